Context: an optimization exercise on an open-source flow, tuned for small area, a short achievable clock period and few clock cycles. The choices shown serve that exercise and are no tape-out recipe. Where RTL was checked, it was by simulation tests only, not by an equivalence proof against the original. Order is by start time. A run may have started before the one above it ended, and the first run may already hold edits. The series may have gaps, and a smaller design here may also do less where the tests do not look. The RTL of runs 2 to 13, 15, 16, 18, 20 and 41 to 43 was laid out without a check of its function. No activity file was given, so power comes from the tool's default toggle rates.

File: flow/design.v
module rvf_curve_builder (
    input  wire        clk,
    input  wire        rst,
    input  wire        start,
    input  wire [6:0]  bw,           
    input  wire [6:0]  bh,           
    output wire        idle,
    output reg         wr_valid,
    output reg  [11:0] wr_addr,      
    output reg  [11:0] wr_data,      
    output reg         done
);
    localparam S_IDLE = 2'd0, S_SETUP = 2'd1, S_RUN = 2'd2, S_DONE = 2'd3;
    reg [1:0]  state;
    reg [6:0]  gw, gh;       
    reg [2:0]  k;            
    reg [6:0]  ox, oy;       
    reg [12:0] t;            
    reg [12:0] last_t;       
    reg [12:0] seq;
    wire [12:0] nb = gw * gh;
    wire [6:0] m = (gw > gh) ? gw : gh;
    reg  [2:0] k_calc;
    always @(*) begin
        if      (m <= 7'd1)  k_calc = 3'd0;
        else if (m <= 7'd2)  k_calc = 3'd1;
        else if (m <= 7'd4)  k_calc = 3'd2;
        else if (m <= 7'd8)  k_calc = 3'd3;
        else if (m <= 7'd16) k_calc = 3'd4;
        else if (m <= 7'd32) k_calc = 3'd5;
        else                 k_calc = 3'd6;
    end
    wire [6:0] n_calc = 7'd1 << k_calc;
    reg [6:0] hx, hy, tmp, h;
    reg [1:0] d;
    integer i;
    always @(*) begin
        case (t[1:0])
            2'd0: begin hx = 7'd0; hy = 7'd0; end
            2'd1: begin hx = 7'd0; hy = 7'd1; end
            2'd2: begin hx = 7'd1; hy = 7'd1; end
            default: begin hx = 7'd1; hy = 7'd0; end
        endcase
        for (i = 1; i < 6; i = i + 1) begin
            if (i < k) begin
                h = 7'd1 << i;
                d = t[2*i +: 2];
                case (d)
                    2'd0: begin tmp = hx; hx = hy; hy = tmp; end
                    2'd1: begin hy = hy + h; end
                    2'd2: begin hx = hx + h; hy = hy + h; end
                    default: begin
                        tmp = hx;
                        hx  = 2*h - 7'd1 - hy;
                        hy  = h - 7'd1 - tmp;
                    end
                endcase
            end
        end
    end
    wire in_x   = (hx >= ox) && (hx < ox + gw);
    wire in_y   = (hy >= oy) && (hy < oy + gh);
    wire in_grid = in_x && in_y;
    wire [6:0]  bx = hx - ox;
    wire [6:0]  by = hy - oy;
    wire [12:0] raddr = {6'd0, bx} + by * gw;
    assign idle = (state == S_IDLE);
    always @(posedge clk) begin
        if (rst) begin
            state    <= S_IDLE;
            wr_valid <= 1'b0;
            done     <= 1'b0;
        end else begin
            wr_valid <= 1'b0;
            done     <= 1'b0;
            case (state)
                S_IDLE: if (start) begin
                    gw    <= bw;
                    gh    <= bh;
                    state <= S_SETUP;
                end
                S_SETUP: begin
                    k      <= k_calc;
                    ox     <= (n_calc - gw) >> 1;
                    oy     <= (n_calc - gh) >> 1;
                    last_t <= ({6'd0, n_calc} * {6'd0, n_calc}) - 13'd1;
                    t      <= 13'd0;
                    seq    <= 13'd0;
                    state  <= S_RUN;
                end
                S_RUN: begin
                    if (in_grid) begin
                        wr_valid <= 1'b1;
                        wr_addr  <= raddr[11:0];
                        wr_data  <= seq[11:0];
                        seq      <= seq + 13'd1;
                    end
                    t <= t + 13'd1;
                    if ((in_grid && seq + 13'd1 == nb) || t == last_t)
                        state <= S_DONE;
                end
                S_DONE: begin
                    done  <= 1'b1;
                    state <= S_IDLE;
                end
            endcase
        end
    end
endmodule
File: flow/run.sh
#!/bin/bash
# synth_recipe.tcl (not shown) runs the flow's synth.tcl, then flattens the netlist and writes it again
# the make line also repeats each setting of config.mk as NAME=value (left out here)
make -C /OpenROAD-flow-scripts/flow DESIGN_CONFIG=/design/flow/config.mk WORK_HOME=/design/flow/orfs CLKGATE_MAP_FILE= SYNTH_SCRIPT=/design/flow/synth_recipe.tcl finish
File: flow/config.mk
export PLATFORM = sky130hd
export DESIGN_NAME = rvf_curve_builder
export DESIGN_NICKNAME = rvf_curve_builder
export VERILOG_FILES = /design/flow/design.v
export SDC_FILE = /design/flow/constraint.sdc
export NUM_CORES = 4
export LEC_CHECK = 0
export CAP_MARGIN = 20
export CORE_MARGIN = 2
export CORE_UTILIZATION = 40
export PLACE_DENSITY = 0.6
export SLEW_MARGIN = 20
File: flow/constraint.sdc
create_clock -name core_clock -period 10.0 [get_ports {clk}]
set_input_delay 2.0000 -clock core_clock [delete_from_list [all_inputs] [get_ports {clk}]]
set_output_delay 2.0000 -clock core_clock [all_outputs]
set_load 0.01 [all_outputs]
==> reports/metrics.csv, run 1 <==
metric,value,unit
status,"complete, no violations",
global_route_usage_over_all_layers,17.6,%
detail_route.wirelength,25500,µm
cts_post_setup_buffers_inserted,0,
timing.critical_path.to_type,flip-flop,
floorplan.core_area,28000,µm²
areaGrowthSynthToFinish,11.8,%
wl_per_cell,15.5,µm
overflow,0,
synth_top_area_share,23.9,%
die_height,173,µm
clock_tree_from_tritoncts,built,
timing.critical_path.required,10.12,ns
num-fill-cells,2735,
yosys_warnings,1,
multiInputGateArea,8060,µm²
postSynthAreaPerCell,9.61,µm²
reg2reg_setup_slack,1.62,ns
max_cap_viol_count,0,
timing.clock.skew,0.00871,ns
dieArea,30000,µm²
crit_path_top_delay_cell,sky130_fd_sc_hd__fa_1,
clock_latency,0.36,ns
synthesis.instances,1191,
placement.io_buffers,43,
synth_area_leader_cell,sky130_fd_sc_hd__edfxtp_1,
timing.final.max_slew_violations,0,
clkSinkCount,95,
tritoncts.num_buffers,9,
critical_path_peak_fanout,7,
finalNonFillerCells,1645,
synth_async_sr_flop_share,0,%
initial_antenna_violation_count,0,
h-tree-depth,3,
route.detailed.vias_per_inst,5.18,
first_global_vias,8631,
via_count,8515,
start_kind,flip-flop,
timing.final.ws_setup,1.62,ns
synth_sequential_area_ratio,24.6,%
timing.final.crit_period,8.38,ns
first_pass_iters,5,
slew-limit-headroom,42.0,%
holdBufCountCts,0,
gp_congestion,0.872,
max_slew.worst_pin.slew,0.871,ns
wire_length_of_the_first_global_routing_pass,42700,µm
clock.fmax,0.119,GHz
top_count_cell_post_synth,sky130_fd_sc_hd__ha_1,
cts.clk_slew.worst_paths,0.08,ns
grt_setup_unrepaired,no,
worstHoldPathType,reg2reg,
synth.lib_cells_used.distinct,69,
nNetsFinal,1533,
dr.first_iter.drc_count,521,
half_perimeter_wire_length_after_placement,20500,µm
drc_errors,0,
synthFlopType,sky130_fd_sc_hd__edfxtp_1,
placement.setup.worst_slack,1.65,ns
worst-endpoint-arrival,8.50,ns
drt.antenna.violating_nets,0,
synth_enable_flop_cells,91,
cts_buffer_depth,2,
postLayoutCoreUtil,45.7,%
clock-root-buffer,sky130_fd_sc_hd__clkbuf_16,
initial_utilization,40.9,%
critPathKind,reg2reg,
timing_hold_violations_final,0,
post-place-cells,1629,
core.rowCount,61,
grt_max_degree,28,
boundaryPins,44,
setup_viol_count_final,0,
synth.area.top_cells,"sky130_fd_sc_hd__edfxtp_1 24%, sky130_fd_sc_hd__ha_1 19%, sky130_fd_sc_hd__fa_1 14%, sky130_fd_sc_hd__xnor2_1 5.7%, sky130_fd_sc_hd__inv_1 5.0%",
netlist_area,11400,µm²
synth_commonest_cells,"174 x sky130_fd_sc_hd__ha_1, 152 x sky130_fd_sc_hd__inv_1, 110 x sky130_fd_sc_hd__nor2_1",
cpPeakStageDelay,0.54,ns
finalCritPeriodShare,83.8,%
antenna_cells,0,
regArea,2810,µm²
synth.ff_latch_count,95,
final.setup.tns,0,ns
cts_resized,0,
floorplan.die.width,173,µm
layout-drive-gt1-share,3.16,%
[kinds of logic (layout without fill, tap and decap cells)]
group	count (synthesis)	in the layout	share of synthesized area [%]
xor+xnor	112	112	8.57
fa+ha+maj	254	254	33.0
other cells	2	36	0.0656
mux	16	16	1.49
simple gates	328	328	14.0
buf+inv	186	228	6.18
flops	95	95	24.6
compound gates	198	198	12.1
[worst max-delay path: cells and delay by family (launching register included)]
| family | cells | cell delay (ns) |
|---|---|---|
| compound gates | 15 | 3.13 |
| buf+inv | 4 | 0.26 |
| fa+ha+maj | 7 | 2.97 |
| flops | 1 | 0.47 |
| simple gates | 6 | 0.57 |
| xor+xnor | 2 | 0.37 |
| mux | 1 | 0.38 |
[sequential cells by signal, indices dropped and copies added, names as in the netlist]
signal,count
done,1
gh,7
gw,7
k,3
last_t,12
ox,6
oy,6
seq,13
state,2
t,13
wr_addr,12
wr_data,12
wr_valid,1
[metal layers]
metal  part of all wire (%)  global-route usage (%)  up-vias  wire, µm
li1                       -                       -     4189         -
met5                      0                       0        -         0
met2                     46                    29.5      199     11800
met4                    1.3                    3.71        0       323
met1                     47                    24.1     4102     12100
met3                    5.1                    2.57       25      1300
[cells in the final DEF, fill, tap and decap left out, types with 5 or more instances in the layout]
cell / n
sky130_fd_sc_hd__nand3_1: 18
sky130_fd_sc_hd__ha_1: 174
sky130_fd_sc_hd__edfxtp_1: 91
sky130_fd_sc_hd__conb_1: 36
sky130_fd_sc_hd__xnor2_1: 74
sky130_fd_sc_hd__clkdlybuf4s50_1: 43
sky130_fd_sc_hd__clkinv_1: 8
sky130_fd_sc_hd__nand2_1: 63
sky130_fd_sc_hd__mux2i_1: 11
sky130_fd_sc_hd__o21ai_0: 32
sky130_fd_sc_hd__a21boi_0: 6
sky130_fd_sc_hd__inv_1: 152
sky130_fd_sc_hd__and3_1: 7
sky130_fd_sc_hd__o21bai_1: 9
sky130_fd_sc_hd__o22ai_1: 7
sky130_fd_sc_hd__nor3_1: 21
sky130_fd_sc_hd__xor2_1: 38
sky130_fd_sc_hd__nor4_1: 9
sky130_fd_sc_hd__a32oi_1: 7
sky130_fd_sc_hd__fa_1: 80
sky130_fd_sc_hd__o31ai_1: 5
sky130_fd_sc_hd__nand4_1: 10
sky130_fd_sc_hd__a31oi_1: 7
sky130_fd_sc_hd__a21oi_1: 40
sky130_fd_sc_hd__nand2b_1: 17
sky130_fd_sc_hd__clkbuf_16: 9
sky130_fd_sc_hd__nor2_1: 110
sky130_fd_sc_hd__o211ai_1: 5
sky130_fd_sc_hd__o21a_1: 13
sky130_fd_sc_hd__a21o_1: 27
sky130_fd_sc_hd__and2_1: 31
sky130_fd_sc_hd__nor2b_1: 20
sky130_fd_sc_hd__buf_4: 9
sky130_fd_sc_hd__or3_1: 6
[layout make-up]
class / count / area share [%]
repair buffers: 52 / 3.89
well taps: 378 / 3.70
clock inverters: 7 / 0.997
flip-flops and latches: 95 / 22.0
clock buffers: 9 / 1.76
inverters: 160 / 4.69
multi-input cells: 944 / 63.0
[stage by stage]
stage | hold WS [ns] | area, µm²
6_report | 0.490 | 12800
5_1_grt | 0.497 | 12800
4_1_cts | 0.490 | 12800
3_5_place_dp | 0.474 | 12400
3_3_place_gp | 0.463 | 12400
2_1_floorplan | 0.445 | 11600
[worst paths after layout]
path,startpoint,to,depth (start not counted)
setup reg to reg,t[3],wr_addr[11],35
hold reg to reg,seq[5],wr_data[5],0
setup / recovery,t[3],wr_addr[11],35
hold / removal,seq[5],wr_data[5],0
Testbench counts, summed over its fixed seeds: cycles 271,785.
Power of run 1 is not shown: the default activity estimate is doubtful for this run.
==> run 2: changes to the inputs <==
==> flow/design.v (replaced) <==
module rvf_curve_builder (
    input  wire        clk,
    input  wire        rst,
    input  wire        start,
    input  wire [6:0]  bw,           
    input  wire [6:0]  bh,           
    output wire        idle,
    output reg         wr_valid,
    output reg  [11:0] wr_addr,      
    output reg  [11:0] wr_data,      
    output reg         done
);
    reg        idle_r;
    reg        su1, su2;         
    reg        run;              
    reg        f1, f2;           
    reg [6:0]  gw, gh;           
    reg [2:0]  k;                
    reg [5:0]  ox, oy;           
    reg [5:0]  xh, yh;           
    reg [11:0] t;                
    reg        ev;               
    reg [5:0]  bx, by;           
    assign idle = idle_r;
    wire [6:0] m = (gw > gh) ? gw : gh;
    reg  [2:0] k_calc;
    always @(*) begin
        if      (m <= 7'd1)  k_calc = 3'd0;
        else if (m <= 7'd2)  k_calc = 3'd1;
        else if (m <= 7'd4)  k_calc = 3'd2;
        else if (m <= 7'd8)  k_calc = 3'd3;
        else if (m <= 7'd16) k_calc = 3'd4;
        else if (m <= 7'd32) k_calc = 3'd5;
        else                 k_calc = 3'd6;
    end
    wire [7:0] n = 8'd1 << k;
    wire [7:0] ox_w = (n - {1'b0, gw}) >> 1;
    wire [7:0] oy_w = (n - {1'b0, gh}) >> 1;
    wire [7:0] xh_w = ((n + {1'b0, gw}) >> 1) - 8'd1;
    wire [7:0] yh_w = ((n + {1'b0, gh}) >> 1) - 8'd1;
    reg [5:0] x, y;
    reg       sw, cp;
    reg [1:0] d;
    integer j;
    always @(*) begin
        sw = k[0];
        cp = 1'b0;
        for (j = 5; j >= 0; j = j - 1) begin
            d = t[2*j +: 2];
            x[j] = (sw ? (d[1] ^ d[0]) : d[1]) ^ cp;
            y[j] = (sw ? d[1] : (d[1] ^ d[0])) ^ cp;
            sw = sw ^ (d[1] == d[0]);
            cp = cp ^ (d == 2'd3);
        end
    end
    reg [5:0] out;
    reg       xlt, xgt, ylt, ygt;      
    reg       xel, xeh, yel, yeh;      
    always @(*) begin
        xlt = 1'b0; xgt = 1'b0; ylt = 1'b0; ygt = 1'b0;
        xel = 1'b1; xeh = 1'b1; yel = 1'b1; yeh = 1'b1;
        for (j = 5; j >= 0; j = j - 1) begin
            xlt = xlt | (xel & ~x[j] & ox[j]);
            xgt = xgt | (xeh & x[j] & ~xh[j]);
            ylt = ylt | (yel & ~y[j] & oy[j]);
            ygt = ygt | (yeh & y[j] & ~yh[j]);
            xel = xel & (x[j] ~^ ox[j]);
            xeh = xeh & (x[j] ~^ xh[j]);
            yel = yel & (y[j] ~^ oy[j]);
            yeh = yeh & (y[j] ~^ yh[j]);
            out[j] = xlt | xgt | ylt | ygt;
        end
    end
    wire [5:0] sk;
    assign sk[0] = out[0];
    genvar gj;
    generate for (gj = 1; gj < 6; gj = gj + 1) begin : g_sk
        assign sk[gj] = out[gj] && (t[2*gj-1:0] == 0);
    end endgenerate
    wire [12:0] c;
    wire [11:0] t_inc;
    assign c[0] = !sk[1];
    generate for (gj = 0; gj < 12; gj = gj + 1) begin : g_inc
        assign t_inc[gj] = t[gj] ^ c[gj];
        if (gj % 2 == 1 && gj < 11) begin : g_lev
            if (gj == 9) begin : g_top
                assign c[gj+1] = (t[gj] & c[gj]) | sk[5];
            end else begin : g_mid
                assign c[gj+1] = (t[gj] & c[gj]) | (sk[(gj+1)/2] & !sk[(gj+3)/2]);
            end
        end else begin : g_carry
            assign c[gj+1] = t[gj] & c[gj];
        end
    end endgenerate
    wire [12:0] t_next = {c[12], t_inc};
    wire        t_end  = t_next[{k, 1'b0}];
    wire [11:0] raddr = {6'd0, bx} + by * gw;
    always @(posedge clk) begin
        if (rst) begin
            idle_r   <= 1'b1;
            su1      <= 1'b0;
            su2      <= 1'b0;
            run      <= 1'b0;
            f1       <= 1'b0;
            f2       <= 1'b0;
            ev       <= 1'b0;
            wr_valid <= 1'b0;
            done     <= 1'b0;
        end else begin
            su1      <= idle_r && start;
            su2      <= su1;
            f1       <= run && t_end;
            f2       <= f1;
            done     <= f2;
            ev       <= run && !out[0];
            wr_valid <= ev;
            if (idle_r && start) idle_r <= 1'b0;
            if (f2) idle_r <= 1'b1;
            if (su2) run <= 1'b1;
            if (run && t_end) run <= 1'b0;
        end
        if (idle_r && start) begin
            gw <= bw;
            gh <= bh;
        end
        if (su1) k <= k_calc;
        if (su2) begin
            ox <= ox_w[5:0];
            oy <= oy_w[5:0];
            xh <= xh_w[5:0];
            yh <= yh_w[5:0];
            t  <= 12'd0;
        end
        if (run) t <= t_next[11:0];
        bx <= x - ox;
        by <= y - oy;
        wr_addr <= raddr;
        if (su2) wr_data <= 12'd0;
        else wr_data <= wr_data + {11'd0, wr_valid};
    end
endmodule
==> run 2 against run 1 <==
Still clean. Register-to-register slack improved by 0.92 ns. Clock skew decreased by 0.0014 ns. Setup slack improved by 0.92 ns. Core utilization about the same. Synthesized cell count decreased by 36%. Worst hold slack got worse by 0.039 ns. Count of clock-buffer cells in the layout increased by 1. Sequential share of layout area increased by 7.3 points. Final cell count decreased by 37%. Critical path depth increased by 1. First-iteration DRC count decreased by 48%. Highest routed layer unchanged.
==> reports/metrics.csv, run 2 <==
metric,value,unit,change
timing.clock.skew,0.00726,ns,was 0.00871 ns
critPathKind,reg2reg,,unchanged
final_cell_area,8520,µm²,was 12800 µm²
holdCritStartpoint,f2,,was seq[5]
num-fill-cells,1793,,was 2735
synth_sequential_area_ratio,32.8,%,was 24.6%
synthFlopType,sky130_fd_sc_hd__edfxtp_1,,unchanged
timing.rr.end,run,,was wr_addr[11]
finalCritPeriodShare,74.7,%,was 83.8%
top_count_cell_post_synth,sky130_fd_sc_hd__ha_1,,unchanged
final.setup.tns,0,ns,unchanged
multiInputGateArea,4680,µm²,was 8060 µm²
synth-xor-area-share,12.5,%,was 8.57%
nNetsFinal,935,,was 1533
largest_family_of_logic_cells_by_synthesized_area,adder cells,,unchanged
layout-drive-gt1-share,4.87,%,was 3.16%
timing_hold_violations_final,0,,unchanged
netlist_area,7590,µm²,was 11400 µm²
synth_commonest_cells,"94 x sky130_fd_sc_hd__ha_1, 93 x sky130_fd_sc_hd__inv_1, 54 x sky130_fd_sc_hd__xnor2_1",,"was 174 x sky130_fd_sc_hd__ha_1, 152 x sky130_fd_sc_hd__inv_1, 110 x sky130_fd_sc_hd__nor2_1"
timing.critical_path.required,10.27,ns,was 10.12 ns
use_met1,21.1,%,was 24.1%
total_leakage_power,3.86,nW,
timing.critical_path.to_type,flip-flop,,unchanged
p_per_area,263,nW/µm²,
detail_route.wirelength,14800,µm,was 25500 µm
layer_with_the_highest_usage,met2,,unchanged
grt_setup_unrepaired,no,,unchanged
setup_viol_count_final,0,,unchanged
synth.lib_cells_used.distinct,61,,was 69
first_global_vias,5083,,was 8631
grt_max_degree,38,,was 28
floorplan.die.width,142,µm,was 173 µm
wl_per_cell,14.3,µm,was 15.5 µm
overflow,0,,unchanged
commonest_cells_after_routing_fill_and_taps_aside,"94 x sky130_fd_sc_hd__ha_1, 93 x sky130_fd_sc_hd__inv_1, 54 x sky130_fd_sc_hd__xnor2_1, 53 x sky130_fd_sc_hd__edfxtp_1, 46 x sky130_fd_sc_hd__nand2_1",,"was 174 x sky130_fd_sc_hd__ha_1, 152 x sky130_fd_sc_hd__inv_1, 110 x sky130_fd_sc_hd__nor2_1, 91 x sky130_fd_sc_hd__edfxtp_1, 80 x sky130_fd_sc_hd__fa_1"
globalRouteMet2Util,26.9,%,was 29.5%
cpPeakStageDelay,0.53,ns,was 0.54 ns
synth.area.top_cells,"sky130_fd_sc_hd__edfxtp_1 21%, sky130_fd_sc_hd__ha_1 15%, sky130_fd_sc_hd__dfxtp_1 12%, sky130_fd_sc_hd__fa_1 7.4%, sky130_fd_sc_hd__xnor2_1 6.2%",,"was sky130_fd_sc_hd__edfxtp_1 24%, sky130_fd_sc_hd__ha_1 19%, sky130_fd_sc_hd__fa_1 14%, sky130_fd_sc_hd__xnor2_1 5.7%, sky130_fd_sc_hd__inv_1 5.0%"
crit_path_top_delay_cell,sky130_fd_sc_hd__xnor3_2,,was sky130_fd_sc_hd__fa_1
use_met3,3.48,%,was 2.57%
clock_latency,0.35,ns,was 0.36 ns
dr.first_iter.drc_count,270,,was 521
timing.critical_path.to,run,,was wr_addr[11]
largest_registers_in_the_final_layout,"t (12), wr_addr (12), wr_data (12)",,"was seq (13), t (13)"
post_synthesis_compound_gate_area_fraction,8.34,%,was 12.1%
synth_async_sr_flop_share,0,%,unchanged
multiplexer_share_of_the_synthesized_area,2.59,%,was 1.49%
reg2reg_from,t[9],,was t[3]
synth_simple_gate_area_share,14.8,%,was 14.0%
reg2reg_setup_slack,2.53,ns,was 1.62 ns
wire_length_of_the_first_global_routing_pass,25200,µm,was 42700 µm
holdBufCountCts,0,,unchanged
total_power,2.24,mW,
route.detailed.vias_per_inst,4.89,,was 5.18
half_perimeter_wire_length_after_placement,12100,µm,was 20500 µm
synth_area_leader_cell,sky130_fd_sc_hd__edfxtp_1,,unchanged
boundaryPins,44,,unchanged
dieArea,20100,µm²,was 30000 µm²
critical_path_peak_fanout,9,,was 7
placed_cell_area,8250,µm²,was 12400 µm²
clock-root-buffer,sky130_fd_sc_hd__clkbuf_16,,unchanged
gp_congestion,0.864,,was 0.872
drc_errors,0,,unchanged
floorplan.core_area,18600,µm²,was 28000 µm²
cts_buffer_depth,2,,unchanged
synth_enable_flop_cells,53,,was 91
postSynthAreaPerCell,10.0,µm²,was 9.61 µm²
layout_commonest_cell,sky130_fd_sc_hd__ha_1,,unchanged
core.rowCount,50,,was 61
yosys_warnings,1,,unchanged
worst_r2r_path_depth,36,,was 35
startpoint,t[9],,was t[3]
max_cap_viol_count,0,,unchanged
regArea,2490,µm²,was 2810 µm²
clkSinkCount,98,,was 95
max_slew.worst_pin.slew,0.925,ns,was 0.871 ns
clock.fmax,0.134,GHz,was 0.119 GHz
drt.antenna.violating_nets,0,,unchanged
synthesis.instances,758,,was 1191
cts_resized,0,,unchanged
h-tree-depth,3,,unchanged
synth_top_area_share,21.0,%,was 23.9%
worstHoldPathType,reg2reg,,unchanged
cts_post_setup_buffers_inserted,0,,unchanged
vdd_drop_max,294,µV,
antenna_cells,0,,unchanged
status,"complete, no violations",,unchanged
initial_antenna_violation_count,0,,unchanged
first_pass_iters,4,,was 5
slew-limit-headroom,37.9,%,was 42.0%
tritoncts.num_buffers,9,,unchanged
initial_utilization,40.7,%,was 40.9%
timing.final.max_slew_violations,0,,unchanged
areaGrowthSynthToFinish,12.2,%,was 11.8%
global_route_usage_over_all_layers,16.0,%,was 17.6%
via_count,5059,,was 8515
cts.clk_slew.worst_paths,0.07,ns,was 0.08 ns
placement.io_buffers,43,,unchanged
critical_path.most_common_cell,sky130_fd_sc_hd__ha_1,,
clock_tree_from_tritoncts,built,,unchanged
synth.ff_latch_count,98,,was 95
worst-endpoint-arrival,7.74,ns,was 8.50 ns
timing.final.crit_period,7.47,ns,was 8.38 ns
start_kind,flip-flop,,unchanged
yosys.area_share.adder,23.5,%,was 33.0%
die_height,142,µm,was 173 µm
[run 2: how the worst min path moves through the flow]
stage / endpoint / slack (ns) / cells after the start
after CTS: idle_r / 0.46 / 2
after floorplan: idle_r / 0.41 / 2
after global placement: idle_r / 0.44 / 2
final: idle_r / 0.45 / 2
after detailed placement: idle_r / 0.44 / 2
after global routing: done / 0.49 / 1
[run 2: routing by layer]
layer | part of all wire [%] | vias to the layer above
met5 | 0 | -
met4 | 1.2 | 0
met3 | 3.3 | 13
met1 | 49 | 2340
met2 | 46 | 70
li1 | - | 2636
[run 2: cell families (layout without fill, tap and decap cells)]
logic type,after synthesis,count (layout)
multiplexers,19,19
AO/OA/AOI/OAI,100,100
AND/OR/NAND/NOR,213,213
XOR/XNOR,92,92
flip-flops,98,98
adder cells (fa/ha/maj),126,126
buffers and inverters,110,153
[run 2: layout make-up]
class / instances / share of cell area [%]
timing repair buffer: 44 / 5.14
tap: 234 / 3.44
clock inverter: 6 / 0.397
clock buffer: 10 / 2.69
sequential: 98 / 29.3
inverter: 93 / 4.10
multi-input combinational: 550 / 55.0
[run 2: critical path, delay by kind of cell, from the launching register on]
family	cells	cell delay [ns]
xor+xnor	3	1.10
compound gates	11	1.95
flops	1	0.50
simple gates	5	0.60
mux	2	0.48
fa+ha+maj	12	2.50
buf+inv	3	0.25
[run 2: power by group]
part | switching, mW | internal [mW]
Combinational | 0.693 | 0.659
Clock | 0.149 | 0.167
Sequential | 0.0506 | 0.519
Total | 0.893 | 1.34
[run 2: per-stage QoR]
stage               worst slack (ns)  cells  hold WS [ns]  utilization (%)
floorplan                       3.28    758         0.409                -
global placement                2.73   1019         0.437             44.3
detailed placement              2.56   1019         0.441             44.3
CTS                             2.53   1035         0.458             45.7
global route                    2.00   1035         0.488             45.7
finish                          2.53   1035         0.451             45.7
==> run 3: changes to the inputs <==
--- a/flow/config.mk
+++ b/flow/config.mk
@@ -6,7 +6,9 @@
 export NUM_CORES = 4
 export LEC_CHECK = 0
+export ABC_CLOCK_PERIOD_IN_PS = 3000
 export CAP_MARGIN = 20
 export CORE_MARGIN = 2
 export CORE_UTILIZATION = 40
 export PLACE_DENSITY = 0.6
+export SETUP_SLACK_MARGIN = 5
 export SLEW_MARGIN = 20
==> run 3 against run 2 <==
Largest cell class unchanged. Highest routed layer unchanged. Clock power is about 10% higher. First-iteration DRC count rose by 1.1%. Non-clock buffer count increased by 48.
==> reports/metrics.csv, run 3 <==
metric,value,unit,change
yosys_warnings,1,,unchanged
clkSinkCount,98,,unchanged
setup_viol_count_final,0,,unchanged
h-tree-depth,3,,unchanged
final.setup.tns,0,ns,unchanged
half_perimeter_wire_length_after_placement,12100,µm,about the same
drt.antenna.violating_nets,0,,unchanged
detail_route.wirelength,16600,µm,was 14800 µm
critPathKind,reg2reg,,unchanged
timing.critical_path.required,10.28,ns,was 10.27 ns
boundaryPins,44,,unchanged
via_count,5399,,was 5059
reg2reg_setup_slack,3.49,ns,was 2.53 ns
placement.io_buffers,43,,unchanged
timing_hold_violations_final,0,,unchanged
clock_tree_from_tritoncts,built,,unchanged
synthesis.instances,758,,unchanged
cts.clk_slew.worst_paths,0.07,ns,about the same
critical_path_peak_fanout,4,,was 9
max_slew.worst_pin.slew,1.09,ns,was 0.925 ns
max_cap_viol_count,0,,unchanged
initial_utilization,40.7,%,unchanged
worstHoldPathType,reg2reg,,unchanged
core.rowCount,50,,unchanged
antenna_cells,0,,unchanged
synth.lib_cells_used.distinct,61,,unchanged
floorplan.core_area,18600,µm²,unchanged
cts_buffer_depth,2,,unchanged
timing.critical_path.to_type,flip-flop,,unchanged
slew-limit-headroom,26.8,%,was 37.9%
multiInputGateArea,4980,µm²,was 4680 µm²
num-fill-cells,1689,,was 1793
grt_setup_unrepaired,yes,,was no
wl_per_cell,15.3,µm,was 14.3 µm
synth.ff_latch_count,98,,unchanged
timing.final.crit_period,6.51,ns,was 7.47 ns
synth_enable_flop_cells,53,,unchanged
final_cell_area,9330,µm²,was 8520 µm²
p_per_area,255,nW/µm²,was 263 nW/µm²
first_pass_iters,5,,was 4
synth_commonest_cells,"94 x sky130_fd_sc_hd__ha_1, 93 x sky130_fd_sc_hd__inv_1, 54 x sky130_fd_sc_hd__xnor2_1",,unchanged
synthFlopType,sky130_fd_sc_hd__edfxtp_1,,unchanged
largest_registers_in_the_final_layout,"t (12), wr_addr (12), wr_data (12)",,unchanged
tritoncts.num_buffers,9,,unchanged
synth_top_area_share,21.0,%,unchanged
vdd_drop_max,245,µV,was 294 µV
gp_congestion,0.849,,was 0.864
drc_errors,0,,unchanged
netlist_area,7590,µm²,unchanged
nNetsFinal,983,,was 935
cpPeakStageDelay,0.46,ns,was 0.53 ns
crit_path_top_delay_cell,sky130_fd_sc_hd__xnor3_2,,unchanged
regArea,2490,µm²,unchanged
floorplan.die.width,142,µm,unchanged
first_global_vias,5141,,was 5083
clock-root-buffer,sky130_fd_sc_hd__clkbuf_16,,unchanged
synth_area_leader_cell,sky130_fd_sc_hd__edfxtp_1,,unchanged
dieArea,20100,µm²,unchanged
postLayoutCoreUtil,50.0,%,was 45.7%
timing.clock.skew,0.0113,ns,was 0.00726 ns
dr.first_iter.drc_count,273,,was 270
critical_path.most_common_cell,sky130_fd_sc_hd__buf_6,,was sky130_fd_sc_hd__ha_1
clock_latency,0.36,ns,was 0.35 ns
route.detailed.vias_per_inst,4.99,,was 4.89
finalHoldWorstSlack,0.459,ns,was 0.451 ns
clock.fmax,0.154,GHz,was 0.134 GHz
worst-endpoint-arrival,6.79,ns,was 7.74 ns
layout-drive-gt1-share,14.5,%,was 4.87%
top_count_cell_post_synth,sky130_fd_sc_hd__ha_1,,unchanged
timing.final.max_slew_violations,0,,unchanged
synth_sequential_area_ratio,32.8,%,unchanged
commonest_cells_after_routing_fill_and_taps_aside,"90 x sky130_fd_sc_hd__inv_1, 81 x sky130_fd_sc_hd__ha_1, 53 x sky130_fd_sc_hd__edfxtp_1, 51 x sky130_fd_sc_hd__xnor2_1",,"was 94 x sky130_fd_sc_hd__ha_1, 93 x sky130_fd_sc_hd__inv_1, 54 x sky130_fd_sc_hd__xnor2_1, 53 x sky130_fd_sc_hd__edfxtp_1, 46 x sky130_fd_sc_hd__nand2_1"
synth.area.top_cells,"sky130_fd_sc_hd__edfxtp_1 21%, sky130_fd_sc_hd__ha_1 15%, sky130_fd_sc_hd__dfxtp_1 12%, sky130_fd_sc_hd__fa_1 7.4%, sky130_fd_sc_hd__xnor2_1 6.2%",,unchanged
synth_async_sr_flop_share,0,%,unchanged
status,"complete, no violations",,unchanged
layout_commonest_cell,sky130_fd_sc_hd__inv_1,,was sky130_fd_sc_hd__ha_1
initial_antenna_violation_count,0,,unchanged
global_route_usage_over_all_layers,16.7,%,was 16.0%
areaGrowthSynthToFinish,22.9,%,was 12.2%
total_leakage_power,4.18,nW,was 3.86 nW
grt_max_degree,38,,unchanged
die_height,142,µm,unchanged
postSynthAreaPerCell,10.0,µm²,unchanged
start_kind,flip-flop,,unchanged
wire_length_of_the_first_global_routing_pass,26000,µm,was 25200 µm
finalCritPeriodShare,65.1,%,was 74.7%
overflow,0,,unchanged
placed_cell_area,8370,µm²,was 8250 µm²
run 3: cell types whose count changed in the layout (fill, tap and decap cells not counted), moves of 3 or more:
cell / previous run / this run
sky130_fd_sc_hd__buf_6: 0 / 28
sky130_fd_sc_hd__buf_4: 1 / 21
sky130_fd_sc_hd__ha_1: 94 / 81
sky130_fd_sc_hd__ha_4: 0 / 12
sky130_fd_sc_hd__and2_1: 38 / 33
sky130_fd_sc_hd__and2_4: 0 / 5
sky130_fd_sc_hd__inv_1: 93 / 90
sky130_fd_sc_hd__xnor2_1: 54 / 51
run 3: path summary, 6_finish.rpt:
path,startpoint,endpoint,depth (start not counted)
max,t[9],ev,46
min,f2,idle_r,2
max reg2reg,t[9],ev,46
min reg2reg,f2,idle_r,2
run 3: layout make-up:
class / count / share of cell area [%]
Clock buffer: 13 / 3.02
Tap cell: 234 / 3.14
Clock inverter: 3 / 0.201
Multi-Input combinational cell: 550 / 53.5
Timing Repair Buffer: 92 / 9.69
Sequential cell: 98 / 26.7
Inverter: 93 / 3.77
run 3: critical path, delay by kind of cell, from the launching register on:
| kind | cells | cell delay, ns |
|---|---|---|
| AO/OA/AOI/OAI | 1 | 0.09 |
| multiplexers | 1 | 0.29 |
| adder cells (fa/ha/maj) | 2 | 0.44 |
| AND/OR/NAND/NOR | 4 | 0.71 |
| XOR/XNOR | 3 | 0.82 |
| buffers and inverters | 35 | 3.63 |
| flip-flops | 1 | 0.44 |
run 3: logic make-up after synthesis:
logic type | count (synthesis) | share of synthesized area (%)
simple gates | 213 | 14.8
fa+ha+maj | 126 | 23.5
buf+inv | 110 | 5.47
compound gates | 100 | 8.34
flops | 98 | 32.8
xor+xnor | 92 | 12.5
mux | 19 | 2.59
run 3: report_power, final:
| group | switching, mW | internal, mW |
|---|---|---|
| Combinational | 0.739 | 0.717 |
| Sequential | 0.0518 | 0.520 |
| Clock | 0.151 | 0.197 |
run 3: per-layer routing:
layer  GRT usage [%]  wire [µm]  vias to the layer above
met1            22.4       7670                     2503
met4            5.68        399                        0
met5               0          0                        -
met2            27.2       7770                      146
met3            3.04        748                       27
li1                -          -                     2723
run 3: what timing repair did:
action	CTS	global route
setup buffers	44	4
gates resized for setup	20	38
pin swaps	17	3
endpoints found under the setup margin	9	9
hold buffers	0	0
run 3: stage by stage:
step                power, mW  setup slack, ns  instances
CTS                      2.38             3.70       1079
global route             2.64             3.29       1083
global placement         1.95             3.30       1019
finish                   2.38             3.49       1083
detailed placement       1.96             3.10       1019
floorplan                1.66             3.65        758
==> run 4: changes to the inputs <==
==> flow/design.v (replaced) <==
module rvf_curve_builder (
    input  wire        clk,
    input  wire        rst,
    input  wire        start,
    input  wire [6:0]  bw,           
    input  wire [6:0]  bh,           
    output wire        idle,
    output reg         wr_valid,
    output reg  [11:0] wr_addr,      
    output reg  [11:0] wr_data,      
    output reg         done
);
    reg        idle_r;
    reg        su1, su2;         
    reg        run;              
    reg        f1, f2;           
    reg [6:0]  gw, gh;           
    reg        k0;               
    reg [5:0]  ox, oy;           
    reg [5:0]  xh, yh;           
    reg [11:0] t;                
    reg [5:0]  ty;               
    reg [11:0] rb;               
    reg        ev;               
    reg [5:0]  xa;               
    assign idle = idle_r;
    wire [5:0] th;
    genvar gj;
    generate for (gj = 0; gj < 6; gj = gj + 1) begin : g_th
        assign th[gj] = (gw > (7'd1 << gj)) || (gh > (7'd1 << gj));
    end endgenerate
    wire [6:0] nw = -gw;
    wire [6:0] nh = -gh;
    wire [5:0] ox_w = {1'b0, nw[5:1] & th[5:1]};
    wire [5:0] oy_w = {1'b0, nh[5:1] & th[5:1]};
    wire [5:0] d1, d0, sw, cp;
    wire [5:0] x, y;
    generate for (gj = 0; gj < 6; gj = gj + 1) begin : g_pos
        assign d1[gj] = t[2*gj+1];
        assign d0[gj] = t[2*gj];
        if (gj == 5) begin : g_top
            assign sw[gj] = k0;
            assign cp[gj] = 1'b0;
        end else begin : g_low
            assign sw[gj] = k0 ^ ((5 - gj) % 2 == 1) ^ (^d1[5:gj+1]) ^ (^d0[5:gj+1]);
            assign cp[gj] = ^(d1[5:gj+1] & d0[5:gj+1]);
        end
        assign x[gj] = d1[gj] ^ cp[gj] ^ (d0[gj] & sw[gj]);
        assign y[gj] = d1[gj] ^ cp[gj] ^ (d0[gj] & ~sw[gj]);
    end endgenerate
    wire [5:0] glx = ~x & ox, elx = ~(x ^ ox);
    wire [5:0] ghx = x & ~xh, ehx = ~(x ^ xh);
    wire [5:0] gly = ~y & oy, ely = ~(y ^ oy);
    wire [5:0] ghy = y & ~yh, ehy = ~(y ^ yh);
    wire [5:0] ltx, gtx, lty, gty, out;
    generate for (gj = 0; gj < 6; gj = gj + 1) begin : g_cmp
        if (gj == 5) begin : g_top
            assign ltx[gj] = glx[gj];
            assign gtx[gj] = ghx[gj];
            assign lty[gj] = gly[gj];
            assign gty[gj] = ghy[gj];
        end else begin : g_low
            assign ltx[gj] = ltx[gj+1] | (glx[gj] & (&elx[5:gj+1]));
            assign gtx[gj] = gtx[gj+1] | (ghx[gj] & (&ehx[5:gj+1]));
            assign lty[gj] = lty[gj+1] | (gly[gj] & (&ely[5:gj+1]));
            assign gty[gj] = gty[gj+1] | (ghy[gj] & (&ehy[5:gj+1]));
        end
        assign out[gj] = ltx[gj] | gtx[gj] | lty[gj] | gty[gj];
    end endgenerate
    wire [6:0] sk;
    assign sk[0] = out[0];
    generate for (gj = 1; gj < 6; gj = gj + 1) begin : g_sk
        assign sk[gj] = out[gj] & ~(|t[2*gj-1:0]);
    end endgenerate
    assign sk[6] = 1'b0;
    wire [11:0] m;
    generate for (gj = 0; gj < 12; gj = gj + 1) begin : g_m
        assign m[gj] = sk[gj/2 + 1];
    end endgenerate
    wire [11:0] tm = t | m;
    wire [11:0] cy;              
    wire [11:0] t_step;
    generate for (gj = 0; gj < 12; gj = gj + 1) begin : g_step
        if (gj == 0) begin : g_b0
            assign cy[gj] = 1'b1;
        end else begin : g_bn
            assign cy[gj] = &tm[gj-1:0];
        end
        assign t_step[gj] = (tm[gj] ^ cy[gj]) & ~m[gj];
    end endgenerate
    wire t_last = &tm;           
    wire [5:0] ty_p = ty + 6'd1;
    wire [5:0] ty_m = ty - 6'd1;
    wire       y_eq = (y == ty);
    wire [5:0] gu = y & ~ty, eu = ~(y ^ ty);
    wire [5:0] upc;              
    generate for (gj = 0; gj < 6; gj = gj + 1) begin : g_up
        if (gj == 5) begin : g_top
            assign upc[gj] = gu[gj];
        end else begin : g_low
            assign upc[gj] = upc[gj+1] | (gu[gj] & (&eu[5:gj+1]));
        end
    end endgenerate
    wire       y_up = upc[0];
    wire       y_dn = ~y_up & ~y_eq;
    wire       near = y_eq | (y == ty_p) | (y == ty_m);
    wire       emit = run & ~out[0];
    wire       stall = emit & ~near;
    wire [11:0] rb_p = rb + {5'd0, gw};
    wire [11:0] rb_m = rb - {5'd0, gw};
    always @(posedge clk) begin
        if (rst) begin
            idle_r   <= 1'b1;
            su1      <= 1'b0;
            su2      <= 1'b0;
            run      <= 1'b0;
            f1       <= 1'b0;
            f2       <= 1'b0;
            ev       <= 1'b0;
            wr_valid <= 1'b0;
            done     <= 1'b0;
        end else begin
            su1      <= idle_r & start;
            su2      <= su1;
            f1       <= run & t_last & ~stall;
            f2       <= f1;
            done     <= f2;
            ev       <= emit & near;
            wr_valid <= ev;
            if (idle_r & start) idle_r <= 1'b0;
            if (f2) idle_r <= 1'b1;
            if (su2) run <= 1'b1;
            if (run & t_last & ~stall) run <= 1'b0;
        end
        if (idle_r & start) begin
            gw <= bw;
            gh <= bh;
        end
        if (su1) begin
            k0 <= ^th;
            ox <= ox_w;
            oy <= oy_w;
        end
        if (su2) begin
            xh <= ox + gw[5:0] - 6'd1;
            yh <= oy + gh[5:0] - 6'd1;
            t  <= 12'd0;
            ty <= oy;
            rb <= -{6'd0, ox};
        end else if (run) begin
            if (!stall) t <= t_step;
            ty <= ({6{y_up}} & ty_p) | ({6{y_dn}} & ty_m) | ({6{y_eq}} & ty);
            rb <= ({12{y_up}} & rb_p) | ({12{y_dn}} & rb_m) | ({12{y_eq}} & rb);
        end
        xa <= x;
        wr_addr <= rb + {6'd0, xa};
        if (su2) wr_data <= 12'd0;
        else wr_data <= wr_data + {11'd0, wr_valid};
    end
endmodule
--- a/flow/config.mk
+++ b/flow/config.mk
@@ -6,9 +6,7 @@
 export NUM_CORES = 4
 export LEC_CHECK = 0
-export ABC_CLOCK_PERIOD_IN_PS = 3000
 export CAP_MARGIN = 20
 export CORE_MARGIN = 2
 export CORE_UTILIZATION = 40
 export PLACE_DENSITY = 0.6
-export SETUP_SLACK_MARGIN = 5
 export SLEW_MARGIN = 20
==> run 4 against run 3 <==
Still clean on timing, DRC and antenna. Critical path depth shrank 32. Sequential cell count grew 8. Worst hold slack gained 0.0085 ns. Routed wire length grew 4.4%. Power shrank 30%. Critical endpoint is now ty[2]. Largest power group unchanged.
==> reports/metrics.csv, run 4 <==
metric,value,unit,change
postSynthAreaPerCell,9.45,µm²,was 10.0 µm²
clock_latency,0.36,ns,about the same
die_height,142,µm,about the same
areaGrowthSynthToFinish,11.8,%,was 22.9%
initial_antenna_violation_count,0,,unchanged
end_point_of_the_worst_hold_path,idle_r,,unchanged
synthFlopType,sky130_fd_sc_hd__edfxtp_1,,unchanged
p_per_area,196,nW/µm²,was 255 nW/µm²
crit_path_top_delay_cell,sky130_fd_sc_hd__nor2_1,,was sky130_fd_sc_hd__xnor3_2
floorplan.die.width,142,µm,about the same
drc_errors,0,,unchanged
worstHoldPathType,reg2reg,,unchanged
grt_setup_unrepaired,no,,was yes
synth_top_area_share,21.7,%,was 21.0%
clock_tree_from_tritoncts,built,,unchanged
overflow,0,,unchanged
clock.fmax,0.198,GHz,was 0.154 GHz
synth.lib_cells_used.distinct,76,,was 61
worst_r2r_path_depth,14,,was 46
vdd_drop_max,97.2,µV,was 245 µV
critical_path.most_common_cell,sky130_fd_sc_hd__a21o_1,,was sky130_fd_sc_hd__buf_6
timing.final.ws_setup,4.95,ns,was 3.49 ns
finalCritPeriodShare,50.5,%,was 65.1%
post-place-cells,1057,,was 1019
detail_route.wirelength,17300,µm,was 16600 µm
finalHoldWorstSlack,0.468,ns,was 0.459 ns
boundaryPins,44,,unchanged
netlist_area,7610,µm²,was 7590 µm²
critical_path_peak_fanout,16,,was 4
synthesis.instances,805,,was 758
cpPeakStageDelay,0.79,ns,was 0.46 ns
timing_hold_violations_final,0,,unchanged
total_power,1.67,mW,was 2.38 mW
cts_post_setup_buffers_inserted,0,,was 44
timing.final.crit_period,5.05,ns,was 6.51 ns
synth_commonest_cells,"103 x sky130_fd_sc_hd__inv_1, 76 x sky130_fd_sc_hd__ha_1, 55 x sky130_fd_sc_hd__edfxtp_1",,"was 94 x sky130_fd_sc_hd__ha_1, 93 x sky130_fd_sc_hd__inv_1, 54 x sky130_fd_sc_hd__xnor2_1"
nNetsFinal,932,,was 983
timing.critical_path.required,10.24,ns,was 10.28 ns
wire_length_of_the_first_global_routing_pass,28200,µm,was 26000 µm
dr.first_iter.drc_count,280,,was 273
wl_per_cell,16.1,µm,was 15.3 µm
timing.clock.skew,0.00880,ns,was 0.0113 ns
max_cap_viol_count,0,,unchanged
grt_max_degree,43,,was 38
start_kind,flip-flop,,unchanged
synth_area_leader_cell,sky130_fd_sc_hd__edfxtp_1,,unchanged
dieArea,20100,µm²,about the same
antenna_cells,0,,unchanged
route.detailed.vias_per_inst,5.36,,was 4.99
synth.ff_latch_count,106,,was 98
first_global_vias,5439,,was 5141
setup_viol_count_final,0,,unchanged
core.rowCount,50,,unchanged
h-tree-depth,3,,unchanged
total_leakage_power,3.71,nW,was 4.18 nW
reg2reg_setup_slack,4.95,ns,was 3.49 ns
cts_resized,0,,was 20
critPathKind,reg2reg,,unchanged
synth.area.top_cells,"sky130_fd_sc_hd__edfxtp_1 22%, sky130_fd_sc_hd__dfxtp_1 13%, sky130_fd_sc_hd__ha_1 12%, sky130_fd_sc_hd__inv_1 5.1%, sky130_fd_sc_hd__xnor2_1 4.8%",,"was sky130_fd_sc_hd__edfxtp_1 21%, sky130_fd_sc_hd__ha_1 15%, sky130_fd_sc_hd__dfxtp_1 12%, sky130_fd_sc_hd__fa_1 7.4%, sky130_fd_sc_hd__xnor2_1 6.2%"
global_route_usage_over_all_layers,18.0,%,was 16.7%
via_count,5755,,was 5399
worst_hold_path.num_cells,2,,unchanged
timing.critical_path.to_type,flip-flop,,unchanged
synth_sequential_area_ratio,35.1,%,was 32.8%
placement.io_buffers,43,,unchanged
drt.antenna.violating_nets,0,,unchanged
gp_congestion,0.861,,was 0.849
clkSinkCount,106,,was 98
clock-root-buffer,sky130_fd_sc_hd__clkbuf_16,,unchanged
synth_async_sr_flop_share,0,%,unchanged
commonest_cells_after_routing_fill_and_taps_aside,"103 x sky130_fd_sc_hd__inv_1, 76 x sky130_fd_sc_hd__ha_1, 55 x sky130_fd_sc_hd__edfxtp_1, 52 x sky130_fd_sc_hd__nor2_1, 52 x sky130_fd_sc_hd__nand2_1",,"was 90 x sky130_fd_sc_hd__inv_1, 81 x sky130_fd_sc_hd__ha_1, 53 x sky130_fd_sc_hd__edfxtp_1, 51 x sky130_fd_sc_hd__xnor2_1"
floorplan.core_area,18700,µm²,was 18600 µm²
cts.clk_slew.worst_paths,0.07,ns,about the same
timing.final.max_slew_violations,0,,unchanged
first_pass_iters,4,,was 5
final.setup.tns,0,ns,unchanged
num-fill-cells,1859,,was 1689
cts_buffer_depth,2,,unchanged
tritoncts.num_buffers,9,,unchanged
holdBufCountCts,0,,unchanged
yosys_warnings,1,,unchanged
holdCritStartpoint,f2,,unchanged
layout-drive-gt1-share,5.01,%,was 14.5%
half_perimeter_wire_length_after_placement,13500,µm,was 12100 µm
reg2reg_from,t[10],,was t[9]
top_count_cell_post_synth,sky130_fd_sc_hd__inv_1,,was sky130_fd_sc_hd__ha_1
slew-limit-headroom,31.4,%,was 26.8%
worst-endpoint-arrival,5.29,ns,was 6.79 ns
status,"complete, no violations",,unchanged
synth_enable_flop_cells,55,,was 53
layout_commonest_cell,sky130_fd_sc_hd__inv_1,,unchanged
initial_utilization,40.7,%,about the same
finalNonFillerCells,1073,,was 1083
timing.critical_path.cells,and2_1 -> xnor3_2 -> xor3_1 -> xor2_1 -> ha_1 -> a21o_1 -> a21o_1 -> a21o_1 -> a21o_1 -> a21o_1 -> nor2_1 -> a221oi_1 -> a311oi_1 -> a21o_1,,
timing.rr.end,ty[2],,was ev
placement.setup.worst_slack,5.03,ns,was 3.10 ns
max_slew.worst_pin.slew,1.03,ns,was 1.09 ns
## run 4: cell count changes in the layout (fill, tap and decap cells not counted), moves of 8 or more
cell	previous run	this run
sky130_fd_sc_hd__buf_6	28	0
sky130_fd_sc_hd__fa_1	28	5
sky130_fd_sc_hd__and2_1	33	12
sky130_fd_sc_hd__buf_4	21	3
sky130_fd_sc_hd__inv_1	90	103
sky130_fd_sc_hd__a21o_1	9	21
sky130_fd_sc_hd__ha_4	12	0
sky130_fd_sc_hd__a21oi_1	36	47
sky130_fd_sc_hd__o21ai_0	13	24
sky130_fd_sc_hd__xnor2_1	51	42
sky130_fd_sc_hd__nor2_1	44	52
sky130_fd_sc_hd__nor3_1	4	12
## run 4: final cells by class
cell class | instances | area, µm² | share of cell area [%]
Clock buffer | 10 | 229 | 2.69
Clock inverter | 6 | 48.8 | 0.574
Inverter | 104 | 390 | 4.59
Multi-Input combinational cell | 567 | 4420 | 51.9
Sequential cell | 106 | 2670 | 31.4
Tap cell | 234 | 293 | 3.44
Timing Repair Buffer | 46 | 453 | 5.33
## run 4: worst max-delay path, delay by kind of cell, from the launching register on
kind | cells | cell delay [ns]
adder cells (fa/ha/maj) | 1 | 0.32
AND/OR/NAND/NOR | 2 | 1.12
flip-flops | 1 | 0.53
AO/OA/AOI/OAI | 8 | 1.69
XOR/XNOR | 3 | 1.27
## run 4: power breakdown
part / leakage [nW] / switching, mW / total (mW) / internal [mW]
registers: 0.930 / 0.0572 / 0.578 / 0.521
logic: 2.64 / 0.409 / 0.748 / 0.339
clock network: 0.140 / 0.168 / 0.341 / 0.173
total: 3.71 / 0.634 / 1.67 / 1.03
## run 4: logic make-up (layout without fill, tap and decap cells)
family	count (synthesis)	count (layout)	synth area share, %
AND/OR/NAND/NOR	224	224	15.1
AO/OA/AOI/OAI	168	168	14.9
buffers and inverters	132	166	6.91
flip-flops	106	106	35.1
XOR/XNOR	85	85	12.9
adder cells (fa/ha/maj)	81	81	13.8
multiplexers	9	9	1.25
## run 4: how the worst max path moves through the flow
stage	start	endpoint	slack (ns)	cells after the start
CTS	t[10]	ty[2]	5.01	14
global placement	t[10]	ty[2]	5.09	14
finish	t[10]	ty[2]	4.95	14
detailed placement	t[10]	ty[2]	5.03	14
global route	t[10]	ty[2]	4.65	14
floorplan	t[11]	rb[11]	5.97	16
## run 4: per-layer routing
metal	global-route usage (%)	vias to the layer above	wire (µm)
li1	-	2885	-
met1	24.9	2726	8500
met2	29.5	125	7950
met3	2.86	19	632
met4	4.89	0	231
met5	0	-	0
## run 4: per-stage QoR
step           utilization (%)  instance area [µm²]
2_1_floorplan                -                 7610
6_report                  45.5                 8500
4_1_cts                   45.5                 8500
3_3_place_gp              44.0                 8230
5_1_grt                   45.5                 8500
3_5_place_dp              44.0                 8230
==> run 5: changes to the inputs <==
--- a/flow/config.mk
+++ b/flow/config.mk
@@ -6,7 +6,9 @@
 export NUM_CORES = 4
 export LEC_CHECK = 0
+export ABC_AREA = 1
 export CAP_MARGIN = 20
 export CORE_MARGIN = 2
 export CORE_UTILIZATION = 40
 export PLACE_DENSITY = 0.6
+export SETUP_SLACK_MARGIN = 5
 export SLEW_MARGIN = 20
==> run 5 against run 4 <==
Global-route usage increased by 2.7 points. Sequential power is essentially flat. Synthesized cell count is 28% higher. Final cell count rose by 24%. Largest cell class unchanged. Setup slack improved by 0.70 ns. Critical endpoint is now rb[7]. Sequential share of layout area down 0.85 points. Die area grew 2.0%. Highest routed layer unchanged. Sequential cell count stayed put. Count of clock-buffer cells in the layout decreased by 1. Non-clock buffer count decreased by 2. Critical path type unchanged.
==> reports/metrics.csv, run 5 <==
metric,value,unit,change
synth_sequential_area_ratio,34.4,%,was 35.1%
holdBufCountCts,0,,unchanged
timing.critical_path.cells,nand2_1 -> nand2_1 -> nand2_1 -> inv_1 -> nand2_1 -> nand2_1 -> nand3_1 -> nand2_1 -> inv_1 -> ha_1 -> nand3_1 -> inv_1 -> nand3_1 -> inv_1 -> nor2_1 -> inv_1 -> nor3_1 -> o21ai_0 -> nand3_1 -> nand2_1,,was and2_1 -> xnor3_2 -> xor3_1 -> xor2_1 -> ha_1 -> a21o_1 -> a21o_1 -> a21o_1 -> a21o_1 -> a21o_1 -> nor2_1 -> a221oi_1 -> a311oi_1 -> a21o_1
critical_path_peak_fanout,12,,was 16
synth_async_sr_flop_share,0,%,unchanged
vdd_drop_max,100,µV,was 97.2 µV
multiplexer_share_of_the_synthesized_area,0,%,was 1.25%
timing.final.max_slew_violations,0,,unchanged
timing.clock.skew,0.00928,ns,was 0.00880 ns
reg2reg_setup_slack,5.65,ns,was 4.95 ns
placed_cell_area,8420,µm²,was 8230 µm²
placement.setup.worst_slack,5.73,ns,was 5.03 ns
synth_enable_flop_cells,55,,unchanged
slew-limit-headroom,36.4,%,was 31.4%
total_leakage_power,4.22,nW,was 3.71 nW
yosys.area_share.adder,13.5,%,was 13.8%
layout-drive-gt1-share,5.59,%,was 5.01%
timing.rr.end,rb[7],,was ty[2]
largest_family_of_logic_cells_by_synthesized_area,simple AND/OR/NAND/NOR gates,,unchanged
overflow,0,,unchanged
finalCritPeriodShare,43.5,%,was 50.5%
clock.fmax,0.230,GHz,was 0.198 GHz
start_kind,flip-flop,,unchanged
end_point_of_the_worst_hold_path,wr_valid,,was idle_r
synth-xor-area-share,5.07,%,was 12.9%
clock-root-buffer,sky130_fd_sc_hd__clkbuf_16,,unchanged
top_count_cell_post_synth,sky130_fd_sc_hd__nand2_1,,was sky130_fd_sc_hd__inv_1
synth.ff_latch_count,106,,unchanged
global_route_usage_over_all_layers,20.7,%,was 18.0%
grt_setup_unrepaired,no,,unchanged
drt.antenna.violating_nets,0,,unchanged
wl_per_cell,15.0,µm,was 16.1 µm
via_count,6684,,was 5755
initial_utilization,41.1,%,was 40.7%
wire_length_of_the_first_global_routing_pass,32600,µm,was 28200 µm
max_slew.worst_pin.slew,0.954,ns,was 1.03 ns
worst_hold_path.num_cells,2,,unchanged
postSynthAreaPerCell,7.51,µm²,was 9.45 µm²
commonest_cells_after_routing_fill_and_taps_aside,"224 x sky130_fd_sc_hd__nand2_1, 164 x sky130_fd_sc_hd__inv_1, 94 x sky130_fd_sc_hd__nor2_1, 90 x sky130_fd_sc_hd__nand3_1, 76 x sky130_fd_sc_hd__ha_1",,"was 103 x sky130_fd_sc_hd__inv_1, 76 x sky130_fd_sc_hd__ha_1, 55 x sky130_fd_sc_hd__edfxtp_1, 52 x sky130_fd_sc_hd__nor2_1, 52 x sky130_fd_sc_hd__nand2_1"
crit_path_top_delay_cell,sky130_fd_sc_hd__nor2_1,,unchanged
clock_latency,0.37,ns,was 0.36 ns
p_per_area,189,nW/µm²,was 196 nW/µm²
timing.final.ws_setup,5.65,ns,was 4.95 ns
route.detailed.vias_per_inst,5.01,,was 5.36
netlist_area,7770,µm²,was 7610 µm²
initial_antenna_violation_count,1,,was 0
dieArea,20500,µm²,was 20100 µm²
timing.critical_path.buf_inv,5,,was 0
synth.area.top_cells,"sky130_fd_sc_hd__edfxtp_1 21%, sky130_fd_sc_hd__dfxtp_1 13%, sky130_fd_sc_hd__ha_1 12%, sky130_fd_sc_hd__nand2_1 11%, sky130_fd_sc_hd__inv_1 7.9%",,"was sky130_fd_sc_hd__edfxtp_1 22%, sky130_fd_sc_hd__dfxtp_1 13%, sky130_fd_sc_hd__ha_1 12%, sky130_fd_sc_hd__inv_1 5.1%, sky130_fd_sc_hd__xnor2_1 4.8%"
yosys_warnings,1,,unchanged
cts.clk_slew.worst_paths,0.08,ns,was 0.07 ns
detail_route.wirelength,20000,µm,was 17300 µm
tritoncts.num_buffers,9,,unchanged
first_global_vias,6407,,was 5439
nNetsFinal,1166,,was 932
areaGrowthSynthToFinish,12.5,%,was 11.8%
synthFlopType,sky130_fd_sc_hd__edfxtp_1,,unchanged
layout_commonest_cell,sky130_fd_sc_hd__nand2_1,,was sky130_fd_sc_hd__inv_1
boundaryPins,44,,unchanged
gp_congestion,0.928,,was 0.861
dr.first_iter.drc_count,369,,was 280
h-tree-depth,3,,unchanged
final.setup.tns,0,ns,unchanged
clkSinkCount,106,,unchanged
synth_top_area_share,21.3,%,was 21.7%
grt_max_degree,38,,was 43
cpPeakStageDelay,0.67,ns,was 0.79 ns
timing.critical_path.max_delay_family,simple AND/OR/NAND/NOR gates,,was compound AO/OA/AOI/OAI gates
clock_tree_from_tritoncts,built,,unchanged
drc_errors,0,,unchanged
setup_viol_count_final,0,,unchanged
holdCritStartpoint,ev,,was f2
timing.final.crit_period,4.35,ns,was 5.05 ns
post_synthesis_compound_gate_area_fraction,9.33,%,was 14.9%
synthesis.instances,1034,,was 805
critPathKind,reg2reg,,unchanged
worst-endpoint-arrival,4.45,ns,was 5.29 ns
half_perimeter_wire_length_after_placement,15700,µm,was 13500 µm
floorplan.die.width,143,µm,was 142 µm
max_cap_viol_count,0,,unchanged
cts_buffer_depth,2,,unchanged
cts_resized,0,,unchanged
status,"complete, no violations",,unchanged
synth_simple_gate_area_share,27.9,%,was 15.1%
synth_area_leader_cell,sky130_fd_sc_hd__edfxtp_1,,unchanged
synth.lib_cells_used.distinct,49,,was 76
critical_path.most_common_cell,sky130_fd_sc_hd__nand2_1,,was sky130_fd_sc_hd__a21o_1
timing_hold_violations_final,0,,unchanged
worstHoldPathType,reg2reg,,unchanged
worst_r2r_path_depth,20,,was 14
reg2reg_from,t[6],,was t[10]
core.rowCount,50,,unchanged
cts_post_setup_buffers_inserted,0,,unchanged
antenna_cells,0,,unchanged
timing.critical_path.required,10.10,ns,was 10.24 ns
final_cell_area,8740,µm²,was 8500 µm²
placement.io_buffers,43,,unchanged
first_pass_iters,5,,was 4
die_height,143,µm,was 142 µm
synth_commonest_cells,"224 x sky130_fd_sc_hd__nand2_1, 164 x sky130_fd_sc_hd__inv_1, 94 x sky130_fd_sc_hd__nor2_1",,"was 103 x sky130_fd_sc_hd__inv_1, 76 x sky130_fd_sc_hd__ha_1, 55 x sky130_fd_sc_hd__edfxtp_1"
floorplan.core_area,18900,µm²,was 18700 µm²
timing.critical_path.to_type,flip-flop,,unchanged
==> run 5: cell types whose count changed in the layout (fill, tap and decap cells not counted), moves of 12 or more <==
cell	previous run	this run
sky130_fd_sc_hd__a21o_1	21	0
sky130_fd_sc_hd__and2_1	12	0
sky130_fd_sc_hd__inv_1	103	164
sky130_fd_sc_hd__nand2_1	52	224
sky130_fd_sc_hd__nand2_2	1	15
sky130_fd_sc_hd__nand3_1	23	90
sky130_fd_sc_hd__nor2_1	52	94
sky130_fd_sc_hd__nor2b_1	13	0
sky130_fd_sc_hd__o21ai_0	24	39
sky130_fd_sc_hd__xnor2_1	42	11
==> run 5: kinds of logic (layout without fill, tap and decap cells) <==
| logic type | after synthesis | count (layout) |
|---|---|---|
| compound gates | 124 | 124 |
| xor+xnor | 45 | 45 |
| fa+ha+maj | 81 | 81 |
| buf+inv | 194 | 233 |
| flops | 106 | 106 |
| simple gates | 484 | 484 |
==> run 5: worst min-delay path: stages, from the launching register on <==
cell                      delay [ns]
sky130_fd_sc_hd__dfxtp_1        0.30
sky130_fd_sc_hd__inv_1          0.05
sky130_fd_sc_hd__nor2_1         0.03
==> run 5: where the power goes <==
| part | switching (mW) | internal (mW) | leakage, nW |
|---|---|---|---|
| logic | 0.436 | 0.259 | 3.14 |
| registers | 0.0534 | 0.526 | 0.931 |
| clock network | 0.196 | 0.182 | 0.152 |
==> run 5: how the worst max path moves through the flow <==
stage	startpoint	to	slack, ns	cells past startpoint
floorplan	k0	t[9]	6.95	27
global placement	t[6]	rb[7]	5.85	20
detailed placement	t[6]	rb[7]	5.73	20
CTS	t[6]	rb[7]	5.71	20
global route	t[6]	rb[7]	5.09	21
finish	t[6]	rb[7]	5.65	20
==> run 5: final cells by class <==
type                            count  area [µm²]
Fill cell                        1924       10200
Multi-Input combinational cell    734        4340
Sequential cell                   106        2670
Inverter                          173         649
Timing Repair Buffer               44         438
Tap cell                          260         325
Clock buffer                        9         225
Clock inverter                      7        88.8
==> run 5: per-layer routing <==
layer / vias up / wire length [µm] / global-route usage, % / share of wire [%]
met1: 3045 / 9160 / 26.4 / 46
met2: 149 / 9400 / 35.2 / 47
met3: 30 / 816 / 3.33 / 4.1
li1: 3460 / - / - / -
met4: 0 / 575 / 7.79 / 2.9
met5: - / 0 / 0 / 0
==> run 5: stage by stage <==
stage | hold slack [ns] | util [%] | total power, mW | instances
5_1_grt | 0.446 | 46.2 | 1.79 | 1333
6_report | 0.421 | 46.2 | 1.65 | 1333
2_1_floorplan | 0.388 | - | 1.09 | 1034
3_5_place_dp | 0.405 | 44.6 | 1.27 | 1317
4_1_cts | 0.425 | 46.2 | 1.66 | 1333
3_3_place_gp | 0.412 | 44.6 | 1.27 | 1317
==> run 6: changes to the inputs <==
--- a/flow/config.mk
+++ b/flow/config.mk
@@ -11,4 +11,3 @@
 export CORE_UTILIZATION = 40
 export PLACE_DENSITY = 0.6
-export SETUP_SLACK_MARGIN = 5
 export SLEW_MARGIN = 20
==> run 6 against run 5 <==
Design area unchanged. First-iteration DRC count stayed put. Sequential share of layout area unchanged. Routed wire length unchanged. Setup slack stayed put. Largest power group unchanged. Combinational power barely moved. Via count did not move.
==> reports/metrics.csv, run 6 <==
metric,value,unit,change
total_leakage_power,4.22,nW,unchanged
tritoncts.num_buffers,9,,unchanged
first_pass_iters,5,,unchanged
initial_utilization,41.1,%,unchanged
clock_latency,0.37,ns,about the same
commonest_cells_after_routing_fill_and_taps_aside,"224 x sky130_fd_sc_hd__nand2_1, 164 x sky130_fd_sc_hd__inv_1, 94 x sky130_fd_sc_hd__nor2_1, 90 x sky130_fd_sc_hd__nand3_1, 76 x sky130_fd_sc_hd__ha_1",,unchanged
crit_path_top_delay_cell,sky130_fd_sc_hd__nor2_1,,unchanged
h-tree-depth,3,,unchanged
synth.ff_latch_count,106,,unchanged
timing.clock.skew,0.00928,ns,unchanged
drt.antenna.violating_nets,0,,unchanged
netlist_area,7770,µm²,unchanged
startpoint,t[6],,unchanged
synth_top_area_share,21.3,%,unchanged
num-fill-cells,1924,,unchanged
timing.final.max_slew_violations,0,,unchanged
yosys_warnings,1,,unchanged
synth.lib_cells_used.distinct,49,,unchanged
first_global_vias,6407,,unchanged
drc_errors,0,,unchanged
synthesis.instances,1034,,unchanged
layout_commonest_cell,sky130_fd_sc_hd__nand2_1,,unchanged
half_perimeter_wire_length_after_placement,15700,µm,unchanged
detail_route.wirelength,20000,µm,unchanged
vdd_drop_max,100,µV,unchanged
max_slew.worst_pin.slew,0.954,ns,unchanged
cts_buffer_depth,2,,unchanged
critical_path.most_common_cell,sky130_fd_sc_hd__nand2_1,,unchanged
clock.fmax,0.230,GHz,unchanged
areaGrowthSynthToFinish,12.5,%,unchanged
timing.critical_path.required,10.10,ns,about the same
synth.area.top_cells,"sky130_fd_sc_hd__edfxtp_1 21%, sky130_fd_sc_hd__dfxtp_1 13%, sky130_fd_sc_hd__ha_1 12%, sky130_fd_sc_hd__nand2_1 11%, sky130_fd_sc_hd__inv_1 7.9%",,unchanged
synthFlopType,sky130_fd_sc_hd__edfxtp_1,,unchanged
critical_path_peak_fanout,12,,unchanged
gp_congestion,0.928,,unchanged
synth_sequential_area_ratio,34.4,%,unchanged
critPathKind,reg2reg,,unchanged
synth_commonest_cells,"224 x sky130_fd_sc_hd__nand2_1, 164 x sky130_fd_sc_hd__inv_1, 94 x sky130_fd_sc_hd__nor2_1",,unchanged
initial_antenna_violation_count,1,,unchanged
reg2reg_from,t[6],,unchanged
status,"complete, no violations",,unchanged
clkSinkCount,106,,unchanged
placement.io_buffers,43,,unchanged
reg2reg_setup_slack,5.65,ns,about the same
core.rowCount,50,,unchanged
die_height,143,µm,unchanged
p_per_area,189,nW/µm²,unchanged
finalCritPeriodShare,43.5,%,unchanged
boundaryPins,44,,unchanged
synth_enable_flop_cells,55,,unchanged
timing.critical_path.to_type,flip-flop,,unchanged
cpPeakStageDelay,0.67,ns,about the same
post-place-cells,1317,,unchanged
via_count,6684,,unchanged
finalHoldWorstSlack,0.421,ns,unchanged
floorplan.core_area,18900,µm²,unchanged
clock-root-buffer,sky130_fd_sc_hd__clkbuf_16,,unchanged
route.detailed.vias_per_inst,5.01,,unchanged
holdBufCountCts,0,,unchanged
clock_tree_from_tritoncts,built,,unchanged
antenna_cells,0,,unchanged
slew-limit-headroom,36.4,%,unchanged
global_route_usage_over_all_layers,20.7,%,unchanged
cts.clk_slew.worst_paths,0.08,ns,about the same
final_cell_area,8740,µm²,unchanged
cts_post_setup_buffers_inserted,0,,unchanged
holdCritStartpoint,ev,,unchanged
setup_viol_count_final,0,,unchanged
synth_async_sr_flop_share,0,%,unchanged
cts_resized,0,,unchanged
floorplan.die.width,143,µm,unchanged
total_power,1.65,mW,unchanged
finalNonFillerCells,1333,,unchanged
postSynthAreaPerCell,7.51,µm²,unchanged
dr.first_iter.drc_count,369,,unchanged
grt_setup_unrepaired,no,,unchanged
placed_cell_area,8420,µm²,unchanged
overflow,0,,unchanged
synth_area_leader_cell,sky130_fd_sc_hd__edfxtp_1,,unchanged
timing_hold_violations_final,0,,unchanged
grt_max_degree,38,,unchanged
worst-endpoint-arrival,4.45,ns,about the same
wl_per_cell,15.0,µm,unchanged
final.setup.tns,0,ns,unchanged
layout-drive-gt1-share,5.59,%,unchanged
wire_length_of_the_first_global_routing_pass,32600,µm,unchanged
worstHoldPathType,reg2reg,,unchanged
nNetsFinal,1166,,unchanged
timing.critical_path.cells,nand2_1 -> nand2_1 -> nand2_1 -> inv_1 -> nand2_1 -> nand2_1 -> nand3_1 -> nand2_1 -> inv_1 -> ha_1 -> nand3_1 -> inv_1 -> nand3_1 -> inv_1 -> nor2_1 -> inv_1 -> nor3_1 -> o21ai_0 -> nand3_1 -> nand2_1,,unchanged
top_count_cell_post_synth,sky130_fd_sc_hd__nand2_1,,unchanged
timing.final.crit_period,4.35,ns,unchanged
dieArea,20500,µm²,unchanged
start_kind,flip-flop,,unchanged
max_cap_viol_count,0,,unchanged
## run 6: cell counts after synthesis
Identical to the previous run, type by type.
## run 6: final timing paths
kind | depth (start not counted) | endpoint
min | 2 | wr_valid
max | 20 | rb[7]
max reg2reg | 20 | rb[7]
min reg2reg | 2 | wr_valid
## run 6: kinds of logic (layout without fill, tap and decap cells)
| logic type | Yosys count | count (layout) | synth area share, % |
|---|---|---|---|
| and+or+nand+nor | 484 | 484 | 27.9 |
| buffers and inverters | 194 | 233 | 9.76 |
| adders and majority gates | 81 | 81 | 13.5 |
| xor gates and xnor gates | 45 | 45 | 5.07 |
| DFF | 106 | 106 | 34.4 |
| AOI/OAI and AO/OA | 124 | 124 | 9.33 |
## run 6: critical path, delay by kind of cell, from the launching register on
kind	cells	cell delay, ns
buffers and inverters	5	0.74
adders and majority gates	1	0.27
DFF	1	0.60
and+or+nand+nor	13	2.36
AOI/OAI and AO/OA	1	0.11
## run 6: metrics by stage
step           util [%]  setup slack [ns]
6_report           46.2              5.65
5_1_grt            46.2              5.09
4_1_cts            46.2              5.71
3_5_place_dp       44.6              5.73
3_3_place_gp       44.6              5.85
2_1_floorplan         -              6.95
## run 6: final cells by class
type                            count  area (µm²)  area share (%)
Sequential cell                   106        2670            30.6
Timing Repair Buffer               44         438            5.01
Multi-Input combinational cell    734        4340            49.6
Inverter                          173         649            7.43
Tap cell                          260         325            3.72
Clock buffer                        9         225            2.58
Clock inverter                      7        88.8            1.02
## run 6: power breakdown
part	total (mW)	internal [mW]	switching, mW
combinational	0.695	0.259	0.436
clock	0.377	0.182	0.196
sequential	0.579	0.526	0.0534
## run 6: metal layers
metal,share of wire [%],vias up,wire length (µm),global-route usage (%)
li1,-,3460,-,-
met1,46,3045,9160,26.4
met2,47,149,9400,35.2
met3,4.1,30,816,3.33
met4,2.9,0,575,7.79
met5,0,-,0,0
==> run 7: changes to the inputs <==
--- a/flow/design.v
+++ b/flow/design.v
@@ -12,11 +12,12 @@
 );
     reg        idle_r;
-    reg        su1, su2;         
+    reg        su;               
     reg        run;              
     reg        f1, f2;           
-    reg [6:0]  gw, gh;           
+    reg [6:0]  gw;               
     reg        k0;               
     reg [5:0]  ox, oy;           
-    reg [5:0]  xh, yh;           
+    reg [5:0]  xh;               
+    reg [6:0]  yh;               
     reg [11:0] t;                
     reg [5:0]  ty;               
@@ -25,4 +26,5 @@
     reg [5:0]  xa;               
     assign idle = idle_r;
+    wire [6:0] gh = yh;
     wire [5:0] th;
     genvar gj;
@@ -30,8 +32,13 @@
         assign th[gj] = (gw > (7'd1 << gj)) || (gh > (7'd1 << gj));
     end endgenerate
+    wire [5:0] hn = {1'b0, th[5:1]} ^ th;     
     wire [6:0] nw = -gw;
     wire [6:0] nh = -gh;
     wire [5:0] ox_w = {1'b0, nw[5:1] & th[5:1]};
     wire [5:0] oy_w = {1'b0, nh[5:1] & th[5:1]};
+    wire       fw = ~|(gw[5:0] & th);
+    wire       fh = ~|(gh[5:0] & th);
+    wire [5:0] xh_w = fw ? th : ((hn | gw[6:1]) - 6'd1);
+    wire [5:0] yh_w = fh ? th : ((hn | gh[6:1]) - 6'd1);
     wire [5:0] d1, d0, sw, cp;
     wire [5:0] x, y;
@@ -52,5 +59,5 @@
     wire [5:0] ghx = x & ~xh, ehx = ~(x ^ xh);
     wire [5:0] gly = ~y & oy, ely = ~(y ^ oy);
-    wire [5:0] ghy = y & ~yh, ehy = ~(y ^ yh);
+    wire [5:0] ghy = y & ~yh[5:0], ehy = ~(y ^ yh[5:0]);
     wire [5:0] ltx, gtx, lty, gty, out;
     generate for (gj = 0; gj < 6; gj = gj + 1) begin : g_cmp
@@ -112,6 +119,5 @@
         if (rst) begin
             idle_r   <= 1'b1;
-            su1      <= 1'b0;
-            su2      <= 1'b0;
+            su       <= 1'b0;
             run      <= 1'b0;
             f1       <= 1'b0;
@@ -121,6 +127,5 @@
             done     <= 1'b0;
         end else begin
-            su1      <= idle_r & start;
-            su2      <= su1;
+            su       <= idle_r & start;
             f1       <= run & t_last & ~stall;
             f2       <= f1;
@@ -130,23 +135,23 @@
             if (idle_r & start) idle_r <= 1'b0;
             if (f2) idle_r <= 1'b1;
-            if (su2) run <= 1'b1;
+            if (su) run <= 1'b1;
             if (run & t_last & ~stall) run <= 1'b0;
         end
         if (idle_r & start) begin
             gw <= bw;
-            gh <= bh;
+            yh <= bh;
         end
-        if (su1) begin
+        if (su) begin
             k0 <= ^th;
             ox <= ox_w;
             oy <= oy_w;
+            xh <= xh_w;
+            yh <= {1'b0, yh_w};
         end
-        if (su2) begin
-            xh <= ox + gw[5:0] - 6'd1;
-            yh <= oy + gh[5:0] - 6'd1;
+        if (su) begin
             t  <= 12'd0;
-            ty <= oy;
-            rb <= -{6'd0, ox};
-        end else if (run) begin
+            ty <= oy_w;
+            rb <= -{6'd0, ox_w};
+        end else begin
             if (!stall) t <= t_step;
             ty <= ({6{y_up}} & ty_p) | ({6{y_dn}} & ty_m) | ({6{y_eq}} & ty);
@@ -155,5 +160,5 @@
         xa <= x;
         wr_addr <= rb + {6'd0, xa};
-        if (su2) wr_data <= 12'd0;
+        if (su) wr_data <= 12'd0;
         else wr_data <= wr_data + {11'd0, wr_valid};
     end
==> run 7 against run 6 <==
Highest routed layer unchanged. Worst hold slack worse by 0.018 ns. Critical path depth down 3. Power up 51%. Combinational power up 110%. Sequential share of layout area down 3.7 points. Final cell count up 5.2%. Clock skew up 0.0044 ns.
==> reports/metrics.csv, run 7 <==
metric,value,unit,change
status,"complete, no violations",,unchanged
wire_length_of_the_first_global_routing_pass,33600,µm,was 32600 µm
antenna_cells,0,,unchanged
critical_path_peak_fanout,14,,was 12
yosys_warnings,1,,unchanged
initial_utilization,40.5,%,was 41.1%
postLayoutCoreUtil,45.6,%,was 46.2%
timing.critical_path.to,t[6],,was rb[7]
start_kind,flip-flop,,unchanged
overflow,0,,unchanged
cellInternalPower,1.28,mW,was 966 µW
startpoint,t[10],,was t[6]
synthFlopType,sky130_fd_sc_hd__dfxtp_1,,was sky130_fd_sc_hd__edfxtp_1
finalCritPeriodShare,39.7,%,was 43.5%
top_count_cell_post_synth,sky130_fd_sc_hd__nand2_1,,unchanged
seq_power_share,26.3,%,was 35.1%
initial_antenna_violation_count,0,,was 1
synth_top_area_share,18.3,%,was 21.3%
route.detailed.vias_per_inst,5.11,,was 5.01
areaGrowthSynthToFinish,12.5,%,about the same
post-place-cells,1386,,was 1317
clkSinkCount,99,,was 106
half_perimeter_wire_length_after_placement,16000,µm,was 15700 µm
first_pass_iters,5,,unchanged
tritoncts.num_buffers,9,,unchanged
reg2reg_from,t[10],,was t[6]
timing.rr.end,t[6],,was rb[7]
clock.fmax,0.252,GHz,was 0.230 GHz
slew-limit-headroom,36.7,%,was 36.4%
commonest_cells_after_routing_fill_and_taps_aside,"312 x sky130_fd_sc_hd__nand2_1, 159 x sky130_fd_sc_hd__inv_1, 112 x sky130_fd_sc_hd__nand3_1, 100 x sky130_fd_sc_hd__nor2_1, 68 x sky130_fd_sc_hd__dfxtp_1",,"was 224 x sky130_fd_sc_hd__nand2_1, 164 x sky130_fd_sc_hd__inv_1, 94 x sky130_fd_sc_hd__nor2_1, 90 x sky130_fd_sc_hd__nand3_1, 76 x sky130_fd_sc_hd__ha_1"
synth_commonest_cells,"312 x sky130_fd_sc_hd__nand2_1, 159 x sky130_fd_sc_hd__inv_1, 112 x sky130_fd_sc_hd__nand3_1",,"was 224 x sky130_fd_sc_hd__nand2_1, 164 x sky130_fd_sc_hd__inv_1, 94 x sky130_fd_sc_hd__nor2_1"
multiInputGateArea,4520,µm²,was 4340 µm²
timing.clock.skew,0.0136,ns,was 0.00928 ns
boundaryPins,44,,unchanged
timing.critical_path.required,10.23,ns,was 10.10 ns
synth_sequential_area_ratio,30.2,%,was 34.4%
h-tree-depth,3,,unchanged
timing_hold_violations_final,0,,unchanged
synth_async_sr_flop_share,0,%,unchanged
core.rowCount,50,,unchanged
synth.ff_latch_count,99,,was 106
cts_resized,0,,unchanged
synth.area.top_cells,"sky130_fd_sc_hd__dfxtp_1 18%, sky130_fd_sc_hd__nand2_1 16%, sky130_fd_sc_hd__edfxtp_1 12%, sky130_fd_sc_hd__ha_1 10%, sky130_fd_sc_hd__inv_1 7.9%",,"was sky130_fd_sc_hd__edfxtp_1 21%, sky130_fd_sc_hd__dfxtp_1 13%, sky130_fd_sc_hd__ha_1 12%, sky130_fd_sc_hd__nand2_1 11%, sky130_fd_sc_hd__inv_1 7.9%"
placement.io_buffers,43,,unchanged
global_route_usage_over_all_layers,21.2,%,was 20.7%
via_count,7169,,was 6684
setup_viol_count_final,0,,unchanged
floorplan.core_area,18600,µm²,was 18900 µm²
vdd_drop_max,133,µV,was 100 µV
synthesis.instances,1133,,was 1034
gp_congestion,0.931,,was 0.928
regArea,2280,µm²,was 2670 µm²
first_global_vias,6696,,was 6407
worst-endpoint-arrival,4.20,ns,was 4.45 ns
clock_tree_from_tritoncts,built,,unchanged
netlist_area,7550,µm²,was 7770 µm²
timing.critical_path.to_type,flip-flop,,unchanged
cts_post_setup_buffers_inserted,0,,unchanged
wl_per_cell,14.6,µm,was 15.0 µm
placement.setup.worst_slack,6.11,ns,was 5.73 ns
synth_enable_flop_cells,30,,was 55
synth.lib_cells_used.distinct,49,,unchanged
timing.final.max_slew_violations,0,,unchanged
p_per_area,294,nW/µm²,was 189 nW/µm²
die_height,141,µm,was 143 µm
synth_area_leader_cell,sky130_fd_sc_hd__dfxtp_1,,was sky130_fd_sc_hd__edfxtp_1
detail_route.wirelength,20400,µm,was 20000 µm
final.setup.tns,0,ns,unchanged
reg2reg_setup_slack,6.03,ns,was 5.65 ns
worst_r2r_path_depth,17,,was 20
max_cap_viol_count,0,,unchanged
timing.final.ws_setup,6.03,ns,was 5.65 ns
timing.final.crit_period,3.97,ns,was 4.35 ns
critPathKind,reg2reg,,unchanged
switchingPower,1.22,mW,was 685 µW
worstHoldPathType,reg2reg,,unchanged
nNetsFinal,1245,,was 1166
dr.first_iter.drc_count,557,,was 369
cts_buffer_depth,2,,unchanged
cts.clk_slew.worst_paths,0.07,ns,was 0.08 ns
floorplan.die.width,141,µm,was 143 µm
total_leakage_power,4.19,nW,was 4.22 nW
clock-root-buffer,sky130_fd_sc_hd__clkbuf_16,,unchanged
clock_latency,0.36,ns,was 0.37 ns
placed_cell_area,8180,µm²,was 8420 µm²
num-fill-cells,1922,,was 1924
max_slew.worst_pin.slew,0.940,ns,was 0.954 ns
clockPowerShare,15.1,%,was 22.9%
layout-drive-gt1-share,4.54,%,was 5.59%
postSynthAreaPerCell,6.67,µm²,was 7.51 µm²
grt_setup_unrepaired,no,,unchanged
comb_power_share,58.6,%,was 42.1%
grt_max_degree,49,,was 38
dieArea,20000,µm²,was 20500 µm²
drc_errors,0,,unchanged
holdBufCountCts,0,,unchanged
final_cell_area,8500,µm²,was 8740 µm²
netSwitchingFraction,48.6,%,was 41.5%
layout_commonest_cell,sky130_fd_sc_hd__nand2_1,,unchanged
finalNonFillerCells,1402,,was 1333
drt.antenna.violating_nets,0,,unchanged
==> run 7: cell types whose count changed after synthesis, sizes merged, moves of 6 or more <==
cell    delta
nand2     +82
edfxtp    -25
dfxtp     +18
a21oi     +17
nand3     +17
ha        -14
inv        -8
nor2       +6
o22ai      +6
==> run 7: cell type report <==
| cell class | instances | area share, % |
|---|---|---|
| Timing Repair Buffer | 46 | 5.33 |
| Clock buffer | 11 | 3.11 |
| Sequential cell | 99 | 26.9 |
| Clock inverter | 5 | 0.677 |
| Inverter | 166 | 7.33 |
| Multi-Input combinational cell | 841 | 53.2 |
| Tap cell | 234 | 3.45 |
==> run 7: logic make-up after synthesis <==
group	Yosys count	synth area share, %
AOI/OAI and AO/OA	144	10.6
adders and majority gates	65	11.1
xor gates and xnor gates	41	4.75
DFF	99	30.2
buffers and inverters	193	9.89
and+or+nand+nor	591	33.5
==> run 7: worst min path at each step <==
| stage | start | to | slack (ns) | cells after the start |
|---|---|---|---|---|
| after global placement | ev | wr_valid | 0.39 | 2 |
| after CTS | ev | wr_valid | 0.41 | 2 |
| after global routing | ev | wr_valid | 0.43 | 2 |
| after detailed placement | ev | wr_valid | 0.40 | 2 |
| final | ev | wr_valid | 0.40 | 2 |
| after floorplan | f1 | f2 | 0.39 | 2 |
==> run 7: critical path, stage by stage (launching register included) <==
cell	delay [ns]
sky130_fd_sc_hd__dfxtp_1	0.62
sky130_fd_sc_hd__nand2_2	0.26
sky130_fd_sc_hd__xor2_1	0.32
sky130_fd_sc_hd__inv_1	0.09
sky130_fd_sc_hd__nand2_1	0.07
sky130_fd_sc_hd__nand2_1	0.10
sky130_fd_sc_hd__xor2_1	0.35
sky130_fd_sc_hd__inv_1	0.10
sky130_fd_sc_hd__ha_1	0.30
sky130_fd_sc_hd__nand2_1	0.05
sky130_fd_sc_hd__nor4b_1	0.68
sky130_fd_sc_hd__nand3_1	0.18
sky130_fd_sc_hd__nand3_2	0.16
sky130_fd_sc_hd__nor2_4	0.09
sky130_fd_sc_hd__nand2_2	0.26
sky130_fd_sc_hd__nand2_1	0.09
sky130_fd_sc_hd__nand2_1	0.07
sky130_fd_sc_hd__nor2_1	0.03
==> run 7: routing by layer <==
| metal | wire length, µm | GRT usage (%) |
|---|---|---|
| met1 | 9520 | 28.0 |
| met2 | 9400 | 35.5 |
| met3 | 1070 | 3.51 |
| met4 | 425 | 6.37 |
| met5 | 0 | 0 |
==> run 7: power by group through the flow <==
stage                     Clock (mW)  Sequential (mW)  Combinational [mW]
final                          0.377            0.658                1.46
after global routing           0.403            0.671                1.68
after CTS                      0.384            0.653                1.46
after detailed placement           0            0.662                1.45
after global placement             0            0.663                1.44
after floorplan                    0            0.609                1.11
==> run 7: per-stage QoR <==
step | total power, mW | hold slack (ns)
6_report | 2.50 | 0.403
5_1_grt | 2.76 | 0.427
4_1_cts | 2.50 | 0.407
3_5_place_dp | 2.11 | 0.398
3_3_place_gp | 2.11 | 0.394
2_1_floorplan | 1.72 | 0.388
==> run 8: changes to the inputs <==
--- a/flow/config.mk
+++ b/flow/config.mk
@@ -7,7 +7,7 @@
 export LEC_CHECK = 0
 export ABC_AREA = 1
-export CAP_MARGIN = 20
+export CAP_MARGIN = 70
 export CORE_MARGIN = 2
 export CORE_UTILIZATION = 40
 export PLACE_DENSITY = 0.6
-export SLEW_MARGIN = 20
+export SLEW_MARGIN = 70
==> run 8 against run 7 <==
Global-route usage is 0.27 points lower. Power is 0.64% lower. Die area stayed put. Synthesized cell count stayed put. Highest routed layer unchanged. Routed wire length is 0.26% lower. Count of clock-buffer cells in the layout stayed put. Sequential share of layout area is 0.12 points lower. Clock power is 8.8% lower. Sequential cell count stayed put. Non-clock buffer count is 1 higher. Maximum frequency is 5.1% higher. Design area is 0.62% higher.
==> reports/metrics.csv, run 8 <==
metric,value,unit,change
timing_hold_violations_final,0,,unchanged
post-place-cells,1387,,was 1386
synth_async_sr_flop_share,0,%,unchanged
initial_utilization,40.5,%,unchanged
timing.critical_path.to_type,flip-flop,,unchanged
global_route_usage_over_all_layers,20.9,%,was 21.2%
floorplan.die.width,141,µm,unchanged
drt.antenna.violating_nets,0,,unchanged
synth_area_leader_cell,sky130_fd_sc_hd__dfxtp_1,,unchanged
holdBufCountCts,0,,unchanged
floorplan.core_area,18600,µm²,unchanged
finalCritPeriodShare,37.8,%,was 39.7%
critical_path.most_common_cell,sky130_fd_sc_hd__nand2_1,,unchanged
worst-endpoint-arrival,4.06,ns,was 4.20 ns
cpPeakStageDelay,0.53,ns,was 0.68 ns
timing.final.crit_period,3.78,ns,was 3.97 ns
slew-limit-headroom,69.6,%,was 36.7%
wire_length_of_the_first_global_routing_pass,33200,µm,was 33600 µm
final.setup.tns,0,ns,unchanged
timing.final.max_slew_violations,0,,unchanged
first_pass_iters,6,,was 5
first_global_vias,6671,,was 6696
holdCritStartpoint,ev,,unchanged
postLayoutCoreUtil,45.9,%,was 45.6%
dr.first_iter.drc_count,520,,was 557
via_count,7233,,was 7169
overflow,0,,unchanged
layer_with_the_highest_usage,met2,,unchanged
antenna_cells,0,,unchanged
p_per_area,290,nW/µm²,was 294 nW/µm²
dieArea,20000,µm²,unchanged
max_cap_viol_count,0,,unchanged
timing.rr.end,rb[8],,was t[6]
synth.lib_cells_used.distinct,49,,unchanged
synthesis.instances,1133,,unchanged
detail_route.wirelength,20400,µm,about the same
postSynthAreaPerCell,6.67,µm²,unchanged
vdd_drop_max,127,µV,was 133 µV
grt_setup_unrepaired,no,,unchanged
reg2reg_setup_slack,6.22,ns,was 6.03 ns
crit_path_top_delay_cell,sky130_fd_sc_hd__dfxtp_1,,was sky130_fd_sc_hd__nor4b_1
synth_commonest_cells,"312 x sky130_fd_sc_hd__nand2_1, 159 x sky130_fd_sc_hd__inv_1, 112 x sky130_fd_sc_hd__nand3_1",,unchanged
grt_max_degree,49,,unchanged
synth.area.top_cells,"sky130_fd_sc_hd__dfxtp_1 18%, sky130_fd_sc_hd__nand2_1 16%, sky130_fd_sc_hd__edfxtp_1 12%, sky130_fd_sc_hd__ha_1 10%, sky130_fd_sc_hd__inv_1 7.9%",,unchanged
die_height,141,µm,unchanged
netlist_area,7550,µm²,unchanged
tritoncts.num_buffers,9,,unchanged
commonest_cells_after_routing_fill_and_taps_aside,"312 x sky130_fd_sc_hd__nand2_1, 156 x sky130_fd_sc_hd__inv_1, 111 x sky130_fd_sc_hd__nand3_1, 98 x sky130_fd_sc_hd__nor2_1, 65 x sky130_fd_sc_hd__dfxtp_1",,"was 312 x sky130_fd_sc_hd__nand2_1, 159 x sky130_fd_sc_hd__inv_1, 112 x sky130_fd_sc_hd__nand3_1, 100 x sky130_fd_sc_hd__nor2_1, 68 x sky130_fd_sc_hd__dfxtp_1"
end_point_of_the_worst_hold_path,wr_valid,,unchanged
setup_viol_count_final,0,,unchanged
timing.critical_path.cells,nand2_2 -> nand2_1 -> inv_2 -> nor2_2 -> nand2_1 -> nand2_1 -> nand3_1 -> nand2_2 -> inv_1 -> ha_1 -> nand2_1 -> nor2_1 -> nand2_1 -> nand4_1 -> a31oi_1 -> buf_4 -> clkinv_1 -> nand2_1 -> nand2_1 -> a21oi_1 -> o21ai_0 -> o21ai_0,,was nand2_2 -> xor2_1 -> inv_1 -> nand2_1 -> nand2_1 -> xor2_1 -> inv_1 -> ha_1 -> nand2_1 -> nor4b_1 -> nand3_1 -> nand3_2 -> nor2_4 -> nand2_2 -> nand2_1 -> nand2_1 -> nor2_1
clkSinkCount,99,,unchanged
nNetsFinal,1246,,was 1245
worstHoldPathType,reg2reg,,unchanged
reg2reg_from,t[11],,was t[10]
synth_enable_flop_cells,30,,unchanged
boundaryPins,44,,unchanged
route.detailed.vias_per_inst,5.16,,was 5.11
timing.critical_path.required,10.28,ns,was 10.23 ns
cts_resized,0,,unchanged
synth_top_area_share,18.3,%,unchanged
synth_sequential_area_ratio,30.2,%,unchanged
layout_commonest_cell,sky130_fd_sc_hd__nand2_1,,unchanged
half_perimeter_wire_length_after_placement,16100,µm,was 16000 µm
critPathKind,reg2reg,,unchanged
total_power,2.48,mW,was 2.50 mW
clock-root-buffer,sky130_fd_sc_hd__clkbuf_16,,unchanged
clock_tree_from_tritoncts,built,,unchanged
timing.clock.skew,0.0149,ns,was 0.0136 ns
stages_on_worst_setup_path,22,,was 17
placement.io_buffers,43,,unchanged
timing.critical_path.buf_inv,4,,was 2
worst_r2r_path_depth,22,,was 17
cts_post_setup_buffers_inserted,0,,unchanged
synth.ff_latch_count,99,,unchanged
core.rowCount,50,,unchanged
clock.fmax,0.265,GHz,was 0.252 GHz
max_slew.worst_pin.slew,0.455,ns,was 0.940 ns
drc_errors,0,,unchanged
worst_hold_path.num_cells,2,,unchanged
areaGrowthSynthToFinish,13.2,%,was 12.5%
globalRouteMet2Util,35.2,%,was 35.5%
multiInputGateArea,4590,µm²,was 4520 µm²
use_met1,27.5,%,was 28.0%
status,"complete, no violations",,unchanged
start_kind,flip-flop,,unchanged
synthFlopType,sky130_fd_sc_hd__dfxtp_1,,unchanged
yosys_warnings,1,,unchanged
total_leakage_power,4.19,nW,about the same
finalNonFillerCells,1403,,was 1402
layout-drive-gt1-share,5.82,%,was 4.54%
wl_per_cell,14.5,µm,was 14.6 µm
critical_path_peak_fanout,12,,was 14
cts.clk_slew.worst_paths,0.08,ns,was 0.07 ns
num-fill-cells,1953,,was 1922
cts_buffer_depth,2,,unchanged
regArea,2290,µm²,was 2280 µm²
timing.critical_path.max_delay_family,simple AND/OR/NAND/NOR gates,,unchanged
use_met3,3.10,%,was 3.51%
initial_antenna_violation_count,0,,unchanged
h-tree-depth,3,,unchanged
clock_latency,0.36,ns,about the same
top_count_cell_post_synth,sky130_fd_sc_hd__nand2_1,,unchanged
gp_congestion,0.931,,unchanged
[run 8: cell count changes in the layout (fill, tap and decap cells not counted), sizes merged]
cell,before,now
buf,3,4
bufinv,1,0
clkinv,5,6
clkinvlp,0,1
inv,165,164
[run 8: worst max-delay path by stage]
stage	start	end
CTS	t[10]	rb[8]
floorplan	t[8]	t[9]
detailed placement	t[10]	rb[8]
global placement	t[10]	t[6]
finish	t[11]	rb[8]
global route	t[11]	t[9]
[run 8: where the power goes]
group | internal [mW] | switching [mW] | leakage [nW]
clock network | 0.185 | 0.159 | 0.141
logic | 0.544 | 0.936 | 3.20
registers | 0.529 | 0.130 | 0.857
[run 8: through the flow]
| stage | hold WS (ns) | area, µm² | worst slack [ns] |
|---|---|---|---|
| 4_1_cts | 0.412 | 8540 | 6.18 |
| 5_1_grt | 0.427 | 8550 | 5.87 |
| 3_3_place_gp | 0.394 | 8180 | 6.21 |
| 2_1_floorplan | 0.388 | 7550 | 6.98 |
| 6_report | 0.410 | 8550 | 6.22 |
| 3_5_place_dp | 0.403 | 8250 | 6.21 |
[run 8: kinds of logic (layout without fill, tap and decap cells)]
group                      count (synthesis)  in the layout  synth area share (%)
buffers and inverters                    193            229                  9.89
adders and majority gates                 65             65                  11.1
DFF                                       99             99                  30.2
and+or+nand+nor                          591            591                  33.5
AOI/OAI and AO/OA                        144            144                  10.6
xor gates and xnor gates                  41             41                  4.75
[run 8: area by class of cell]
cell class	instances	share of cell area, %
repair buffers	47	5.44
clock inverters	5	0.410
well taps	234	3.42
inverters	166	7.29
flip-flops and latches	99	26.8
multi-input cells	841	53.7
clock buffers	11	2.97
[run 8: per-layer routing]
layer	part of all wire, %	up-vias
met2	46	158
met3	4.4	29
met1	47	3304
li1	-	3742
met4	2.8	0
met5	0	-
[run 8: worst min-delay path, delay by kind of cell (launching register included)]
kind,cells,cell delay (ns)
buffers and inverters,1,0.04
flip-flops,1,0.30
AND/OR/NAND/NOR,1,0.03
==> run 9: changes to the inputs <==
==> flow/flow/run.sh (new file) <==
#!/bin/bash
# Standard layout, with timing repair aimed at a setup margin of 7 ns.
set -euo pipefail
bash standard.sh SETUP_SLACK_MARGIN=7 finish > standard_flow.log 2>&1
==> flow/standard.sh (new file) <==
#!/bin/bash
# synth_recipe.tcl (not shown) runs the flow's synth.tcl, then flattens the netlist and writes it again
# the make line also repeats each setting of config.mk as NAME=value (left out here)
make -C /OpenROAD-flow-scripts/flow DESIGN_CONFIG=/design/flow/config.mk WORK_HOME=/design/flow/orfs CLKGATE_MAP_FILE= SYNTH_SCRIPT=/design/flow/synth_recipe.tcl "${@:-finish}"
--- a/flow/config.mk
+++ b/flow/config.mk
@@ -7,7 +7,7 @@
 export LEC_CHECK = 0
 export ABC_AREA = 1
-export CAP_MARGIN = 70
+export CAP_MARGIN = 20
 export CORE_MARGIN = 2
 export CORE_UTILIZATION = 40
 export PLACE_DENSITY = 0.6
-export SLEW_MARGIN = 70
+export SLEW_MARGIN = 20
removed: flow/run.sh
==> run 9 against run 8 <==
Setup slack better by 0.49 ns. Clock skew is 0.0016 ns lower. Count of clock-buffer cells in the layout is 1 higher. Design area is 20% higher. Maximum frequency is 15% higher. Critical path depth is 1 higher. Synthesized area stayed put. Worst hold slack worse by 0.0099 ns. Final cell count is 6.2% higher. Global-route usage is 1.7 points higher. Power is 34% higher. Via count is 8.6% higher. Critical path type unchanged. Critical endpoint is now t[7].
==> reports/metrics.csv, run 9 <==
metric,value,unit,change
timing.final.ws_setup,6.71,ns,was 6.22 ns
drc_errors,0,,unchanged
grt_max_degree,49,,unchanged
vdd_drop_max,148,µV,was 127 µV
timing_hold_violations_final,0,,unchanged
startpoint,k0,,was t[11]
dieArea,20000,µm²,unchanged
yosys.area_share.adder,11.1,%,unchanged
synth-xor-area-share,4.75,%,unchanged
total_leakage_power,4.84,nW,was 4.19 nW
cts.clk_slew.worst_paths,0.07,ns,was 0.08 ns
h-tree-depth,3,,unchanged
timing.critical_path.to_type,flip-flop,,unchanged
initial_antenna_violation_count,0,,unchanged
initial_utilization,40.5,%,unchanged
placement.setup.worst_slack,5.75,ns,was 6.21 ns
critPathKind,reg2reg,,unchanged
cts_buffer_depth,2,,unchanged
drt.antenna.violating_nets,0,,unchanged
first_pass_iters,6,,unchanged
synth.ff_latch_count,99,,unchanged
synthFlopType,sky130_fd_sc_hd__dfxtp_1,,unchanged
via_count,7857,,was 7233
nNetsFinal,1333,,was 1246
timing.final.crit_period,3.29,ns,was 3.78 ns
dr.first_iter.drc_count,483,,was 520
global_route_usage_over_all_layers,22.6,%,was 20.9%
max_cap_viol_count,0,,unchanged
holdCritStartpoint,ev,,unchanged
timing.final.max_slew_violations,0,,unchanged
detail_route.wirelength,23200,µm,was 20400 µm
wire_length_of_the_first_global_routing_pass,36200,µm,was 33200 µm
synthesis.instances,1133,,unchanged
setup_viol_count_final,0,,unchanged
layout-drive-gt1-share,24.4,%,was 5.82%
placement.io_buffers,43,,unchanged
seq_power_share,20.0,%,was 26.5%
synth_commonest_cells,"312 x sky130_fd_sc_hd__nand2_1, 159 x sky130_fd_sc_hd__inv_1, 112 x sky130_fd_sc_hd__nand3_1",,unchanged
critical_path_peak_fanout,4,,was 12
postSynthAreaPerCell,6.67,µm²,unchanged
synth_enable_flop_cells,30,,unchanged
synth_async_sr_flop_share,0,%,unchanged
overflow,0,,unchanged
synth.area.top_cells,"sky130_fd_sc_hd__dfxtp_1 18%, sky130_fd_sc_hd__nand2_1 16%, sky130_fd_sc_hd__edfxtp_1 12%, sky130_fd_sc_hd__ha_1 10%, sky130_fd_sc_hd__inv_1 7.9%",,unchanged
cellInternalPower,1.74,mW,was 1.26 mW
worstHoldPathType,reg2reg,,unchanged
slew-limit-headroom,54.7,%,was 69.6%
clkSinkCount,99,,unchanged
tritoncts.num_buffers,9,,unchanged
yosys_warnings,1,,unchanged
grt_setup_unrepaired,yes,,was no
finalCritPeriodShare,32.9,%,was 37.8%
p_per_area,323,nW/µm²,was 290 nW/µm²
clock_tree_from_tritoncts,built,,unchanged
route.detailed.vias_per_inst,5.27,,was 5.16
netlist_area,7550,µm²,unchanged
commonest_cells_after_routing_fill_and_taps_aside,"257 x sky130_fd_sc_hd__nand2_1, 142 x sky130_fd_sc_hd__inv_1, 86 x sky130_fd_sc_hd__nand3_1, 84 x sky130_fd_sc_hd__nor2_1, 68 x sky130_fd_sc_hd__buf_4",,"was 312 x sky130_fd_sc_hd__nand2_1, 156 x sky130_fd_sc_hd__inv_1, 111 x sky130_fd_sc_hd__nand3_1, 98 x sky130_fd_sc_hd__nor2_1, 65 x sky130_fd_sc_hd__dfxtp_1"
largest_family_of_logic_cells_by_synthesized_area,simple AND/OR/NAND/NOR gates,,unchanged
multiplexer_share_of_the_synthesized_area,0,%,unchanged
clock-root-buffer,sky130_fd_sc_hd__clkbuf_16,,unchanged
synth.lib_cells_used.distinct,49,,unchanged
boundaryPins,44,,unchanged
clock.fmax,0.304,GHz,was 0.265 GHz
synth_top_area_share,18.3,%,unchanged
post_synthesis_compound_gate_area_fraction,10.6,%,unchanged
synth_simple_gate_area_share,33.5,%,unchanged
areaGrowthSynthToFinish,36.2,%,was 13.2%
max_slew.worst_pin.slew,0.674,ns,was 0.455 ns
timing.clock.skew,0.0132,ns,was 0.0149 ns
final_cell_area,10300,µm²,was 8550 µm²
wl_per_cell,15.6,µm,was 14.5 µm
holdBufCountCts,0,,unchanged
comb_power_share,69.0,%,was 59.6%
total_power,3.32,mW,was 2.48 mW
reg2reg_from,k0,,was t[11]
timing.critical_path.required,10.22,ns,was 10.28 ns
die_height,141,µm,unchanged
netSwitchingFraction,47.6,%,was 49.3%
floorplan.core_area,18600,µm²,unchanged
top_count_cell_post_synth,sky130_fd_sc_hd__nand2_1,,unchanged
placed_cell_area,8170,µm²,was 8250 µm²
final.setup.tns,0,ns,unchanged
start_kind,flip-flop,,unchanged
synth_area_leader_cell,sky130_fd_sc_hd__dfxtp_1,,unchanged
layout_commonest_cell,sky130_fd_sc_hd__nand2_1,,unchanged
switchingPower,1.58,mW,was 1.22 mW
clock_latency,0.36,ns,about the same
synth_sequential_area_ratio,30.2,%,unchanged
clockPowerShare,11.0,%,was 13.9%
worst-endpoint-arrival,3.50,ns,was 4.06 ns
antenna_cells,0,,unchanged
status,"complete, no violations",,unchanged
gp_congestion,0.965,,was 0.931
core.rowCount,50,,unchanged
floorplan.die.width,141,µm,unchanged
first_global_vias,7296,,was 6671
half_perimeter_wire_length_after_placement,16100,µm,about the same
[run 9: cell counts after synthesis]
No cell type changed its count.
[run 9: per-stage QoR]
step           util [%]  hold slack, ns  cells
3_3_place_gp       43.8           0.392   1385
5_1_grt            55.2           0.454   1490
3_5_place_dp       43.8           0.392   1385
6_report           55.2           0.400   1490
4_1_cts            50.3           0.401   1445
2_1_floorplan         -           0.388   1133
[run 9: per-layer routing]
metal / GRT usage (%) / vias up / wire length [µm]
li1: - / 3926 / -
met5: 0 / - / 0
met1: 29.7 / 3610 / 10200
met2: 37.4 / 249 / 10900
met3: 3.48 / 72 / 1180
met4: 9.21 / 0 / 886
[run 9: worst paths after layout]
kind	slack [ns]	cells after the start	to
hold reg to reg	0.40	2	wr_valid
hold / removal	0.40	2	wr_valid
setup reg to reg	6.71	23	t[7]
setup / recovery	6.71	23	t[7]
[run 9: worst max-delay path, cell delays in order (launching register included)]
cell	delay (ns)
sky130_fd_sc_hd__edfxtp_1	0.51
sky130_fd_sc_hd__inv_2	0.17
sky130_fd_sc_hd__nand3_4	0.11
sky130_fd_sc_hd__nand3_2	0.12
sky130_fd_sc_hd__nand3_2	0.11
sky130_fd_sc_hd__xor2_2	0.20
sky130_fd_sc_hd__buf_4	0.15
sky130_fd_sc_hd__ha_4	0.26
sky130_fd_sc_hd__nand2_2	0.05
sky130_fd_sc_hd__inv_2	0.06
sky130_fd_sc_hd__nand4_1	0.15
sky130_fd_sc_hd__nand3_1	0.15
sky130_fd_sc_hd__nor2_2	0.05
sky130_fd_sc_hd__nand3_2	0.12
sky130_fd_sc_hd__nand2_4	0.08
sky130_fd_sc_hd__a21oi_4	0.20
sky130_fd_sc_hd__nand2_2	0.10
sky130_fd_sc_hd__buf_6	0.12
sky130_fd_sc_hd__buf_4	0.12
sky130_fd_sc_hd__buf_4	0.12
sky130_fd_sc_hd__nand2_1	0.05
sky130_fd_sc_hd__inv_1	0.04
sky130_fd_sc_hd__nand2_2	0.05
sky130_fd_sc_hd__a21oi_1	0.05
[run 9: power by group through the flow]
stage          logic (mW)  clock network, mW  registers [mW]
5_1_grt              2.51              0.389           0.676
6_report             2.29              0.366           0.663
4_1_cts              1.84              0.371           0.659
3_5_place_dp         1.45                  0           0.660
2_1_floorplan        1.11                  0           0.609
3_3_place_gp         1.44                  0           0.661
[run 9: what timing repair did]
item / 4_1_cts / 5_1_grt
setup buffers: 42 / 45
gates resized for setup: 162 / 142
gates cloned: 2 / 0
pin swaps: 26 / 60
endpoints found under the setup margin: 65 / 62
hold endpoints to repair: 0 / 0
[run 9: layout make-up]
class,count,area (µm²)
inverters,166,656
repair buffers,133,1200
flip-flops and latches,99,2310
clock buffers,12,258
multi-input cells,842,5520
fillers,1748,8360
well taps,234,293
clock inverters,4,48.8
[run 9: cell families (layout without fill, tap and decap cells)]
family                   after synthesis  count (layout)
flip-flops                            99              99
AND/OR/NAND/NOR                      591             592
AO/OA/AOI/OAI                        144             144
buffers and inverters                193             315
XOR/XNOR                              41              41
adder cells (fa/ha/maj)               65              65
==> run 10: changes to the inputs <==
==> flow/flow/run.sh (replaced) <==
#!/bin/bash
# Standard layout, with timing repair aimed at a setup margin of 6 ns.
set -euo pipefail
bash standard.sh SETUP_SLACK_MARGIN=6 finish > standard_flow.log 2>&1
==> run 10 against run 9 <==
Worst hold slack gained 0.0046 ns. Largest power group unchanged. Synthesized cell count is the same. Sequential cell count unchanged. Register-to-register slack got worse by 0.33 ns. Still clean. Power down 25%. First-iteration DRC count is 6.8% higher.
==> reports/metrics.csv, run 10 <==
metric,value,unit,change
top_count_cell_post_synth,sky130_fd_sc_hd__nand2_1,,unchanged
max_slew.worst_pin.slew,0.937,ns,was 0.674 ns
initial_utilization,40.5,%,unchanged
max_cap_viol_count,0,,unchanged
setup_viol_count_final,0,,unchanged
placement.io_buffers,43,,unchanged
crit_path_top_delay_cell,sky130_fd_sc_hd__dfxtp_2,,was sky130_fd_sc_hd__edfxtp_1
areaGrowthSynthToFinish,12.8,%,was 36.2%
timing.final.crit_period,3.61,ns,was 3.29 ns
first_pass_iters,5,,was 6
wire_length_of_the_first_global_routing_pass,33600,µm,was 36200 µm
drc_errors,0,,unchanged
start_kind,flip-flop,,unchanged
postSynthAreaPerCell,6.67,µm²,unchanged
timing.critical_path.required,10.22,ns,about the same
timing.final.max_slew_violations,0,,unchanged
grt_max_degree,49,,unchanged
synth_top_area_share,18.3,%,unchanged
critical_path_peak_fanout,14,,was 4
synthFlopType,sky130_fd_sc_hd__dfxtp_1,,unchanged
synth.ff_latch_count,99,,unchanged
synthesis.instances,1133,,unchanged
critPathKind,reg2reg,,unchanged
postLayoutCoreUtil,45.7,%,was 55.2%
synth_async_sr_flop_share,0,%,unchanged
final.setup.tns,0,ns,unchanged
floorplan.die.width,141,µm,unchanged
gp_congestion,0.931,,was 0.965
dr.first_iter.drc_count,516,,was 483
h-tree-depth,3,,unchanged
yosys_warnings,1,,unchanged
synth_commonest_cells,"312 x sky130_fd_sc_hd__nand2_1, 159 x sky130_fd_sc_hd__inv_1, 112 x sky130_fd_sc_hd__nand3_1",,unchanged
timing_hold_violations_final,0,,unchanged
clock-root-buffer,sky130_fd_sc_hd__clkbuf_16,,unchanged
worstHoldPathType,reg2reg,,unchanged
synth.area.top_cells,"sky130_fd_sc_hd__dfxtp_1 18%, sky130_fd_sc_hd__nand2_1 16%, sky130_fd_sc_hd__edfxtp_1 12%, sky130_fd_sc_hd__ha_1 10%, sky130_fd_sc_hd__inv_1 7.9%",,unchanged
die_height,141,µm,unchanged
wl_per_cell,14.5,µm,was 15.6 µm
critical_path.most_common_cell,sky130_fd_sc_hd__nand2_1,,
holdBufCountCts,0,,unchanged
cpPeakStageDelay,0.49,ns,was 0.51 ns
dieArea,20000,µm²,unchanged
commonest_cells_after_routing_fill_and_taps_aside,"312 x sky130_fd_sc_hd__nand2_1, 159 x sky130_fd_sc_hd__inv_1, 112 x sky130_fd_sc_hd__nand3_1, 100 x sky130_fd_sc_hd__nor2_1, 64 x sky130_fd_sc_hd__a21oi_1",,"was 257 x sky130_fd_sc_hd__nand2_1, 142 x sky130_fd_sc_hd__inv_1, 86 x sky130_fd_sc_hd__nand3_1, 84 x sky130_fd_sc_hd__nor2_1, 68 x sky130_fd_sc_hd__buf_4"
synth_sequential_area_ratio,30.2,%,unchanged
cts_resized,0,,was 162
slew-limit-headroom,36.8,%,was 54.7%
layout_commonest_cell,sky130_fd_sc_hd__nand2_1,,unchanged
clock.fmax,0.277,GHz,was 0.304 GHz
p_per_area,294,nW/µm²,was 323 nW/µm²
nNetsFinal,1245,,was 1333
cts_buffer_depth,2,,unchanged
num-fill-cells,1919,,was 1748
regArea,2290,µm²,was 2310 µm²
placement.setup.worst_slack,6.11,ns,was 5.75 ns
via_count,7162,,was 7857
synth.lib_cells_used.distinct,49,,unchanged
global_route_usage_over_all_layers,21.2,%,was 22.6%
vdd_drop_max,134,µV,was 148 µV
clkSinkCount,99,,unchanged
layout-drive-gt1-share,5.22,%,was 24.4%
timing.critical_path.to_type,flip-flop,,unchanged
timing.final.ws_setup,6.39,ns,was 6.71 ns
cts.clk_slew.worst_paths,0.07,ns,about the same
floorplan.core_area,18600,µm²,unchanged
antenna_cells,0,,unchanged
initial_antenna_violation_count,0,,unchanged
core.rowCount,50,,unchanged
total_leakage_power,4.20,nW,was 4.84 nW
half_perimeter_wire_length_after_placement,16000,µm,was 16100 µm
grt_setup_unrepaired,no,,was yes
synth_enable_flop_cells,30,,unchanged
finalCritPeriodShare,36.1,%,was 32.9%
cts_post_setup_buffers_inserted,0,,was 42
clock_tree_from_tritoncts,built,,unchanged
route.detailed.vias_per_inst,5.11,,was 5.27
multiInputGateArea,4540,µm²,was 5520 µm²
boundaryPins,44,,unchanged
timing.clock.skew,0.0136,ns,was 0.0132 ns
clock_latency,0.36,ns,about the same
detail_route.wirelength,20400,µm,was 23200 µm
drt.antenna.violating_nets,0,,unchanged
synth_area_leader_cell,sky130_fd_sc_hd__dfxtp_1,,unchanged
worst-endpoint-arrival,3.83,ns,was 3.50 ns
total_power,2.50,mW,was 3.32 mW
timing.critical_path.cells,nand2_2 -> nand2_1 -> inv_2 -> nor2_2 -> nand2_1 -> nand2_1 -> nand3_1 -> nand2_2 -> inv_1 -> ha_1 -> nand2_1 -> nor2_1 -> nand3_1 -> nand2_1 -> inv_1 -> nand3_1 -> o21ai_0 -> a21oi_1 -> o21ai_0,,was inv_2 -> nand3_4 -> nand3_2 -> nand3_2 -> xor2_2 -> buf_4 -> ha_4 -> nand2_2 -> inv_2 -> nand4_1 -> nand3_1 -> nor2_2 -> nand3_2 -> nand2_4 -> a21oi_4 -> nand2_2 -> buf_6 -> buf_4 -> buf_4 -> nand2_1 -> inv_1 -> nand2_2 -> a21oi_1
first_global_vias,6696,,was 7296
status,"complete, no violations",,unchanged
overflow,0,,unchanged
tritoncts.num_buffers,9,,unchanged
netlist_area,7550,µm²,unchanged
==> run 10: report_power, final <==
group | switching (mW) | leakage [nW] | internal [mW]
sequential | 0.128 | 0.858 | 0.529
combinational | 0.929 | 3.18 | 0.541
clock | 0.159 | 0.161 | 0.217
total | 1.22 | 4.20 | 1.29
==> run 10: cell families after synthesis <==
family | share of synthesized area [%]
compound gates | 10.6
xor+xnor | 4.75
buf+inv | 9.89
fa+ha+maj | 11.1
flops | 30.2
simple gates | 33.5
==> run 10: worst paths after layout <==
| kind | startpoint | endpoint | cells past startpoint | slack, ns |
|---|---|---|---|---|
| setup reg to reg | t[8] | rb[6] | 19 | 6.39 |
| setup / recovery | t[8] | rb[6] | 19 | 6.39 |
| hold reg to reg | ev | wr_valid | 2 | 0.40 |
| hold / removal | ev | wr_valid | 2 | 0.40 |
==> run 10: area by class of cell <==
type	instances	area share [%]
flip-flops and latches	99	26.9
well taps	234	3.44
repair buffers	46	5.32
clock buffers	11	3.10
multi-input cells	841	53.2
clock inverters	5	0.675
inverters	166	7.31
==> run 10: per-layer routing <==
metal	share of wire [%]	vias to the layer above	track usage, %
met4	2.0	0	6.37
met1	47	3226	28.0
met5	0	-	0
met3	4.9	33	3.51
li1	-	3728	-
met2	46	175	35.5
==> run 10: worst max-delay path: cells and delay by family (launching register included) <==
family / cells / cell delay, ns
simple gates: 12 / 2.06
flops: 1 / 0.49
buf+inv: 3 / 0.35
fa+ha+maj: 1 / 0.30
compound gates: 3 / 0.27
==> run 10: per-stage QoR <==
step	cell area, µm²	instances	hold WS (ns)
detailed placement	8180	1386	0.398
global route	8520	1402	0.427
finish	8520	1402	0.404
CTS	8500	1402	0.407
floorplan	7550	1133	0.388
global placement	8180	1386	0.394
==> run 11: changes to the inputs <==
--- a/flow/design.v
+++ b/flow/design.v
@@ -21,4 +21,6 @@
     reg [6:0]  yh;               
     reg [11:0] t;                
+    reg        vd;               
+    reg [5:0]  xd, yd;           
     reg [5:0]  ty;               
     reg [11:0] rb;               
@@ -56,8 +58,8 @@
         assign y[gj] = d1[gj] ^ cp[gj] ^ (d0[gj] & ~sw[gj]);
     end endgenerate
-    wire [5:0] glx = ~x & ox, elx = ~(x ^ ox);
-    wire [5:0] ghx = x & ~xh, ehx = ~(x ^ xh);
-    wire [5:0] gly = ~y & oy, ely = ~(y ^ oy);
-    wire [5:0] ghy = y & ~yh[5:0], ehy = ~(y ^ yh[5:0]);
+    wire [5:0] glx = ~xd & ox, elx = ~(xd ^ ox);
+    wire [5:0] ghx = xd & ~xh, ehx = ~(xd ^ xh);
+    wire [5:0] gly = ~yd & oy, ely = ~(yd ^ oy);
+    wire [5:0] ghy = yd & ~yh[5:0], ehy = ~(yd ^ yh[5:0]);
     wire [5:0] ltx, gtx, lty, gty, out;
     generate for (gj = 0; gj < 6; gj = gj + 1) begin : g_cmp
@@ -76,7 +78,7 @@
     end endgenerate
     wire [6:0] sk;
-    assign sk[0] = out[0];
+    assign sk[0] = vd & out[0];
     generate for (gj = 1; gj < 6; gj = gj + 1) begin : g_sk
-        assign sk[gj] = out[gj] & ~(|t[2*gj-1:0]);
+        assign sk[gj] = vd & out[gj] & t[0] & ~(|t[2*gj-1:1]);
     end endgenerate
     assign sk[6] = 1'b0;
@@ -96,9 +98,10 @@
         assign t_step[gj] = (tm[gj] ^ cy[gj]) & ~m[gj];
     end endgenerate
-    wire t_last = &tm;           
+    wire t_last = vd & (sk[1] ? (&tm) : ~(|t));
+    wire bubble = sk[1];         
     wire [5:0] ty_p = ty + 6'd1;
     wire [5:0] ty_m = ty - 6'd1;
-    wire       y_eq = (y == ty);
-    wire [5:0] gu = y & ~ty, eu = ~(y ^ ty);
+    wire       y_eq = (yd == ty);
+    wire [5:0] gu = yd & ~ty, eu = ~(yd ^ ty);
     wire [5:0] upc;              
     generate for (gj = 0; gj < 6; gj = gj + 1) begin : g_up
@@ -111,6 +114,6 @@
     wire       y_up = upc[0];
     wire       y_dn = ~y_up & ~y_eq;
-    wire       near = y_eq | (y == ty_p) | (y == ty_m);
-    wire       emit = run & ~out[0];
+    wire       near = y_eq | (yd == ty_p) | (yd == ty_m);
+    wire       emit = run & vd & ~out[0];
     wire       stall = emit & ~near;
     wire [11:0] rb_p = rb + {5'd0, gw};
@@ -124,4 +127,5 @@
             f2       <= 1'b0;
             ev       <= 1'b0;
+            vd       <= 1'b0;
             wr_valid <= 1'b0;
             done     <= 1'b0;
@@ -129,4 +133,6 @@
             su       <= idle_r & start;
             f1       <= run & t_last & ~stall;
+            if (su) vd <= 1'b0;
+            else if (!stall) vd <= ~bubble;
             f2       <= f1;
             done     <= f2;
@@ -138,5 +144,5 @@
             if (run & t_last & ~stall) run <= 1'b0;
         end
-        if (idle_r & start) begin
+        if (idle_r) begin
             gw <= bw;
             yh <= bh;
@@ -154,9 +160,13 @@
             rb <= -{6'd0, ox_w};
         end else begin
-            if (!stall) t <= t_step;
+            if (!stall) begin
+                t  <= t_step;
+                xd <= x;
+                yd <= y;
+            end
             ty <= ({6{y_up}} & ty_p) | ({6{y_dn}} & ty_m) | ({6{y_eq}} & ty);
             rb <= ({12{y_up}} & rb_p) | ({12{y_dn}} & rb_m) | ({12{y_eq}} & rb);
         end
-        xa <= x;
+        xa <= xd;
         wr_addr <= rb + {6'd0, xa};
         if (su) wr_data <= 12'd0;
==> flow/flow/run.sh (replaced) <==
#!/bin/bash
# Standard layout, with timing repair aimed at a setup margin of 6.7 ns.
set -euo pipefail
bash standard.sh SETUP_SLACK_MARGIN=6.7 finish > standard_flow.log 2>&1
==> run 11 against run 10 <==
Still clean. Clock skew shrank 0.0017 ns. Design area grew 3.0%. Sequential share of layout area grew 3.5 points. Via count shrank 2.6%. Combinational power shrank about 20%. Global-route usage shrank 1.1 points. Maximum frequency grew 11%. Count of clock-buffer cells in the layout shrank 1. Synthesized area grew 2.7%. Largest cell class unchanged. Largest power group unchanged.
==> reports/metrics.csv, run 11 <==
metric,value,unit,change
placement.io_buffers,43,,unchanged
grt_setup_unrepaired,no,,unchanged
synth_area_leader_cell,sky130_fd_sc_hd__dfxtp_1,,unchanged
timing.critical_path.required,8.00,ns,was 10.22 ns
worstHoldPathType,reg2reg,,unchanged
synth_top_area_share,18.1,%,was 18.3%
worst-endpoint-arrival,1.26,ns,was 3.83 ns
slew-limit-headroom,54.6,%,was 36.8%
timing.final.max_slew_violations,0,,unchanged
critical_path_peak_fanout,4,,was 14
synth_enable_flop_cells,42,,was 30
netlist_area,7760,µm²,was 7550 µm²
clock_tree_from_tritoncts,built,,unchanged
boundaryPins,44,,unchanged
gp_congestion,0.922,,was 0.931
cts.clk_slew.worst_paths,0.08,ns,was 0.07 ns
wire_length_of_the_first_global_routing_pass,32200,µm,was 33600 µm
commonest_cells_after_routing_fill_and_taps_aside,"270 x sky130_fd_sc_hd__nand2_1, 157 x sky130_fd_sc_hd__inv_1, 115 x sky130_fd_sc_hd__nor2_1, 94 x sky130_fd_sc_hd__nand3_1, 69 x sky130_fd_sc_hd__dfxtp_1",,"was 312 x sky130_fd_sc_hd__nand2_1, 159 x sky130_fd_sc_hd__inv_1, 112 x sky130_fd_sc_hd__nand3_1, 100 x sky130_fd_sc_hd__nor2_1, 64 x sky130_fd_sc_hd__a21oi_1"
cts_buffer_depth,2,,unchanged
max_slew.worst_pin.slew,0.673,ns,was 0.937 ns
grt_max_degree,52,,was 49
max_cap_viol_count,0,,unchanged
final.setup.tns,0,ns,unchanged
synth.ff_latch_count,112,,was 99
synthFlopType,sky130_fd_sc_hd__dfxtp_1,,unchanged
top_count_cell_post_synth,sky130_fd_sc_hd__nand2_1,,unchanged
met3_length,1070,µm,was 997 µm
dr.first_iter.drc_count,580,,was 516
global_route_usage_over_all_layers,20.0,%,was 21.2%
clock.fmax,0.307,GHz,was 0.277 GHz
route.detailed.vias_per_inst,5.03,,was 5.11
vdd_drop_max,93.5,µV,was 134 µV
synth_sequential_area_ratio,34.3,%,was 30.2%
met1_length,9350,µm,was 9610 µm
synth.lib_cells_used.distinct,50,,was 49
synth.area.top_cells,"sky130_fd_sc_hd__dfxtp_1 18%, sky130_fd_sc_hd__edfxtp_1 16%, sky130_fd_sc_hd__nand2_1 13%, sky130_fd_sc_hd__ha_1 9.8%, sky130_fd_sc_hd__inv_1 7.6%",,"was sky130_fd_sc_hd__dfxtp_1 18%, sky130_fd_sc_hd__nand2_1 16%, sky130_fd_sc_hd__edfxtp_1 12%, sky130_fd_sc_hd__ha_1 10%, sky130_fd_sc_hd__inv_1 7.9%"
overflow,0,,unchanged
p_per_area,265,nW/µm²,was 294 nW/µm²
setup_viol_count_final,0,,unchanged
wl_per_cell,14.3,µm,was 14.5 µm
finalCritPeriodShare,32.6,%,was 36.1%
crit_path_top_delay_cell,sky130_fd_sc_hd__clkdlybuf4s50_1,,was sky130_fd_sc_hd__dfxtp_2
detail_route.wirelength,19800,µm,was 20400 µm
met2_length,8920,µm,was 9360 µm
initial_antenna_violation_count,0,,unchanged
via_count,6976,,was 7162
clkSinkCount,112,,was 99
dieArea,20500,µm²,was 20000 µm²
timing.critical_path.buf_inv,1,,was 3
synth_async_sr_flop_share,0,%,unchanged
timing.critical_path.max_delay_family,buffers and inverters,,was simple AND/OR/NAND/NOR gates
die_height,143,µm,was 141 µm
nNetsFinal,1203,,was 1245
postSynthAreaPerCell,7.16,µm²,was 6.67 µm²
tritoncts.num_buffers,9,,unchanged
initial_utilization,41.1,%,was 40.5%
timing_hold_violations_final,0,,unchanged
start_kind,flip-flop,,unchanged
synth_commonest_cells,"270 x sky130_fd_sc_hd__nand2_1, 158 x sky130_fd_sc_hd__inv_1, 116 x sky130_fd_sc_hd__nor2_1",,"was 312 x sky130_fd_sc_hd__nand2_1, 159 x sky130_fd_sc_hd__inv_1, 112 x sky130_fd_sc_hd__nand3_1"
cpPeakStageDelay,0.53,ns,was 0.49 ns
drt.antenna.violating_nets,0,,unchanged
clock-root-buffer,sky130_fd_sc_hd__clkbuf_16,,unchanged
top_layer,met4,,unchanged
layout_commonest_cell,sky130_fd_sc_hd__nand2_1,,unchanged
half_perimeter_wire_length_after_placement,15200,µm,was 16000 µm
layout-drive-gt1-share,4.44,%,was 5.22%
floorplan.die.width,143,µm,was 141 µm
h-tree-depth,3,,unchanged
timing.critical_path.to_type,primary output,,was flip-flop
clock_latency,0.37,ns,was 0.36 ns
areaGrowthSynthToFinish,13.1,%,was 12.8%
finalHoldWorstSlack,0.404,ns,about the same
yosys_warnings,1,,unchanged
first_pass_iters,5,,unchanged
timing.clock.skew,0.0119,ns,was 0.0136 ns
total_leakage_power,4.30,nW,was 4.20 nW
status,"complete, no violations",,unchanged
first_global_vias,6368,,was 6696
drc_errors,0,,unchanged
timing.final.crit_period,3.26,ns,was 3.61 ns
antenna_cells,0,,unchanged
critPathKind,reg2out,,was reg2reg
core.rowCount,50,,unchanged
floorplan.core_area,18900,µm²,was 18600 µm²
synthesis.instances,1083,,was 1133
timing.critical_path.cells,clkdlybuf4s50_1,,was nand2_2 -> nand2_1 -> inv_2 -> nor2_2 -> nand2_1 -> nand2_1 -> nand3_1 -> nand2_2 -> inv_1 -> ha_1 -> nand2_1 -> nor2_1 -> nand3_1 -> nand2_1 -> inv_1 -> nand3_1 -> o21ai_0 -> a21oi_1 -> o21ai_0
## run 11: routing by layer
layer  up-vias  track usage, %
met1      3168            26.7
met4         0            7.53
met2       197            32.3
li1       3579               -
met3        32            3.79
met5         -               0
## run 11: kinds of logic (layout without fill, tap and decap cells)
| family | Yosys count | count (layout) | synth area share (%) |
|---|---|---|---|
| AOI/OAI and AO/OA | 132 | 132 | 9.52 |
| xor gates and xnor gates | 56 | 56 | 7.08 |
| adders and majority gates | 64 | 64 | 10.6 |
| buffers and inverters | 185 | 229 | 9.35 |
| DFF | 112 | 112 | 34.3 |
| and+or+nand+nor | 534 | 534 | 29.1 |
## run 11: path summary, 6_finish.rpt
check	start	end	slack, ns	cells past startpoint
setup reg to reg	yh[5]	yd[1]	7.02	12
hold reg to reg	f1	f2	0.40	2
setup / recovery	idle_r	idle	6.74	1
hold / removal	f1	f2	0.40	2
## run 11: cell type report
| class | instances | area [µm²] |
|---|---|---|
| tap | 260 | 325 |
| inverter | 161 | 604 |
| sequential | 112 | 2670 |
| clock buffer | 10 | 229 |
| clock inverter | 6 | 76.3 |
| fill | 1978 | 10100 |
| multi-input combinational | 786 | 4380 |
| timing repair buffer | 52 | 497 |
## run 11: power by group
part	internal, mW	total [mW]	leakage, nW	switching [mW]
sequential	0.617	0.763	1.00	0.145
combinational	0.474	1.18	3.14	0.709
clock	0.199	0.382	0.149	0.183
## run 11: what timing repair did
action	4_1_cts	5_1_grt
endpoints found under the setup margin	18	27
gates resized for setup	8	4
gates cloned	0	0
hold buffers	0	0
setup buffers	0	7
pin swaps	0	1
## run 11: through the flow
step           cells  total power [mW]  utilization (%)  area [µm²]  setup slack (ns)
2_1_floorplan   1083              1.62                -        7760              7.47
3_5_place_dp    1364              1.94             44.5        8410              6.62
5_1_grt         1387              2.54             46.5        8780              6.71
3_3_place_gp    1364              1.93             44.5        8410              6.69
6_report        1387              2.33             46.5        8780              6.74
4_1_cts         1380              2.32             46.1        8710              6.63
==> run 12: changes to the inputs <==
==> flow/run.sh (new file) <==
#!/bin/bash
# synth_recipe.tcl (not shown) runs the flow's synth.tcl, then flattens the netlist and writes it again
# the make line also repeats each setting of config.mk as NAME=value (left out here)
make -C /OpenROAD-flow-scripts/flow DESIGN_CONFIG=/design/flow/config.mk WORK_HOME=/design/flow/orfs CLKGATE_MAP_FILE= SYNTH_SCRIPT=/design/flow/synth_recipe.tcl finish
--- a/flow/config.mk
+++ b/flow/config.mk
@@ -7,7 +7,7 @@
 export LEC_CHECK = 0
 export ABC_AREA = 1
-export CAP_MARGIN = 20
+export CAP_MARGIN = 70
 export CORE_MARGIN = 2
 export CORE_UTILIZATION = 40
 export PLACE_DENSITY = 0.6
-export SLEW_MARGIN = 20
+export SLEW_MARGIN = 70
removed: flow/flow/run.sh
removed: flow/standard.sh
==> run 12 against run 11 <==
Largest power group unchanged. Via count shrank 0.66%. Core utilization decreased by 0.11 points. Register-to-register slack improved by 0.04 ns. Highest routed layer unchanged. Sequential share of layout area hardly changed. Design area fell by 0.23%. Setup slack got worse by 0.15 ns. Synthesized area unchanged. Power is 0.58% lower. Still clean. Clock skew is 0.0034 ns lower. Maximum frequency decreased by 4.5%. Final cell count fell by 0.43%. First-iteration DRC count decreased by 12%. Critical endpoint unchanged.
==> reports/metrics.csv, run 12 <==
metric,value,unit,change
via_count,6930,,was 6976
timing.final.crit_period,3.41,ns,was 3.26 ns
tritoncts.num_buffers,9,,unchanged
netSwitchingFraction,44.8,%,was 44.6%
commonest_cells_after_routing_fill_and_taps_aside,"269 x sky130_fd_sc_hd__nand2_1, 156 x sky130_fd_sc_hd__inv_1, 115 x sky130_fd_sc_hd__nor2_1, 94 x sky130_fd_sc_hd__nand3_1, 69 x sky130_fd_sc_hd__dfxtp_1",,"was 270 x sky130_fd_sc_hd__nand2_1, 157 x sky130_fd_sc_hd__inv_1, 115 x sky130_fd_sc_hd__nor2_1, 94 x sky130_fd_sc_hd__nand3_1, 69 x sky130_fd_sc_hd__dfxtp_1"
finalCritPeriodShare,34.1,%,was 32.6%
timing.final.max_slew_violations,0,,unchanged
h-tree-depth,3,,unchanged
final.setup.tns,0,ns,unchanged
synth_commonest_cells,"270 x sky130_fd_sc_hd__nand2_1, 158 x sky130_fd_sc_hd__inv_1, 116 x sky130_fd_sc_hd__nor2_1",,unchanged
cts_buffer_depth,2,,unchanged
vdd_drop_max,121,µV,was 93.5 µV
post-place-cells,1365,,was 1364
reg2reg_from,yh[5],,unchanged
worst-endpoint-arrival,1.41,ns,was 1.26 ns
floorplan.core_area,18900,µm²,unchanged
timing.critical_path.required,8.00,ns,about the same
grt_max_degree,52,,unchanged
drc_errors,0,,unchanged
synth_area_leader_cell,sky130_fd_sc_hd__dfxtp_1,,unchanged
setup_viol_count_final,0,,unchanged
route.detailed.vias_per_inst,5.02,,was 5.03
seq_power_share,33.1,%,was 32.8%
synth_sequential_area_ratio,34.3,%,unchanged
areaGrowthSynthToFinish,12.9,%,was 13.1%
synth.lib_cells_used.distinct,50,,unchanged
cellInternalPower,1.28,mW,was 1.29 mW
layout_commonest_cell,sky130_fd_sc_hd__nand2_1,,unchanged
stages_on_worst_setup_path,1,,unchanged
timing.critical_path.buf_inv,1,,unchanged
clkSinkCount,112,,unchanged
synthesis.instances,1083,,unchanged
startpoint,idle_r,,unchanged
holdCritStartpoint,f1,,unchanged
worstHoldPathType,reg2reg,,unchanged
synth_top_area_share,18.1,%,unchanged
wire_length_of_the_first_global_routing_pass,32100,µm,was 32200 µm
core.rowCount,50,,unchanged
half_perimeter_wire_length_after_placement,15300,µm,was 15200 µm
synth.ff_latch_count,112,,unchanged
max_slew.worst_pin.slew,0.407,ns,was 0.673 ns
clock-root-buffer,sky130_fd_sc_hd__clkbuf_16,,unchanged
critical_path_peak_fanout,11,,was 4
dieArea,20500,µm²,unchanged
finalNonFillerCells,1381,,was 1387
slew-limit-headroom,72.7,%,was 54.6%
max_cap_viol_count,0,,unchanged
timing_hold_violations_final,0,,unchanged
cts_post_setup_buffers_inserted,0,,unchanged
die_height,143,µm,unchanged
synthFlopType,sky130_fd_sc_hd__dfxtp_1,,unchanged
grt_setup_unrepaired,no,,unchanged
cts.clk_slew.worst_paths,0.08,ns,about the same
first_pass_iters,5,,unchanged
top_count_cell_post_synth,sky130_fd_sc_hd__nand2_1,,unchanged
total_power,2.31,mW,was 2.33 mW
total_leakage_power,4.21,nW,was 4.30 nW
postSynthAreaPerCell,7.16,µm²,unchanged
dr.first_iter.drc_count,510,,was 580
timing.critical_path.to_type,primary output,,unchanged
netlist_area,7760,µm²,unchanged
initial_antenna_violation_count,0,,unchanged
detail_route.wirelength,19900,µm,was 19800 µm
overflow,0,,unchanged
cpPeakStageDelay,0.58,ns,was 0.53 ns
worst_hold_path.num_cells,2,,unchanged
clock_latency,0.36,ns,was 0.37 ns
comb_power_share,51.4,%,was 50.8%
yosys_warnings,1,,unchanged
synth.area.top_cells,"sky130_fd_sc_hd__dfxtp_1 18%, sky130_fd_sc_hd__edfxtp_1 16%, sky130_fd_sc_hd__nand2_1 13%, sky130_fd_sc_hd__ha_1 9.8%, sky130_fd_sc_hd__inv_1 7.6%",,unchanged
wl_per_cell,14.4,µm,was 14.3 µm
antenna_cells,0,,unchanged
clock_tree_from_tritoncts,built,,unchanged
gp_congestion,0.922,,unchanged
worst_r2r_path_depth,12,,unchanged
placement.io_buffers,43,,unchanged
status,"complete, no violations",,unchanged
global_route_usage_over_all_layers,20.0,%,about the same
crit_path_top_delay_cell,sky130_fd_sc_hd__clkdlybuf4s50_1,,unchanged
nNetsFinal,1197,,was 1203
holdBufCountCts,0,,unchanged
initial_utilization,41.1,%,unchanged
timing.clock.skew,0.00853,ns,was 0.0119 ns
cts_resized,0,,was 8
layout-drive-gt1-share,4.55,%,was 4.44%
critPathKind,reg2out,,unchanged
synth_async_sr_flop_share,0,%,unchanged
synth_enable_flop_cells,42,,unchanged
clock.fmax,0.293,GHz,was 0.307 GHz
boundaryPins,44,,unchanged
timing.critical_path.max_delay_family,buffers and inverters,,unchanged
clockPowerShare,15.6,%,was 16.4%
floorplan.die.width,143,µm,unchanged
start_kind,flip-flop,,unchanged
drt.antenna.violating_nets,0,,unchanged
timing.critical_path.cells,clkdlybuf4s50_1,,unchanged
first_global_vias,6386,,was 6368
switchingPower,1.04,mW,about the same
p_per_area,264,nW/µm²,was 265 nW/µm²
==> run 12: cell count changes in the layout (fill, tap and decap cells not counted), moves of 2 or more <==
cell	change
sky130_fd_sc_hd__buf_4	-9
sky130_fd_sc_hd__clkdlybuf4s50_1	+7
sky130_fd_sc_hd__clkinv_4	-3
sky130_fd_sc_hd__dlygate4sd2_1	-5
sky130_fd_sc_hd__dlymetal6s2s_1	-2
sky130_fd_sc_hd__nor2_2	-2
sky130_fd_sc_hd__nor2_4	+2
sky130_fd_sc_hd__nor3_1	-2
sky130_fd_sc_hd__nor3_2	+2
==> run 12: routing by layer <==
layer	vias up	GRT usage, %	routed length, µm
li1	3576	-	-
met1	3135	26.5	9360
met2	197	33.2	9260
met3	22	3.92	1010
met4	0	5.57	290
met5	-	0	0
==> run 12: power by group through the flow <==
stage,Sequential (mW),Clock [mW],Combinational (mW)
final,0.765,0.361,1.19
after global routing,0.780,0.386,1.36
after CTS,0.762,0.369,1.18
after detailed placement,0.772,0,1.17
after global placement,0.772,0,1.16
after floorplan,0.713,0,0.911
==> run 12: kinds of logic (layout without fill, tap and decap cells) <==
logic type      after synthesis  count (layout)  share of synthesized area (%)
simple gates                534             534                           29.1
buf+inv                     185             223                           9.35
compound gates              132             132                           9.52
flops                       112             112                           34.3
fa+ha+maj                    64              64                           10.6
xor+xnor                     56              56                           7.08
==> run 12: area by class of cell <==
type	count	area, µm²
inverter	161	604
fill	1955	10100
tap	260	325
timing repair buffer	46	460
sequential	112	2660
multi-input combinational	786	4410
clock inverter	5	36.3
clock buffer	11	254
==> run 12: worst paths after layout <==
kind | slack (ns) | to
worst max register to register | 7.06 | yd[2]
worst min register to register | 0.40 | f2
worst min-delay path | 0.40 | f2
worst max-delay path | 6.59 | idle
==> run 12: through the flow <==
stage | hold WS (ns) | setup WS [ns] | cell area (µm²) | util [%]
floorplan | 0.365 | 7.47 | 7760 | -
global placement | 0.399 | 6.69 | 8410 | 44.5
detailed placement | 0.397 | 6.80 | 8440 | 44.7
CTS | 0.407 | 6.40 | 8730 | 46.2
global route | 0.422 | 6.53 | 8760 | 46.4
finish | 0.405 | 6.59 | 8760 | 46.4
==> run 13: changes to the inputs <==
--- a/flow/design.v
+++ b/flow/design.v
@@ -29,18 +29,20 @@
     assign idle = idle_r;
     wire [6:0] gh = yh;
-    wire [5:0] th;
+    wire [5:0] w1 = gw[5:0] - 6'd1;
+    wire [5:0] h1 = gh[5:0] - 6'd1;
+    wire [5:0] v = w1 | h1;
+    wire [5:0] th;               
     genvar gj;
     generate for (gj = 0; gj < 6; gj = gj + 1) begin : g_th
-        assign th[gj] = (gw > (7'd1 << gj)) || (gh > (7'd1 << gj));
+        assign th[gj] = |v[5:gj];
     end endgenerate
-    wire [5:0] hn = {1'b0, th[5:1]} ^ th;     
-    wire [6:0] nw = -gw;
-    wire [6:0] nh = -gh;
-    wire [5:0] ox_w = {1'b0, nw[5:1] & th[5:1]};
-    wire [5:0] oy_w = {1'b0, nh[5:1] & th[5:1]};
-    wire       fw = ~|(gw[5:0] & th);
-    wire       fh = ~|(gh[5:0] & th);
-    wire [5:0] xh_w = fw ? th : ((hn | gw[6:1]) - 6'd1);
-    wire [5:0] yh_w = fh ? th : ((hn | gh[6:1]) - 6'd1);
+    wire [5:0] dw = th & ~w1;    
+    wire [5:0] dh = th & ~h1;
+    wire [5:0] ox_w = {1'b0, dw[5:1]};
+    wire [5:0] oy_w = {1'b0, dh[5:1]};
+    wire [6:0] cw = {1'b0, dw} + 7'd1;
+    wire [6:0] ch = {1'b0, dh} + 7'd1;
+    wire [5:0] xh_w = th & ~cw[6:1];
+    wire [5:0] yh_w = th & ~ch[6:1];
     wire [5:0] d1, d0, sw, cp;
     wire [5:0] x, y;
==> run 13 against run 12 <==
Synthesized area is 3.8% lower. Sequential share of layout area is 0.73 points higher. Via count is 5.9% lower. Setup slack worse by 0.049 ns. Clock skew is 0.0016 ns lower. Critical path depth stayed put. Sequential cell count is 1 lower. Non-clock buffer count stayed put. Combinational power is about 10% lower. Worst hold slack better by 0.0084 ns. Critical path type unchanged. Largest cell class unchanged.
==> reports/metrics.csv, run 13 <==
metric,value,unit,change
start_kind,flip-flop,,unchanged
global_route_usage_over_all_layers,19.6,%,was 20.0%
max_slew.worst_pin.slew,0.388,ns,was 0.407 ns
timing_hold_violations_final,0,,unchanged
placed_cell_area,8180,µm²,was 8440 µm²
dr.first_iter.drc_count,419,,was 510
timing.final.max_slew_violations,0,,unchanged
route.detailed.vias_per_inst,5.01,,was 5.02
synth_commonest_cells,"262 x sky130_fd_sc_hd__nand2_1, 142 x sky130_fd_sc_hd__inv_1, 114 x sky130_fd_sc_hd__nor2_1",,"was 270 x sky130_fd_sc_hd__nand2_1, 158 x sky130_fd_sc_hd__inv_1, 116 x sky130_fd_sc_hd__nor2_1"
initial_utilization,41.1,%,about the same
dieArea,19800,µm²,was 20500 µm²
synthesis.instances,1027,,was 1083
vdd_drop_max,97.6,µV,was 121 µV
final.setup.tns,0,ns,unchanged
worst-endpoint-arrival,1.46,ns,was 1.41 ns
via_count,6524,,was 6930
core.rowCount,49,,was 50
timing.critical_path.cells,clkdlybuf4s50_1,,unchanged
boundaryPins,44,,unchanged
cpPeakStageDelay,0.60,ns,was 0.58 ns
synth_enable_flop_cells,42,,unchanged
total_power,2.18,mW,was 2.31 mW
timing.final.ws_setup,6.54,ns,was 6.59 ns
wl_per_cell,14.3,µm,was 14.4 µm
p_per_area,256,nW/µm²,was 264 nW/µm²
floorplan.die.width,141,µm,was 143 µm
setup_viol_count_final,0,,unchanged
final_cell_area,8490,µm²,was 8760 µm²
antenna_cells,0,,unchanged
synth_area_leader_cell,sky130_fd_sc_hd__dfxtp_1,,unchanged
placement.setup.worst_slack,6.84,ns,was 6.80 ns
timing.final.crit_period,3.46,ns,was 3.41 ns
placement.io_buffers,42,,was 43
synth.ff_latch_count,111,,was 112
gp_congestion,0.905,,was 0.922
clock_tree_from_tritoncts,built,,unchanged
total_leakage_power,4.04,nW,was 4.21 nW
clock_latency,0.36,ns,about the same
cts_post_setup_buffers_inserted,0,,unchanged
commonest_cells_after_routing_fill_and_taps_aside,"262 x sky130_fd_sc_hd__nand2_1, 141 x sky130_fd_sc_hd__inv_1, 112 x sky130_fd_sc_hd__nor2_1, 104 x sky130_fd_sc_hd__nand3_1, 66 x sky130_fd_sc_hd__dfxtp_1",,"was 269 x sky130_fd_sc_hd__nand2_1, 156 x sky130_fd_sc_hd__inv_1, 115 x sky130_fd_sc_hd__nor2_1, 94 x sky130_fd_sc_hd__nand3_1, 69 x sky130_fd_sc_hd__dfxtp_1"
cts.clk_slew.worst_paths,0.08,ns,about the same
half_perimeter_wire_length_after_placement,14500,µm,was 15300 µm
drt.antenna.violating_nets,0,,unchanged
top_count_cell_post_synth,sky130_fd_sc_hd__nand2_1,,unchanged
die_height,141,µm,was 143 µm
finalHoldWorstSlack,0.413,ns,was 0.405 ns
timing.critical_path.buf_inv,1,,unchanged
clock-root-buffer,sky130_fd_sc_hd__clkbuf_16,,unchanged
timing.clock.skew,0.00689,ns,was 0.00853 ns
status,"complete, no violations",,unchanged
postSynthAreaPerCell,7.27,µm²,was 7.16 µm²
floorplan.core_area,18100,µm²,was 18900 µm²
clkSinkCount,111,,was 112
first_pass_iters,5,,unchanged
netlist_area,7460,µm²,was 7760 µm²
yosys_warnings,1,,unchanged
synth.lib_cells_used.distinct,45,,was 50
cts_resized,0,,unchanged
crit_path_top_delay_cell,sky130_fd_sc_hd__clkdlybuf4s50_1,,unchanged
h-tree-depth,3,,unchanged
timing.critical_path.to_type,primary output,,unchanged
worstHoldPathType,reg2reg,,unchanged
grt_setup_unrepaired,no,,unchanged
nNetsFinal,1145,,was 1197
clock.fmax,0.289,GHz,was 0.293 GHz
drc_errors,0,,unchanged
synth_top_area_share,18.5,%,was 18.1%
grt_max_degree,49,,was 52
timing.critical_path.required,8.00,ns,about the same
synth.area.top_cells,"sky130_fd_sc_hd__dfxtp_1 19%, sky130_fd_sc_hd__edfxtp_1 17%, sky130_fd_sc_hd__nand2_1 13%, sky130_fd_sc_hd__ha_1 9.7%, sky130_fd_sc_hd__inv_1 7.1%",,"was sky130_fd_sc_hd__dfxtp_1 18%, sky130_fd_sc_hd__edfxtp_1 16%, sky130_fd_sc_hd__nand2_1 13%, sky130_fd_sc_hd__ha_1 9.8%, sky130_fd_sc_hd__inv_1 7.6%"
finalCritPeriodShare,34.6,%,was 34.1%
detail_route.wirelength,18600,µm,was 19900 µm
max_cap_viol_count,0,,unchanged
holdBufCountCts,0,,unchanged
synth_sequential_area_ratio,35.4,%,was 34.3%
num-fill-cells,1861,,was 1955
synth_async_sr_flop_share,0,%,unchanged
wire_length_of_the_first_global_routing_pass,31000,µm,was 32100 µm
overflow,0,,unchanged
areaGrowthSynthToFinish,13.8,%,was 12.9%
critPathKind,reg2out,,unchanged
first_global_vias,6234,,was 6386
tritoncts.num_buffers,9,,unchanged
initial_antenna_violation_count,0,,unchanged
slew-limit-headroom,74.1,%,was 72.7%
layout-drive-gt1-share,5.04,%,was 4.55%
critical_path_peak_fanout,10,,was 11
synthFlopType,sky130_fd_sc_hd__dfxtp_1,,unchanged
timing.critical_path.max_delay_family,buffers and inverters,,unchanged
cts_buffer_depth,2,,unchanged
layout_commonest_cell,sky130_fd_sc_hd__nand2_1,,unchanged
## run 13: cell types whose count changed after synthesis, moves of 8 or more
cell                      change
sky130_fd_sc_hd__a21oi_1     -21
sky130_fd_sc_hd__inv_1       -16
sky130_fd_sc_hd__nand2_1      -8
sky130_fd_sc_hd__nand3_1     +12
sky130_fd_sc_hd__o21ai_0     -22
sky130_fd_sc_hd__xor2_1      +11
## run 13: logic make-up after synthesis
logic type / synth area share [%]
buffers and inverters: 8.48
xor gates and xnor gates: 7.43
adders and majority gates: 10.5
DFF: 35.4
AOI/OAI and AO/OA: 6.59
and+or+nand+nor: 31.6
## run 13: final timing paths
check                            start     to  slack (ns)  depth (start not counted)
worst max-delay path            idle_r   idle        6.54                          1
worst min-delay path                f1     f2        0.41                          2
worst max register to register   yd[5]  yd[1]        6.85                         10
worst min register to register      f1     f2        0.41                          2
## run 13: routing by layer
metal	up-vias	global-route usage [%]	part of all wire (%)	routed length, µm
li1	3411	-	-	-
met4	0	5.79	2.0	377
met3	26	3.23	4.2	792
met2	141	32.0	45	8460
met1	2946	26.8	48	9020
met5	-	0	0	0
## run 13: layout make-up
| type | count | area, µm² | area share, % |
|---|---|---|---|
| Multi-Input combinational cell | 752 | 4240 | 49.9 |
| Sequential cell | 111 | 2650 | 31.2 |
| Inverter | 147 | 554 | 6.53 |
| Timing Repair Buffer | 46 | 458 | 5.39 |
| Tap cell | 229 | 287 | 3.37 |
| Clock buffer | 9 | 225 | 2.65 |
| Clock inverter | 7 | 87.6 | 1.03 |
## run 13: stage by stage
| step | instances | util, % |
|---|---|---|
| 2_1_floorplan | 1027 | - |
| 3_3_place_gp | 1284 | 44.7 |
| 3_5_place_dp | 1285 | 45.0 |
| 4_1_cts | 1301 | 46.8 |
| 5_1_grt | 1301 | 46.8 |
| 6_report | 1301 | 46.8 |
## run 13: power breakdown
group | leakage (nW) | internal [mW] | total (mW) | switching (mW)
Combinational | 2.90 | 0.425 | 1.07 | 0.643
Sequential | 0.995 | 0.598 | 0.724 | 0.125
Clock | 0.153 | 0.201 | 0.383 | 0.183
Total | 4.04 | 1.22 | 2.18 | 0.952
==> run 14: changes to the inputs <==
--- a/flow/design.v
+++ b/flow/design.v
@@ -114,6 +114,7 @@
         end
     end endgenerate
-    wire       y_up = upc[0];
-    wire       y_dn = ~y_up & ~y_eq;
+    wire       y_up = vd & upc[0];
+    wire       y_dn = vd & ~upc[0] & ~y_eq;
+    wire       y_st = ~y_up & ~y_dn;
     wire       near = y_eq | (yd == ty_p) | (yd == ty_m);
     wire       emit = run & vd & ~out[0];
@@ -167,6 +168,6 @@
                 yd <= y;
             end
-            ty <= ({6{y_up}} & ty_p) | ({6{y_dn}} & ty_m) | ({6{y_eq}} & ty);
-            rb <= ({12{y_up}} & rb_p) | ({12{y_dn}} & rb_m) | ({12{y_eq}} & rb);
+            ty <= ({6{y_up}} & ty_p) | ({6{y_dn}} & ty_m) | ({6{y_st}} & ty);
+            rb <= ({12{y_up}} & rb_p) | ({12{y_dn}} & rb_m) | ({12{y_st}} & rb);
         end
         xa <= xd;
==> flow/flow/run.sh (new file) <==
#!/bin/bash
# The standard layout (standard.sh), with two changes to how it is made:
# timing repair aims at a setup margin of 6.9 ns, and the port buffers are
# sky130_fd_sc_hd__buf_2 cells. make's full output goes to standard_flow.log,
# each tool's own log to orfs/logs/.
set -euo pipefail
bash standard.sh SETUP_SLACK_MARGIN=6.9 'BUFFER_PORTS_ARGS=-buffer_cell sky130_fd_sc_hd__buf_2' finish > standard_flow.log 2>&1
==> flow/standard.sh (new file) <==
#!/bin/bash
# synth_recipe.tcl (not shown) runs the flow's synth.tcl, then flattens the netlist and writes it again
# the make line also repeats each setting of config.mk as NAME=value (left out here)
make -C /OpenROAD-flow-scripts/flow DESIGN_CONFIG=/design/flow/config.mk WORK_HOME=/design/flow/orfs CLKGATE_MAP_FILE= SYNTH_SCRIPT=/design/flow/synth_recipe.tcl "${@:-finish}"
--- a/flow/config.mk
+++ b/flow/config.mk
@@ -7,7 +7,7 @@
 export LEC_CHECK = 0
 export ABC_AREA = 1
-export CAP_MARGIN = 70
+export CAP_MARGIN = 20
 export CORE_MARGIN = 2
 export CORE_UTILIZATION = 40
 export PLACE_DENSITY = 0.6
-export SLEW_MARGIN = 70
+export SLEW_MARGIN = 20
removed: flow/run.sh
==> run 14 against run 13 <==
Still clean. Via count grew 3.4%. Register-to-register slack improved by 0.32 ns. Sequential power increased by 0.8%. Combinational power about the same. Critical endpoint unchanged.
==> reports/metrics.csv, run 14 <==
metric,value,unit,change
gp_congestion,0.910,,was 0.905
met2_length,8640,µm,was 8460 µm
reg2reg_from,gw[1],,was yd[5]
worst_r2r_path_depth,14,,was 10
worst-endpoint-arrival,0.97,ns,was 1.46 ns
synth.lib_cells_used.distinct,40,,was 45
wl_per_cell,14.4,µm,was 14.3 µm
num-fill-cells,1948,,was 1861
cts.clk_slew.worst_paths,0.09,ns,was 0.08 ns
route.detailed.vias_per_inst,5.04,,was 5.01
cts_buffer_depth,2,,unchanged
met1_length,9220,µm,was 9020 µm
clock_latency,0.36,ns,about the same
cpPeakStageDelay,0.45,ns,was 0.60 ns
half_perimeter_wire_length_after_placement,14900,µm,was 14500 µm
synth_commonest_cells,"267 x sky130_fd_sc_hd__nand2_1, 152 x sky130_fd_sc_hd__inv_1, 115 x sky130_fd_sc_hd__nor2_1",,"was 262 x sky130_fd_sc_hd__nand2_1, 142 x sky130_fd_sc_hd__inv_1, 114 x sky130_fd_sc_hd__nor2_1"
antenna_cells,0,,unchanged
holdCritStartpoint,f1,,unchanged
final.setup.tns,0,ns,unchanged
wire_length_of_the_first_global_routing_pass,31800,µm,was 31000 µm
top_count_cell_post_synth,sky130_fd_sc_hd__nand2_1,,unchanged
synth_enable_flop_cells,42,,unchanged
crit_path_top_delay_cell,sky130_fd_sc_hd__dfxtp_4,,was sky130_fd_sc_hd__clkdlybuf4s50_1
worstHoldPathType,reg2reg,,unchanged
grt_max_degree,47,,was 49
commonest_cells_after_routing_fill_and_taps_aside,"266 x sky130_fd_sc_hd__nand2_1, 151 x sky130_fd_sc_hd__inv_1, 114 x sky130_fd_sc_hd__nor2_1, 105 x sky130_fd_sc_hd__nand3_1, 67 x sky130_fd_sc_hd__dfxtp_1",,"was 262 x sky130_fd_sc_hd__nand2_1, 141 x sky130_fd_sc_hd__inv_1, 112 x sky130_fd_sc_hd__nor2_1, 104 x sky130_fd_sc_hd__nand3_1, 66 x sky130_fd_sc_hd__dfxtp_1"
yosys_warnings,1,,unchanged
tritoncts.num_buffers,9,,unchanged
critPathKind,reg2out,,unchanged
max_cap_viol_count,0,,unchanged
met3_length,979,µm,was 792 µm
timing.final.ws_setup,7.03,ns,was 6.54 ns
grt_setup_unrepaired,no,,unchanged
clkSinkCount,111,,unchanged
dr.first_iter.drc_count,455,,was 419
synth.ff_latch_count,111,,unchanged
slew-limit-headroom,40.4,%,was 74.1%
synth_sequential_area_ratio,34.9,%,was 35.4%
h-tree-depth,3,,unchanged
start_kind,flip-flop,,unchanged
nNetsFinal,1177,,was 1145
synth.area.top_cells,"sky130_fd_sc_hd__dfxtp_1 18%, sky130_fd_sc_hd__edfxtp_1 17%, sky130_fd_sc_hd__nand2_1 13%, sky130_fd_sc_hd__ha_1 9.6%, sky130_fd_sc_hd__inv_1 7.5%",,"was sky130_fd_sc_hd__dfxtp_1 19%, sky130_fd_sc_hd__edfxtp_1 17%, sky130_fd_sc_hd__nand2_1 13%, sky130_fd_sc_hd__ha_1 9.7%, sky130_fd_sc_hd__inv_1 7.1%"
status,"complete, no violations",,unchanged
overflow,0,,unchanged
core.rowCount,50,,was 49
synth_area_leader_cell,sky130_fd_sc_hd__dfxtp_1,,unchanged
die_height,142,µm,was 141 µm
timing.final.crit_period,2.97,ns,was 3.46 ns
timing.critical_path.required,8.00,ns,about the same
first_pass_iters,5,,unchanged
initial_antenna_violation_count,0,,unchanged
via_count,6749,,was 6524
max_slew.worst_pin.slew,0.889,ns,was 0.388 ns
synthesis.instances,1062,,was 1027
detail_route.wirelength,19300,µm,was 18600 µm
initial_utilization,40.7,%,was 41.1%
startpoint,idle_r,,unchanged
finalCritPeriodShare,29.7,%,was 34.6%
finalHoldWorstSlack,0.407,ns,was 0.413 ns
timing.critical_path.cells,buf_2,,was clkdlybuf4s50_1
layout_commonest_cell,sky130_fd_sc_hd__nand2_1,,unchanged
floorplan.core_area,18600,µm²,was 18100 µm²
top_layer,met4,,unchanged
timing_hold_violations_final,0,,unchanged
post-place-cells,1322,,was 1285
dieArea,20100,µm²,was 19800 µm²
critical_path_peak_fanout,10,,unchanged
synth_async_sr_flop_share,0,%,unchanged
synthFlopType,sky130_fd_sc_hd__dfxtp_1,,unchanged
postSynthAreaPerCell,7.14,µm²,was 7.27 µm²
floorplan.die.width,142,µm,was 141 µm
layout-drive-gt1-share,8.79,%,was 5.04%
timing.clock.skew,0.0123,ns,was 0.00689 ns
synth_top_area_share,18.2,%,was 18.5%
timing.final.max_slew_violations,0,,unchanged
drt.antenna.violating_nets,0,,unchanged
clock_tree_from_tritoncts,built,,unchanged
first_global_vias,6325,,was 6234
vdd_drop_max,100,µV,was 97.6 µV
finalNonFillerCells,1338,,was 1301
boundaryPins,44,,unchanged
global_route_usage_over_all_layers,20.0,%,was 19.6%
p_per_area,260,nW/µm²,was 256 nW/µm²
clock.fmax,0.337,GHz,was 0.289 GHz
timing.critical_path.to_type,primary output,,unchanged
clock-root-buffer,sky130_fd_sc_hd__clkbuf_16,,unchanged
total_leakage_power,4.07,nW,was 4.04 nW
areaGrowthSynthToFinish,10.3,%,was 13.8%
placement.setup.worst_slack,6.96,ns,was 6.84 ns
drc_errors,0,,unchanged
netlist_area,7580,µm²,was 7460 µm²
placement.io_buffers,42,,unchanged
worst_hold_path.num_cells,2,,unchanged
timing.critical_path.buf_inv,1,,unchanged
setup_viol_count_final,0,,unchanged
stages_on_worst_setup_path,1,,unchanged
timing.critical_path.max_delay_family,flip-flops,,was buffers and inverters
## run 14: cell count changes after synthesis, moves of 3 or more
cell | before | now
sky130_fd_sc_hd__xor2_1 | 44 | 39
sky130_fd_sc_hd__inv_1 | 142 | 152
sky130_fd_sc_hd__nand2_1 | 262 | 267
sky130_fd_sc_hd__a21oi_1 | 28 | 46
sky130_fd_sc_hd__nand2_2 | 4 | 7
sky130_fd_sc_hd__o21ai_0 | 26 | 41
sky130_fd_sc_hd__o221ai_1 | 3 | 0
sky130_fd_sc_hd__nand4_1 | 24 | 20
## run 14: cell type report
class	instances	area [µm²]	area share, %
tap	234	293	3.50
clock buffer	9	225	2.69
inverter	159	601	7.19
clock inverter	7	93.8	1.12
sequential	111	2650	31.7
timing repair buffer	44	225	2.69
multi-input combinational	774	4270	51.1
## run 14: path summary, 6_finish.rpt
path	slack (ns)	to
max reg2reg	7.17	rb[4]
min reg2reg	0.41	f2
min	0.41	f2
max	7.03	idle
## run 14: per-layer routing
metal,vias up,global-route usage [%]
li1,3515,-
met1,3045,26.9
met2,164,32.9
met3,25,3.44
met4,0,6.05
met5,-,0
## run 14: cell families after synthesis
logic type	synth area share (%)
simple gates	31.0
buf+inv	8.96
compound gates	7.92
flops	34.9
fa+ha+maj	10.4
xor+xnor	6.87
## run 14: metrics by stage
step / total power [mW] / util [%] / cell area (µm²)
after floorplan: 1.51 / - / 7580
after global placement: 1.78 / 43.0 / 8020
after detailed placement: 1.79 / 43.0 / 8020
after CTS: 2.18 / 44.7 / 8340
after global routing: 2.38 / 44.8 / 8360
final: 2.17 / 44.8 / 8360
## run 14: timing repair
action                                  in CTS  in global routing
endpoints found under the setup margin       1                 29
gates resized for setup                      1                  7
hold buffers                                 0                  0
setup buffers                                0                  0
pin swaps                                    0                  0
## run 14: where the power goes
group	total (mW)	internal [mW]	leakage [nW]	switching (mW)
logic	1.06	0.387	2.92	0.675
clock network	0.381	0.183	0.156	0.198
registers	0.730	0.601	0.995	0.129
total	2.17	1.17	4.07	1.00
Testbench counts for the RTL of run 14, summed over its fixed seeds: cycles 157,109.
==> run 15: changes to the inputs <==
--- a/flow/design.v
+++ b/flow/design.v
@@ -27,4 +27,5 @@
     reg        ev;               
     reg [5:0]  xa;               
+    reg        mu, md;           
     assign idle = idle_r;
     wire [6:0] gh = yh;
@@ -102,24 +103,14 @@
     wire t_last = vd & (sk[1] ? (&tm) : ~(|t));
     wire bubble = sk[1];         
-    wire [5:0] ty_p = ty + 6'd1;
-    wire [5:0] ty_m = ty - 6'd1;
-    wire       y_eq = (yd == ty);
-    wire [5:0] gu = yd & ~ty, eu = ~(yd ^ ty);
-    wire [5:0] upc;              
-    generate for (gj = 0; gj < 6; gj = gj + 1) begin : g_up
-        if (gj == 5) begin : g_top
-            assign upc[gj] = gu[gj];
-        end else begin : g_low
-            assign upc[gj] = upc[gj+1] | (gu[gj] & (&eu[5:gj+1]));
-        end
-    end endgenerate
-    wire       y_up = vd & upc[0];
-    wire       y_dn = vd & ~upc[0] & ~y_eq;
-    wire       y_st = ~y_up & ~y_dn;
-    wire       near = y_eq | (yd == ty_p) | (yd == ty_m);
+    wire [6:0] dy = {1'b0, yd} - {1'b0, ty};       
+    wire       y_eq = ~|dy;
+    wire       near = y_eq | (dy == 7'h01) | (dy == 7'h7f);
+    wire       y_up = vd & ~dy[6] & ~y_eq;
+    wire       y_dn = vd & dy[6];
     wire       emit = run & vd & ~out[0];
     wire       stall = emit & ~near;
-    wire [11:0] rb_p = rb + {5'd0, gw};
-    wire [11:0] rb_m = rb - {5'd0, gw};
+    wire [5:0]  ty_n = ty + {{5{y_dn}}, y_up | y_dn};
+    wire [11:0] rb_d = ({12{mu}} & {5'd0, gw}) | ({12{md}} & ~{5'd0, gw});
+    wire [11:0] rb_n = rb + rb_d + {11'd0, md};
     always @(posedge clk) begin
         if (rst) begin
@@ -161,5 +152,4 @@
             t  <= 12'd0;
             ty <= oy_w;
-            rb <= -{6'd0, ox_w};
         end else begin
             if (!stall) begin
@@ -168,9 +158,11 @@
                 yd <= y;
             end
-            ty <= ({6{y_up}} & ty_p) | ({6{y_dn}} & ty_m) | ({6{y_st}} & ty);
-            rb <= ({12{y_up}} & rb_p) | ({12{y_dn}} & rb_m) | ({12{y_st}} & rb);
+            ty <= ty_n;
         end
+        mu <= y_up & ~su;
+        md <= y_dn & ~su;
+        rb <= su ? -{6'd0, ox_w} : rb_n;
         xa <= xd;
-        wr_addr <= rb + {6'd0, xa};
+        wr_addr <= rb_n + {6'd0, xa};
         if (su) wr_data <= 12'd0;
         else wr_data <= wr_data + {11'd0, wr_valid};
==> run 15 against run 14 <==
Worst hold slack improved by 0.0035 ns. Sequential cell count grew 2. Design area up 5.6%. Core utilization is 4.3 points higher. Sequential power decreased by 3.6%. Setup slack lost 0.023 ns. Power rose by 23%. Global-route usage fell by 2.0 points. Die area is 3.5% lower. Synthesized cell count decreased by 12%. Synthesized area shrank 3.6%. Clock skew fell by 0.0028 ns.
==> reports/metrics.csv, run 15 <==
metric,value,unit,change
reg2reg_from,yd[0],,was gw[1]
start_kind,flip-flop,,unchanged
crit_path_top_delay_cell,sky130_fd_sc_hd__edfxtp_1,,was sky130_fd_sc_hd__dfxtp_4
nNetsFinal,1093,,was 1177
clock.fmax,0.334,GHz,was 0.337 GHz
slew-limit-headroom,62.6,%,was 40.4%
detail_route.wirelength,17500,µm,was 19300 µm
drc_errors,0,,unchanged
synth_area_leader_cell,sky130_fd_sc_hd__dfxtp_1,,unchanged
wl_per_cell,13.9,µm,was 14.4 µm
clock_tree_from_tritoncts,built,,unchanged
timing.rr.end,ty[4],,was rb[4]
critical_path_peak_fanout,3,,was 10
timing.critical_path.to_type,flip-flop,,was primary output
synthFlopType,sky130_fd_sc_hd__dfxtp_1,,unchanged
worst-endpoint-arrival,3.26,ns,was 0.97 ns
clock_latency,0.41,ns,was 0.36 ns
yosys_warnings,1,,unchanged
tritoncts.num_buffers,17,,was 9
clock-root-buffer,sky130_fd_sc_hd__clkbuf_16,,unchanged
startpoint,yd[0],,was idle_r
synth_async_sr_flop_share,0,%,unchanged
finalHoldWorstSlack,0.410,ns,was 0.407 ns
postSynthAreaPerCell,7.81,µm²,was 7.14 µm²
drt.antenna.violating_nets,0,,unchanged
timing_hold_violations_final,0,,unchanged
max_cap_viol_count,0,,unchanged
via_count,6224,,was 6749
timing.clock.skew,0.00953,ns,was 0.0123 ns
max_slew.worst_pin.slew,0.561,ns,was 0.889 ns
postLayoutCoreUtil,49.2,%,was 44.8%
finalCritPeriodShare,29.9,%,was 29.7%
core.rowCount,49,,was 50
status,"complete, no violations",,unchanged
synth_enable_flop_cells,42,,unchanged
grt_setup_unrepaired,yes,,was no
synth_commonest_cells,"208 x sky130_fd_sc_hd__nand2_1, 132 x sky130_fd_sc_hd__inv_1, 108 x sky130_fd_sc_hd__nor2_1",,"was 267 x sky130_fd_sc_hd__nand2_1, 152 x sky130_fd_sc_hd__inv_1, 115 x sky130_fd_sc_hd__nor2_1"
antenna_cells,0,,unchanged
areaGrowthSynthToFinish,20.9,%,was 10.3%
gp_congestion,0.853,,was 0.910
synth.area.top_cells,"sky130_fd_sc_hd__dfxtp_1 19%, sky130_fd_sc_hd__edfxtp_1 17%, sky130_fd_sc_hd__nand2_1 11%, sky130_fd_sc_hd__ha_1 9.8%, sky130_fd_sc_hd__inv_1 6.8%",,"was sky130_fd_sc_hd__dfxtp_1 18%, sky130_fd_sc_hd__edfxtp_1 17%, sky130_fd_sc_hd__nand2_1 13%, sky130_fd_sc_hd__ha_1 9.6%, sky130_fd_sc_hd__inv_1 7.5%"
initial_utilization,40.7,%,about the same
half_perimeter_wire_length_after_placement,12900,µm,was 14900 µm
initial_antenna_violation_count,0,,unchanged
critPathKind,reg2reg,,was reg2out
floorplan.die.width,139,µm,was 142 µm
clkSinkCount,113,,was 111
synth_sequential_area_ratio,36.7,%,was 34.9%
stages_on_worst_setup_path,24,,was 1
boundaryPins,44,,unchanged
placement.io_buffers,42,,unchanged
reg2reg_setup_slack,7.01,ns,was 7.17 ns
first_global_vias,5795,,was 6325
setup_viol_count_final,0,,unchanged
timing.final.crit_period,2.99,ns,was 2.97 ns
synthesis.instances,935,,was 1062
timing.final.ws_setup,7.01,ns,was 7.03 ns
timing.critical_path.required,10.27,ns,was 8.00 ns
h-tree-depth,4,,was 3
cpPeakStageDelay,0.44,ns,was 0.45 ns
synth.lib_cells_used.distinct,50,,was 40
timing.critical_path.to,ty[4],,was idle
synth_top_area_share,19.5,%,was 18.2%
p_per_area,302,nW/µm²,was 260 nW/µm²
wire_length_of_the_first_global_routing_pass,28200,µm,was 31800 µm
global_route_usage_over_all_layers,18.0,%,was 20.0%
total_leakage_power,4.25,nW,was 4.07 nW
vdd_drop_max,175,µV,was 100 µV
layout-drive-gt1-share,21.5,%,was 8.79%
worstHoldPathType,reg2reg,,unchanged
grt_max_degree,49,,was 47
placement.setup.worst_slack,6.27,ns,was 6.96 ns
first_pass_iters,7,,was 5
synth.ff_latch_count,113,,was 111
critical_path.most_common_cell,sky130_fd_sc_hd__nand2_2,,
dr.first_iter.drc_count,430,,was 455
timing.critical_path.max_delay_family,adder cells,,was flip-flops
netlist_area,7310,µm²,was 7580 µm²
timing.critical_path.buf_inv,6,,was 1
layout_commonest_cell,sky130_fd_sc_hd__nand2_1,,unchanged
cts_buffer_depth,2,,unchanged
overflow,0,,unchanged
floorplan.core_area,18000,µm²,was 18600 µm²
final.setup.tns,0,ns,unchanged
timing.final.max_slew_violations,0,,unchanged
dieArea,19400,µm²,was 20100 µm²
die_height,139,µm,was 142 µm
cts.clk_slew.worst_paths,0.06,ns,was 0.09 ns
route.detailed.vias_per_inst,4.96,,was 5.04
timing.critical_path.cells,inv_2 -> ha_4 -> inv_4 -> fa_2 -> nand3_2 -> nand2_1 -> nand2_1 -> nand2_2 -> nand2_2 -> nor2_2 -> nand3_1 -> nand2_2 -> inv_2 -> ha_4 -> inv_2 -> fa_2 -> inv_2 -> nand2_2 -> nand2_2 -> a21oi_2 -> inv_1 -> o21ai_1 -> a21oi_1 -> a21oi_1,,was buf_2
worst_r2r_path_depth,24,,was 14
top_count_cell_post_synth,sky130_fd_sc_hd__nand2_1,,unchanged
commonest_cells_after_routing_fill_and_taps_aside,"201 x sky130_fd_sc_hd__nand2_1, 121 x sky130_fd_sc_hd__inv_1, 107 x sky130_fd_sc_hd__nor2_1, 68 x sky130_fd_sc_hd__dfxtp_1, 53 x sky130_fd_sc_hd__nand3_1",,"was 266 x sky130_fd_sc_hd__nand2_1, 151 x sky130_fd_sc_hd__inv_1, 114 x sky130_fd_sc_hd__nor2_1, 105 x sky130_fd_sc_hd__nand3_1, 67 x sky130_fd_sc_hd__dfxtp_1"
[run 15: cell types whose count changed in the layout (fill, tap and decap cells not counted), sizes merged, moves of 3 or more]
cell / before / now
nor3: 15 / 7
nand2: 274 / 229
buf: 44 / 75
clkinv: 3 / 6
o211ai: 6 / 1
nand3: 107 / 60
clkbuf: 9 / 21
inv: 162 / 142
a21oi: 46 / 36
xnor2: 13 / 19
[run 15: report_power, final]
part / leakage [nW] / internal (mW) / total [mW] / switching [mW]
Clock: 0.306 / 0.397 / 0.626 / 0.229
Combinational: 2.94 / 0.567 / 1.34 / 0.769
Sequential: 1.01 / 0.616 / 0.704 / 0.0875
Total: 4.25 / 1.58 / 2.67 / 1.08
[run 15: stage by stage]
step | area, µm² | power [mW] | cells
floorplan | 7310 | 1.55 | 935
global placement | 7730 | 1.78 | 1193
detailed placement | 7730 | 1.79 | 1193
CTS | 8500 | 2.52 | 1237
global route | 8830 | 2.89 | 1256
finish | 8830 | 2.67 | 1256
[run 15: worst min path at each step]
stage / startpoint / to / slack, ns / cells past startpoint
after detailed placement: f1 / f2 / 0.40 / 2
after floorplan: xd[0] / xa[0] / 0.37 / 0
after CTS: f1 / f2 / 0.41 / 2
after global routing: f1 / f2 / 0.43 / 2
after global placement: f1 / f2 / 0.39 / 2
final: f1 / f2 / 0.41 / 2
[run 15: cell type report]
type	instances	area [µm²]
clock buffers	21	514
clock inverters	11	113
fillers	1702	9130
inverters	140	532
multi-input cells	667	4220
flip-flops and latches	113	2690
well taps	229	287
repair buffers	75	470
[run 15: cells by family after synthesis]
logic type,count (synthesis),synth area share [%]
AOI/OAI and AO/OA,96,7.21
DFF,113,36.7
adders and majority gates,62,11.1
xor gates and xnor gates,60,8.27
and+or+nand+nor,449,28.2
buffers and inverters,155,8.43
[run 15: routing by layer]
metal,wire (µm),global-route usage [%],share of wire [%],vias to the layer above
met1,8390,25.2,48,2891
met4,137,4.04,0.78,0
li1,-,-,-,3172
met5,0,0,0,-
met2,8170,28.9,47,152
met3,790,3.42,4.5,9
[run 15: repair_timing]
| action | 4_1_cts | 5_1_grt |
|---|---|---|
| setup endpoints to repair | 11 | 20 |
| resized for setup | 17 | 51 |
| hold buffers | 0 | 0 |
| setup buffers | 12 | 19 |
| pin swaps | 6 | 23 |
[run 15: worst reg2reg max path, cell delays in order (launching register included)]
cell and delay, ns:
sky130_fd_sc_hd__edfxtp_1 0.44, sky130_fd_sc_hd__inv_2 0.12, sky130_fd_sc_hd__ha_4 0.15, sky130_fd_sc_hd__inv_4 0.04, sky130_fd_sc_hd__fa_2 0.38, sky130_fd_sc_hd__nand3_2 0.08, sky130_fd_sc_hd__nand2_1 0.06, sky130_fd_sc_hd__nand2_1 0.10
sky130_fd_sc_hd__nand2_2 0.08, sky130_fd_sc_hd__nand2_2 0.06, sky130_fd_sc_hd__nor2_2 0.04, sky130_fd_sc_hd__nand3_1 0.09, sky130_fd_sc_hd__nand2_2 0.06, sky130_fd_sc_hd__inv_2 0.07, sky130_fd_sc_hd__ha_4 0.14, sky130_fd_sc_hd__inv_2 0.04
sky130_fd_sc_hd__fa_2 0.35, sky130_fd_sc_hd__inv_2 0.07, sky130_fd_sc_hd__nand2_2 0.06, sky130_fd_sc_hd__nand2_2 0.07, sky130_fd_sc_hd__a21oi_2 0.05, sky130_fd_sc_hd__inv_1 0.06, sky130_fd_sc_hd__o21ai_1 0.05, sky130_fd_sc_hd__a21oi_1 0.15
sky130_fd_sc_hd__a21oi_1 0.05
==> run 16: changes to the inputs <==
--- a/flow/design.v
+++ b/flow/design.v
@@ -17,7 +17,7 @@
     reg [6:0]  gw;               
     reg        k0;               
-    reg [5:0]  ox, oy;           
+    reg [4:0]  ox, oy;           
     reg [5:0]  xh;               
-    reg [6:0]  yh;               
+    reg [5:0]  yh;               
     reg [11:0] t;                
     reg        vd;               
@@ -29,7 +29,7 @@
     reg        mu, md;           
     assign idle = idle_r;
-    wire [6:0] gh = yh;
+    wire [5:0] gh = yh;
     wire [5:0] w1 = gw[5:0] - 6'd1;
-    wire [5:0] h1 = gh[5:0] - 6'd1;
+    wire [5:0] h1 = gh - 6'd1;        
     wire [5:0] v = w1 | h1;
     wire [5:0] th;               
@@ -40,6 +40,6 @@
     wire [5:0] dw = th & ~w1;    
     wire [5:0] dh = th & ~h1;
-    wire [5:0] ox_w = {1'b0, dw[5:1]};
-    wire [5:0] oy_w = {1'b0, dh[5:1]};
+    wire [4:0] ox_w = dw[5:1];
+    wire [4:0] oy_w = dh[5:1];
     wire [6:0] cw = {1'b0, dw} + 7'd1;
     wire [6:0] ch = {1'b0, dh} + 7'd1;
@@ -59,10 +59,10 @@
         end
         assign x[gj] = d1[gj] ^ cp[gj] ^ (d0[gj] & sw[gj]);
-        assign y[gj] = d1[gj] ^ cp[gj] ^ (d0[gj] & ~sw[gj]);
+        assign y[gj] = x[gj] ^ d0[gj];
     end endgenerate
     wire [5:0] glx = ~xd & ox, elx = ~(xd ^ ox);
     wire [5:0] ghx = xd & ~xh, ehx = ~(xd ^ xh);
     wire [5:0] gly = ~yd & oy, ely = ~(yd ^ oy);
-    wire [5:0] ghy = yd & ~yh[5:0], ehy = ~(yd ^ yh[5:0]);
+    wire [5:0] ghy = yd & ~yh, ehy = ~(yd ^ yh);
     wire [5:0] ltx, gtx, lty, gty, out;
     generate for (gj = 0; gj < 6; gj = gj + 1) begin : g_cmp
@@ -140,5 +140,5 @@
         if (idle_r) begin
             gw <= bw;
-            yh <= bh;
+            yh <= bh[5:0];
         end
         if (su) begin
@@ -147,9 +147,9 @@
             oy <= oy_w;
             xh <= xh_w;
-            yh <= {1'b0, yh_w};
+            yh <= yh_w;
         end
         if (su) begin
             t  <= 12'd0;
-            ty <= oy_w;
+            ty <= {1'b0, oy_w};
         end else begin
             if (!stall) begin
@@ -162,5 +162,5 @@
         mu <= y_up & ~su;
         md <= y_dn & ~su;
-        rb <= su ? -{6'd0, ox_w} : rb_n;
+        rb <= su ? -{7'd0, ox_w} : rb_n;
         xa <= xd;
         wr_addr <= rb_n + {6'd0, xa};
==> flow/flow/run.sh (replaced) <==
#!/bin/bash
# The standard layout (standard.sh), with two changes to how it is made:
# timing repair aims at a setup margin of 7.1 ns, and the port buffers are
# sky130_fd_sc_hd__buf_2 cells. make's full output goes to standard_flow.log,
# each tool's own log to orfs/logs/.
set -euo pipefail
bash standard.sh SETUP_SLACK_MARGIN=7.1 'BUFFER_PORTS_ARGS=-buffer_cell sky130_fd_sc_hd__buf_2' finish > standard_flow.log 2>&1
--- a/flow/config.mk
+++ b/flow/config.mk
@@ -6,5 +6,4 @@
 export NUM_CORES = 4
 export LEC_CHECK = 0
-export ABC_AREA = 1
 export CAP_MARGIN = 20
 export CORE_MARGIN = 2
==> run 16 against run 15 <==
Still clean. Sequential power rose by 0.6%. Non-clock buffer count increased by 62. Clock power shrank 4.5%.
==> reports/metrics.csv, run 16 <==
metric,value,unit,change
boundaryPins,44,,unchanged
finalCritPeriodShare,33.2,%,was 29.9%
synth.lib_cells_used.distinct,63,,was 50
first_pass_iters,5,,was 7
final.setup.tns,0,ns,unchanged
clock_tree_from_tritoncts,built,,unchanged
finalHoldWorstSlack,0.441,ns,was 0.410 ns
timing.critical_path.buf_inv,2,,was 6
layout-drive-gt1-share,37.9,%,was 21.5%
postSynthAreaPerCell,9.54,µm²,was 7.81 µm²
top_count_cell_post_synth,sky130_fd_sc_hd__dfxtp_1,,was sky130_fd_sc_hd__nand2_1
max_cap_viol_count,0,,unchanged
timing.final.max_slew_violations,0,,unchanged
dr.first_iter.drc_count,304,,was 430
overflow,0,,unchanged
route.detailed.vias_per_inst,5.37,,was 4.96
synth_enable_flop_cells,42,,unchanged
switchingPower,1.05,mW,was 1.08 mW
core.rowCount,47,,was 49
tritoncts.num_buffers,17,,unchanged
first_global_vias,5778,,was 5795
clock_latency,0.42,ns,was 0.41 ns
worstHoldPathType,reg2reg,,unchanged
status,"complete, no violations",,unchanged
commonest_cells_after_routing_fill_and_taps_aside,"76 x sky130_fd_sc_hd__buf_4, 55 x sky130_fd_sc_hd__dfxtp_1, 52 x sky130_fd_sc_hd__nor2_1, 47 x sky130_fd_sc_hd__nand2_1, 46 x sky130_fd_sc_hd__inv_1",,"was 201 x sky130_fd_sc_hd__nand2_1, 121 x sky130_fd_sc_hd__inv_1, 107 x sky130_fd_sc_hd__nor2_1, 68 x sky130_fd_sc_hd__dfxtp_1, 53 x sky130_fd_sc_hd__nand3_1"
areaGrowthSynthToFinish,37.9,%,was 20.9%
drc_errors,0,,unchanged
grt_setup_unrepaired,yes,,unchanged
initial_antenna_violation_count,0,,unchanged
cts.clk_slew.worst_paths,0.06,ns,about the same
placement.io_buffers,42,,unchanged
initial_utilization,40.8,%,was 40.7%
holdCritStartpoint,xd[4],,was f1
grt_max_degree,48,,was 49
yosys_warnings,1,,unchanged
timing.rr.end,wr_addr[11],,was ty[4]
timing.critical_path.cells,mux2_4 -> fa_2 -> inv_2 -> fa_2 -> inv_2 -> ha_4 -> a21o_1 -> a21oi_2 -> nor2_2 -> o31a_1 -> o21a_1 -> and3_4 -> nand3_1 -> xnor2_1,,was inv_2 -> ha_4 -> inv_4 -> fa_2 -> nand3_2 -> nand2_1 -> nand2_1 -> nand2_2 -> nand2_2 -> nor2_2 -> nand3_1 -> nand2_2 -> inv_2 -> ha_4 -> inv_2 -> fa_2 -> inv_2 -> nand2_2 -> nand2_2 -> a21oi_2 -> inv_1 -> o21ai_1 -> a21oi_1 -> a21oi_1
vdd_drop_max,152,µV,was 175 µV
total_leakage_power,3.91,nW,was 4.25 nW
synth_commonest_cells,"71 x sky130_fd_sc_hd__dfxtp_1, 58 x sky130_fd_sc_hd__inv_1, 58 x sky130_fd_sc_hd__nor2_1",,"was 208 x sky130_fd_sc_hd__nand2_1, 132 x sky130_fd_sc_hd__inv_1, 108 x sky130_fd_sc_hd__nor2_1"
setup_viol_count_final,0,,unchanged
global_route_usage_over_all_layers,20.1,%,was 18.0%
half_perimeter_wire_length_after_placement,12100,µm,was 12900 µm
crit_path_top_delay_cell,sky130_fd_sc_hd__edfxtp_1,,unchanged
critical_path_peak_fanout,4,,was 3
gp_congestion,0.842,,was 0.853
timing.critical_path.required,10.30,ns,was 10.27 ns
reg2reg_setup_slack,6.68,ns,was 7.01 ns
worst_r2r_path_depth,14,,was 24
clockPowerShare,21.6,%,was 23.5%
holdBufCountCts,0,,unchanged
clkSinkCount,113,,unchanged
clock.fmax,0.301,GHz,was 0.334 GHz
synth_area_leader_cell,sky130_fd_sc_hd__dfxtp_1,,unchanged
drt.antenna.violating_nets,0,,unchanged
detail_route.wirelength,18200,µm,was 17500 µm
die_height,134,µm,was 139 µm
synth_top_area_share,21.2,%,was 19.5%
floorplan.die.width,134,µm,was 139 µm
netlist_area,6710,µm²,was 7310 µm²
cts_buffer_depth,2,,unchanged
synthesis.instances,704,,was 935
synthFlopType,sky130_fd_sc_hd__dfxtp_1,,unchanged
synth_sequential_area_ratio,40.0,%,was 36.7%
synth.area.top_cells,"sky130_fd_sc_hd__dfxtp_1 21%, sky130_fd_sc_hd__edfxtp_1 19%, sky130_fd_sc_hd__ha_1 11%, sky130_fd_sc_hd__xnor2_1 6.4%, sky130_fd_sc_hd__xor2_1 3.8%",,"was sky130_fd_sc_hd__dfxtp_1 19%, sky130_fd_sc_hd__edfxtp_1 17%, sky130_fd_sc_hd__nand2_1 11%, sky130_fd_sc_hd__ha_1 9.8%, sky130_fd_sc_hd__inv_1 6.8%"
netSwitchingFraction,38.1,%,was 40.7%
via_count,5767,,was 6224
synth_async_sr_flop_share,0,%,unchanged
comb_power_share,52.8,%,was 50.1%
end_point_of_the_worst_hold_path,xa[4],,was f2
placement.setup.worst_slack,6.33,ns,was 6.27 ns
layout_commonest_cell,sky130_fd_sc_hd__buf_4,,was sky130_fd_sc_hd__nand2_1
timing.clock.skew,0.0125,ns,was 0.00953 ns
max_slew.worst_pin.slew,0.763,ns,was 0.561 ns
h-tree-depth,4,,unchanged
cellInternalPower,1.71,mW,was 1.58 mW
timing.final.crit_period,3.32,ns,was 2.99 ns
start_kind,flip-flop,,unchanged
synth.ff_latch_count,113,,unchanged
antenna_cells,0,,unchanged
timing_hold_violations_final,0,,unchanged
p_per_area,299,nW/µm²,was 302 nW/µm²
timing.critical_path.max_delay_family,adder cells,,unchanged
timing.critical_path.to_type,flip-flop,,unchanged
floorplan.core_area,16500,µm²,was 18000 µm²
timing.final.ws_setup,6.68,ns,was 7.01 ns
worst_hold_path.num_cells,0,,was 2
dieArea,17800,µm²,was 19400 µm²
slew-limit-headroom,49.1,%,was 62.6%
reg2reg_from,gw[0],,was yd[0]
clock-root-buffer,sky130_fd_sc_hd__clkbuf_16,,unchanged
wire_length_of_the_first_global_routing_pass,28200,µm,about the same
worst-endpoint-arrival,3.62,ns,was 3.26 ns
cpPeakStageDelay,0.47,ns,was 0.44 ns
seq_power_share,25.6,%,was 26.4%
nNetsFinal,919,,was 1093
wl_per_cell,16.9,µm,was 13.9 µm
total_power,2.77,mW,was 2.67 mW
critPathKind,reg2reg,,unchanged
==> run 16: cell types whose count changed in the layout (fill, tap and decap cells not counted), moves of 12 or more <==
cell | previous run | this run
sky130_fd_sc_hd__nand2_1 | 201 | 47
sky130_fd_sc_hd__nor2b_1 | 0 | 12
sky130_fd_sc_hd__buf_2 | 42 | 30
sky130_fd_sc_hd__nor2_1 | 107 | 52
sky130_fd_sc_hd__xnor2_1 | 18 | 42
sky130_fd_sc_hd__nand2_2 | 20 | 1
sky130_fd_sc_hd__nand4_1 | 23 | 6
sky130_fd_sc_hd__inv_1 | 121 | 46
sky130_fd_sc_hd__buf_6 | 0 | 31
sky130_fd_sc_hd__buf_4 | 32 | 76
sky130_fd_sc_hd__dfxtp_1 | 68 | 55
sky130_fd_sc_hd__nand3_1 | 53 | 18
==> run 16: what timing repair did <==
action,4_1_cts,5_1_grt
setup endpoints to repair,68,72
pin swaps,36,46
setup buffers,61,33
endpoints found under the hold margin,0,0
gates cloned,1,0
gates resized for setup,94,83
==> run 16: how the worst max path moves through the flow <==
stage	start	endpoint	cells past startpoint
after CTS	gw[0]	wr_addr[11]	15
final	gw[0]	wr_addr[11]	14
after detailed placement	yd[4]	t[10]	9
after floorplan	gw[0]	wr_addr[11]	13
after global routing	gw[0]	wr_addr[11]	15
after global placement	yd[0]	t[10]	12
==> run 16: cell type report <==
class / count / area (µm²)
Timing Repair Buffer: 137 / 1070
Tap cell: 220 / 275
Clock inverter: 7 / 68.8
Fill cell: 1427 / 7210
Multi-Input combinational cell: 513 / 4390
Sequential cell: 113 / 2710
Clock buffer: 25 / 517
Inverter: 58 / 220
==> run 16: per-layer routing <==
metal | share of wire, % | up-vias | GRT usage, % | wire (µm)
met2 | 52 | 157 | 35.6 | 9390
met5 | 0 | - | 0 | 0
met1 | 42 | 2808 | 23.6 | 7690
li1 | - | 2773 | - | -
met3 | 3.8 | 29 | 4.45 | 692
met4 | 2.1 | 0 | 7.86 | 382
==> run 16: cells by family (layout without fill, tap and decap cells) <==
logic type	Yosys count	in the layout	share of synthesized area, %
multiplexers	17	17	2.78
XOR/XNOR	78	78	10.2
flip-flops	113	113	40.0
AND/OR/NAND/NOR	226	227	17.8
adder cells (fa/ha/maj)	62	62	12.1
buffers and inverters	79	227	4.66
AO/OA/AOI/OAI	129	129	12.5
==> run 16: power groups by stage <==
stage	clock network (mW)	registers [mW]	logic, mW
floorplan	0	0.687	0.845
global placement	0	0.710	1.01
detailed placement	0	0.714	1.06
CTS	0.604	0.706	1.24
global route	0.626	0.723	1.60
finish	0.598	0.708	1.46
==> run 16: metrics by stage <==
step | cell area, µm² | cells | util [%]
floorplan | 6820 | 704 | -
global placement | 7210 | 946 | 43.8
detailed placement | 7210 | 946 | 43.8
CTS | 8600 | 1040 | 52.2
global route | 9260 | 1073 | 56.2
finish | 9260 | 1073 | 56.2
==> run 17: changes to the inputs <==
==> flow/design.v: back to that of run 14 <==
==> flow/flow/run.sh (replaced) <==
#!/bin/bash
# The standard layout (standard.sh), with three changes to how it is made:
# timing repair aims at a setup margin of 6.9 ns, the port buffers are
# sky130_fd_sc_hd__buf_2 cells, and clock tree synthesis adds no dummy loads.
# make's full output goes to standard_flow.log, each tool's own log to
# orfs/logs/.
set -euo pipefail
bash standard.sh SETUP_SLACK_MARGIN=6.9 \
  'BUFFER_PORTS_ARGS=-buffer_cell sky130_fd_sc_hd__buf_2' \
  'CTS_ARGS=-sink_clustering_enable -repair_clock_nets -dont_use_dummy_load ' \
  finish > standard_flow.log 2>&1
--- a/flow/config.mk
+++ b/flow/config.mk
@@ -6,4 +6,5 @@
 export NUM_CORES = 4
 export LEC_CHECK = 0
+export ABC_AREA = 1
 export CAP_MARGIN = 20
 export CORE_MARGIN = 2
==> run 17 against run 16 <==
Non-clock buffer count decreased by 93. Clock power decreased by 47%. Final cell count increased by 24%. Maximum frequency increased by 12%. Power decreased by 24%. Count of clock-buffer cells in the layout decreased by 16. Routed wire length increased by 6.1%. Via count increased by 16%. Clock skew increased by 0.013 ns. Sequential cell count decreased by 2. Critical path depth decreased by 13. Worst hold slack got worse by 0.053 ns. Critical path type is now reg2out.
==> reports/metrics.csv, run 17 <==
metric,value,unit,change
synthesis.instances,1062,,was 704
cts_post_setup_buffers_inserted,0,,was 61
global_route_usage_over_all_layers,20.0,%,was 20.1%
nNetsFinal,1177,,was 919
overflow,0,,unchanged
boundaryPins,44,,unchanged
initial_antenna_violation_count,0,,unchanged
start_kind,flip-flop,,unchanged
timing.final.crit_period,2.97,ns,was 3.32 ns
timing.critical_path.buf_inv,1,,was 2
placed_cell_area,8020,µm²,was 7210 µm²
areaGrowthSynthToFinish,9.05,%,was 37.9%
drt.antenna.violating_nets,0,,unchanged
timing.critical_path.max_delay_family,flip-flops,,was adder cells
p_per_area,255,nW/µm²,was 299 nW/µm²
synth_async_sr_flop_share,0,%,unchanged
wl_per_cell,14.5,µm,was 16.9 µm
timing.final.ws_setup,7.03,ns,was 6.68 ns
max_cap_viol_count,0,,unchanged
placement.setup.worst_slack,6.96,ns,was 6.33 ns
critical_path_peak_fanout,10,,was 4
tritoncts.num_buffers,9,,was 17
cts.clk_slew.worst_paths,0.09,ns,was 0.06 ns
grt_max_degree,47,,was 48
vdd_drop_max,100,µV,was 152 µV
synthFlopType,sky130_fd_sc_hd__dfxtp_1,,unchanged
clock.fmax,0.337,GHz,was 0.301 GHz
synth_area_leader_cell,sky130_fd_sc_hd__dfxtp_1,,unchanged
layout_commonest_cell,sky130_fd_sc_hd__nand2_1,,was sky130_fd_sc_hd__buf_4
dr.first_iter.drc_count,439,,was 304
floorplan.core_area,18600,µm²,was 16500 µm²
timing.critical_path.cells,buf_2,,was mux2_4 -> fa_2 -> inv_2 -> fa_2 -> inv_2 -> ha_4 -> a21o_1 -> a21oi_2 -> nor2_2 -> o31a_1 -> o21a_1 -> and3_4 -> nand3_1 -> xnor2_1
half_perimeter_wire_length_after_placement,14900,µm,was 12100 µm
synth_sequential_area_ratio,34.9,%,was 40.0%
top_count_cell_post_synth,sky130_fd_sc_hd__nand2_1,,was sky130_fd_sc_hd__dfxtp_1
synth_enable_flop_cells,42,,unchanged
via_count,6717,,was 5767
critPathKind,reg2out,,was reg2reg
route.detailed.vias_per_inst,5.05,,was 5.37
worst-endpoint-arrival,0.97,ns,was 3.62 ns
layout-drive-gt1-share,8.20,%,was 37.9%
initial_utilization,40.7,%,was 40.8%
gp_congestion,0.910,,was 0.842
synth.ff_latch_count,111,,was 113
clock-root-buffer,sky130_fd_sc_hd__clkbuf_16,,unchanged
timing.critical_path.required,8.00,ns,was 10.30 ns
clock_latency,0.37,ns,was 0.42 ns
clkSinkCount,111,,was 113
clock_tree_from_tritoncts,built,,unchanged
yosys_warnings,1,,unchanged
cpPeakStageDelay,0.44,ns,was 0.47 ns
final_cell_area,8260,µm²,was 9260 µm²
die_height,142,µm,was 134 µm
postSynthAreaPerCell,7.14,µm²,was 9.54 µm²
dieArea,20100,µm²,was 17800 µm²
worstHoldPathType,reg2reg,,unchanged
wire_length_of_the_first_global_routing_pass,31800,µm,was 28200 µm
finalCritPeriodShare,29.7,%,was 33.2%
final.setup.tns,0,ns,unchanged
synth_commonest_cells,"267 x sky130_fd_sc_hd__nand2_1, 152 x sky130_fd_sc_hd__inv_1, 115 x sky130_fd_sc_hd__nor2_1",,"was 71 x sky130_fd_sc_hd__dfxtp_1, 58 x sky130_fd_sc_hd__inv_1, 58 x sky130_fd_sc_hd__nor2_1"
slew-limit-headroom,40.3,%,was 49.1%
detail_route.wirelength,19300,µm,was 18200 µm
total_leakage_power,4.03,nW,was 3.91 nW
floorplan.die.width,142,µm,was 134 µm
antenna_cells,0,,unchanged
setup_viol_count_final,0,,unchanged
first_global_vias,6326,,was 5778
total_power,2.11,mW,was 2.77 mW
netlist_area,7580,µm²,was 6710 µm²
core.rowCount,50,,was 47
timing.critical_path.to_type,primary output,,was flip-flop
grt_setup_unrepaired,no,,was yes
timing.clock.skew,0.0259,ns,was 0.0125 ns
postLayoutCoreUtil,44.3,%,was 56.2%
synth_top_area_share,18.2,%,was 21.2%
synth.lib_cells_used.distinct,40,,was 63
timing_hold_violations_final,0,,unchanged
status,"complete, no violations",,unchanged
timing.final.max_slew_violations,0,,unchanged
placement.io_buffers,42,,unchanged
crit_path_top_delay_cell,sky130_fd_sc_hd__dfxtp_4,,was sky130_fd_sc_hd__edfxtp_1
commonest_cells_after_routing_fill_and_taps_aside,"266 x sky130_fd_sc_hd__nand2_1, 151 x sky130_fd_sc_hd__inv_1, 114 x sky130_fd_sc_hd__nor2_1, 105 x sky130_fd_sc_hd__nand3_1, 67 x sky130_fd_sc_hd__dfxtp_1",,"was 76 x sky130_fd_sc_hd__buf_4, 55 x sky130_fd_sc_hd__dfxtp_1, 52 x sky130_fd_sc_hd__nor2_1, 47 x sky130_fd_sc_hd__nand2_1, 46 x sky130_fd_sc_hd__inv_1"
max_slew.worst_pin.slew,0.890,ns,was 0.763 ns
synth.area.top_cells,"sky130_fd_sc_hd__dfxtp_1 18%, sky130_fd_sc_hd__edfxtp_1 17%, sky130_fd_sc_hd__nand2_1 13%, sky130_fd_sc_hd__ha_1 9.6%, sky130_fd_sc_hd__inv_1 7.5%",,"was sky130_fd_sc_hd__dfxtp_1 21%, sky130_fd_sc_hd__edfxtp_1 19%, sky130_fd_sc_hd__ha_1 11%, sky130_fd_sc_hd__xnor2_1 6.4%, sky130_fd_sc_hd__xor2_1 3.8%"
drc_errors,0,,unchanged
cts_buffer_depth,2,,unchanged
first_pass_iters,5,,unchanged
h-tree-depth,3,,was 4
==> run 17: cell types whose count changed after synthesis, moves of 8 or more <==
cell | before | now
sky130_fd_sc_hd__nand2_1 | 51 | 267
sky130_fd_sc_hd__nand4_1 | 6 | 20
sky130_fd_sc_hd__nor2b_1 | 13 | 0
sky130_fd_sc_hd__o21ai_0 | 27 | 41
sky130_fd_sc_hd__inv_1 | 58 | 152
sky130_fd_sc_hd__and3_1 | 10 | 0
sky130_fd_sc_hd__mux2_2 | 13 | 0
sky130_fd_sc_hd__nor2_1 | 58 | 115
sky130_fd_sc_hd__nand3_1 | 25 | 105
sky130_fd_sc_hd__a21oi_1 | 38 | 46
sky130_fd_sc_hd__xnor2_1 | 49 | 13
sky130_fd_sc_hd__xor2_1 | 29 | 39
==> run 17: final cells by class <==
cell class | count | area, µm²
Inverter | 159 | 601
Multi-Input combinational cell | 774 | 4270
Tap cell | 234 | 293
Clock buffer | 9 | 225
Fill cell | 1955 | 10400
Sequential cell | 111 | 2650
Timing Repair Buffer | 44 | 225
==> run 17: kinds of logic after synthesis <==
group / Yosys count / share of synthesized area [%]
and+or+nand+nor: 546 / 31.0
buffers and inverters: 177 / 8.96
AOI/OAI and AO/OA: 111 / 7.92
DFF: 111 / 34.9
adders and majority gates: 61 / 10.4
xor gates and xnor gates: 56 / 6.87
==> run 17: power by group <==
group | internal (mW) | switching, mW
clock | 0.160 | 0.155
combinational | 0.387 | 0.676
sequential | 0.601 | 0.128
total | 1.15 | 0.959
==> run 17: final timing paths <==
check | startpoint | to | slack (ns) | cells past startpoint
worst max-delay path | idle_r | idle | 7.03 | 1
worst max register to register | yd[5] | rb[2] | 7.17 | 13
worst min register to register | f1 | f2 | 0.39 | 2
worst min-delay path | f1 | f2 | 0.39 | 2
==> run 17: layer usage <==
metal  share of wire, %  global-route usage (%)  vias to the layer above  wire length, µm
li1                   -                       -                     3498                -
met1                 47                    26.8                     3020             9070
met2                 45                    33.1                      171             8650
met3                6.0                    3.48                       28             1150
met4                2.1                    6.21                        0              402
met5                  0                       0                        -                0
==> run 17: stage by stage <==
stage | hold slack (ns) | std cells
2_1_floorplan | 0.348 | 1062
3_3_place_gp | 0.396 | 1322
3_5_place_dp | 0.399 | 1322
4_1_cts | 0.390 | 1331
5_1_grt | 0.408 | 1331
6_report | 0.388 | 1331
==> run 17: what timing repair did <==
| action | in CTS | in global routing |
|---|---|---|
| cloned | 0 | 0 |
| hold buffers | 0 | 0 |
| resized for setup | 1 | 7 |
| setup endpoints to repair | 1 | 29 |
==> run 17: tightest hold or removal path: cells and delay by family, from the launching register on <==
kind / cells / cell delay, ns
buffers and inverters: 1 / 0.04
and+or+nand+nor: 1 / 0.03
DFF: 1 / 0.30
Testbench counts for the RTL of run 17, summed over its fixed seeds: cycles 157,109.
==> run 18: changes to the inputs <==
==> flow/design.v (replaced) <==
module rvf_curve_builder (
    input  wire        clk,
    input  wire        rst,
    input  wire        start,
    input  wire [6:0]  bw,           
    input  wire [6:0]  bh,           
    output wire        idle,
    output reg         wr_valid,
    output reg  [11:0] wr_addr,      
    output reg  [11:0] wr_data,      
    output reg         done
);
    reg        idle_r;
    reg        su;               
    reg        run;              
    reg        f1, f2;           
    reg [6:0]  gw;               
    reg        k0;               
    reg [4:0]  ox, oy;           
    reg [5:0]  xh;               
    reg [5:0]  yh;               
    reg [9:0]  t;                
    reg        vd;               
    reg [5:1]  xd, yd;           
    reg        s0, c0;           
    reg [3:0]  rm;               
    reg [5:0]  ty;               
    reg [11:0] rb;               
    reg        ev;               
    reg [5:0]  xa;               
    assign idle = idle_r;
    wire [5:0] gh = yh;
    wire [5:0] w1 = gw[5:0] - 6'd1;
    wire [5:0] h1 = gh - 6'd1;        
    wire [5:0] v = w1 | h1;
    wire [5:0] th;               
    genvar gj;
    generate for (gj = 0; gj < 6; gj = gj + 1) begin : g_th
        assign th[gj] = |v[5:gj];
    end endgenerate
    wire [5:0] dw = th & ~w1;    
    wire [5:0] dh = th & ~h1;
    wire [4:0] ox_w = dw[5:1];
    wire [4:0] oy_w = dh[5:1];
    wire [6:0] cw = {1'b0, dw} + 7'd1;
    wire [6:0] ch = {1'b0, dh} + 7'd1;
    wire [5:0] xh_w = th & ~cw[6:1];
    wire [5:0] yh_w = th & ~ch[6:1];
    wire [5:1] d1, d0;
    wire [5:0] sw, cp;
    wire [5:1] x, y;
    generate for (gj = 1; gj < 6; gj = gj + 1) begin : g_dig
        assign d1[gj] = t[2*gj-1];
        assign d0[gj] = t[2*gj-2];
    end endgenerate
    generate for (gj = 0; gj < 6; gj = gj + 1) begin : g_pos
        if (gj == 5) begin : g_top
            assign sw[gj] = k0;
            assign cp[gj] = 1'b0;
        end else begin : g_low
            assign sw[gj] = k0 ^ ((5 - gj) % 2 == 1) ^ (^d1[5:gj+1]) ^ (^d0[5:gj+1]);
            assign cp[gj] = ^(d1[5:gj+1] & d0[5:gj+1]);
        end
        if (gj > 0) begin : g_xy
            assign x[gj] = d1[gj] ^ cp[gj] ^ (d0[gj] & sw[gj]);
            assign y[gj] = x[gj] ^ d0[gj];
        end
    end endgenerate
    wire [1:0] ck_w, rk_w;
    assign ck_w[0] = ~((x == {1'b0, ox[4:1]}) & ox[0]);
    assign ck_w[1] = ~((x == xh[5:1]) & ~xh[0]);
    assign rk_w[0] = ~((y == {1'b0, oy[4:1]}) & oy[0]);
    assign rk_w[1] = ~((y == yh[5:1]) & ~yh[0]);
    wire [3:0] in_w;
    generate for (gj = 0; gj < 4; gj = gj + 1) begin : g_in
        wire a1 = (gj >> 1) & 1;
        wire a0 = gj & 1;
        wire px = a1 ^ cp[0] ^ (a0 & sw[0]);
        assign in_w[gj] = ck_w[px] & rk_w[px ^ a0];
    end endgenerate
    wire [5:1] oxb = {1'b0, ox[4:1]}, oyb = {1'b0, oy[4:1]};
    wire [5:1] glx = ~xd & oxb, elx = ~(xd ^ oxb);
    wire [5:1] ghx = xd & ~xh[5:1], ehx = ~(xd ^ xh[5:1]);
    wire [5:1] gly = ~yd & oyb, ely = ~(yd ^ oyb);
    wire [5:1] ghy = yd & ~yh[5:1], ehy = ~(yd ^ yh[5:1]);
    wire [5:1] ltx, gtx, lty, gty, out;
    generate for (gj = 1; gj < 6; gj = gj + 1) begin : g_cmp
        if (gj == 5) begin : g_top
            assign ltx[gj] = glx[gj];
            assign gtx[gj] = ghx[gj];
            assign lty[gj] = gly[gj];
            assign gty[gj] = ghy[gj];
        end else begin : g_low
            assign ltx[gj] = ltx[gj+1] | (glx[gj] & (&elx[5:gj+1]));
            assign gtx[gj] = gtx[gj+1] | (ghx[gj] & (&ehx[5:gj+1]));
            assign lty[gj] = lty[gj+1] | (gly[gj] & (&ely[5:gj+1]));
            assign gty[gj] = gty[gj+1] | (ghy[gj] & (&ehy[5:gj+1]));
        end
        assign out[gj] = ltx[gj] | gtx[gj] | lty[gj] | gty[gj];
    end endgenerate
    wire [6:1] sk;
    assign sk[1] = vd & out[1];
    generate for (gj = 2; gj < 6; gj = gj + 1) begin : g_sk
        if (gj == 2) begin : g_2
            assign sk[gj] = vd & out[gj] & t[0] & ~t[1];
        end else begin : g_n
            assign sk[gj] = vd & out[gj] & t[0] & ~(|t[2*gj-3:1]);
        end
    end endgenerate
    assign sk[6] = 1'b0;
    wire [9:0] m;
    generate for (gj = 0; gj < 10; gj = gj + 1) begin : g_m
        assign m[gj] = sk[gj/2 + 2];
    end endgenerate
    wire [9:0] tm = t | m;
    wire [9:0] cy;               
    wire [9:0] t_step;
    generate for (gj = 0; gj < 10; gj = gj + 1) begin : g_step
        if (gj == 0) begin : g_b0
            assign cy[gj] = 1'b1;
        end else begin : g_bn
            assign cy[gj] = &tm[gj-1:0];
        end
        assign t_step[gj] = (tm[gj] ^ cy[gj]) & ~m[gj];
    end endgenerate
    wire bubble = sk[2];         
    wire [1:0] f = rm[0] ? 2'd0 : rm[1] ? 2'd1 : rm[2] ? 2'd2 : 2'd3;
    wire [3:0] rm_n = rm & (rm - 4'd1);           
    wire       more = |rm_n;
    wire       fx = f[1] ^ c0 ^ (f[0] & s0);
    wire       fy = fx ^ f[0];
    wire [5:0] xe = {xd, fx};    
    wire [5:0] ye = {yd, fy};
    wire [5:0] ty_p = ty + 6'd1;
    wire [5:0] ty_m = ty - 6'd1;
    wire       y_eq = (ye == ty);
    wire [5:0] gu = ye & ~ty, eu = ~(ye ^ ty);
    wire [5:0] upc;              
    generate for (gj = 0; gj < 6; gj = gj + 1) begin : g_up
        if (gj == 5) begin : g_top
            assign upc[gj] = gu[gj];
        end else begin : g_low
            assign upc[gj] = upc[gj+1] | (gu[gj] & (&eu[5:gj+1]));
        end
    end endgenerate
    wire       y_up = vd & upc[0];
    wire       y_dn = vd & ~upc[0] & ~y_eq;
    wire       y_st = ~y_up & ~y_dn;
    wire       near = y_eq | (ye == ty_p) | (ye == ty_m);
    wire       emit = run & vd & ~out[1];
    wire       stall = emit & ~near;
    wire       hold = stall | (emit & more);          
    wire [11:0] rb_p = rb + {5'd0, gw};
    wire [11:0] rb_m = rb - {5'd0, gw};
    wire t_last = vd & ~hold & (bubble ? (&tm) : ~(|t));
    always @(posedge clk) begin
        if (rst) begin
            idle_r   <= 1'b1;
            su       <= 1'b0;
            run      <= 1'b0;
            f1       <= 1'b0;
            f2       <= 1'b0;
            ev       <= 1'b0;
            vd       <= 1'b0;
            wr_valid <= 1'b0;
            done     <= 1'b0;
        end else begin
            su       <= idle_r & start;
            f1       <= run & t_last;
            if (su) vd <= 1'b0;
            else if (!hold) vd <= ~bubble;
            f2       <= f1;
            done     <= f2;
            ev       <= emit & near;
            wr_valid <= ev;
            if (idle_r & start) idle_r <= 1'b0;
            if (f2) idle_r <= 1'b1;
            if (su) run <= 1'b1;
            if (run & t_last) run <= 1'b0;
        end
        if (idle_r) begin
            gw <= bw;
            yh <= bh[5:0];
        end
        if (su) begin
            k0 <= ^th;
            ox <= ox_w;
            oy <= oy_w;
            xh <= xh_w;
            yh <= yh_w;
        end
        if (su) begin
            t  <= 10'd0;
            ty <= {1'b0, oy_w};
            rb <= -{7'd0, ox_w};
        end else begin
            if (!hold) begin
                t  <= t_step;
                xd <= x;
                yd <= y;
                s0 <= sw[0];
                c0 <= cp[0];
                rm <= in_w;
            end else if (!stall) begin
                rm <= rm_n;
            end
            ty <= ({6{y_up}} & ty_p) | ({6{y_dn}} & ty_m) | ({6{y_st}} & ty);
            rb <= ({12{y_up}} & rb_p) | ({12{y_dn}} & rb_m) | ({12{y_st}} & rb);
        end
        xa <= xe;
        wr_addr <= rb + {6'd0, xa};
        if (su) wr_data <= 12'd0;
        else wr_data <= wr_data + {11'd0, wr_valid};
    end
endmodule
==> flow/flow/run.sh (replaced) <==
#!/bin/bash
# The standard layout (standard.sh), with two changes to how it is made:
# timing repair aims at a setup margin of 7.0 ns, and the port buffers are
# sky130_fd_sc_hd__buf_2 cells. make's full output goes to standard_flow.log,
# each tool's own log to orfs/logs/.
set -euo pipefail
bash standard.sh SETUP_SLACK_MARGIN=7.0 'BUFFER_PORTS_ARGS=-buffer_cell sky130_fd_sc_hd__buf_2' finish > standard_flow.log 2>&1
==> run 18 against run 17 <==
Still clean on timing, DRC and antenna. Core utilization grew 3.3 points. Sequential power grew 9.6%. Sequential share of layout area shrank 3.4 points. Global-route usage grew 0.33 points. Power grew 38%. First-iteration DRC count grew 21%. Largest power group unchanged.
==> reports/metrics.csv, run 18 <==
metric,value,unit,change
wl_per_cell,15.3,µm,was 14.5 µm
clkSinkCount,113,,was 111
total_power,2.91,mW,was 2.11 mW
synth_top_area_share,17.1,%,was 18.2%
final.setup.tns,0,ns,unchanged
largest_registers_in_the_final_layout,"rb (12), wr_addr (12), wr_data (12)",,
detail_route.wirelength,21900,µm,was 19300 µm
clock.fmax,0.337,GHz,about the same
cellInternalPower,1.62,mW,was 1.15 mW
placed_cell_area,8530,µm²,was 8020 µm²
yosys.area_share.adder,8.93,%,was 10.4%
post_synthesis_compound_gate_area_fraction,8.80,%,was 7.92%
synthFlopType,sky130_fd_sc_hd__dfxtp_1,,unchanged
wire_length_of_the_first_global_routing_pass,34400,µm,was 31800 µm
max_slew.worst_pin.slew,0.765,ns,was 0.890 ns
largest_family_of_logic_cells_by_synthesized_area,simple AND/OR/NAND/NOR gates,,unchanged
half_perimeter_wire_length_after_placement,16400,µm,was 14900 µm
final_cell_area,9540,µm²,was 8260 µm²
synth_simple_gate_area_share,33.7,%,was 31.0%
initial_utilization,40.4,%,was 40.7%
commonest_cells_after_routing_fill_and_taps_aside,"254 x sky130_fd_sc_hd__nand2_1, 116 x sky130_fd_sc_hd__inv_1, 97 x sky130_fd_sc_hd__nand3_1, 80 x sky130_fd_sc_hd__nor2_1, 62 x sky130_fd_sc_hd__dfxtp_1",,"was 266 x sky130_fd_sc_hd__nand2_1, 151 x sky130_fd_sc_hd__inv_1, 114 x sky130_fd_sc_hd__nor2_1, 105 x sky130_fd_sc_hd__nand3_1, 67 x sky130_fd_sc_hd__dfxtp_1"
clock_latency,0.42,ns,was 0.37 ns
timing.final.ws_setup,7.03,ns,about the same
netSwitchingFraction,44.4,%,was 45.5%
layout_commonest_cell,sky130_fd_sc_hd__nand2_1,,unchanged
boundaryPins,44,,unchanged
critPathKind,reg2out,,unchanged
placement.io_buffers,42,,unchanged
floorplan.die.width,146,µm,was 142 µm
clock-root-buffer,sky130_fd_sc_hd__clkbuf_16,,unchanged
route.detailed.vias_per_inst,5.10,,was 5.05
floorplan.core_area,20000,µm²,was 18600 µm²
grt_max_degree,45,,was 47
nNetsFinal,1224,,was 1177
status,"complete, no violations",,unchanged
finalHoldWorstSlack,0.404,ns,was 0.388 ns
synth_sequential_area_ratio,33.6,%,was 34.9%
switchingPower,1.29,mW,was 959 µW
finalCritPeriodShare,29.7,%,about the same
timing.final.crit_period,2.97,ns,about the same
synthesis.instances,1081,,was 1062
synth-xor-area-share,6.15,%,was 6.87%
postSynthAreaPerCell,7.49,µm²,was 7.14 µm²
drt.antenna.violating_nets,0,,unchanged
worstHoldPathType,reg2reg,,unchanged
max_cap_viol_count,0,,unchanged
first_global_vias,6772,,was 6326
layer_with_the_highest_usage,met2,,unchanged
slew-limit-headroom,48.9,%,was 40.3%
netlist_area,8100,µm²,was 7580 µm²
yosys_warnings,1,,unchanged
critical_path_peak_fanout,2,,was 10
synth_enable_flop_cells,46,,was 42
multiplexer_share_of_the_synthesized_area,0,%,unchanged
synth_async_sr_flop_share,0,%,unchanged
drc_errors,0,,unchanged
areaGrowthSynthToFinish,17.8,%,was 9.05%
worst-endpoint-arrival,0.97,ns,about the same
vdd_drop_max,139,µV,was 100 µV
first_pass_iters,5,,unchanged
synth_commonest_cells,"256 x sky130_fd_sc_hd__nand2_1, 123 x sky130_fd_sc_hd__inv_1, 99 x sky130_fd_sc_hd__nand3_1",,"was 267 x sky130_fd_sc_hd__nand2_1, 152 x sky130_fd_sc_hd__inv_1, 115 x sky130_fd_sc_hd__nor2_1"
start_kind,flip-flop,,unchanged
overflow,0,,unchanged
total_leakage_power,4.53,nW,was 4.03 nW
num-fill-cells,2021,,was 1955
use_met1,27.6,%,was 26.8%
synth.lib_cells_used.distinct,56,,was 40
dr.first_iter.drc_count,530,,was 439
tritoncts.num_buffers,17,,was 9
grt_setup_unrepaired,yes,,was no
layout-drive-gt1-share,21.3,%,was 8.20%
post-place-cells,1375,,was 1322
dieArea,21400,µm²,was 20100 µm²
timing.final.max_slew_violations,0,,unchanged
timing_hold_violations_final,0,,unchanged
gp_congestion,0.895,,was 0.910
h-tree-depth,4,,was 3
p_per_area,305,nW/µm²,was 255 nW/µm²
holdBufCountCts,0,,unchanged
finalNonFillerCells,1434,,was 1331
synth_area_leader_cell,sky130_fd_sc_hd__edfxtp_1,,was sky130_fd_sc_hd__dfxtp_1
use_met3,3.47,%,was 3.48%
cts_buffer_depth,2,,unchanged
clockPowerShare,22.1,%,was 14.9%
timing.critical_path.required,8.00,ns,about the same
initial_antenna_violation_count,0,,unchanged
die_height,146,µm,was 142 µm
comb_power_share,50.4,%,was 50.5%
synth.ff_latch_count,113,,was 111
setup_viol_count_final,0,,unchanged
top_count_cell_post_synth,sky130_fd_sc_hd__nand2_1,,unchanged
timing.critical_path.to_type,primary output,,unchanged
global_route_usage_over_all_layers,20.4,%,was 20.0%
cts.clk_slew.worst_paths,0.05,ns,was 0.09 ns
postLayoutCoreUtil,47.6,%,was 44.3%
timing.clock.skew,0.00738,ns,was 0.0259 ns
globalRouteMet2Util,32.3,%,was 33.1%
antenna_cells,0,,unchanged
clock_tree_from_tritoncts,built,,unchanged
via_count,7309,,was 6717
placement.setup.worst_slack,6.58,ns,was 6.96 ns
core.rowCount,52,,was 50
synth.area.top_cells,"sky130_fd_sc_hd__edfxtp_1 17%, sky130_fd_sc_hd__dfxtp_1 17%, sky130_fd_sc_hd__nand2_1 12%, sky130_fd_sc_hd__ha_1 8.2%, sky130_fd_sc_hd__nand3_1 6.1%",,"was sky130_fd_sc_hd__dfxtp_1 18%, sky130_fd_sc_hd__edfxtp_1 17%, sky130_fd_sc_hd__nand2_1 13%, sky130_fd_sc_hd__ha_1 9.6%, sky130_fd_sc_hd__inv_1 7.5%"
seq_power_share,27.4,%,was 34.6%
run 18: cell count changes after synthesis, moves of 6 or more:
| cell | delta |
|---|---|
| sky130_fd_sc_hd__a221oi_1 | +6 |
| sky130_fd_sc_hd__buf_6 | +8 |
| sky130_fd_sc_hd__inv_1 | -29 |
| sky130_fd_sc_hd__inv_2 | +21 |
| sky130_fd_sc_hd__nand2_1 | -11 |
| sky130_fd_sc_hd__nand2_2 | +24 |
| sky130_fd_sc_hd__nand3_1 | -6 |
| sky130_fd_sc_hd__nand3_2 | +8 |
| sky130_fd_sc_hd__nor2_1 | -28 |
| sky130_fd_sc_hd__nor2_2 | +11 |
| sky130_fd_sc_hd__o21ai_0 | -9 |
| sky130_fd_sc_hd__xor2_1 | -11 |
run 18: per-layer routing:
metal / wire length, µm / up-vias / part of all wire [%]
met4: 706 / 0 / 3.2
met2: 9910 / 182 / 45
li1: - / 3698 / -
met5: 0 / - / 0
met3: 1170 / 38 / 5.4
met1: 10100 / 3391 / 46
run 18: path summary, 6_finish.rpt:
path	slack, ns	endpoint	depth (start not counted)	start
setup / recovery	7.03	idle	2	idle_r
setup reg to reg	7.06	xh[4]	17	gw[0]
hold / removal	0.40	f2	2	f1
hold reg to reg	0.40	f2	2	f1
run 18: power by group through the flow:
stage	combinational, mW	clock (mW)	sequential (mW)
5_1_grt	1.66	0.672	0.817
2_1_floorplan	1.14	0	0.733
3_5_place_dp	1.38	0	0.801
3_3_place_gp	1.37	0	0.801
6_report	1.47	0.644	0.799
4_1_cts	1.40	0.653	0.794
run 18: final cells by class:
| cell class | instances | area (µm²) | area share [%] |
|---|---|---|---|
| multi-input cells | 795 | 4800 | 50.3 |
| flip-flops and latches | 113 | 2730 | 28.6 |
| inverters | 152 | 584 | 6.12 |
| repair buffers | 72 | 479 | 5.02 |
| clock buffers | 18 | 429 | 4.50 |
| well taps | 270 | 338 | 3.54 |
| clock inverters | 14 | 188 | 1.97 |
run 18: cell families after synthesis:
kind of cell	after synthesis
XOR/XNOR	50
AND/OR/NAND/NOR	567
buffers and inverters	174
AO/OA/AOI/OAI	121
flip-flops	113
adder cells (fa/ha/maj)	56
run 18: timing repair:
action                                  in CTS  in global routing
pin swaps                                    2                 14
endpoints found under the setup margin      31                 39
hold endpoints to repair                     0                  0
gates cloned                                 0                  2
resized for setup                           11                 29
setup buffers                                4                 21
run 18: critical path: stages (launching register included):
cell and delay, ns:
sky130_fd_sc_hd__dfxtp_2 0.31, sky130_fd_sc_hd__buf_6 0.13, sky130_fd_sc_hd__buf_6 0.11
==> run 19: changes to the inputs <==
==> flow/design.v (replaced) <==
module rvf_curve_builder (
    input  wire        clk,
    input  wire        rst,
    input  wire        start,
    input  wire [6:0]  bw,           
    input  wire [6:0]  bh,           
    output wire        idle,
    output reg         wr_valid,
    output reg  [11:0] wr_addr,      
    output reg  [11:0] wr_data,      
    output reg         done
);
    reg        idle_r;
    reg        su;               
    reg        run;              
    reg        f1, f2;           
    reg [5:0]  w1;               
    reg        k0;               
    reg [5:0]  ox, oy;           
    reg [5:0]  xh;               
    reg [5:0]  yh;               
    reg [11:0] t;                
    reg        vd;               
    reg [5:0]  xd, yd;           
    reg [5:0]  ty;               
    reg [11:0] rb;               
    reg        ev;               
    reg [5:0]  xa;               
    assign idle = idle_r;
    wire [5:0] h1 = yh;
    wire [5:0] v = w1 | h1;
    wire [5:0] th;               
    genvar gj;
    generate for (gj = 0; gj < 6; gj = gj + 1) begin : g_th
        assign th[gj] = |v[5:gj];
    end endgenerate
    wire [5:0] dw = th & ~w1;    
    wire [5:0] dh = th & ~h1;
    wire [5:0] ox_w = {1'b0, dw[5:1]};
    wire [5:0] oy_w = {1'b0, dh[5:1]};
    wire [6:0] cw = {1'b0, dw} + 7'd1;
    wire [6:0] ch = {1'b0, dh} + 7'd1;
    wire [5:0] xh_w = th & ~cw[6:1];
    wire [5:0] yh_w = th & ~ch[6:1];
    wire [5:0] d1, d0, sw, cp;
    wire [5:0] x, y;
    generate for (gj = 0; gj < 6; gj = gj + 1) begin : g_pos
        assign d1[gj] = t[2*gj+1];
        assign d0[gj] = t[2*gj];
        if (gj == 5) begin : g_top
            assign sw[gj] = k0;
            assign cp[gj] = 1'b0;
        end else begin : g_low
            assign sw[gj] = k0 ^ ((5 - gj) % 2 == 1) ^ (^d1[5:gj+1]) ^ (^d0[5:gj+1]);
            assign cp[gj] = ^(d1[5:gj+1] & d0[5:gj+1]);
        end
        assign x[gj] = d1[gj] ^ cp[gj] ^ (d0[gj] & sw[gj]);
        assign y[gj] = d1[gj] ^ cp[gj] ^ (d0[gj] & ~sw[gj]);
    end endgenerate
    wire [5:0] glx = ~xd & ox, elx = ~(xd ^ ox);
    wire [5:0] ghx = xd & ~xh, ehx = ~(xd ^ xh);
    wire [5:0] gly = ~yd & oy, ely = ~(yd ^ oy);
    wire [5:0] ghy = yd & ~yh, ehy = ~(yd ^ yh);
    wire [5:0] ltx, gtx, lty, gty, out;
    generate for (gj = 0; gj < 6; gj = gj + 1) begin : g_cmp
        if (gj == 5) begin : g_top
            assign ltx[gj] = glx[gj];
            assign gtx[gj] = ghx[gj];
            assign lty[gj] = gly[gj];
            assign gty[gj] = ghy[gj];
        end else begin : g_low
            assign ltx[gj] = ltx[gj+1] | (glx[gj] & (&elx[5:gj+1]));
            assign gtx[gj] = gtx[gj+1] | (ghx[gj] & (&ehx[5:gj+1]));
            assign lty[gj] = lty[gj+1] | (gly[gj] & (&ely[5:gj+1]));
            assign gty[gj] = gty[gj+1] | (ghy[gj] & (&ehy[5:gj+1]));
        end
        assign out[gj] = ltx[gj] | gtx[gj] | lty[gj] | gty[gj];
    end endgenerate
    wire [6:0] sk;
    assign sk[0] = vd & out[0];
    generate for (gj = 1; gj < 6; gj = gj + 1) begin : g_sk
        assign sk[gj] = vd & out[gj] & t[0] & ~(|t[2*gj-1:1]);
    end endgenerate
    assign sk[6] = 1'b0;
    wire [11:0] m;
    generate for (gj = 0; gj < 12; gj = gj + 1) begin : g_m
        assign m[gj] = sk[gj/2 + 1];
    end endgenerate
    wire [11:0] tm = t | m;
    wire [11:0] cy;              
    wire [11:0] t_step;
    generate for (gj = 0; gj < 12; gj = gj + 1) begin : g_step
        if (gj == 0) begin : g_b0
            assign cy[gj] = 1'b1;
        end else begin : g_bn
            assign cy[gj] = &tm[gj-1:0];
        end
        assign t_step[gj] = (tm[gj] ^ cy[gj]) & ~m[gj];
    end endgenerate
    wire t_last = vd & (sk[1] ? (&tm) : ~(|t));
    wire bubble = sk[1];         
    wire [5:0] ty_p = ty + 6'd1;
    wire [5:0] ty_m = ty - 6'd1;
    wire       y_eq = (yd == ty);
    wire [5:0] gu = yd & ~ty, eu = ~(yd ^ ty);
    wire [5:0] upc;              
    generate for (gj = 0; gj < 6; gj = gj + 1) begin : g_up
        if (gj == 5) begin : g_top
            assign upc[gj] = gu[gj];
        end else begin : g_low
            assign upc[gj] = upc[gj+1] | (gu[gj] & (&eu[5:gj+1]));
        end
    end endgenerate
    wire       y_up = vd & upc[0];
    wire       y_dn = vd & ~upc[0] & ~y_eq;
    wire       y_st = ~y_up & ~y_dn;
    wire       near = y_eq | (yd == ty_p) | (yd == ty_m);
    wire       emit = run & vd & ~out[0];
    wire       stall = emit & ~near;
    wire [11:0] rb_p = rb + {6'd0, w1} + 12'd1;       
    wire [11:0] rb_m = rb + {6'h3f, ~w1};             
    always @(posedge clk) begin
        if (rst) begin
            idle_r   <= 1'b1;
            su       <= 1'b0;
            run      <= 1'b0;
            f1       <= 1'b0;
            f2       <= 1'b0;
            ev       <= 1'b0;
            vd       <= 1'b0;
            wr_valid <= 1'b0;
            done     <= 1'b0;
        end else begin
            su       <= idle_r & start;
            f1       <= run & t_last & ~stall;
            if (su) vd <= 1'b0;
            else if (!stall) vd <= ~bubble;
            f2       <= f1;
            done     <= f2;
            ev       <= emit & near;
            wr_valid <= ev;
            if (idle_r & start) idle_r <= 1'b0;
            if (f2) idle_r <= 1'b1;
            if (su) run <= 1'b1;
            if (run & t_last & ~stall) run <= 1'b0;
        end
        if (idle_r) begin
            w1 <= bw[5:0] - 6'd1;
            yh <= bh[5:0] - 6'd1;
        end
        if (su) begin
            k0 <= ^th;
            ox <= ox_w;
            oy <= oy_w;
            xh <= xh_w;
            yh <= yh_w;
        end
        if (su) begin
            t  <= 12'd0;
            ty <= oy_w;
            rb <= -{6'd0, ox_w};
        end else begin
            if (!stall) begin
                t  <= t_step;
                xd <= x;
                yd <= y;
            end
            ty <= ({6{y_up}} & ty_p) | ({6{y_dn}} & ty_m) | ({6{y_st}} & ty);
            rb <= ({12{y_up}} & rb_p) | ({12{y_dn}} & rb_m) | ({12{y_st}} & rb);
        end
        xa <= xd;
        wr_addr <= rb + {6'd0, xa};
        if (su) wr_data <= 12'd0;
        else wr_data <= wr_data + {11'd0, wr_valid};
    end
endmodule
==> flow/flow/run.sh (replaced) <==
#!/bin/bash
# The standard layout (standard.sh), with three changes to how it is made:
# timing repair aims at a setup margin of 6.9 ns, the port buffers are
# sky130_fd_sc_hd__buf_2 cells, and clock tree synthesis adds no dummy loads.
# make's full output goes to standard_flow.log, each tool's own log to
# orfs/logs/.
set -euo pipefail
bash standard.sh SETUP_SLACK_MARGIN=6.9 \
  'BUFFER_PORTS_ARGS=-buffer_cell sky130_fd_sc_hd__buf_2' \
  'CTS_ARGS=-sink_clustering_enable -repair_clock_nets -dont_use_dummy_load ' \
  finish > standard_flow.log 2>&1
==> run 19 against run 18 <==
Still clean on timing, DRC and antenna. Register-to-register slack better by 0.06 ns. Setup slack lost 0.014 ns. Maximum frequency fell by 0.46%. Sequential share of layout area rose by 4.8 points. Clock power shrank 52%. Sequential cell count shrank 3. Routed wire length fell by 21%. Critical path depth fell by 1. Count of clock-buffer cells in the layout is 9 lower. Design area decreased by 18%. Final cell count fell by 15%. Critical path type unchanged.
==> reports/metrics.csv, run 19 <==
metric,value,unit,change
holdBufCountCts,0,,unchanged
clkSinkCount,110,,was 113
wire_length_of_the_first_global_routing_pass,28400,µm,was 34400 µm
num-fill-cells,1777,,was 2021
netlist_area,7150,µm²,was 8100 µm²
boundaryPins,44,,unchanged
cts.clk_slew.worst_paths,0.06,ns,was 0.05 ns
core.rowCount,48,,was 52
timing.final.max_slew_violations,0,,unchanged
drt.antenna.violating_nets,0,,unchanged
synth_top_area_share,19.3,%,was 17.1%
via_count,6116,,was 7309
postLayoutCoreUtil,45.2,%,was 47.6%
wl_per_cell,14.2,µm,was 15.3 µm
clock.fmax,0.335,GHz,was 0.337 GHz
timing.critical_path.max_delay_family,flip-flops,,unchanged
commonest_cells_after_routing_fill_and_taps_aside,"209 x sky130_fd_sc_hd__nand2_1, 138 x sky130_fd_sc_hd__inv_1, 97 x sky130_fd_sc_hd__nor2_1, 87 x sky130_fd_sc_hd__nand3_1, 67 x sky130_fd_sc_hd__dfxtp_1",,"was 254 x sky130_fd_sc_hd__nand2_1, 116 x sky130_fd_sc_hd__inv_1, 97 x sky130_fd_sc_hd__nand3_1, 80 x sky130_fd_sc_hd__nor2_1, 62 x sky130_fd_sc_hd__dfxtp_1"
synthesis.instances,956,,was 1081
antenna_cells,0,,unchanged
worstHoldPathType,reg2reg,,unchanged
gp_congestion,0.923,,was 0.895
layout_commonest_cell,sky130_fd_sc_hd__nand2_1,,unchanged
postSynthAreaPerCell,7.48,µm²,was 7.49 µm²
critical_path_peak_fanout,9,,was 2
global_route_usage_over_all_layers,19.4,%,was 20.4%
worst-endpoint-arrival,0.98,ns,was 0.97 ns
crit_path_top_delay_cell,sky130_fd_sc_hd__dfxtp_2,,unchanged
detail_route.wirelength,17200,µm,was 21900 µm
timing.final.crit_period,2.98,ns,was 2.97 ns
dr.first_iter.drc_count,406,,was 530
timing.critical_path.to_type,primary output,,unchanged
status,"complete, no violations",,unchanged
final.setup.tns,0,ns,unchanged
floorplan.core_area,17400,µm²,was 20000 µm²
synth.area.top_cells,"sky130_fd_sc_hd__dfxtp_1 19%, sky130_fd_sc_hd__edfxtp_1 17%, sky130_fd_sc_hd__nand2_1 11%, sky130_fd_sc_hd__ha_1 9.8%, sky130_fd_sc_hd__inv_1 7.3%",,"was sky130_fd_sc_hd__edfxtp_1 17%, sky130_fd_sc_hd__dfxtp_1 17%, sky130_fd_sc_hd__nand2_1 12%, sky130_fd_sc_hd__ha_1 8.2%, sky130_fd_sc_hd__nand3_1 6.1%"
initial_antenna_violation_count,0,,unchanged
critPathKind,reg2out,,unchanged
synthFlopType,sky130_fd_sc_hd__dfxtp_1,,unchanged
p_per_area,260,nW/µm²,was 305 nW/µm²
initial_utilization,41.2,%,was 40.4%
first_global_vias,5692,,was 6772
timing_hold_violations_final,0,,unchanged
start_kind,flip-flop,,unchanged
synth.lib_cells_used.distinct,48,,was 56
tritoncts.num_buffers,9,,was 17
synth_async_sr_flop_share,0,%,unchanged
grt_setup_unrepaired,no,,was yes
overflow,0,,unchanged
h-tree-depth,3,,was 4
die_height,138,µm,was 146 µm
setup_viol_count_final,0,,unchanged
grt_max_degree,44,,was 45
timing.clock.skew,0.0309,ns,was 0.00738 ns
areaGrowthSynthToFinish,9.68,%,was 17.8%
half_perimeter_wire_length_after_placement,13400,µm,was 16400 µm
synth_enable_flop_cells,41,,was 46
slew-limit-headroom,62.7,%,was 48.9%
synth_area_leader_cell,sky130_fd_sc_hd__dfxtp_1,,was sky130_fd_sc_hd__edfxtp_1
max_slew.worst_pin.slew,0.559,ns,was 0.765 ns
clock_latency,0.36,ns,was 0.42 ns
cpPeakStageDelay,0.45,ns,was 0.31 ns
max_cap_viol_count,0,,unchanged
timing.critical_path.buf_inv,1,,was 2
layout-drive-gt1-share,7.77,%,was 21.3%
top_count_cell_post_synth,sky130_fd_sc_hd__nand2_1,,unchanged
dieArea,19000,µm²,was 21400 µm²
clock-root-buffer,sky130_fd_sc_hd__clkbuf_16,,unchanged
drc_errors,0,,unchanged
timing.critical_path.cells,buf_2,,was buf_6 -> buf_6
timing.critical_path.required,8.00,ns,about the same
synth_sequential_area_ratio,36.6,%,was 33.6%
route.detailed.vias_per_inst,5.03,,was 5.10
first_pass_iters,5,,unchanged
nNetsFinal,1069,,was 1224
clock_tree_from_tritoncts,built,,unchanged
synth.ff_latch_count,110,,was 113
synth_commonest_cells,"210 x sky130_fd_sc_hd__nand2_1, 139 x sky130_fd_sc_hd__inv_1, 98 x sky130_fd_sc_hd__nor2_1",,"was 256 x sky130_fd_sc_hd__nand2_1, 123 x sky130_fd_sc_hd__inv_1, 99 x sky130_fd_sc_hd__nand3_1"
finalCritPeriodShare,29.8,%,was 29.7%
total_leakage_power,3.79,nW,was 4.53 nW
vdd_drop_max,124,µV,was 139 µV
cts_buffer_depth,2,,unchanged
placement.io_buffers,41,,was 42
yosys_warnings,1,,unchanged
floorplan.die.width,138,µm,was 146 µm
-- run 19: cell count changes after synthesis, sizes merged, moves of 9 or more --
cell   previous run  this run
inv             150       141
nand2           292       213
nand3           111        88
nand4            26        17
o21ai            37        48
xor2             34        46
-- run 19: metrics by stage --
| stage | cells | setup slack [ns] | area, µm² | hold slack [ns] | power (mW) |
|---|---|---|---|---|---|
| 3_5_place_dp | 1206 | 6.80 | 7570 | 0.395 | 1.73 |
| 6_report | 1216 | 7.02 | 7840 | 0.401 | 2.04 |
| 3_3_place_gp | 1206 | 6.80 | 7570 | 0.394 | 1.71 |
| 5_1_grt | 1216 | 6.92 | 7840 | 0.431 | 2.23 |
| 2_1_floorplan | 956 | 7.06 | 7150 | 0.348 | 1.48 |
| 4_1_cts | 1215 | 6.99 | 7800 | 0.404 | 2.04 |
-- run 19: layer usage --
metal,vias up,global-route usage [%],routed length (µm)
li1,3190,-,-
met1,2778,26.4,8340
met2,130,31.9,7760
met3,18,2.69,816
met4,0,5.90,304
met5,-,0,0
-- run 19: path summary, 6_finish.rpt --
check	start	end	slack, ns	depth (start not counted)
min	f1	f2	0.40	2
max	idle_r	idle	7.02	1
max reg2reg	yd[4]	xd[1]	7.12	13
min reg2reg	f1	f2	0.40	2
-- run 19: power by group --
part	switching, mW	internal (mW)
Clock	0.149	0.159
Sequential	0.136	0.602
Combinational	0.610	0.382
Total	0.895	1.14
-- run 19: logic make-up after synthesis --
group,synth area share (%)
buffers and inverters,8.74
flip-flops,36.6
AND/OR/NAND/NOR,26.9
AO/OA/AOI/OAI,9.05
adder cells (fa/ha/maj),10.6
XOR/XNOR,8.11
-- run 19: cell type report --
cell class,count,area [µm²],area share (%)
timing repair buffer,44,240,3.06
multi-input combinational,684,3930,50.1
inverter,144,548,6.99
sequential,110,2620,33.4
tap,225,282,3.59
clock buffer,9,225,2.87
-- run 19: repair_timing --
item | in CTS | in global routing
endpoints found under the hold margin | 0 | 0
setup buffers | 0 | 1
endpoints found under the setup margin | 13 | 13
resized for setup | 3 | 4
pin swaps | 0 | 0
cloned | 0 | 0
Testbench counts for the RTL of run 19, summed over its fixed seeds: cycles 157,109.
==> run 20: changes to the inputs <==
--- a/flow/design.v
+++ b/flow/design.v
@@ -118,6 +118,5 @@
     wire       emit = run & vd & ~out[0];
     wire       stall = emit & ~near;
-    wire [11:0] rb_p = rb + {6'd0, w1} + 12'd1;       
-    wire [11:0] rb_m = rb + {6'h3f, ~w1};             
+    wire [11:0] rb_n = rb + (({12{y_up}} & {6'd0, w1}) | ({12{y_dn}} & {6'h3f, ~w1})) + {11'd0, y_up};
     always @(posedge clk) begin
         if (rst) begin
@@ -167,5 +166,5 @@
             end
             ty <= ({6{y_up}} & ty_p) | ({6{y_dn}} & ty_m) | ({6{y_st}} & ty);
-            rb <= ({12{y_up}} & rb_p) | ({12{y_dn}} & rb_m) | ({12{y_st}} & rb);
+            rb <= rb_n;
         end
         xa <= xd;
==> run 20 against run 19 <==
Setup slack worse by 0.24 ns. Worst hold slack better by 0.0037 ns. Sequential cell count stayed put. Sequential power about the same. Clock power hardly changed. Synthesized area shrank 3.6%. Routed wire length is 4.5% lower. Clock skew fell by 0.0097 ns. Die area fell by 3.5%. Global-route usage shrank 0.76 points. Largest power group unchanged. Design area up 3.3%.
==> reports/metrics.csv, run 20 <==
metric,value,unit,change
clock_latency,0.36,ns,about the same
finalHoldWorstSlack,0.405,ns,was 0.401 ns
holdCritStartpoint,ev,,was f1
overflow,0,,unchanged
areaGrowthSynthToFinish,17.4,%,was 9.68%
synthesis.instances,898,,was 956
nNetsFinal,1047,,was 1069
clkSinkCount,110,,unchanged
clock.fmax,0.310,GHz,was 0.335 GHz
timing.critical_path.required,10.30,ns,was 8.00 ns
first_pass_iters,5,,unchanged
setup_viol_count_final,0,,unchanged
synth.area.top_cells,"sky130_fd_sc_hd__dfxtp_1 20%, sky130_fd_sc_hd__edfxtp_1 18%, sky130_fd_sc_hd__nand2_1 11%, sky130_fd_sc_hd__ha_1 9.8%, sky130_fd_sc_hd__inv_1 5.9%",,"was sky130_fd_sc_hd__dfxtp_1 19%, sky130_fd_sc_hd__edfxtp_1 17%, sky130_fd_sc_hd__nand2_1 11%, sky130_fd_sc_hd__ha_1 9.8%, sky130_fd_sc_hd__inv_1 7.3%"
p_per_area,290,nW/µm²,was 260 nW/µm²
route.detailed.vias_per_inst,4.90,,was 5.03
synth_simple_gate_area_share,26.0,%,was 26.9%
yosys_warnings,1,,unchanged
post_synthesis_compound_gate_area_fraction,8.82,%,was 9.05%
max_slew.worst_pin.slew,0.781,ns,was 0.559 ns
synth_area_leader_cell,sky130_fd_sc_hd__dfxtp_1,,unchanged
synthFlopType,sky130_fd_sc_hd__dfxtp_1,,unchanged
worstHoldPathType,reg2reg,,unchanged
h-tree-depth,3,,unchanged
core.rowCount,47,,was 48
top_count_cell_post_synth,sky130_fd_sc_hd__nand2_1,,unchanged
detail_route.wirelength,16400,µm,was 17200 µm
wire_length_of_the_first_global_routing_pass,26700,µm,was 28400 µm
dr.first_iter.drc_count,359,,was 406
final.setup.tns,0,ns,unchanged
gp_congestion,0.876,,was 0.923
timing.final.ws_setup,6.78,ns,was 7.02 ns
grt_max_degree,49,,was 44
grt_setup_unrepaired,yes,,was no
commonest_cells_after_routing_fill_and_taps_aside,"194 x sky130_fd_sc_hd__nand2_1, 105 x sky130_fd_sc_hd__inv_1, 101 x sky130_fd_sc_hd__nor2_1, 64 x sky130_fd_sc_hd__dfxtp_1, 60 x sky130_fd_sc_hd__nand3_1",,"was 209 x sky130_fd_sc_hd__nand2_1, 138 x sky130_fd_sc_hd__inv_1, 97 x sky130_fd_sc_hd__nor2_1, 87 x sky130_fd_sc_hd__nand3_1, 67 x sky130_fd_sc_hd__dfxtp_1"
boundaryPins,44,,unchanged
die_height,135,µm,was 138 µm
worst_r2r_path_depth,22,,was 13
postSynthAreaPerCell,7.67,µm²,was 7.48 µm²
layout_commonest_cell,sky130_fd_sc_hd__nand2_1,,unchanged
timing.final.max_slew_violations,0,,unchanged
synth.ff_latch_count,110,,unchanged
dieArea,18300,µm²,was 19000 µm²
max_cap_viol_count,0,,unchanged
drc_errors,0,,unchanged
synth_async_sr_flop_share,0,%,unchanged
floorplan.core_area,16700,µm²,was 17400 µm²
synth_commonest_cells,"202 x sky130_fd_sc_hd__nand2_1, 108 x sky130_fd_sc_hd__inv_1, 104 x sky130_fd_sc_hd__nor2_1",,"was 210 x sky130_fd_sc_hd__nand2_1, 139 x sky130_fd_sc_hd__inv_1, 98 x sky130_fd_sc_hd__nor2_1"
timing.rr.end,rb[10],,was xd[1]
finalCritPeriodShare,32.2,%,was 29.8%
synth.lib_cells_used.distinct,42,,was 48
cts_buffer_depth,2,,unchanged
synth-xor-area-share,8.68,%,was 8.11%
initial_utilization,41.3,%,was 41.2%
clock_tree_from_tritoncts,built,,unchanged
netlist_area,6890,µm²,was 7150 µm²
synth_sequential_area_ratio,37.9,%,was 36.6%
antenna_cells,0,,unchanged
met1_length,7870,µm,was 8340 µm
slew-limit-headroom,47.9,%,was 62.7%
timing.critical_path.to_type,flip-flop,,was primary output
layout-drive-gt1-share,17.9,%,was 7.77%
yosys.area_share.adder,10.7,%,was 10.6%
synth_top_area_share,20.0,%,was 19.3%
critical_path_peak_fanout,5,,was 9
top_layer,met4,,unchanged
largest_family_of_logic_cells_by_synthesized_area,simple AND/OR/NAND/NOR gates,,unchanged
met2_length,7590,µm,was 7760 µm
initial_antenna_violation_count,0,,unchanged
total_power,2.34,mW,was 2.04 mW
reg2reg_from,yd[3],,was yd[4]
start_kind,flip-flop,,unchanged
clock-root-buffer,sky130_fd_sc_hd__clkbuf_16,,unchanged
floorplan.die.width,135,µm,was 138 µm
reg2reg_setup_slack,6.78,ns,was 7.12 ns
global_route_usage_over_all_layers,18.6,%,was 19.4%
met3_length,682,µm,was 816 µm
worst-endpoint-arrival,3.52,ns,was 0.98 ns
half_perimeter_wire_length_after_placement,12100,µm,was 13400 µm
drt.antenna.violating_nets,0,,unchanged
total_leakage_power,3.80,nW,was 3.79 nW
postLayoutCoreUtil,48.5,%,was 45.2%
timing_hold_violations_final,0,,unchanged
tritoncts.num_buffers,9,,unchanged
timing.clock.skew,0.0212,ns,was 0.0309 ns
num-fill-cells,1680,,was 1777
first_global_vias,5613,,was 5692
end_point_of_the_worst_hold_path,wr_valid,,was f2
multiplexer_share_of_the_synthesized_area,0,%,unchanged
synth_enable_flop_cells,41,,unchanged
via_count,5841,,was 6116
worst_hold_path.num_cells,2,,unchanged
wl_per_cell,13.8,µm,was 14.2 µm
cts.clk_slew.worst_paths,0.08,ns,was 0.06 ns
vdd_drop_max,138,µV,was 124 µV
critPathKind,reg2reg,,was reg2out
placement.setup.worst_slack,6.10,ns,was 6.80 ns
placement.io_buffers,41,,unchanged
timing.final.crit_period,3.22,ns,was 2.98 ns
status,"complete, no violations",,unchanged
==> run 20: cell count changes after synthesis, sizes merged, moves of 4 or more <==
cell,change
nand3,-23
inv,-19
nor2,+11
nand2,-6
a21oi,-4
nand4,+4
or2,-4
==> run 20: how the worst max path moves through the flow <==
stage | start | end | cells after the start
after floorplan | yd[5] | rb[10] | 22
after CTS | yd[3] | rb[10] | 22
after global routing | yd[3] | rb[10] | 22
after global placement | ty[2] | rb[10] | 20
after detailed placement | ty[2] | rb[10] | 20
final | yd[3] | rb[10] | 22
==> run 20: stage by stage <==
stage	area, µm²	std cells
2_1_floorplan	6940	898
4_1_cts	7800	1174
5_1_grt	8090	1191
3_3_place_gp	7350	1146
3_5_place_dp	7350	1146
6_report	8090	1191
==> run 20: what timing repair did <==
item                       CTS  global route
hold buffers                 0             0
gates resized for setup     26            34
pin swaps                   16            23
setup buffers               19            17
setup endpoints to repair   13            16
==> run 20: final cells by class <==
cell class,count,area [µm²],area share (%)
Inverter,126,489,6.04
Timing Repair Buffer,79,522,6.45
Multi-Input combinational cell,647,3960,48.9
Clock buffer,9,225,2.78
Sequential cell,110,2620,32.4
Tap cell,220,275,3.40
==> run 20: critical path, cell delays in order (launching register included) <==
cell and delay, ns:
sky130_fd_sc_hd__edfxtp_1 0.53, sky130_fd_sc_hd__ha_4 0.30, sky130_fd_sc_hd__nand4_1 0.07, sky130_fd_sc_hd__o211ai_1 0.12, sky130_fd_sc_hd__a21oi_2 0.15, sky130_fd_sc_hd__nand2_2 0.08
sky130_fd_sc_hd__nand2_4 0.10, sky130_fd_sc_hd__clkinv_8 0.07, sky130_fd_sc_hd__nand2_4 0.05, sky130_fd_sc_hd__o21ai_2 0.06, sky130_fd_sc_hd__fa_2 0.39, sky130_fd_sc_hd__fa_2 0.37
sky130_fd_sc_hd__nand3_2 0.10, sky130_fd_sc_hd__a21oi_2 0.06, sky130_fd_sc_hd__nor2_2 0.14, sky130_fd_sc_hd__o21ai_2 0.07, sky130_fd_sc_hd__nand2_1 0.08, sky130_fd_sc_hd__nand2_1 0.06
sky130_fd_sc_hd__nand2_1 0.07, sky130_fd_sc_hd__nand2_2 0.06, sky130_fd_sc_hd__nand2_1 0.05, sky130_fd_sc_hd__nand2_1 0.05, sky130_fd_sc_hd__o21ai_1 0.13
==> run 20: where the power goes <==
group / switching [mW] / total [mW] / leakage [nW] / internal (mW)
combinational: 0.716 / 1.30 / 2.70 / 0.582
clock: 0.149 / 0.308 / 0.111 / 0.159
sequential: 0.125 / 0.737 / 0.985 / 0.611
==> run 20: cell families (layout without fill, tap and decap cells) <==
| logic type | Yosys count | count (layout) |
|---|---|---|
| adders and majority gates | 57 | 57 |
| AOI/OAI and AO/OA | 111 | 111 |
| DFF | 110 | 110 |
| and+or+nand+nor | 418 | 418 |
| xor gates and xnor gates | 61 | 61 |
| buffers and inverters | 141 | 214 |
==> run 20: routing by layer <==
metal	global-route usage, %	up-vias
met5	0	-
met2	30.5	112
met4	5.32	0
met1	25.0	2643
li1	-	3066
met3	3.78	20
==> run 21: changes to the inputs <==
--- a/flow/design.v
+++ b/flow/design.v
@@ -17,10 +17,12 @@
     reg [5:0]  w1;               
     reg        k0;               
-    reg [5:0]  ox, oy;           
+    reg [4:0]  ox, oy;           
     reg [5:0]  xh;               
     reg [5:0]  yh;               
-    reg [11:0] t;                
+    reg [9:0]  t;                
     reg        vd;               
-    reg [5:0]  xd, yd;           
+    reg [5:1]  xd, yd;           
+    reg        s0, c0;           
+    reg [3:0]  rm;               
     reg [5:0]  ty;               
     reg [11:0] rb;               
@@ -37,15 +39,18 @@
     wire [5:0] dw = th & ~w1;    
     wire [5:0] dh = th & ~h1;
-    wire [5:0] ox_w = {1'b0, dw[5:1]};
-    wire [5:0] oy_w = {1'b0, dh[5:1]};
+    wire [4:0] ox_w = dw[5:1];
+    wire [4:0] oy_w = dh[5:1];
     wire [6:0] cw = {1'b0, dw} + 7'd1;
     wire [6:0] ch = {1'b0, dh} + 7'd1;
     wire [5:0] xh_w = th & ~cw[6:1];
     wire [5:0] yh_w = th & ~ch[6:1];
-    wire [5:0] d1, d0, sw, cp;
-    wire [5:0] x, y;
+    wire [5:1] d1, d0;
+    wire [5:0] sw, cp;
+    wire [5:1] x, y;
+    generate for (gj = 1; gj < 6; gj = gj + 1) begin : g_dig
+        assign d1[gj] = t[2*gj-1];
+        assign d0[gj] = t[2*gj-2];
+    end endgenerate
     generate for (gj = 0; gj < 6; gj = gj + 1) begin : g_pos
-        assign d1[gj] = t[2*gj+1];
-        assign d0[gj] = t[2*gj];
         if (gj == 5) begin : g_top
             assign sw[gj] = k0;
@@ -55,13 +60,28 @@
             assign cp[gj] = ^(d1[5:gj+1] & d0[5:gj+1]);
         end
-        assign x[gj] = d1[gj] ^ cp[gj] ^ (d0[gj] & sw[gj]);
-        assign y[gj] = d1[gj] ^ cp[gj] ^ (d0[gj] & ~sw[gj]);
-    end endgenerate
-    wire [5:0] glx = ~xd & ox, elx = ~(xd ^ ox);
-    wire [5:0] ghx = xd & ~xh, ehx = ~(xd ^ xh);
-    wire [5:0] gly = ~yd & oy, ely = ~(yd ^ oy);
-    wire [5:0] ghy = yd & ~yh, ehy = ~(yd ^ yh);
-    wire [5:0] ltx, gtx, lty, gty, out;
-    generate for (gj = 0; gj < 6; gj = gj + 1) begin : g_cmp
+        if (gj > 0) begin : g_xy
+            assign x[gj] = d1[gj] ^ cp[gj] ^ (d0[gj] & sw[gj]);
+            assign y[gj] = x[gj] ^ d0[gj];
+        end
+    end endgenerate
+    wire [1:0] ck_w, rk_w;
+    assign ck_w[0] = ~((x == {1'b0, ox[4:1]}) & ox[0]);
+    assign ck_w[1] = ~((x == xh[5:1]) & ~xh[0]);
+    assign rk_w[0] = ~((y == {1'b0, oy[4:1]}) & oy[0]);
+    assign rk_w[1] = ~((y == yh[5:1]) & ~yh[0]);
+    wire [3:0] in_w;
+    generate for (gj = 0; gj < 4; gj = gj + 1) begin : g_in
+        wire a1 = (gj >> 1) & 1;
+        wire a0 = gj & 1;
+        wire px = a1 ^ cp[0] ^ (a0 & sw[0]);
+        assign in_w[gj] = ck_w[px] & rk_w[px ^ a0];
+    end endgenerate
+    wire [5:1] oxb = {1'b0, ox[4:1]}, oyb = {1'b0, oy[4:1]};
+    wire [5:1] glx = ~xd & oxb, elx = ~(xd ^ oxb);
+    wire [5:1] ghx = xd & ~xh[5:1], ehx = ~(xd ^ xh[5:1]);
+    wire [5:1] gly = ~yd & oyb, ely = ~(yd ^ oyb);
+    wire [5:1] ghy = yd & ~yh[5:1], ehy = ~(yd ^ yh[5:1]);
+    wire [5:1] ltx, gtx, lty, gty, out;
+    generate for (gj = 1; gj < 6; gj = gj + 1) begin : g_cmp
         if (gj == 5) begin : g_top
             assign ltx[gj] = glx[gj];
@@ -77,18 +97,22 @@
         assign out[gj] = ltx[gj] | gtx[gj] | lty[gj] | gty[gj];
     end endgenerate
-    wire [6:0] sk;
-    assign sk[0] = vd & out[0];
-    generate for (gj = 1; gj < 6; gj = gj + 1) begin : g_sk
-        assign sk[gj] = vd & out[gj] & t[0] & ~(|t[2*gj-1:1]);
+    wire [6:1] sk;
+    assign sk[1] = vd & out[1];
+    generate for (gj = 2; gj < 6; gj = gj + 1) begin : g_sk
+        if (gj == 2) begin : g_2
+            assign sk[gj] = vd & out[gj] & t[0] & ~t[1];
+        end else begin : g_n
+            assign sk[gj] = vd & out[gj] & t[0] & ~(|t[2*gj-3:1]);
+        end
     end endgenerate
     assign sk[6] = 1'b0;
-    wire [11:0] m;
-    generate for (gj = 0; gj < 12; gj = gj + 1) begin : g_m
-        assign m[gj] = sk[gj/2 + 1];
-    end endgenerate
-    wire [11:0] tm = t | m;
-    wire [11:0] cy;              
-    wire [11:0] t_step;
-    generate for (gj = 0; gj < 12; gj = gj + 1) begin : g_step
+    wire [9:0] m;
+    generate for (gj = 0; gj < 10; gj = gj + 1) begin : g_m
+        assign m[gj] = sk[gj/2 + 2];
+    end endgenerate
+    wire [9:0] tm = t | m;
+    wire [9:0] cy;               
+    wire [9:0] t_step;
+    generate for (gj = 0; gj < 10; gj = gj + 1) begin : g_step
         if (gj == 0) begin : g_b0
             assign cy[gj] = 1'b1;
@@ -98,10 +122,16 @@
         assign t_step[gj] = (tm[gj] ^ cy[gj]) & ~m[gj];
     end endgenerate
-    wire t_last = vd & (sk[1] ? (&tm) : ~(|t));
-    wire bubble = sk[1];         
+    wire bubble = sk[2];         
+    wire [1:0] f = rm[0] ? 2'd0 : rm[1] ? 2'd1 : rm[2] ? 2'd2 : 2'd3;
+    wire [3:0] rm_n = rm & (rm - 4'd1);           
+    wire       more = |rm_n;
+    wire       fx = f[1] ^ c0 ^ (f[0] & s0);
+    wire       fy = fx ^ f[0];
+    wire [5:0] xe = {xd, fx};    
+    wire [5:0] ye = {yd, fy};
     wire [5:0] ty_p = ty + 6'd1;
     wire [5:0] ty_m = ty - 6'd1;
-    wire       y_eq = (yd == ty);
-    wire [5:0] gu = yd & ~ty, eu = ~(yd ^ ty);
+    wire       y_eq = (ye == ty);
+    wire [5:0] gu = ye & ~ty, eu = ~(ye ^ ty);
     wire [5:0] upc;              
     generate for (gj = 0; gj < 6; gj = gj + 1) begin : g_up
@@ -115,8 +145,11 @@
     wire       y_dn = vd & ~upc[0] & ~y_eq;
     wire       y_st = ~y_up & ~y_dn;
-    wire       near = y_eq | (yd == ty_p) | (yd == ty_m);
-    wire       emit = run & vd & ~out[0];
+    wire       near = y_eq | (ye == ty_p) | (ye == ty_m);
+    wire       emit = run & vd & ~out[1];
     wire       stall = emit & ~near;
-    wire [11:0] rb_n = rb + (({12{y_up}} & {6'd0, w1}) | ({12{y_dn}} & {6'h3f, ~w1})) + {11'd0, y_up};
+    wire       hold = stall | (emit & more);          
+    wire [11:0] rb_p = rb + {6'd0, w1} + 12'd1;       
+    wire [11:0] rb_m = rb + {6'h3f, ~w1};             
+    wire t_last = vd & ~hold & (bubble ? (&tm) : ~(|t));
     always @(posedge clk) begin
         if (rst) begin
@@ -132,7 +165,7 @@
         end else begin
             su       <= idle_r & start;
-            f1       <= run & t_last & ~stall;
+            f1       <= run & t_last;
             if (su) vd <= 1'b0;
-            else if (!stall) vd <= ~bubble;
+            else if (!hold) vd <= ~bubble;
             f2       <= f1;
             done     <= f2;
@@ -142,5 +175,5 @@
             if (f2) idle_r <= 1'b1;
             if (su) run <= 1'b1;
-            if (run & t_last & ~stall) run <= 1'b0;
+            if (run & t_last) run <= 1'b0;
         end
         if (idle_r) begin
@@ -156,17 +189,22 @@
         end
         if (su) begin
-            t  <= 12'd0;
-            ty <= oy_w;
-            rb <= -{6'd0, ox_w};
+            t  <= 10'd0;
+            ty <= {1'b0, oy_w};
+            rb <= -{7'd0, ox_w};
         end else begin
-            if (!stall) begin
+            if (!hold) begin
                 t  <= t_step;
                 xd <= x;
                 yd <= y;
+                s0 <= sw[0];
+                c0 <= cp[0];
+                rm <= in_w;
+            end else if (!stall) begin
+                rm <= rm_n;
             end
             ty <= ({6{y_up}} & ty_p) | ({6{y_dn}} & ty_m) | ({6{y_st}} & ty);
-            rb <= rb_n;
-        end
-        xa <= xd;
+            rb <= ({12{y_up}} & rb_p) | ({12{y_dn}} & rb_m) | ({12{y_st}} & rb);
+        end
+        xa <= xe;
         wr_addr <= rb + {6'd0, xa};
         if (su) wr_data <= 12'd0;
==> run 21 against run 20 <==
Clock power is 3% higher. Sequential cell count is 2 higher. Register-to-register slack improved by 0.31 ns. Routed wire length rose by 15%. Critical path type is now reg2out. Critical endpoint is now idle.
==> reports/metrics.csv, run 21 <==
metric,value,unit,change
total_power,2.29,mW,was 2.34 mW
core.rowCount,50,,was 47
timing.critical_path.cells,buf_2,,was ha_4 -> nand4_1 -> o211ai_1 -> a21oi_2 -> nand2_2 -> nand2_4 -> clkinv_8 -> nand2_4 -> o21ai_2 -> fa_2 -> fa_2 -> nand3_2 -> a21oi_2 -> nor2_2 -> o21ai_2 -> nand2_1 -> nand2_1 -> nand2_1 -> nand2_2 -> nand2_1 -> nand2_1 -> o21ai_1
nNetsFinal,1148,,was 1047
commonest_cells_after_routing_fill_and_taps_aside,"232 x sky130_fd_sc_hd__nand2_1, 149 x sky130_fd_sc_hd__inv_1, 95 x sky130_fd_sc_hd__nor2_1, 93 x sky130_fd_sc_hd__nand3_1, 65 x sky130_fd_sc_hd__dfxtp_1",,"was 194 x sky130_fd_sc_hd__nand2_1, 105 x sky130_fd_sc_hd__inv_1, 101 x sky130_fd_sc_hd__nor2_1, 64 x sky130_fd_sc_hd__dfxtp_1, 60 x sky130_fd_sc_hd__nand3_1"
layout-drive-gt1-share,11.4,%,was 17.9%
regArea,2700,µm²,was 2620 µm²
grt_max_degree,49,,unchanged
finalCritPeriodShare,29.6,%,was 32.2%
top_count_cell_post_synth,sky130_fd_sc_hd__nand2_1,,unchanged
synth_sequential_area_ratio,35.1,%,was 37.9%
setup_viol_count_final,0,,unchanged
clock_tree_from_tritoncts,built,,unchanged
netlist_area,7670,µm²,was 6890 µm²
timing.critical_path.max_delay_family,flip-flops,,was adder cells
via_count,6631,,was 5841
p_per_area,274,nW/µm²,was 290 nW/µm²
timing_hold_violations_final,0,,unchanged
wire_length_of_the_first_global_routing_pass,30900,µm,was 26700 µm
synth_enable_flop_cells,45,,was 41
largest_registers_in_the_final_layout,"rb (12), wr_addr (12), wr_data (12)",,
synth_area_leader_cell,sky130_fd_sc_hd__edfxtp_1,,was sky130_fd_sc_hd__dfxtp_1
wl_per_cell,14.4,µm,was 13.8 µm
seq_power_share,33.8,%,was 31.4%
initial_antenna_violation_count,0,,unchanged
finalHoldWorstSlack,0.410,ns,was 0.405 ns
layout_commonest_cell,sky130_fd_sc_hd__nand2_1,,unchanged
synth_top_area_share,17.6,%,was 20.0%
areaGrowthSynthToFinish,9.22,%,was 17.4%
synthFlopType,sky130_fd_sc_hd__dfxtp_1,,unchanged
half_perimeter_wire_length_after_placement,14800,µm,was 12100 µm
drt.antenna.violating_nets,0,,unchanged
clock-root-buffer,sky130_fd_sc_hd__clkbuf_16,,unchanged
timing.critical_path.required,8.00,ns,was 10.30 ns
start_kind,flip-flop,,unchanged
total_leakage_power,4.07,nW,was 3.80 nW
postSynthAreaPerCell,7.36,µm²,was 7.67 µm²
gp_congestion,0.876,,about the same
first_pass_iters,5,,unchanged
synth.ff_latch_count,112,,was 110
timing.critical_path.buf_inv,1,,unchanged
clkSinkCount,112,,was 110
clockPowerShare,13.8,%,was 13.1%
slew-limit-headroom,55.9,%,was 47.9%
clock.fmax,0.338,GHz,was 0.310 GHz
grt_setup_unrepaired,yes,,unchanged
worstHoldPathType,reg2reg,,unchanged
floorplan.die.width,142,µm,was 135 µm
timing.clock.skew,0.0142,ns,was 0.0212 ns
tritoncts.num_buffers,9,,unchanged
cellInternalPower,1.24,mW,was 1.35 mW
overflow,0,,unchanged
holdBufCountCts,0,,unchanged
route.detailed.vias_per_inst,5.07,,was 4.90
timing.final.max_slew_violations,0,,unchanged
cts_buffer_depth,2,,unchanged
placement.io_buffers,41,,unchanged
dr.first_iter.drc_count,334,,was 359
vdd_drop_max,98.3,µV,was 138 µV
timing.final.crit_period,2.96,ns,was 3.22 ns
detail_route.wirelength,18900,µm,was 16400 µm
synth.area.top_cells,"sky130_fd_sc_hd__edfxtp_1 18%, sky130_fd_sc_hd__dfxtp_1 17%, sky130_fd_sc_hd__nand2_1 11%, sky130_fd_sc_hd__ha_1 8.3%, sky130_fd_sc_hd__inv_1 7.3%",,"was sky130_fd_sc_hd__dfxtp_1 20%, sky130_fd_sc_hd__edfxtp_1 18%, sky130_fd_sc_hd__nand2_1 11%, sky130_fd_sc_hd__ha_1 9.8%, sky130_fd_sc_hd__inv_1 5.9%"
first_global_vias,6078,,was 5613
boundaryPins,44,,unchanged
global_route_usage_over_all_layers,19.4,%,was 18.6%
h-tree-depth,3,,unchanged
timing.critical_path.to_type,primary output,,was flip-flop
yosys_warnings,1,,unchanged
status,"complete, no violations",,unchanged
floorplan.core_area,18800,µm²,was 16700 µm²
die_height,142,µm,was 135 µm
drc_errors,0,,unchanged
netSwitchingFraction,45.7,%,was 42.3%
multiInputGateArea,4270,µm²,was 3960 µm²
critPathKind,reg2out,,was reg2reg
dieArea,20300,µm²,was 18300 µm²
synth_commonest_cells,"232 x sky130_fd_sc_hd__nand2_1, 150 x sky130_fd_sc_hd__inv_1, 100 x sky130_fd_sc_hd__nor2_1",,"was 202 x sky130_fd_sc_hd__nand2_1, 108 x sky130_fd_sc_hd__inv_1, 104 x sky130_fd_sc_hd__nor2_1"
antenna_cells,0,,unchanged
cts.clk_slew.worst_paths,0.07,ns,was 0.08 ns
worst-endpoint-arrival,0.96,ns,was 3.52 ns
reg2reg_setup_slack,7.09,ns,was 6.78 ns
initial_utilization,40.9,%,was 41.3%
max_cap_viol_count,0,,unchanged
switchingPower,1.05,mW,was 991 µW
comb_power_share,52.4,%,was 55.4%
cpPeakStageDelay,0.44,ns,was 0.53 ns
final.setup.tns,0,ns,unchanged
synth.lib_cells_used.distinct,55,,was 42
synthesis.instances,1042,,was 898
max_slew.worst_pin.slew,0.662,ns,was 0.781 ns
clock_latency,0.35,ns,was 0.36 ns
critical_path_peak_fanout,9,,was 5
num-fill-cells,1947,,was 1680
crit_path_top_delay_cell,sky130_fd_sc_hd__dfxtp_2,,was sky130_fd_sc_hd__edfxtp_1
synth_async_sr_flop_share,0,%,unchanged
## run 21: cell count changes after synthesis, sizes merged, moves of 6 or more
cell,before,now
inv,122,163
nand3,65,97
nor3,9,25
buf,7,13
nand2,207,254
nor2,110,104
o21ai,50,42
## run 21: timing repair
action,CTS,global route
pin swaps,2,0
gates cloned,0,0
setup endpoints to repair,30,28
gates resized for setup,7,10
setup buffers,3,2
## run 21: path summary, 6_finish.rpt
| path | start | to | cells after the start |
|---|---|---|---|
| setup / recovery | idle_r | idle | 1 |
| hold / removal | ev | wr_valid | 2 |
| setup reg to reg | yd[5] | yd[3] | 11 |
| hold reg to reg | ev | wr_valid | 2 |
## run 21: kinds of logic (layout without fill, tap and decap cells)
logic type / Yosys count / count (layout) / synth area share, %
adders and majority gates: 54 / 54 / 9.10
and+or+nand+nor: 509 / 509 / 29.7
DFF: 112 / 112 / 35.1
AOI/OAI and AO/OA: 121 / 121 / 9.23
xor gates and xnor gates: 58 / 58 / 6.82
buffers and inverters: 188 / 221 / 10.0
## run 21: area by class of cell
cell class	instances	area share, %
inverter	164	7.51
sequential	112	32.2
clock buffer	9	2.69
tap	234	3.49
multi-input combinational	742	50.9
timing repair buffer	48	3.23
## run 21: power groups by stage
stage | Combinational (mW) | Sequential, mW | Clock [mW]
after floorplan | 0.968 | 0.713 | 0
after global placement | 1.15 | 0.781 | 0
after detailed placement | 1.16 | 0.782 | 0
after CTS | 1.18 | 0.773 | 0.327
after global routing | 1.38 | 0.795 | 0.341
final | 1.20 | 0.775 | 0.317
## run 21: metal layers
metal,GRT usage (%),vias to the layer above,wire [µm]
met4,6.62,0,363
met5,0,-,0
li1,-,3457,-
met1,27.8,2977,9190
met3,2.15,25,894
met2,30.4,172,8440
## run 21: stage by stage
stage	setup slack (ns)	instances	area [µm²]	util [%]
final	7.04	1309	8380	44.6
after global routing	6.83	1309	8380	44.6
after CTS	6.90	1307	8320	44.3
after detailed placement	6.20	1295	8040	42.8
after global placement	6.20	1295	8040	42.8
after floorplan	6.98	1042	7670	-
Testbench counts for the RTL of run 21, summed over its fixed seeds: cycles 150,431.
==> run 22: changes to the inputs <==
==> flow/design.v: back to that of run 19 <==
--- a/flow/config.mk
+++ b/flow/config.mk
@@ -9,5 +9,5 @@
 export CAP_MARGIN = 20
 export CORE_MARGIN = 2
-export CORE_UTILIZATION = 40
-export PLACE_DENSITY = 0.6
+export CORE_UTILIZATION = 55
+export PLACE_DENSITY = 0.75
 export SLEW_MARGIN = 20
==> run 22 against run 21 <==
Clock skew increased by 0.013 ns. Clock power decreased by 3%. Sequential share of layout area increased by 1.5 points. Global-route usage increased by 5.9 points. Routed wire length decreased by 10%. Critical path depth unchanged. Non-clock buffer count decreased by 4. Worst hold slack got worse by 0.011 ns. Via count decreased by 5.1%. Critical path type unchanged. Critical endpoint unchanged.
==> reports/metrics.csv, run 22 <==
metric,value,unit,change
status,"complete, no violations",,unchanged
critical_path_peak_fanout,9,,unchanged
reg2reg_setup_slack,7.10,ns,was 7.09 ns
setup_viol_count_final,0,,unchanged
areaGrowthSynthToFinish,8.70,%,was 9.22%
worstHoldPathType,reg2reg,,unchanged
final.setup.tns,0,ns,unchanged
synth_enable_flop_cells,41,,was 45
global_route_usage_over_all_layers,25.3,%,was 19.4%
drt.antenna.violating_nets,0,,unchanged
synth_area_leader_cell,sky130_fd_sc_hd__dfxtp_1,,was sky130_fd_sc_hd__edfxtp_1
end_point_of_the_worst_hold_path,wr_valid,,unchanged
total_leakage_power,3.79,nW,was 4.07 nW
max_slew.worst_pin.slew,0.507,ns,was 0.662 ns
synth.area.top_cells,"sky130_fd_sc_hd__dfxtp_1 19%, sky130_fd_sc_hd__edfxtp_1 17%, sky130_fd_sc_hd__nand2_1 11%, sky130_fd_sc_hd__ha_1 9.8%, sky130_fd_sc_hd__inv_1 7.3%",,"was sky130_fd_sc_hd__edfxtp_1 18%, sky130_fd_sc_hd__dfxtp_1 17%, sky130_fd_sc_hd__nand2_1 11%, sky130_fd_sc_hd__ha_1 8.3%, sky130_fd_sc_hd__inv_1 7.3%"
placement.setup.worst_slack,6.84,ns,was 6.20 ns
timing.critical_path.max_delay_family,flip-flops,,unchanged
tritoncts.num_buffers,9,,unchanged
boundaryPins,44,,unchanged
drc_errors,0,,unchanged
yosys_warnings,1,,unchanged
largest_family_of_logic_cells_by_synthesized_area,simple AND/OR/NAND/NOR gates,,unchanged
max_cap_viol_count,0,,unchanged
cts_buffer_depth,2,,unchanged
yosys.area_share.adder,10.6,%,was 9.10%
core.rowCount,41,,was 50
clock.fmax,0.337,GHz,was 0.338 GHz
holdCritStartpoint,ev,,unchanged
dieArea,13900,µm²,was 20300 µm²
p_per_area,263,nW/µm²,was 274 nW/µm²
gp_congestion,0.925,,was 0.876
grt_setup_unrepaired,no,,was yes
half_perimeter_wire_length_after_placement,13000,µm,was 14800 µm
commonest_cells_after_routing_fill_and_taps_aside,"209 x sky130_fd_sc_hd__nand2_1, 138 x sky130_fd_sc_hd__inv_1, 97 x sky130_fd_sc_hd__nor2_1, 87 x sky130_fd_sc_hd__nand3_1, 67 x sky130_fd_sc_hd__dfxtp_1",,"was 232 x sky130_fd_sc_hd__nand2_1, 149 x sky130_fd_sc_hd__inv_1, 95 x sky130_fd_sc_hd__nor2_1, 93 x sky130_fd_sc_hd__nand3_1, 65 x sky130_fd_sc_hd__dfxtp_1"
synthesis.instances,956,,was 1042
synth_commonest_cells,"210 x sky130_fd_sc_hd__nand2_1, 139 x sky130_fd_sc_hd__inv_1, 98 x sky130_fd_sc_hd__nor2_1",,"was 232 x sky130_fd_sc_hd__nand2_1, 150 x sky130_fd_sc_hd__inv_1, 100 x sky130_fd_sc_hd__nor2_1"
timing.rr.end,yd[2],,was yd[3]
multiInputGateArea,3930,µm²,was 4270 µm²
antenna_cells,0,,unchanged
multiplexer_share_of_the_synthesized_area,0,%,unchanged
timing.final.crit_period,2.97,ns,was 2.96 ns
clock-root-buffer,sky130_fd_sc_hd__clkbuf_16,,unchanged
clock_latency,0.36,ns,was 0.35 ns
cts.clk_slew.worst_paths,0.08,ns,was 0.07 ns
postSynthAreaPerCell,7.48,µm²,was 7.36 µm²
floorplan.die.width,118,µm,was 142 µm
cpPeakStageDelay,0.44,ns,about the same
dr.first_iter.drc_count,474,,was 334
placement.io_buffers,41,,unchanged
vdd_drop_max,152,µV,was 98.3 µV
worst_hold_path.num_cells,2,,unchanged
worst-endpoint-arrival,0.97,ns,was 0.96 ns
synth-xor-area-share,8.11,%,was 6.82%
synth_top_area_share,19.3,%,was 17.6%
h-tree-depth,3,,unchanged
timing.critical_path.required,8.00,ns,about the same
wire_length_of_the_first_global_routing_pass,28300,µm,was 30900 µm
timing.critical_path.to_type,primary output,,unchanged
initial_antenna_violation_count,0,,unchanged
synthFlopType,sky130_fd_sc_hd__dfxtp_1,,unchanged
top_count_cell_post_synth,sky130_fd_sc_hd__nand2_1,,unchanged
layout_commonest_cell,sky130_fd_sc_hd__nand2_1,,unchanged
clock_tree_from_tritoncts,built,,unchanged
synth_async_sr_flop_share,0,%,unchanged
timing.critical_path.cells,buf_2,,unchanged
timing.final.max_slew_violations,0,,unchanged
synth.ff_latch_count,110,,was 112
die_height,118,µm,was 142 µm
timing.clock.skew,0.0276,ns,was 0.0142 ns
worst_r2r_path_depth,12,,was 11
crit_path_top_delay_cell,sky130_fd_sc_hd__dfxtp_2,,unchanged
reg2reg_from,yd[5],,unchanged
wl_per_cell,14.6,µm,was 14.4 µm
first_global_vias,5922,,was 6078
grt_max_degree,46,,was 49
overflow,0,,unchanged
nNetsFinal,1069,,was 1148
start_kind,flip-flop,,unchanged
timing.critical_path.buf_inv,1,,unchanged
synth_sequential_area_ratio,36.6,%,was 35.1%
initial_utilization,56.4,%,was 40.9%
layout-drive-gt1-share,7.67,%,was 11.4%
num-fill-cells,1180,,was 1947
slew-limit-headroom,66.2,%,was 55.9%
floorplan.core_area,12700,µm²,was 18800 µm²
critPathKind,reg2out,,unchanged
synth_simple_gate_area_share,26.9,%,was 29.7%
post_synthesis_compound_gate_area_fraction,9.05,%,was 9.23%
synth.lib_cells_used.distinct,48,,was 55
first_pass_iters,8,,was 5
netlist_area,7150,µm²,was 7670 µm²
holdBufCountCts,0,,unchanged
timing_hold_violations_final,0,,unchanged
detail_route.wirelength,16900,µm,was 18900 µm
clkSinkCount,110,,was 112
finalCritPeriodShare,29.7,%,was 29.6%
timing.final.ws_setup,7.03,ns,was 7.04 ns
route.detailed.vias_per_inst,5.41,,was 5.07
via_count,6290,,was 6631
regArea,2620,µm²,was 2700 µm²
## run 22: worst max-delay path by stage
| stage | end | startpoint | cells after the start | slack [ns] |
|---|---|---|---|---|
| 3_3_place_gp | yh[5] | bh[0] | 6 | 6.88 |
| 5_1_grt | t[9] | yd[4] | 16 | 6.89 |
| 2_1_floorplan | yh[5] | bh[0] | 5 | 7.06 |
| 4_1_cts | yd[0] | yd[5] | 11 | 6.93 |
| 6_report | idle | idle_r | 1 | 7.03 |
| 3_5_place_dp | yh[5] | bh[0] | 6 | 6.84 |
## run 22: through the flow
stage                     hold WS (ns)  area (µm²)  utilization (%)  power [mW]  cells
after floorplan                  0.348        7150                -        1.48    956
after global placement           0.402        7500             59.2        1.69   1153
after detailed placement         0.415        7500             59.2        1.72   1153
after CTS                        0.405        7730             61.0        2.03   1162
after global routing             0.405        7770             61.3        2.22   1163
final                            0.399        7770             61.3        2.04   1163
## run 22: power by group
group / switching (mW) / internal [mW]
sequential: 0.133 / 0.602
clock: 0.149 / 0.159
combinational: 0.615 / 0.381
## run 22: cell families after synthesis
| kind of cell | after synthesis |
|---|---|
| AND/OR/NAND/NOR | 445 |
| XOR/XNOR | 62 |
| adder cells (fa/ha/maj) | 59 |
| AO/OA/AOI/OAI | 118 |
| flip-flops | 110 |
| buffers and inverters | 162 |
## run 22: layout make-up
type | instances | share of cell area, %
clock buffer | 9 | 2.90
inverter | 144 | 7.01
multi-input combinational | 684 | 50.6
sequential | 110 | 33.7
tap | 172 | 2.77
timing repair buffer | 44 | 3.09
## run 22: timing repair
action,4_1_cts,5_1_grt
setup endpoints to repair,13,12
setup buffers,0,1
resized for setup,2,4
## run 22: routing by layer
layer	GRT usage [%]	wire length, µm
met5	0	0
met4	8.06	380
met3	5.91	1360
met2	41.5	7910
met1	33.0	7290
Testbench counts for the RTL of run 22, summed over its fixed seeds: cycles 157,109.
==> run 23: changes to the inputs <==
==> flow/flow/run.sh (replaced) <==
#!/bin/bash
# The standard layout (standard.sh), with four changes to how it is made:
# - synthesis is synth_recipe.tcl's (synth -nofsm -noshare, flatten, rename)
#   except that its ABC call maps with flow/abc.script, a delay-targeted
#   mapping (1800 ps) with area recovery; registers are mapped as before;
# - timing repair aims at a setup margin of 6.9 ns;
# - the port buffers are sky130_fd_sc_hd__buf_2 cells;
# - clock tree synthesis adds no dummy loads.
# make's full output goes to standard_flow.log, each tool's own log to
# orfs/logs/.
set -euo pipefail
here=$(pwd)
export MY_ABC_SCRIPT=$here/flow/abc.script
bash standard.sh SYNTH_SCRIPT=$here/flow/synth.tcl SETUP_SLACK_MARGIN=6.9 \
  'BUFFER_PORTS_ARGS=-buffer_cell sky130_fd_sc_hd__buf_2' \
  'CTS_ARGS=-sink_clustering_enable -repair_clock_nets -dont_use_dummy_load ' \
  finish > standard_flow.log 2>&1
==> flow/flow/abc.script (new file) <==
strash
dch
map -D 1800
topo
stime -c
buffer -c
upsize -c -D 1800
dnsize -c -D 1800
==> flow/flow/synth.tcl (new file) <==
proc synth {args} { yosys synth -nofsm -noshare {*}$args }
proc abc {args} {
  set i [lsearch -exact $args -script]
  if { $i >= 0 } {
    set args [lreplace $args $i [expr {$i + 1}] -script $::env(MY_ABC_SCRIPT)]
  }
  puts "abc wrapper: $args"
  yosys abc {*}$args
}
source $::env(SCRIPTS_DIR)/synth.tcl
# left out here: clear keep_hierarchy, flatten, clean up, hide names made inside functions, write 1_2_yosys.v
--- a/flow/config.mk
+++ b/flow/config.mk
@@ -9,5 +9,5 @@
 export CAP_MARGIN = 20
 export CORE_MARGIN = 2
-export CORE_UTILIZATION = 55
-export PLACE_DENSITY = 0.75
+export CORE_UTILIZATION = 40
+export PLACE_DENSITY = 0.6
 export SLEW_MARGIN = 20
==> run 23 against run 22 <==
Worst hold slack worse by 0.0057 ns. Critical path depth stayed put. First-iteration DRC count decreased by 40%. Count of clock-buffer cells in the layout unchanged. Sequential share of layout area up 0.30 points. Synthesized area down 6.2%. Clock skew is 0.010 ns lower. Maximum frequency is 0.58% lower. Via count fell by 13%. Power down 7.7%. Critical path type unchanged. Critical endpoint unchanged. Largest power group unchanged.
==> reports/metrics.csv, run 23 <==
metric,value,unit,change
grt_setup_unrepaired,yes,,was no
nNetsFinal,960,,was 1069
timing.critical_path.required,8.00,ns,about the same
timing.critical_path.cells,buf_2,,unchanged
status,"complete, no violations",,unchanged
layout_commonest_cell,sky130_fd_sc_hd__inv_1,,was sky130_fd_sc_hd__nand2_1
worstHoldPathType,reg2reg,,unchanged
max_cap_viol_count,0,,unchanged
multiInputGateArea,3610,µm²,was 3930 µm²
synth_sequential_area_ratio,39.0,%,was 36.6%
post-place-cells,1062,,was 1153
synth.ff_latch_count,110,,unchanged
cts.clk_slew.worst_paths,0.08,ns,about the same
antenna_cells,0,,unchanged
worst-endpoint-arrival,0.99,ns,was 0.97 ns
cpPeakStageDelay,0.46,ns,was 0.44 ns
core.rowCount,47,,was 41
tritoncts.num_buffers,9,,unchanged
netlist_area,6700,µm²,was 7150 µm²
slew-limit-headroom,37.5,%,was 66.2%
postLayoutCoreUtil,46.8,%,was 61.3%
met3_length,610,µm,was 1360 µm
timing.final.max_slew_violations,0,,unchanged
clock-root-buffer,sky130_fd_sc_hd__clkbuf_16,,unchanged
timing.critical_path.max_delay_family,flip-flops,,unchanged
finalHoldWorstSlack,0.394,ns,was 0.399 ns
overflow,0,,unchanged
met1_length,7850,µm,was 7290 µm
floorplan.core_area,16500,µm²,was 12700 µm²
timing.critical_path.to,idle,,unchanged
total_power,1.88,mW,was 2.04 mW
h-tree-depth,3,,unchanged
placed_cell_area,7150,µm²,was 7500 µm²
critPathKind,reg2out,,unchanged
yosys_warnings,1,,unchanged
timing.clock.skew,0.0174,ns,was 0.0276 ns
cts_buffer_depth,2,,unchanged
commonest_cells_after_routing_fill_and_taps_aside,"126 x sky130_fd_sc_hd__inv_1, 95 x sky130_fd_sc_hd__nand2_1, 91 x sky130_fd_sc_hd__nor2_1, 67 x sky130_fd_sc_hd__dfxtp_1, 54 x sky130_fd_sc_hd__ha_1",,"was 209 x sky130_fd_sc_hd__nand2_1, 138 x sky130_fd_sc_hd__inv_1, 97 x sky130_fd_sc_hd__nor2_1, 87 x sky130_fd_sc_hd__nand3_1, 67 x sky130_fd_sc_hd__dfxtp_1"
vdd_drop_max,131,µV,was 152 µV
dr.first_iter.drc_count,283,,was 474
startpoint,idle_r,,unchanged
placement.setup.worst_slack,6.82,ns,was 6.84 ns
drt.antenna.violating_nets,0,,unchanged
postSynthAreaPerCell,8.25,µm²,was 7.48 µm²
clkSinkCount,110,,unchanged
route.detailed.vias_per_inst,4.95,,was 5.41
drc_errors,0,,unchanged
detail_route.wirelength,15800,µm,was 16900 µm
areaGrowthSynthToFinish,14.9,%,was 8.70%
reg2reg_setup_slack,7.02,ns,was 7.10 ns
clock.fmax,0.335,GHz,was 0.337 GHz
layout-drive-gt1-share,14.1,%,was 7.67%
top_layer,met4,,unchanged
dieArea,17800,µm²,was 13900 µm²
start_kind,flip-flop,,unchanged
half_perimeter_wire_length_after_placement,11900,µm,was 13000 µm
initial_utilization,40.7,%,was 56.4%
clock_tree_from_tritoncts,built,,unchanged
total_leakage_power,3.41,nW,was 3.79 nW
finalCritPeriodShare,29.9,%,was 29.7%
final.setup.tns,0,ns,unchanged
synth_async_sr_flop_share,0,%,unchanged
clock_latency,0.36,ns,about the same
p_per_area,245,nW/µm²,was 263 nW/µm²
worst_r2r_path_depth,16,,was 12
timing.rr.end,f1,,was yd[2]
timing.final.ws_setup,7.01,ns,was 7.03 ns
wire_length_of_the_first_global_routing_pass,25200,µm,was 28300 µm
boundaryPins,44,,unchanged
timing_hold_violations_final,0,,unchanged
max_slew.worst_pin.slew,0.937,ns,was 0.507 ns
setup_viol_count_final,0,,unchanged
largest_family_of_logic_cells_by_synthesized_area,simple AND/OR/NAND/NOR gates,,unchanged
timing.critical_path.to_type,primary output,,unchanged
global_route_usage_over_all_layers,18.0,%,was 25.3%
gp_congestion,0.870,,was 0.925
floorplan.die.width,133,µm,was 118 µm
wl_per_cell,14.4,µm,was 14.6 µm
top_count_cell_post_synth,sky130_fd_sc_hd__inv_1,,was sky130_fd_sc_hd__nand2_1
synthesis.instances,812,,was 956
synthFlopType,sky130_fd_sc_hd__dfxtp_1,,unchanged
first_global_vias,4952,,was 5922
critical_path_peak_fanout,9,,unchanged
final_cell_area,7700,µm²,was 7770 µm²
stages_on_worst_setup_path,1,,unchanged
synth_commonest_cells,"127 x sky130_fd_sc_hd__inv_1, 97 x sky130_fd_sc_hd__nand2_1, 95 x sky130_fd_sc_hd__nor2_1",,"was 210 x sky130_fd_sc_hd__nand2_1, 139 x sky130_fd_sc_hd__inv_1, 98 x sky130_fd_sc_hd__nor2_1"
synth-xor-area-share,9.15,%,was 8.11%
synth_enable_flop_cells,41,,unchanged
met2_length,7140,µm,was 7910 µm
synth.area.top_cells,"sky130_fd_sc_hd__dfxtp_1 21%, sky130_fd_sc_hd__edfxtp_1 18%, sky130_fd_sc_hd__ha_1 10%, sky130_fd_sc_hd__inv_1 7.1%, sky130_fd_sc_hd__xor2_1 6.9%",,"was sky130_fd_sc_hd__dfxtp_1 19%, sky130_fd_sc_hd__edfxtp_1 17%, sky130_fd_sc_hd__nand2_1 11%, sky130_fd_sc_hd__ha_1 9.8%, sky130_fd_sc_hd__inv_1 7.3%"
timing.critical_path.buf_inv,1,,unchanged
num-fill-cells,1634,,was 1180
initial_antenna_violation_count,0,,unchanged
reg2reg_from,yh[5],,was yd[5]
via_count,5460,,was 6290
grt_max_degree,52,,was 46
first_pass_iters,5,,was 8
multiplexer_share_of_the_synthesized_area,0,%,unchanged
finalNonFillerCells,1102,,was 1163
crit_path_top_delay_cell,sky130_fd_sc_hd__dfxtp_2,,unchanged
post_synthesis_compound_gate_area_fraction,13.8,%,was 9.05%
regArea,2620,µm²,unchanged
yosys.area_share.adder,11.3,%,was 10.6%
placement.io_buffers,41,,unchanged
synth_top_area_share,20.6,%,was 19.3%
synth.lib_cells_used.distinct,48,,unchanged
timing.final.crit_period,2.99,ns,was 2.97 ns
synth_area_leader_cell,sky130_fd_sc_hd__dfxtp_1,,unchanged
synth_simple_gate_area_share,18.3,%,was 26.9%
die_height,133,µm,was 118 µm
run 23: logic make-up (layout without fill, tap and decap cells):
family	after synthesis	in the layout
and+or+nand+nor	268	268
buffers and inverters	148	218
DFF	110	110
adders and majority gates	59	59
AOI/OAI and AO/OA	157	157
xor gates and xnor gates	70	70
run 23: worst reg2reg max path, cell delays in order, from the launching register on:
cell and delay [ns]:
sky130_fd_sc_hd__edfxtp_1 0.44, sky130_fd_sc_hd__inv_1 0.13, sky130_fd_sc_hd__ha_4 0.29, sky130_fd_sc_hd__nand3_1 0.10, sky130_fd_sc_hd__o2111a_2 0.32, sky130_fd_sc_hd__nand4_4 0.12, sky130_fd_sc_hd__nand2_2 0.07, sky130_fd_sc_hd__nor2_4 0.12
sky130_fd_sc_hd__nor2_1 0.06, sky130_fd_sc_hd__nor2_2 0.19, sky130_fd_sc_hd__o221ai_4 0.17, sky130_fd_sc_hd__nor2_4 0.16, sky130_fd_sc_hd__inv_2 0.07, sky130_fd_sc_hd__nor2_4 0.10, sky130_fd_sc_hd__a21oi_2 0.07, sky130_fd_sc_hd__nor4_2 0.34
sky130_fd_sc_hd__and2_1 0.17
run 23: cell type report:
class / instances / share of cell area, %
repair buffers: 76 / 6.13
multi-input cells: 554 / 46.8
flip-flops and latches: 110 / 34.0
inverters: 133 / 6.58
clock buffers: 9 / 2.92
well taps: 220 / 3.57
run 23: power breakdown:
group / total, mW / switching (mW) / internal, mW
Clock: 0.312 / 0.153 / 0.159
Combinational: 0.875 / 0.514 / 0.361
Sequential: 0.696 / 0.106 / 0.590
run 23: worst min path at each step:
| stage | cells past startpoint | startpoint | end |
|---|---|---|---|
| 2_1_floorplan | 0 | xd[0] | xa[0] |
| 3_3_place_gp | 2 | ev | wr_valid |
| 3_5_place_dp | 2 | ev | wr_valid |
| 4_1_cts | 2 | f1 | f2 |
| 5_1_grt | 2 | f1 | f2 |
| 6_report | 2 | f1 | f2 |
run 23: what timing repair did:
action,CTS,global route
hold buffers,0,0
hold endpoints to repair,0,0
pin swaps,0,13
setup buffers,0,31
cloned,0,0
resized for setup,1,20
endpoints found under the setup margin,1,21
run 23: metal layers:
| layer | vias up | track usage (%) |
|---|---|---|
| li1 | 2846 | - |
| met1 | 2489 | 25.8 |
| met2 | 107 | 28.1 |
| met3 | 18 | 2.40 |
| met4 | 0 | 5.79 |
| met5 | - | 0 |
==> run 24: changes to the inputs <==
--- a/flow/flow/run.sh
+++ b/flow/flow/run.sh
@@ -4,5 +4,5 @@
 #   except that its ABC call maps with flow/abc.script, a delay-targeted
 #   mapping (1800 ps) with area recovery; registers are mapped as before;
-# - timing repair aims at a setup margin of 6.9 ns;
+# - timing repair aims at a setup margin of 7.05 ns;
 # - the port buffers are sky130_fd_sc_hd__buf_2 cells;
 # - clock tree synthesis adds no dummy loads.
@@ -12,5 +12,5 @@
 here=$(pwd)
 export MY_ABC_SCRIPT=$here/flow/abc.script
-bash standard.sh SYNTH_SCRIPT=$here/flow/synth.tcl SETUP_SLACK_MARGIN=6.9 \
+bash standard.sh SYNTH_SCRIPT=$here/flow/synth.tcl SETUP_SLACK_MARGIN=7.05 \
   'BUFFER_PORTS_ARGS=-buffer_cell sky130_fd_sc_hd__buf_2' \
   'CTS_ARGS=-sink_clustering_enable -repair_clock_nets -dont_use_dummy_load ' \
==> run 24 against run 23 <==
Sequential share of layout area shrank 0.93 points. Critical path type is now reg2reg. Design area grew 2.9%. Routed wire length grew 1.3%. Power grew 2.6%. Combinational power grew 5.7%. Count of clock-buffer cells in the layout is the same. Worst hold slack gained 0.0039 ns. Largest power group unchanged.
==> reports/metrics.csv, run 24 <==
metric,value,unit,change
first_pass_iters,5,,unchanged
nNetsFinal,979,,was 960
half_perimeter_wire_length_after_placement,11900,µm,unchanged
clock.fmax,0.345,GHz,was 0.335 GHz
synthFlopType,sky130_fd_sc_hd__dfxtp_1,,unchanged
die_height,133,µm,unchanged
finalCritPeriodShare,29.0,%,was 29.9%
critPathKind,reg2reg,,was reg2out
clock_tree_from_tritoncts,built,,unchanged
max_slew.worst_pin.slew,0.941,ns,was 0.937 ns
floorplan.core_area,16500,µm²,unchanged
core.rowCount,47,,unchanged
synth_simple_gate_area_share,18.3,%,unchanged
timing_hold_violations_final,0,,unchanged
synth-xor-area-share,9.15,%,unchanged
synth.area.top_cells,"sky130_fd_sc_hd__dfxtp_1 21%, sky130_fd_sc_hd__edfxtp_1 18%, sky130_fd_sc_hd__ha_1 10%, sky130_fd_sc_hd__inv_1 7.1%, sky130_fd_sc_hd__xor2_1 6.9%",,unchanged
wire_length_of_the_first_global_routing_pass,25300,µm,was 25200 µm
layout_commonest_cell,sky130_fd_sc_hd__inv_1,,unchanged
synth_top_area_share,20.6,%,unchanged
synth_async_sr_flop_share,0,%,unchanged
worstHoldPathType,reg2reg,,unchanged
holdBufCountCts,0,,unchanged
placement.io_buffers,41,,unchanged
cts.clk_slew.worst_paths,0.07,ns,was 0.08 ns
max_cap_viol_count,0,,unchanged
clkSinkCount,110,,unchanged
grt_setup_unrepaired,yes,,unchanged
netlist_area,6700,µm²,unchanged
p_per_area,244,nW/µm²,was 245 nW/µm²
synthesis.instances,812,,unchanged
timing.critical_path.required,10.29,ns,was 8.00 ns
timing.clock.skew,0.0156,ns,was 0.0174 ns
start_kind,flip-flop,,unchanged
synth_enable_flop_cells,41,,unchanged
setup_viol_count_final,0,,unchanged
synth.ff_latch_count,110,,unchanged
drc_errors,0,,unchanged
synth_area_leader_cell,sky130_fd_sc_hd__dfxtp_1,,unchanged
dr.first_iter.drc_count,299,,was 283
yosys_warnings,1,,unchanged
vdd_drop_max,112,µV,was 131 µV
wl_per_cell,14.3,µm,was 14.4 µm
global_route_usage_over_all_layers,18.0,%,about the same
layout-drive-gt1-share,17.2,%,was 14.1%
route.detailed.vias_per_inst,4.95,,about the same
initial_utilization,40.7,%,unchanged
gp_congestion,0.870,,unchanged
dieArea,17800,µm²,unchanged
floorplan.die.width,133,µm,unchanged
timing.final.crit_period,2.90,ns,was 2.99 ns
timing.critical_path.to_type,flip-flop,,was primary output
total_leakage_power,3.51,nW,was 3.41 nW
total_power,1.93,mW,was 1.88 mW
commonest_cells_after_routing_fill_and_taps_aside,"124 x sky130_fd_sc_hd__inv_1, 95 x sky130_fd_sc_hd__nand2_1, 88 x sky130_fd_sc_hd__nor2_1, 67 x sky130_fd_sc_hd__dfxtp_1, 55 x sky130_fd_sc_hd__ha_1",,"was 126 x sky130_fd_sc_hd__inv_1, 95 x sky130_fd_sc_hd__nand2_1, 91 x sky130_fd_sc_hd__nor2_1, 67 x sky130_fd_sc_hd__dfxtp_1, 54 x sky130_fd_sc_hd__ha_1"
clock_latency,0.36,ns,about the same
final.setup.tns,0,ns,unchanged
h-tree-depth,3,,unchanged
post_synthesis_compound_gate_area_fraction,13.8,%,unchanged
synth_sequential_area_ratio,39.0,%,unchanged
synth_commonest_cells,"127 x sky130_fd_sc_hd__inv_1, 97 x sky130_fd_sc_hd__nand2_1, 95 x sky130_fd_sc_hd__nor2_1",,unchanged
antenna_cells,0,,unchanged
slew-limit-headroom,37.2,%,was 37.5%
timing.final.max_slew_violations,0,,unchanged
cts_buffer_depth,2,,unchanged
initial_antenna_violation_count,0,,unchanged
via_count,5554,,was 5460
synth.lib_cells_used.distinct,48,,unchanged
detail_route.wirelength,16100,µm,was 15800 µm
clock-root-buffer,sky130_fd_sc_hd__clkbuf_16,,unchanged
yosys.area_share.adder,11.3,%,unchanged
largest_family_of_logic_cells_by_synthesized_area,simple AND/OR/NAND/NOR gates,,unchanged
status,"complete, no violations",,unchanged
tritoncts.num_buffers,9,,unchanged
critical_path_peak_fanout,4,,was 9
worst-endpoint-arrival,3.20,ns,was 0.99 ns
postSynthAreaPerCell,8.25,µm²,unchanged
boundaryPins,44,,unchanged
drt.antenna.violating_nets,0,,unchanged
grt_max_degree,52,,unchanged
top_count_cell_post_synth,sky130_fd_sc_hd__inv_1,,unchanged
overflow,0,,unchanged
multiplexer_share_of_the_synthesized_area,0,%,unchanged
areaGrowthSynthToFinish,18.2,%,was 14.9%
first_global_vias,4952,,unchanged
## run 24: final timing paths
path,startpoint,to,slack (ns),cells past startpoint
min reg2reg,f1,f2,0.40,2
min,f1,f2,0.40,2
max,xd[5],f1,7.10,18
max reg2reg,xd[5],f1,7.10,18
## run 24: metrics by stage
step / setup WS (ns) / instance area (µm²) / cells / hold WS (ns) / util [%]
detailed placement: 6.82 / 7150 / 1062 / 0.401 / 43.4
global placement: 6.82 / 7150 / 1062 / 0.402 / 43.4
finish: 7.10 / 7920 / 1121 / 0.398 / 48.1
floorplan: 7.06 / 6700 / 812 / 0.348 / -
CTS: 7.05 / 7390 / 1071 / 0.396 / 44.9
global route: 6.87 / 7920 / 1121 / 0.410 / 48.1
## run 24: metal layers
| layer | up-vias | wire, µm | GRT usage [%] | part of all wire [%] |
|---|---|---|---|---|
| met5 | - | 0 | 0 | 0 |
| met4 | 0 | 244 | 5.79 | 1.5 |
| met3 | 18 | 606 | 2.40 | 3.8 |
| met2 | 103 | 7340 | 28.3 | 46 |
| met1 | 2549 | 7860 | 25.8 | 49 |
| li1 | 2884 | - | - | - |
## run 24: cells by family (layout without fill, tap and decap cells)
kind of cell	after synthesis	after routing
AO/OA/AOI/OAI	157	157
XOR/XNOR	70	70
adder cells (fa/ha/maj)	59	59
buffers and inverters	148	237
flip-flops	110	110
AND/OR/NAND/NOR	268	268
## run 24: final cells by class
cell class	count	area, µm²
Multi-Input combinational cell	554	3660
Tap cell	220	275
Fill cell	1621	8540
Inverter	133	513
Clock buffer	9	225
Timing Repair Buffer	95	631
Sequential cell	110	2620
## run 24: repair_timing
item	4_1_cts	5_1_grt
setup endpoints to repair	7	32
endpoints found under the hold margin	0	0
pin swaps	0	15
resized for setup	5	39
setup buffers	0	50
## run 24: critical path, stage by stage (launching register included)
cell	delay, ns
sky130_fd_sc_hd__edfxtp_1	0.49
sky130_fd_sc_hd__ha_4	0.33
sky130_fd_sc_hd__inv_1	0.04
sky130_fd_sc_hd__o21bai_1	0.17
sky130_fd_sc_hd__a31oi_1	0.06
sky130_fd_sc_hd__nand2_1	0.08
sky130_fd_sc_hd__nor2_2	0.07
sky130_fd_sc_hd__nand4_4	0.12
sky130_fd_sc_hd__nand2_4	0.06
sky130_fd_sc_hd__nor2_4	0.11
sky130_fd_sc_hd__nor2_1	0.06
sky130_fd_sc_hd__nor2_2	0.19
sky130_fd_sc_hd__o221ai_4	0.17
sky130_fd_sc_hd__nor2_4	0.15
sky130_fd_sc_hd__inv_2	0.07
sky130_fd_sc_hd__nor2_4	0.10
sky130_fd_sc_hd__a21oi_2	0.08
sky130_fd_sc_hd__nor4_4	0.31
sky130_fd_sc_hd__and2_1	0.16
## run 24: power breakdown
part	switching (mW)	total [mW]	internal, mW
registers	0.106	0.696	0.590
clock network	0.152	0.312	0.159
logic	0.532	0.925	0.393
==> run 25: changes to the inputs <==
==> flow/flow/run.sh (replaced) <==
#!/bin/bash
# The standard layout (standard.sh), with four changes to how it is made:
# - synthesis is synth_recipe.tcl's (synth -nofsm -noshare, flatten, rename)
#   except that its ABC call maps with flow/abc.script, a delay-targeted
#   mapping (1400 ps) with area recovery; registers are mapped as before;
# - timing repair aims at a setup margin of 7.0 ns;
# - the port buffers are sky130_fd_sc_hd__buf_2 cells;
# - clock tree synthesis adds no dummy loads.
# make's full output goes to standard_flow.log, each tool's own log to
# orfs/logs/.
set -euo pipefail
here=$(pwd)
export MY_ABC_SCRIPT=$here/flow/abc.script
bash standard.sh SYNTH_SCRIPT=$here/flow/synth.tcl SETUP_SLACK_MARGIN=7.0 \
  'BUFFER_PORTS_ARGS=-buffer_cell sky130_fd_sc_hd__buf_2' \
  'CTS_ARGS=-sink_clustering_enable -repair_clock_nets -dont_use_dummy_load ' \
  finish > standard_flow.log 2>&1
==> flow/flow/abc.script (replaced) <==
strash
dch
map -D 1400
topo
stime -c
buffer -c
upsize -c -D 1400
dnsize -c -D 1400
==> run 25 against run 24 <==
Synthesized area about the same. Maximum frequency fell by 0.63%. Clock skew fell by 0.00058 ns. Setup slack got worse by 0.018 ns. Combinational power fell by 2%. Die area is essentially flat. Design area down 4.0%. Critical path depth decreased by 17. Critical endpoint is now idle. Largest power group unchanged.
==> reports/metrics.csv, run 25 <==
metric,value,unit,change
clock-root-buffer,sky130_fd_sc_hd__clkbuf_16,,unchanged
core.rowCount,47,,unchanged
post-place-cells,1064,,was 1062
clockPowerShare,16.0,%,was 16.1%
floorplan.core_area,16500,µm²,unchanged
postLayoutCoreUtil,46.2,%,was 48.1%
synth.ff_latch_count,110,,unchanged
first_global_vias,4986,,was 4952
p_per_area,257,nW/µm²,was 244 nW/µm²
num-fill-cells,1661,,was 1621
timing.critical_path.cells,buf_2,,was ha_4 -> inv_1 -> o21bai_1 -> a31oi_1 -> nand2_1 -> nor2_2 -> nand4_4 -> nand2_4 -> nor2_4 -> nor2_1 -> nor2_2 -> o221ai_4 -> nor2_4 -> inv_2 -> nor2_4 -> a21oi_2 -> nor4_4 -> and2_1
synthFlopType,sky130_fd_sc_hd__dfxtp_1,,unchanged
crit_path_top_delay_cell,sky130_fd_sc_hd__dfxtp_4,,was sky130_fd_sc_hd__edfxtp_1
clock.fmax,0.342,GHz,was 0.345 GHz
timing.clock.skew,0.0150,ns,was 0.0156 ns
gp_congestion,0.863,,was 0.870
drt.antenna.violating_nets,0,,unchanged
route.detailed.vias_per_inst,5.04,,was 4.95
switchingPower,822,µW,was 791 µW
netlist_area,6710,µm²,was 6700 µm²
nNetsFinal,948,,was 979
yosys_warnings,1,,unchanged
boundaryPins,44,,unchanged
final.setup.tns,0,ns,unchanged
timing.critical_path.required,8.00,ns,was 10.29 ns
multiInputGateArea,3640,µm²,was 3660 µm²
synth_enable_flop_cells,41,,unchanged
vdd_drop_max,95.5,µV,was 112 µV
detail_route.wirelength,15800,µm,was 16100 µm
final_cell_area,7600,µm²,was 7920 µm²
synth_async_sr_flop_share,0,%,unchanged
global_route_usage_over_all_layers,18.4,%,was 18.0%
finalCritPeriodShare,29.2,%,was 29.0%
seq_power_share,37.3,%,was 36.0%
antenna_cells,0,,unchanged
overflow,0,,unchanged
total_leakage_power,3.33,nW,was 3.51 nW
initial_antenna_violation_count,0,,unchanged
die_height,133,µm,about the same
max_cap_viol_count,0,,unchanged
tritoncts.num_buffers,9,,unchanged
placed_cell_area,7160,µm²,was 7150 µm²
postSynthAreaPerCell,8.24,µm²,was 8.25 µm²
synth_top_area_share,20.6,%,about the same
netSwitchingFraction,42.0,%,was 40.9%
status,"complete, no violations",,unchanged
layout-drive-gt1-share,12.4,%,was 17.2%
worstHoldPathType,reg2reg,,unchanged
half_perimeter_wire_length_after_placement,12000,µm,was 11900 µm
clock_tree_from_tritoncts,built,,unchanged
dr.first_iter.drc_count,300,,was 299
commonest_cells_after_routing_fill_and_taps_aside,"120 x sky130_fd_sc_hd__inv_1, 102 x sky130_fd_sc_hd__nand2_1, 80 x sky130_fd_sc_hd__nor2_1, 67 x sky130_fd_sc_hd__dfxtp_1, 55 x sky130_fd_sc_hd__ha_1",,"was 124 x sky130_fd_sc_hd__inv_1, 95 x sky130_fd_sc_hd__nand2_1, 88 x sky130_fd_sc_hd__nor2_1, 67 x sky130_fd_sc_hd__dfxtp_1, 55 x sky130_fd_sc_hd__ha_1"
wire_length_of_the_first_global_routing_pass,25700,µm,was 25300 µm
cellInternalPower,1.13,mW,was 1.14 mW
cts.clk_slew.worst_paths,0.07,ns,about the same
synth.lib_cells_used.distinct,50,,was 48
grt_max_degree,62,,was 52
h-tree-depth,3,,unchanged
clkSinkCount,110,,unchanged
timing_hold_violations_final,0,,unchanged
critical_path_peak_fanout,9,,was 4
synth.area.top_cells,"sky130_fd_sc_hd__dfxtp_1 21%, sky130_fd_sc_hd__edfxtp_1 18%, sky130_fd_sc_hd__ha_1 10%, sky130_fd_sc_hd__inv_1 6.8%, sky130_fd_sc_hd__xor2_1 6.4%",,"was sky130_fd_sc_hd__dfxtp_1 21%, sky130_fd_sc_hd__edfxtp_1 18%, sky130_fd_sc_hd__ha_1 10%, sky130_fd_sc_hd__inv_1 7.1%, sky130_fd_sc_hd__xor2_1 6.9%"
wl_per_cell,14.5,µm,was 14.3 µm
synth_sequential_area_ratio,39.0,%,about the same
via_count,5497,,was 5554
layout_commonest_cell,sky130_fd_sc_hd__inv_1,,unchanged
clock_latency,0.36,ns,about the same
first_pass_iters,5,,unchanged
timing.final.max_slew_violations,0,,unchanged
initial_utilization,40.7,%,about the same
placement.io_buffers,41,,unchanged
slew-limit-headroom,50.6,%,was 37.2%
timing.final.ws_setup,7.08,ns,was 7.10 ns
finalHoldWorstSlack,0.407,ns,was 0.398 ns
timing.critical_path.to_type,primary output,,was flip-flop
finalNonFillerCells,1090,,was 1121
grt_setup_unrepaired,yes,,unchanged
floorplan.die.width,133,µm,about the same
timing.final.crit_period,2.92,ns,was 2.90 ns
timing.critical_path.max_delay_family,flip-flops,,was simple AND/OR/NAND/NOR gates
dieArea,17800,µm²,about the same
areaGrowthSynthToFinish,13.4,%,was 18.2%
synth_area_leader_cell,sky130_fd_sc_hd__dfxtp_1,,unchanged
cpPeakStageDelay,0.42,ns,was 0.49 ns
setup_viol_count_final,0,,unchanged
timing.critical_path.buf_inv,1,,was 2
critPathKind,reg2out,,was reg2reg
comb_power_share,46.6,%,was 47.9%
drc_errors,0,,unchanged
total_power,1.95,mW,was 1.93 mW
max_slew.worst_pin.slew,0.741,ns,was 0.941 ns
start_kind,flip-flop,,unchanged
synthesis.instances,814,,was 812
placement.setup.worst_slack,6.78,ns,was 6.82 ns
regArea,2620,µm²,unchanged
cts_buffer_depth,2,,unchanged
worst-endpoint-arrival,0.92,ns,was 3.20 ns
top_count_cell_post_synth,sky130_fd_sc_hd__inv_1,,unchanged
synth_commonest_cells,"122 x sky130_fd_sc_hd__inv_1, 104 x sky130_fd_sc_hd__nand2_1, 85 x sky130_fd_sc_hd__nor2_1",,"was 127 x sky130_fd_sc_hd__inv_1, 97 x sky130_fd_sc_hd__nand2_1, 95 x sky130_fd_sc_hd__nor2_1"
[run 25: cell types whose count changed in the layout (fill, tap and decap cells not counted), sizes merged, moves of 3 or more]
cell	before	now
xor2	53	49
inv	130	123
nor4	5	10
buf	95	62
o31ai	9	6
a21oi	51	54
or2	2	6
o21ai	54	51
nand2	97	105
nor2	99	87
a31oi	9	5
nand3	26	36
[run 25: worst paths after layout]
| kind | to | slack [ns] | cells after the start | startpoint |
|---|---|---|---|---|
| max | idle | 7.08 | 1 | idle_r |
| min | f2 | 0.41 | 2 | f1 |
| max reg2reg | t[8] | 7.18 | 16 | yh[5] |
| min reg2reg | f2 | 0.41 | 2 | f1 |
[run 25: area by class of cell]
class	instances	share of cell area [%]
clock buffers	9	2.96
inverters	125	6.22
multi-input cells	564	47.9
flip-flops and latches	110	34.4
well taps	220	3.62
repair buffers	62	4.92
[run 25: logic make-up after synthesis]
| logic type | Yosys count | synth area share (%) |
|---|---|---|
| XOR/XNOR | 65 | 8.49 |
| AO/OA/AOI/OAI | 149 | 12.8 |
| adder cells (fa/ha/maj) | 59 | 11.3 |
| buffers and inverters | 140 | 7.93 |
| flip-flops | 110 | 39.0 |
| AND/OR/NAND/NOR | 291 | 20.4 |
[run 25: repair_timing]
action / in CTS / in global routing
pin swaps: 1 / 10
hold buffers: 0 / 0
setup buffers: 2 / 15
setup endpoints to repair: 20 / 35
gates resized for setup: 6 / 20
[run 25: power by group through the flow]
stage / Combinational, mW / Sequential (mW) / Clock (mW)
floorplan: 0.700 / 0.693 / 0
global placement: 0.862 / 0.737 / 0
detailed placement: 0.876 / 0.739 / 0
CTS: 0.891 / 0.729 / 0.324
global route: 1.04 / 0.746 / 0.339
finish: 0.911 / 0.730 / 0.314
[run 25: worst register-to-register path, delay by kind of cell, from the launching register on]
family | cells | cell delay, ns
adders and majority gates | 1 | 0.21
DFF | 1 | 0.50
AOI/OAI and AO/OA | 3 | 0.34
and+or+nand+nor | 7 | 0.91
buffers and inverters | 5 | 0.71
[run 25: per-layer routing]
metal	GRT usage [%]	wire, µm	vias up
met2	27.9	6970	119
met1	26.1	7780	2511
li1	-	-	2846
met4	7.51	320	0
met5	0	0	-
met3	2.89	702	21
==> run 26: changes to the inputs <==
==> flow/flow/run.sh (replaced) <==
#!/bin/bash
# The standard layout (standard.sh), with four changes to how it is made:
# - synthesis is synth_recipe.tcl's (synth -nofsm -noshare, flatten, rename)
#   except that its ABC call maps with flow/abc.script, a delay-targeted
#   mapping (1100 ps) with area recovery; registers are mapped as before;
# - timing repair aims at a setup margin of 7.05 ns;
# - the port buffers are sky130_fd_sc_hd__buf_2 cells;
# - clock tree synthesis adds no dummy loads.
# make's full output goes to standard_flow.log, each tool's own log to
# orfs/logs/.
set -euo pipefail
here=$(pwd)
export MY_ABC_SCRIPT=$here/flow/abc.script
bash standard.sh SYNTH_SCRIPT=$here/flow/synth.tcl SETUP_SLACK_MARGIN=7.05 \
  'BUFFER_PORTS_ARGS=-buffer_cell sky130_fd_sc_hd__buf_2' \
  'CTS_ARGS=-sink_clustering_enable -repair_clock_nets -dont_use_dummy_load ' \
  finish > standard_flow.log 2>&1
==> flow/flow/abc.script (replaced) <==
strash
dch
map -D 1100
topo
stime -c
buffer -c
upsize -c -D 1100
dnsize -c -D 1100
==> run 26 against run 25 <==
Sequential share of layout area shrank 0.19 points. Sequential cell count unchanged. Design area rose by 0.74%. Power decreased by 1.6%. Non-clock buffer count is 10 lower. Global-route usage is 1.4 points higher. Synthesized cell count increased by 4.4%. Critical path type unchanged.
==> reports/metrics.csv, run 26 <==
metric,value,unit,change
detail_route.wirelength,17100,µm,was 15800 µm
h-tree-depth,3,,unchanged
half_perimeter_wire_length_after_placement,12800,µm,was 12000 µm
die_height,135,µm,was 133 µm
clock.fmax,0.345,GHz,was 0.342 GHz
drc_errors,0,,unchanged
synthFlopType,sky130_fd_sc_hd__dfxtp_1,,unchanged
worstHoldPathType,reg2reg,,unchanged
floorplan.die.width,135,µm,was 133 µm
clock_latency,0.36,ns,about the same
yosys_warnings,1,,unchanged
slew-limit-headroom,57.0,%,was 50.6%
synth_area_leader_cell,sky130_fd_sc_hd__dfxtp_1,,unchanged
clock_tree_from_tritoncts,built,,unchanged
synth_enable_flop_cells,41,,unchanged
first_global_vias,5365,,was 4986
p_per_area,251,nW/µm²,was 257 nW/µm²
placement.setup.worst_slack,6.41,ns,was 6.78 ns
grt_setup_unrepaired,yes,,unchanged
overflow,0,,unchanged
dr.first_iter.drc_count,396,,was 300
wire_length_of_the_first_global_routing_pass,28100,µm,was 25700 µm
netlist_area,6890,µm²,was 6710 µm²
finalCritPeriodShare,29.0,%,was 29.2%
regArea,2620,µm²,about the same
core.rowCount,47,,unchanged
synth.lib_cells_used.distinct,58,,was 50
postSynthAreaPerCell,8.10,µm²,was 8.24 µm²
dieArea,18300,µm²,was 17800 µm²
boundaryPins,44,,unchanged
timing.clock.skew,0.0192,ns,was 0.0150 ns
total_power,1.92,mW,was 1.95 mW
reg2reg_setup_slack,7.23,ns,was 7.18 ns
stages_on_worst_setup_path,1,,unchanged
timing_hold_violations_final,0,,unchanged
synth_sequential_area_ratio,37.9,%,was 39.0%
timing.critical_path.max_delay_family,flip-flops,,unchanged
multiInputGateArea,3770,µm²,was 3640 µm²
finalHoldWorstSlack,0.404,ns,was 0.407 ns
synth.area.top_cells,"sky130_fd_sc_hd__dfxtp_1 20%, sky130_fd_sc_hd__edfxtp_1 18%, sky130_fd_sc_hd__ha_1 10%, sky130_fd_sc_hd__nand2_1 7.6%, sky130_fd_sc_hd__inv_1 6.4%",,"was sky130_fd_sc_hd__dfxtp_1 21%, sky130_fd_sc_hd__edfxtp_1 18%, sky130_fd_sc_hd__ha_1 10%, sky130_fd_sc_hd__inv_1 6.8%, sky130_fd_sc_hd__xor2_1 6.4%"
placement.io_buffers,41,,unchanged
timing.critical_path.required,8.00,ns,about the same
max_slew.worst_pin.slew,0.645,ns,was 0.741 ns
timing.final.max_slew_violations,0,,unchanged
synth.ff_latch_count,110,,unchanged
post-place-cells,1093,,was 1064
holdBufCountCts,0,,unchanged
setup_viol_count_final,0,,unchanged
commonest_cells_after_routing_fill_and_taps_aside,"138 x sky130_fd_sc_hd__nand2_1, 115 x sky130_fd_sc_hd__inv_1, 73 x sky130_fd_sc_hd__nor2_1, 63 x sky130_fd_sc_hd__dfxtp_1, 56 x sky130_fd_sc_hd__ha_1",,"was 120 x sky130_fd_sc_hd__inv_1, 102 x sky130_fd_sc_hd__nand2_1, 80 x sky130_fd_sc_hd__nor2_1, 67 x sky130_fd_sc_hd__dfxtp_1, 55 x sky130_fd_sc_hd__ha_1"
synth_async_sr_flop_share,0,%,unchanged
timing.critical_path.to_type,primary output,,unchanged
global_route_usage_over_all_layers,19.7,%,was 18.4%
route.detailed.vias_per_inst,5.19,,was 5.04
timing.final.ws_setup,7.10,ns,was 7.08 ns
final_cell_area,7660,µm²,was 7600 µm²
via_count,5768,,was 5497
finalNonFillerCells,1112,,was 1090
wl_per_cell,15.4,µm,was 14.5 µm
gp_congestion,0.901,,was 0.863
worst_hold_path.num_cells,2,,unchanged
top_count_cell_post_synth,sky130_fd_sc_hd__nand2_1,,was sky130_fd_sc_hd__inv_1
tritoncts.num_buffers,9,,unchanged
layout-drive-gt1-share,11.0,%,was 12.4%
synth_top_area_share,20.1,%,was 20.6%
worst-endpoint-arrival,0.90,ns,was 0.92 ns
cpPeakStageDelay,0.41,ns,was 0.42 ns
synthesis.instances,850,,was 814
postLayoutCoreUtil,45.9,%,was 46.2%
grt_max_degree,54,,was 62
synth_commonest_cells,"140 x sky130_fd_sc_hd__nand2_1, 118 x sky130_fd_sc_hd__inv_1, 74 x sky130_fd_sc_hd__nor2_1",,"was 122 x sky130_fd_sc_hd__inv_1, 104 x sky130_fd_sc_hd__nand2_1, 85 x sky130_fd_sc_hd__nor2_1"
initial_utilization,41.2,%,was 40.7%
critical_path_peak_fanout,9,,unchanged
timing.final.crit_period,2.90,ns,was 2.92 ns
worst_r2r_path_depth,11,,was 16
cts_buffer_depth,2,,unchanged
start_kind,flip-flop,,unchanged
floorplan.core_area,16700,µm²,was 16500 µm²
antenna_cells,0,,unchanged
initial_antenna_violation_count,1,,was 0
timing.critical_path.buf_inv,1,,unchanged
areaGrowthSynthToFinish,11.2,%,was 13.4%
timing.critical_path.cells,buf_2,,unchanged
nNetsFinal,970,,was 948
num-fill-cells,1668,,was 1661
first_pass_iters,4,,was 5
status,"complete, no violations",,unchanged
clkSinkCount,110,,unchanged
clock-root-buffer,sky130_fd_sc_hd__clkbuf_16,,unchanged
cts.clk_slew.worst_paths,0.06,ns,was 0.07 ns
crit_path_top_delay_cell,sky130_fd_sc_hd__dfxtp_4,,unchanged
max_cap_viol_count,0,,unchanged
vdd_drop_max,127,µV,was 95.5 µV
final.setup.tns,0,ns,unchanged
placed_cell_area,7290,µm²,was 7160 µm²
layout_commonest_cell,sky130_fd_sc_hd__nand2_1,,was sky130_fd_sc_hd__inv_1
drt.antenna.violating_nets,0,,unchanged
total_leakage_power,3.43,nW,was 3.33 nW
critPathKind,reg2out,,unchanged
run 26: changes by cell type in the layout (fill, tap and decap cells not counted), sizes merged, moves of 4 or more:
cell    change
nand4      +14
buf        -10
inv         -6
o211ai      +4
o31ai       -4
nor2       -12
nand2      +37
nand3       +6
o21ai      -10
xor2        -5
a211oi      -4
nor4        -9
run 26: per-layer routing:
layer,wire length (µm),share of wire [%],up-vias,global-route usage [%]
met3,786,4.6,23,4.60
met5,13,0.076,-,0
met2,7860,46,114,31.9
li1,-,-,2948,-
met1,8090,47,2681,26.2
met4,376,2.2,2,6.25
run 26: layout make-up:
cell class	instances	share of cell area [%]
inverters	121	6.08
flip-flops and latches	110	34.2
well taps	220	3.59
clock buffers	9	2.94
multi-input cells	600	49.2
repair buffers	52	3.92
run 26: what timing repair did:
action / 4_1_cts / 5_1_grt
pin swaps: 1 / 4
setup buffers: 2 / 7
resized for setup: 7 / 12
endpoints found under the setup margin: 31 / 39
cloned: 1 / 0
run 26: logic make-up (layout without fill, tap and decap cells):
logic type / Yosys count / after routing / share of synthesized area [%]
compound gates: 142 / 142 / 12.5
xor+xnor: 63 / 63 / 8.21
buf+inv: 141 / 182 / 7.92
flops: 110 / 110 / 37.9
fa+ha+maj: 59 / 59 / 11.0
simple gates: 335 / 336 / 22.3
run 26: worst paths after layout:
path / end / start
setup / recovery: idle / idle_r
hold / removal: f2 / f1
setup reg to reg: t[8] / xd[4]
hold reg to reg: f2 / f1
run 26: power by group:
group,switching (mW),internal [mW]
sequential,0.122,0.593
combinational,0.538,0.357
clock,0.153,0.159
==> run 27: changes to the inputs <==
==> flow/flow/run.sh (replaced) <==
#!/bin/bash
# The standard layout (standard.sh), with four changes to how it is made:
# - synthesis is synth_recipe.tcl's (synth -nofsm -noshare, flatten, rename)
#   except that its ABC call maps with flow/abc.script, a delay-targeted
#   mapping (1400 ps) with area recovery, and Yosys does not extract full and
#   half adders before ABC; registers are mapped as before;
# - timing repair aims at a setup margin of 7.0 ns;
# - the port buffers are sky130_fd_sc_hd__buf_2 cells;
# - clock tree synthesis adds no dummy loads.
# make's full output goes to standard_flow.log, each tool's own log to
# orfs/logs/.
set -euo pipefail
here=$(pwd)
export MY_ABC_SCRIPT=$here/flow/abc.script
bash standard.sh SYNTH_SCRIPT=$here/flow/synth.tcl SETUP_SLACK_MARGIN=7.0 \
  'BUFFER_PORTS_ARGS=-buffer_cell sky130_fd_sc_hd__buf_2' \
  'CTS_ARGS=-sink_clustering_enable -repair_clock_nets -dont_use_dummy_load ' \
  finish > standard_flow.log 2>&1
==> flow/flow/abc.script (replaced) <==
strash
dch
map -D 1400
topo
stime -c
buffer -c
upsize -c -D 1400
dnsize -c -D 1400
--- a/flow/flow/synth.tcl
+++ b/flow/flow/synth.tcl
@@ -8,4 +8,5 @@
   yosys abc {*}$args
 }
+proc extract_fa {args} { puts "extract_fa skipped" }
 source $::env(SCRIPTS_DIR)/synth.tcl
 # left out here: clear keep_hierarchy, flatten, clean up, hide names made inside functions, write 1_2_yosys.v
==> run 27 against run 26 <==
Core utilization down 0.85 points. Via count down 4.2%. Design area down 7.0%. Non-clock buffer count is 9 lower. Register-to-register slack lost 0.05 ns. Sequential cell count unchanged. Sequential share of layout area rose by 2.5 points. First-iteration DRC count is 19% lower. Count of clock-buffer cells in the layout is the same. Maximum frequency fell by 1.4%. Final cell count is 0.99% lower. Combinational power fell by about 10%. Largest power group unchanged.
==> reports/metrics.csv, run 27 <==
metric,value,unit,change
yosys_warnings,1,,unchanged
placement.io_buffers,41,,unchanged
synth_sequential_area_ratio,40.4,%,was 37.9%
critical_path_peak_fanout,9,,unchanged
final.setup.tns,0,ns,unchanged
finalNonFillerCells,1101,,was 1112
synth.lib_cells_used.distinct,64,,was 58
timing.critical_path.to_type,primary output,,unchanged
first_global_vias,4942,,was 5365
boundaryPins,44,,unchanged
holdBufCountCts,0,,unchanged
cts_post_setup_buffers_inserted,0,,was 2
tritoncts.num_buffers,9,,unchanged
critPathKind,reg2out,,unchanged
floorplan.die.width,131,µm,was 135 µm
timing.final.crit_period,2.94,ns,was 2.90 ns
final_cell_area,7130,µm²,was 7660 µm²
synth_enable_flop_cells,41,,unchanged
timing.critical_path.cells,buf_2,,unchanged
placement.setup.worst_slack,6.65,ns,was 6.41 ns
timing.critical_path.max_delay_family,flip-flops,,unchanged
synth_commonest_cells,"160 x sky130_fd_sc_hd__nand2_1, 130 x sky130_fd_sc_hd__nor2_1, 103 x sky130_fd_sc_hd__inv_1",,"was 140 x sky130_fd_sc_hd__nand2_1, 118 x sky130_fd_sc_hd__inv_1, 74 x sky130_fd_sc_hd__nor2_1"
core.rowCount,46,,was 47
areaGrowthSynthToFinish,10.1,%,was 11.2%
max_slew.worst_pin.slew,0.798,ns,was 0.645 ns
placed_cell_area,6870,µm²,was 7290 µm²
initial_utilization,40.9,%,was 41.2%
top_count_cell_post_synth,sky130_fd_sc_hd__nand2_1,,unchanged
worst-endpoint-arrival,0.94,ns,was 0.90 ns
cpPeakStageDelay,0.43,ns,was 0.41 ns
half_perimeter_wire_length_after_placement,11700,µm,was 12800 µm
setup_viol_count_final,0,,unchanged
clkSinkCount,110,,unchanged
synth.area.top_cells,"sky130_fd_sc_hd__dfxtp_1 21%, sky130_fd_sc_hd__edfxtp_1 19%, sky130_fd_sc_hd__nand2_1 9.3%, sky130_fd_sc_hd__nor2_1 7.5%, sky130_fd_sc_hd__xor2_1 6.2%",,"was sky130_fd_sc_hd__dfxtp_1 20%, sky130_fd_sc_hd__edfxtp_1 18%, sky130_fd_sc_hd__ha_1 10%, sky130_fd_sc_hd__nand2_1 7.6%, sky130_fd_sc_hd__inv_1 6.4%"
timing.critical_path.buf_inv,1,,unchanged
drt.antenna.violating_nets,0,,unchanged
comb_power_share,44.0,%,was 46.5%
timing.rr.end,xd[0],,was t[8]
global_route_usage_over_all_layers,17.6,%,was 19.7%
netlist_area,6470,µm²,was 6890 µm²
clock_latency,0.35,ns,was 0.36 ns
switchingPower,763,µW,was 814 µW
clock.fmax,0.340,GHz,was 0.345 GHz
timing.clock.skew,0.0188,ns,was 0.0192 ns
timing.final.max_slew_violations,0,,unchanged
gp_congestion,0.885,,was 0.901
synth_area_leader_cell,sky130_fd_sc_hd__dfxtp_1,,unchanged
layout-drive-gt1-share,13.0,%,was 11.0%
dieArea,17200,µm²,was 18300 µm²
max_cap_viol_count,0,,unchanged
synth_top_area_share,21.3,%,was 20.1%
p_per_area,256,nW/µm²,was 251 nW/µm²
route.detailed.vias_per_inst,5.02,,was 5.19
overflow,0,,unchanged
num-fill-cells,1597,,was 1668
grt_max_degree,60,,was 54
h-tree-depth,3,,unchanged
synthesis.instances,851,,was 850
synth.ff_latch_count,110,,unchanged
holdCritStartpoint,f1,,unchanged
synthFlopType,sky130_fd_sc_hd__dfxtp_1,,unchanged
startpoint,idle_r,,unchanged
drc_errors,0,,unchanged
wire_length_of_the_first_global_routing_pass,24200,µm,was 28100 µm
die_height,131,µm,was 135 µm
synth_async_sr_flop_share,0,%,unchanged
cellInternalPower,1.06,mW,was 1.11 mW
via_count,5525,,was 5768
worst_r2r_path_depth,11,,unchanged
timing.critical_path.to,idle,,unchanged
wl_per_cell,14.0,µm,was 15.4 µm
clock-root-buffer,sky130_fd_sc_hd__clkbuf_16,,unchanged
floorplan.core_area,15800,µm²,was 16700 µm²
dr.first_iter.drc_count,321,,was 396
vdd_drop_max,110,µV,was 127 µV
initial_antenna_violation_count,0,,was 1
layout_commonest_cell,sky130_fd_sc_hd__nand2_1,,unchanged
timing_hold_violations_final,0,,unchanged
cts_buffer_depth,2,,unchanged
stages_on_worst_setup_path,1,,unchanged
multiInputGateArea,3380,µm²,was 3770 µm²
finalCritPeriodShare,29.4,%,was 29.0%
commonest_cells_after_routing_fill_and_taps_aside,"160 x sky130_fd_sc_hd__nand2_1, 128 x sky130_fd_sc_hd__nor2_1, 103 x sky130_fd_sc_hd__inv_1, 67 x sky130_fd_sc_hd__dfxtp_1, 46 x sky130_fd_sc_hd__xor2_1",,"was 138 x sky130_fd_sc_hd__nand2_1, 115 x sky130_fd_sc_hd__inv_1, 73 x sky130_fd_sc_hd__nor2_1, 63 x sky130_fd_sc_hd__dfxtp_1, 56 x sky130_fd_sc_hd__ha_1"
seq_power_share,39.1,%,was 37.2%
finalHoldWorstSlack,0.408,ns,was 0.404 ns
timing.critical_path.required,8.00,ns,about the same
clock_tree_from_tritoncts,built,,unchanged
timing.final.ws_setup,7.06,ns,was 7.10 ns
total_power,1.82,mW,was 1.92 mW
start_kind,flip-flop,,unchanged
total_leakage_power,3.10,nW,was 3.43 nW
reg2reg_setup_slack,7.18,ns,was 7.23 ns
netSwitchingFraction,41.8,%,was 42.3%
postLayoutCoreUtil,45.0,%,was 45.9%
reg2reg_from,yd[4],,was xd[4]
nNetsFinal,904,,was 970
post-place-cells,1092,,was 1093
cts.clk_slew.worst_paths,0.08,ns,was 0.06 ns
crit_path_top_delay_cell,sky130_fd_sc_hd__dfxtp_4,,unchanged
first_pass_iters,5,,was 4
slew-limit-headroom,46.3,%,was 57.0%
worstHoldPathType,reg2reg,,unchanged
detail_route.wirelength,15400,µm,was 17100 µm
regArea,2620,µm²,about the same
postSynthAreaPerCell,7.60,µm²,was 8.10 µm²
status,"complete, no violations",,unchanged
antenna_cells,0,,unchanged
clockPowerShare,16.9,%,was 16.3%
grt_setup_unrepaired,no,,was yes
-- run 27: cell count changes in the layout (fill, tap and decap cells not counted), sizes merged, moves of 9 or more --
| cell | change |
|---|---|
| a21oi | -12 |
| a31oi | +9 |
| buf | -9 |
| ha | -56 |
| nand2 | +25 |
| nand4 | -19 |
| nor2 | +64 |
| o21ai | +10 |
-- run 27: kinds of logic after synthesis --
family	after synthesis	synth area share, %
buffers and inverters	128	7.85
AO/OA/AOI/OAI	146	14.7
XOR/XNOR	63	8.86
flip-flops	110	40.4
AND/OR/NAND/NOR	404	28.2
-- run 27: power groups by stage --
stage,sequential (mW),clock (mW),combinational (mW)
2_1_floorplan,0.691,0,0.646
3_3_place_gp,0.719,0,0.790
3_5_place_dp,0.720,0,0.797
4_1_cts,0.710,0.319,0.803
5_1_grt,0.727,0.330,0.903
6_report,0.713,0.308,0.803
-- run 27: final cells by class --
class                           instances  share of cell area (%)
Clock buffer                            9                    3.16
Inverter                              110                    5.85
Multi-Input combinational cell        613                    47.4
Sequential cell                       110                    36.7
Tap cell                              216                    3.79
Timing Repair Buffer                   43                    3.09
-- run 27: how the worst min path moves through the flow --
stage                     to  slack [ns]  depth (start not counted)
floorplan              xa[1]        0.35                          0
global placement          f2        0.39                          2
global route           xa[1]        0.43                          0
finish                    f2        0.41                          2
detailed placement  wr_valid        0.40                          2
CTS                 wr_valid        0.41                          2
-- run 27: metal layers --
layer	wire (µm)	part of all wire, %	vias to the layer above	GRT usage, %
li1	-	-	2880	-
met1	7360	48	2505	22.8
met2	7180	47	118	30.1
met3	530	3.5	22	2.89
met4	297	1.9	0	5.62
met5	0	0	-	0
-- run 27: what timing repair did --
action | in CTS | in global routing
resized for setup | 7 | 2
setup endpoints to repair | 30 | 14
gates cloned | 0 | 0
==> run 28: changes to the inputs <==
--- a/flow/flow/run.sh
+++ b/flow/flow/run.sh
@@ -15,4 +15,4 @@
 bash standard.sh SYNTH_SCRIPT=$here/flow/synth.tcl SETUP_SLACK_MARGIN=7.0 \
   'BUFFER_PORTS_ARGS=-buffer_cell sky130_fd_sc_hd__buf_2' \
-  'CTS_ARGS=-sink_clustering_enable -repair_clock_nets -dont_use_dummy_load ' \
+  'CTS_ARGS=-sink_clustering_enable -repair_clock_nets -dont_use_dummy_load -buf_list sky130_fd_sc_hd__clkbuf_8' \
   finish > standard_flow.log 2>&1
==> run 28 against run 27 <==
Final cell count is essentially flat. Largest power group unchanged. Maximum frequency grew 1.4%. Clock skew grew 0.0073 ns. Setup slack gained 0.041 ns. Non-clock buffer count grew 1. Largest cell class unchanged. Power shrank 5.1%. Register-to-register slack is essentially flat. Design area shrank 1.3%. Critical path type unchanged. Combinational power is essentially flat. Synthesized area is the same.
==> reports/metrics.csv, run 28 <==
metric,value,unit,change
drt.antenna.violating_nets,0,,unchanged
first_pass_iters,5,,unchanged
timing.clock.skew,0.0261,ns,was 0.0188 ns
clkSinkCount,110,,unchanged
synth_enable_flop_cells,41,,unchanged
timing.final.crit_period,2.90,ns,was 2.94 ns
initial_antenna_violation_count,0,,unchanged
finalCritPeriodShare,29.0,%,was 29.4%
cpPeakStageDelay,0.38,ns,was 0.43 ns
dieArea,17200,µm²,unchanged
drc_errors,0,,unchanged
setup_viol_count_final,0,,unchanged
worst-endpoint-arrival,0.90,ns,was 0.94 ns
top_count_cell_post_synth,sky130_fd_sc_hd__nand2_1,,unchanged
floorplan.core_area,15800,µm²,unchanged
h-tree-depth,3,,unchanged
cts.clk_slew.worst_paths,0.10,ns,was 0.08 ns
detail_route.wirelength,15300,µm,was 15400 µm
total_leakage_power,3.05,nW,was 3.10 nW
p_per_area,246,nW/µm²,was 256 nW/µm²
final.setup.tns,0,ns,unchanged
yosys_warnings,1,,unchanged
critical_path_peak_fanout,3,,was 9
clock.fmax,0.345,GHz,was 0.340 GHz
timing.final.max_slew_violations,0,,unchanged
multiInputGateArea,3380,µm²,unchanged
antenna_cells,0,,unchanged
synthesis.instances,851,,unchanged
postSynthAreaPerCell,7.60,µm²,unchanged
timing.critical_path.buf_inv,1,,unchanged
globalRouteMet2Util,30.2,%,was 30.1%
layout-drive-gt1-share,13.1,%,was 13.0%
cts_buffer_depth,2,,unchanged
gp_congestion,0.885,,unchanged
die_height,131,µm,unchanged
grt_max_degree,60,,unchanged
placed_cell_area,6870,µm²,unchanged
timing_hold_violations_final,0,,unchanged
global_route_usage_over_all_layers,17.7,%,was 17.6%
layer_with_the_highest_usage,met2,,unchanged
holdBufCountCts,0,,unchanged
route.detailed.vias_per_inst,5.01,,was 5.02
commonest_cells_after_routing_fill_and_taps_aside,"160 x sky130_fd_sc_hd__nand2_1, 128 x sky130_fd_sc_hd__nor2_1, 103 x sky130_fd_sc_hd__inv_1, 67 x sky130_fd_sc_hd__dfxtp_1, 46 x sky130_fd_sc_hd__xor2_1",,unchanged
tritoncts.num_buffers,9,,unchanged
wire_length_of_the_first_global_routing_pass,24200,µm,about the same
timing.critical_path.required,8.00,ns,about the same
start_kind,flip-flop,,unchanged
num-fill-cells,1606,,was 1597
timing.critical_path.max_delay_family,flip-flops,,unchanged
grt_setup_unrepaired,no,,unchanged
synth_area_leader_cell,sky130_fd_sc_hd__dfxtp_1,,unchanged
clock_latency,0.38,ns,was 0.35 ns
synth_sequential_area_ratio,40.4,%,unchanged
regArea,2620,µm²,unchanged
boundaryPins,44,,unchanged
layout_commonest_cell,sky130_fd_sc_hd__nand2_1,,unchanged
synth_async_sr_flop_share,0,%,unchanged
placement.io_buffers,41,,unchanged
timing.critical_path.to_type,primary output,,unchanged
use_met3,3.82,%,was 2.89%
final_cell_area,7030,µm²,was 7130 µm²
floorplan.die.width,131,µm,unchanged
synth_top_area_share,21.3,%,unchanged
initial_utilization,40.9,%,unchanged
timing.critical_path.cells,buf_2,,unchanged
half_perimeter_wire_length_after_placement,11700,µm,unchanged
first_global_vias,4911,,was 4942
via_count,5516,,was 5525
dr.first_iter.drc_count,298,,was 321
clock-root-buffer,sky130_fd_sc_hd__clkbuf_8,,was sky130_fd_sc_hd__clkbuf_16
areaGrowthSynthToFinish,8.70,%,was 10.1%
crit_path_top_delay_cell,sky130_fd_sc_hd__dfxtp_1,,was sky130_fd_sc_hd__dfxtp_4
synth.area.top_cells,"sky130_fd_sc_hd__dfxtp_1 21%, sky130_fd_sc_hd__edfxtp_1 19%, sky130_fd_sc_hd__nand2_1 9.3%, sky130_fd_sc_hd__nor2_1 7.5%, sky130_fd_sc_hd__xor2_1 6.2%",,unchanged
overflow,0,,unchanged
synth_commonest_cells,"160 x sky130_fd_sc_hd__nand2_1, 130 x sky130_fd_sc_hd__nor2_1, 103 x sky130_fd_sc_hd__inv_1",,unchanged
status,"complete, no violations",,unchanged
max_slew.worst_pin.slew,0.804,ns,was 0.798 ns
max_cap_viol_count,0,,unchanged
clock_tree_from_tritoncts,built,,unchanged
critPathKind,reg2out,,unchanged
synth.lib_cells_used.distinct,64,,unchanged
core.rowCount,46,,unchanged
vdd_drop_max,142,µV,was 110 µV
synthFlopType,sky130_fd_sc_hd__dfxtp_1,,unchanged
netlist_area,6470,µm²,unchanged
slew-limit-headroom,45.9,%,was 46.3%
use_met1,22.7,%,was 22.8%
finalHoldWorstSlack,0.414,ns,was 0.408 ns
nNetsFinal,905,,was 904
worstHoldPathType,reg2reg,,unchanged
wl_per_cell,13.9,µm,was 14.0 µm
synth.ff_latch_count,110,,unchanged
run 28: changes by cell type in the layout (fill, tap and decap cells not counted), sizes merged:
| cell | previous run | this run |
|---|---|---|
| buf | 43 | 44 |
run 28: logic make-up after synthesis:
logic type	share of synthesized area, %
simple gates	28.2
buf+inv	7.85
compound gates	14.7
xor+xnor	8.86
flops	40.4
run 28: through the flow:
stage | worst slack (ns) | util (%) | total power, mW | instances
2_1_floorplan | 7.07 | - | 1.34 | 851
3_3_place_gp | 6.66 | 43.4 | 1.51 | 1092
3_5_place_dp | 6.65 | 43.4 | 1.52 | 1092
4_1_cts | 7.08 | 44.4 | 1.74 | 1102
5_1_grt | 6.99 | 44.4 | 1.87 | 1102
6_report | 7.10 | 44.4 | 1.73 | 1102
run 28: where the power goes:
part | internal [mW] | switching (mW)
Sequential | 0.595 | 0.115
Clock | 0.0812 | 0.135
Combinational | 0.306 | 0.498
Total | 0.983 | 0.749
run 28: final timing paths:
path,start,endpoint,slack [ns],cells after the start
worst max register to register,yd[4],t[5],7.18,12
worst min-delay path,f1,f2,0.41,2
worst min register to register,f1,f2,0.41,2
worst max-delay path,wr_data[9],wr_data[9],7.10,1
run 28: routing by layer:
metal  vias to the layer above  routed length, µm
met5                         -                  0
met4                         0                259
met2                       110               7210
met3                        20                620
met1                      2505               7240
li1                       2881                  -
run 28: cell type report:
type                       instances  area share [%]
multi-input combinational        613            48.0
inverter                         110            5.96
timing repair buffer              44            3.24
tap                              216            3.84
clock buffer                       9            1.76
sequential                       110            37.2
run 28: timing repair:
item                       in CTS  in global routing
setup endpoints to repair      30                 16
resized for setup               7                  3
setup buffers                   1                  0
==> run 29: changes to the inputs <==
--- a/flow/flow/run.sh
+++ b/flow/flow/run.sh
@@ -3,5 +3,5 @@
 # - synthesis is synth_recipe.tcl's (synth -nofsm -noshare, flatten, rename)
 #   except that its ABC call maps with flow/abc.script, a delay-targeted
-#   mapping (1400 ps) with area recovery, and Yosys does not extract full and
+#   mapping (1200 ps) with area recovery, and Yosys does not extract full and
 #   half adders before ABC; registers are mapped as before;
 # - timing repair aims at a setup margin of 7.0 ns;
==> flow/flow/abc.script (replaced) <==
strash
dch
map -D 1200
topo
stime -c
buffer -c
upsize -c -D 1200
dnsize -c -D 1200
==> run 29 against run 28 <==
Still clean on timing, DRC and antenna. Design area is 3.4% higher. Routed wire length is 12% higher. Largest cell class unchanged. First-iteration DRC count is 11% lower. Sequential power is 2% higher. Sequential cell count stayed put. Clock power is 2% higher. Power is 6.0% higher.
==> reports/metrics.csv, run 29 <==
metric,value,unit,change
dieArea,17900,µm²,was 17200 µm²
cpPeakStageDelay,0.38,ns,about the same
regArea,2620,µm²,unchanged
synth.lib_cells_used.distinct,60,,was 64
overflow,0,,unchanged
synth_top_area_share,20.5,%,was 21.3%
core.rowCount,47,,was 46
worst-endpoint-arrival,0.91,ns,was 0.90 ns
h-tree-depth,3,,unchanged
multiInputGateArea,3560,µm²,was 3380 µm²
setup_viol_count_final,0,,unchanged
detail_route.wirelength,17200,µm,was 15300 µm
clock_tree_from_tritoncts,built,,unchanged
timing_hold_violations_final,0,,unchanged
wl_per_cell,14.6,µm,was 13.9 µm
synthFlopType,sky130_fd_sc_hd__dfxtp_1,,unchanged
post-place-cells,1168,,was 1092
placement.io_buffers,41,,unchanged
clock.fmax,0.344,GHz,was 0.345 GHz
synth.ff_latch_count,110,,unchanged
floorplan.die.width,134,µm,was 131 µm
first_global_vias,5710,,was 4911
status,"complete, no violations",,unchanged
tritoncts.num_buffers,9,,unchanged
dr.first_iter.drc_count,264,,was 298
start_kind,flip-flop,,unchanged
grt_max_degree,45,,was 60
first_pass_iters,4,,was 5
synth_sequential_area_ratio,38.8,%,was 40.4%
critPathKind,reg2out,,unchanged
half_perimeter_wire_length_after_placement,13100,µm,was 11700 µm
synth_commonest_cells,"209 x sky130_fd_sc_hd__nand2_1, 124 x sky130_fd_sc_hd__nor2_1, 111 x sky130_fd_sc_hd__inv_1",,"was 160 x sky130_fd_sc_hd__nand2_1, 130 x sky130_fd_sc_hd__nor2_1, 103 x sky130_fd_sc_hd__inv_1"
initial_antenna_violation_count,0,,unchanged
route.detailed.vias_per_inst,5.19,,was 5.01
clock-root-buffer,sky130_fd_sc_hd__clkbuf_8,,unchanged
grt_setup_unrepaired,no,,unchanged
via_count,6109,,was 5516
max_cap_viol_count,0,,unchanged
netlist_area,6730,µm²,was 6470 µm²
cts_buffer_depth,2,,unchanged
cts.clk_slew.worst_paths,0.09,ns,was 0.10 ns
timing.critical_path.required,8.00,ns,about the same
commonest_cells_after_routing_fill_and_taps_aside,"209 x sky130_fd_sc_hd__nand2_1, 123 x sky130_fd_sc_hd__nor2_1, 111 x sky130_fd_sc_hd__inv_1, 67 x sky130_fd_sc_hd__dfxtp_1, 48 x sky130_fd_sc_hd__nand3_1",,"was 160 x sky130_fd_sc_hd__nand2_1, 128 x sky130_fd_sc_hd__nor2_1, 103 x sky130_fd_sc_hd__inv_1, 67 x sky130_fd_sc_hd__dfxtp_1, 46 x sky130_fd_sc_hd__xor2_1"
wire_length_of_the_first_global_routing_pass,28500,µm,was 24200 µm
timing.final.crit_period,2.91,ns,was 2.90 ns
critical_path_peak_fanout,4,,was 3
num-fill-cells,1707,,was 1606
timing.final.ws_setup,7.09,ns,was 7.10 ns
holdBufCountCts,0,,unchanged
timing.clock.skew,0.0326,ns,was 0.0261 ns
crit_path_top_delay_cell,sky130_fd_sc_hd__dfxtp_1,,unchanged
initial_utilization,40.7,%,was 40.9%
synth.area.top_cells,"sky130_fd_sc_hd__dfxtp_1 21%, sky130_fd_sc_hd__edfxtp_1 18%, sky130_fd_sc_hd__nand2_1 12%, sky130_fd_sc_hd__nor2_1 6.9%, sky130_fd_sc_hd__inv_1 6.2%",,"was sky130_fd_sc_hd__dfxtp_1 21%, sky130_fd_sc_hd__edfxtp_1 19%, sky130_fd_sc_hd__nand2_1 9.3%, sky130_fd_sc_hd__nor2_1 7.5%, sky130_fd_sc_hd__xor2_1 6.2%"
timing.critical_path.buf_inv,1,,unchanged
synthesis.instances,925,,was 851
clkSinkCount,110,,unchanged
final.setup.tns,0,ns,unchanged
timing.final.max_slew_violations,0,,unchanged
global_route_usage_over_all_layers,20.1,%,was 17.7%
postSynthAreaPerCell,7.27,µm²,was 7.60 µm²
placed_cell_area,7140,µm²,was 6870 µm²
p_per_area,252,nW/µm²,was 246 nW/µm²
total_leakage_power,3.27,nW,was 3.05 nW
timing.critical_path.max_delay_family,flip-flops,,unchanged
max_slew.worst_pin.slew,0.606,ns,was 0.804 ns
layout-drive-gt1-share,11.3,%,was 13.1%
die_height,134,µm,was 131 µm
clock_latency,0.40,ns,was 0.38 ns
boundaryPins,44,,unchanged
placement.setup.worst_slack,6.84,ns,was 6.65 ns
timing.critical_path.cells,buf_2,,unchanged
synth_enable_flop_cells,41,,unchanged
top_count_cell_post_synth,sky130_fd_sc_hd__nand2_1,,unchanged
worstHoldPathType,reg2reg,,unchanged
areaGrowthSynthToFinish,8.09,%,was 8.70%
nNetsFinal,977,,was 905
finalNonFillerCells,1178,,was 1102
layout_commonest_cell,sky130_fd_sc_hd__nand2_1,,unchanged
final_cell_area,7270,µm²,was 7030 µm²
vdd_drop_max,114,µV,was 142 µV
gp_congestion,0.902,,was 0.885
slew-limit-headroom,59.3,%,was 45.9%
finalCritPeriodShare,29.1,%,was 29.0%
timing.critical_path.to_type,primary output,,unchanged
drc_errors,0,,unchanged
antenna_cells,0,,unchanged
yosys_warnings,1,,unchanged
drt.antenna.violating_nets,0,,unchanged
floorplan.core_area,16500,µm²,was 15800 µm²
synth_area_leader_cell,sky130_fd_sc_hd__dfxtp_1,,unchanged
synth_async_sr_flop_share,0,%,unchanged
-- run 29: report_power, final --
| group | switching, mW | internal (mW) | total [mW] |
|---|---|---|---|
| Clock | 0.139 | 0.0812 | 0.221 |
| Sequential | 0.131 | 0.595 | 0.726 |
| Combinational | 0.564 | 0.325 | 0.889 |
| Total | 0.834 | 1.00 | 1.84 |
-- run 29: per-layer routing --
metal	part of all wire [%]	track usage (%)	wire [µm]	vias to the layer above
li1	-	-	-	3134
met1	45	25.2	7730	2797
met2	48	34.8	8280	147
met3	4.3	3.88	742	31
met4	2.8	6.86	488	0
met5	0	0	0	-
-- run 29: stage by stage --
stage / hold WS (ns) / total power, mW / utilization (%)
2_1_floorplan: 0.348 / 1.40 / -
3_3_place_gp: 0.394 / 1.61 / 43.2
3_5_place_dp: 0.396 / 1.62 / 43.2
4_1_cts: 0.409 / 1.84 / 44.0
5_1_grt: 0.430 / 2.01 / 44.0
6_report: 0.405 / 1.84 / 44.0
-- run 29: final timing paths --
check	end	slack [ns]	startpoint	depth (start not counted)
worst max-delay path	wr_data[1]	7.09	wr_data[1]	1
worst min-delay path	f2	0.40	f1	2
worst max register to register	yd[5]	7.24	yd[5]	9
worst min register to register	f2	0.40	f1	2
-- run 29: cell families (layout without fill, tap and decap cells) --
group | after synthesis | count (layout) | share of synthesized area (%)
flops | 110 | 110 | 38.8
compound gates | 154 | 154 | 14.8
buf+inv | 143 | 176 | 8.27
xor+xnor | 57 | 57 | 7.42
simple gates | 461 | 461 | 30.6
-- run 29: final cells by class --
cell class / count / share of cell area, %
Multi-Input combinational cell: 672 / 49.0
Sequential cell: 110 / 36.0
Inverter: 122 / 6.31
Tap cell: 220 / 3.78
Timing Repair Buffer: 45 / 3.23
Clock buffer: 9 / 1.70
-- run 29: repair_timing --
action,4_1_cts,5_1_grt
gates resized for setup,3,0
hold endpoints to repair,0,0
setup buffers,0,1
endpoints found under the setup margin,7,1
==> run 30: changes to the inputs <==
--- a/flow/flow/run.sh
+++ b/flow/flow/run.sh
@@ -3,5 +3,5 @@
 # - synthesis is synth_recipe.tcl's (synth -nofsm -noshare, flatten, rename)
 #   except that its ABC call maps with flow/abc.script, a delay-targeted
-#   mapping (1200 ps) with area recovery, and Yosys does not extract full and
+#   mapping (1700 ps) with area recovery, and Yosys does not extract full and
 #   half adders before ABC; registers are mapped as before;
 # - timing repair aims at a setup margin of 7.0 ns;
==> flow/flow/abc.script (replaced) <==
strash
dch
map -D 1700
topo
stime -c
buffer -c
upsize -c -D 1700
dnsize -c -D 1700
==> run 30 against run 29 <==
Still clean on timing, DRC and antenna. Non-clock buffer count up 15. Routed wire length decreased by 13%. Core utilization rose by 2.3 points. Clock power shrank 2%. Final cell count down 7.7%. Count of clock-buffer cells in the layout unchanged. Critical path type unchanged. Largest power group unchanged. Highest routed layer unchanged.
==> reports/metrics.csv, run 30 <==
metric,value,unit,change
status,"complete, no violations",,unchanged
synthFlopType,sky130_fd_sc_hd__dfxtp_1,,unchanged
detail_route.wirelength,15000,µm,was 17200 µm
synthesis.instances,825,,was 925
layout_commonest_cell,sky130_fd_sc_hd__nor2_1,,was sky130_fd_sc_hd__nand2_1
synth-xor-area-share,10.3,%,was 7.42%
post_synthesis_compound_gate_area_fraction,13.8,%,was 14.8%
slew-limit-headroom,40.5,%,was 59.3%
start_kind,flip-flop,,unchanged
areaGrowthSynthToFinish,12.6,%,was 8.09%
clock_tree_from_tritoncts,built,,unchanged
netSwitchingFraction,42.2,%,was 45.4%
worstHoldPathType,reg2reg,,unchanged
grt_max_degree,61,,was 45
first_global_vias,4732,,was 5710
netlist_area,6270,µm²,was 6730 µm²
worst_hold_path.num_cells,2,,unchanged
comb_power_share,44.5,%,was 48.4%
timing.critical_path.to_type,primary output,,unchanged
h-tree-depth,3,,unchanged
multiplexer_share_of_the_synthesized_area,0,%,unchanged
timing.final.crit_period,2.96,ns,was 2.91 ns
finalHoldWorstSlack,0.410,ns,was 0.405 ns
synth_commonest_cells,"140 x sky130_fd_sc_hd__nor2_1, 135 x sky130_fd_sc_hd__nand2_1, 111 x sky130_fd_sc_hd__inv_1",,"was 209 x sky130_fd_sc_hd__nand2_1, 124 x sky130_fd_sc_hd__nor2_1, 111 x sky130_fd_sc_hd__inv_1"
reg2reg_setup_slack,7.17,ns,was 7.24 ns
synth_simple_gate_area_share,25.6,%,was 30.6%
dr.first_iter.drc_count,328,,was 264
synth_top_area_share,22.0,%,was 20.5%
wire_length_of_the_first_global_routing_pass,23500,µm,was 28500 µm
setup_viol_count_final,0,,unchanged
dieArea,16700,µm²,was 17900 µm²
timing_hold_violations_final,0,,unchanged
max_slew.worst_pin.slew,0.892,ns,was 0.606 ns
holdBufCountCts,0,,unchanged
max_cap_viol_count,0,,unchanged
clock-root-buffer,sky130_fd_sc_hd__clkbuf_8,,unchanged
p_per_area,235,nW/µm²,was 252 nW/µm²
top_count_cell_post_synth,sky130_fd_sc_hd__nor2_1,,was sky130_fd_sc_hd__nand2_1
startpoint,idle_r,,was wr_data[1]
floorplan.core_area,15300,µm²,was 16500 µm²
clock.fmax,0.338,GHz,was 0.344 GHz
via_count,5286,,was 6109
synth.lib_cells_used.distinct,59,,was 60
finalCritPeriodShare,29.6,%,was 29.1%
synth_async_sr_flop_share,0,%,unchanged
wl_per_cell,13.8,µm,was 14.6 µm
critical_path_peak_fanout,2,,was 4
final.setup.tns,0,ns,unchanged
synth.area.top_cells,"sky130_fd_sc_hd__dfxtp_1 22%, sky130_fd_sc_hd__edfxtp_1 20%, sky130_fd_sc_hd__nor2_1 8.4%, sky130_fd_sc_hd__xor2_1 8.1%, sky130_fd_sc_hd__nand2_1 8.1%",,"was sky130_fd_sc_hd__dfxtp_1 21%, sky130_fd_sc_hd__edfxtp_1 18%, sky130_fd_sc_hd__nand2_1 12%, sky130_fd_sc_hd__nor2_1 6.9%, sky130_fd_sc_hd__inv_1 6.2%"
yosys.area_share.adder,0.160,%,was 0%
synth_area_leader_cell,sky130_fd_sc_hd__dfxtp_1,,unchanged
overflow,0,,unchanged
postSynthAreaPerCell,7.60,µm²,was 7.27 µm²
half_perimeter_wire_length_after_placement,11100,µm,was 13100 µm
worst_r2r_path_depth,16,,was 9
cellInternalPower,960,µW,was 1.00 mW
tritoncts.num_buffers,9,,unchanged
initial_utilization,41.1,%,was 40.7%
timing.critical_path.required,8.00,ns,about the same
antenna_cells,0,,unchanged
cts.clk_slew.worst_paths,0.10,ns,was 0.09 ns
placement.io_buffers,41,,unchanged
vdd_drop_max,99.3,µV,was 114 µV
global_route_usage_over_all_layers,18.1,%,was 20.1%
nNetsFinal,895,,was 977
gp_congestion,0.875,,was 0.902
clock_latency,0.39,ns,was 0.40 ns
commonest_cells_after_routing_fill_and_taps_aside,"134 x sky130_fd_sc_hd__nor2_1, 133 x sky130_fd_sc_hd__nand2_1, 110 x sky130_fd_sc_hd__inv_1, 66 x sky130_fd_sc_hd__dfxtp_1, 57 x sky130_fd_sc_hd__xor2_1",,"was 209 x sky130_fd_sc_hd__nand2_1, 123 x sky130_fd_sc_hd__nor2_1, 111 x sky130_fd_sc_hd__inv_1, 67 x sky130_fd_sc_hd__dfxtp_1, 48 x sky130_fd_sc_hd__nand3_1"
critPathKind,reg2out,,unchanged
cts_buffer_depth,2,,unchanged
die_height,129,µm,was 134 µm
floorplan.die.width,129,µm,was 134 µm
worst-endpoint-arrival,0.96,ns,was 0.91 ns
first_pass_iters,5,,was 4
initial_antenna_violation_count,1,,was 0
yosys_warnings,1,,unchanged
timing.rr.end,t[5],,was yd[5]
core.rowCount,45,,was 47
boundaryPins,44,,unchanged
grt_setup_unrepaired,yes,,was no
route.detailed.vias_per_inst,4.86,,was 5.19
seq_power_share,42.5,%,was 39.5%
drc_errors,0,,unchanged
reg2reg_from,yh[5],,was yd[5]
largest_family_of_logic_cells_by_synthesized_area,simple AND/OR/NAND/NOR gates,,unchanged
drt.antenna.violating_nets,0,,unchanged
clockPowerShare,13.0,%,was 12.0%
clkSinkCount,110,,unchanged
switchingPower,702,µW,was 834 µW
synth_enable_flop_cells,41,,unchanged
layout-drive-gt1-share,13.6,%,was 11.3%
synth_sequential_area_ratio,41.7,%,was 38.8%
timing.critical_path.to,idle,,was wr_data[1]
total_leakage_power,3.14,nW,was 3.27 nW
timing.clock.skew,0.0281,ns,was 0.0326 ns
synth.ff_latch_count,110,,unchanged
timing.final.max_slew_violations,0,,unchanged
## run 30: cell types whose count changed after synthesis, moves of 5 or more
cell,delta
sky130_fd_sc_hd__a31oi_1,-5
sky130_fd_sc_hd__a221oi_1,+6
sky130_fd_sc_hd__a21oi_1,+6
sky130_fd_sc_hd__nand4_1,-9
sky130_fd_sc_hd__nand2_1,-74
sky130_fd_sc_hd__or2_2,+5
sky130_fd_sc_hd__nand3_1,-24
sky130_fd_sc_hd__nor2_1,+16
sky130_fd_sc_hd__xor2_1,+18
sky130_fd_sc_hd__buf_2,-6
## run 30: area by class of cell
type                            instances  area (µm²)
Clock buffer                            9         124
Sequential cell                       110        2620
Tap cell                              211         264
Timing Repair Buffer                   60         374
Fill cell                            1576        8190
Multi-Input combinational cell        579        3240
Inverter                              118         443
## run 30: worst max-delay path, cell delays in order, from the launching register on
cell	delay, ns
sky130_fd_sc_hd__dfxtp_2	0.33
sky130_fd_sc_hd__buf_6	0.12
sky130_fd_sc_hd__buf_6	0.11
## run 30: routing by layer
layer	up-vias	share of wire, %	global-route usage (%)
met1	2367	48	24.1
met4	0	1.6	4.22
met3	15	4.8	4.42
li1	2795	-	-
met5	-	0	0
met2	109	46	29.9
## run 30: how the worst min path moves through the flow
stage / start / endpoint / slack [ns]
final: f1 / f2 / 0.41
after CTS: f1 / f2 / 0.41
after global routing: f1 / f2 / 0.44
after detailed placement: f1 / f2 / 0.40
after floorplan: xd[0] / xa[0] / 0.37
after global placement: f1 / f2 / 0.39
## run 30: stage by stage
step / instance area [µm²] / total power, mW / setup WS, ns / utilization [%] / std cells
6_report: 7060 / 1.66 / 7.04 / 46.3 / 1087
5_1_grt: 7060 / 1.80 / 6.96 / 46.3 / 1087
4_1_cts: 6850 / 1.65 / 7.00 / 44.9 / 1072
3_5_place_dp: 6680 / 1.42 / 6.68 / 43.8 / 1062
3_3_place_gp: 6680 / 1.41 / 6.66 / 43.8 / 1062
2_1_floorplan: 6270 / 1.25 / 7.09 / - / 825
## run 30: what timing repair did
item / CTS / global route
gates resized for setup: 9 / 21
cloned: 0 / 0
setup endpoints to repair: 25 / 39
pin swaps: 0 / 11
setup buffers: 1 / 15
## run 30: cell families (layout without fill, tap and decap cells)
kind of cell               Yosys count  in the layout
adders and majority gates            1              1
buffers and inverters              136            187
xor gates and xnor gates            74             74
and+or+nand+nor                    367            367
DFF                                110            110
AOI/OAI and AO/OA                  137            137
## run 30: power by group through the flow
stage	clock network, mW	logic, mW	registers, mW
6_report	0.217	0.740	0.705
5_1_grt	0.243	0.839	0.720
4_1_cts	0.229	0.717	0.702
3_3_place_gp	0	0.697	0.711
2_1_floorplan	0	0.578	0.673
3_5_place_dp	0	0.705	0.712
==> run 31: changes to the inputs <==
==> flow/design.v: back to that of run 21 <==
--- a/flow/flow/run.sh
+++ b/flow/flow/run.sh
@@ -3,5 +3,5 @@
 # - synthesis is synth_recipe.tcl's (synth -nofsm -noshare, flatten, rename)
 #   except that its ABC call maps with flow/abc.script, a delay-targeted
-#   mapping (1700 ps) with area recovery, and Yosys does not extract full and
+#   mapping (1800 ps) with area recovery, and Yosys does not extract full and
 #   half adders before ABC; registers are mapped as before;
 # - timing repair aims at a setup margin of 7.0 ns;
==> flow/flow/abc.script (replaced) <==
strash
dch
map -D 1800
topo
stime -c
buffer -c
upsize -c -D 1800
dnsize -c -D 1800
==> run 31 against run 30 <==
Clock skew increased by 0.010 ns. Synthesized cell count up 7.3%. Worst hold slack better by 0.0066 ns. Die area grew 7.3%. Via count is 9.9% higher. Clock power up 3%. Sequential power is 6.7% higher. Maximum frequency increased by 2.3%. Register-to-register slack lost 0.02 ns. Routed wire length grew 10%. First-iteration DRC count increased by 39%. Count of clock-buffer cells in the layout unchanged.
==> reports/metrics.csv, run 31 <==
metric,value,unit,change
timing.critical_path.max_delay_family,flip-flops,,unchanged
clkSinkCount,112,,was 110
cts_buffer_depth,2,,unchanged
slew-limit-headroom,51.2,%,was 40.5%
total_power,2.05,mW,was 1.66 mW
synth_sequential_area_ratio,39.9,%,was 41.7%
postSynthAreaPerCell,7.62,µm²,was 7.60 µm²
cts.clk_slew.worst_paths,0.10,ns,about the same
critical_path_peak_fanout,3,,was 2
areaGrowthSynthToFinish,13.4,%,was 12.6%
synth.lib_cells_used.distinct,61,,was 59
first_global_vias,5166,,was 4732
route.detailed.vias_per_inst,4.97,,was 4.86
antenna_cells,0,,unchanged
h-tree-depth,3,,unchanged
clock-root-buffer,sky130_fd_sc_hd__clkbuf_8,,unchanged
drt.antenna.violating_nets,0,,unchanged
synth_commonest_cells,"153 x sky130_fd_sc_hd__nand2_1, 130 x sky130_fd_sc_hd__nor2_1, 121 x sky130_fd_sc_hd__inv_1",,"was 140 x sky130_fd_sc_hd__nor2_1, 135 x sky130_fd_sc_hd__nand2_1, 111 x sky130_fd_sc_hd__inv_1"
detail_route.wirelength,16500,µm,was 15000 µm
yosys_warnings,1,,unchanged
grt_max_degree,59,,was 61
layout-drive-gt1-share,17.1,%,was 13.6%
grt_setup_unrepaired,no,,was yes
synthFlopType,sky130_fd_sc_hd__dfxtp_1,,unchanged
final.setup.tns,0,ns,unchanged
half_perimeter_wire_length_after_placement,12200,µm,was 11100 µm
total_leakage_power,3.37,nW,was 3.14 nW
clock_latency,0.38,ns,was 0.39 ns
wire_length_of_the_first_global_routing_pass,26300,µm,was 23500 µm
boundaryPins,44,,unchanged
timing.final.max_slew_violations,0,,unchanged
dr.first_iter.drc_count,457,,was 328
worstHoldPathType,reg2reg,,unchanged
floorplan.core_area,16500,µm²,was 15300 µm²
max_slew.worst_pin.slew,0.732,ns,was 0.892 ns
synth.area.top_cells,"sky130_fd_sc_hd__edfxtp_1 20%, sky130_fd_sc_hd__dfxtp_1 20%, sky130_fd_sc_hd__nand2_1 8.5%, sky130_fd_sc_hd__nor2_1 7.2%, sky130_fd_sc_hd__xor2_1 6.9%",,"was sky130_fd_sc_hd__dfxtp_1 22%, sky130_fd_sc_hd__edfxtp_1 20%, sky130_fd_sc_hd__nor2_1 8.4%, sky130_fd_sc_hd__xor2_1 8.1%, sky130_fd_sc_hd__nand2_1 8.1%"
max_cap_viol_count,0,,unchanged
timing.clock.skew,0.0381,ns,was 0.0281 ns
wl_per_cell,14.1,µm,was 13.8 µm
cpPeakStageDelay,0.37,ns,was 0.33 ns
initial_antenna_violation_count,0,,was 1
clock_tree_from_tritoncts,built,,unchanged
core.rowCount,47,,was 45
timing_hold_violations_final,0,,unchanged
layout_commonest_cell,sky130_fd_sc_hd__nand2_1,,was sky130_fd_sc_hd__nor2_1
nNetsFinal,969,,was 895
tritoncts.num_buffers,9,,unchanged
vdd_drop_max,102,µV,was 99.3 µV
regArea,2710,µm²,was 2620 µm²
dieArea,17900,µm²,was 16700 µm²
clock.fmax,0.346,GHz,was 0.338 GHz
placement.io_buffers,41,,unchanged
num-fill-cells,1669,,was 1576
top_count_cell_post_synth,sky130_fd_sc_hd__nand2_1,,was sky130_fd_sc_hd__nor2_1
synth.ff_latch_count,112,,was 110
netlist_area,6750,µm²,was 6270 µm²
crit_path_top_delay_cell,sky130_fd_sc_hd__dfxtp_1,,was sky130_fd_sc_hd__dfxtp_2
global_route_usage_over_all_layers,18.6,%,was 18.1%
timing.critical_path.buf_inv,1,,was 2
synth_async_sr_flop_share,0,%,unchanged
timing.critical_path.to_type,primary output,,unchanged
via_count,5811,,was 5286
drc_errors,0,,unchanged
status,"complete, no violations",,unchanged
largest_registers_in_the_final_layout,"rb (12), wr_addr (12), wr_data (12)",,
finalCritPeriodShare,28.9,%,was 29.6%
timing.final.crit_period,2.89,ns,was 2.96 ns
initial_utilization,40.8,%,was 41.1%
commonest_cells_after_routing_fill_and_taps_aside,"152 x sky130_fd_sc_hd__nand2_1, 125 x sky130_fd_sc_hd__nor2_1, 120 x sky130_fd_sc_hd__inv_1, 58 x sky130_fd_sc_hd__dfxtp_1, 57 x sky130_fd_sc_hd__o21ai_0",,"was 134 x sky130_fd_sc_hd__nor2_1, 133 x sky130_fd_sc_hd__nand2_1, 110 x sky130_fd_sc_hd__inv_1, 66 x sky130_fd_sc_hd__dfxtp_1, 57 x sky130_fd_sc_hd__xor2_1"
synth_enable_flop_cells,45,,was 41
synth_area_leader_cell,sky130_fd_sc_hd__edfxtp_1,,was sky130_fd_sc_hd__dfxtp_1
timing.critical_path.required,8.00,ns,about the same
p_per_area,268,nW/µm²,was 235 nW/µm²
critPathKind,reg2out,,unchanged
synthesis.instances,885,,was 825
timing.critical_path.cells,buf_2,,was buf_6 -> buf_6
worst-endpoint-arrival,0.89,ns,was 0.96 ns
first_pass_iters,5,,unchanged
setup_viol_count_final,0,,unchanged
multiInputGateArea,3560,µm²,was 3240 µm²
die_height,134,µm,was 129 µm
start_kind,flip-flop,,unchanged
overflow,0,,unchanged
floorplan.die.width,134,µm,was 129 µm
synth_top_area_share,20.0,%,was 22.0%
gp_congestion,0.893,,was 0.875
[run 31: path summary, 6_finish.rpt]
path | from | to | slack, ns | cells past startpoint
worst max-delay path | wr_data[6] | wr_data[6] | 7.11 | 1
worst min register to register | ev | wr_valid | 0.42 | 2
worst max register to register | xd[5] | t[9] | 7.15 | 12
worst min-delay path | ev | wr_valid | 0.42 | 2
[run 31: what timing repair did]
| item | 4_1_cts | 5_1_grt |
|---|---|---|
| pin swaps | 3 | 7 |
| endpoints found under the setup margin | 40 | 43 |
| hold buffers | 0 | 0 |
| cloned | 0 | 0 |
| setup buffers | 8 | 26 |
| hold endpoints to repair | 0 | 0 |
| resized for setup | 12 | 25 |
[run 31: layout make-up]
type                            instances  area share [%]
Clock buffer                            9            1.62
Tap cell                              220            3.60
Multi-Input combinational cell        626            46.6
Timing Repair Buffer                   77            6.38
Inverter                              126            6.36
Sequential cell                       112            35.4
[run 31: where the power goes]
| group | switching [mW] | internal (mW) |
|---|---|---|
| sequential | 0.125 | 0.627 |
| combinational | 0.637 | 0.437 |
| clock | 0.143 | 0.0816 |
| total | 0.904 | 1.15 |
[run 31: through the flow]
stage          util, %  area, µm²  hold slack, ns  setup WS, ns  instances
3_5_place_dp      43.1       7120           0.405          6.26       1127
2_1_floorplan        -       6750           0.363          7.02        885
5_1_grt           46.3       7650           0.439          6.98       1170
6_report          46.3       7650           0.417          7.11       1170
3_3_place_gp      43.1       7120           0.404          6.21       1127
4_1_cts           44.5       7360           0.421          7.01       1144
[run 31: kinds of logic after synthesis]
kind of cell    count (synthesis)  synth area share (%)
buf+inv                       147                  8.94
compound gates                161                  15.0
simple gates                  387                  25.5
flops                         112                  39.9
xor+xnor                       78                  10.6
[run 31: layer usage]
metal  vias up  GRT usage [%]  share of wire, %
li1       3029              -                 -
met1      2625           26.4                48
met2       143           29.4                45
met3        14           3.25               5.2
met4         0           4.91               1.5
met5         -              0                 0
Testbench counts for the RTL of run 31, summed over its fixed seeds: cycles 150,431.
==> run 32: changes to the inputs <==
==> flow/design.v: back to that of run 19 <==
--- a/flow/flow/run.sh
+++ b/flow/flow/run.sh
@@ -3,5 +3,5 @@
 # - synthesis is synth_recipe.tcl's (synth -nofsm -noshare, flatten, rename)
 #   except that its ABC call maps with flow/abc.script, a delay-targeted
-#   mapping (1800 ps) with area recovery, and Yosys does not extract full and
+#   mapping (1600 ps, two rounds) with area recovery, and Yosys does not extract full and
 #   half adders before ABC; registers are mapped as before;
 # - timing repair aims at a setup margin of 7.0 ns;
==> flow/flow/abc.script (replaced) <==
strash
dc2
dch
map -D 1600
strash
dc2
dch
map -D 1600
topo
stime -c
buffer -c
upsize -c -D 1600
dnsize -c -D 1600
==> run 32 against run 31 <==
Still clean. Synthesized cell count fell by 9.7%. Clock power barely moved. Combinational power down 45%. First-iteration DRC count shrank 30%. Critical path type unchanged.
==> reports/metrics.csv, run 32 <==
metric,value,unit,change
synth.ff_latch_count,110,,was 112
clock_tree_from_tritoncts,built,,unchanged
cellInternalPower,883,µW,was 1.15 mW
critPathKind,reg2out,,unchanged
floorplan.core_area,15100,µm²,was 16500 µm²
synthFlopType,sky130_fd_sc_hd__dfxtp_1,,unchanged
clock_latency,0.39,ns,was 0.38 ns
synth_top_area_share,22.5,%,was 20.0%
boundaryPins,44,,unchanged
timing.final.crit_period,2.95,ns,was 2.89 ns
post_synthesis_compound_gate_area_fraction,16.5,%,was 15.0%
global_route_usage_over_all_layers,17.8,%,was 18.6%
placement.setup.worst_slack,6.66,ns,was 6.26 ns
synth_async_sr_flop_share,0,%,unchanged
die_height,128,µm,was 134 µm
timing.critical_path.max_delay_family,flip-flops,,unchanged
detail_route.wirelength,14100,µm,was 16500 µm
route.detailed.vias_per_inst,5.00,,was 4.97
timing.final.max_slew_violations,0,,unchanged
worst-endpoint-arrival,0.95,ns,was 0.89 ns
finalCritPeriodShare,29.5,%,was 28.9%
max_slew.worst_pin.slew,0.542,ns,was 0.732 ns
crit_path_top_delay_cell,sky130_fd_sc_hd__dfxtp_4,,was sky130_fd_sc_hd__dfxtp_1
clkSinkCount,110,,was 112
floorplan.die.width,128,µm,was 134 µm
switchingPower,598,µW,was 904 µW
drt.antenna.violating_nets,0,,unchanged
synth-xor-area-share,8.49,%,was 10.6%
overflow,0,,unchanged
wire_length_of_the_first_global_routing_pass,22700,µm,was 26300 µm
max_cap_viol_count,0,,unchanged
layout-drive-gt1-share,13.6,%,was 17.1%
timing.clock.skew,0.0289,ns,was 0.0381 ns
nNetsFinal,865,,was 969
total_leakage_power,2.98,nW,was 3.37 nW
dr.first_iter.drc_count,322,,was 457
num-fill-cells,1573,,was 1669
top_count_cell_post_synth,sky130_fd_sc_hd__nor2_1,,was sky130_fd_sc_hd__nand2_1
synth_simple_gate_area_share,24.7,%,was 25.5%
half_perimeter_wire_length_after_placement,10800,µm,was 12200 µm
drc_errors,0,,unchanged
seq_power_share,45.2,%,was 36.7%
placement.io_buffers,41,,unchanged
clock-root-buffer,sky130_fd_sc_hd__clkbuf_8,,unchanged
netlist_area,6140,µm²,was 6750 µm²
synth.area.top_cells,"sky130_fd_sc_hd__dfxtp_1 22%, sky130_fd_sc_hd__edfxtp_1 20%, sky130_fd_sc_hd__nor2_1 9.5%, sky130_fd_sc_hd__nand2_1 7.0%, sky130_fd_sc_hd__inv_1 6.5%",,"was sky130_fd_sc_hd__edfxtp_1 20%, sky130_fd_sc_hd__dfxtp_1 20%, sky130_fd_sc_hd__nand2_1 8.5%, sky130_fd_sc_hd__nor2_1 7.2%, sky130_fd_sc_hd__xor2_1 6.9%"
worstHoldPathType,reg2reg,,unchanged
timing.final.ws_setup,7.05,ns,was 7.11 ns
wl_per_cell,13.6,µm,was 14.1 µm
yosys_warnings,1,,unchanged
synth_enable_flop_cells,41,,was 45
dieArea,16400,µm²,was 17900 µm²
placed_cell_area,6550,µm²,was 7120 µm²
commonest_cells_after_routing_fill_and_taps_aside,"152 x sky130_fd_sc_hd__nor2_1, 114 x sky130_fd_sc_hd__nand2_1, 105 x sky130_fd_sc_hd__inv_1, 67 x sky130_fd_sc_hd__dfxtp_1, 56 x sky130_fd_sc_hd__o21ai_0",,"was 152 x sky130_fd_sc_hd__nand2_1, 125 x sky130_fd_sc_hd__nor2_1, 120 x sky130_fd_sc_hd__inv_1, 58 x sky130_fd_sc_hd__dfxtp_1, 57 x sky130_fd_sc_hd__o21ai_0"
layout_commonest_cell,sky130_fd_sc_hd__nor2_1,,was sky130_fd_sc_hd__nand2_1
setup_viol_count_final,0,,unchanged
postSynthAreaPerCell,7.69,µm²,was 7.62 µm²
synth_commonest_cells,"156 x sky130_fd_sc_hd__nor2_1, 115 x sky130_fd_sc_hd__nand2_1, 106 x sky130_fd_sc_hd__inv_1",,"was 153 x sky130_fd_sc_hd__nand2_1, 130 x sky130_fd_sc_hd__nor2_1, 121 x sky130_fd_sc_hd__inv_1"
timing.critical_path.cells,buf_2,,unchanged
timing_hold_violations_final,0,,unchanged
antenna_cells,0,,unchanged
status,"complete, no violations",,unchanged
netSwitchingFraction,40.4,%,was 44.1%
slew-limit-headroom,63.6,%,was 51.2%
timing.critical_path.to_type,primary output,,unchanged
synth_area_leader_cell,sky130_fd_sc_hd__dfxtp_1,,was sky130_fd_sc_hd__edfxtp_1
initial_utilization,40.7,%,was 40.8%
gp_congestion,0.870,,was 0.893
timing.critical_path.required,8.00,ns,about the same
first_pass_iters,5,,unchanged
areaGrowthSynthToFinish,10.2,%,was 13.4%
timing.critical_path.buf_inv,1,,unchanged
p_per_area,219,nW/µm²,was 268 nW/µm²
vdd_drop_max,75.5,µV,was 102 µV
h-tree-depth,3,,unchanged
total_power,1.48,mW,was 2.05 mW
synth_sequential_area_ratio,42.5,%,was 39.9%
largest_family_of_logic_cells_by_synthesized_area,simple AND/OR/NAND/NOR gates,,unchanged
start_kind,flip-flop,,unchanged
first_global_vias,4511,,was 5166
final.setup.tns,0,ns,unchanged
cts.clk_slew.worst_paths,0.10,ns,about the same
grt_max_degree,38,,was 59
comb_power_share,39.9,%,was 52.4%
via_count,5167,,was 5811
clockPowerShare,14.9,%,was 10.9%
critical_path_peak_fanout,9,,was 3
initial_antenna_violation_count,0,,unchanged
grt_setup_unrepaired,yes,,was no
cts_buffer_depth,2,,unchanged
final_cell_area,6770,µm²,was 7650 µm²
multiplexer_share_of_the_synthesized_area,0,%,unchanged
core.rowCount,45,,was 47
tritoncts.num_buffers,9,,unchanged
yosys.area_share.adder,0,%,unchanged
clock.fmax,0.339,GHz,was 0.346 GHz
synthesis.instances,799,,was 885
synth.lib_cells_used.distinct,61,,unchanged
cpPeakStageDelay,0.42,ns,was 0.37 ns
[run 32: cell count changes after synthesis, moves of 5 or more]
cell,delta
sky130_fd_sc_hd__inv_1,-15
sky130_fd_sc_hd__nand2_1,-38
sky130_fd_sc_hd__nand3_1,-5
sky130_fd_sc_hd__nand4_1,-6
sky130_fd_sc_hd__nor2_1,+26
sky130_fd_sc_hd__nor3_1,-6
sky130_fd_sc_hd__xor2_1,-16
[run 32: cell type report]
type	instances	area (µm²)	share of cell area, %
multi-input cells	566	3080	45.6
flip-flops and latches	110	2620	38.7
inverters	110	417	6.15
well taps	188	235	3.47
repair buffers	51	293	4.32
clock buffers	9	124	1.83
[run 32: kinds of logic after synthesis]
kind of cell           after synthesis
AND/OR/NAND/NOR                    348
XOR/XNOR                            57
buffers and inverters              123
flip-flops                         110
AO/OA/AOI/OAI                      161
[run 32: worst register-to-register path, stage by stage, from the launching register on]
cell                       delay [ns]
sky130_fd_sc_hd__edfxtp_1        0.48
sky130_fd_sc_hd__inv_1           0.14
sky130_fd_sc_hd__nor2_1          0.10
sky130_fd_sc_hd__a21oi_1         0.15
sky130_fd_sc_hd__o211ai_1        0.10
sky130_fd_sc_hd__a21oi_1         0.31
sky130_fd_sc_hd__nand2_1         0.07
sky130_fd_sc_hd__or2_1           0.29
sky130_fd_sc_hd__nor2_4          0.16
sky130_fd_sc_hd__nand3_1         0.16
sky130_fd_sc_hd__nor2_4          0.34
sky130_fd_sc_hd__nor2_4          0.08
sky130_fd_sc_hd__buf_12          0.16
[run 32: path summary, 6_finish.rpt]
kind	from	to	slack, ns	cells after the start
hold reg to reg	xd[4]	xa[4]	0.42	0
setup / recovery	idle_r	idle	7.05	1
setup reg to reg	yd[5]	yd[3]	7.21	12
hold / removal	xd[4]	xa[4]	0.42	0
[run 32: what timing repair did]
action                                  in CTS  in global routing
setup buffers                                0                  7
gates resized for setup                      5                  6
endpoints found under the setup margin      18                 30
hold buffers                                 0                  0
pin swaps                                    0                  2
[run 32: layer usage]
layer | global-route usage, % | part of all wire, %
met1 | 25.7 | 51
met2 | 26.6 | 43
met3 | 3.09 | 5.0
met4 | 6.66 | 1.8
met5 | 0 | 0
[run 32: power by group through the flow]
stage / Clock [mW] / Combinational [mW] / Sequential [mW]
after global placement: 0 / 0.574 / 0.679
after detailed placement: 0 / 0.577 / 0.681
final: 0.221 / 0.591 / 0.669
after floorplan: 0 / 0.457 / 0.659
after CTS: 0.229 / 0.580 / 0.670
after global routing: 0.246 / 0.671 / 0.686
[run 32: through the flow]
step / hold WS, ns / utilization [%] / std cells
after floorplan: 0.348 / - / 799
after global placement: 0.401 / 43.4 / 1018
after detailed placement: 0.403 / 43.4 / 1018
after CTS: 0.428 / 44.3 / 1027
after global routing: 0.430 / 44.9 / 1034
final: 0.423 / 44.9 / 1034
Testbench counts for the RTL of run 32, summed over its fixed seeds: cycles 157,109.
==> run 33: changes to the inputs <==
--- a/flow/flow/run.sh
+++ b/flow/flow/run.sh
@@ -3,5 +3,5 @@
 # - synthesis is synth_recipe.tcl's (synth -nofsm -noshare, flatten, rename)
 #   except that its ABC call maps with flow/abc.script, a delay-targeted
-#   mapping (1600 ps, two rounds) with area recovery, and Yosys does not extract full and
+#   mapping (1400 ps, two rounds) with area recovery, and Yosys does not extract full and
 #   half adders before ABC; registers are mapped as before;
 # - timing repair aims at a setup margin of 7.0 ns;
==> flow/flow/abc.script (replaced) <==
strash
dc2
dch
map -D 1400
strash
dc2
dch
map -D 1400
topo
stime -c
buffer -c
upsize -c -D 1400
dnsize -c -D 1400
==> run 33 against run 32 <==
Sequential cell count unchanged. Clock power about the same. Setup slack better by 0.049 ns. Clock skew down 0.0050 ns.
==> reports/metrics.csv, run 33 <==
metric,value,unit,change
gp_congestion,0.871,,was 0.870
initial_utilization,41.2,%,was 40.7%
reg2reg_setup_slack,7.18,ns,was 7.21 ns
total_leakage_power,3.03,nW,was 2.98 nW
reg2reg_from,xd[3],,was yd[5]
commonest_cells_after_routing_fill_and_taps_aside,"144 x sky130_fd_sc_hd__nor2_1, 141 x sky130_fd_sc_hd__nand2_1, 105 x sky130_fd_sc_hd__inv_1, 68 x sky130_fd_sc_hd__dfxtp_1",,"was 152 x sky130_fd_sc_hd__nor2_1, 114 x sky130_fd_sc_hd__nand2_1, 105 x sky130_fd_sc_hd__inv_1, 67 x sky130_fd_sc_hd__dfxtp_1, 56 x sky130_fd_sc_hd__o21ai_0"
finalCritPeriodShare,29.0,%,was 29.5%
worst_r2r_path_depth,8,,was 12
worst_hold_path.num_cells,2,,was 0
status,"complete, no violations",,unchanged
cts.clk_slew.worst_paths,0.10,ns,about the same
max_slew.worst_pin.slew,0.606,ns,was 0.542 ns
holdCritStartpoint,f1,,was xd[4]
total_power,1.52,mW,was 1.48 mW
nNetsFinal,891,,was 865
timing.rr.end,yd[0],,was yd[3]
final.setup.tns,0,ns,unchanged
placed_cell_area,6710,µm²,was 6550 µm²
first_pass_iters,5,,unchanged
p_per_area,221,nW/µm²,was 219 nW/µm²
synth_sequential_area_ratio,41.6,%,was 42.5%
dieArea,16700,µm²,was 16400 µm²
clock-root-buffer,sky130_fd_sc_hd__clkbuf_8,,unchanged
netlist_area,6280,µm²,was 6140 µm²
synth_top_area_share,22.0,%,was 22.5%
synth_commonest_cells,"145 x sky130_fd_sc_hd__nor2_1, 141 x sky130_fd_sc_hd__nand2_1, 105 x sky130_fd_sc_hd__inv_1",,"was 156 x sky130_fd_sc_hd__nor2_1, 115 x sky130_fd_sc_hd__nand2_1, 106 x sky130_fd_sc_hd__inv_1"
stages_on_worst_setup_path,1,,unchanged
core.rowCount,45,,unchanged
finalHoldWorstSlack,0.438,ns,was 0.423 ns
wl_per_cell,13.7,µm,was 13.6 µm
holdBufCountCts,0,,unchanged
initial_antenna_violation_count,0,,unchanged
timing.final.max_slew_violations,0,,unchanged
critPathKind,reg2out,,unchanged
timing.clock.skew,0.0239,ns,was 0.0289 ns
dr.first_iter.drc_count,278,,was 322
synth_enable_flop_cells,41,,unchanged
synth.area.top_cells,"sky130_fd_sc_hd__dfxtp_1 22%, sky130_fd_sc_hd__edfxtp_1 20%, sky130_fd_sc_hd__nor2_1 8.7%, sky130_fd_sc_hd__nand2_1 8.4%, sky130_fd_sc_hd__inv_1 6.3%",,"was sky130_fd_sc_hd__dfxtp_1 22%, sky130_fd_sc_hd__edfxtp_1 20%, sky130_fd_sc_hd__nor2_1 9.5%, sky130_fd_sc_hd__nand2_1 7.0%, sky130_fd_sc_hd__inv_1 6.5%"
slew-limit-headroom,59.5,%,was 63.6%
max_cap_viol_count,0,,unchanged
worst-endpoint-arrival,0.90,ns,was 0.95 ns
synth_async_sr_flop_share,0,%,unchanged
top_count_cell_post_synth,sky130_fd_sc_hd__nor2_1,,unchanged
drc_errors,0,,unchanged
clock.fmax,0.345,GHz,was 0.339 GHz
clock_latency,0.39,ns,about the same
drt.antenna.violating_nets,0,,unchanged
setup_viol_count_final,0,,unchanged
synthesis.instances,831,,was 799
wire_length_of_the_first_global_routing_pass,24500,µm,was 22700 µm
first_global_vias,4956,,was 4511
timing.final.crit_period,2.90,ns,was 2.95 ns
areaGrowthSynthToFinish,9.62,%,was 10.2%
overflow,0,,unchanged
via_count,5433,,was 5167
synth.ff_latch_count,110,,unchanged
synth.lib_cells_used.distinct,58,,was 61
boundaryPins,44,,unchanged
crit_path_top_delay_cell,sky130_fd_sc_hd__dfxtp_1,,was sky130_fd_sc_hd__dfxtp_4
synthFlopType,sky130_fd_sc_hd__dfxtp_1,,unchanged
antenna_cells,0,,unchanged
placement.io_buffers,41,,unchanged
die_height,129,µm,was 128 µm
cts_buffer_depth,2,,unchanged
end_point_of_the_worst_hold_path,f2,,was xa[4]
route.detailed.vias_per_inst,5.02,,was 5.00
h-tree-depth,3,,unchanged
global_route_usage_over_all_layers,18.7,%,was 17.8%
critical_path_peak_fanout,3,,was 9
timing.critical_path.required,8.00,ns,about the same
final_cell_area,6890,µm²,was 6770 µm²
grt_setup_unrepaired,no,,was yes
grt_max_degree,44,,was 38
clock_tree_from_tritoncts,built,,unchanged
detail_route.wirelength,14800,µm,was 14100 µm
postSynthAreaPerCell,7.56,µm²,was 7.69 µm²
start_kind,flip-flop,,unchanged
timing.critical_path.max_delay_family,flip-flops,,unchanged
timing_hold_violations_final,0,,unchanged
clkSinkCount,110,,unchanged
vdd_drop_max,108,µV,was 75.5 µV
cpPeakStageDelay,0.37,ns,was 0.42 ns
tritoncts.num_buffers,9,,unchanged
synth_area_leader_cell,sky130_fd_sc_hd__dfxtp_1,,unchanged
yosys_warnings,1,,unchanged
floorplan.core_area,15300,µm²,was 15100 µm²
worstHoldPathType,reg2reg,,unchanged
timing.critical_path.to_type,primary output,,unchanged
half_perimeter_wire_length_after_placement,11200,µm,was 10800 µm
timing.critical_path.buf_inv,1,,unchanged
layout_commonest_cell,sky130_fd_sc_hd__nor2_1,,unchanged
timing.critical_path.cells,buf_2,,unchanged
floorplan.die.width,129,µm,was 128 µm
layout-drive-gt1-share,13.2,%,was 13.6%
==> run 33: cell count changes in the layout (fill, tap and decap cells not counted), moves of 7 or more <==
cell | before | now
sky130_fd_sc_hd__nor2_2 | 9 | 2
sky130_fd_sc_hd__inv_2 | 4 | 14
sky130_fd_sc_hd__nor2_1 | 152 | 144
sky130_fd_sc_hd__nand2_1 | 114 | 141
sky130_fd_sc_hd__o21ai_0 | 56 | 34
sky130_fd_sc_hd__nand3_1 | 18 | 39
sky130_fd_sc_hd__nand4_1 | 3 | 14
sky130_fd_sc_hd__o21ai_1 | 6 | 15
==> run 33: cell type report <==
cell class                 count  area (µm²)
multi-input combinational    588        3200
timing repair buffer          45         235
sequential                   110        2620
tap                          211         264
inverter                     120         450
clock buffer                   9         124
fill                        1581        8370
==> run 33: repair_timing <==
action                                  in CTS  in global routing
setup buffers                                1                  0
resized for setup                            4                  6
cloned                                       0                  0
endpoints found under the setup margin      13                 24
==> run 33: cell families after synthesis <==
family / share of synthesized area [%]
AO/OA/AOI/OAI: 14.3
flip-flops: 41.6
AND/OR/NAND/NOR: 28.1
multiplexers: 0.159
buffers and inverters: 8.18
XOR/XNOR: 7.61
==> run 33: per-layer routing <==
metal | wire length, µm | global-route usage (%)
met1 | 7380 | 26.0
met2 | 6580 | 29.9
met3 | 619 | 3.06
met4 | 233 | 6.20
met5 | 0 | 0
==> run 33: how the worst max path moves through the flow <==
stage	start	end	slack, ns
floorplan	bh[2]	yh[5]	7.05
global placement	xd[3]	yd[0]	6.60
detailed placement	bh[1]	yh[5]	6.57
CTS	bh[2]	yh[5]	7.01
global route	xd[3]	yd[0]	6.98
finish	wr_data[8]	wr_data[8]	7.10
==> run 33: metrics by stage <==
step	util [%]	setup slack [ns]	instances
3_5_place_dp	44.0	6.57	1073
5_1_grt	45.1	6.98	1083
2_1_floorplan	-	7.05	831
3_3_place_gp	44.0	6.60	1073
4_1_cts	44.9	7.01	1083
6_report	45.1	7.10	1083
==> run 33: power breakdown <==
part	total (mW)	switching [mW]	leakage [nW]	internal, mW
logic	0.631	0.397	1.98	0.233
clock network	0.223	0.142	0.0647	0.0813
registers	0.665	0.0946	0.984	0.571
==> run 34: changes to the inputs <==
--- a/flow/flow/run.sh
+++ b/flow/flow/run.sh
@@ -15,4 +15,4 @@
 bash standard.sh SYNTH_SCRIPT=$here/flow/synth.tcl SETUP_SLACK_MARGIN=7.0 \
   'BUFFER_PORTS_ARGS=-buffer_cell sky130_fd_sc_hd__buf_2' \
-  'CTS_ARGS=-sink_clustering_enable -repair_clock_nets -dont_use_dummy_load -buf_list sky130_fd_sc_hd__clkbuf_8' \
+  'CTS_ARGS=-sink_clustering_enable -repair_clock_nets -dont_use_dummy_load -buf_list sky130_fd_sc_hd__clkbuf_16 -sink_clustering_size 40 -sink_clustering_max_diameter 300' \
   finish > standard_flow.log 2>&1
==> run 34 against run 33 <==
Non-clock buffer count is 1 lower. Still clean. Power is 5.8% higher. Register-to-register slack about the same. Setup slack lost 0.026 ns. Sequential share of layout area is 0.48 points lower. Sequential cell count unchanged. Critical path type unchanged. First-iteration DRC count rose by 0.72%. Combinational power about the same. Design area is 1.3% higher. Maximum frequency is 0.90% lower. Core utilization rose by 0.57 points.
==> reports/metrics.csv, run 34 <==
metric,value,unit,change
layout-drive-gt1-share,13.1,%,was 13.2%
start_kind,flip-flop,,unchanged
critPathKind,reg2out,,unchanged
timing.critical_path.cells,buf_2,,unchanged
wl_per_cell,13.7,µm,about the same
clockPowerShare,19.4,%,was 14.7%
detail_route.wirelength,14900,µm,was 14800 µm
holdBufCountCts,0,,unchanged
total_power,1.61,mW,was 1.52 mW
final.setup.tns,0,ns,unchanged
seq_power_share,41.5,%,was 43.8%
timing.clock.skew,0.0161,ns,was 0.0239 ns
holdCritStartpoint,f1,,unchanged
route.detailed.vias_per_inst,5.01,,was 5.02
postLayoutCoreUtil,45.7,%,was 45.1%
layout_commonest_cell,sky130_fd_sc_hd__nor2_1,,unchanged
clock.fmax,0.342,GHz,was 0.345 GHz
first_global_vias,4941,,was 4956
timing.critical_path.max_delay_family,flip-flops,,unchanged
via_count,5426,,was 5433
timing.critical_path.required,8.00,ns,about the same
commonest_cells_after_routing_fill_and_taps_aside,"144 x sky130_fd_sc_hd__nor2_1, 141 x sky130_fd_sc_hd__nand2_1, 105 x sky130_fd_sc_hd__inv_1, 68 x sky130_fd_sc_hd__dfxtp_1",,unchanged
timing.final.crit_period,2.93,ns,was 2.90 ns
netSwitchingFraction,40.0,%,was 41.7%
die_height,129,µm,unchanged
worst-endpoint-arrival,0.93,ns,was 0.90 ns
half_perimeter_wire_length_after_placement,11200,µm,unchanged
global_route_usage_over_all_layers,18.7,%,about the same
max_cap_viol_count,0,,unchanged
grt_setup_unrepaired,no,,unchanged
nNetsFinal,890,,was 891
synth.area.top_cells,"sky130_fd_sc_hd__dfxtp_1 22%, sky130_fd_sc_hd__edfxtp_1 20%, sky130_fd_sc_hd__nor2_1 8.7%, sky130_fd_sc_hd__nand2_1 8.4%, sky130_fd_sc_hd__inv_1 6.3%",,unchanged
cts.clk_slew.worst_paths,0.07,ns,was 0.10 ns
reg2reg_from,xd[3],,unchanged
top_count_cell_post_synth,sky130_fd_sc_hd__nor2_1,,unchanged
dieArea,16700,µm²,unchanged
postSynthAreaPerCell,7.56,µm²,unchanged
synth_enable_flop_cells,41,,unchanged
wire_length_of_the_first_global_routing_pass,24400,µm,was 24500 µm
synth_async_sr_flop_share,0,%,unchanged
drc_errors,0,,unchanged
placement.io_buffers,41,,unchanged
first_pass_iters,5,,unchanged
startpoint,idle_r,,was wr_data[8]
synthFlopType,sky130_fd_sc_hd__dfxtp_1,,unchanged
overflow,0,,unchanged
floorplan.core_area,15300,µm²,unchanged
critical_path_peak_fanout,9,,was 3
setup_viol_count_final,0,,unchanged
timing.critical_path.to_type,primary output,,unchanged
max_slew.worst_pin.slew,0.625,ns,was 0.606 ns
netlist_area,6280,µm²,unchanged
clkSinkCount,110,,unchanged
dr.first_iter.drc_count,280,,was 278
comb_power_share,39.1,%,was 41.5%
worstHoldPathType,reg2reg,,unchanged
timing.critical_path.buf_inv,1,,unchanged
boundaryPins,44,,unchanged
cpPeakStageDelay,0.42,ns,was 0.37 ns
switchingPower,643,µW,was 634 µW
synth_sequential_area_ratio,41.6,%,unchanged
areaGrowthSynthToFinish,11.0,%,was 9.62%
clock_latency,0.36,ns,was 0.39 ns
yosys_warnings,1,,unchanged
cts_buffer_depth,2,,unchanged
initial_utilization,41.2,%,unchanged
status,"complete, no violations",,unchanged
synth_top_area_share,22.0,%,unchanged
finalHoldWorstSlack,0.429,ns,was 0.438 ns
synth_commonest_cells,"145 x sky130_fd_sc_hd__nor2_1, 141 x sky130_fd_sc_hd__nand2_1, 105 x sky130_fd_sc_hd__inv_1",,unchanged
synth.ff_latch_count,110,,unchanged
p_per_area,230,nW/µm²,was 221 nW/µm²
clock_tree_from_tritoncts,built,,unchanged
vdd_drop_max,110,µV,was 108 µV
synth.lib_cells_used.distinct,58,,unchanged
timing.final.max_slew_violations,0,,unchanged
clock-root-buffer,sky130_fd_sc_hd__clkbuf_16,,was sky130_fd_sc_hd__clkbuf_8
timing_hold_violations_final,0,,unchanged
h-tree-depth,3,,unchanged
synth_area_leader_cell,sky130_fd_sc_hd__dfxtp_1,,unchanged
gp_congestion,0.871,,unchanged
cellInternalPower,964,µW,was 885 µW
total_leakage_power,3.06,nW,was 3.03 nW
initial_antenna_violation_count,0,,unchanged
placed_cell_area,6710,µm²,unchanged
slew-limit-headroom,58.3,%,was 59.5%
finalCritPeriodShare,29.3,%,was 29.0%
synthesis.instances,831,,unchanged
grt_max_degree,44,,unchanged
crit_path_top_delay_cell,sky130_fd_sc_hd__dfxtp_4,,was sky130_fd_sc_hd__dfxtp_1
final_cell_area,6980,µm²,was 6890 µm²
core.rowCount,45,,unchanged
num-fill-cells,1569,,was 1581
floorplan.die.width,129,µm,unchanged
antenna_cells,0,,unchanged
tritoncts.num_buffers,9,,unchanged
drt.antenna.violating_nets,0,,unchanged
[run 34: power by group through the flow]
stage                     Combinational, mW  Clock [mW]  Sequential [mW]
after floorplan                       0.493           0            0.655
after global placement                0.620           0            0.675
after detailed placement              0.622           0            0.676
after CTS                             0.626       0.324            0.666
after global routing                  0.714       0.334            0.682
final                                 0.629       0.312            0.666
[run 34: repair_timing]
action,4_1_cts,5_1_grt
setup buffers,0,0
endpoints found under the setup margin,14,21
gates resized for setup,5,4
pin swaps,0,0
[run 34: worst min-delay path, delay by kind of cell (launching register included)]
family	cells	cell delay (ns)
flip-flops	1	0.30
buffers and inverters	1	0.05
AND/OR/NAND/NOR	1	0.03
[run 34: cells by family (layout without fill, tap and decap cells)]
kind of cell / count (synthesis) / count (layout) / share of synthesized area [%]
simple gates: 393 / 393 / 28.1
xor+xnor: 52 / 52 / 7.61
flops: 110 / 110 / 41.6
buf+inv: 133 / 173 / 8.18
mux: 1 / 1 / 0.159
compound gates: 142 / 142 / 14.3
[run 34: metal layers]
metal | wire, µm | vias to the layer above | share of wire, % | track usage [%]
li1 | - | 2826 | - | -
met1 | 7440 | 2477 | 50 | 25.9
met2 | 6540 | 108 | 44 | 29.6
met3 | 602 | 15 | 4.1 | 3.18
met4 | 276 | 0 | 1.9 | 6.52
met5 | 0 | - | 0 | 0
[run 34: layout make-up]
class	instances	area, µm²	share of cell area (%)
multi-input combinational	588	3190	45.8
clock buffer	9	225	3.23
inverter	120	450	6.46
timing repair buffer	44	228	3.26
tap	211	264	3.78
sequential	110	2620	37.5
[run 34: stage by stage]
step           setup slack, ns  std cells
2_1_floorplan             7.05        831
3_3_place_gp              6.60       1073
3_5_place_dp              6.57       1073
4_1_cts                   7.02       1082
5_1_grt                   6.97       1082
6_report                  7.07       1082
[run 34: worst paths after layout]
| path | endpoint | slack, ns | cells past startpoint |
|---|---|---|---|
| worst max-delay path | idle | 7.07 | 1 |
| worst max register to register | yd[0] | 7.18 | 8 |
| worst min-delay path | f2 | 0.43 | 2 |
| worst min register to register | f2 | 0.43 | 2 |
==> run 35: changes to the inputs <==
--- a/flow/flow/run.sh
+++ b/flow/flow/run.sh
@@ -15,4 +15,4 @@
 bash standard.sh SYNTH_SCRIPT=$here/flow/synth.tcl SETUP_SLACK_MARGIN=7.0 \
   'BUFFER_PORTS_ARGS=-buffer_cell sky130_fd_sc_hd__buf_2' \
-  'CTS_ARGS=-sink_clustering_enable -repair_clock_nets -dont_use_dummy_load -buf_list sky130_fd_sc_hd__clkbuf_16 -sink_clustering_size 40 -sink_clustering_max_diameter 300' \
+  'CTS_ARGS=-sink_clustering_enable -repair_clock_nets -dont_use_dummy_load -buf_list sky130_fd_sc_hd__clkbuf_8 -sink_clustering_size 40 -sink_clustering_max_diameter 300' \
   finish > standard_flow.log 2>&1
==> run 35 against run 34 <==
Die area unchanged. Combinational power is essentially flat. Maximum frequency is 0.91% higher. Critical path type unchanged. Core utilization is 0.57 points lower. Sequential cell count did not move.
==> reports/metrics.csv, run 35 <==
metric,value,unit,change
status,"complete, no violations",,unchanged
met3_length,619,µm,was 602 µm
timing.final.max_slew_violations,0,,unchanged
timing.clock.skew,0.0239,ns,was 0.0161 ns
crit_path_top_delay_cell,sky130_fd_sc_hd__dfxtp_1,,was sky130_fd_sc_hd__dfxtp_4
clkSinkCount,110,,unchanged
yosys_warnings,1,,unchanged
synth_commonest_cells,"145 x sky130_fd_sc_hd__nor2_1, 141 x sky130_fd_sc_hd__nand2_1, 105 x sky130_fd_sc_hd__inv_1",,unchanged
timing_hold_violations_final,0,,unchanged
synth_enable_flop_cells,41,,unchanged
synthesis.instances,831,,unchanged
final.setup.tns,0,ns,unchanged
route.detailed.vias_per_inst,5.02,,was 5.01
boundaryPins,44,,unchanged
synth_sequential_area_ratio,41.6,%,unchanged
wire_length_of_the_first_global_routing_pass,24500,µm,was 24400 µm
overflow,0,,unchanged
synth.ff_latch_count,110,,unchanged
p_per_area,221,nW/µm²,was 230 nW/µm²
setup_viol_count_final,0,,unchanged
timing.critical_path.max_delay_family,flip-flops,,unchanged
start_kind,flip-flop,,unchanged
placed_cell_area,6710,µm²,unchanged
max_slew.worst_pin.slew,0.606,ns,was 0.625 ns
gp_congestion,0.871,,unchanged
critical_path_peak_fanout,3,,was 9
core.rowCount,45,,unchanged
netlist_area,6280,µm²,unchanged
wl_per_cell,13.7,µm,about the same
clock.fmax,0.345,GHz,was 0.342 GHz
worst-endpoint-arrival,0.90,ns,was 0.93 ns
final_cell_area,6890,µm²,was 6980 µm²
finalNonFillerCells,1083,,was 1082
postLayoutCoreUtil,45.1,%,was 45.7%
timing.critical_path.buf_inv,1,,unchanged
floorplan.core_area,15300,µm²,unchanged
post-place-cells,1073,,unchanged
clock_tree_from_tritoncts,built,,unchanged
synth.lib_cells_used.distinct,58,,unchanged
timing.final.crit_period,2.90,ns,was 2.93 ns
synth_area_leader_cell,sky130_fd_sc_hd__dfxtp_1,,unchanged
max_cap_viol_count,0,,unchanged
synthFlopType,sky130_fd_sc_hd__dfxtp_1,,unchanged
commonest_cells_after_routing_fill_and_taps_aside,"144 x sky130_fd_sc_hd__nor2_1, 141 x sky130_fd_sc_hd__nand2_1, 105 x sky130_fd_sc_hd__inv_1, 68 x sky130_fd_sc_hd__dfxtp_1",,unchanged
top_layer,met4,,unchanged
global_route_usage_over_all_layers,18.7,%,about the same
layout-drive-gt1-share,13.2,%,was 13.1%
die_height,129,µm,unchanged
dieArea,16700,µm²,unchanged
detail_route.wirelength,14800,µm,was 14900 µm
areaGrowthSynthToFinish,9.62,%,was 11.0%
antenna_cells,0,,unchanged
synth_simple_gate_area_share,28.1,%,unchanged
synth.area.top_cells,"sky130_fd_sc_hd__dfxtp_1 22%, sky130_fd_sc_hd__edfxtp_1 20%, sky130_fd_sc_hd__nor2_1 8.7%, sky130_fd_sc_hd__nand2_1 8.4%, sky130_fd_sc_hd__inv_1 6.3%",,unchanged
num-fill-cells,1581,,was 1569
grt_setup_unrepaired,no,,unchanged
synth_async_sr_flop_share,0,%,unchanged
first_pass_iters,5,,unchanged
worstHoldPathType,reg2reg,,unchanged
placement.io_buffers,41,,unchanged
post_synthesis_compound_gate_area_fraction,14.3,%,unchanged
synth-xor-area-share,7.61,%,unchanged
vdd_drop_max,108,µV,was 110 µV
clock-root-buffer,sky130_fd_sc_hd__clkbuf_8,,was sky130_fd_sc_hd__clkbuf_16
postSynthAreaPerCell,7.56,µm²,unchanged
floorplan.die.width,129,µm,unchanged
tritoncts.num_buffers,9,,unchanged
clock_latency,0.39,ns,was 0.36 ns
initial_utilization,41.2,%,unchanged
first_global_vias,4956,,was 4941
via_count,5433,,was 5426
grt_max_degree,44,,unchanged
drt.antenna.violating_nets,0,,unchanged
cpPeakStageDelay,0.37,ns,was 0.42 ns
total_leakage_power,3.03,nW,was 3.06 nW
finalHoldWorstSlack,0.438,ns,was 0.429 ns
timing.critical_path.to_type,primary output,,unchanged
timing.critical_path.cells,buf_2,,unchanged
synth_top_area_share,22.0,%,unchanged
slew-limit-headroom,59.5,%,was 58.3%
initial_antenna_violation_count,0,,unchanged
dr.first_iter.drc_count,278,,was 280
multiplexer_share_of_the_synthesized_area,0.159,%,unchanged
critPathKind,reg2out,,unchanged
cts.clk_slew.worst_paths,0.10,ns,was 0.07 ns
met1_length,7380,µm,was 7440 µm
finalCritPeriodShare,29.0,%,was 29.3%
nNetsFinal,891,,was 890
drc_errors,0,,unchanged
yosys.area_share.adder,0,%,unchanged
timing.critical_path.required,8.00,ns,about the same
largest_family_of_logic_cells_by_synthesized_area,simple AND/OR/NAND/NOR gates,,unchanged
cts_buffer_depth,2,,unchanged
h-tree-depth,3,,unchanged
layout_commonest_cell,sky130_fd_sc_hd__nor2_1,,unchanged
met2_length,6580,µm,was 6540 µm
top_count_cell_post_synth,sky130_fd_sc_hd__nor2_1,,unchanged
half_perimeter_wire_length_after_placement,11200,µm,unchanged
==> run 35: final cells by class <==
cell class	count	area [µm²]	area share, %
multi-input combinational	588	3200	46.4
sequential	110	2620	38.0
inverter	120	450	6.54
tap	211	264	3.83
timing repair buffer	45	235	3.42
clock buffer	9	124	1.80
==> run 35: stage by stage <==
step	setup slack, ns	total power, mW
floorplan	7.05	1.15
global placement	6.60	1.29
detailed placement	6.57	1.30
CTS	7.01	1.53
global route	6.98	1.65
finish	7.10	1.52
==> run 35: power by group <==
group	internal, mW	total (mW)	switching [mW]
Clock	0.0813	0.223	0.142
Combinational	0.233	0.631	0.397
Sequential	0.571	0.665	0.0946
Total	0.885	1.52	0.634
==> run 35: cells by family (layout without fill, tap and decap cells) <==
logic type | Yosys count | in the layout
compound gates | 142 | 142
xor+xnor | 52 | 52
buf+inv | 133 | 174
flops | 110 | 110
mux | 1 | 1
simple gates | 393 | 393
==> run 35: routing by layer <==
metal / vias up / GRT usage [%]
li1: 2821 / -
met1: 2484 / 26.0
met2: 114 / 29.9
met3: 14 / 3.06
met4: 0 / 6.20
met5: - / 0
==> run 35: worst min-delay path, delay by kind of cell, from the launching register on <==
kind / cells / cell delay (ns)
buf+inv: 1 / 0.05
flops: 1 / 0.32
simple gates: 1 / 0.03
==> run 35: timing repair <==
item / CTS / global route
setup buffers: 1 / 0
hold buffers: 0 / 0
gates cloned: 0 / 0
resized for setup: 4 / 6
setup endpoints to repair: 13 / 24
==> run 35: final timing paths <==
path | start | endpoint | slack [ns] | cells after the start
min reg2reg | f1 | f2 | 0.44 | 2
max | wr_data[8] | wr_data[8] | 7.10 | 1
max reg2reg | xd[3] | yd[0] | 7.18 | 8
min | f1 | f2 | 0.44 | 2
==> run 36: changes to the inputs <==
==> flow/flow/run.sh (replaced) <==
#!/bin/bash
# The standard layout (standard.sh), with four changes to how it is made:
# - synthesis is synth_recipe.tcl's (synth -nofsm -noshare, flatten, rename)
#   except that its ABC call maps with flow/abc.script, a delay-targeted
#   mapping (1400 ps, two rounds) with area recovery, and Yosys does not extract full and
#   half adders before ABC; registers are mapped as before;
# - timing repair aims at a setup margin of 6.8 ns;
# - the port buffers are sky130_fd_sc_hd__buf_2 cells;
# - clock tree synthesis adds no dummy loads.
# make's full output goes to standard_flow.log, each tool's own log to
# orfs/logs/.
set -euo pipefail
here=$(pwd)
export MY_ABC_SCRIPT=$here/flow/abc.script
bash standard.sh SYNTH_SCRIPT=$here/flow/synth.tcl SETUP_SLACK_MARGIN=6.8 \
  'BUFFER_PORTS_ARGS=-buffer_cell sky130_fd_sc_hd__buf_2' \
  'CTS_ARGS=-sink_clustering_enable -repair_clock_nets -dont_use_dummy_load -buf_list sky130_fd_sc_hd__clkbuf_8' \
  finish > standard_flow.log 2>&1
==> run 36 against run 35 <==
Global-route usage about the same. Largest cell class unchanged. Combinational power down 0.6%. Synthesized area unchanged. Highest routed layer unchanged. First-iteration DRC count down 4.7%. Count of clock-buffer cells in the layout unchanged.
==> reports/metrics.csv, run 36 <==
metric,value,unit,change
timing.critical_path.cells,buf_2,,unchanged
cts.clk_slew.worst_paths,0.10,ns,about the same
timing.critical_path.buf_inv,1,,unchanged
yosys_warnings,1,,unchanged
vdd_drop_max,108,µV,about the same
seq_power_share,43.9,%,was 43.8%
initial_antenna_violation_count,0,,unchanged
netSwitchingFraction,41.6,%,was 41.7%
boundaryPins,44,,unchanged
clockPowerShare,14.7,%,about the same
h-tree-depth,3,,unchanged
worst_r2r_path_depth,8,,unchanged
gp_congestion,0.871,,unchanged
die_height,129,µm,unchanged
clock_tree_from_tritoncts,built,,unchanged
timing.critical_path.to_type,primary output,,unchanged
timing.rr.end,yd[0],,unchanged
postSynthAreaPerCell,7.56,µm²,unchanged
placed_cell_area,6710,µm²,unchanged
total_leakage_power,3.01,nW,was 3.03 nW
synth_async_sr_flop_share,0,%,unchanged
overflow,0,,unchanged
max_cap_viol_count,0,,unchanged
first_pass_iters,5,,unchanged
global_route_usage_over_all_layers,18.7,%,about the same
synthFlopType,sky130_fd_sc_hd__dfxtp_1,,unchanged
drt.antenna.violating_nets,0,,unchanged
floorplan.die.width,129,µm,unchanged
wl_per_cell,13.7,µm,about the same
switchingPower,631,µW,was 634 µW
grt_max_degree,44,,unchanged
top_count_cell_post_synth,sky130_fd_sc_hd__nor2_1,,unchanged
final.setup.tns,0,ns,unchanged
timing.final.crit_period,3.02,ns,was 2.90 ns
finalHoldWorstSlack,0.441,ns,was 0.438 ns
nNetsFinal,890,,was 891
areaGrowthSynthToFinish,8.92,%,was 9.62%
status,"complete, no violations",,unchanged
synth_area_leader_cell,sky130_fd_sc_hd__dfxtp_1,,unchanged
timing_hold_violations_final,0,,unchanged
setup_viol_count_final,0,,unchanged
reg2reg_setup_slack,7.04,ns,was 7.18 ns
slew-limit-headroom,53.1,%,was 59.5%
start_kind,flip-flop,,unchanged
num-fill-cells,1585,,was 1581
floorplan.core_area,15300,µm²,unchanged
reg2reg_from,xd[3],,unchanged
holdCritStartpoint,f1,,unchanged
initial_utilization,41.2,%,unchanged
critPathKind,reg2out,,unchanged
synth.ff_latch_count,110,,unchanged
placement.io_buffers,41,,unchanged
layout_commonest_cell,sky130_fd_sc_hd__nor2_1,,unchanged
via_count,5393,,was 5433
synth_enable_flop_cells,41,,unchanged
final_cell_area,6840,µm²,was 6890 µm²
netlist_area,6280,µm²,unchanged
synth.lib_cells_used.distinct,58,,unchanged
antenna_cells,0,,unchanged
timing.final.max_slew_violations,0,,unchanged
clock.fmax,0.331,GHz,was 0.345 GHz
finalCritPeriodShare,30.2,%,was 29.0%
synth_top_area_share,22.0,%,unchanged
cts_buffer_depth,2,,unchanged
wire_length_of_the_first_global_routing_pass,24500,µm,about the same
first_global_vias,4943,,was 4956
synth.area.top_cells,"sky130_fd_sc_hd__dfxtp_1 22%, sky130_fd_sc_hd__edfxtp_1 20%, sky130_fd_sc_hd__nor2_1 8.7%, sky130_fd_sc_hd__nand2_1 8.4%, sky130_fd_sc_hd__inv_1 6.3%",,unchanged
route.detailed.vias_per_inst,4.98,,was 5.02
timing.clock.skew,0.0244,ns,was 0.0239 ns
commonest_cells_after_routing_fill_and_taps_aside,"144 x sky130_fd_sc_hd__nor2_1, 141 x sky130_fd_sc_hd__nand2_1, 105 x sky130_fd_sc_hd__inv_1, 68 x sky130_fd_sc_hd__dfxtp_1",,unchanged
end_point_of_the_worst_hold_path,f2,,unchanged
synthesis.instances,831,,unchanged
drc_errors,0,,unchanged
layout-drive-gt1-share,12.7,%,was 13.2%
worstHoldPathType,reg2reg,,unchanged
timing.critical_path.required,8.00,ns,about the same
synth_commonest_cells,"145 x sky130_fd_sc_hd__nor2_1, 141 x sky130_fd_sc_hd__nand2_1, 105 x sky130_fd_sc_hd__inv_1",,unchanged
max_slew.worst_pin.slew,0.697,ns,was 0.606 ns
grt_setup_unrepaired,no,,unchanged
half_perimeter_wire_length_after_placement,11200,µm,unchanged
dr.first_iter.drc_count,265,,was 278
crit_path_top_delay_cell,sky130_fd_sc_hd__dfxtp_2,,was sky130_fd_sc_hd__dfxtp_1
worst_hold_path.num_cells,2,,unchanged
timing.critical_path.max_delay_family,flip-flops,,unchanged
clkSinkCount,110,,unchanged
clock-root-buffer,sky130_fd_sc_hd__clkbuf_8,,unchanged
clock_latency,0.39,ns,about the same
dieArea,16700,µm²,unchanged
detail_route.wirelength,14800,µm,about the same
comb_power_share,41.4,%,was 41.5%
tritoncts.num_buffers,9,,unchanged
core.rowCount,45,,unchanged
holdBufCountCts,0,,unchanged
synth_sequential_area_ratio,41.6,%,unchanged
critical_path_peak_fanout,9,,was 3
cpPeakStageDelay,0.46,ns,was 0.37 ns
worst-endpoint-arrival,1.02,ns,was 0.90 ns
p_per_area,221,nW/µm²,about the same
cellInternalPower,885,µW,about the same
## run 36: cell counts after synthesis
No cell type changed its count.
## run 36: how the worst max path moves through the flow
stage / slack, ns / cells after the start / from / end
2_1_floorplan: 7.05 / 5 / bh[2] / yh[5]
3_3_place_gp: 6.60 / 8 / xd[3] / yd[0]
3_5_place_dp: 6.57 / 6 / bh[1] / yh[5]
4_1_cts: 6.83 / 8 / xd[3] / yd[0]
5_1_grt: 6.83 / 8 / xd[3] / yd[0]
6_report: 6.98 / 1 / idle_r / idle
## run 36: per-stage QoR
stage	std cells	power, mW	util [%]	setup WS (ns)
finish	1082	1.52	44.9	6.98
global route	1082	1.64	44.9	6.83
CTS	1082	1.53	44.8	6.83
detailed placement	1073	1.30	44.0	6.57
global placement	1073	1.29	44.0	6.60
floorplan	831	1.15	-	7.05
## run 36: logic make-up (layout without fill, tap and decap cells)
| kind of cell | Yosys count | in the layout | share of synthesized area [%] |
|---|---|---|---|
| flip-flops | 110 | 110 | 41.6 |
| buffers and inverters | 133 | 173 | 8.18 |
| multiplexers | 1 | 1 | 0.159 |
| AND/OR/NAND/NOR | 393 | 393 | 28.1 |
| XOR/XNOR | 52 | 52 | 7.61 |
| AO/OA/AOI/OAI | 142 | 142 | 14.3 |
## run 36: metal layers
metal | vias up | wire length (µm) | track usage [%]
met5 | - | 0 | 0
met4 | 0 | 206 | 6.20
met1 | 2456 | 7430 | 26.0
met2 | 108 | 6550 | 29.8
met3 | 13 | 588 | 3.06
li1 | 2816 | - | -
## run 36: timing repair
item,CTS,global route
setup buffers,0,0
gates resized for setup,2,1
setup endpoints to repair,13,12
## run 36: power groups by stage
stage	logic, mW	registers [mW]	clock network, mW
final	0.627	0.665	0.223
after global routing	0.713	0.682	0.248
after CTS	0.626	0.665	0.235
after detailed placement	0.622	0.676	0
after global placement	0.620	0.675	0
after floorplan	0.493	0.655	0
## run 36: final cells by class
| type | instances | area [µm²] | area share, % |
|---|---|---|---|
| Tap cell | 211 | 264 | 3.86 |
| Multi-Input combinational cell | 588 | 3160 | 46.2 |
| Timing Repair Buffer | 44 | 228 | 3.33 |
| Inverter | 120 | 450 | 6.58 |
| Sequential cell | 110 | 2610 | 38.2 |
| Clock buffer | 9 | 124 | 1.81 |
==> run 37: changes to the inputs <==
--- a/flow/flow/run.sh
+++ b/flow/flow/run.sh
@@ -5,5 +5,5 @@
 #   mapping (1400 ps, two rounds) with area recovery, and Yosys does not extract full and
 #   half adders before ABC; registers are mapped as before;
-# - timing repair aims at a setup margin of 6.8 ns;
+# - timing repair aims at a setup margin of 7.0 ns;
 # - the port buffers are sky130_fd_sc_hd__buf_2 cells;
 # - clock tree synthesis adds no dummy loads.
@@ -13,5 +13,5 @@
 here=$(pwd)
 export MY_ABC_SCRIPT=$here/flow/abc.script
-bash standard.sh SYNTH_SCRIPT=$here/flow/synth.tcl SETUP_SLACK_MARGIN=6.8 \
+bash standard.sh SYNTH_SCRIPT=$here/flow/synth.tcl SETUP_SLACK_MARGIN=7.0 \
   'BUFFER_PORTS_ARGS=-buffer_cell sky130_fd_sc_hd__buf_2' \
   'CTS_ARGS=-sink_clustering_enable -repair_clock_nets -dont_use_dummy_load -buf_list sky130_fd_sc_hd__clkbuf_8' \
--- a/flow/config.mk
+++ b/flow/config.mk
@@ -12,2 +12,3 @@
 export PLACE_DENSITY = 0.6
 export SLEW_MARGIN = 20
+export TNS_END_PERCENT = 5
==> run 37 against run 36 <==
Worst hold slack worse by 0.0014 ns. Global-route usage stayed put. Count of clock-buffer cells in the layout unchanged. Sequential cell count is the same. Critical path depth is 5 higher. Routed wire length up 0.26%. Synthesized area unchanged. Via count is 0.24% higher. Synthesized cell count is the same. Still clean on timing, DRC and antenna. Final cell count did not move. Combinational power barely moved.
==> reports/metrics.csv, run 37 <==
metric,value,unit,change
status,"complete, no violations",,unchanged
initial_utilization,41.2,%,unchanged
initial_antenna_violation_count,0,,unchanged
clock_latency,0.39,ns,about the same
p_per_area,221,nW/µm²,about the same
wl_per_cell,13.7,µm,about the same
synth.lib_cells_used.distinct,58,,unchanged
first_pass_iters,5,,unchanged
timing.clock.skew,0.0239,ns,was 0.0244 ns
half_perimeter_wire_length_after_placement,11200,µm,unchanged
global_route_usage_over_all_layers,18.7,%,unchanged
setup_viol_count_final,0,,unchanged
worst_r2r_path_depth,8,,unchanged
layout-drive-gt1-share,12.9,%,was 12.7%
yosys_warnings,1,,unchanged
synth_async_sr_flop_share,0,%,unchanged
commonest_cells_after_routing_fill_and_taps_aside,"144 x sky130_fd_sc_hd__nor2_1, 141 x sky130_fd_sc_hd__nand2_1, 105 x sky130_fd_sc_hd__inv_1, 68 x sky130_fd_sc_hd__dfxtp_1",,unchanged
synthesis.instances,831,,unchanged
top_count_cell_post_synth,sky130_fd_sc_hd__nor2_1,,unchanged
synth_top_area_share,22.0,%,unchanged
comb_power_share,41.4,%,about the same
clockPowerShare,14.7,%,about the same
total_leakage_power,3.01,nW,about the same
final.setup.tns,0,ns,unchanged
core.rowCount,45,,unchanged
detail_route.wirelength,14800,µm,about the same
nNetsFinal,890,,unchanged
cts.clk_slew.worst_paths,0.10,ns,about the same
synth_commonest_cells,"145 x sky130_fd_sc_hd__nor2_1, 141 x sky130_fd_sc_hd__nand2_1, 105 x sky130_fd_sc_hd__inv_1",,unchanged
end_point_of_the_worst_hold_path,f2,,unchanged
clkSinkCount,110,,unchanged
cellInternalPower,885,µW,about the same
route.detailed.vias_per_inst,5.00,,was 4.98
timing.final.ws_setup,6.95,ns,was 6.98 ns
cts_post_setup_buffers_inserted,0,,unchanged
overflow,0,,unchanged
grt_max_degree,44,,unchanged
via_count,5406,,was 5393
boundaryPins,44,,unchanged
timing.final.crit_period,3.05,ns,was 3.02 ns
clock.fmax,0.328,GHz,was 0.331 GHz
total_power,1.52,mW,about the same
synth.area.top_cells,"sky130_fd_sc_hd__dfxtp_1 22%, sky130_fd_sc_hd__edfxtp_1 20%, sky130_fd_sc_hd__nor2_1 8.7%, sky130_fd_sc_hd__nand2_1 8.4%, sky130_fd_sc_hd__inv_1 6.3%",,unchanged
reg2reg_from,xd[3],,unchanged
dieArea,16700,µm²,unchanged
areaGrowthSynthToFinish,9.02,%,was 8.92%
netSwitchingFraction,41.7,%,was 41.6%
placement.setup.worst_slack,6.57,ns,unchanged
timing.rr.end,yd[0],,unchanged
max_slew.worst_pin.slew,0.606,ns,was 0.697 ns
synth_area_leader_cell,sky130_fd_sc_hd__dfxtp_1,,unchanged
dr.first_iter.drc_count,277,,was 265
floorplan.core_area,15300,µm²,unchanged
synth_enable_flop_cells,41,,unchanged
synth.ff_latch_count,110,,unchanged
worstHoldPathType,reg2reg,,unchanged
first_global_vias,4943,,unchanged
timing.critical_path.to_type,flip-flop,,was primary output
synth_sequential_area_ratio,41.6,%,unchanged
start_kind,primary input,,was flip-flop
clock-root-buffer,sky130_fd_sc_hd__clkbuf_8,,unchanged
max_cap_viol_count,0,,unchanged
holdCritStartpoint,f1,,unchanged
die_height,129,µm,unchanged
postLayoutCoreUtil,44.9,%,about the same
gp_congestion,0.871,,unchanged
h-tree-depth,3,,unchanged
timing_hold_violations_final,0,,unchanged
final_cell_area,6850,µm²,was 6840 µm²
layout_commonest_cell,sky130_fd_sc_hd__nor2_1,,unchanged
grt_setup_unrepaired,yes,,was no
netlist_area,6280,µm²,unchanged
reg2reg_setup_slack,7.18,ns,was 7.04 ns
postSynthAreaPerCell,7.56,µm²,unchanged
clock_tree_from_tritoncts,built,,unchanged
placed_cell_area,6710,µm²,unchanged
critical_path_peak_fanout,3,,was 9
seq_power_share,43.9,%,about the same
timing.critical_path.required,10.12,ns,was 8.00 ns
drt.antenna.violating_nets,0,,unchanged
placement.io_buffers,41,,unchanged
worst-endpoint-arrival,3.17,ns,was 1.02 ns
switchingPower,632,µW,was 631 µW
cts_buffer_depth,2,,unchanged
floorplan.die.width,129,µm,unchanged
worst_hold_path.num_cells,2,,unchanged
synthFlopType,sky130_fd_sc_hd__dfxtp_1,,unchanged
tritoncts.num_buffers,9,,unchanged
holdBufCountCts,0,,unchanged
slew-limit-headroom,59.6,%,was 53.1%
critPathKind,in2reg,,was reg2out
timing.final.max_slew_violations,0,,unchanged
vdd_drop_max,108,µV,about the same
drc_errors,0,,unchanged
finalCritPeriodShare,30.5,%,was 30.2%
antenna_cells,0,,unchanged
wire_length_of_the_first_global_routing_pass,24500,µm,unchanged
[run 37: cell count changes in the layout (fill, tap and decap cells not counted)]
cell                     change
sky130_fd_sc_hd__nor4_2      +1
sky130_fd_sc_hd__nor4_1      -1
[run 37: power by group through the flow]
| stage | clock network, mW | registers [mW] | logic (mW) |
|---|---|---|---|
| after floorplan | 0 | 0.655 | 0.493 |
| after global placement | 0 | 0.675 | 0.620 |
| after detailed placement | 0 | 0.676 | 0.622 |
| after CTS | 0.235 | 0.665 | 0.626 |
| after global routing | 0.248 | 0.682 | 0.714 |
| final | 0.223 | 0.666 | 0.628 |
[run 37: layout make-up]
type | count | area, µm²
inverters | 120 | 450
flip-flops and latches | 110 | 2610
repair buffers | 44 | 228
multi-input cells | 588 | 3170
clock buffers | 9 | 124
well taps | 211 | 264
fillers | 1584 | 8410
[run 37: cells by family after synthesis]
family	share of synthesized area, %
xor+xnor	7.61
compound gates	14.3
buf+inv	8.18
mux	0.159
simple gates	28.1
flops	41.6
[run 37: how the worst max path moves through the flow]
stage | slack, ns | start | to | cells after the start
after floorplan | 7.05 | bh[2] | yh[5] | 5
after global placement | 6.60 | xd[3] | yd[0] | 8
after detailed placement | 6.57 | bh[1] | yh[5] | 6
after CTS | 6.93 | idle_r | idle | 1
after global routing | 6.89 | yd[4] | rb[10] | 14
final | 6.95 | bh[2] | yh[5] | 6
[run 37: repair_timing]
item	in CTS	in global routing
pin swaps	0	0
gates resized for setup	3	1
endpoints found under the setup margin	13	25
[run 37: per-layer routing]
metal / GRT usage [%] / part of all wire (%) / vias up
met3: 3.06 / 3.9 / 14
met1: 26.0 / 50 / 2468
met2: 29.8 / 44 / 106
met5: 0 / 0 / -
li1: - / - / 2818
met4: 6.20 / 1.5 / 0
[run 37: worst max-delay path, stage by stage]
cell and delay, ns:
sky130_fd_sc_hd__buf_2 0.10, sky130_fd_sc_hd__nor3_1 0.48, sky130_fd_sc_hd__nand2_1 0.22, sky130_fd_sc_hd__nor2_1 0.16, sky130_fd_sc_hd__xnor2_1 0.13, sky130_fd_sc_hd__o21ai_0 0.08
[run 37: metrics by stage]
stage | hold slack [ns] | std cells
finish | 0.439 | 1082
floorplan | 0.370 | 831
global route | 0.467 | 1082
detailed placement | 0.406 | 1073
global placement | 0.404 | 1073
CTS | 0.444 | 1082
==> run 38: changes to the inputs <==
--- a/flow/flow/run.sh
+++ b/flow/flow/run.sh
@@ -5,5 +5,5 @@
 #   mapping (1400 ps, two rounds) with area recovery, and Yosys does not extract full and
 #   half adders before ABC; registers are mapped as before;
-# - timing repair aims at a setup margin of 7.0 ns;
+# - timing repair aims at a setup margin of 7.1 ns;
 # - the port buffers are sky130_fd_sc_hd__buf_2 cells;
 # - clock tree synthesis adds no dummy loads.
@@ -13,5 +13,5 @@
 here=$(pwd)
 export MY_ABC_SCRIPT=$here/flow/abc.script
-bash standard.sh SYNTH_SCRIPT=$here/flow/synth.tcl SETUP_SLACK_MARGIN=7.0 \
+bash standard.sh SYNTH_SCRIPT=$here/flow/synth.tcl SETUP_SLACK_MARGIN=7.1 \
   'BUFFER_PORTS_ARGS=-buffer_cell sky130_fd_sc_hd__buf_2' \
   'CTS_ARGS=-sink_clustering_enable -repair_clock_nets -dont_use_dummy_load -buf_list sky130_fd_sc_hd__clkbuf_8' \
--- a/flow/config.mk
+++ b/flow/config.mk
@@ -12,3 +12,2 @@
 export PLACE_DENSITY = 0.6
 export SLEW_MARGIN = 20
-export TNS_END_PERCENT = 5
==> run 38 against run 37 <==
Critical path type is now reg2out. Largest cell class unchanged. Clock power hardly changed. Synthesized cell count stayed put. Still clean. Design area is 2.5% higher. Sequential power hardly changed.
==> reports/metrics.csv, run 38 <==
metric,value,unit,change
half_perimeter_wire_length_after_placement,11200,µm,about the same
final.setup.tns,0,ns,unchanged
wl_per_cell,13.7,µm,about the same
synthesis.instances,831,,unchanged
crit_path_top_delay_cell,sky130_fd_sc_hd__dfxtp_4,,was sky130_fd_sc_hd__nor3_1
total_leakage_power,3.07,nW,was 3.01 nW
synth_enable_flop_cells,41,,unchanged
final_cell_area,7020,µm²,was 6850 µm²
synth_sequential_area_ratio,41.6,%,unchanged
via_count,5428,,was 5406
layout-drive-gt1-share,15.3,%,was 12.9%
timing.critical_path.cells,buf_6,,was buf_2 -> nor3_1 -> nand2_1 -> nor2_1 -> xnor2_1 -> o21ai_0
stages_on_worst_setup_path,1,,was 6
grt_max_degree,44,,unchanged
timing.rr.end,xd[3],,was yd[0]
nNetsFinal,895,,was 890
holdBufCountCts,0,,unchanged
initial_antenna_violation_count,0,,unchanged
worst-endpoint-arrival,0.87,ns,was 3.17 ns
initial_utilization,41.2,%,unchanged
total_power,1.52,mW,about the same
timing.critical_path.max_delay_family,flip-flops,,was simple AND/OR/NAND/NOR gates
start_kind,flip-flop,,was primary input
overflow,0,,unchanged
die_height,129,µm,unchanged
grt_setup_unrepaired,yes,,unchanged
critical_path_peak_fanout,2,,was 3
placement.io_buffers,41,,unchanged
netlist_area,6280,µm²,unchanged
timing.critical_path.to_type,primary output,,was flip-flop
tritoncts.num_buffers,9,,unchanged
core.rowCount,45,,unchanged
clock.fmax,0.349,GHz,was 0.328 GHz
antenna_cells,0,,unchanged
timing.clock.skew,0.0300,ns,was 0.0239 ns
slew-limit-headroom,49.1,%,was 59.6%
reg2reg_setup_slack,7.35,ns,was 7.18 ns
h-tree-depth,3,,unchanged
timing_hold_violations_final,0,,unchanged
synth.area.top_cells,"sky130_fd_sc_hd__dfxtp_1 22%, sky130_fd_sc_hd__edfxtp_1 20%, sky130_fd_sc_hd__nor2_1 8.7%, sky130_fd_sc_hd__nand2_1 8.4%, sky130_fd_sc_hd__inv_1 6.3%",,unchanged
max_slew.worst_pin.slew,0.762,ns,was 0.606 ns
worstHoldPathType,reg2reg,,unchanged
timing.final.ws_setup,7.13,ns,was 6.95 ns
wire_length_of_the_first_global_routing_pass,24700,µm,was 24500 µm
drc_errors,0,,unchanged
layout_commonest_cell,sky130_fd_sc_hd__nor2_1,,unchanged
gp_congestion,0.846,,was 0.871
worst_hold_path.num_cells,2,,unchanged
placed_cell_area,6720,µm²,was 6710 µm²
post-place-cells,1073,,unchanged
cts.clk_slew.worst_paths,0.10,ns,about the same
vdd_drop_max,121,µV,was 108 µV
synth_async_sr_flop_share,0,%,unchanged
setup_viol_count_final,0,,unchanged
floorplan.core_area,15300,µm²,unchanged
timing.final.max_slew_violations,0,,unchanged
commonest_cells_after_routing_fill_and_taps_aside,"144 x sky130_fd_sc_hd__nor2_1, 141 x sky130_fd_sc_hd__nand2_1, 105 x sky130_fd_sc_hd__inv_1, 54 x sky130_fd_sc_hd__dfxtp_1",,"was 144 x sky130_fd_sc_hd__nor2_1, 141 x sky130_fd_sc_hd__nand2_1, 105 x sky130_fd_sc_hd__inv_1, 68 x sky130_fd_sc_hd__dfxtp_1"
first_pass_iters,5,,unchanged
timing.critical_path.required,8.00,ns,was 10.12 ns
synth_commonest_cells,"145 x sky130_fd_sc_hd__nor2_1, 141 x sky130_fd_sc_hd__nand2_1, 105 x sky130_fd_sc_hd__inv_1",,unchanged
end_point_of_the_worst_hold_path,wr_valid,,was f2
dieArea,16700,µm²,unchanged
global_route_usage_over_all_layers,18.8,%,was 18.7%
clkSinkCount,110,,unchanged
max_cap_viol_count,0,,unchanged
worst_r2r_path_depth,9,,was 8
clock_latency,0.39,ns,about the same
first_global_vias,5004,,was 4943
route.detailed.vias_per_inst,4.99,,was 5.00
detail_route.wirelength,14900,µm,was 14800 µm
drt.antenna.violating_nets,0,,unchanged
synth_top_area_share,22.0,%,unchanged
status,"complete, no violations",,unchanged
boundaryPins,44,,unchanged
finalNonFillerCells,1087,,was 1082
synth_area_leader_cell,sky130_fd_sc_hd__dfxtp_1,,unchanged
timing.critical_path.buf_inv,1,,unchanged
areaGrowthSynthToFinish,11.8,%,was 9.02%
finalCritPeriodShare,28.7,%,was 30.5%
p_per_area,216,nW/µm²,was 221 nW/µm²
dr.first_iter.drc_count,313,,was 277
critPathKind,reg2out,,was in2reg
cts_buffer_depth,2,,unchanged
placement.setup.worst_slack,6.53,ns,was 6.57 ns
yosys_warnings,1,,unchanged
synth.ff_latch_count,110,,unchanged
postSynthAreaPerCell,7.56,µm²,unchanged
top_count_cell_post_synth,sky130_fd_sc_hd__nor2_1,,unchanged
clock_tree_from_tritoncts,built,,unchanged
floorplan.die.width,129,µm,unchanged
reg2reg_from,xd[3],,unchanged
synth.lib_cells_used.distinct,58,,unchanged
postLayoutCoreUtil,46.0,%,was 44.9%
synthFlopType,sky130_fd_sc_hd__dfxtp_1,,unchanged
timing.final.crit_period,2.87,ns,was 3.05 ns
clock-root-buffer,sky130_fd_sc_hd__clkbuf_8,,unchanged
cpPeakStageDelay,0.36,ns,was 0.48 ns
holdCritStartpoint,ev,,was f1
finalHoldWorstSlack,0.407,ns,was 0.439 ns
## run 38: area by class of cell
cell class | count | area [µm²]
Sequential cell | 110 | 2630
Timing Repair Buffer | 49 | 353
Inverter | 120 | 450
Tap cell | 211 | 264
Fill cell | 1587 | 8230
Clock buffer | 9 | 124
Multi-Input combinational cell | 588 | 3200
## run 38: metal layers
metal / global-route usage (%) / vias to the layer above / wire length (µm)
met2: 29.6 / 96 / 6600
met5: 0 / - / 0
met1: 26.4 / 2483 / 7470
met3: 3.18 / 17 / 576
met4: 6.27 / 0 / 291
li1: - / 2832 / -
## run 38: timing repair
| item | in CTS | in global routing |
|---|---|---|
| gates cloned | 0 | 0 |
| setup endpoints to repair | 26 | 40 |
| resized for setup | 20 | 16 |
| setup buffers | 1 | 4 |
| pin swaps | 0 | 1 |
## run 38: cell families after synthesis
group	count (synthesis)	synth area share, %
buf+inv	133	8.18
mux	1	0.159
flops	110	41.6
simple gates	393	28.1
xor+xnor	52	7.61
compound gates	142	14.3
## run 38: worst max-delay path by stage
| stage | from | to |
|---|---|---|
| 2_1_floorplan | bh[2] | yh[5] |
| 3_3_place_gp | xd[3] | xd[0] |
| 3_5_place_dp | xd[3] | xd[0] |
| 4_1_cts | wr_data[2] | wr_data[2] |
| 5_1_grt | wr_data[3] | wr_data[3] |
| 6_report | idle_r | idle |
## run 38: report_power, final
part	switching [mW]	internal, mW
logic	0.397	0.235
clock network	0.140	0.0813
registers	0.0937	0.571
==> run 39: changes to the inputs <==
==> flow/flow/run.sh (replaced) <==
#!/bin/bash
# The standard layout (standard.sh), with four changes to how it is made:
# - synthesis is synth_recipe.tcl's (synth -nofsm -noshare, flatten, rename)
#   except that its ABC call maps with flow/abc.script, a delay-targeted
#   mapping (1400 ps, three rounds) with area recovery, and Yosys does not extract full and
#   half adders before ABC; registers are mapped as before;
# - timing repair aims at a setup margin of 7.0 ns;
# - the port buffers are sky130_fd_sc_hd__buf_2 cells;
# - clock tree synthesis adds no dummy loads.
# make's full output goes to standard_flow.log, each tool's own log to
# orfs/logs/.
set -euo pipefail
here=$(pwd)
export MY_ABC_SCRIPT=$here/flow/abc.script
bash standard.sh SYNTH_SCRIPT=$here/flow/synth.tcl SETUP_SLACK_MARGIN=7.0 \
  'BUFFER_PORTS_ARGS=-buffer_cell sky130_fd_sc_hd__buf_2' \
  'CTS_ARGS=-sink_clustering_enable -repair_clock_nets -dont_use_dummy_load -buf_list sky130_fd_sc_hd__clkbuf_8' \
  finish > standard_flow.log 2>&1
--- a/flow/flow/abc.script
+++ b/flow/flow/abc.script
@@ -1,2 +1,6 @@
+strash
+dc2
+dch
+map -D 1400
 strash
 dc2
==> run 39 against run 38 <==
Maximum frequency fell by 3.4%. Die area down 1.7%. Synthesized area fell by 1.7%. Final cell count shrank 3.0%. Critical endpoint unchanged. Routed wire length decreased by 3.6%. Count of clock-buffer cells in the layout is the same. Non-clock buffer count unchanged. Register-to-register slack worse by 0.24 ns. Clock power about the same. Worst hold slack got worse by 0.024 ns. Still clean.
==> reports/metrics.csv, run 39 <==
metric,value,unit,change
wire_length_of_the_first_global_routing_pass,23800,µm,was 24700 µm
timing.final.ws_setup,7.03,ns,was 7.13 ns
top_count_cell_post_synth,sky130_fd_sc_hd__nor2_1,,unchanged
synth_area_leader_cell,sky130_fd_sc_hd__dfxtp_1,,unchanged
gp_congestion,0.839,,was 0.846
global_route_usage_over_all_layers,18.4,%,was 18.8%
clock_latency,0.40,ns,was 0.39 ns
first_global_vias,4812,,was 5004
multiplexer_share_of_the_synthesized_area,0.162,%,was 0.159%
timing.final.crit_period,2.97,ns,was 2.87 ns
boundaryPins,44,,unchanged
timing_hold_violations_final,0,,unchanged
commonest_cells_after_routing_fill_and_taps_aside,"144 x sky130_fd_sc_hd__nor2_1, 137 x sky130_fd_sc_hd__nand2_1, 112 x sky130_fd_sc_hd__inv_1, 67 x sky130_fd_sc_hd__dfxtp_1, 55 x sky130_fd_sc_hd__o21ai_0",,"was 144 x sky130_fd_sc_hd__nor2_1, 141 x sky130_fd_sc_hd__nand2_1, 105 x sky130_fd_sc_hd__inv_1, 54 x sky130_fd_sc_hd__dfxtp_1"
critical_path_peak_fanout,2,,unchanged
h-tree-depth,3,,unchanged
dr.first_iter.drc_count,366,,was 313
initial_utilization,40.8,%,was 41.2%
clock.fmax,0.337,GHz,was 0.349 GHz
synthFlopType,sky130_fd_sc_hd__dfxtp_1,,unchanged
slew-limit-headroom,46.6,%,was 49.1%
timing.critical_path.required,8.00,ns,about the same
floorplan.die.width,128,µm,was 129 µm
synth.ff_latch_count,110,,unchanged
dieArea,16400,µm²,was 16700 µm²
synth_async_sr_flop_share,0,%,unchanged
synth-xor-area-share,7.34,%,was 7.61%
timing.final.max_slew_violations,0,,unchanged
initial_antenna_violation_count,0,,unchanged
cts_buffer_depth,2,,unchanged
placement.io_buffers,41,,unchanged
tritoncts.num_buffers,9,,unchanged
floorplan.core_area,15100,µm²,was 15300 µm²
nNetsFinal,885,,was 895
yosys_warnings,1,,unchanged
timing.clock.skew,0.0298,ns,was 0.0300 ns
vdd_drop_max,85.8,µV,was 121 µV
max_cap_viol_count,0,,unchanged
areaGrowthSynthToFinish,9.81,%,was 11.8%
grt_max_degree,44,,unchanged
via_count,5254,,was 5428
first_pass_iters,5,,unchanged
drc_errors,0,,unchanged
final.setup.tns,0,ns,unchanged
largest_family_of_logic_cells_by_synthesized_area,simple AND/OR/NAND/NOR gates,,unchanged
clkSinkCount,110,,unchanged
postSynthAreaPerCell,7.54,µm²,was 7.56 µm²
synth_sequential_area_ratio,42.3,%,was 41.6%
layout_commonest_cell,sky130_fd_sc_hd__nor2_1,,unchanged
start_kind,flip-flop,,unchanged
worstHoldPathType,reg2reg,,unchanged
timing.critical_path.to_type,primary output,,unchanged
max_slew.worst_pin.slew,0.798,ns,was 0.762 ns
antenna_cells,0,,unchanged
grt_setup_unrepaired,yes,,unchanged
core.rowCount,45,,unchanged
layout-drive-gt1-share,11.9,%,was 15.3%
synth_simple_gate_area_share,27.2,%,was 28.1%
critPathKind,reg2out,,unchanged
synth.lib_cells_used.distinct,57,,was 58
status,"complete, no violations",,unchanged
synthesis.instances,819,,was 831
synth_enable_flop_cells,41,,unchanged
overflow,0,,unchanged
p_per_area,225,nW/µm²,was 216 nW/µm²
synth_commonest_cells,"146 x sky130_fd_sc_hd__nor2_1, 137 x sky130_fd_sc_hd__nand2_1, 112 x sky130_fd_sc_hd__inv_1",,"was 145 x sky130_fd_sc_hd__nor2_1, 141 x sky130_fd_sc_hd__nand2_1, 105 x sky130_fd_sc_hd__inv_1"
die_height,128,µm,was 129 µm
half_perimeter_wire_length_after_placement,10700,µm,was 11200 µm
worst-endpoint-arrival,0.97,ns,was 0.87 ns
netlist_area,6170,µm²,was 6280 µm²
cts.clk_slew.worst_paths,0.10,ns,about the same
route.detailed.vias_per_inst,4.98,,was 4.99
clock_tree_from_tritoncts,built,,unchanged
holdBufCountCts,0,,unchanged
drt.antenna.violating_nets,0,,unchanged
yosys.area_share.adder,0,%,unchanged
setup_viol_count_final,0,,unchanged
synth.area.top_cells,"sky130_fd_sc_hd__dfxtp_1 22%, sky130_fd_sc_hd__edfxtp_1 20%, sky130_fd_sc_hd__nor2_1 8.9%, sky130_fd_sc_hd__nand2_1 8.3%, sky130_fd_sc_hd__inv_1 6.8%",,"was sky130_fd_sc_hd__dfxtp_1 22%, sky130_fd_sc_hd__edfxtp_1 20%, sky130_fd_sc_hd__nor2_1 8.7%, sky130_fd_sc_hd__nand2_1 8.4%, sky130_fd_sc_hd__inv_1 6.3%"
detail_route.wirelength,14400,µm,was 14900 µm
finalCritPeriodShare,29.7,%,was 28.7%
clock-root-buffer,sky130_fd_sc_hd__clkbuf_8,,unchanged
post_synthesis_compound_gate_area_fraction,15.1,%,was 14.3%
synth_top_area_share,22.4,%,was 22.0%
total_leakage_power,3.02,nW,was 3.07 nW
wl_per_cell,13.7,µm,about the same
placement.setup.worst_slack,6.72,ns,was 6.53 ns
-- run 39: cell types whose count changed after synthesis, sizes merged, moves of 4 or more --
cell,before,now
o21ai,49,61
nand2,146,139
nand4,14,7
a21oi,44,39
o21a,0,4
-- run 39: critical path, cell delays in order (launching register included) --
cell,delay (ns)
sky130_fd_sc_hd__dfxtp_2,0.33
sky130_fd_sc_hd__buf_6,0.12
sky130_fd_sc_hd__buf_2,0.13
-- run 39: area by class of cell --
type                    count  area, µm²
flip-flops and latches    110       2620
repair buffers             49        269
inverters                 117        439
well taps                 188        235
fillers                  1500       8370
clock buffers               9        124
multi-input cells         581       3100
-- run 39: logic make-up (layout without fill, tap and decap cells) --
kind of cell / Yosys count / count (layout)
flip-flops: 110 / 110
XOR/XNOR: 50 / 50
AO/OA/AOI/OAI: 148 / 148
multiplexers: 1 / 1
buffers and inverters: 128 / 175
AND/OR/NAND/NOR: 382 / 382
-- run 39: per-layer routing --
metal  wire [µm]  track usage [%]
met1        7200             26.0
met2        6510             29.0
met3         472             2.30
met4         228             6.59
met5           0                0
-- run 39: worst paths after layout --
kind         startpoint    end  slack (ns)  depth (start not counted)
min                  f1     f2        0.38                          2
min reg2reg          f1     f2        0.38                          2
max reg2reg       yd[4]  t[11]        7.11                         11
max              idle_r   idle        7.03                          2
-- run 39: metrics by stage --
stage	utilization (%)	power (mW)	cells	area (µm²)	hold WS (ns)
5_1_grt	44.8	1.65	1054	6780	0.417
2_1_floorplan	-	1.15	819	6170	0.348
3_5_place_dp	43.6	1.30	1041	6600	0.403
4_1_cts	44.5	1.53	1051	6740	0.389
3_3_place_gp	43.6	1.30	1041	6600	0.403
6_report	44.8	1.52	1054	6780	0.383
-- run 39: timing repair --
action	CTS	global route
gates cloned	0	0
pin swaps	0	1
setup buffers	1	3
endpoints found under the setup margin	13	20
resized for setup	3	4
-- run 39: power breakdown --
part	internal, mW	leakage [nW]	switching [mW]
logic	0.234	1.97	0.392
registers	0.577	0.984	0.0982
clock network	0.0813	0.0647	0.141
total	0.893	3.02	0.631
==> run 40: changes to the inputs <==
--- a/flow/flow/run.sh
+++ b/flow/flow/run.sh
@@ -3,5 +3,5 @@
 # - synthesis is synth_recipe.tcl's (synth -nofsm -noshare, flatten, rename)
 #   except that its ABC call maps with flow/abc.script, a delay-targeted
-#   mapping (1400 ps, three rounds) with area recovery, and Yosys does not extract full and
+#   mapping (1400 ps, then an area-oriented round) with area recovery, and Yosys does not extract full and
 #   half adders before ABC; registers are mapped as before;
 # - timing repair aims at a setup margin of 7.0 ns;
==> flow/flow/abc.script (replaced) <==
strash
dc2
dch
map -D 1400
strash
dc2
dch
map -D 1400 -a
topo
stime -c
buffer -c
upsize -c -D 1400
dnsize -c -D 1400
==> run 40 against run 39 <==
Final cell count up 3.3%. Maximum frequency down 5.0%. Die area down 2.0%. Combinational power up 3.2%. Still clean. Routed wire length up 4.0%. Worst hold slack better by 0.029 ns. Register-to-register slack worse by 0.23 ns. Sequential cell count unchanged. Synthesized cell count down 0.37%. Setup slack worse by 0.15 ns. Critical path depth up 15.
==> reports/metrics.csv, run 40 <==
metric,value,unit,change
yosys_warnings,1,,unchanged
wl_per_cell,13.8,µm,was 13.7 µm
max_slew.worst_pin.slew,0.965,ns,was 0.798 ns
dr.first_iter.drc_count,328,,was 366
postSynthAreaPerCell,7.41,µm²,was 7.54 µm²
total_leakage_power,3.28,nW,was 3.02 nW
nNetsFinal,924,,was 885
placed_cell_area,6450,µm²,was 6600 µm²
synth.area.top_cells,"sky130_fd_sc_hd__dfxtp_1 23%, sky130_fd_sc_hd__edfxtp_1 20%, sky130_fd_sc_hd__nor2_1 11%, sky130_fd_sc_hd__inv_1 8.2%, sky130_fd_sc_hd__nand2_1 6.6%",,"was sky130_fd_sc_hd__dfxtp_1 22%, sky130_fd_sc_hd__edfxtp_1 20%, sky130_fd_sc_hd__nor2_1 8.9%, sky130_fd_sc_hd__nand2_1 8.3%, sky130_fd_sc_hd__inv_1 6.8%"
setup_viol_count_final,0,,unchanged
synthesis.instances,816,,was 819
clock.fmax,0.320,GHz,was 0.337 GHz
synth_enable_flop_cells,41,,unchanged
commonest_cells_after_routing_fill_and_taps_aside,"159 x sky130_fd_sc_hd__nor2_1, 127 x sky130_fd_sc_hd__inv_1, 100 x sky130_fd_sc_hd__nand2_1, 67 x sky130_fd_sc_hd__dfxtp_1, 53 x sky130_fd_sc_hd__o21ai_0",,"was 144 x sky130_fd_sc_hd__nor2_1, 137 x sky130_fd_sc_hd__nand2_1, 112 x sky130_fd_sc_hd__inv_1, 67 x sky130_fd_sc_hd__dfxtp_1, 55 x sky130_fd_sc_hd__o21ai_0"
timing.critical_path.to_type,flip-flop,,was primary output
synth_sequential_area_ratio,43.2,%,was 42.3%
detail_route.wirelength,15000,µm,was 14400 µm
synth_async_sr_flop_share,0,%,unchanged
synth_top_area_share,22.8,%,was 22.4%
h-tree-depth,3,,unchanged
final.setup.tns,0,ns,unchanged
vdd_drop_max,107,µV,was 85.8 µV
clock_tree_from_tritoncts,built,,unchanged
tritoncts.num_buffers,9,,unchanged
final_cell_area,7310,µm²,was 6780 µm²
synth.lib_cells_used.distinct,50,,was 57
route.detailed.vias_per_inst,4.97,,was 4.98
drc_errors,0,,unchanged
grt_setup_unrepaired,yes,,unchanged
synthFlopType,sky130_fd_sc_hd__dfxtp_1,,unchanged
core.rowCount,44,,was 45
clockPowerShare,14.7,%,was 14.6%
placement.io_buffers,41,,unchanged
boundaryPins,44,,unchanged
initial_antenna_violation_count,0,,unchanged
switchingPower,619,µW,was 631 µW
p_per_area,209,nW/µm²,was 225 nW/µm²
global_route_usage_over_all_layers,18.5,%,was 18.4%
critPathKind,reg2reg,,was reg2out
cts_buffer_depth,2,,unchanged
via_count,5414,,was 5254
synth_commonest_cells,"177 x sky130_fd_sc_hd__nor2_1, 132 x sky130_fd_sc_hd__inv_1, 106 x sky130_fd_sc_hd__nand2_1",,"was 146 x sky130_fd_sc_hd__nor2_1, 137 x sky130_fd_sc_hd__nand2_1, 112 x sky130_fd_sc_hd__inv_1"
first_pass_iters,6,,was 5
gp_congestion,0.852,,was 0.839
first_global_vias,4857,,was 4812
comb_power_share,42.3,%,was 41.1%
top_count_cell_post_synth,sky130_fd_sc_hd__nor2_1,,unchanged
worst_hold_path.num_cells,2,,unchanged
seq_power_share,43.0,%,was 44.3%
drt.antenna.violating_nets,0,,unchanged
clock-root-buffer,sky130_fd_sc_hd__clkbuf_8,,unchanged
timing.critical_path.required,10.16,ns,was 8.00 ns
synth.ff_latch_count,110,,unchanged
initial_utilization,41.3,%,was 40.8%
floorplan.core_area,14600,µm²,was 15100 µm²
netlist_area,6050,µm²,was 6170 µm²
clkSinkCount,110,,unchanged
dieArea,16100,µm²,was 16400 µm²
die_height,127,µm,was 128 µm
worstHoldPathType,reg2reg,,unchanged
status,"complete, no violations",,unchanged
max_cap_viol_count,0,,unchanged
layout_commonest_cell,sky130_fd_sc_hd__nor2_1,,unchanged
timing.clock.skew,0.0234,ns,was 0.0298 ns
timing.final.crit_period,3.12,ns,was 2.97 ns
worst-endpoint-arrival,3.29,ns,was 0.97 ns
cts.clk_slew.worst_paths,0.10,ns,about the same
synth_area_leader_cell,sky130_fd_sc_hd__dfxtp_1,,unchanged
slew-limit-headroom,35.6,%,was 46.6%
wire_length_of_the_first_global_routing_pass,23600,µm,was 23800 µm
netSwitchingFraction,40.5,%,was 41.4%
worst_r2r_path_depth,17,,was 11
half_perimeter_wire_length_after_placement,10500,µm,was 10700 µm
areaGrowthSynthToFinish,20.9,%,was 9.81%
floorplan.die.width,127,µm,was 128 µm
start_kind,flip-flop,,unchanged
timing_hold_violations_final,0,,unchanged
layout-drive-gt1-share,20.7,%,was 11.9%
overflow,0,,unchanged
finalCritPeriodShare,31.2,%,was 29.7%
cellInternalPower,910,µW,was 893 µW
antenna_cells,0,,unchanged
clock_latency,0.39,ns,was 0.40 ns
timing.final.max_slew_violations,0,,unchanged
grt_max_degree,54,,was 44
critical_path_peak_fanout,7,,was 2
holdBufCountCts,0,,unchanged
## run 40: through the flow
step / total power, mW / std cells / hold WS [ns] / util (%) / worst slack [ns]
final: 1.53 / 1089 / 0.412 / 49.9 / 6.88
after detailed placement: 1.22 / 1031 / 0.398 / 44.1 / 6.23
after CTS: 1.48 / 1061 / 0.415 / 46.6 / 6.85
after global routing: 1.65 / 1089 / 0.447 / 49.9 / 6.74
after floorplan: 1.08 / 816 / 0.365 / - / 7.00
after global placement: 1.21 / 1031 / 0.400 / 44.1 / 6.31
## run 40: final timing paths
path | start | end | slack [ns]
worst max register to register | yh[5] | xd[1] | 6.88
worst min-delay path | f1 | f2 | 0.41
worst min register to register | f1 | f2 | 0.41
worst max-delay path | yh[5] | xd[1] | 6.88
## run 40: critical path: stages, from the launching register on
cell and delay (ns):
sky130_fd_sc_hd__edfxtp_1 0.47, sky130_fd_sc_hd__buf_6 0.16, sky130_fd_sc_hd__o22ai_4 0.17, sky130_fd_sc_hd__nor2_4 0.07
sky130_fd_sc_hd__o21ai_2 0.07, sky130_fd_sc_hd__nor2_1 0.07, sky130_fd_sc_hd__a22oi_1 0.22, sky130_fd_sc_hd__o311ai_2 0.18
sky130_fd_sc_hd__nor2_4 0.13, sky130_fd_sc_hd__nand2_2 0.08, sky130_fd_sc_hd__buf_4 0.15, sky130_fd_sc_hd__buf_6 0.11
sky130_fd_sc_hd__nor3_4 0.20, sky130_fd_sc_hd__o221ai_4 0.19, sky130_fd_sc_hd__nor2_4 0.24, sky130_fd_sc_hd__buf_12 0.15
sky130_fd_sc_hd__nor2_4 0.05, sky130_fd_sc_hd__buf_12 0.17
## run 40: power by group through the flow
stage	combinational [mW]	sequential, mW	clock [mW]
after floorplan	0.427	0.655	0
after global placement	0.551	0.664	0
after detailed placement	0.554	0.666	0
after CTS	0.586	0.657	0.233
after global routing	0.732	0.672	0.246
final	0.647	0.657	0.224
## run 40: area by class of cell
type | count | area (µm²)
flip-flops and latches | 110 | 2620
multi-input cells | 557 | 3180
inverters | 138 | 518
well taps | 184 | 230
fillers | 1468 | 7340
clock buffers | 9 | 124
repair buffers | 91 | 641
## run 40: timing repair
action                     in CTS  in global routing
gates resized for setup        21                 66
cloned                          1                  0
setup endpoints to repair      35                 44
pin swaps                       5                 19
setup buffers                  20                 28
## run 40: layer usage
layer	part of all wire (%)	GRT usage, %	routed length (µm)
met4	2.0	6.85	295
met3	4.8	2.49	727
met2	45	28.5	6680
met5	0	0	0
met1	49	26.5	7280
## run 40: cells by family after synthesis
logic type	after synthesis	synth area share [%]
flip-flops	110	43.2
AO/OA/AOI/OAI	153	15.7
XOR/XNOR	54	7.82
AND/OR/NAND/NOR	348	23.8
buffers and inverters	150	9.33
multiplexers	1	0.166
==> run 41: changes to the inputs <==
--- a/flow/design.v
+++ b/flow/design.v
@@ -159,5 +159,5 @@
             t  <= 12'd0;
             ty <= oy_w;
-            rb <= -{6'd0, ox_w};
+            rb <= 12'd0;
         end else begin
             if (!stall) begin
@@ -169,5 +169,5 @@
             rb <= ({12{y_up}} & rb_p) | ({12{y_dn}} & rb_m) | ({12{y_st}} & rb);
         end
-        xa <= xd;
+        xa <= xd - ox;
         wr_addr <= rb + {6'd0, xa};
         if (su) wr_data <= 12'd0;
--- a/flow/flow/run.sh
+++ b/flow/flow/run.sh
@@ -3,5 +3,5 @@
 # - synthesis is synth_recipe.tcl's (synth -nofsm -noshare, flatten, rename)
 #   except that its ABC call maps with flow/abc.script, a delay-targeted
-#   mapping (1400 ps, then an area-oriented round) with area recovery, and Yosys does not extract full and
+#   mapping (1400 ps, two rounds) with area recovery, and Yosys does not extract full and
 #   half adders before ABC; registers are mapped as before;
 # - timing repair aims at a setup margin of 7.0 ns;
==> flow/flow/abc.script (replaced) <==
strash
dc2
dch
map -D 1400
strash
dc2
dch
map -D 1400
topo
stime -c
buffer -c
upsize -c -D 1400
dnsize -c -D 1400
==> run 41 against run 40 <==
Core utilization fell by 4.8 points. Sequential share of layout area rose by 2.0 points. Routed wire length barely moved. Setup slack improved by 0.15 ns. Maximum frequency rose by 5.1%. Final cell count fell by 0.37%. Worst hold slack improved by 0.0029 ns.
==> reports/metrics.csv, run 41 <==
metric,value,unit,change
status,"complete, no violations",,unchanged
total_power,1.61,mW,was 1.53 mW
critPathKind,reg2out,,was reg2reg
holdBufCountCts,0,,unchanged
timing.final.max_slew_violations,0,,unchanged
boundaryPins,44,,unchanged
synth.ff_latch_count,110,,unchanged
wire_length_of_the_first_global_routing_pass,24100,µm,was 23600 µm
initial_antenna_violation_count,0,,unchanged
post-place-cells,1072,,was 1031
final_cell_area,6910,µm²,was 7310 µm²
overflow,0,,unchanged
synth_top_area_share,21.9,%,was 22.8%
grt_max_degree,45,,was 54
synth_sequential_area_ratio,41.4,%,was 43.2%
vdd_drop_max,99.1,µV,was 107 µV
worst_r2r_path_depth,10,,was 17
seq_power_share,42.5,%,was 43.0%
worst_hold_path.num_cells,2,,unchanged
placement.io_buffers,41,,unchanged
placed_cell_area,6730,µm²,was 6450 µm²
cts_buffer_depth,2,,unchanged
half_perimeter_wire_length_after_placement,11400,µm,was 10500 µm
max_slew.worst_pin.slew,0.635,ns,was 0.965 ns
synth.lib_cells_used.distinct,64,,was 50
clock_latency,0.40,ns,was 0.39 ns
synthFlopType,sky130_fd_sc_hd__dfxtp_1,,unchanged
route.detailed.vias_per_inst,5.04,,was 4.97
postSynthAreaPerCell,7.60,µm²,was 7.41 µm²
total_leakage_power,3.07,nW,was 3.28 nW
core.rowCount,45,,was 44
gp_congestion,0.865,,was 0.852
cellInternalPower,928,µW,was 910 µW
grt_setup_unrepaired,yes,,unchanged
timing.critical_path.required,8.00,ns,was 10.16 ns
areaGrowthSynthToFinish,9.62,%,was 20.9%
antenna_cells,0,,unchanged
finalNonFillerCells,1085,,was 1089
dieArea,16800,µm²,was 16100 µm²
yosys_warnings,1,,unchanged
commonest_cells_after_routing_fill_and_taps_aside,"153 x sky130_fd_sc_hd__nand2_1, 128 x sky130_fd_sc_hd__nor2_1, 118 x sky130_fd_sc_hd__inv_1, 67 x sky130_fd_sc_hd__dfxtp_1, 41 x sky130_fd_sc_hd__edfxtp_1",,"was 159 x sky130_fd_sc_hd__nor2_1, 127 x sky130_fd_sc_hd__inv_1, 100 x sky130_fd_sc_hd__nand2_1, 67 x sky130_fd_sc_hd__dfxtp_1, 53 x sky130_fd_sc_hd__o21ai_0"
synth.area.top_cells,"sky130_fd_sc_hd__dfxtp_1 22%, sky130_fd_sc_hd__edfxtp_1 20%, sky130_fd_sc_hd__nand2_1 9.1%, sky130_fd_sc_hd__nor2_1 7.7%, sky130_fd_sc_hd__inv_1 7.0%",,"was sky130_fd_sc_hd__dfxtp_1 23%, sky130_fd_sc_hd__edfxtp_1 20%, sky130_fd_sc_hd__nor2_1 11%, sky130_fd_sc_hd__inv_1 8.2%, sky130_fd_sc_hd__nand2_1 6.6%"
detail_route.wirelength,15000,µm,about the same
worst-endpoint-arrival,0.97,ns,was 3.29 ns
worstHoldPathType,reg2reg,,unchanged
nNetsFinal,893,,was 924
layout_commonest_cell,sky130_fd_sc_hd__nand2_1,,was sky130_fd_sc_hd__nor2_1
synthesis.instances,830,,was 816
wl_per_cell,13.8,µm,about the same
cts.clk_slew.worst_paths,0.12,ns,was 0.10 ns
dr.first_iter.drc_count,374,,was 328
via_count,5465,,was 5414
final.setup.tns,0,ns,unchanged
setup_viol_count_final,0,,unchanged
finalCritPeriodShare,29.7,%,was 31.2%
start_kind,flip-flop,,unchanged
drt.antenna.violating_nets,0,,unchanged
p_per_area,233,nW/µm²,was 209 nW/µm²
synth_area_leader_cell,sky130_fd_sc_hd__dfxtp_1,,unchanged
clock-root-buffer,sky130_fd_sc_hd__clkbuf_8,,unchanged
floorplan.core_area,15300,µm²,was 14600 µm²
netlist_area,6310,µm²,was 6050 µm²
max_cap_viol_count,0,,unchanged
critical_path_peak_fanout,2,,was 7
netSwitchingFraction,42.5,%,was 40.5%
first_pass_iters,5,,was 6
initial_utilization,41.2,%,was 41.3%
h-tree-depth,3,,unchanged
layout-drive-gt1-share,13.5,%,was 20.7%
drc_errors,0,,unchanged
die_height,130,µm,was 127 µm
synth_commonest_cells,"153 x sky130_fd_sc_hd__nand2_1, 130 x sky130_fd_sc_hd__nor2_1, 118 x sky130_fd_sc_hd__inv_1",,"was 177 x sky130_fd_sc_hd__nor2_1, 132 x sky130_fd_sc_hd__inv_1, 106 x sky130_fd_sc_hd__nand2_1"
slew-limit-headroom,57.4,%,was 35.6%
timing.critical_path.to_type,primary output,,was flip-flop
switchingPower,686,µW,was 619 µW
floorplan.die.width,130,µm,was 127 µm
first_global_vias,4845,,was 4857
top_count_cell_post_synth,sky130_fd_sc_hd__nand2_1,,was sky130_fd_sc_hd__nor2_1
global_route_usage_over_all_layers,18.4,%,was 18.5%
clockPowerShare,13.8,%,was 14.7%
clkSinkCount,110,,unchanged
timing.clock.skew,0.0307,ns,was 0.0234 ns
clock_tree_from_tritoncts,built,,unchanged
timing_hold_violations_final,0,,unchanged
tritoncts.num_buffers,9,,unchanged
comb_power_share,43.7,%,was 42.3%
timing.final.crit_period,2.97,ns,was 3.12 ns
clock.fmax,0.336,GHz,was 0.320 GHz
synth_async_sr_flop_share,0,%,unchanged
synth_enable_flop_cells,41,,unchanged
run 41: repair_timing:
action	in CTS	in global routing
pin swaps	0	1
setup buffers	1	3
setup endpoints to repair	13	22
resized for setup	4	3
run 41: area by class of cell:
cell class              count  area, µm²
clock buffers               9        124
well taps                 211        264
multi-input cells         585       3180
flip-flops and latches    110       2620
repair buffers             48        268
fillers                  1614       8400
inverters                 122        458
run 41: critical path, cell delays in order (launching register included):
cell and delay [ns]:
sky130_fd_sc_hd__dfxtp_2 0.33, sky130_fd_sc_hd__buf_6 0.12, sky130_fd_sc_hd__buf_6 0.11
run 41: through the flow:
step | utilization (%) | setup slack, ns | hold slack (ns)
2_1_floorplan | - | 7.06 | 0.388
3_5_place_dp | 44.0 | 6.63 | 0.402
3_3_place_gp | 44.0 | 6.64 | 0.393
5_1_grt | 45.1 | 6.99 | 0.434
6_report | 45.1 | 7.03 | 0.414
4_1_cts | 44.9 | 7.01 | 0.410
run 41: layer usage:
| metal | global-route usage, % | vias up | share of wire [%] |
|---|---|---|---|
| li1 | - | 2835 | - |
| met1 | 25.6 | 2492 | 48 |
| met2 | 29.3 | 129 | 45 |
| met3 | 4.67 | 9 | 5.8 |
| met4 | 3.80 | 0 | 0.95 |
| met5 | 0 | - | 0 |
run 41: path summary, 6_finish.rpt:
check | start | end | slack (ns)
min | f1 | f2 | 0.41
max | idle_r | idle | 7.03
min reg2reg | f1 | f2 | 0.41
max reg2reg | yd[4] | yd[3] | 7.27
run 41: power groups by stage:
stage | Sequential (mW) | Clock [mW] | Combinational (mW)
final | 0.686 | 0.222 | 0.705
after global routing | 0.703 | 0.246 | 0.801
after CTS | 0.687 | 0.232 | 0.707
after detailed placement | 0.697 | 0 | 0.703
after global placement | 0.696 | 0 | 0.698
after floorplan | 0.677 | 0 | 0.553
run 41: cell families (layout without fill, tap and decap cells):
group,count (synthesis),after routing,synth area share [%]
AO/OA/AOI/OAI,153,153,16.0
AND/OR/NAND/NOR,386,386,27.7
XOR/XNOR,46,46,6.63
flip-flops,110,110,41.4
buffers and inverters,135,179,8.31
==> run 42: changes to the inputs <==
--- a/flow/design.v
+++ b/flow/design.v
@@ -118,6 +118,6 @@
     wire       emit = run & vd & ~out[0];
     wire       stall = emit & ~near;
-    wire [11:0] rb_p = rb + {6'd0, w1} + 12'd1;       
-    wire [11:0] rb_m = rb + {6'h3f, ~w1};             
+    wire [6:0]  bwp = {1'b0, w1} + 7'd1;             
+    wire [11:0] rb_n = rb + (({12{y_up}} & {5'd0, bwp}) | ({12{y_dn}} & {6'h3f, ~w1}));
     always @(posedge clk) begin
         if (rst) begin
@@ -159,5 +159,5 @@
             t  <= 12'd0;
             ty <= oy_w;
-            rb <= 12'd0;
+            rb <= -{6'd0, ox_w};
         end else begin
             if (!stall) begin
@@ -167,7 +167,7 @@
             end
             ty <= ({6{y_up}} & ty_p) | ({6{y_dn}} & ty_m) | ({6{y_st}} & ty);
-            rb <= ({12{y_up}} & rb_p) | ({12{y_dn}} & rb_m) | ({12{y_st}} & rb);
+            rb <= rb_n;
         end
-        xa <= xd - ox;
+        xa <= xd;
         wr_addr <= rb + {6'd0, xa};
         if (su) wr_data <= 12'd0;
==> run 42 against run 41 <==
Setup slack improved by 0.0023 ns. Highest routed layer unchanged. Still clean. Core utilization rose by 3.5 points. Clock power barely moved. Register-to-register slack got worse by 0.24 ns.
==> reports/metrics.csv, run 42 <==
metric,value,unit,change
core.rowCount,45,,unchanged
timing.final.max_slew_violations,0,,unchanged
timing.clock.skew,0.0250,ns,was 0.0307 ns
synth_area_leader_cell,sky130_fd_sc_hd__dfxtp_1,,unchanged
timing.critical_path.to_type,flip-flop,,was primary output
floorplan.core_area,15300,µm²,unchanged
max_cap_viol_count,0,,unchanged
die_height,129,µm,was 130 µm
timing.critical_path.required,10.28,ns,was 8.00 ns
clockPowerShare,12.7,%,was 13.8%
max_slew.worst_pin.slew,0.597,ns,was 0.635 ns
synth_sequential_area_ratio,41.5,%,was 41.4%
overflow,0,,unchanged
grt_max_degree,47,,was 45
worst-endpoint-arrival,3.25,ns,was 0.97 ns
netSwitchingFraction,42.3,%,was 42.5%
multiInputGateArea,3340,µm²,was 3180 µm²
setup_viol_count_final,0,,unchanged
synth_top_area_share,21.9,%,about the same
placement.setup.worst_slack,6.44,ns,was 6.63 ns
final.setup.tns,0,ns,unchanged
synth.lib_cells_used.distinct,68,,was 64
switchingPower,730,µW,was 686 µW
synthFlopType,sky130_fd_sc_hd__dfxtp_1,,unchanged
antenna_cells,0,,unchanged
nNetsFinal,936,,was 893
areaGrowthSynthToFinish,18.3,%,was 9.62%
first_pass_iters,5,,unchanged
regArea,2620,µm²,about the same
top_count_cell_post_synth,sky130_fd_sc_hd__nor2_1,,was sky130_fd_sc_hd__nand2_1
gp_congestion,0.876,,was 0.865
finalNonFillerCells,1128,,was 1085
grt_setup_unrepaired,yes,,unchanged
detail_route.wirelength,16100,µm,was 15000 µm
synth_async_sr_flop_share,0,%,unchanged
start_kind,flip-flop,,unchanged
tritoncts.num_buffers,9,,unchanged
cts.clk_slew.worst_paths,0.11,ns,was 0.12 ns
p_per_area,231,nW/µm²,was 233 nW/µm²
clock.fmax,0.337,GHz,was 0.336 GHz
comb_power_share,47.9,%,was 43.7%
commonest_cells_after_routing_fill_and_taps_aside,"154 x sky130_fd_sc_hd__nor2_1, 126 x sky130_fd_sc_hd__nand2_1, 113 x sky130_fd_sc_hd__inv_1, 65 x sky130_fd_sc_hd__dfxtp_1, 42 x sky130_fd_sc_hd__o21ai_0",,"was 153 x sky130_fd_sc_hd__nand2_1, 128 x sky130_fd_sc_hd__nor2_1, 118 x sky130_fd_sc_hd__inv_1, 67 x sky130_fd_sc_hd__dfxtp_1, 41 x sky130_fd_sc_hd__edfxtp_1"
vdd_drop_max,91.5,µV,was 99.1 µV
worstHoldPathType,reg2reg,,unchanged
timing_hold_violations_final,0,,unchanged
wire_length_of_the_first_global_routing_pass,25200,µm,was 24100 µm
netlist_area,6290,µm²,was 6310 µm²
num-fill-cells,1526,,was 1614
clkSinkCount,110,,unchanged
placement.io_buffers,41,,unchanged
wl_per_cell,14.3,µm,was 13.8 µm
dieArea,16800,µm²,about the same
via_count,5700,,was 5465
synthesis.instances,831,,was 830
postLayoutCoreUtil,48.6,%,was 45.1%
timing.final.ws_setup,7.03,ns,about the same
layer_with_the_highest_usage,met2,,unchanged
dr.first_iter.drc_count,334,,was 374
floorplan.die.width,129,µm,was 130 µm
total_leakage_power,3.37,nW,was 3.07 nW
slew-limit-headroom,60.2,%,was 57.4%
synth.area.top_cells,"sky130_fd_sc_hd__dfxtp_1 22%, sky130_fd_sc_hd__edfxtp_1 20%, sky130_fd_sc_hd__nor2_1 9.5%, sky130_fd_sc_hd__nand2_1 7.7%, sky130_fd_sc_hd__inv_1 7.0%",,"was sky130_fd_sc_hd__dfxtp_1 22%, sky130_fd_sc_hd__edfxtp_1 20%, sky130_fd_sc_hd__nand2_1 9.1%, sky130_fd_sc_hd__nor2_1 7.7%, sky130_fd_sc_hd__inv_1 7.0%"
timing.final.crit_period,2.97,ns,about the same
clock_tree_from_tritoncts,built,,unchanged
half_perimeter_wire_length_after_placement,11800,µm,was 11400 µm
seq_power_share,39.4,%,was 42.5%
initial_antenna_violation_count,0,,unchanged
finalCritPeriodShare,29.7,%,about the same
total_power,1.72,mW,was 1.61 mW
yosys_warnings,1,,unchanged
boundaryPins,44,,unchanged
critical_path_peak_fanout,4,,was 2
use_met1,25.5,%,was 25.6%
clock_latency,0.39,ns,was 0.40 ns
cellInternalPower,994,µW,was 928 µW
clock-root-buffer,sky130_fd_sc_hd__clkbuf_8,,unchanged
h-tree-depth,3,,unchanged
globalRouteMet2Util,33.4,%,was 29.3%
layout_commonest_cell,sky130_fd_sc_hd__nor2_1,,was sky130_fd_sc_hd__nand2_1
drt.antenna.violating_nets,0,,unchanged
drc_errors,0,,unchanged
synth.ff_latch_count,110,,unchanged
use_met3,4.25,%,was 4.67%
critPathKind,reg2reg,,was reg2out
finalHoldWorstSlack,0.388,ns,was 0.414 ns
postSynthAreaPerCell,7.57,µm²,was 7.60 µm²
synth_commonest_cells,"160 x sky130_fd_sc_hd__nor2_1, 129 x sky130_fd_sc_hd__nand2_1, 117 x sky130_fd_sc_hd__inv_1",,"was 153 x sky130_fd_sc_hd__nand2_1, 130 x sky130_fd_sc_hd__nor2_1, 118 x sky130_fd_sc_hd__inv_1"
first_global_vias,5066,,was 4845
cts_buffer_depth,2,,unchanged
layout-drive-gt1-share,20.1,%,was 13.5%
status,"complete, no violations",,unchanged
global_route_usage_over_all_layers,19.5,%,was 18.4%
route.detailed.vias_per_inst,5.05,,was 5.04
final_cell_area,7450,µm²,was 6910 µm²
post-place-cells,1076,,was 1072
placed_cell_area,6730,µm²,about the same
initial_utilization,41.1,%,was 41.2%
synth_enable_flop_cells,41,,unchanged
==> run 42: cell count changes after synthesis, moves of 5 or more <==
cell	change
sky130_fd_sc_hd__and3_1	-5
sky130_fd_sc_hd__nor2_1	+30
sky130_fd_sc_hd__a31oi_1	-8
sky130_fd_sc_hd__o21ai_0	+6
sky130_fd_sc_hd__nand2_1	-24
sky130_fd_sc_hd__a22oi_1	-6
==> run 42: layout make-up <==
type                            count  area share [%]
Timing Repair Buffer               86            8.26
Tap cell                          211            3.54
Sequential cell                   110            35.2
Inverter                          126            6.50
Multi-Input combinational cell    586            44.9
Clock buffer                        9            1.66
==> run 42: logic make-up after synthesis <==
group	count (synthesis)	share of synthesized area (%)
AO/OA/AOI/OAI	154	15.9
XOR/XNOR	44	6.12
buffers and inverters	135	8.35
flip-flops	110	41.5
AND/OR/NAND/NOR	388	28.1
==> run 42: critical path: stages, from the launching register on <==
cell and delay, ns:
sky130_fd_sc_hd__edfxtp_1 0.45, sky130_fd_sc_hd__buf_6 0.15, sky130_fd_sc_hd__buf_6 0.11, sky130_fd_sc_hd__buf_6 0.12, sky130_fd_sc_hd__nand2_4 0.06, sky130_fd_sc_hd__nand4_4 0.15
sky130_fd_sc_hd__o21ai_4 0.28, sky130_fd_sc_hd__o21bai_2 0.18, sky130_fd_sc_hd__o211a_1 0.25, sky130_fd_sc_hd__nor2_2 0.14, sky130_fd_sc_hd__nand3_4 0.12, sky130_fd_sc_hd__a31oi_4 0.24
sky130_fd_sc_hd__o211ai_2 0.14, sky130_fd_sc_hd__nand2_2 0.12, sky130_fd_sc_hd__nand4_4 0.09, sky130_fd_sc_hd__o2bb2ai_2 0.13, sky130_fd_sc_hd__nand3_1 0.06, sky130_fd_sc_hd__nand2_1 0.05
==> run 42: power by group through the flow <==
stage | sequential (mW) | clock [mW] | combinational [mW]
2_1_floorplan | 0.675 | 0 | 0.575
3_5_place_dp | 0.687 | 0 | 0.731
3_3_place_gp | 0.687 | 0 | 0.724
6_report | 0.679 | 0.220 | 0.825
4_1_cts | 0.676 | 0.235 | 0.767
5_1_grt | 0.696 | 0.247 | 0.926
==> run 42: layer usage <==
| layer | share of wire, % | vias to the layer above |
|---|---|---|
| met5 | 0 | - |
| met4 | 1.2 | 0 |
| met3 | 5.1 | 21 |
| met2 | 48 | 137 |
| met1 | 46 | 2631 |
| li1 | - | 2911 |
==> run 42: final timing paths <==
check,startpoint,to,slack [ns],cells past startpoint
worst max-delay path,yd[4],rb[10],7.03,17
worst max register to register,yd[4],rb[10],7.03,17
worst min register to register,xd[0],xa[0],0.39,0
worst min-delay path,xd[0],xa[0],0.39,0
==> run 42: what timing repair did <==
action                                  in CTS  in global routing
pin swaps                                    7                 23
resized for setup                           16                 44
setup buffers                               16                 26
hold buffers                                 0                  0
endpoints found under the setup margin      33                 34
cloned                                       0                  1
==> run 43: changes to the inputs <==
--- a/flow/design.v
+++ b/flow/design.v
@@ -21,6 +21,4 @@
     reg [5:0]  yh;               
     reg [11:0] t;                
-    reg        vd;               
-    reg [5:0]  xd, yd;           
     reg [5:0]  ty;               
     reg [11:0] rb;               
@@ -58,8 +56,8 @@
         assign y[gj] = d1[gj] ^ cp[gj] ^ (d0[gj] & ~sw[gj]);
     end endgenerate
-    wire [5:0] glx = ~xd & ox, elx = ~(xd ^ ox);
-    wire [5:0] ghx = xd & ~xh, ehx = ~(xd ^ xh);
-    wire [5:0] gly = ~yd & oy, ely = ~(yd ^ oy);
-    wire [5:0] ghy = yd & ~yh, ehy = ~(yd ^ yh);
+    wire [5:0] glx = ~x & ox, elx = ~(x ^ ox);
+    wire [5:0] ghx = x & ~xh, ehx = ~(x ^ xh);
+    wire [5:0] gly = ~y & oy, ely = ~(y ^ oy);
+    wire [5:0] ghy = y & ~yh, ehy = ~(y ^ yh);
     wire [5:0] ltx, gtx, lty, gty, out;
     generate for (gj = 0; gj < 6; gj = gj + 1) begin : g_cmp
@@ -78,7 +76,7 @@
     end endgenerate
     wire [6:0] sk;
-    assign sk[0] = vd & out[0];
+    assign sk[0] = out[0];
     generate for (gj = 1; gj < 6; gj = gj + 1) begin : g_sk
-        assign sk[gj] = vd & out[gj] & t[0] & ~(|t[2*gj-1:1]);
+        assign sk[gj] = out[gj] & ~(|t[2*gj-1:0]);
     end endgenerate
     assign sk[6] = 1'b0;
@@ -98,10 +96,9 @@
         assign t_step[gj] = (tm[gj] ^ cy[gj]) & ~m[gj];
     end endgenerate
-    wire t_last = vd & (sk[1] ? (&tm) : ~(|t));
-    wire bubble = sk[1];         
+    wire t_last = &tm;           
     wire [5:0] ty_p = ty + 6'd1;
     wire [5:0] ty_m = ty - 6'd1;
-    wire       y_eq = (yd == ty);
-    wire [5:0] gu = yd & ~ty, eu = ~(yd ^ ty);
+    wire       y_eq = (y == ty);
+    wire [5:0] gu = y & ~ty, eu = ~(y ^ ty);
     wire [5:0] upc;              
     generate for (gj = 0; gj < 6; gj = gj + 1) begin : g_up
@@ -112,12 +109,12 @@
         end
     end endgenerate
-    wire       y_up = vd & upc[0];
-    wire       y_dn = vd & ~upc[0] & ~y_eq;
+    wire       y_up = upc[0];
+    wire       y_dn = ~upc[0] & ~y_eq;
     wire       y_st = ~y_up & ~y_dn;
-    wire       near = y_eq | (yd == ty_p) | (yd == ty_m);
-    wire       emit = run & vd & ~out[0];
+    wire       near = y_eq | (y == ty_p) | (y == ty_m);
+    wire       emit = run & ~out[0];
     wire       stall = emit & ~near;
-    wire [6:0]  bwp = {1'b0, w1} + 7'd1;             
-    wire [11:0] rb_n = rb + (({12{y_up}} & {5'd0, bwp}) | ({12{y_dn}} & {6'h3f, ~w1}));
+    wire [11:0] rb_p = rb + {6'd0, w1} + 12'd1;       
+    wire [11:0] rb_m = rb + {6'h3f, ~w1};             
     always @(posedge clk) begin
         if (rst) begin
@@ -128,5 +125,4 @@
             f2       <= 1'b0;
             ev       <= 1'b0;
-            vd       <= 1'b0;
             wr_valid <= 1'b0;
             done     <= 1'b0;
@@ -134,6 +130,4 @@
             su       <= idle_r & start;
             f1       <= run & t_last & ~stall;
-            if (su) vd <= 1'b0;
-            else if (!stall) vd <= ~bubble;
             f2       <= f1;
             done     <= f2;
@@ -161,13 +155,9 @@
             rb <= -{6'd0, ox_w};
         end else begin
-            if (!stall) begin
-                t  <= t_step;
-                xd <= x;
-                yd <= y;
-            end
+            if (!stall) t <= t_step;
             ty <= ({6{y_up}} & ty_p) | ({6{y_dn}} & ty_m) | ({6{y_st}} & ty);
-            rb <= rb_n;
+            rb <= ({12{y_up}} & rb_p) | ({12{y_dn}} & rb_m) | ({12{y_st}} & rb);
         end
-        xa <= xd;
+        xa <= x;
         wr_addr <= rb + {6'd0, xa};
         if (su) wr_data <= 12'd0;
==> run 43 against run 42 <==
Power grew 17%. Die area grew 3.6%. Non-clock buffer count grew 6. Core utilization grew 2.1 points. First-iteration DRC count grew 68%. Final cell count grew 7.8%. Synthesized area grew 3.7%. Setup slack lost 0.16 ns. Clock power is essentially flat. Critical path depth shrank 4. Highest routed layer unchanged.
==> reports/metrics.csv, run 43 <==
metric,value,unit,change
cellInternalPower,1.07,mW,was 994 µW
critPathKind,reg2reg,,unchanged
reg2reg_from,k0,,was yd[4]
synth_enable_flop_cells,29,,was 41
timing.critical_path.required,10.27,ns,was 10.28 ns
tritoncts.num_buffers,9,,unchanged
dieArea,17400,µm²,was 16800 µm²
first_global_vias,5645,,was 5066
synth_async_sr_flop_share,0,%,unchanged
status,"complete, no violations",,unchanged
initial_utilization,40.9,%,was 41.1%
synth.area.top_cells,"sky130_fd_sc_hd__dfxtp_1 21%, sky130_fd_sc_hd__edfxtp_1 13%, sky130_fd_sc_hd__nand2_1 11%, sky130_fd_sc_hd__inv_1 6.6%, sky130_fd_sc_hd__nor2_1 6.1%",,"was sky130_fd_sc_hd__dfxtp_1 22%, sky130_fd_sc_hd__edfxtp_1 20%, sky130_fd_sc_hd__nor2_1 9.5%, sky130_fd_sc_hd__nand2_1 7.7%, sky130_fd_sc_hd__inv_1 7.0%"
synth.ff_latch_count,97,,was 110
yosys_warnings,1,,unchanged
timing.final.max_slew_violations,0,,unchanged
vdd_drop_max,166,µV,was 91.5 µV
post-place-cells,1160,,was 1076
finalNonFillerCells,1216,,was 1128
timing.clock.skew,0.0265,ns,was 0.0250 ns
total_leakage_power,3.67,nW,was 3.37 nW
route.detailed.vias_per_inst,5.41,,was 5.05
switchingPower,954,µW,was 730 µW
postSynthAreaPerCell,7.10,µm²,was 7.57 µm²
max_cap_viol_count,0,,unchanged
floorplan.die.width,132,µm,was 129 µm
netlist_area,6530,µm²,was 6290 µm²
finalCritPeriodShare,31.3,%,was 29.7%
timing.critical_path.to_type,flip-flop,,unchanged
synthFlopType,sky130_fd_sc_hd__dfxtp_1,,unchanged
floorplan.core_area,15900,µm²,was 15300 µm²
synth_commonest_cells,"191 x sky130_fd_sc_hd__nand2_1, 114 x sky130_fd_sc_hd__inv_1, 106 x sky130_fd_sc_hd__nor2_1",,"was 160 x sky130_fd_sc_hd__nor2_1, 129 x sky130_fd_sc_hd__nand2_1, 117 x sky130_fd_sc_hd__inv_1"
synth_sequential_area_ratio,34.2,%,was 41.5%
drt.antenna.violating_nets,0,,unchanged
timing_hold_violations_final,0,,unchanged
dr.first_iter.drc_count,561,,was 334
p_per_area,250,nW/µm²,was 231 nW/µm²
timing.critical_path.to,t[11],,was rb[10]
clock_latency,0.40,ns,was 0.39 ns
total_power,2.03,mW,was 1.72 mW
postLayoutCoreUtil,50.7,%,was 48.6%
reg2reg_setup_slack,6.87,ns,was 7.03 ns
timing.final.crit_period,3.13,ns,was 2.97 ns
initial_antenna_violation_count,0,,unchanged
wl_per_cell,15.3,µm,was 14.3 µm
multiInputGateArea,4350,µm²,was 3340 µm²
die_height,132,µm,was 129 µm
h-tree-depth,3,,unchanged
comb_power_share,58.6,%,was 47.9%
seq_power_share,30.7,%,was 39.4%
worst_hold_path.num_cells,2,,was 0
layout_commonest_cell,sky130_fd_sc_hd__nand2_1,,was sky130_fd_sc_hd__nor2_1
worst-endpoint-arrival,3.40,ns,was 3.25 ns
antenna_cells,0,,unchanged
detail_route.wirelength,18600,µm,was 16100 µm
top_count_cell_post_synth,sky130_fd_sc_hd__nand2_1,,was sky130_fd_sc_hd__nor2_1
max_slew.worst_pin.slew,0.850,ns,was 0.597 ns
cts_buffer_depth,2,,unchanged
regArea,2250,µm²,was 2620 µm²
half_perimeter_wire_length_after_placement,13500,µm,was 11800 µm
netSwitchingFraction,47.1,%,was 42.3%
worstHoldPathType,reg2reg,,unchanged
nNetsFinal,1019,,was 936
slew-limit-headroom,42.9,%,was 60.2%
core.rowCount,46,,was 45
critical_path_peak_fanout,9,,was 4
clockPowerShare,10.7,%,was 12.7%
synth_area_leader_cell,sky130_fd_sc_hd__dfxtp_1,,unchanged
start_kind,flip-flop,,unchanged
clkSinkCount,97,,was 110
synthesis.instances,920,,was 831
clock-root-buffer,sky130_fd_sc_hd__clkbuf_8,,unchanged
startpoint,k0,,was yd[4]
layout-drive-gt1-share,22.9,%,was 20.1%
first_pass_iters,5,,unchanged
setup_viol_count_final,0,,unchanged
cts.clk_slew.worst_paths,0.10,ns,was 0.11 ns
global_route_usage_over_all_layers,20.8,%,was 19.5%
num-fill-cells,1571,,was 1526
wire_length_of_the_first_global_routing_pass,28800,µm,was 25200 µm
synth.lib_cells_used.distinct,60,,was 68
worst_r2r_path_depth,13,,was 17
final.setup.tns,0,ns,unchanged
clock_tree_from_tritoncts,built,,unchanged
commonest_cells_after_routing_fill_and_taps_aside,"170 x sky130_fd_sc_hd__nand2_1, 113 x sky130_fd_sc_hd__inv_1, 96 x sky130_fd_sc_hd__nor2_1, 61 x sky130_fd_sc_hd__dfxtp_1, 59 x sky130_fd_sc_hd__nand3_1",,"was 154 x sky130_fd_sc_hd__nor2_1, 126 x sky130_fd_sc_hd__nand2_1, 113 x sky130_fd_sc_hd__inv_1, 65 x sky130_fd_sc_hd__dfxtp_1, 42 x sky130_fd_sc_hd__o21ai_0"
gp_congestion,0.919,,was 0.876
areaGrowthSynthToFinish,23.9,%,was 18.3%
boundaryPins,44,,unchanged
timing.rr.end,t[11],,was rb[10]
grt_setup_unrepaired,yes,,unchanged
overflow,0,,unchanged
via_count,6579,,was 5700
clock.fmax,0.320,GHz,was 0.337 GHz
drc_errors,0,,unchanged
synth_top_area_share,20.9,%,was 21.9%
placement.io_buffers,41,,unchanged
grt_max_degree,43,,was 47
[run 43: layer usage]
layer,GRT usage (%),vias to the layer above,part of all wire [%]
met3,3.46,31,5.4
met4,6.46,0,2.0
li1,-,3311,-
met1,29.6,3045,48
met2,32.5,192,44
met5,0,-,0
[run 43: cells by family (layout without fill, tap and decap cells)]
group,count (synthesis),in the layout,share of synthesized area [%]
compound gates,157,157,15.1
buf+inv,140,220,8.41
flops,97,97,34.2
xor+xnor,39,39,6.73
simple gates,487,487,35.5
[run 43: worst min-delay path by stage]
| stage | to | start | slack, ns |
|---|---|---|---|
| final | f2 | f1 | 0.41 |
| after global routing | wr_valid | ev | 0.44 |
| after CTS | wr_valid | ev | 0.41 |
| after detailed placement | wr_valid | ev | 0.41 |
| after global placement | wr_valid | ev | 0.40 |
| after floorplan | f2 | f1 | 0.39 |
[run 43: power groups by stage]
stage	logic [mW]	registers (mW)	clock network (mW)
2_1_floorplan	0.778	0.582	0
5_1_grt	1.30	0.637	0.236
6_report	1.19	0.621	0.217
3_5_place_dp	0.963	0.622	0
3_3_place_gp	0.956	0.620	0
4_1_cts	1.11	0.617	0.223
[run 43: stage by stage]
stage / setup WS (ns) / hold slack, ns / area (µm²)
floorplan: 7.07 / 0.388 / 6530
global placement: 6.23 / 0.403 / 6930
detailed placement: 6.25 / 0.407 / 6930
CTS: 6.92 / 0.414 / 7710
global route: 6.72 / 0.443 / 8090
finish: 6.87 / 0.409 / 8090
[run 43: layout make-up]
class	count	area share (%)
inverter	119	5.58
clock buffer	9	1.53
multi-input combinational	683	53.7
tap	216	3.34
timing repair buffer	92	7.95
sequential	97	27.9
[run 43: repair_timing]
action | 4_1_cts | 5_1_grt
setup endpoints to repair | 33 | 33
gates resized for setup | 90 | 54
pin swaps | 41 | 35
setup buffers | 28 | 19
hold buffers | 0 | 0
[run 43: critical path: stages (launching register included)]
cell	delay, ns
sky130_fd_sc_hd__edfxtp_1	0.51
sky130_fd_sc_hd__nor2_2	0.15
sky130_fd_sc_hd__nand3b_4	0.22
sky130_fd_sc_hd__nand4_1	0.13
sky130_fd_sc_hd__buf_4	0.18
sky130_fd_sc_hd__a31oi_4	0.18
sky130_fd_sc_hd__nand4_1	0.16
sky130_fd_sc_hd__o211ai_1	0.19
sky130_fd_sc_hd__nand3b_1	0.29
sky130_fd_sc_hd__a31oi_4	0.15
sky130_fd_sc_hd__a211oi_4	0.38
sky130_fd_sc_hd__nand4_4	0.22
sky130_fd_sc_hd__o21bai_1	0.18
sky130_fd_sc_hd__a21oi_1	0.05

## afterwards: timing with drivers on the ports
Ports are ideal in the flow. The routed layouts listed here were re-timed in OpenROAD. Step 1 (the two cells are an assumption about what drives the block):
set clk [get_ports {clk}]
set_driving_cell -lib_cell sky130_fd_sc_hd__clkbuf_16 $clk
set_driving_cell -lib_cell sky130_fd_sc_hd__buf_2 [delete_from_list [all_inputs] $clk]
Step 2 also shifts input and output timing later by t, the mid clock arrival at the registers, as if the neighbouring blocks saw the same clock. Three values: ideal, step 1, step 2; two values: the first two.
run	t (ns)	setup WS [ns]	hold WS [ns]	worst slew at a driven data input, ns
run 1	0.401	1.617 / 1.617 / 1.617	0.490 / 0.490 / 0.490	0.04
run 2	0.395	2.534 / 2.534 / 2.534	0.451 / 0.451 / 0.451	0.03
run 3	0.393	3.487 / 3.487 / 3.487	0.459 / 0.459 / 0.459	0.03
run 4	0.401	4.948 / 4.948 / 4.948	0.468 / 0.468 / 0.468	0.03
run 5	0.409	5.649 / 5.649 / 5.649	0.421 / 0.421 / 0.421	0.04
run 6	0.409	5.649 / 5.649 / 5.649	0.421 / 0.421 / 0.421	0.04
run 7	0.398	6.030 / 6.030 / 6.030	0.403 / 0.403 / 0.403	0.03
run 8	0.394	6.222 / 6.222 / 6.222	0.410 / 0.410 / 0.410	0.03
run 9	0.401	6.715 / 6.715 / 6.688	0.400 / 0.400 / 0.400	0.03
run 10	0.397	6.387 / 6.387 / 6.387	0.404 / 0.404 / 0.404	0.03
run 11	0.402	6.742 / 6.699 / 6.990	0.404 / 0.404 / 0.404	0.04
run 12	0.398	6.587 / 6.544 / 6.942	0.405 / 0.405 / 0.405	0.04
run 13	0.398	6.538 / 6.494 / 6.850	0.413 / 0.413 / 0.413	0.04
run 14	0.400	7.029 / 6.987 / 7.171	0.407 / 0.407 / 0.407	0.04
run 15	0.443	7.006 / 6.993 / 7.006	0.410 / 0.410 / 0.410	0.03
run 16	0.460	6.676 / 6.676 / 6.676	0.441 / 0.441 / 0.441	0.04
run 17	0.396	7.030 / 6.987 / 7.169	0.388 / 0.388 / 0.388	0.04
run 18	0.455	7.032 / 6.990 / 7.059	0.404 / 0.404 / 0.404	0.04
run 19	0.389	7.019 / 6.977 / 6.864	0.401 / 0.401 / 0.401	0.03
run 20	0.390	6.775 / 6.775 / 6.775	0.405 / 0.405 / 0.405	0.04
run 21	0.393	7.039 / 6.993 / 6.857	0.410 / 0.410 / 0.410	0.03
run 22	0.391	7.028 / 6.988 / 6.852	0.399 / 0.399 / 0.399	0.03
run 23	0.392	7.011 / 6.969 / 6.817	0.394 / 0.394 / 0.394	0.03
run 24	0.392	7.098 / 7.072 / 6.869	0.398 / 0.398 / 0.398	0.03
run 25	0.390	7.079 / 7.038 / 6.904	0.407 / 0.407 / 0.407	0.03
run 26	0.396	7.099 / 7.056 / 6.825	0.404 / 0.404 / 0.404	0.04
run 27	0.386	7.057 / 7.016 / 6.802	0.408 / 0.408 / 0.408	0.03
run 28	0.404	7.098 / 7.063 / 6.820	0.414 / 0.414 / 0.414	0.03
run 29	0.422	7.092 / 7.053 / 6.817	0.405 / 0.405 / 0.405	0.03
run 30	0.409	7.045 / 7.007 / 6.839	0.410 / 0.410 / 0.410	0.03
run 31	0.398	7.110 / 7.073 / 6.774	0.417 / 0.417 / 0.417	0.03
run 32	0.415	7.051 / 7.011 / 6.708	0.423 / 0.423 / 0.423	0.03
run 33	0.420	7.100 / 7.061 / 6.754	0.438 / 0.438 / 0.438	0.03
run 34	0.395	7.074 / 7.031 / 6.750	0.429 / 0.429 / 0.429	0.03
run 35	0.420	7.100 / 7.061 / 6.754	0.438 / 0.438 / 0.438	0.03
run 36	0.418	6.983 / 6.943 / 6.583	0.441 / 0.441 / 0.441	0.03
run 37	0.421	6.953 / 6.941 / 6.549	0.439 / 0.439 / 0.439	0.03
run 38	0.413	7.131 / 7.095 / 6.893	0.407 / 0.407 / 0.407	0.03
run 39	0.415	7.031 / 6.996 / 6.901	0.383 / 0.383 / 0.383	0.03
run 40	0.416	6.876 / 6.876 / 6.723	0.412 / 0.412 / 0.412	0.03
run 41	0.421	7.027 / 6.990 / 6.820	0.414 / 0.414 / 0.414	0.04
run 42	0.419	7.030 / 7.030 / 6.775	0.388 / 0.388 / 0.388	0.03
run 43	0.424	6.873 / 6.873 / 6.848	0.409 / 0.409 / 0.409	0.03
After both steps setup and hold are still met in every run listed. The setup slack of run 37, which loses most, moves by -0.012 ns with the drivers and by -0.404 ns with both steps.
